Source: an optimization exercise on an open RTL-to-GDS flow (aim: small area, a short achievable clock period and few clock cycles). Production flows keep margins and buffers that such runs may drop.
Where RTL was checked, it was by simulation tests only, not by an equivalence proof against the original.
The runs stand in the order in which they began. Some may have run side by side, so a run need not build on the results above it, and the first need not be the original design.
The series may have gaps, and a smaller design here may also do less where the tests do not look.
The RTL of runs 2 to 4, 9, 14, 15, 19, 25, 26 and 32 was laid out without a check of its function.
Power and IR drop assume default switching activity.

==> design.v <==
module gsm7_def_s2c (
    input  wire [6:0]  sept,
    output reg  [15:0] cu
);
    always @(*) begin
        case (sept)
            7'h00: cu = 16'h0040;
            7'h01: cu = 16'h00A3;
            7'h02: cu = 16'h0024;
            7'h03: cu = 16'h00A5;
            7'h04: cu = 16'h00E8;
            7'h05: cu = 16'h00E9;
            7'h06: cu = 16'h00F9;
            7'h07: cu = 16'h00EC;
            7'h08: cu = 16'h00F2;
            7'h09: cu = 16'h00C7;
            7'h0A: cu = 16'h000A;
            7'h0B: cu = 16'h00D8;
            7'h0C: cu = 16'h00F8;
            7'h0D: cu = 16'h000D;
            7'h0E: cu = 16'h00C5;
            7'h0F: cu = 16'h00E5;
            7'h10: cu = 16'h0394;
            7'h11: cu = 16'h005F;
            7'h12: cu = 16'h03A6;
            7'h13: cu = 16'h0393;
            7'h14: cu = 16'h039B;
            7'h15: cu = 16'h03A9;
            7'h16: cu = 16'h03A0;
            7'h17: cu = 16'h03A8;
            7'h18: cu = 16'h03A3;
            7'h19: cu = 16'h0398;
            7'h1A: cu = 16'h039E;
            7'h1C: cu = 16'h00C6;
            7'h1D: cu = 16'h00E6;
            7'h1E: cu = 16'h00DF;
            7'h1F: cu = 16'h00C9;
            7'h20: cu = 16'h0020;
            7'h21: cu = 16'h0021;
            7'h22: cu = 16'h0022;
            7'h23: cu = 16'h0023;
            7'h24: cu = 16'h00A4;
            7'h25: cu = 16'h0025;
            7'h26: cu = 16'h0026;
            7'h27: cu = 16'h0027;
            7'h28: cu = 16'h0028;
            7'h29: cu = 16'h0029;
            7'h2A: cu = 16'h002A;
            7'h2B: cu = 16'h002B;
            7'h2C: cu = 16'h002C;
            7'h2D: cu = 16'h002D;
            7'h2E: cu = 16'h002E;
            7'h2F: cu = 16'h002F;
            7'h30: cu = 16'h0030;
            7'h31: cu = 16'h0031;
            7'h32: cu = 16'h0032;
            7'h33: cu = 16'h0033;
            7'h34: cu = 16'h0034;
            7'h35: cu = 16'h0035;
            7'h36: cu = 16'h0036;
            7'h37: cu = 16'h0037;
            7'h38: cu = 16'h0038;
            7'h39: cu = 16'h0039;
            7'h3A: cu = 16'h003A;
            7'h3B: cu = 16'h003B;
            7'h3C: cu = 16'h003C;
            7'h3D: cu = 16'h003D;
            7'h3E: cu = 16'h003E;
            7'h3F: cu = 16'h003F;
            7'h40: cu = 16'h00A1;
            7'h41: cu = 16'h0041;
            7'h42: cu = 16'h0042;
            7'h43: cu = 16'h0043;
            7'h44: cu = 16'h0044;
            7'h45: cu = 16'h0045;
            7'h46: cu = 16'h0046;
            7'h47: cu = 16'h0047;
            7'h48: cu = 16'h0048;
            7'h49: cu = 16'h0049;
            7'h4A: cu = 16'h004A;
            7'h4B: cu = 16'h004B;
            7'h4C: cu = 16'h004C;
            7'h4D: cu = 16'h004D;
            7'h4E: cu = 16'h004E;
            7'h4F: cu = 16'h004F;
            7'h50: cu = 16'h0050;
            7'h51: cu = 16'h0051;
            7'h52: cu = 16'h0052;
            7'h53: cu = 16'h0053;
            7'h54: cu = 16'h0054;
            7'h55: cu = 16'h0055;
            7'h56: cu = 16'h0056;
            7'h57: cu = 16'h0057;
            7'h58: cu = 16'h0058;
            7'h59: cu = 16'h0059;
            7'h5A: cu = 16'h005A;
            7'h5B: cu = 16'h00C4;
            7'h5C: cu = 16'h00D6;
            7'h5D: cu = 16'h00D1;
            7'h5E: cu = 16'h00DC;
            7'h5F: cu = 16'h00A7;
            7'h60: cu = 16'h00BF;
            7'h61: cu = 16'h0061;
            7'h62: cu = 16'h0062;
            7'h63: cu = 16'h0063;
            7'h64: cu = 16'h0064;
            7'h65: cu = 16'h0065;
            7'h66: cu = 16'h0066;
            7'h67: cu = 16'h0067;
            7'h68: cu = 16'h0068;
            7'h69: cu = 16'h0069;
            7'h6A: cu = 16'h006A;
            7'h6B: cu = 16'h006B;
            7'h6C: cu = 16'h006C;
            7'h6D: cu = 16'h006D;
            7'h6E: cu = 16'h006E;
            7'h6F: cu = 16'h006F;
            7'h70: cu = 16'h0070;
            7'h71: cu = 16'h0071;
            7'h72: cu = 16'h0072;
            7'h73: cu = 16'h0073;
            7'h74: cu = 16'h0074;
            7'h75: cu = 16'h0075;
            7'h76: cu = 16'h0076;
            7'h77: cu = 16'h0077;
            7'h78: cu = 16'h0078;
            7'h79: cu = 16'h0079;
            7'h7A: cu = 16'h007A;
            7'h7B: cu = 16'h00E4;
            7'h7C: cu = 16'h00F6;
            7'h7D: cu = 16'h00F1;
            7'h7E: cu = 16'h00FC;
            7'h7F: cu = 16'h00E0;
            default: cu = 16'h0000;
        endcase
    end
endmodule
module gsm7_esc_s2c (
    input  wire [6:0]  sept,
    output reg         hit,
    output reg  [15:0] cu
);
    always @(*) begin
        hit = 1'b1;
        case (sept)
            7'h14: cu = 16'h005E;
            7'h28: cu = 16'h007B;
            7'h29: cu = 16'h007D;
            7'h2F: cu = 16'h005C;
            7'h3C: cu = 16'h005B;
            7'h3D: cu = 16'h007E;
            7'h3E: cu = 16'h005D;
            7'h40: cu = 16'h007C;
            7'h65: cu = 16'h20AC;
            default: begin hit = 1'b0; cu = 16'h0000; end
        endcase
    end
endmodule
module gsm7_c2s (
    input  wire [15:0] cu,
    output reg         def_hit,
    output reg         esc_hit,
    output reg  [6:0]  sept
);
    always @(*) begin
        def_hit = 1'b1;
        esc_hit = 1'b0;
        case (cu)
            16'h000A: sept = 7'h0A;
            16'h000D: sept = 7'h0D;
            16'h0020: sept = 7'h20;
            16'h0021: sept = 7'h21;
            16'h0022: sept = 7'h22;
            16'h0023: sept = 7'h23;
            16'h0024: sept = 7'h02;
            16'h0025: sept = 7'h25;
            16'h0026: sept = 7'h26;
            16'h0027: sept = 7'h27;
            16'h0028: sept = 7'h28;
            16'h0029: sept = 7'h29;
            16'h002A: sept = 7'h2A;
            16'h002B: sept = 7'h2B;
            16'h002C: sept = 7'h2C;
            16'h002D: sept = 7'h2D;
            16'h002E: sept = 7'h2E;
            16'h002F: sept = 7'h2F;
            16'h0030: sept = 7'h30;
            16'h0031: sept = 7'h31;
            16'h0032: sept = 7'h32;
            16'h0033: sept = 7'h33;
            16'h0034: sept = 7'h34;
            16'h0035: sept = 7'h35;
            16'h0036: sept = 7'h36;
            16'h0037: sept = 7'h37;
            16'h0038: sept = 7'h38;
            16'h0039: sept = 7'h39;
            16'h003A: sept = 7'h3A;
            16'h003B: sept = 7'h3B;
            16'h003C: sept = 7'h3C;
            16'h003D: sept = 7'h3D;
            16'h003E: sept = 7'h3E;
            16'h003F: sept = 7'h3F;
            16'h0040: sept = 7'h00;
            16'h0041: sept = 7'h41;
            16'h0042: sept = 7'h42;
            16'h0043: sept = 7'h43;
            16'h0044: sept = 7'h44;
            16'h0045: sept = 7'h45;
            16'h0046: sept = 7'h46;
            16'h0047: sept = 7'h47;
            16'h0048: sept = 7'h48;
            16'h0049: sept = 7'h49;
            16'h004A: sept = 7'h4A;
            16'h004B: sept = 7'h4B;
            16'h004C: sept = 7'h4C;
            16'h004D: sept = 7'h4D;
            16'h004E: sept = 7'h4E;
            16'h004F: sept = 7'h4F;
            16'h0050: sept = 7'h50;
            16'h0051: sept = 7'h51;
            16'h0052: sept = 7'h52;
            16'h0053: sept = 7'h53;
            16'h0054: sept = 7'h54;
            16'h0055: sept = 7'h55;
            16'h0056: sept = 7'h56;
            16'h0057: sept = 7'h57;
            16'h0058: sept = 7'h58;
            16'h0059: sept = 7'h59;
            16'h005A: sept = 7'h5A;
            16'h005F: sept = 7'h11;
            16'h0061: sept = 7'h61;
            16'h0062: sept = 7'h62;
            16'h0063: sept = 7'h63;
            16'h0064: sept = 7'h64;
            16'h0065: sept = 7'h65;
            16'h0066: sept = 7'h66;
            16'h0067: sept = 7'h67;
            16'h0068: sept = 7'h68;
            16'h0069: sept = 7'h69;
            16'h006A: sept = 7'h6A;
            16'h006B: sept = 7'h6B;
            16'h006C: sept = 7'h6C;
            16'h006D: sept = 7'h6D;
            16'h006E: sept = 7'h6E;
            16'h006F: sept = 7'h6F;
            16'h0070: sept = 7'h70;
            16'h0071: sept = 7'h71;
            16'h0072: sept = 7'h72;
            16'h0073: sept = 7'h73;
            16'h0074: sept = 7'h74;
            16'h0075: sept = 7'h75;
            16'h0076: sept = 7'h76;
            16'h0077: sept = 7'h77;
            16'h0078: sept = 7'h78;
            16'h0079: sept = 7'h79;
            16'h007A: sept = 7'h7A;
            16'h00A1: sept = 7'h40;
            16'h00A3: sept = 7'h01;
            16'h00A4: sept = 7'h24;
            16'h00A5: sept = 7'h03;
            16'h00A7: sept = 7'h5F;
            16'h00BF: sept = 7'h60;
            16'h00C4: sept = 7'h5B;
            16'h00C5: sept = 7'h0E;
            16'h00C6: sept = 7'h1C;
            16'h00C7: sept = 7'h09;
            16'h00C9: sept = 7'h1F;
            16'h00D1: sept = 7'h5D;
            16'h00D6: sept = 7'h5C;
            16'h00D8: sept = 7'h0B;
            16'h00DC: sept = 7'h5E;
            16'h00DF: sept = 7'h1E;
            16'h00E0: sept = 7'h7F;
            16'h00E4: sept = 7'h7B;
            16'h00E5: sept = 7'h0F;
            16'h00E6: sept = 7'h1D;
            16'h00E8: sept = 7'h04;
            16'h00E9: sept = 7'h05;
            16'h00EC: sept = 7'h07;
            16'h00F1: sept = 7'h7D;
            16'h00F2: sept = 7'h08;
            16'h00F6: sept = 7'h7C;
            16'h00F8: sept = 7'h0C;
            16'h00F9: sept = 7'h06;
            16'h00FC: sept = 7'h7E;
            16'h0393: sept = 7'h13;
            16'h0394: sept = 7'h10;
            16'h0398: sept = 7'h19;
            16'h039B: sept = 7'h14;
            16'h039E: sept = 7'h1A;
            16'h03A0: sept = 7'h16;
            16'h03A3: sept = 7'h18;
            16'h03A6: sept = 7'h12;
            16'h03A8: sept = 7'h17;
            16'h03A9: sept = 7'h15;
            16'h005B: begin def_hit = 1'b0; esc_hit = 1'b1; sept = 7'h3C; end
            16'h005C: begin def_hit = 1'b0; esc_hit = 1'b1; sept = 7'h2F; end
            16'h005D: begin def_hit = 1'b0; esc_hit = 1'b1; sept = 7'h3E; end
            16'h005E: begin def_hit = 1'b0; esc_hit = 1'b1; sept = 7'h14; end
            16'h007B: begin def_hit = 1'b0; esc_hit = 1'b1; sept = 7'h28; end
            16'h007C: begin def_hit = 1'b0; esc_hit = 1'b1; sept = 7'h40; end
            16'h007D: begin def_hit = 1'b0; esc_hit = 1'b1; sept = 7'h29; end
            16'h007E: begin def_hit = 1'b0; esc_hit = 1'b1; sept = 7'h3D; end
            16'h20AC: begin def_hit = 1'b0; esc_hit = 1'b1; sept = 7'h65; end
            default: begin def_hit = 1'b0; sept = 7'h00; end
        endcase
    end
endmodule
module gsm7_codec (
    input  wire        clk,
    input  wire        rst,
    input  wire        cmd_valid,
    output wire        cmd_ready,
    input  wire        cmd_dec,       
    input  wire [2:0]  cmd_pad,       
    input  wire [8:0]  cmd_len,       
    input  wire        in_valid,
    output wire        in_ready,
    input  wire [15:0] in_data,
    output reg         out_valid,
    output reg  [15:0] out_data,
    output reg         done,
    output reg         done_err,
    output reg  [8:0]  done_pos,
    output reg         done_escp
);
    localparam [2:0] S_IDLE  = 3'd0,
                     S_ENC   = 3'd1,
                     S_ENC2  = 3'd2,
                     S_FLUSH = 3'd3,
                     S_DEC   = 3'd4;
    localparam [6:0] ESC_MARK = 7'h1B;
    reg  [2:0]  state;
    reg  [14:0] acc;         
    reg  [3:0]  nbits;       
    reg  [8:0]  len;         
    reg  [8:0]  idx;         
    reg  [9:0]  oct_rem;     
    reg  [2:0]  skip;        
    reg  [6:0]  esc_sept;    
    reg         esc;         
    reg         err;
    reg  [8:0]  err_pos;
    wire        c2s_def, c2s_esc;
    wire [6:0]  c2s_sept;
    gsm7_c2s u_c2s (.cu(in_data), .def_hit(c2s_def), .esc_hit(c2s_esc), .sept(c2s_sept));
    wire [6:0]  dec_sept = acc[6:0];
    wire [15:0] def_cu;
    wire        esc_hit;
    wire [15:0] esc_cu;
    gsm7_def_s2c u_def (.sept(dec_sept), .cu(def_cu));
    gsm7_esc_s2c u_esc (.sept(dec_sept), .hit(esc_hit), .cu(esc_cu));
    assign cmd_ready = (state == S_IDLE);
    wire enc_take  = (state == S_ENC) && (idx != len);
    wire dec_load  = (state == S_DEC) && (oct_rem != 10'd0) &&
                     ((idx == len) || (nbits < 4'd7));
    assign in_ready = enc_take || dec_load;
    wire [11:0] dec_bits = {3'b000, cmd_len, 3'b000} - {3'b000, cmd_len} + {9'd0, cmd_pad} + 12'd7;
    reg        enc_add;
    reg  [6:0] enc_sept;
    always @(*) begin
        enc_add  = 1'b0;
        enc_sept = 7'h00;
        if (state == S_ENC2) begin
            enc_add  = 1'b1;
            enc_sept = esc_sept;
        end else if (enc_take && in_valid) begin
            if (c2s_def) begin
                enc_add  = 1'b1;
                enc_sept = c2s_sept;
            end else if (c2s_esc) begin
                enc_add  = 1'b1;
                enc_sept = ESC_MARK;
            end
        end
    end
    wire [14:0] enc_acc   = acc | ({8'd0, enc_sept} << nbits);
    wire [3:0]  enc_nbits = nbits + 4'd7;
    wire [7:0]  dec_oct   = in_data[7:0] >> skip;
    wire [14:0] dec_acc   = acc | ({7'd0, dec_oct} << nbits);
    wire [3:0]  dec_nbits = nbits + 4'd8 - {1'b0, skip};
    always @(posedge clk) begin
        if (rst) begin
            state     <= S_IDLE;
            acc       <= 15'd0;
            nbits     <= 4'd0;
            len       <= 9'd0;
            idx       <= 9'd0;
            oct_rem   <= 10'd0;
            skip      <= 3'd0;
            esc_sept  <= 7'd0;
            esc       <= 1'b0;
            err       <= 1'b0;
            err_pos   <= 9'd0;
            out_valid <= 1'b0;
            out_data  <= 16'd0;
            done      <= 1'b0;
            done_err  <= 1'b0;
            done_pos  <= 9'd0;
            done_escp <= 1'b0;
        end else begin
            out_valid <= 1'b0;
            done      <= 1'b0;
            case (state)
                S_IDLE: begin
                    if (cmd_valid) begin
                        len     <= cmd_len;
                        idx     <= 9'd0;
                        esc     <= 1'b0;
                        err     <= 1'b0;
                        err_pos <= 9'd0;
                        acc     <= 15'd0;
                        if (cmd_dec) begin
                            nbits   <= 4'd0;
                            skip    <= cmd_pad;
                            oct_rem <= dec_bits[11:3];
                            state   <= S_DEC;
                        end else begin
                            nbits   <= {1'b0, cmd_pad};
                            state   <= S_ENC;
                        end
                    end
                end
                S_ENC, S_ENC2: begin
                    if (state == S_ENC && !enc_take) begin
                        state <= S_FLUSH;
                    end else begin
                        if (state == S_ENC2)
                            state <= S_ENC;
                        if (enc_take && in_valid) begin
                            idx <= idx + 9'd1;
                            if (c2s_esc && !c2s_def) begin
                                esc_sept <= c2s_sept;
                                state    <= S_ENC2;
                            end
                            if (!c2s_def && !c2s_esc && !err) begin
                                err     <= 1'b1;
                                err_pos <= idx;
                            end
                        end
                        if (enc_add) begin
                            if (enc_nbits >= 4'd8) begin
                                out_valid <= 1'b1;
                                out_data  <= {8'd0, enc_acc[7:0]};
                                acc       <= enc_acc >> 8;
                                nbits     <= enc_nbits - 4'd8;
                            end else begin
                                acc       <= enc_acc;
                                nbits     <= enc_nbits;
                            end
                        end
                    end
                end
                S_FLUSH: begin
                    if (nbits != 4'd0) begin
                        out_valid <= 1'b1;
                        out_data  <= {8'd0, acc[7:0]};
                    end
                    acc       <= 15'd0;
                    nbits     <= 4'd0;
                    done      <= 1'b1;
                    done_err  <= err;
                    done_pos  <= err_pos;
                    done_escp <= 1'b0;
                    state     <= S_IDLE;
                end
                S_DEC: begin
                    if (idx != len && nbits >= 4'd7) begin
                        acc   <= acc >> 7;
                        nbits <= nbits - 4'd7;
                        idx   <= idx + 9'd1;
                        if (dec_sept == ESC_MARK) begin
                            esc <= 1'b1;
                        end else if (esc) begin
                            esc <= 1'b0;
                            if (!esc_hit) begin
                                if (!err) begin
                                    err     <= 1'b1;
                                    err_pos <= idx;
                                end
                            end else if (!err) begin
                                out_valid <= 1'b1;
                                out_data  <= esc_cu;
                            end
                        end else if (!err) begin
                            out_valid <= 1'b1;
                            out_data  <= def_cu;
                        end
                    end else if (oct_rem != 10'd0) begin
                        if (in_valid) begin
                            oct_rem <= oct_rem - 10'd1;
                            skip    <= 3'd0;
                            if (idx != len) begin
                                acc   <= dec_acc;
                                nbits <= dec_nbits;
                            end
                        end
                    end else begin
                        done      <= 1'b1;
                        done_err  <= err;
                        done_pos  <= err_pos;
                        done_escp <= esc;
                        acc       <= 15'd0;
                        nbits     <= 4'd0;
                        state     <= S_IDLE;
                    end
                end
                default: state <= S_IDLE;
            endcase
        end
    end
endmodule
==> run.sh <==
#!/bin/bash
# synth_recipe.tcl (not shown) runs the flow's synth.tcl, then flattens the netlist and writes it again
# the make line also repeats each setting of config.mk as NAME=value (left out here)
make -C /OpenROAD-flow-scripts/flow DESIGN_CONFIG=/design/flow/config.mk WORK_HOME=/design/flow/orfs CLKGATE_MAP_FILE= SYNTH_SCRIPT=/design/flow/synth_recipe.tcl finish
==> config.mk <==
export PLATFORM = sky130hd
export DESIGN_NAME = gsm7_codec
export DESIGN_NICKNAME = gsm7_codec
export VERILOG_FILES = /design/flow/design.v
export SDC_FILE = /design/flow/constraint.sdc
export NUM_CORES = 4
export LEC_CHECK = 0
export CAP_MARGIN = 20
export CORE_MARGIN = 5
export CORE_UTILIZATION = 25
export SLEW_MARGIN = 20
==> constraint.sdc <==
create_clock -name core_clock -period 8.0 [get_ports {clk}]
set_input_delay 1.6000 -clock core_clock [delete_from_list [all_inputs] [get_ports {clk}]]
set_output_delay 1.6000 -clock core_clock [all_outputs]
set_load 0.01 [all_outputs]
==> impl_metrics.toml, run 1 <==
[routing]
wire_per_inst_um = 21.0
drt_first_pass_iters = 6
wl_um = 42900
vias = 12200
ant_nets = 0
routed_via_density = 5.96
drcViolationCount = 0
drtIter0Drc = 1648

[timing]
final-setup-viol-count = 0
finClkSkew_ps = 11.8
worst_slack_ps = 824
rsz0062_at_grt = "no"
fin_tns_setup_ps = 0
hold_violations = 0
period_share = 0.897
fin_crit_ps = 7180
timing.fmax_ghz = 0.139
slew_headroom = 0.345
timing.hold.ws_ps = 462
worst_pin_slew_ps = 981
final_max_slew_viol_count = 0

[flow_run]
cap_violations = 0

[global_route]
first_global_vias = 11400
track_usage = 0.174
grt_max_degree = 77
grt-ovfl-total = 0
antenna_found_initial = 0
grt_pass1_wl_um = 67400

[clock_tree]
clk_latency_ps = 360
cts_max_path_buffers = 2
clk_pin_slew_ps = 80
cts_root_buffer = "clkbuf_16"
post_cts_resized = 0
cts_setup_buffers = 0
hold_buffers = 0
cts_buffers = 9
cts_tree = "built"
clock_sinks = 103
h-tree-depth = 3

[final_layout]
final_common_cell = "nor2_1"
finalInstanceArea_mm2 = 0.0122
final_cells = 2039
drive_gt1_frac = 0.105
area.growth.synth_to_final_pct = 14.3
final_util = 0.290
num_antenna_cells = 0
layout_common_cells = "nor2_1 (157), nand2_1 (148), a21oi_1 (116)"
num-nets-final = 1562

[synth]
ys_ff_latch = 103
synth_ff_type = "dfxtp_1"
ys_types = 109
synth.avg_cell_area_um2 = 7.23
synth_edf_count = 0
ys_seq_area_frac = 0.193
synth_warnings = 4
synth_cells = 1477
synthArstFlopShare = 0
synthesis.area_mm2 = 0.0107

[worst_hold_path]
hold_class = "reg2reg"

[die]
rows = 75
die_x_um = 217
dieArea_mm2 = 0.0470
initial_core_util = 0.254
die_h_um = 217
core_area_mm2 = 0.0421
ios = 64

[power]
power_density_mw_per_mm2 = 214
ir_drop_mv = 0.139
power.total_mw = 2.62
leakage_nw = 4.33

[placed_design]
place.gp.congestion = 1.00
numPortBuffers = 58
postPlaceCellArea_mm2 = 0.0119
post-dp-hpwl_um = 32200
pre_cts_ws_ps = 656
placed_cells = 2023

[setup_path]
endpoint_kind = "flop"
crit_required_ps = 8250
path_max_fanout = 20
criticalPathCategory = "in2reg"
setup.worst_path.start_class = "primary input"
arrival_ps = 7420

[outcome]
outcome = "complete, no violations"
## flip-flops by register name, indices dropped and copies added, names as in the netlist
register   cells
acc           15
oct_rem       10
out_data      10
def_cu         9
done_pos       9
err_pos        9
idx            9
len            9
esc_sept       7
nbits          4
skip           3
state          3
done           1
done_err       1
done_escp      1
err            1
esc            1
out_valid      1
## worst max-delay path, stage by stage
cell,delay (ps)
clkdlybuf4s50_1,890
buf_4,400
nand4bb_1,300
o22ai_1,220
nor4_1,720
o22ai_1,180
nor2_1,360
a311oi_1,200
or2_1,280
a221oi_2,370
nand2_1,170
a211oi_2,370
o22a_4,210
buf_4,160
nand2b_1,300
nor2_1,90
a2bb2o_1,290
a221o_1,310
## power by group
| part | total (mW) | internal, mW | switching, mW |
|---|---|---|---|
| logic | 1.47 | 0.525 | 0.944 |
| registers | 0.689 | 0.588 | 0.102 |
| clock network | 0.460 | 0.225 | 0.235 |
## worst paths after layout
kind,to,slack (ps),cells after the start,from
worst max-delay path,def_cu[5],820,18,in_data[3]
worst min-delay path,err_pos[4],460,2,err_pos[4]
worst max register to register,def_cu[3],2940,15,state[1]
worst min register to register,err_pos[4],460,2,err_pos[4]
## logic make-up after synthesis
group	count (synthesis)	synth area share
AO/OA/AOI/OAI	480	0.317
AND/OR/NAND/NOR	608	0.300
multiplexers	38	0.0422
XOR/XNOR	36	0.0295
other	1	0.000351
flip-flops	103	0.193
adder cells (fa/ha/maj)	34	0.0405
buffers and inverters	177	0.0774
## routing by layer
| metal | global-route usage | wire length, um | part of all wire | vias up |
|---|---|---|---|---|
| li1 | - | - | - | 5611 |
| met2 | 0.276 | 19100 | 0.45 | 657 |
| met1 | 0.248 | 19000 | 0.44 | 5781 |
| met5 | 0 | 0 | 0 | - |
| met3 | 0.0264 | 3560 | 0.083 | 105 |
| met4 | 0.0477 | 1220 | 0.028 | 0 |
## layout make-up
| type | count | area, um^2 |
|---|---|---|
| flip-flops and latches | 103 | 2060 |
| multi-input cells | 1201 | 7820 |
| clock buffers | 9 | 225 |
| clock inverters | 7 | 91.3 |
| fillers | 4551 | 29900 |
| well taps | 539 | 674 |
| repair buffers | 133 | 1160 |
| inverters | 47 | 179 |
## Yosys cell counts, types with 7 or more instances
cell	count	share of area
inv_1	41	0.014
nor2b_1	19	0.011
a211oi_1	29	0.020
o22ai_1	16	0.0094
o31ai_1	11	0.0077
buf_2	27	0.013
ha_1	33	0.039
or2_2	8	0.0047
o211ai_1	17	0.012
nor4bb_1	10	0.0094
dfxtp_1	103	0.19
nand3b_1	8	0.0056
nor3b_1	7	0.0049
nand4bb_1	7	0.0074
buf_6	9	0.0095
nand4_1	17	0.010
nand3_1	48	0.022
a21oi_1	116	0.054
nand4b_1	7	0.0057
o21ai_0	82	0.038
nor2_1	157	0.055
o32ai_1	9	0.0074
xnor2_1	20	0.016
nor3_1	52	0.024
and3_1	12	0.0070
or3_1	11	0.0064
nand2b_1	21	0.012
mux2i_1	27	0.025
xor2_1	16	0.013
buf_4	15	0.011
a2111oi_0	11	0.0090
a32oi_1	13	0.011
nand2_1	148	0.052
a22oi_1	20	0.014
a31oi_1	22	0.013
nor4_1	15	0.0088
o2111ai_1	7	0.0057
a221oi_1	14	0.011
and2_1	13	0.0076
a21o_1	8	0.0056
clkbuf_1	71	0.025
Testbench counts, summed over its fixed seeds: cycles 23,120.
==> run 2: changes to the inputs <==
==> design.v (replaced) <==
module gsm7_c2s (
    input  wire [15:0] cu,
    output wire        def_hit,    
    output wire        esc_hit,    
    output wire [6:0]  sept
);
    wire [7:0] hi = cu[15:8];
    wire [7:0] lo = cu[7:0];
    wire h00 = (hi == 8'h00);
    wire h03 = (hi == 8'h03);
    wire h20 = (hi == 8'h20);
    assign sept[0] = (~lo[0] & ~lo[1] & lo[2] & lo[3] & lo[4] & ~lo[5] & ~lo[7]) | (lo[0] & lo[1] & lo[2] & ~lo[7]) | (lo[1] & lo[2] & lo[3] & lo[4] & lo[5] & lo[6]) | (lo[0] & ~lo[4] & ~lo[7]) | (lo[0] & ~lo[3] & lo[4]) | (lo[0] & ~lo[1] & lo[2] & lo[5]) | (~lo[1] & lo[3] & ~lo[6] & lo[7]) | (lo[0] & lo[1] & ~lo[4] & ~hi[0]) | (lo[0] & ~lo[1] & ~lo[2] & ~lo[7]) | (~lo[3] & ~lo[4] & lo[5] & lo[6] & lo[7]) | (lo[0] & lo[3] & ~lo[4]) | (~lo[0] & ~lo[1] & lo[2] & ~lo[4] & lo[6] & lo[7]) | (lo[0] & ~lo[6] & ~lo[7]) | (~lo[0] & ~lo[2] & ~lo[5] & lo[7]);
    assign sept[1] = (~lo[0] & lo[2] & ~lo[3] & ~lo[4] & ~lo[6] & ~lo[7]) | (lo[1] & ~lo[3] & ~lo[7]) | (~lo[1] & lo[2] & lo[3] & lo[4] & ~lo[5]) | (lo[1] & ~lo[4] & ~lo[7]) | (~lo[1] & lo[2] & lo[6] & lo[7]) | (lo[1] & ~lo[6] & ~lo[7]) | (~lo[0] & ~lo[4] & hi[0]) | (lo[3] & ~lo[5] & lo[7] & ~hi[0]) | (~lo[0] & lo[1] & ~lo[2] & ~lo[7]) | (lo[0] & lo[2] & ~lo[4] & lo[5] & lo[7]) | (~lo[0] & lo[1] & hi[0]) | (~lo[2] & ~lo[3] & ~lo[5] & hi[0]) | (lo[0] & ~lo[1] & lo[3] & lo[4] & lo[7]) | (~lo[0] & ~lo[1] & ~lo[2] & ~lo[3] & lo[7]);
    assign sept[2] = (lo[0] & lo[1] & ~lo[2] & lo[3] & lo[4] & ~lo[5]) | (lo[2] & ~lo[4] & lo[6] & ~lo[7]) | (lo[2] & ~lo[3] & lo[4] & ~hi[0]) | (lo[2] & lo[3] & ~lo[6] & ~lo[7]) | (~lo[1] & lo[3] & lo[5] & lo[7]) | (~lo[0] & lo[1] & lo[2] & ~hi[0]) | (lo[0] & ~lo[1] & lo[6] & lo[7]) | (~lo[1] & lo[2] & lo[3] & ~lo[5]) | (lo[0] & lo[2] & ~lo[3] & ~lo[7]) | (~lo[0] & ~lo[2] & ~lo[4] & lo[7]) | (~lo[0] & ~lo[6] & lo[7] & ~hi[0]) | (lo[2] & lo[4] & lo[6] & lo[7]) | (lo[1] & lo[2] & ~lo[4] & ~lo[6] & ~hi[0]);
    assign sept[3] = (~lo[1] & lo[3] & ~lo[5]) | (~lo[3] & lo[6] & lo[7]) | (lo[3] & ~lo[4] & ~lo[7]) | (~lo[2] & lo[3] & ~lo[7]) | (lo[3] & ~lo[6] & ~lo[7]) | (~lo[0] & lo[3] & lo[4] & lo[7]) | (lo[1] & lo[6] & lo[7]) | (lo[0] & lo[3] & lo[5] & ~lo[7]) | (lo[1] & ~lo[2] & ~lo[4] & hi[0]) | (lo[1] & lo[3] & lo[5] & lo[6]) | (lo[0] & lo[1] & lo[2] & ~lo[4] & lo[7]);
    assign sept[4] = (lo[0] & lo[4] & ~lo[5]) | (hi[0]) | (~lo[1] & ~lo[2] & lo[4] & ~lo[7]) | (~lo[3] & lo[4] & ~lo[7]) | (lo[4] & ~lo[6] & ~lo[7]) | (~lo[0] & lo[2] & ~lo[3] & lo[6] & lo[7]) | (~lo[0] & lo[1] & lo[4] & ~lo[7]) | (lo[2] & lo[4] & lo[6] & lo[7]) | (~lo[1] & ~lo[2] & ~lo[3] & lo[6] & lo[7]) | (~lo[2] & ~lo[4] & ~lo[5] & lo[7]) | (lo[1] & lo[2] & ~lo[4] & ~lo[6] & lo[7]);
    assign sept[5] = (~lo[1] & lo[2] & lo[3] & lo[4] & ~lo[5] & ~lo[7]) | (lo[2] & lo[4] & lo[5] & lo[7]) | (~lo[2] & lo[5] & ~lo[7]) | (lo[0] & lo[5] & ~lo[7]) | (lo[1] & lo[5] & ~lo[7]) | (~lo[0] & ~lo[1] & ~lo[3] & lo[5] & lo[6]) | (lo[2] & lo[3] & lo[5] & ~lo[6]) | (~lo[1] & ~lo[3] & lo[4] & lo[5]) | (~lo[0] & ~lo[6] & lo[7] & ~hi[0]) | (~lo[4] & lo[5] & lo[6] & ~lo[7]) | (lo[0] & lo[1] & ~lo[2] & lo[3] & lo[4] & lo[6]);
    assign sept[6] = (lo[0] & ~lo[3] & lo[6] & ~lo[7]) | (lo[3] & ~lo[4] & lo[6] & ~lo[7]) | (~lo[3] & lo[4] & lo[6] & ~lo[7]) | (lo[2] & ~lo[4] & lo[6] & ~lo[7]) | (~lo[0] & ~lo[2] & lo[4] & lo[6] & ~lo[7]) | (~lo[0] & lo[2] & lo[4] & lo[6] & lo[7]) | (~lo[1] & ~lo[2] & ~lo[3] & lo[7] & ~hi[0]) | (lo[1] & ~lo[2] & ~lo[4] & lo[6]) | (lo[3] & ~lo[6] & lo[7] & ~hi[0]) | (lo[0] & ~lo[1] & ~lo[2] & lo[6] & ~lo[7]) | (~lo[0] & ~lo[1] & ~lo[3] & lo[6] & lo[7]) | (lo[0] & lo[1] & lo[2] & ~lo[6] & lo[7]) | (~lo[0] & ~lo[1] & lo[5] & lo[6] & ~lo[7]);
    wire d0, g3, e0;
    assign d0 = (~lo[0] & lo[1] & ~lo[2] & lo[3] & ~lo[4] & ~lo[7]) | (lo[0] & ~lo[1] & lo[2] & lo[3] & ~lo[4] & ~lo[7]) | (lo[5] & ~lo[6] & ~lo[7]) | (lo[0] & ~lo[3] & ~lo[4] & lo[5] & ~lo[6]) | (~lo[0] & ~lo[1] & ~lo[4] & lo[5] & lo[6] & lo[7]) | (lo[0] & ~lo[1] & ~lo[2] & lo[3] & ~lo[4] & lo[6]) | (~lo[1] & lo[2] & ~lo[3] & ~lo[4] & lo[5]) | (lo[0] & lo[1] & lo[2] & lo[3] & lo[4] & lo[5] & ~lo[6]) | (lo[0] & ~lo[1] & ~lo[2] & ~lo[3] & lo[4] & lo[6]) | (~lo[0] & lo[1] & lo[2] & ~lo[3] & lo[6]) | (lo[2] & ~lo[3] & ~lo[4] & ~lo[5] & lo[6]) | (~lo[0] & ~lo[1] & lo[3] & lo[4] & lo[6] & lo[7]) | (lo[0] & lo[1] & lo[2] & lo[3] & lo[4] & ~lo[5] & lo[6]) | (~lo[0] & lo[1] & ~lo[3] & lo[4] & lo[5] & lo[6]) | (lo[1] & ~lo[4] & lo[6] & ~lo[7]) | (~lo[3] & lo[4] & lo[6] & ~lo[7]) | (~lo[0] & ~lo[2] & lo[3] & lo[6] & ~lo[7]) | (lo[0] & ~lo[1] & ~lo[2] & lo[6] & ~lo[7]) | (lo[3] & ~lo[4] & lo[6] & ~lo[7]) | (~lo[3] & ~lo[5] & lo[6] & ~lo[7]) | (~lo[1] & ~lo[2] & lo[3] & lo[5] & lo[6]);
    assign g3 = (~lo[0] & ~lo[1] & ~lo[2] & ~lo[4] & lo[5] & ~lo[6] & lo[7]) | (lo[0] & lo[1] & ~lo[2] & ~lo[3] & ~lo[4] & lo[5] & ~lo[6] & lo[7]) | (~lo[0] & lo[1] & lo[2] & ~lo[3] & ~lo[4] & lo[5] & ~lo[6] & lo[7]) | (~lo[1] & ~lo[2] & lo[3] & ~lo[4] & lo[5] & ~lo[6] & lo[7]) | (lo[0] & lo[1] & ~lo[2] & lo[4] & ~lo[5] & ~lo[6] & lo[7]) | (~lo[0] & ~lo[1] & ~lo[2] & lo[3] & lo[4] & ~lo[5] & ~lo[6] & lo[7]) | (~lo[0] & ~lo[1] & lo[2] & ~lo[3] & lo[4] & ~lo[5] & ~lo[6] & lo[7]) | (~lo[0] & lo[1] & lo[2] & lo[3] & lo[4] & ~lo[5] & ~lo[6] & lo[7]);
    assign e0 = (lo[0] & lo[1] & ~lo[2] & lo[3] & lo[4] & lo[6] & ~lo[7]) | (~lo[1] & lo[2] & lo[3] & lo[4] & lo[6] & ~lo[7]) | (~lo[0] & lo[2] & lo[3] & lo[4] & lo[6] & ~lo[7]);
    assign def_hit = (h00 & d0) | (h03 & g3);
    assign esc_hit = (h00 & e0) | (h20 & (lo == 8'hAC));
endmodule
module gsm7_s2c (
    input  wire        esc,
    input  wire [6:0]  sept,
    output wire [15:0] cu,
    output wire        esc_ok
);
    assign cu[0] = (sept[0] & ~sept[2] & ~sept[3]) | (~sept[0] & sept[1] & sept[2] & ~sept[4] & ~sept[5] & ~sept[6]) | (~sept[1] & sept[2] & ~sept[3] & sept[4] & ~sept[5] & ~sept[6] & ~esc) | (~sept[0] & ~sept[1] & ~sept[2] & sept[3] & sept[4] & ~sept[5] & ~sept[6]) | (sept[1] & sept[2] & sept[3] & ~sept[5] & ~sept[6]) | (~sept[1] & ~sept[2] & ~sept[3] & ~sept[4] & sept[6] & ~esc) | (sept[0] & ~sept[4] & sept[6] & ~esc) | (sept[0] & sept[5] & ~sept[6] & ~esc) | (sept[0] & ~sept[1] & sept[6] & ~esc) | (sept[0] & ~sept[1] & ~sept[4] & ~sept[6]) | (~sept[0] & sept[3] & esc) | (sept[0] & sept[1] & ~sept[3] & sept[6]) | (sept[0] & sept[2] & ~sept[5] & sept[6]);
    assign cu[1] = (~sept[0] & ~sept[1] & sept[2] & sept[4] & ~sept[5] & ~sept[6]) | (~sept[1] & sept[2] & sept[3] & sept[4] & ~sept[5] & ~sept[6]) | (sept[1] & ~sept[4] & sept[6]) | (sept[1] & ~sept[3] & sept[6]) | (sept[0] & sept[1] & sept[2] & ~sept[5] & sept[6]) | (~sept[0] & ~sept[2] & ~sept[3] & ~sept[4] & sept[5] & sept[6]) | (~sept[0] & ~sept[1] & sept[2] & sept[3] & sept[4] & sept[6]) | (sept[1] & sept[5] & ~sept[6] & ~esc) | (~sept[0] & sept[1] & ~sept[2] & sept[3]) | (~sept[1] & sept[4] & esc) | (sept[1] & ~sept[2] & sept[4] & ~sept[6]) | (~sept[0] & ~sept[2] & sept[3] & ~sept[5] & ~sept[6]) | (sept[0] & ~sept[1] & ~sept[2] & ~sept[4] & ~sept[5] & ~sept[6]) | (~sept[0] & sept[3] & ~sept[4] & esc) | (~sept[0] & sept[3] & sept[4] & ~sept[5] & ~sept[6]) | (sept[0] & ~sept[2] & ~sept[3] & sept[4] & ~sept[5] & ~sept[6]);
    assign cu[2] = (sept[0] & ~sept[1] & sept[3] & ~sept[4] & ~sept[5] & ~sept[6]) | (~sept[1] & ~sept[2] & ~sept[3] & sept[4] & ~sept[5] & ~sept[6]) | (sept[0] & esc) | (sept[2] & ~sept[3] & sept[6]) | (~sept[0] & ~sept[1] & ~sept[3] & ~sept[4] & sept[5] & sept[6]) | (sept[0] & sept[1] & ~sept[2] & sept[3] & sept[4] & sept[6]) | (sept[2] & sept[5] & ~sept[6] & ~esc) | (sept[2] & ~sept[4] & sept[6]) | (~sept[0] & sept[2] & sept[3] & sept[4] & ~esc) | (~sept[5] & esc) | (sept[0] & sept[1] & sept[2] & ~sept[4]) | (~sept[0] & sept[1] & sept[2] & sept[3]) | (~sept[0] & sept[1] & ~sept[2] & sept[4] & ~sept[5] & ~sept[6]) | (sept[1] & ~sept[2] & ~sept[3] & ~sept[4] & ~sept[5] & ~sept[6]) | (sept[1] & sept[2] & ~sept[5] & sept[6]) | (sept[0] & ~sept[1] & sept[2] & sept[3] & ~sept[6]);
    assign cu[3] = (sept[2] & ~sept[3] & ~sept[4] & ~sept[5] & ~sept[6]) | (~sept[1] & sept[2] & ~sept[3] & ~sept[5] & ~sept[6]) | (sept[3] & sept[5] & ~sept[6]) | (esc) | (sept[3] & ~sept[4] & sept[6]) | (~sept[0] & ~sept[1] & ~sept[2] & ~sept[4] & sept[5] & sept[6]) | (~sept[0] & sept[1] & sept[3] & sept[4]) | (~sept[1] & ~sept[2] & sept[3] & sept[6]) | (~sept[1] & sept[2] & sept[3] & ~sept[4]) | (sept[1] & ~sept[2] & sept[3] & ~sept[6]) | (sept[0] & ~sept[1] & ~sept[2] & sept[4] & ~sept[5] & ~sept[6]) | (sept[0] & sept[1] & sept[2] & sept[4] & ~sept[5] & ~sept[6]);
    assign cu[4] = (~sept[0] & sept[1] & sept[2] & ~sept[3] & ~sept[4] & ~sept[5] & ~sept[6]) | (~sept[0] & ~sept[1] & sept[3] & ~sept[4] & ~sept[5] & ~sept[6]) | (sept[0] & sept[1] & ~sept[2] & sept[3] & ~sept[5] & ~sept[6]) | (~sept[0] & ~sept[1] & ~sept[3] & sept[4]) | (~sept[0] & sept[1] & sept[3] & sept[4]) | (sept[4] & sept[5] & ~sept[6]) | (~sept[3] & sept[4] & sept[6]) | (~sept[0] & ~sept[1] & ~sept[2] & ~sept[3] & sept[5] & sept[6]) | (~sept[1] & sept[4] & sept[6]) | (~sept[2] & esc) | (sept[0] & ~sept[2] & sept[4] & ~sept[6]) | (sept[1] & esc);
    assign cu[5] = (sept[0] & ~sept[3] & ~sept[4] & ~sept[6]) | (~sept[0] & sept[1] & ~sept[3] & ~sept[6]) | (~sept[0] & ~sept[1] & ~sept[2] & sept[3] & ~sept[6]) | (sept[0] & ~sept[1] & sept[2] & sept[4] & ~sept[6]) | (sept[5] & ~esc) | (~sept[0] & ~sept[1] & ~sept[2] & ~sept[3] & ~sept[4] & sept[6]) | (sept[0] & sept[1] & sept[2] & sept[3] & sept[4] & sept[6]) | (~sept[1] & ~sept[4] & sept[5]) | (~sept[0] & ~sept[1] & sept[2] & ~sept[4] & ~sept[6]) | (sept[0] & sept[2] & ~sept[3] & ~sept[6]) | (sept[0] & sept[1] & sept[2] & ~sept[4] & ~sept[5] & ~sept[6]);
    assign cu[6] = (~sept[0] & ~sept[1] & ~sept[4] & ~sept[5] & ~sept[6]) | (sept[2] & ~sept[3] & ~sept[4] & ~sept[5]) | (sept[0] & ~sept[1] & ~sept[2] & ~sept[3] & sept[4] & ~sept[5]) | (sept[3] & sept[5] & sept[6]) | (~sept[3] & sept[4] & sept[6]) | (sept[1] & ~sept[4] & sept[6]) | (~sept[1] & sept[3] & sept[6]) | (~sept[6] & esc) | (~sept[0] & sept[2] & sept[3] & ~sept[5]) | (sept[0] & ~sept[2] & sept[6]) | (sept[0] & sept[1] & sept[3] & ~sept[5] & ~sept[6]) | (sept[2] & ~sept[3] & sept[6] & ~esc) | (~sept[0] & esc) | (sept[1] & ~sept[2] & sept[6]) | (sept[2] & sept[3] & sept[4] & ~sept[5] & ~sept[6]) | (sept[0] & ~sept[2] & sept[3] & ~sept[4] & ~sept[5]);
    assign cu[7] = (~sept[0] & ~sept[1] & sept[2] & ~sept[3] & ~sept[4] & ~sept[6]) | (~sept[0] & ~sept[1] & ~sept[2] & ~sept[3] & ~sept[4] & sept[6] & ~esc) | (sept[0] & sept[1] & sept[3] & sept[4] & sept[6]) | (sept[2] & sept[3] & sept[4] & sept[6]) | (sept[1] & sept[2] & ~sept[5] & ~sept[6]) | (~sept[0] & sept[4] & ~sept[5] & ~sept[6] & ~esc) | (sept[0] & ~sept[2] & ~sept[4] & ~sept[5] & ~sept[6]) | (sept[3] & sept[4] & ~sept[5] & ~sept[6]) | (sept[0] & sept[2] & ~sept[3] & ~sept[5] & ~sept[6]) | (~sept[0] & ~sept[1] & sept[3] & ~sept[5] & ~sept[6]) | (sept[0] & ~sept[3] & esc) | (sept[0] & sept[1] & ~sept[5] & ~sept[6]);
    assign cu[8] = (~sept[2] & sept[3] & sept[4] & ~sept[5] & ~sept[6]) | (sept[1] & ~sept[3] & sept[4] & ~sept[5] & ~sept[6]) | (~sept[0] & ~sept[3] & sept[4] & ~sept[5] & ~sept[6] & ~esc) | (sept[2] & ~sept[3] & sept[4] & ~sept[5] & ~sept[6] & ~esc);
    assign cu[9] = (~sept[2] & sept[3] & sept[4] & ~sept[5] & ~sept[6]) | (sept[1] & ~sept[3] & sept[4] & ~sept[5] & ~sept[6]) | (~sept[0] & ~sept[3] & sept[4] & ~sept[5] & ~sept[6] & ~esc) | (sept[2] & ~sept[3] & sept[4] & ~sept[5] & ~sept[6] & ~esc);
    assign cu[10] = 1'b0;
    assign cu[11] = 1'b0;
    assign cu[12] = 1'b0;
    assign cu[13] = (~sept[3] & sept[5] & esc);
    assign cu[14] = 1'b0;
    assign cu[15] = 1'b0;
    assign esc_ok = (~sept[0] & ~sept[1] & ~sept[2] & ~sept[3] & ~sept[4] & ~sept[5] & sept[6]) | (sept[0] & ~sept[1] & sept[2] & ~sept[3] & ~sept[4] & sept[5] & sept[6]) | (~sept[1] & ~sept[2] & sept[3] & ~sept[4] & sept[5] & ~sept[6]) | (sept[0] & sept[1] & sept[2] & sept[3] & ~sept[4] & sept[5] & ~sept[6]) | (~sept[0] & sept[2] & sept[3] & sept[4] & sept[5] & ~sept[6]) | (~sept[0] & ~sept[1] & sept[2] & ~sept[3] & sept[4] & ~sept[5] & ~sept[6]) | (~sept[1] & sept[2] & sept[3] & sept[4] & sept[5] & ~sept[6]);
endmodule
module gsm7_codec (
    input  wire        clk,
    input  wire        rst,
    input  wire        cmd_valid,
    output wire        cmd_ready,
    input  wire        cmd_dec,       
    input  wire [2:0]  cmd_pad,       
    input  wire [8:0]  cmd_len,       
    input  wire        in_valid,
    output wire        in_ready,
    input  wire [15:0] in_data,
    output reg         out_valid,
    output reg  [15:0] out_data,
    output reg         done,
    output wire        done_err,
    output wire [8:0]  done_pos,
    output wire        done_escp
);
    localparam [6:0] ESC_MARK = 7'h1B;
    reg         busy;        
    reg         dec;         
    reg         cmd_rdy;
    reg         in_rdy;
    reg         fin;         
    reg  [8:0]  cnt;         
    reg         zw;          
    reg  [15:0] w;           
    reg         v0, v1;      
    reg         half;        
    reg  [2:0]  n;           
    reg  [6:0]  acc;         
    reg         esc;
    reg         err;
    reg  [8:0]  pos;         
    assign cmd_ready = cmd_rdy;
    assign in_ready  = in_rdy;
    assign done_err  = err;
    assign done_pos  = pos;
    assign done_escp = esc;
    wire cmd_acc = cmd_valid & cmd_rdy;
    wire in_acc  = in_valid & in_rdy;
    wire        c_def, c_esc;
    wire [6:0]  c_sept;
    gsm7_c2s u_c2s (.cu(w), .def_hit(c_def), .esc_hit(c_esc), .sept(c_sept));
    wire        e_tok  = busy && !dec && v0;             
    wire        e_hit  = c_def | c_esc;
    wire        e_two  = e_tok && c_esc && !half;         
    wire        e_cons = e_tok && !e_two;                 
    wire        e_add  = e_tok && e_hit;
    wire [6:0]  e_sept = !e_add ? 7'd0 : (c_esc && !half) ? ESC_MARK : c_sept;
    wire [14:0] e_comb = {8'd0, acc} | ({8'd0, e_sept} << n);
    wire        e_emit = e_add && (n != 3'd0);            
    wire        e_lastt = e_cons && (cnt == 9'd0);        
    wire        e_left = e_add ? (n != 3'd1) : (n != 3'd0);
    wire        e_done = fin || (e_lastt && !(e_emit && e_left));
    wire        e_out  = fin ? (n != 3'd0) : (e_emit || (e_lastt && e_left));
    wire [7:0]  il = in_data[7:0];
    wire        in_esc = ((in_data[15:8] == 8'h00) &&
                          (il == 8'h5B || il == 8'h5C || il == 8'h5D || il == 8'h5E ||
                           il == 8'h7B || il == 8'h7C || il == 8'h7D || il == 8'h7E)) ||
                         (in_data == 16'h20AC);
    wire [15:0] d_win  = w >> n;
    wire [6:0]  d_sept = d_win[6:0];
    wire        d_ext  = busy && dec && (cnt != 9'd0) && v0 && (n <= 3'd1 || v1);
    wire        d_shift = d_ext && (n != 3'd0);           
    wire        d_mark = (d_sept == ESC_MARK);
    wire [15:0] d_cu;
    wire        d_eok;
    gsm7_s2c u_s2c (.esc(esc), .sept(d_sept), .cu(d_cu), .esc_ok(d_eok));
    wire        d_bad  = d_ext && !d_mark && esc && !d_eok;
    wire        d_out  = d_ext && !d_mark && !err && !d_bad;
    wire        d_lastt = d_ext && (cnt == 9'd1);
    wire        d_done = d_lastt || (zw && in_acc) || (fin && dec);
    wire        a0 = d_shift ? v1 : v0;
    wire        a1 = d_shift ? 1'b0 : v1;
    wire        to1 = in_acc && a0;                       
    wire        fin_done = dec ? d_done : e_done;
    wire        busy_n = cmd_acc || (busy && !fin_done);
    wire [8:0]  cnt_n  = cmd_acc ? cmd_len :
                         (!dec && in_acc) || d_ext ? cnt - 9'd1 : cnt;
    wire [2:0]  n_n    = cmd_acc ? cmd_pad :
                         (e_add || d_ext) ? n - 3'd1 : n;
    wire        dec_n  = cmd_acc ? cmd_dec : dec;
    wire        v0_n   = dec ? (a0 || in_acc) : ((v0 && !e_cons) || in_acc);
    wire        v1_n   = dec && (a1 || to1);
    wire        enc_rdy = (cnt_n != 9'd0) && !(in_acc && in_esc);
    wire        cnt_ge3 = (cnt_n[8:2] != 7'd0) || (cnt_n[1:0] == 2'd3);
    wire        cnt_2   = (cnt_n == 9'd2);
    wire        cnt_1   = (cnt_n == 9'd1);
    wire        both_n  = v0_n && v1_n;
    wire        need_n  = !v0_n ? (cnt_n != 9'd0) :
                          cnt_ge3 || (cnt_2 && (!v1_n || n_n > 3'd2)) ||
                          (cnt_1 && !v1_n && n_n >= 3'd2);
    wire        zw_n    = cmd_acc ? (cmd_dec && cmd_len == 9'd0 && cmd_pad != 3'd0) :
                          (zw && !in_acc);
    wire        dec_rdy = (zw_n || need_n) && (!both_n || n_n != 3'd0);
    always @(posedge clk) begin
        if (rst) begin
            busy      <= 1'b0;
            cmd_rdy   <= 1'b0;
            in_rdy    <= 1'b0;
            fin       <= 1'b0;
            v0        <= 1'b0;
            v1        <= 1'b0;
            half      <= 1'b0;
            zw        <= 1'b0;
            out_valid <= 1'b0;
            done      <= 1'b0;
        end else begin
            busy    <= busy_n;
            dec     <= dec_n;
            cnt     <= cnt_n;
            n       <= n_n;
            zw      <= zw_n;
            cmd_rdy <= !busy_n;
            in_rdy  <= busy_n && (dec_n ? dec_rdy : enc_rdy);
            v0      <= busy_n && v0_n;
            v1      <= busy_n && v1_n;
            half    <= e_two;
            fin     <= cmd_acc ? (cmd_len == 9'd0 && !(cmd_dec && cmd_pad != 3'd0)) :
                       (e_lastt && e_emit && e_left);
            if (in_acc) begin
                if (!dec || !to1) w[7:0] <= in_data[7:0];
                if (!dec)         w[15:8] <= in_data[15:8];
                else if (to1)     w[15:8] <= in_data[7:0];
            end else if (d_shift) begin
                w[7:0] <= w[15:8];
            end
            if (in_acc && dec && !to1 && d_shift) w[7:0] <= in_data[7:0];
            if (in_acc && dec && to1 && d_shift) w[7:0] <= w[15:8];
            if (cmd_acc)
                acc <= 7'd0;
            else if (e_add || fin)
                acc <= (fin || e_done) ? 7'd0 : (n != 3'd0) ? e_comb[14:8] : e_comb[6:0];
            out_valid <= dec ? d_out : e_out;
            out_data  <= dec ? d_cu : {8'd0, e_comb[7:0]};
            done      <= busy && fin_done;
            if (cmd_acc) begin
                esc <= 1'b0;
                err <= 1'b0;
                pos <= 9'd0;
            end else begin
                if (d_ext) esc <= d_mark;
                if ((e_cons && !e_hit) || d_bad) err <= 1'b1;
                if ((e_cons || d_ext) && !err && !(e_cons && !e_hit) && !d_bad)
                    pos <= pos + 9'd1;
            end
        end
    end
endmodule
==> run 2 against run 1 <==
Net effect:
- utilization grew 0.94 points
- via count fell by 46%
- register-to-register slack improved by 570 ps
- cell count down 42%
- clock skew decreased by 6.3 ps
- largest power group is now clock
- count of clock-buffer cells in the layout unchanged
- highest routed layer unchanged
- area after synthesis down 38%
- worst hold slack better by 33 ps
- design area decreased by 36%
==> impl_metrics.toml, run 2 <==
[synth]
synth_edf_count = 57
synth_warnings = 1
yosysTopAreaCell = "edfxtp_1"
ys_types = 86
yosysMostFrequentCell = "nor2_1"
synth_cells = 834
synth_top_area_share = 0.259
ys_seq_area_frac = 0.289
synth_ff_type = "edfxtp_1"
ys_top_cells_by_count = "nor2_1 (83), a21oi_1 (78), nand2_1 (67), edfxtp_1 (57), o21ai_0 (52)"
ys_ff_latch = 67
synthesis.area_mm2 = 0.00661
synth_area_leaders = "edfxtp_1 (26%), a21oi_1 (5.9%), nor2_1 (4.7%)"
synth.avg_cell_area_um2 = 7.93
synthArstFlopShare = 0

[die]
dieArea_mm2 = 0.0298
rows = 59
initial_core_util = 0.254
die_h_um = 173
die_x_um = 173
ios = 64
core_area_mm2 = 0.0261

[routing]
drtIter0Drc = 821
vias = 6623
drcViolationCount = 0
drt_first_pass_iters = 6
wl_um = 20200
routed_via_density = 5.56
wire_per_inst_um = 17.0
ant_nets = 0

[setup_path]
path_max_fanout = 31
endpoint_kind = "flop"
crit_required_ps = 8240
cpMostUsedCell = "nor2_1"
cp_slowest_stage_delay_ps = 460
path_cells = "clkdlybuf4s50_1 -> and2_1 -> buf_4 -> inv_1 -> and3_1 -> a221oi_1 -> o311ai_0 -> nor2_1 -> nand3_1 -> nor4_1 -> o2111ai_1 -> a31oi_1 -> nor2_1"
arrival_ps = 4800
setup.worst_path.start_class = "primary input"
crit_path_top_delay_cell = "clkdlybuf4s50_1"
criticalPathCategory = "in2reg"

[timing]
finClkSkew_ps = 5.56
period_share = 0.570
rsz0062_at_grt = "no"
fin_crit_ps = 4560
timing.fmax_ghz = 0.219
hold_violations = 0
final_max_slew_viol_count = 0
fin_tns_setup_ps = 0
final-setup-viol-count = 0
slew_headroom = 0.289
worst_pin_slew_ps = 1070

[final_layout]
multi_input_area_mm2 = 0.00431
layout_common_cells = "nor2_1 (83), a21oi_1 (78), nand2_1 (67)"
drive_gt1_frac = 0.100
finalInstanceArea_mm2 = 0.00780
final_common_cell = "nor2_1"
top_regs = "w: 16 flops, out_data: 10 flops"
area.growth.synth_to_final_pct = 17.9
top_register = "w"
nFillCells = 2758
num-nets-final = 890
seqCellArea_mm2 = 0.00191
largest_reg_flops = 16
num_antenna_cells = 0

[outcome]
outcome = "complete, no violations"

[global_route]
grt_pass1_wl_um = 32600
track_usage = 0.129
grt-ovfl-total = 0
first_global_vias = 6115
grt_max_degree = 45
antenna_found_initial = 0

[clock_tree]
cts_max_path_buffers = 2
h-tree-depth = 3
cts_root_buffer = "clkbuf_16"
cts_setup_buffers = 0
clock_sinks = 67
cts_tree = "built"
cts_buffers = 9
clk_pin_slew_ps = 60
clk_latency_ps = 350
hold_buffers = 0
post_cts_resized = 0

[power]
leakage_nw = 2.61
power_density_mw_per_mm2 = 153
ir_drop_mv = 0.0810
power.total_mw = 1.19

[flow_run]
cap_violations = 0

[placed_design]
postPlaceCellArea_mm2 = 0.00745
post-dp-hpwl_um = 14400
numPortBuffers = 58
place.gp.congestion = 0.939

[worst_hold_path]
hold_class = "reg2reg"
[run 2: changes by cell type after synthesis, moves of 15 or more]
cell      before  now
dfxtp_1      103   10
nand2_1      148   67
nor2_1       157   83
edfxtp_1       0   57
a21oi_1      116   78
o21ai_0       82   52
ha_1          33    6
clkbuf_1      71   49
nor3_1        52   30
a211oi_1      29    8
buf_2         27   10
mux2_2         6   23
nand3_1       48   32
a22oi_1       20    5
[run 2: final cells by class]
cell class	count	share of cell area
clock inverter	7	0.0159
multi-input combinational	671	0.553
tap	335	0.0538
timing repair buffer	74	0.0899
inverter	28	0.0135
clock buffer	9	0.0289
sequential	67	0.245
[run 2: cell families after synthesis]
kind of cell	count (synthesis)	share of synthesized area
simple gates	337	0.265
compound gates	259	0.257
buf+inv	100	0.0621
flops	67	0.289
mux	52	0.0990
xor+xnor	11	0.0146
fa+ha+maj	7	0.0129
other cells	1	0.000567
[run 2: worst paths after layout]
| kind | depth (start not counted) | to | slack (ps) | start |
|---|---|---|---|---|
| setup / recovery | 13 | in_rdy | 3440 | cmd_valid |
| hold / removal | 2 | zw | 490 | zw |
| setup reg to reg | 10 | pos[1] | 3510 | n[1] |
| hold reg to reg | 2 | zw | 490 | zw |
[run 2: critical path: cells and delay by family]
| family | cells | cell delay [ps] |
|---|---|---|
| simple gates | 6 | 1170 |
| compound gates | 4 | 860 |
| buf+inv | 3 | 1160 |
[run 2: through the flow]
stage	hold WS, ps	setup WS [ps]	util	cells
after floorplan	468	4490	-	838
after global placement	500	3260	0.286	1175
after detailed placement	488	3120	0.286	1175
after CTS	496	3490	0.299	1191
after global routing	532	3040	0.299	1191
final	495	3440	0.299	1191
[run 2: metal layers]
layer / share of wire / global-route usage / up-vias / routed length, um
met5: 0 / 0 / - / 0
met4: 0.022 / 0.0386 / 0 / 438
met3: 0.069 / 0.0271 / 40 / 1400
met2: 0.44 / 0.194 / 286 / 8920
met1: 0.47 / 0.187 / 3097 / 9440
li1: - / - / 3200 / -
[run 2: report_power, final]
| part | internal [mW] | switching [mW] |
|---|---|---|
| registers | 0.400 | 0.0191 |
| logic | 0.119 | 0.184 |
| clock network | 0.307 | 0.160 |
| total | 0.826 | 0.363 |
==> run 3: changes to the inputs <==
==> design.v (replaced) <==
module gsm7_c2s (
    input  wire [15:0] cu,
    output wire        def_hit,
    output wire        esc_hit,
    output wire [6:0]  sept
);
    wire [7:0] hi = cu[15:8];
    wire [7:0] lo = cu[7:0];
    wire h00 = (hi == 8'h00);
    wire h03 = (hi == 8'h03);
    wire h20 = (hi == 8'h20);
    wire id;
    assign id = (lo[3] & ~lo[4] & ~lo[7]) | (~lo[3] & lo[4] & ~lo[7]) | (lo[0] & ~lo[4] & ~lo[7]) | (lo[3] & ~lo[6] & ~lo[7]) | (lo[1] & ~lo[4] & ~lo[7]) | (~lo[1] & ~lo[2] & lo[3] & ~lo[7]) | (lo[2] & ~lo[3] & lo[6] & ~lo[7]) | (~lo[0] & ~lo[2] & lo[3] & ~lo[7]) | (~lo[2] & ~lo[6] & ~lo[7]);
    wire [6:0] x;
    assign x[0] = (lo[0] & lo[1] & lo[2] & ~lo[7]) | (~lo[1] & lo[3] & ~lo[6]) | (~lo[1] & ~lo[3] & lo[5] & lo[6]) | (lo[0] & lo[1] & ~lo[4] & ~hi[0]) | (~lo[1] & ~lo[2] & ~lo[5] & lo[7]) | (lo[0] & ~lo[1] & lo[2] & lo[5]) | (lo[2] & ~lo[4] & lo[5] & lo[6]) | (lo[0] & ~lo[3] & lo[4]) | (lo[0] & lo[3] & ~lo[4]) | (~lo[0] & lo[1] & lo[5] & ~lo[7]) | (~lo[0] & ~lo[1] & lo[3] & ~lo[5] & ~lo[7]) | (~lo[0] & ~lo[1] & lo[2] & ~lo[4] & lo[6]);
    assign x[1] = (~lo[1] & lo[2] & lo[6] & lo[7]) | (~lo[1] & lo[3] & ~lo[5] & lo[6]) | (~lo[0] & ~lo[4] & hi[0]) | (lo[0] & lo[2] & ~lo[4] & lo[5]) | (lo[2] & lo[3] & ~lo[5] & lo[7]) | (~lo[6] & ~lo[7]) | (~lo[2] & ~lo[3] & ~lo[5] & hi[0]) | (lo[0] & ~lo[1] & ~lo[2] & lo[3] & lo[4]) | (~lo[2] & ~lo[3] & ~lo[4] & lo[5] & lo[6]);
    assign x[2] = (~lo[1] & lo[3] & lo[5] & lo[7]) | (~lo[0] & lo[1] & lo[2] & ~hi[0]) | (lo[0] & ~lo[1] & lo[6] & lo[7]) | (~lo[1] & lo[2] & lo[3] & ~lo[5]) | (~lo[0] & ~lo[2] & ~lo[4] & lo[5]) | (lo[1] & ~lo[2] & lo[3] & ~lo[5]) | (~lo[0] & ~lo[6] & lo[7] & ~hi[0]) | (lo[2] & lo[4] & lo[6] & lo[7]) | (lo[1] & lo[2] & ~lo[4] & ~lo[6] & ~hi[0]);
    assign x[3] = (~lo[3] & lo[6] & lo[7]) | (~lo[1] & lo[3] & ~lo[5]) | (~lo[0] & lo[3] & lo[4] & lo[7]) | (lo[0] & ~lo[2] & ~lo[7]) | (lo[0] & ~lo[1] & ~lo[7]) | (lo[1] & lo[5] & lo[6]) | (lo[1] & lo[6] & lo[7]) | (lo[1] & lo[2] & ~lo[4] & ~hi[0]) | (lo[0] & ~lo[3] & lo[5] & hi[0]);
    assign x[4] = (hi[0]) | (~lo[0] & lo[1] & lo[2]) | (lo[0] & lo[4] & ~lo[5]) | (~lo[0] & ~lo[1] & ~lo[3] & lo[6] & lo[7]) | (lo[2] & lo[4] & lo[6] & lo[7]) | (lo[0] & ~lo[3] & lo[4]) | (lo[0] & ~lo[2] & ~lo[5]) | (lo[1] & lo[2] & ~lo[4] & lo[5]);
    assign x[5] = (lo[2] & lo[4] & lo[5] & lo[7]) | (~lo[0] & ~lo[1] & ~lo[3] & lo[5] & lo[7] & ~hi[0]) | (lo[0] & lo[5] & ~lo[7]) | (~lo[1] & lo[4] & ~lo[5] & ~lo[7]) | (lo[3] & ~lo[6] & ~hi[0]) | (lo[0] & ~lo[2] & ~lo[7]) | (lo[1] & lo[5] & ~lo[7]) | (~lo[1] & ~lo[3] & lo[4] & lo[5]);
    assign x[6] = (~lo[0] & lo[2] & lo[4] & lo[6] & lo[7]) | (~lo[1] & ~lo[2] & ~lo[3] & lo[7] & ~hi[0]) | (lo[3] & ~lo[6] & ~hi[0]) | (~lo[0] & ~lo[1] & ~lo[3] & lo[6] & lo[7]) | (lo[0] & lo[1] & lo[2] & lo[5]) | (~lo[0] & ~lo[1] & lo[3] & lo[5] & ~lo[7]);
    assign sept = id ? lo[6:0] : x;
    wire d0, g3, e0;
    assign d0 = (~lo[0] & lo[1] & ~lo[2] & lo[3] & ~lo[4] & ~lo[7]) | (lo[0] & ~lo[1] & lo[2] & lo[3] & ~lo[4] & ~lo[7]) | (lo[5] & ~lo[6] & ~lo[7]) | (lo[0] & ~lo[3] & ~lo[4] & lo[5] & ~lo[6]) | (~lo[0] & ~lo[1] & ~lo[4] & lo[5] & lo[6] & lo[7]) | (lo[0] & ~lo[1] & ~lo[2] & lo[3] & ~lo[4] & lo[6]) | (~lo[1] & lo[2] & ~lo[3] & ~lo[4] & lo[5]) | (lo[0] & lo[1] & lo[2] & lo[3] & lo[4] & lo[5] & ~lo[6]) | (lo[0] & ~lo[1] & ~lo[2] & ~lo[3] & lo[4] & lo[6]) | (~lo[0] & lo[1] & lo[2] & ~lo[3] & lo[6]) | (lo[2] & ~lo[3] & ~lo[4] & ~lo[5] & lo[6]) | (~lo[0] & ~lo[1] & lo[3] & lo[4] & lo[6] & lo[7]) | (lo[0] & lo[1] & lo[2] & lo[3] & lo[4] & ~lo[5] & lo[6]) | (~lo[0] & lo[1] & ~lo[3] & lo[4] & lo[5] & lo[6]) | (lo[1] & ~lo[4] & lo[6] & ~lo[7]) | (~lo[3] & lo[4] & lo[6] & ~lo[7]) | (~lo[0] & ~lo[2] & lo[3] & lo[6] & ~lo[7]) | (lo[0] & ~lo[1] & ~lo[2] & lo[6] & ~lo[7]) | (lo[3] & ~lo[4] & lo[6] & ~lo[7]) | (~lo[3] & ~lo[5] & lo[6] & ~lo[7]) | (~lo[1] & ~lo[2] & lo[3] & lo[5] & lo[6]);
    assign g3 = (~lo[0] & ~lo[1] & ~lo[2] & ~lo[4] & lo[5] & ~lo[6] & lo[7]) | (lo[0] & lo[1] & ~lo[2] & ~lo[3] & ~lo[4] & lo[5] & ~lo[6] & lo[7]) | (~lo[0] & lo[1] & lo[2] & ~lo[3] & ~lo[4] & lo[5] & ~lo[6] & lo[7]) | (~lo[1] & ~lo[2] & lo[3] & ~lo[4] & lo[5] & ~lo[6] & lo[7]) | (lo[0] & lo[1] & ~lo[2] & lo[4] & ~lo[5] & ~lo[6] & lo[7]) | (~lo[0] & ~lo[1] & ~lo[2] & lo[3] & lo[4] & ~lo[5] & ~lo[6] & lo[7]) | (~lo[0] & ~lo[1] & lo[2] & ~lo[3] & lo[4] & ~lo[5] & ~lo[6] & lo[7]) | (~lo[0] & lo[1] & lo[2] & lo[3] & lo[4] & ~lo[5] & ~lo[6] & lo[7]);
    assign e0 = (lo[0] & lo[1] & ~lo[2] & lo[3] & lo[4] & lo[6] & ~lo[7]) | (~lo[1] & lo[2] & lo[3] & lo[4] & lo[6] & ~lo[7]) | (~lo[0] & lo[2] & lo[3] & lo[4] & lo[6] & ~lo[7]);
    assign def_hit = (h00 & d0) | (h03 & g3);
    assign esc_hit = (h00 & e0) | (h20 & (lo == 8'hAC));
endmodule
module gsm7_s2c (
    input  wire        esc,
    input  wire [6:0]  sept,
    output wire [15:0] cu,
    output wire        esc_ok
);
    wire id;
    assign id = (~sept[0] & sept[1] & ~sept[2] & sept[3] & ~sept[4]) | (sept[0] & ~sept[1] & sept[2] & sept[3] & ~sept[4]) | (sept[1] & ~sept[3] & sept[5]) | (sept[3] & sept[5] & ~sept[6] & ~esc) | (sept[3] & ~sept[4] & sept[6]) | (~sept[3] & sept[4] & sept[6]) | (sept[0] & ~sept[4] & sept[6] & ~esc) | (~sept[3] & sept[4] & sept[5]) | (~sept[0] & ~sept[2] & sept[3] & sept[6]) | (sept[2] & ~sept[3] & sept[6] & ~esc) | (sept[0] & sept[5] & ~sept[6] & ~esc) | (sept[0] & ~sept[1] & ~sept[2] & sept[6]) | (sept[1] & ~sept[4] & sept[6]) | (~sept[2] & sept[5] & ~sept[6] & ~esc);
    wire [15:0] x;
    assign x[0] = (sept[0] & ~sept[2] & ~sept[3]) | (~sept[0] & sept[1] & sept[2] & ~sept[4]) | (~sept[1] & sept[2] & ~sept[3] & sept[4] & ~esc) | (~sept[0] & ~sept[1] & ~sept[2] & sept[3] & sept[4]) | (~sept[0] & sept[3] & esc) | (sept[0] & ~sept[1] & ~sept[4] & ~sept[6]) | (sept[1] & sept[2] & sept[3] & ~sept[6] & ~esc) | (~sept[4] & sept[6] & ~esc) | (sept[0] & ~sept[1] & sept[3] & sept[6]) | (sept[0] & sept[2] & ~sept[5] & sept[6]);
    assign x[1] = (~sept[0] & ~sept[1] & sept[2] & sept[4]) | (sept[0] & sept[1] & sept[2] & ~sept[5] & sept[6]) | (~sept[0] & ~sept[2] & sept[3]) | (sept[0] & ~sept[2] & ~sept[3] & sept[4]) | (sept[0] & ~sept[1] & ~sept[2] & ~sept[4] & ~esc) | (sept[0] & ~sept[1] & sept[2] & sept[3] & ~sept[6]) | (~sept[2] & ~sept[3] & sept[5]) | (sept[1] & ~sept[2] & sept[4] & ~sept[6]) | (~sept[0] & sept[3] & sept[4] & ~sept[5] & ~sept[6]);
    assign x[2] = (sept[0] & ~sept[1] & sept[3] & ~sept[4]) | (~sept[1] & ~sept[2] & ~sept[3] & sept[4]) | (sept[1] & ~sept[5] & sept[6]) | (~sept[0] & sept[1] & sept[3]) | (~sept[3] & esc) | (~sept[0] & sept[5] & ~esc) | (sept[0] & sept[1] & sept[2] & ~sept[4]) | (~sept[0] & sept[1] & ~sept[2]) | (sept[0] & ~sept[1] & sept[2] & sept[3] & ~sept[6]) | (~sept[0] & sept[2] & sept[3] & sept[4] & ~sept[5]) | (sept[0] & ~sept[2] & sept[6]) | (sept[1] & ~sept[2] & ~sept[3] & ~sept[4]);
    assign x[3] = (esc) | (sept[0] & sept[2] & ~sept[3]) | (~sept[0] & sept[1] & sept[3] & sept[4]) | (sept[0] & ~sept[1] & ~sept[2] & sept[4]) | (sept[2] & ~sept[3] & ~sept[4] & ~sept[5]) | (~sept[2] & ~sept[3] & sept[5]) | (sept[1] & ~sept[2] & sept[3] & ~sept[6]) | (~sept[1] & sept[2] & ~sept[4] & ~sept[5]) | (~sept[1] & sept[2] & ~sept[3] & ~sept[5]) | (sept[1] & sept[3] & sept[4] & ~sept[6]);
    assign x[4] = (~sept[0] & sept[1] & sept[2] & ~sept[3] & ~sept[4]) | (~sept[0] & ~sept[1] & ~sept[3] & sept[4]) | (~sept[0] & sept[1] & sept[3] & sept[4]) | (~sept[1] & sept[3] & sept[5]) | (sept[0] & ~sept[2] & sept[4] & ~sept[6]) | (~sept[1] & sept[3] & sept[6]) | (~sept[0] & ~sept[1] & sept[3] & ~sept[4]) | (~sept[0] & esc) | (sept[1] & esc) | (~sept[2] & ~sept[3] & sept[5]) | (sept[1] & ~sept[2] & sept[3] & ~sept[6]);
    assign x[5] = (sept[0] & ~sept[3] & ~sept[4]) | (~sept[0] & sept[1] & ~sept[3]) | (~sept[0] & ~sept[1] & ~sept[2] & sept[3]) | (sept[0] & ~sept[1] & sept[2] & ~sept[6]) | (sept[0] & sept[1] & sept[2] & sept[6]) | (sept[5] & ~esc) | (~sept[4] & sept[6]) | (~sept[1] & sept[2] & ~sept[4]) | (~sept[2] & esc) | (sept[0] & sept[2] & ~sept[3]) | (sept[0] & sept[2] & ~sept[4] & ~sept[5]);
    assign x[6] = (sept[3] & ~sept[4]) | (sept[0] & ~sept[1] & ~sept[2] & ~sept[3] & sept[4]) | (sept[4] & sept[5]) | (~sept[0] & sept[2] & sept[3]) | (sept[2] & ~sept[4] & ~sept[5]) | (~sept[0] & esc) | (~sept[1] & sept[2] & sept[3]) | (sept[0] & ~sept[2] & sept[6]) | (sept[2] & sept[3] & ~sept[6]) | (~sept[0] & ~sept[1] & ~sept[2] & ~sept[4] & ~sept[6]);
    assign x[7] = (sept[6] & ~esc) | (sept[2] & ~esc) | (sept[3] & ~esc) | (sept[0] & ~sept[3] & ~sept[4]) | (sept[1] & ~sept[2] & sept[4]) | (~sept[0] & sept[4] & ~esc);
    assign x[8] = (sept[1] & ~sept[3] & sept[4]) | (~sept[0] & ~sept[2] & sept[4]) | (sept[2] & ~sept[3] & sept[4] & ~esc) | (~sept[1] & ~sept[2] & sept[3] & sept[4]);
    assign x[9] = (sept[1] & ~sept[3] & sept[4]) | (~sept[0] & ~sept[2] & sept[4]) | (sept[2] & ~sept[3] & sept[4] & ~esc) | (~sept[1] & ~sept[2] & sept[3] & sept[4]);
    assign x[10] = 1'b0;
    assign x[11] = 1'b0;
    assign x[12] = 1'b0;
    assign x[13] = (sept[0] & ~sept[4] & sept[6]);
    assign x[14] = 1'b0;
    assign x[15] = 1'b0;
    assign cu = id ? {9'd0, sept} : x;
    assign esc_ok = (~sept[0] & ~sept[1] & ~sept[2] & ~sept[3] & ~sept[4] & ~sept[5] & sept[6]) | (sept[0] & ~sept[1] & sept[2] & ~sept[3] & ~sept[4] & sept[5] & sept[6]) | (~sept[1] & ~sept[2] & sept[3] & ~sept[4] & sept[5] & ~sept[6]) | (sept[0] & sept[1] & sept[2] & sept[3] & ~sept[4] & sept[5] & ~sept[6]) | (~sept[0] & sept[2] & sept[3] & sept[4] & sept[5] & ~sept[6]) | (~sept[0] & ~sept[1] & sept[2] & ~sept[3] & sept[4] & ~sept[5] & ~sept[6]) | (~sept[1] & sept[2] & sept[3] & sept[4] & sept[5] & ~sept[6]);
endmodule
module gsm7_codec (
    input  wire        clk,
    input  wire        rst,
    input  wire        cmd_valid,
    output wire        cmd_ready,
    input  wire        cmd_dec,       
    input  wire [2:0]  cmd_pad,       
    input  wire [8:0]  cmd_len,       
    input  wire        in_valid,
    output wire        in_ready,
    input  wire [15:0] in_data,
    output reg         out_valid,
    output reg  [15:0] out_data,
    output reg         done,
    output wire        done_err,
    output wire [8:0]  done_pos,
    output wire        done_escp
);
    localparam [6:0] ESC_MARK = 7'h1B;
    reg         busy;        
    reg         dec;         
    reg         cmd_rdy;
    reg         in_rdy;
    reg         fin;         
    reg  [8:0]  cnt;         
    reg         zw;          
    reg  [15:0] w;           
    reg         v0, v1;      
    reg         half;        
    reg  [2:0]  n;           
    reg  [6:0]  acc;         
    reg         esc;
    reg         err;
    reg  [8:0]  pos;         
    assign cmd_ready = cmd_rdy;
    assign in_ready  = in_rdy;
    assign done_err  = err;
    assign done_pos  = pos;
    assign done_escp = esc;
    wire cmd_acc = cmd_valid & cmd_rdy;
    wire in_acc  = in_valid & in_rdy;
    wire        c_def, c_esc;
    wire [6:0]  c_sept;
    gsm7_c2s u_c2s (.cu(w), .def_hit(c_def), .esc_hit(c_esc), .sept(c_sept));
    wire        e_tok  = busy && !dec && v0;             
    wire        e_hit  = c_def | c_esc;
    wire        e_two  = e_tok && c_esc && !half;         
    wire        e_cons = e_tok && !e_two;                 
    wire        e_add  = e_tok && e_hit;
    wire [6:0]  e_sept = !e_add ? 7'd0 : (c_esc && !half) ? ESC_MARK : c_sept;
    wire [14:0] e_comb = {8'd0, acc} | ({8'd0, e_sept} << n);
    wire        e_emit = e_add && (n != 3'd0);            
    wire        e_lastt = e_cons && (cnt == 9'd0);        
    wire        e_left = e_add ? (n != 3'd1) : (n != 3'd0);
    wire        e_done = fin || (e_lastt && !(e_emit && e_left));
    wire        e_out  = fin ? (n != 3'd0) : (e_emit || (e_lastt && e_left));
    wire [7:0]  il = in_data[7:0];
    wire        in_esc = ((in_data[15:8] == 8'h00) &&
                          (il == 8'h5B || il == 8'h5C || il == 8'h5D || il == 8'h5E ||
                           il == 8'h7B || il == 8'h7C || il == 8'h7D || il == 8'h7E)) ||
                         (in_data == 16'h20AC);
    wire [15:0] d_win  = w >> n;
    wire [6:0]  d_sept = d_win[6:0];
    wire        d_ext  = busy && dec && (cnt != 9'd0) && v0 && (n <= 3'd1 || v1);
    wire        d_shift = d_ext && (n != 3'd0);           
    wire        d_mark = (d_sept == ESC_MARK);
    wire [15:0] d_cu;
    wire        d_eok;
    gsm7_s2c u_s2c (.esc(esc), .sept(d_sept), .cu(d_cu), .esc_ok(d_eok));
    wire        d_bad  = d_ext && !d_mark && esc && !d_eok;
    wire        d_out  = d_ext && !d_mark && !err && !d_bad;
    wire        d_lastt = d_ext && (cnt == 9'd1);
    wire        d_done = d_lastt || (zw && in_acc) || (fin && dec);
    wire        a0 = d_shift ? v1 : v0;
    wire        a1 = d_shift ? 1'b0 : v1;
    wire        to1 = in_acc && a0;                       
    wire        fin_done = dec ? d_done : e_done;
    wire        busy_n = cmd_acc || (busy && !fin_done);
    wire [8:0]  cnt_n  = cmd_acc ? cmd_len :
                         (!dec && in_acc) || d_ext ? cnt - 9'd1 : cnt;
    wire [2:0]  n_n    = cmd_acc ? cmd_pad :
                         (e_add || d_ext) ? n - 3'd1 : n;
    wire        dec_n  = cmd_acc ? cmd_dec : dec;
    wire        v0_n   = dec ? (a0 || in_acc) : ((v0 && !e_cons) || in_acc);
    wire        v1_n   = dec && (a1 || to1);
    wire        enc_rdy = (cnt_n != 9'd0) && !(in_acc && in_esc);
    wire        cnt_ge3 = (cnt_n[8:2] != 7'd0) || (cnt_n[1:0] == 2'd3);
    wire        cnt_2   = (cnt_n == 9'd2);
    wire        cnt_1   = (cnt_n == 9'd1);
    wire        both_n  = v0_n && v1_n;
    wire        need_n  = !v0_n ? (cnt_n != 9'd0) :
                          cnt_ge3 || (cnt_2 && (!v1_n || n_n > 3'd2)) ||
                          (cnt_1 && !v1_n && n_n >= 3'd2);
    wire        zw_n    = cmd_acc ? (cmd_dec && cmd_len == 9'd0 && cmd_pad != 3'd0) :
                          (zw && !in_acc);
    wire        dec_rdy = (zw_n || need_n) && (!both_n || n_n != 3'd0);
    always @(posedge clk) begin
        if (rst) begin
            busy      <= 1'b0;
            cmd_rdy   <= 1'b0;
            in_rdy    <= 1'b0;
            fin       <= 1'b0;
            v0        <= 1'b0;
            v1        <= 1'b0;
            half      <= 1'b0;
            zw        <= 1'b0;
            out_valid <= 1'b0;
            done      <= 1'b0;
        end else begin
            busy    <= busy_n;
            dec     <= dec_n;
            cnt     <= cnt_n;
            n       <= n_n;
            zw      <= zw_n;
            cmd_rdy <= !busy_n;
            in_rdy  <= busy_n && (dec_n ? dec_rdy : enc_rdy);
            v0      <= busy_n && v0_n;
            v1      <= busy_n && v1_n;
            half    <= e_two;
            fin     <= cmd_acc ? (cmd_len == 9'd0 && !(cmd_dec && cmd_pad != 3'd0)) :
                       (e_lastt && e_emit && e_left);
            if (in_acc) begin
                if (!dec || !to1) w[7:0] <= in_data[7:0];
                if (!dec)         w[15:8] <= in_data[15:8];
                else if (to1)     w[15:8] <= in_data[7:0];
            end else if (d_shift) begin
                w[7:0] <= w[15:8];
            end
            if (in_acc && dec && !to1 && d_shift) w[7:0] <= in_data[7:0];
            if (in_acc && dec && to1 && d_shift) w[7:0] <= w[15:8];
            if (cmd_acc)
                acc <= 7'd0;
            else if (e_add || fin)
                acc <= (fin || e_done) ? 7'd0 : (n != 3'd0) ? e_comb[14:8] : e_comb[6:0];
            out_valid <= dec ? d_out : e_out;
            out_data  <= dec ? d_cu : {8'd0, e_comb[7:0]};
            done      <= busy && fin_done;
            if (cmd_acc) begin
                esc <= 1'b0;
                err <= 1'b0;
                pos <= 9'h1FF;
            end else begin
                if (d_ext) esc <= d_mark;
                if ((e_cons && !e_hit) || d_bad) err <= 1'b1;
                if (((e_tok && !half) || d_ext) && !err)
                    pos <= pos + 9'd1;
            end
        end
    end
endmodule
--- a/config.mk
+++ b/config.mk
@@ -5,7 +5,9 @@
 export SDC_FILE = /design/flow/constraint.sdc
 export NUM_CORES = 4
 export LEC_CHECK = 0
+export ABC_CLOCK_PERIOD_IN_PS = 3000
 export CAP_MARGIN = 20
 export CORE_MARGIN = 5
 export CORE_UTILIZATION = 25
+export SETUP_SLACK_MARGIN = 5
 export SLEW_MARGIN = 20
==> run 3 against run 2 <==
Net effect:
- utilization is 6.3 points higher
- die area is 2.9% lower
- first-iteration DRC count grew 3.0%
- fmax up 43%
- largest cell class unchanged
==> impl_metrics.toml, run 3 <==
[final_layout]
layout_common_cells = "buf_4 (87), nand2_1 (75), nor2_1 (60)"
largest_reg_flops = 16
num-nets-final = 932
top_register = "w"
seqCellArea_mm2 = 0.00191
num_antenna_cells = 0
nFillCells = 2501
multi_input_area_mm2 = 0.00463
drive_gt1_frac = 0.323
final_common_cell = "buf_4"
top_regs = "w: 16 flops, out_data: 10 flops"
area.growth.synth_to_final_pct = 42.2

[die]
core_area_mm2 = 0.0252
rows = 58
dieArea_mm2 = 0.0289
die_x_um = 170
die_h_um = 170
ios = 64
initial_core_util = 0.254

[setup_path]
setup.worst_path.start_class = "primary input"
arrival_ps = 3390
rr_endpoint = "out_data[2]"
path_cells = "buf_8 -> nand2_4 -> or2_4 -> o31ai_4 -> nand3_2 -> xor2_1 -> o21ai_2 -> nor4_2 -> nand2_1 -> a2111oi_4 -> o21ai_1"
timing.rr.start = "w[3]"
crit_required_ps = 8220
path_max_fanout = 6
ff2ff_setup_slack_ps = 4840
endpoint_kind = "flop"
criticalPathCategory = "in2reg"
cp_slowest_stage_delay_ps = 300
r2r_cells = 12
crit_path_top_delay_cell = "nor4_2"

[power]
power_frac_seq = 0.317
power_frac_comb = 0.349
internal_power_mw = 0.886
power_density_mw_per_mm2 = 144
swShare = 0.324
ir_drop_mv = 0.110
leakage_nw = 3.14
clockPowerShare = 0.334
p_switching_mw = 0.425

[timing]
fin_crit_ps = 3180
worst_pin_slew_ps = 741
finClkSkew_ps = 17.0
fin_tns_setup_ps = 0
final-setup-viol-count = 0
final_max_slew_viol_count = 0
timing.fmax_ghz = 0.315
period_share = 0.397
hold_violations = 0
slew_headroom = 0.506
timing.hold.ws_ps = 493
rsz0062_at_grt = "yes"

[routing]
wire_per_inst_um = 18.1
drt_first_pass_iters = 8
vias = 6963
ant_nets = 0
drtIter0Drc = 846
wl_um = 22200
drcViolationCount = 0
routed_via_density = 5.67

[synth]
synth_xor_area_frac = 0.0219
synth_compound_area_frac = 0.253
synth_cells = 766
ys_seq_area_frac = 0.298
synth_warnings = 1
synth_top_area_share = 0.267
ys_types = 95
yosysTopAreaCell = "edfxtp_1"
synth_edf_count = 57
synth_comb_area_leader = "compound AO/OA/AOI/OAI gates"
synthesis.area_mm2 = 0.00641
synth.avg_cell_area_um2 = 8.36
synthSimpleGateAreaFrac = 0.244
synth_mux_area_frac = 0.0961
yosysMostFrequentCell = "nand2_1"
ys_ff_latch = 67
yosys.area_share.adder = 0.0148
synth_area_leaders = "edfxtp_1 (27%), nand2_1 (4.6%), nor2_1 (3.9%)"
ys_top_cells_by_count = "nand2_1 (79), nor2_1 (67), edfxtp_1 (57), o21ai_0 (49), a21oi_1 (46)"
synth_ff_type = "edfxtp_1"
synthArstFlopShare = 0

[clock_tree]
clock_sinks = 67
cts_tree = "built"
cts_root_buffer = "clkbuf_16"
h-tree-depth = 3
clk_pin_slew_ps = 70
cts_buffers = 9
clk_latency_ps = 350
cts_max_path_buffers = 2

[outcome]
outcome = "complete, no violations"

[global_route]
antenna_found_initial = 1
first_global_vias = 6493
grt_max_degree = 36
track_usage = 0.143
grt_pass1_wl_um = 34200
grt-ovfl-total = 0

[worst_hold_path]
holdPathEnd = "half"
holdPathStages = 1
hold_class = "reg2reg"
min_from = "half"

[placed_design]
numPortBuffers = 58
post-dp-hpwl_um = 13300
place.gp.congestion = 0.868

[flow_run]
cap_violations = 0
==> run 3: cell count changes after synthesis, sizes merged, moves of 5 or more <==
cell | previous run | this run
nand2 | 68 | 79
or4 | 6 | 1
a32oi | 7 | 1
a211oi | 9 | 15
nand2b | 21 | 11
mux2i | 20 | 11
a21oi | 79 | 47
xor2 | 4 | 10
clkbuf | 49 | 26
o31a | 2 | 7
buf | 23 | 41
nor2 | 83 | 68
==> run 3: cell type report <==
class,instances,share of cell area
tap,330,0.0453
inverter,26,0.0122
timing repair buffer,175,0.187
timing repair inverter,3,0.00220
multi-input combinational,611,0.508
clock inverter,7,0.0109
sequential,67,0.210
clock buffer,9,0.0247
==> run 3: logic make-up (layout without fill, tap and decap cells) <==
family / after synthesis / count (layout)
buf+inv: 93 / 220
xor+xnor: 16 / 16
other cells: 1 / 5
compound gates: 234 / 235
flops: 67 / 67
fa+ha+maj: 8 / 8
mux: 42 / 42
simple gates: 305 / 305
==> run 3: worst max-delay path by stage <==
stage               startpoint     end  slack [ps]
global route              n[2]  in_rdy        4720
global placement     cmd_valid  in_rdy        3750
finish                in_valid  in_rdy        4820
CTS                   in_valid  in_rdy        4880
floorplan             in_valid  in_rdy        4830
detailed placement   cmd_valid  in_rdy        3640
==> run 3: metrics by stage <==
stage                     utilization  worst slack (ps)  std cells  cell area, um^2  total power [mW]
after floorplan                     -              4830        770             6460             0.657
after global placement          0.286              3750       1108             7210             0.740
after detailed placement        0.286              3640       1108             7210             0.742
after CTS                       0.342              4880       1208             8620              1.26
after global routing            0.362              4720       1228             9110              1.37
final                           0.362              4820       1228             9110              1.31
==> run 3: power by group through the flow <==
stage	Combinational (mW)	Clock, mW	Sequential, mW
4_1_cts	0.404	0.445	0.416
3_3_place_gp	0.311	0	0.429
6_report	0.458	0.438	0.416
3_5_place_dp	0.313	0	0.429
5_1_grt	0.489	0.460	0.418
2_1_floorplan	0.234	0	0.423
==> run 3: what timing repair did <==
action / in CTS / in global routing
setup buffers: 73 / 19
resized for setup: 91 / 81
pin swaps: 30 / 43
hold buffers: 0 / 0
setup endpoints to repair: 106 / 39
cloned: 11 / 1
==> run 3: metal layers <==
metal,part of all wire,global-route usage
met3,0.085,0.0244
met1,0.43,0.199
met2,0.46,0.229
met5,0.00059,0
met4,0.025,0.0406
==> run 3: worst max-delay path, delay by kind of cell <==
kind / cells / cell delay (ps)
simple gates: 5 / 890
compound gates: 4 / 610
xor+xnor: 1 / 210
buf+inv: 1 / 80
==> run 4: changes to the inputs <==
--- a/config.mk
+++ b/config.mk
@@ -8,6 +8,6 @@
 export ABC_CLOCK_PERIOD_IN_PS = 3000
 export CAP_MARGIN = 20
 export CORE_MARGIN = 5
-export CORE_UTILIZATION = 25
+export CORE_UTILIZATION = 50
 export SETUP_SLACK_MARGIN = 5
 export SLEW_MARGIN = 20
==> run 4 against run 3 <==
Net effect:
- still clean on timing, DRC and antenna
- via count rose by 0.80%
- synthesized cell count did not move
- global-route usage up 13 points
- critical endpoint unchanged
- highest routed layer is now met4
==> impl_metrics.toml, run 4 <==
[setup_path]
endpoint_kind = "flop"
cp_top_family = "simple AND/OR/NAND/NOR gates"
arrival_ps = 3470
crit_required_ps = 8200
setup.worst_path.start_class = "primary input"
criticalPathCategory = "in2reg"
rr_endpoint = "in_rdy"
path_cells = "buf_8 -> nand2_4 -> or2_4 -> o31ai_4 -> nand3_2 -> xor2_2 -> o21ai_2 -> nor4_2 -> nand2_1 -> buf_6 -> o311ai_2 -> o21ai_1"
ff2ff_setup_slack_ps = 4800
cp_num_buf_inv = 2
cp_slowest_stage_delay_ps = 270
timing.rr.start = "w[8]"
path_max_fanout = 5
crit_path_top_delay_cell = "or2_4"
r2r_cells = 11

[timing]
fin_crit_ps = 3260
worst_pin_slew_ps = 797
rsz0062_at_grt = "yes"
period_share = 0.408
fin_tns_setup_ps = 0
slew_headroom = 0.466
final-setup-viol-count = 0
finClkSkew_ps = 4.67
final_max_slew_viol_count = 0
hold_violations = 0
timing.fmax_ghz = 0.306

[final_layout]
top_register = "w"
final_cells = 1065
final_util = 0.694
final_common_cell = "buf_4"
top_regs = "w: 16 flops, out_data: 10 flops"
area.growth.synth_to_final_pct = 36.1
num_antenna_cells = 0
finalInstanceArea_mm2 = 0.00872
drive_gt1_frac = 0.302
largest_reg_flops = 16
num-nets-final = 927
layout_common_cells = "buf_4 (91), nand2_1 (75), nor2_1 (61)"

[power]
swShare = 0.327
p_switching_mw = 0.409
power_density_mw_per_mm2 = 144
ir_drop_mv = 0.177
power_frac_seq = 0.333
internal_power_mw = 0.844
leakage_nw = 3.06
clockPowerShare = 0.310
power_frac_comb = 0.357

[die]
ios = 64
die_x_um = 123
die_h_um = 123
core_area_mm2 = 0.0126
dieArea_mm2 = 0.0152
initial_core_util = 0.510
rows = 41

[clock_tree]
cts_root_buffer = "clkbuf_16"
cts_max_path_buffers = 2
cts_tree = "built"
clock_sinks = 67
clk_pin_slew_ps = 50
clk_latency_ps = 330
h-tree-depth = 3
cts_buffers = 9

[synth]
yosysTopAreaCell = "edfxtp_1"
ys_top_cells_by_count = "nand2_1 (79), nor2_1 (67), edfxtp_1 (57), o21ai_0 (49), a21oi_1 (46)"
synth_cells = 766
ys_seq_area_frac = 0.298
synth.avg_cell_area_um2 = 8.36
synth_top_area_share = 0.267
synthesis.area_mm2 = 0.00641
ys_types = 95
yosysMostFrequentCell = "nand2_1"
synth_area_leaders = "edfxtp_1 (27%), nand2_1 (4.6%), nor2_1 (3.9%)"
synth_edf_count = 57
ys_ff_latch = 67
synthArstFlopShare = 0
synth_ff_type = "edfxtp_1"
synth_warnings = 1

[global_route]
antenna_found_initial = 0
first_global_vias = 6384
grt_max_degree = 39
grt_pass1_wl_um = 33000
track_usage = 0.274
grt-ovfl-total = 0

[routing]
vias = 7019
drcViolationCount = 0
routed_via_density = 6.59
wl_um = 21900
ant_nets = 0
drt_first_pass_iters = 5
drtIter0Drc = 872
wire_per_inst_um = 20.6

[flow_run]
cap_violations = 0

[worst_hold_path]
holdPathStages = 1
hold_class = "reg2reg"
min_from = "half"
holdPathEnd = "half"

[placed_design]
place.gp.congestion = 0.907
post-dp-hpwl_um = 13300
numPortBuffers = 58
postPlaceCellArea_mm2 = 0.00696
placed_cells = 942

[outcome]
outcome = "complete, no violations"
==> run 4: cell counts after synthesis <==
Identical to the previous run, type by type.
==> run 4: how the worst max path moves through the flow <==
stage                          from      to  cells past startpoint
after global placement    cmd_valid  in_rdy                     11
after CTS                       dec  in_rdy                     11
after floorplan            in_valid  in_rdy                     10
after detailed placement  cmd_valid  in_rdy                     11
final                      in_valid  in_rdy                     12
after global routing       in_valid  in_rdy                     12
==> run 4: kinds of logic after synthesis <==
kind of cell,count (synthesis),synth area share
flops,67,0.298
other cells,1,0.000585
buf+inv,93,0.0721
mux,42,0.0961
simple gates,305,0.244
fa+ha+maj,8,0.0148
compound gates,234,0.253
xor+xnor,16,0.0219
==> run 4: power groups by stage <==
stage	Sequential, mW	Clock, mW	Combinational, mW
finish	0.417	0.388	0.448
global route	0.419	0.413	0.479
CTS	0.419	0.393	0.364
detailed placement	0.437	0	0.304
global placement	0.436	0	0.301
floorplan	0.423	0	0.234
==> run 4: per-stage QoR <==
stage                     hold slack [ps]  setup slack [ps]  power [mW]
final                                 474              4740        1.25
after global routing                  516              4620        1.31
after CTS                             468              4710        1.18
after detailed placement              460              3620       0.742
after global placement                457              3760       0.737
after floorplan                       438              4830       0.657
==> run 4: what timing repair did <==
| action | CTS | global route |
|---|---|---|
| setup buffers | 46 | 54 |
| hold buffers | 0 | 0 |
| pin swaps | 10 | 35 |
| gates cloned | 5 | 2 |
| gates resized for setup | 46 | 86 |
| setup endpoints to repair | 113 | 54 |
==> run 4: cell type report <==
type,count,area (um^2)
multi-input cells,613,4640
fillers,1010,3850
flip-flops and latches,67,1910
repair buffers,169,1540
clock buffers,9,225
well taps,172,215
inverters,26,111
clock inverters,7,67.6
repair inverters,2,15.0
==> run 4: layer usage <==
metal	vias up	global-route usage	part of all wire
li1	3169	-	-
met1	3318	0.375	0.41
met2	458	0.430	0.46
met3	74	0.0590	0.095
met4	0	0.0948	0.033
met5	-	0	0
==> run 5: changes to the inputs <==
--- a/design.v
+++ b/design.v
@@ -67,7 +67,7 @@
     output wire        in_ready,
     input  wire [15:0] in_data,
     output reg         out_valid,
-    output reg  [15:0] out_data,
+    output wire [15:0] out_data,
     output reg         done,
     output wire        done_err,
     output wire [8:0]  done_pos,
@@ -88,12 +88,16 @@
     reg  [6:0]  acc;         
     reg         esc;
     reg         err;
-    reg  [8:0]  pos;         
+    reg  [8:0]  pos;
+    reg  [7:0]  out_lo;      
+    reg         out_g;       
+    reg         out_e;       
     assign cmd_ready = cmd_rdy;
     assign in_ready  = in_rdy;
     assign done_err  = err;
     assign done_pos  = pos;
     assign done_escp = esc;
+    assign out_data  = {2'b00, out_e, 3'b000, out_g, out_g, out_lo};
     wire cmd_acc = cmd_valid & cmd_rdy;
     wire in_acc  = in_valid & in_rdy;
     wire        c_def, c_esc;
@@ -140,17 +144,28 @@
     wire        dec_n  = cmd_acc ? cmd_dec : dec;
     wire        v0_n   = dec ? (a0 || in_acc) : ((v0 && !e_cons) || in_acc);
     wire        v1_n   = dec && (a1 || to1);
-    wire        enc_rdy = (cnt_n != 9'd0) && !(in_acc && in_esc);
-    wire        cnt_ge3 = (cnt_n[8:2] != 7'd0) || (cnt_n[1:0] == 2'd3);
-    wire        cnt_2   = (cnt_n == 9'd2);
-    wire        cnt_1   = (cnt_n == 9'd1);
-    wire        both_n  = v0_n && v1_n;
-    wire        need_n  = !v0_n ? (cnt_n != 9'd0) :
-                          cnt_ge3 || (cnt_2 && (!v1_n || n_n > 3'd2)) ||
-                          (cnt_1 && !v1_n && n_n >= 3'd2);
+    wire        c_ge1 = (cnt != 9'd0);
+    wire        c_ge2 = (cnt[8:1] != 8'd0);
+    wire        c_ge3 = (cnt[8:2] != 7'd0) || (cnt[1:0] == 2'd3);
+    wire        c_ge4 = (cnt[8:2] != 7'd0);
+    wire        nz_n  = d_ext ? c_ge2 : c_ge1;
+    wire        ge3_n = d_ext ? c_ge4 : c_ge3;
+    wire        eq2_n = d_ext ? (c_ge3 && !c_ge4) : (c_ge2 && !c_ge3);
+    wire        eq1_n = d_ext ? (c_ge2 && !c_ge3) : (c_ge1 && !c_ge2);
+    wire [2:0]  p_n   = d_ext ? n - 3'd1 : n;
+    wire        dn_need = !a0 ? nz_n :
+                          ge3_n || (eq2_n && (!a1 || p_n > 3'd2)) || (eq1_n && !a1 && p_n >= 3'd2);
+    wire        dn_rdy  = busy && !d_lastt && !fin && (zw || dn_need) && (!(a0 && a1) || p_n != 3'd0);
+    wire        da_need = ge3_n || (eq2_n && (!a0 || p_n > 3'd2)) || (eq1_n && !a0 && p_n >= 3'd2);
+    wire        da_rdy  = !zw && da_need && (!a0 || p_n != 3'd0);
+    wire        en_rdy  = busy && c_ge1;
+    wire        ea_rdy  = (cnt != 9'd1) && !in_esc;
+    wire        new_rdy = (cmd_len != 9'd0) || (cmd_dec && cmd_pad != 3'd0);
     wire        zw_n    = cmd_acc ? (cmd_dec && cmd_len == 9'd0 && cmd_pad != 3'd0) :
                           (zw && !in_acc);
-    wire        dec_rdy = (zw_n || need_n) && (!both_n || n_n != 3'd0);
+    wire        rdy_n   = cmd_acc ? new_rdy :
+                          in_acc  ? (dec ? da_rdy : ea_rdy) :
+                                    (dec ? dn_rdy : en_rdy);
     always @(posedge clk) begin
         if (rst) begin
             busy      <= 1'b0;
@@ -159,49 +174,51 @@
             fin       <= 1'b0;
             v0        <= 1'b0;
             v1        <= 1'b0;
-            half      <= 1'b0;
-            zw        <= 1'b0;
             out_valid <= 1'b0;
             done      <= 1'b0;
         end else begin
-            busy    <= busy_n;
-            dec     <= dec_n;
-            cnt     <= cnt_n;
-            n       <= n_n;
-            zw      <= zw_n;
-            cmd_rdy <= !busy_n;
-            in_rdy  <= busy_n && (dec_n ? dec_rdy : enc_rdy);
-            v0      <= busy_n && v0_n;
-            v1      <= busy_n && v1_n;
-            half    <= e_two;
-            fin     <= cmd_acc ? (cmd_len == 9'd0 && !(cmd_dec && cmd_pad != 3'd0)) :
-                       (e_lastt && e_emit && e_left);
-            if (in_acc) begin
-                if (!dec || !to1) w[7:0] <= in_data[7:0];
-                if (!dec)         w[15:8] <= in_data[15:8];
-                else if (to1)     w[15:8] <= in_data[7:0];
-            end else if (d_shift) begin
-                w[7:0] <= w[15:8];
-            end
-            if (in_acc && dec && !to1 && d_shift) w[7:0] <= in_data[7:0];
-            if (in_acc && dec && to1 && d_shift) w[7:0] <= w[15:8];
-            if (cmd_acc)
-                acc <= 7'd0;
-            else if (e_add || fin)
-                acc <= (fin || e_done) ? 7'd0 : (n != 3'd0) ? e_comb[14:8] : e_comb[6:0];
+            busy      <= busy_n;
+            cmd_rdy   <= !busy_n;
+            in_rdy    <= rdy_n;
+            v0        <= busy_n && v0_n;
+            v1        <= busy_n && v1_n;
+            fin       <= cmd_acc ? (cmd_len == 9'd0 && !(cmd_dec && cmd_pad != 3'd0)) :
+                         (e_lastt && e_emit && e_left);
             out_valid <= dec ? d_out : e_out;
-            out_data  <= dec ? d_cu : {8'd0, e_comb[7:0]};
             done      <= busy && fin_done;
-            if (cmd_acc) begin
-                esc <= 1'b0;
-                err <= 1'b0;
-                pos <= 9'h1FF;
-            end else begin
-                if (d_ext) esc <= d_mark;
-                if ((e_cons && !e_hit) || d_bad) err <= 1'b1;
-                if (((e_tok && !half) || d_ext) && !err)
-                    pos <= pos + 9'd1;
-            end
+        end
+    end
+    always @(posedge clk) begin
+        dec  <= dec_n;
+        cnt  <= cnt_n;
+        n    <= n_n;
+        zw   <= zw_n;
+        half <= e_two;
+        if (in_acc) begin
+            if (!dec || !to1) w[7:0] <= in_data[7:0];
+            if (!dec)         w[15:8] <= in_data[15:8];
+            else if (to1)     w[15:8] <= in_data[7:0];
+        end else if (d_shift) begin
+            w[7:0] <= w[15:8];
+        end
+        if (in_acc && dec && !to1 && d_shift) w[7:0] <= in_data[7:0];
+        if (in_acc && dec && to1 && d_shift) w[7:0] <= w[15:8];
+        if (cmd_acc)
+            acc <= 7'd0;
+        else if (e_add)
+            acc <= (n != 3'd0) ? e_comb[14:8] : e_comb[6:0];
+        out_lo <= dec ? d_cu[7:0] : e_comb[7:0];
+        out_g  <= dec && d_cu[8];
+        out_e  <= dec && d_cu[13];
+        if (cmd_acc) begin
+            esc <= 1'b0;
+            err <= 1'b0;
+            pos <= 9'h1FF;
+        end else begin
+            if (d_ext) esc <= d_mark;
+            if ((e_cons && !e_hit) || d_bad) err <= 1'b1;
+            if (((e_tok && !half) || d_ext) && !err)
+                pos <= pos + 9'd1;
         end
     end
 endmodule
==> run 5 against run 4 <==
Net effect:
- register-to-register slack improved by 230 ps
- die area fell by 2.8%
- non-clock buffer count fell by 45
- first-iteration DRC count fell by 5.8%
- combinational power fell by 25%
- clock skew rose by 2.0 ps
- critical endpoint is now done_escp
==> impl_metrics.toml, run 5 <==
[outcome]
outcome = "complete, no violations"

[flow_run]
cap_violations = 0

[clock_tree]
h-tree-depth = 3
cts_buffers = 9
cts_root_buffer = "clkbuf_16"
clk_pin_slew_ps = 50
clk_latency_ps = 340
hold_buffers = 0
cts_max_path_buffers = 2
cts_tree = "built"
clock_sinks = 67

[die]
initial_core_util = 0.513
die_h_um = 121
dieArea_mm2 = 0.0148
rows = 40
core_area_mm2 = 0.0121
die_x_um = 121
ios = 64

[global_route]
grt_max_degree = 36
first_global_vias = 6182
antenna_found_initial = 0
track_usage = 0.263
grt-ovfl-total = 0
grt_pass1_wl_um = 31600

[setup_path]
cp_top_family = "buffers and inverters"
endpoint_kind = "primary output"
crit_path_start = "esc"
arrival_ps = 1370
cp_slowest_stage_delay_ps = 570
path_cells = "clkdlybuf4s50_1"
cp_num_buf_inv = 1
path_max_fanout = 16
crit_required_ps = 6400
crit_path_top_delay_cell = "clkdlybuf4s50_1"
timing.rr.start = "w[3]"
criticalPathCategory = "reg2out"
setup.worst_path.start_class = "flop"

[routing]
wl_um = 19800
vias = 6560
drcViolationCount = 0
routed_via_density = 6.53
ant_nets = 0
drt_first_pass_iters = 6
wire_per_inst_um = 19.7
drtIter0Drc = 821

[synth]
synthArstFlopShare = 0
ys_top_cells_by_count = "nand2_1 (78), nor2_1 (61), a21oi_1 (56), o21ai_0 (48), dfxtp_1 (38)"
synth_cells = 761
synth_edf_count = 29
synth_ff_type = "dfxtp_1"
synth.avg_cell_area_um2 = 8.16
synth_warnings = 1
ys_seq_area_frac = 0.263
ys_ff_latch = 67
ys_types = 108
yosysTopAreaCell = "edfxtp_1"
synth_area_leaders = "edfxtp_1 (14%), dfxtp_1 (12%), mux2_2 (4.7%)"
synth_top_area_share = 0.140
yosysMostFrequentCell = "nand2_1"
synthesis.area_mm2 = 0.00621

[final_layout]
top_register = "w"
num_antenna_cells = 0
final_common_cell = "nand2_1"
area.growth.synth_to_final_pct = 26.2
drive_gt1_frac = 0.233
top_regs = "w: 16 flops, cnt: 9 flops, pos: 9 flops"
largest_reg_flops = 16
layout_common_cells = "nand2_1 (77), nor2_1 (59), clkdlybuf4s50_1 (57)"
num-nets-final = 871

[timing]
final_max_slew_viol_count = 0
slew_headroom = 0.595
timing.fmax_ghz = 0.336
period_share = 0.372
final-setup-viol-count = 0
hold_violations = 0
fin_crit_ps = 2970
fin_tns_setup_ps = 0
finClkSkew_ps = 6.65
rsz0062_at_grt = "yes"
worst_pin_slew_ps = 602
timing.hold.ws_ps = 493

[power]
power_density_mw_per_mm2 = 137
leakage_nw = 2.74
ir_drop_mv = 0.128

[placed_design]
place.gp.congestion = 0.929
numPortBuffers = 58
post-dp-hpwl_um = 12900

[worst_hold_path]
min_from = "pos[8]"
hold_class = "reg2reg"
## run 5: cell types whose count changed in the layout (fill, tap and decap cells not counted), moves of 9 or more
cell | before | now
a21oi_1 | 37 | 51
a311oi_1 | 1 | 10
buf_4 | 91 | 56
dfxtp_1 | 10 | 37
edfxtp_1 | 57 | 29
inv_1 | 19 | 5
## run 5: worst reg2reg max path, stage by stage (launching register included)
cell,delay (ps)
edfxtp_1,390
buf_8,190
or4b_4,600
o221a_4,300
nand2_4,120
mux2i_4,300
buf_4,180
o22ai_1,80
a32oi_1,290
nand2_1,100
o211ai_1,140
o21ai_0,140
## run 5: metal layers
| metal | share of wire | vias to the layer above | wire length [um] | global-route usage |
|---|---|---|---|---|
| li1 | - | 3059 | - | - |
| met1 | 0.43 | 3119 | 8480 | 0.363 |
| met2 | 0.47 | 338 | 9330 | 0.414 |
| met3 | 0.079 | 44 | 1570 | 0.0531 |
| met4 | 0.022 | 0 | 439 | 0.0791 |
| met5 | 0 | - | 0 | 0 |
## run 5: cells by family (layout without fill, tap and decap cells)
family | count (synthesis) | after routing | share of synthesized area
buf+inv | 85 | 155 | 0.0671
mux | 51 | 51 | 0.107
flops | 67 | 67 | 0.263
xor+xnor | 11 | 11 | 0.0155
compound gates | 253 | 254 | 0.294
other cells | 1 | 5 | 0.000604
simple gates | 286 | 286 | 0.239
fa+ha+maj | 7 | 7 | 0.0141
## run 5: worst paths after layout
check	to	slack [ps]	depth (start not counted)
hold reg to reg	pos[8]	490	2
setup reg to reg	out_lo[7]	5030	11
setup / recovery	done_escp	5030	1
hold / removal	pos[8]	490	2
## run 5: power breakdown
group	total, mW	switching [mW]	internal [mW]
clock	0.356	0.145	0.211
sequential	0.384	0.0101	0.374
combinational	0.336	0.188	0.148
total	1.08	0.344	0.733
## run 5: metrics by stage
step                      setup slack [ps]  cells  utilization  total power, mW  area (um^2)
after floorplan                       5050    765            -            0.585         6230
after global placement                4300    934        0.558            0.658         6760
after detailed placement              4150    934        0.558            0.659         6760
after CTS                             5000    985        0.613             1.04         7420
after global routing                  4910   1004        0.647             1.13         7840
final                                 5030   1004        0.647             1.08         7840
## run 5: final cells by class
type	instances	area (um^2)
clock buffer	12	236
clock inverter	4	26.3
fill	1043	4270
inverter	14	63.8
multi-input combinational	614	4490
sequential	67	1640
tap	168	210
timing repair buffer	124	1170
timing repair inverter	1	5.00
## run 5: repair_timing
| item | 4_1_cts | 5_1_grt |
|---|---|---|
| resized for setup | 26 | 54 |
| setup buffers | 33 | 18 |
| setup endpoints to repair | 72 | 36 |
| cloned | 2 | 1 |
| pin swaps | 5 | 16 |
Testbench counts for the RTL of run 5, summed over its fixed seeds: cycles 16,021.
==> run 6: changes to the inputs <==
--- a/config.mk
+++ b/config.mk
@@ -8,6 +8,6 @@
 export ABC_CLOCK_PERIOD_IN_PS = 3000
 export CAP_MARGIN = 20
 export CORE_MARGIN = 5
-export CORE_UTILIZATION = 50
+export CORE_UTILIZATION = 25
 export SETUP_SLACK_MARGIN = 5
 export SLEW_MARGIN = 20
==> run 6 against run 5 <==
Net effect:
- power fell by 0.36%
- area after synthesis did not move
- sequential power about the same
- utilization fell by 32 points
- design area up 0.88%
- count of clock-buffer cells in the layout is 2 lower
- critical endpoint is now out_lo[6]
- highest routed layer unchanged
==> impl_metrics.toml, run 6 <==
[worst_hold_path]
hold_class = "reg2reg"
holdPathStages = 2
holdPathEnd = "pos[8]"
min_from = "pos[8]"

[synth]
ys_types = 108
synthesis.area_mm2 = 0.00621
synthArstFlopShare = 0
synth_warnings = 1
ys_top_cells_by_count = "nand2_1 (78), nor2_1 (61), a21oi_1 (56), o21ai_0 (48), dfxtp_1 (38)"
synth.avg_cell_area_um2 = 8.16
synth_top_area_share = 0.140
synth_cells = 761
ys_seq_area_frac = 0.263
synth_ff_type = "dfxtp_1"
synth_edf_count = 29
synth_area_leaders = "edfxtp_1 (14%), dfxtp_1 (12%), mux2_2 (4.7%)"
ys_ff_latch = 67
yosysMostFrequentCell = "nand2_1"
yosysTopAreaCell = "edfxtp_1"

[die]
dieArea_mm2 = 0.0281
core_area_mm2 = 0.0244
die_x_um = 168
die_h_um = 168
ios = 64
rows = 57
initial_core_util = 0.255

[routing]
vias = 6607
wire_per_inst_um = 17.9
wl_um = 20800
ant_nets = 0
drt_first_pass_iters = 6
routed_via_density = 5.71
drcViolationCount = 0
drtIter0Drc = 622

[timing]
final_max_slew_viol_count = 0
period_share = 0.378
fin_crit_ps = 3020
timing.hold.ws_ps = 500
worst_pin_slew_ps = 721
rsz0062_at_grt = "yes"
slew_headroom = 0.519
final-setup-viol-count = 0
fin_tns_setup_ps = 0
hold_violations = 0
timing.fmax_ghz = 0.331
finClkSkew_ps = 9.48

[clock_tree]
clock_sinks = 67
clk_pin_slew_ps = 60
hold_buffers = 0
cts_root_buffer = "clkbuf_16"
clk_latency_ps = 340
cts_buffers = 9
cts_max_path_buffers = 2
h-tree-depth = 3
cts_tree = "built"

[final_layout]
drive_gt1_frac = 0.221
top_regs = "w: 16 flops, cnt: 9 flops, pos: 9 flops"
num-nets-final = 868
multi_input_area_mm2 = 0.00437
finalInstanceArea_mm2 = 0.00791
nFillCells = 2544
layout_common_cells = "nand2_1 (77), nor2_1 (61), clkdlybuf4s50_1 (57)"
top_register = "w"
seqCellArea_mm2 = 0.00164
num_antenna_cells = 0
largest_reg_flops = 16
area.growth.synth_to_final_pct = 27.3
final_common_cell = "nand2_1"

[setup_path]
endpoint_kind = "flop"
path_max_fanout = 34
criticalPathCategory = "reg2reg"
arrival_ps = 3220
crit_required_ps = 8200
rr_endpoint = "out_lo[6]"
ff2ff_setup_slack_ps = 4980
r2r_cells = 10
timing.rr.start = "w[3]"
setup.worst_path.start_class = "flop"

[power]
power_frac_seq = 0.358
swShare = 0.325
power_density_mw_per_mm2 = 136
power.total_mw = 1.07
power_frac_comb = 0.297
leakage_nw = 2.68
internal_power_mw = 0.724
ir_drop_mv = 0.0943
p_switching_mw = 0.349
clockPowerShare = 0.345

[global_route]
first_global_vias = 6052
gr-max-usage-layer = "met2"
grtUsageMet3 = 0.0339
met1_usage = 0.199
track_usage = 0.141
grt_max_degree = 36
grt-ovfl-total = 0
grt_pass1_wl_um = 32900
antenna_found_initial = 0
globalRouteMet2Util = 0.210

[placed_design]
post-dp-hpwl_um = 13500
numPortBuffers = 58
postPlaceCellArea_mm2 = 0.00693
place.gp.congestion = 0.906

[flow_run]
cap_violations = 0

[outcome]
outcome = "complete, no violations"
==> run 6: per-layer routing <==
layer	vias to the layer above	share of wire
met1	3105	0.44
met2	383	0.44
met3	44	0.096
met5	-	0
met4	0	0.021
li1	3075	-
==> run 6: worst max-delay path by stage <==
stage | slack, ps | cells after the start | startpoint | endpoint
final | 4980 | 10 | w[3] | out_lo[6]
after global routing | 4820 | 7 | n[0] | w[15]
after CTS | 4990 | 3 | in_valid | w[14]
after detailed placement | 4090 | 10 | n[1] | w[7]
after global placement | 4200 | 10 | n[1] | w[0]
after floorplan | 5050 | 14 | n[1] | w[0]
==> run 6: metrics by stage <==
step	cells	setup slack (ps)	util
after floorplan	765	5050	-
after global placement	1087	4200	0.284
after detailed placement	1087	4090	0.284
after CTS	1139	4990	0.313
after global routing	1157	4820	0.324
final	1157	4980	0.324
==> run 6: kinds of logic after synthesis <==
group,synth area share
multiplexers,0.107
adder cells (fa/ha/maj),0.0141
XOR/XNOR,0.0155
AND/OR/NAND/NOR,0.239
flip-flops,0.263
buffers and inverters,0.0671
other,0.000604
AO/OA/AOI/OAI,0.294
==> run 6: repair_timing <==
item | in CTS | in global routing
setup buffers | 33 | 18
resized for setup | 28 | 26
endpoints found under the setup margin | 73 | 49
cloned | 3 | 0
hold endpoints to repair | 0 | 0
pin swaps | 6 | 5
==> run 6: power groups by stage <==
| stage | combinational, mW | clock, mW | sequential, mW |
|---|---|---|---|
| global placement | 0.262 | 0 | 0.397 |
| detailed placement | 0.263 | 0 | 0.397 |
| global route | 0.342 | 0.396 | 0.385 |
| CTS | 0.297 | 0.381 | 0.384 |
| floorplan | 0.192 | 0 | 0.393 |
| finish | 0.319 | 0.370 | 0.384 |
==> run 6: critical path: stages, from the launching register on <==
cell and delay [ps]:
edfxtp_1 380, buf_6 200, or4b_4 590, o221a_4 290
nand2_2 140, mux2_2 380, o21ai_1 200, a221oi_2 80
mux2_2 310, a21oi_4 200, a221oi_2 90
==> run 6: area by class of cell <==
cell class                      instances  area share
Clock buffer                           10      0.0290
Timing Repair Buffer                  121       0.145
Timing Repair inverter                  1    0.000633
Sequential cell                        67       0.207
Clock inverter                          6     0.00617
Multi-Input combinational cell        614       0.553
Inverter                               14     0.00807
Tap cell                              324      0.0513
==> run 7: changes to the inputs <==
--- a/config.mk
+++ b/config.mk
@@ -9,5 +9,6 @@
 export CAP_MARGIN = 20
 export CORE_MARGIN = 5
 export CORE_UTILIZATION = 25
+export CTS_BUF_LIST = sky130_fd_sc_hd__clkbuf_2 sky130_fd_sc_hd__clkbuf_4 sky130_fd_sc_hd__clkbuf_8
 export SETUP_SLACK_MARGIN = 5
 export SLEW_MARGIN = 20
==> run 7 against run 6 <==
Net effect:
- still clean
- register-to-register slack barely moved
- power fell by 9.2%
- clock skew rose by 3.0 ps
- fmax rose by 0.22%
- combinational power rose by 3%
- design area rose by 1.2%
- synthesized cell count did not move
- via count rose by 1.2%
- critical path depth did not move
- area after synthesis did not move
- die area did not move
- flip-flop and latch count did not move
- largest power group unchanged
==> impl_metrics.toml, run 7 <==
[routing]
ant_nets = 0
wl_um = 21300
vias = 6685
drt_first_pass_iters = 6
drtIter0Drc = 624
routed_via_density = 5.74
wire_per_inst_um = 18.3
drcViolationCount = 0

[setup_path]
crit_path_top_delay_cell = "or4b_4"
cp_slowest_stage_delay_ps = 570
setup.worst_path.start_class = "flop"
cpMostUsedCell = "a221oi_2"
arrival_ps = 3270
crit_required_ps = 8260
endpoint_kind = "flop"
path_cells = "buf_12 -> or4b_4 -> o221a_4 -> nand3_1 -> o31ai_2 -> buf_4 -> a221oi_2 -> mux2_2 -> a21oi_4 -> a221oi_2"
path_max_fanout = 17
cp_num_buf_inv = 2
criticalPathCategory = "reg2reg"
cp_top_family = "compound AO/OA/AOI/OAI gates"

[timing]
hold_violations = 0
finClkSkew_ps = 12.5
worst_pin_slew_ps = 558
slew_headroom = 0.623
timing.fmax_ghz = 0.332
timing.hold.ws_ps = 505
fin_tns_setup_ps = 0
final_max_slew_viol_count = 0
fin_crit_ps = 3020
final-setup-viol-count = 0
rsz0062_at_grt = "yes"
period_share = 0.377

[global_route]
track_usage = 0.139
grt-ovfl-total = 0
antenna_found_initial = 0
first_global_vias = 5986
grt_max_degree = 36
grt_pass1_wl_um = 32700

[die]
initial_core_util = 0.255
die_x_um = 168
die_h_um = 168
rows = 57
core_area_mm2 = 0.0244
dieArea_mm2 = 0.0281
ios = 64

[synth]
synth_mux_area_frac = 0.107
synthesis.area_mm2 = 0.00621
ys_seq_area_frac = 0.263
ys_ff_latch = 67
yosysTopAreaCell = "edfxtp_1"
synth_ff_type = "dfxtp_1"
synthSimpleGateAreaFrac = 0.239
synth_warnings = 1
synthArstFlopShare = 0
synth_comb_area_leader = "compound AO/OA/AOI/OAI gates"
synth_compound_area_frac = 0.294
synth_xor_area_frac = 0.0155
ys_top_cells_by_count = "nand2_1 (78), nor2_1 (61), a21oi_1 (56), o21ai_0 (48), dfxtp_1 (38)"
yosys.area_share.adder = 0.0141
synth.avg_cell_area_um2 = 8.16
ys_types = 108
synth_area_leaders = "edfxtp_1 (14%), dfxtp_1 (12%), mux2_2 (4.7%)"
yosysMostFrequentCell = "nand2_1"
synth_top_area_share = 0.140
synth_cells = 761
synth_edf_count = 29

[final_layout]
largest_reg_flops = 16
num_antenna_cells = 0
final_common_cell = "nand2_1"
top_register = "w"
num-nets-final = 876
layout_common_cells = "nand2_1 (77), nor2_1 (60), clkdlybuf4s50_1 (58)"
drive_gt1_frac = 0.237
area.growth.synth_to_final_pct = 28.8
top_regs = "w: 16 flops, cnt: 9 flops, pos: 9 flops"

[clock_tree]
cts_max_path_buffers = 2
clk_pin_slew_ps = 80
hold_buffers = 0
cts_root_buffer = "clkbuf_8"
clk_latency_ps = 360
h-tree-depth = 3
cts_buffers = 9
clock_sinks = 67
cts_tree = "built"

[placed_design]
numPortBuffers = 58
place.gp.congestion = 0.906
post-dp-hpwl_um = 13500

[power]
power_density_mw_per_mm2 = 122
leakage_nw = 2.71
ir_drop_mv = 0.0761

[outcome]
outcome = "complete, no violations"

[flow_run]
cap_violations = 0

[worst_hold_path]
hold_class = "reg2reg"
run 7: cell counts after synthesis:
Identical to the previous run, type by type.
run 7: path summary, 6_finish.rpt:
| path | start | to | slack, ps | cells after the start |
|---|---|---|---|---|
| hold reg to reg | pos[8] | pos[8] | 510 | 2 |
| hold / removal | pos[8] | pos[8] | 510 | 2 |
| setup / recovery | w[3] | out_lo[6] | 4980 | 10 |
| setup reg to reg | w[3] | out_lo[6] | 4980 | 10 |
run 7: cells by family after synthesis:
family / count (synthesis)
simple gates: 286
compound gates: 253
buf+inv: 85
flops: 67
mux: 51
xor+xnor: 11
fa+ha+maj: 7
other cells: 1
run 7: power by group:
part / internal (mW) / switching [mW] / total [mW] / leakage [nW]
Clock: 0.118 / 0.142 / 0.260 / 0.0829
Sequential: 0.373 / 0.0108 / 0.384 / 0.577
Combinational: 0.143 / 0.186 / 0.330 / 2.05
run 7: metal layers:
metal / GRT usage / up-vias / share of wire
li1: - / 3084 / -
met1: 0.202 / 3136 / 0.44
met3: 0.0306 / 49 / 0.10
met5: 0 / - / 0
met2: 0.209 / 416 / 0.44
met4: 0.0374 / 0 / 0.020
run 7: final cells by class:
| class | instances | area [um^2] |
|---|---|---|
| Tap cell | 324 | 405 |
| Clock inverter | 6 | 48.8 |
| Inverter | 14 | 66.3 |
| Sequential cell | 67 | 1640 |
| Timing Repair Buffer | 128 | 1230 |
| Multi-Input combinational cell | 615 | 4480 |
| Clock buffer | 10 | 131 |
| Timing Repair inverter | 1 | 5.00 |
| Fill cell | 2537 | 16400 |
run 7: through the flow:
stage               setup slack, ps   util  instance area [um^2]  power [mW]  instances
floorplan                      5050      -                  6230       0.585        765
global placement               4200  0.284                  6930       0.660       1087
detailed placement             4090  0.284                  6930       0.660       1087
CTS                            5000  0.312                  7610       0.956       1146
global route                   4910  0.328                  8000        1.02       1165
finish                         4980  0.328                  8000       0.974       1165
run 7: repair_timing:
item                       in CTS  in global routing
setup buffers                  40                 17
gates resized for setup        31                 45
cloned                          3                  2
pin swaps                       7                 11
setup endpoints to repair      75                 47
run 7: tightest hold or removal path: stages, from the launching register on:
cell	delay, ps
dfxtp_1	350
xor2_1	70
nand2_1	60
==> run 8: changes to the inputs <==
==> flow/run.sh (new file) <==
#!/bin/bash
# Own flow: the standard flow, with the port buffers made from the
# smallest buffer cell instead of the default choice.
set -euo pipefail
# the standard synthesis, unchanged
bash standard.sh synth > synth.log 2>&1
# the rest of the standard flow
bash standard.sh 'BUFFER_PORTS_ARGS=-buffer_cell sky130_fd_sc_hd__buf_1' finish > layout.log 2>&1
==> standard.sh (new file) <==
#!/bin/bash
# synth_recipe.tcl (not shown) runs the flow's synth.tcl, then flattens the netlist and writes it again
# the make line also repeats each setting of config.mk as NAME=value (left out here)
make -C /OpenROAD-flow-scripts/flow DESIGN_CONFIG=/design/flow/config.mk WORK_HOME=/design/flow/orfs CLKGATE_MAP_FILE= SYNTH_SCRIPT=/design/flow/synth_recipe.tcl "${@:-finish}"
--- a/config.mk
+++ b/config.mk
@@ -9,6 +9,5 @@
 export CAP_MARGIN = 20
 export CORE_MARGIN = 5
 export CORE_UTILIZATION = 25
-export CTS_BUF_LIST = sky130_fd_sc_hd__clkbuf_2 sky130_fd_sc_hd__clkbuf_4 sky130_fd_sc_hd__clkbuf_8
 export SETUP_SLACK_MARGIN = 5
 export SLEW_MARGIN = 20
removed: run.sh
==> run 8 against run 7 <==
Net effect:
- area after synthesis unchanged
- via count about the same
- synthesized cell count stayed put
- register-to-register slack hardly changed
- count of clock-buffer cells in the layout down 1
- design area shrank 3.7%
- sequential power about the same
- sequential share of layout area rose by 0.71 points
- highest routed layer unchanged
==> impl_metrics.toml, run 8 <==
[clock_tree]
clk_latency_ps = 350
cts_buffers = 9
h-tree-depth = 3
clk_pin_slew_ps = 60
cts_root_buffer = "clkbuf_16"
cts_max_path_buffers = 2
clock_sinks = 67
cts_tree = "built"

[setup_path]
setup.worst_path.start_class = "flop"
crit_required_ps = 8200
endpoint_kind = "flop"
path_max_fanout = 12
criticalPathCategory = "reg2reg"
arrival_ps = 3220

[die]
ios = 64
core_area_mm2 = 0.0244
die_x_um = 168
initial_core_util = 0.255
dieArea_mm2 = 0.0281
rows = 57
die_h_um = 168

[timing]
rsz0062_at_grt = "yes"
final-setup-viol-count = 0
timing.hold.ws_ps = 494
fin_crit_ps = 3020
worst_pin_slew_ps = 747
finClkSkew_ps = 8.39
timing.fmax_ghz = 0.331
final_max_slew_viol_count = 0
period_share = 0.377
fin_tns_setup_ps = 0
hold_violations = 0
slew_headroom = 0.502

[final_layout]
num-nets-final = 875
num_antenna_cells = 0
area.growth.synth_to_final_pct = 24.0
drive_gt1_frac = 0.229
layout_common_cells = "nand2_1 (78), nor2_1 (61), buf_4 (61)"
final_util = 0.316
nFillCells = 2571
largest_reg_flops = 16
final_common_cell = "nand2_1"
top_register = "w"
top_regs = "w: 16 flops, cnt: 9 flops, pos: 9 flops"

[synth]
ys_types = 108
synthArstFlopShare = 0
synthesis.area_mm2 = 0.00621
synth.avg_cell_area_um2 = 8.16
synth_area_leaders = "edfxtp_1 (14%), dfxtp_1 (12%), mux2_2 (4.7%)"
ys_top_cells_by_count = "nand2_1 (78), nor2_1 (61), a21oi_1 (56), o21ai_0 (48), dfxtp_1 (38)"
synth_cells = 761
synth_ff_type = "dfxtp_1"
ys_seq_area_frac = 0.263
synth_top_area_share = 0.140
synth_warnings = 1
ys_ff_latch = 67
yosysMostFrequentCell = "nand2_1"
synth_edf_count = 29
yosysTopAreaCell = "edfxtp_1"

[power]
ir_drop_mv = 0.117
leakage_nw = 2.61
power_density_mw_per_mm2 = 143
power.total_mw = 1.10

[global_route]
track_usage = 0.139
grt_max_degree = 36
grt_pass1_wl_um = 32700
grt-ovfl-total = 0
antenna_found_initial = 0
first_global_vias = 6047

[routing]
wl_um = 21400
drtIter0Drc = 687
routed_via_density = 5.75
vias = 6688
drt_first_pass_iters = 5
ant_nets = 0
drcViolationCount = 0
wire_per_inst_um = 18.3

[flow_run]
cap_violations = 0

[outcome]
outcome = "complete, no violations"

[placed_design]
numPortBuffers = 58
place.gp.congestion = 0.915
post-dp-hpwl_um = 13400

[worst_hold_path]
hold_class = "reg2reg"
## run 8: cell counts after synthesis
No cell type changed its count.
## run 8: power by group
part,total [mW],internal [mW],switching (mW)
sequential,0.385,0.374,0.0114
clock,0.415,0.247,0.168
combinational,0.305,0.121,0.184
total,1.10,0.741,0.364
## run 8: layer usage
| layer | vias up | GRT usage | wire length [um] | part of all wire |
|---|---|---|---|---|
| li1 | 3066 | - | - | - |
| met3 | 60 | 0.0368 | 2220 | 0.10 |
| met2 | 388 | 0.203 | 9170 | 0.43 |
| met4 | 0 | 0.0423 | 594 | 0.028 |
| met5 | - | 0 | 0 | 0 |
| met1 | 3174 | 0.201 | 9380 | 0.44 |
## run 8: cells by family (layout without fill, tap and decap cells)
family,Yosys count,count (layout),synth area share
buffers and inverters,85,158,0.0671
xor gates and xnor gates,11,11,0.0155
AOI/OAI and AO/OA,253,255,0.294
DFF,67,67,0.263
and+or+nand+nor,286,286,0.239
muxes,51,51,0.107
other,1,5,0.000604
adders and majority gates,7,7,0.0141
## run 8: area by class of cell
| class | count | area, um^2 | area share |
|---|---|---|---|
| Clock buffer | 9 | 225 | 0.0292 |
| Clock inverter | 7 | 83.8 | 0.0109 |
| Inverter | 14 | 60.1 | 0.00780 |
| Multi-Input combinational cell | 615 | 4460 | 0.579 |
| Sequential cell | 67 | 1630 | 0.212 |
| Tap cell | 324 | 405 | 0.0526 |
| Timing Repair Buffer | 128 | 835 | 0.108 |
## run 8: metrics by stage
stage                     instance area (um^2)  std cells  worst slack, ps
after floorplan                           6230        765             5050
after global placement                    6570       1087             4250
after detailed placement                  6570       1087             4100
after CTS                                 7310       1144             5000
after global routing                      7700       1164             4890
final                                     7700       1164             4980
## run 8: critical path, stage by stage (launching register included)
cell and delay [ps]:
edfxtp_1 420, buf_12 170, or4b_4 570, o221ai_4 190
o211ai_1 190, o31ai_2 270, o211ai_1 240, nor2_1 200
a21oi_2 80, a311oi_1 440, a311oi_1 80
## run 8: worst paths after layout
kind	startpoint	to	slack, ps	cells past startpoint
max	w[3]	out_lo[3]	4980	10
max reg2reg	w[3]	out_lo[3]	4980	10
min reg2reg	pos[8]	pos[8]	490	2
min	pos[8]	pos[8]	490	2
## run 8: what timing repair did
item	CTS	global route
setup buffers	40	18
gates resized for setup	21	42
setup endpoints to repair	72	46
hold buffers	0	0
pin swaps	6	12
gates cloned	1	2
==> run 9: changes to the inputs <==
--- a/design.v
+++ b/design.v
@@ -75,6 +75,7 @@
 );
     localparam [6:0] ESC_MARK = 7'h1B;
     reg         busy;        
+    reg         fresh;       
     reg         dec;         
     reg         cmd_rdy;
     reg         in_rdy;
@@ -83,12 +84,13 @@
     reg         zw;          
     reg  [15:0] w;           
     reg         v0, v1;      
+    reg         wesc;        
     reg         half;        
     reg  [2:0]  n;           
     reg  [6:0]  acc;         
     reg         esc;
     reg         err;
-    reg  [8:0]  pos;
+    reg  [8:0]  pos;         
     reg  [7:0]  out_lo;      
     reg         out_g;       
     reg         out_e;       
@@ -104,17 +106,15 @@
     wire [6:0]  c_sept;
     gsm7_c2s u_c2s (.cu(w), .def_hit(c_def), .esc_hit(c_esc), .sept(c_sept));
     wire        e_tok  = busy && !dec && v0;             
-    wire        e_hit  = c_def | c_esc;
-    wire        e_two  = e_tok && c_esc && !half;         
+    wire        e_two  = e_tok && wesc && !half;          
     wire        e_cons = e_tok && !e_two;                 
-    wire        e_add  = e_tok && e_hit;
-    wire [6:0]  e_sept = !e_add ? 7'd0 : (c_esc && !half) ? ESC_MARK : c_sept;
+    wire [6:0]  e_sept = !e_tok ? 7'd0 : e_two ? ESC_MARK : c_sept;
     wire [14:0] e_comb = {8'd0, acc} | ({8'd0, e_sept} << n);
-    wire        e_emit = e_add && (n != 3'd0);            
+    wire        e_emit = e_tok && (n != 3'd0);            
     wire        e_lastt = e_cons && (cnt == 9'd0);        
-    wire        e_left = e_add ? (n != 3'd1) : (n != 3'd0);
+    wire        e_left = (n != 3'd1);
     wire        e_done = fin || (e_lastt && !(e_emit && e_left));
-    wire        e_out  = fin ? (n != 3'd0) : (e_emit || (e_lastt && e_left));
+    wire        e_out  = fin ? (n != 3'd0) : (e_emit || e_lastt);
     wire [7:0]  il = in_data[7:0];
     wire        in_esc = ((in_data[15:8] == 8'h00) &&
                           (il == 8'h5B || il == 8'h5C || il == 8'h5D || il == 8'h5E ||
@@ -129,7 +129,7 @@
     wire        d_eok;
     gsm7_s2c u_s2c (.esc(esc), .sept(d_sept), .cu(d_cu), .esc_ok(d_eok));
     wire        d_bad  = d_ext && !d_mark && esc && !d_eok;
-    wire        d_out  = d_ext && !d_mark && !err && !d_bad;
+    wire        d_out  = d_ext && !d_mark;
     wire        d_lastt = d_ext && (cnt == 9'd1);
     wire        d_done = d_lastt || (zw && in_acc) || (fin && dec);
     wire        a0 = d_shift ? v1 : v0;
@@ -140,10 +140,10 @@
     wire [8:0]  cnt_n  = cmd_acc ? cmd_len :
                          (!dec && in_acc) || d_ext ? cnt - 9'd1 : cnt;
     wire [2:0]  n_n    = cmd_acc ? cmd_pad :
-                         (e_add || d_ext) ? n - 3'd1 : n;
+                         (e_tok || d_ext) ? n - 3'd1 : n;
     wire        dec_n  = cmd_acc ? cmd_dec : dec;
-    wire        v0_n   = dec ? (a0 || in_acc) : ((v0 && !e_cons) || in_acc);
-    wire        v1_n   = dec && (a1 || to1);
+    wire        v0_n   = !cmd_acc && (dec ? (a0 || in_acc) : ((v0 && !e_cons) || in_acc));
+    wire        v1_n   = !cmd_acc && dec && (a1 || to1);
     wire        c_ge1 = (cnt != 9'd0);
     wire        c_ge2 = (cnt[8:1] != 8'd0);
     wire        c_ge3 = (cnt[8:2] != 7'd0) || (cnt[1:0] == 2'd3);
@@ -163,6 +163,11 @@
     wire        new_rdy = (cmd_len != 9'd0) || (cmd_dec && cmd_pad != 3'd0);
     wire        zw_n    = cmd_acc ? (cmd_dec && cmd_len == 9'd0 && cmd_pad != 3'd0) :
                           (zw && !in_acc);
+    wire        fin_n   = cmd_acc ? (cmd_len == 9'd0 && !(cmd_dec && cmd_pad != 3'd0)) :
+                          (e_lastt && e_emit && e_left);
+    wire        end_n   = fin_n ||
+                          (!cmd_acc && dec && !d_lastt && !fin && eq1_n &&
+                           (in_acc ? (a0 || p_n <= 3'd1) : (a0 && (a1 || p_n <= 3'd1))));
     wire        rdy_n   = cmd_acc ? new_rdy :
                           in_acc  ? (dec ? da_rdy : ea_rdy) :
                                     (dec ? dn_rdy : en_rdy);
@@ -178,12 +183,11 @@
             done      <= 1'b0;
         end else begin
             busy      <= busy_n;
-            cmd_rdy   <= !busy_n;
+            cmd_rdy   <= !busy_n || end_n;
             in_rdy    <= rdy_n;
             v0        <= busy_n && v0_n;
             v1        <= busy_n && v1_n;
-            fin       <= cmd_acc ? (cmd_len == 9'd0 && !(cmd_dec && cmd_pad != 3'd0)) :
-                         (e_lastt && e_emit && e_left);
+            fin       <= fin_n;
             out_valid <= dec ? d_out : e_out;
             done      <= busy && fin_done;
         end
@@ -194,6 +198,8 @@
         n    <= n_n;
         zw   <= zw_n;
         half <= e_two;
+        fresh <= cmd_acc;
+        if (in_acc) wesc <= in_esc;
         if (in_acc) begin
             if (!dec || !to1) w[7:0] <= in_data[7:0];
             if (!dec)         w[15:8] <= in_data[15:8];
@@ -205,18 +211,18 @@
         if (in_acc && dec && to1 && d_shift) w[7:0] <= w[15:8];
         if (cmd_acc)
             acc <= 7'd0;
-        else if (e_add)
+        else if (e_tok)
             acc <= (n != 3'd0) ? e_comb[14:8] : e_comb[6:0];
         out_lo <= dec ? d_cu[7:0] : e_comb[7:0];
         out_g  <= dec && d_cu[8];
         out_e  <= dec && d_cu[13];
-        if (cmd_acc) begin
+        if (fresh) begin
             esc <= 1'b0;
             err <= 1'b0;
             pos <= 9'h1FF;
         end else begin
             if (d_ext) esc <= d_mark;
-            if ((e_cons && !e_hit) || d_bad) err <= 1'b1;
+            if ((e_cons && !(c_def || c_esc)) || d_bad) err <= 1'b1;
             if (((e_tok && !half) || d_ext) && !err)
                 pos <= pos + 9'd1;
         end
==> run.sh (new file) <==
#!/bin/bash
# synth_recipe.tcl (not shown) runs the flow's synth.tcl, then flattens the netlist and writes it again
# the make line also repeats each setting of config.mk as NAME=value (left out here)
make -C /OpenROAD-flow-scripts/flow DESIGN_CONFIG=/design/flow/config.mk WORK_HOME=/design/flow/orfs CLKGATE_MAP_FILE= SYNTH_SCRIPT=/design/flow/synth_recipe.tcl finish
--- a/config.mk
+++ b/config.mk
@@ -9,5 +9,7 @@
 export CAP_MARGIN = 20
 export CORE_MARGIN = 5
 export CORE_UTILIZATION = 25
+export CTS_BUF_LIST = sky130_fd_sc_hd__clkbuf_4 sky130_fd_sc_hd__clkbuf_8
+export CTS_CLUSTER_SIZE = 30
 export SETUP_SLACK_MARGIN = 5
 export SLEW_MARGIN = 20
removed: flow/run.sh
removed: standard.sh
==> run 9 against run 8 <==
Net effect:
- critical endpoint unchanged
- first-iteration DRC count up 0.15%
- register-to-register slack better by 40 ps
- power down 12%
- sequential share of layout area up 0.38 points
- largest power group is now sequential cells
- fmax up 1.2%
- still clean on timing, DRC and antenna
- cell count up 1.6%
- sequential power up 5%
==> impl_metrics.toml, run 9 <==
[power]
power.total_mw = 0.975
swShare = 0.347
power_frac_comb = 0.331
ir_drop_mv = 0.0852
internal_power_mw = 0.637
clockPowerShare = 0.255
power_frac_seq = 0.414
power_density_mw_per_mm2 = 125
p_switching_mw = 0.338
leakage_nw = 2.66

[timing]
fin_tns_setup_ps = 0
fin_crit_ps = 2980
timing.fmax_ghz = 0.335
slew_headroom = 0.388
rsz0062_at_grt = "yes"
finClkSkew_ps = 8.44
final_max_slew_viol_count = 0
period_share = 0.373
hold_violations = 0
worst_pin_slew_ps = 914
final-setup-viol-count = 0

[global_route]
first_global_vias = 6313
grt_pass1_wl_um = 33500
antenna_found_initial = 0
grt_max_degree = 38
track_usage = 0.141
grt-ovfl-total = 0

[routing]
drtIter0Drc = 688
wire_per_inst_um = 17.8
vias = 6688
drt_first_pass_iters = 6
ant_nets = 0
routed_via_density = 5.65
wl_um = 21000
drcViolationCount = 0

[worst_hold_path]
holdPathStages = 2
hold_class = "reg2reg"
holdPathEnd = "pos[8]"
min_from = "pos[8]"

[synth]
synth_edf_count = 30
synth_ff_type = "dfxtp_1"
ys_top_cells_by_count = "nand2_1 (70), nor2_1 (63), a21oi_1 (58), o21ai_0 (54), dfxtp_1 (39)"
synth_warnings = 1
synthArstFlopShare = 0
yosysTopAreaCell = "edfxtp_1"
synth_top_area_share = 0.143
ys_seq_area_frac = 0.268
synth_area_leaders = "edfxtp_1 (14%), dfxtp_1 (12%), a21oi_1 (4.6%)"
yosysMostFrequentCell = "nand2_1"
synthesis.area_mm2 = 0.00628
synth_cells = 790
synth.avg_cell_area_um2 = 7.95
ys_types = 94
ys_ff_latch = 69

[final_layout]
drive_gt1_frac = 0.176
top_register = "w"
num_antenna_cells = 0
final_common_cell = "nand2_1"
largest_reg_flops = 16
top_regs = "w: 16 flops, cnt: 9 flops, pos: 9 flops"
layout_common_cells = "nand2_1 (68), nor2_1 (63), clkdlybuf4s50_1 (57)"
finalInstanceArea_mm2 = 0.00782
num-nets-final = 888
nFillCells = 2703
area.growth.synth_to_final_pct = 24.5

[clock_tree]
cts_max_path_buffers = 2
cts_buffers = 9
hold_buffers = 0
clock_sinks = 69
clk_latency_ps = 360
cts_root_buffer = "clkbuf_8"
h-tree-depth = 3
clk_pin_slew_ps = 80
cts_tree = "built"

[setup_path]
setup.worst_path.start_class = "flop"
ff2ff_setup_slack_ps = 5020
arrival_ps = 3230
criticalPathCategory = "reg2reg"
timing.rr.start = "w[6]"
path_cells = "buf_4 -> mux4_2 -> mux2_4 -> nor3_4 -> o22ai_2 -> o211ai_4 -> nor2_4 -> or3_1 -> o311a_1"
crit_path_top_delay_cell = "mux4_2"
endpoint_kind = "flop"
cp_top_family = "multiplexers"
rr_endpoint = "out_lo[3]"
path_max_fanout = 15
cp_num_buf_inv = 1
crit_required_ps = 8250
r2r_cells = 9
cp_slowest_stage_delay_ps = 540

[die]
die_h_um = 169
ios = 64
core_area_mm2 = 0.0250
initial_core_util = 0.252
die_x_um = 169
dieArea_mm2 = 0.0284
rows = 58

[outcome]
outcome = "complete, no violations"

[placed_design]
numPortBuffers = 58
postPlaceCellArea_mm2 = 0.00703
place.gp.congestion = 0.915
post-dp-hpwl_um = 14000

[flow_run]
cap_violations = 0
-- run 9: per-layer routing --
layer / GRT usage / wire length, um / up-vias
met4: 0.0473 / 625 / 0
met3: 0.0313 / 1800 / 57
met1: 0.188 / 8960 / 3153
met5: 0 / 0 / -
met2: 0.227 / 9650 / 332
li1: - / - / 3146
-- run 9: how the worst max path moves through the flow --
stage | startpoint | cells past startpoint | end | slack, ps
final | w[6] | 9 | out_lo[3] | 5020
after global routing | w[6] | 9 | out_lo[3] | 4900
after CTS | w[7] | 8 | acc[6] | 4950
after detailed placement | cmd_valid | 5 | v1 | 4150
after global placement | cmd_valid | 5 | v1 | 4160
after floorplan | n[1] | 13 | pos[7] | 4980
-- run 9: final cells by class --
cell class,instances,area [um^2],area share
Sequential cell,69,1690,0.216
Timing Repair Buffer,116,1070,0.137
Timing Repair inverter,1,7.51,0.000960
Tap cell,330,413,0.0528
Multi-Input combinational cell,633,4400,0.562
Inverter,18,80.1,0.0102
Clock buffer,9,124,0.0158
Clock inverter,7,42.5,0.00544
-- run 9: per-stage QoR --
step | util | hold WS, ps | std cells | worst slack, ps
after floorplan | - | 439 | 794 | 4980
after global placement | 0.281 | 486 | 1120 | 4160
after detailed placement | 0.281 | 491 | 1120 | 4150
after CTS | 0.301 | 514 | 1163 | 4950
after global routing | 0.313 | 550 | 1183 | 4900
final | 0.313 | 512 | 1183 | 5020
-- run 9: kinds of logic (layout without fill, tap and decap cells) --
logic type               after synthesis  count (layout)  synth area share
multiplexers                          43              45            0.0982
other                                  1               5          0.000597
adder cells (fa/ha/maj)                8               8            0.0155
flip-flops                            69              69             0.268
AND/OR/NAND/NOR                      303             303             0.250
AO/OA/AOI/OAI                        259             259             0.280
XOR/XNOR                              13              13            0.0181
buffers and inverters                 94             151            0.0693
-- run 9: what timing repair did --
action,4_1_cts,5_1_grt
pin swaps,1,2
endpoints found under the setup margin,69,41
setup buffers,25,18
gates cloned,2,2
resized for setup,27,27
-- run 9: worst reg2reg max path, stage by stage (launching register included) --
cell      delay (ps)
edfxtp_1         520
buf_4            210
mux4_2           540
mux2_4           410
nor3_4           290
o22ai_2          130
o211ai_4         250
nor2_4           100
or3_1            320
o311a_1          110
-- run 9: power groups by stage --
stage	logic, mW	clock network, mW	registers, mW
after floorplan	0.190	0	0.409
after global placement	0.268	0	0.413
after detailed placement	0.268	0	0.414
after CTS	0.293	0.258	0.404
after global routing	0.347	0.271	0.406
final	0.322	0.249	0.404
==> run 10: changes to the inputs <==
--- a/design.v
+++ b/design.v
@@ -102,9 +102,9 @@
     assign out_data  = {2'b00, out_e, 3'b000, out_g, out_g, out_lo};
     wire cmd_acc = cmd_valid & cmd_rdy;
     wire in_acc  = in_valid & in_rdy;
-    wire        c_def, c_esc;
+    wire        c_def;
     wire [6:0]  c_sept;
-    gsm7_c2s u_c2s (.cu(w), .def_hit(c_def), .esc_hit(c_esc), .sept(c_sept));
+    gsm7_c2s u_c2s (.cu(w), .def_hit(c_def), .esc_hit(), .sept(c_sept));
     wire        e_tok  = busy && !dec && v0;             
     wire        e_two  = e_tok && wesc && !half;          
     wire        e_cons = e_tok && !e_two;                 
@@ -222,7 +222,7 @@
             pos <= 9'h1FF;
         end else begin
             if (d_ext) esc <= d_mark;
-            if ((e_cons && !(c_def || c_esc)) || d_bad) err <= 1'b1;
+            if ((e_cons && !(c_def || wesc)) || d_bad) err <= 1'b1;
             if (((e_tok && !half) || d_ext) && !err)
                 pos <= pos + 9'd1;
         end
==> flow/run.sh (new file) <==
#!/bin/bash
# Own flow: the standard flow, with the port buffers made from the
# smallest buffer cell instead of the default choice.
set -euo pipefail
# the standard synthesis, unchanged
bash standard.sh synth > synth.log 2>&1
# the rest of the standard flow
bash standard.sh 'BUFFER_PORTS_ARGS=-buffer_cell sky130_fd_sc_hd__buf_1' finish > layout.log 2>&1
==> standard.sh (new file) <==
#!/bin/bash
# synth_recipe.tcl (not shown) runs the flow's synth.tcl, then flattens the netlist and writes it again
# the make line also repeats each setting of config.mk as NAME=value (left out here)
make -C /OpenROAD-flow-scripts/flow DESIGN_CONFIG=/design/flow/config.mk WORK_HOME=/design/flow/orfs CLKGATE_MAP_FILE= SYNTH_SCRIPT=/design/flow/synth_recipe.tcl "${@:-finish}"
removed: run.sh
==> run 10 against run 9 <==
Net effect:
- largest power group unchanged
- utilization decreased by 1.2 points
- critical endpoint is now w[3]
- sequential share of layout area increased by 1.4 points
- critical path type unchanged
- cell count decreased by 4.1%
- power increased by 6.0%
- critical path depth unchanged
- highest routed layer unchanged
- first-iteration DRC count increased by 12%
- still clean
- area after synthesis decreased by 2.0%
==> impl_metrics.toml, run 10 <==
[outcome]
outcome = "complete, no violations"

[synth]
synth_cells = 737
synth_ff_type = "dfxtp_1"
synth_compound_area_frac = 0.294
yosysTopAreaCell = "edfxtp_1"
ys_ff_latch = 69
yosysMostFrequentCell = "nor2_1"
yosys.area_share.adder = 0.0142
ys_types = 96
synth_mux_area_frac = 0.119
synthesis.area_mm2 = 0.00616
ys_top_cells_by_count = "nor2_1 (75), a21oi_1 (50), nand2_1 (49), o21ai_0 (42)"
synth_edf_count = 30
synth_comb_area_leader = "compound AO/OA/AOI/OAI gates"
synth_area_leaders = "edfxtp_1 (15%), dfxtp_1 (13%), nor2_1 (4.6%)"
synth.avg_cell_area_um2 = 8.36
ys_seq_area_frac = 0.273
synth_xor_area_frac = 0.0213
synthSimpleGateAreaFrac = 0.204
synth_top_area_share = 0.146
synth_warnings = 1
synthArstFlopShare = 0

[final_layout]
layout_common_cells = "nor2_1 (71), buf_4 (60), buf_1 (58)"
top_register = "w"
seqCellArea_mm2 = 0.00168
final_cells = 1134
area.growth.synth_to_final_pct = 19.2
largest_reg_flops = 16
num-nets-final = 845
final_common_cell = "nor2_1"
num_antenna_cells = 0
top_regs = "w: 16 flops, cnt: 9 flops, pos: 9 flops"
nFillCells = 2604
drive_gt1_frac = 0.209
multi_input_area_mm2 = 0.00417

[timing]
rsz0062_at_grt = "yes"
period_share = 0.374
worst_pin_slew_ps = 942
final_max_slew_viol_count = 0
fin_crit_ps = 2990
timing.fmax_ghz = 0.335
slew_headroom = 0.369
finClkSkew_ps = 14.5
hold_violations = 0
timing.hold.ws_ps = 493
fin_tns_setup_ps = 0
final-setup-viol-count = 0

[clock_tree]
h-tree-depth = 3
hold_buffers = 0
clk_latency_ps = 380
cts_buffers = 9
clk_pin_slew_ps = 90
cts_max_path_buffers = 2
cts_tree = "built"
cts_root_buffer = "clkbuf_8"
clock_sinks = 69

[setup_path]
criticalPathCategory = "reg2reg"
crit_required_ps = 8130
endpoint_kind = "flop"
setup.worst_path.start_class = "flop"
path_cells = "buf_4 -> clkinvlp_4 -> ha_1 -> o21a_1 -> o2111ai_4 -> buf_4 -> o31a_1 -> a21oi_4 -> mux2_2"
cpMostUsedCell = "buf_4"
cp_top_family = "compound AO/OA/AOI/OAI gates"
cp_slowest_stage_delay_ps = 520
path_max_fanout = 15
arrival_ps = 3120
crit_path_top_delay_cell = "edfxtp_1"
cp_num_buf_inv = 3

[placed_design]
post-dp-hpwl_um = 13400
numPortBuffers = 58
place.gp.congestion = 0.914
placed_cells = 1058

[global_route]
antenna_found_initial = 0
first_global_vias = 5711
track_usage = 0.136
grt_max_degree = 36
grt-ovfl-total = 0
grt_pass1_wl_um = 31600

[routing]
routed_via_density = 5.66
wl_um = 20600
vias = 6417
drt_first_pass_iters = 5
ant_nets = 0
wire_per_inst_um = 18.2
drtIter0Drc = 772
drcViolationCount = 0

[die]
ios = 64
rows = 57
die_h_um = 167
dieArea_mm2 = 0.0279
die_x_um = 167
core_area_mm2 = 0.0243
initial_core_util = 0.253

[power]
ir_drop_mv = 0.0807
power_density_mw_per_mm2 = 141
leakage_nw = 2.53

[worst_hold_path]
hold_class = "reg2reg"

[flow_run]
cap_violations = 0
==> run 10: per-layer routing <==
layer	share of wire	routed length (um)	track usage
met5	0	0	0
met4	0.024	490	0.0423
met3	0.086	1770	0.0232
met2	0.46	9400	0.209
met1	0.43	8950	0.194
==> run 10: area by class of cell <==
class                   instances  area share
inverters                      20      0.0113
clock inverters                 7      0.0111
clock buffers                   9      0.0169
repair buffers                124       0.107
repair inverters                1    0.000682
multi-input cells             580       0.569
well taps                     324      0.0552
flip-flops and latches         69       0.229
==> run 10: final timing paths <==
path	start	end	slack [ps]	depth (start not counted)
worst max-delay path	n[1]	w[3]	5010	9
worst min register to register	acc[0]	acc[0]	490	2
worst max register to register	n[1]	w[3]	5010	9
worst min-delay path	acc[0]	acc[0]	490	2
==> run 10: kinds of logic after synthesis <==
family | count (synthesis)
other | 1
DFF | 69
and+or+nand+nor | 249
xor gates and xnor gates | 15
muxes | 51
buffers and inverters | 94
adders and majority gates | 7
AOI/OAI and AO/OA | 251
==> run 10: worst register-to-register path, stage by stage, from the launching register on <==
cell        delay [ps]
edfxtp_1           520
buf_4              200
clkinvlp_4         200
ha_1               210
o21a_1             200
o2111ai_4          180
buf_4              220
o31a_1             350
a21oi_4            290
mux2_2             380
==> run 10: per-stage QoR <==
stage	utilization	area [um^2]	power, mW	setup slack [ps]
finish	0.302	7340	1.03	5010
global route	0.302	7340	1.08	4930
CTS	0.289	7030	1.01	5000
detailed placement	0.267	6490	0.673	4290
global placement	0.267	6490	0.673	4270
floorplan	-	6180	0.609	5000
==> run 10: timing repair <==
action,in CTS,in global routing
cloned,0,4
setup endpoints to repair,72,35
resized for setup,12,24
setup buffers,37,19
pin swaps,3,4
==> run 10: power by group <==
part           switching (mW)  total, mW  internal [mW]
clock                   0.162      0.310          0.148
combinational           0.195      0.323          0.129
sequential             0.0122      0.401          0.388
total                   0.369       1.03          0.665
Testbench counts for the RTL of run 10, summed over its fixed seeds: cycles 15,854.
==> run 11: changes to the inputs <==
==> flow/run.sh (replaced) <==
#!/bin/bash
set -euo pipefail
# the standard synthesis, unchanged
bash standard.sh synth > synth.log 2>&1
# the rest of the standard flow
bash standard.sh 'BUFFER_PORTS_ARGS=-buffer_cell sky130_fd_sc_hd__buf_1' \
    SETUP_SLACK_MARGIN=5.3 finish > layout.log 2>&1
==> run 11 against run 10 <==
Net effect:
- sequential share of layout area is 2.9 points lower
- largest power group is now combinational logic
- setup slack worse by 11 ps
- largest cell class unchanged
- combinational power is 26% higher
- first-iteration DRC count increased by 6.0%
==> impl_metrics.toml, run 11 <==
[setup_path]
cpMostUsedCell = "buf_4"
r2r_cells = 11
criticalPathCategory = "reg2reg"
crit_path_start = "n[0]"
crit_path_top_delay_cell = "mux4_2"
timing.rr.start = "n[0]"
rr_endpoint = "out_lo[4]"
setup.worst_path.end = "out_lo[4]"
endpoint_kind = "flop"
setup.worst_path.start_class = "flop"
crit_required_ps = 8230
ff2ff_setup_slack_ps = 5000
path_cells = "buf_6 -> buf_16 -> mux4_2 -> buf_4 -> mux2i_4 -> buf_4 -> nor2_1 -> o311ai_0 -> nand4_1 -> o21ai_0 -> a22oi_1"
cp_slowest_stage_delay_ps = 520
arrival_ps = 3230
path_max_fanout = 6

[timing]
rsz0062_at_grt = "yes"
timing.hold.ws_ps = 499
fin_crit_ps = 3000
fin_tns_setup_ps = 0
period_share = 0.375
final-setup-viol-count = 0
worst_slack_ps = 5000
worst_pin_slew_ps = 634
hold_violations = 0
timing.fmax_ghz = 0.333
finClkSkew_ps = 11.5
slew_headroom = 0.567
final_max_slew_viol_count = 0

[synth]
yosysMostFrequentCell = "nor2_1"
synth_edf_count = 30
synthArstFlopShare = 0
synth.avg_cell_area_um2 = 8.36
synth_warnings = 1
synth_top_area_share = 0.146
synthesis.area_mm2 = 0.00616
ys_ff_latch = 69
synth_cells = 737
synth_ff_type = "dfxtp_1"
ys_seq_area_frac = 0.273
yosysTopAreaCell = "edfxtp_1"
ys_types = 96
ys_top_cells_by_count = "nor2_1 (75), a21oi_1 (50), nand2_1 (49), o21ai_0 (42)"
synth_area_leaders = "edfxtp_1 (15%), dfxtp_1 (13%), nor2_1 (4.6%)"

[clock_tree]
cts_root_buffer = "clkbuf_8"
cts_tree = "built"
clk_pin_slew_ps = 80
cts_buffers = 9
cts_max_path_buffers = 2
clock_sinks = 69
h-tree-depth = 3
hold_buffers = 0
clk_latency_ps = 370

[routing]
routed_via_density = 5.70
ant_nets = 0
drt_first_pass_iters = 8
vias = 6864
wl_um = 22200
drtIter0Drc = 818
wire_per_inst_um = 18.4
drcViolationCount = 0

[final_layout]
num_antenna_cells = 0
top_register = "w"
final_util = 0.347
num-nets-final = 915
area.growth.synth_to_final_pct = 37.0
top_regs = "w: 16 flops, cnt: 9 flops, pos: 9 flops"
final_common_cell = "buf_4"
largest_reg_flops = 16
drive_gt1_frac = 0.335
layout_common_cells = "buf_4 (105), nor2_1 (62), buf_1 (57)"

[power]
power_frac_seq = 0.361
swShare = 0.355
ir_drop_mv = 0.0863
power_density_mw_per_mm2 = 131
p_switching_mw = 0.394
internal_power_mw = 0.714
power_frac_comb = 0.369
clockPowerShare = 0.270
leakage_nw = 3.01

[global_route]
track_usage = 0.146
first_global_vias = 6292
grt-ovfl-total = 0
grt_max_degree = 37
grt_pass1_wl_um = 33800
antenna_found_initial = 0

[die]
dieArea_mm2 = 0.0279
die_h_um = 167
rows = 57
core_area_mm2 = 0.0243
die_x_um = 167
initial_core_util = 0.253
ios = 64

[worst_hold_path]
hold_class = "reg2reg"

[placed_design]
post-dp-hpwl_um = 13100
pre_cts_ws_ps = 4270
numPortBuffers = 58
place.gp.congestion = 0.939

[outcome]
outcome = "complete, no violations"

[flow_run]
cap_violations = 0
[run 11: cell counts after synthesis]
Identical to the previous run, type by type.
[run 11: layout make-up]
| class | count | area, um^2 |
|---|---|---|
| well taps | 324 | 405 |
| multi-input cells | 581 | 4600 |
| repair inverters | 1 | 7.51 |
| clock inverters | 7 | 72.6 |
| flip-flops and latches | 69 | 1690 |
| inverters | 20 | 91.3 |
| repair buffers | 193 | 1450 |
| clock buffers | 9 | 124 |
| fillers | 2436 | 15900 |
[run 11: cell families after synthesis]
family,synth area share
buf+inv,0.0737
other cells,0.000609
flops,0.273
simple gates,0.204
compound gates,0.294
mux,0.119
xor+xnor,0.0213
fa+ha+maj,0.0142
[run 11: worst max-delay path, delay by kind of cell, from the launching register on]
| family | cells | cell delay [ps] |
|---|---|---|
| AOI/OAI and AO/OA | 3 | 840 |
| buffers and inverters | 4 | 630 |
| DFF | 1 | 420 |
| muxes | 2 | 740 |
| and+or+nand+nor | 2 | 220 |
[run 11: how the worst min path moves through the flow]
stage / cells after the start / start / slack [ps] / endpoint
3_3_place_gp: 2 / pos[8] / 480 / pos[8]
3_5_place_dp: 2 / acc[0] / 490 / acc[0]
6_report: 2 / pos[8] / 500 / pos[8]
4_1_cts: 2 / acc[0] / 500 / acc[0]
2_1_floorplan: 1 / fresh / 420 / pos[5]
5_1_grt: 2 / acc[0] / 520 / acc[0]
[run 11: repair_timing]
action | CTS | global route
gates resized for setup | 75 | 64
cloned | 5 | 3
setup endpoints to repair | 81 | 52
pin swaps | 22 | 33
setup buffers | 94 | 31
[run 11: power by group through the flow]
stage                     Combinational [mW]  Clock (mW)  Sequential [mW]
after detailed placement               0.253           0            0.417
after global placement                 0.255           0            0.418
after global routing                   0.435       0.324            0.402
after floorplan                        0.202           0            0.410
final                                  0.408       0.299            0.400
after CTS                              0.348       0.308            0.400
[run 11: per-layer routing]
metal  share of wire  wire length, um  vias up  track usage
li1                -                -     3119            -
met1            0.42             9300     3233        0.194
met2            0.46            10100      419        0.233
met3           0.091             2010       93       0.0332
met4           0.033              724        0       0.0512
met5               0                0        -            0
[run 11: metrics by stage]
| step | cells | power, mW | cell area (um^2) |
|---|---|---|---|
| after global placement | 1055 | 0.673 | 6520 |
| final | 1204 | 1.11 | 8440 |
| after CTS | 1170 | 1.06 | 7900 |
| after floorplan | 741 | 0.612 | 6240 |
| after global routing | 1204 | 1.16 | 8440 |
| after detailed placement | 1055 | 0.671 | 6520 |
==> run 12: changes to the inputs <==
==> flow/run.sh (replaced) <==
#!/bin/bash
# Own flow: the standard flow, with the port buffers made from the
# smallest buffer cell instead of the default choice.
set -euo pipefail
# the standard synthesis, unchanged
bash standard.sh synth > synth.log 2>&1
# the rest of the standard flow
bash standard.sh 'BUFFER_PORTS_ARGS=-buffer_cell sky130_fd_sc_hd__buf_1' finish > layout.log 2>&1
--- a/config.mk
+++ b/config.mk
@@ -6,10 +6,10 @@
 export NUM_CORES = 4
 export LEC_CHECK = 0
 export ABC_CLOCK_PERIOD_IN_PS = 3000
-export CAP_MARGIN = 20
+export CAP_MARGIN = 0
 export CORE_MARGIN = 5
 export CORE_UTILIZATION = 25
 export CTS_BUF_LIST = sky130_fd_sc_hd__clkbuf_4 sky130_fd_sc_hd__clkbuf_8
 export CTS_CLUSTER_SIZE = 30
 export SETUP_SLACK_MARGIN = 5
-export SLEW_MARGIN = 20
+export SLEW_MARGIN = 0
==> run 12 against run 11 <==
Net effect:
- area after synthesis unchanged
- combinational power decreased by 21%
- global-route usage decreased by 1.0 points
- die area stayed put
- register-to-register slack is essentially flat
- non-clock buffer count is 69 lower
- first-iteration DRC count down 5.6%
- count of clock-buffer cells in the layout unchanged
- clock skew grew 2.9 ps
- critical path depth shrank 2
- fmax up 0.35%
- setup slack better by 11 ps
- critical path type unchanged
- critical endpoint is now w[3]
- highest routed layer unchanged
==> impl_metrics.toml, run 12 <==
[outcome]
outcome = "complete, no violations"

[timing]
timing.fmax_ghz = 0.335
slew_headroom = 0.369
final_max_slew_viol_count = 0
worst_slack_ps = 5010
rsz0062_at_grt = "yes"
hold_violations = 0
fin_tns_setup_ps = 0
fin_crit_ps = 2990
final-setup-viol-count = 0
period_share = 0.374
worst_pin_slew_ps = 942
finClkSkew_ps = 14.5

[setup_path]
path_max_fanout = 15
ff2ff_setup_slack_ps = 5010
rr_endpoint = "w[3]"
arrival_ps = 3120
setup.worst_path.start_class = "flop"
r2r_cells = 9
crit_required_ps = 8130
criticalPathCategory = "reg2reg"
endpoint_kind = "flop"
timing.rr.start = "n[1]"

[routing]
top_layer = "met4"
vias = 6417
ant_nets = 0
wl_met1_um = 8950
drt_first_pass_iters = 5
drcViolationCount = 0
dr_wl_met3_um = 1770
wire_per_inst_um = 18.2
drtIter0Drc = 772
routed_via_density = 5.66
wl_um = 20600
wl_met2_um = 9400

[die]
dieArea_mm2 = 0.0279
die_x_um = 167
die_h_um = 167
ios = 64
rows = 57
initial_core_util = 0.253
core_area_mm2 = 0.0243

[worst_hold_path]
holdPathStages = 2
min_from = "acc[0]"
hold_class = "reg2reg"
holdPathEnd = "acc[0]"

[final_layout]
layout_common_cells = "nor2_1 (71), buf_4 (60), buf_1 (58)"
top_register = "w"
top_regs = "w: 16 flops, cnt: 9 flops, pos: 9 flops"
num_antenna_cells = 0
final_common_cell = "nor2_1"
nFillCells = 2604
area.growth.synth_to_final_pct = 19.2
num-nets-final = 845
drive_gt1_frac = 0.209
largest_reg_flops = 16

[synth]
ys_types = 96
ys_ff_latch = 69
synth_edf_count = 30
synth_top_area_share = 0.146
synth_area_leaders = "edfxtp_1 (15%), dfxtp_1 (13%), nor2_1 (4.6%)"
synth.avg_cell_area_um2 = 8.36
synth_warnings = 1
ys_seq_area_frac = 0.273
yosysMostFrequentCell = "nor2_1"
yosysTopAreaCell = "edfxtp_1"
ys_top_cells_by_count = "nor2_1 (75), a21oi_1 (50), nand2_1 (49), o21ai_0 (42)"
synth_ff_type = "dfxtp_1"
synthArstFlopShare = 0
synth_cells = 737
synthesis.area_mm2 = 0.00616

[clock_tree]
clock_sinks = 69
clk_pin_slew_ps = 90
cts_tree = "built"
clk_latency_ps = 380
h-tree-depth = 3
cts_buffers = 9
hold_buffers = 0
cts_root_buffer = "clkbuf_8"
cts_max_path_buffers = 2

[power]
power_frac_comb = 0.313
leakage_nw = 2.53
power_frac_seq = 0.388
internal_power_mw = 0.665
p_switching_mw = 0.369
clockPowerShare = 0.300
ir_drop_mv = 0.0807
power_density_mw_per_mm2 = 141
swShare = 0.357

[global_route]
grt-ovfl-total = 0
grt_pass1_wl_um = 31600
first_global_vias = 5711
antenna_found_initial = 0
track_usage = 0.136
grt_max_degree = 36

[placed_design]
post-dp-hpwl_um = 13400
place.gp.congestion = 0.914
pre_cts_ws_ps = 4290
numPortBuffers = 58

[flow_run]
cap_violations = 0
run 12: layer usage:
layer / global-route usage / up-vias
li1: - / 2967
met1: 0.194 / 3059
met2: 0.209 / 340
met3: 0.0232 / 51
met4: 0.0423 / 0
met5: 0 / -
run 12: repair_timing:
action	CTS	global route
setup buffers	37	19
hold endpoints to repair	0	0
gates cloned	0	4
setup endpoints to repair	72	35
resized for setup	12	24
pin swaps	3	4
run 12: cell type report:
cell class,instances,area [um^2],area share
Clock buffer,9,124,0.0169
Clock inverter,7,81.3,0.0111
Inverter,20,82.6,0.0113
Multi-Input combinational cell,580,4170,0.569
Sequential cell,69,1680,0.229
Tap cell,324,405,0.0552
Timing Repair Buffer,124,785,0.107
Timing Repair inverter,1,5.00,0.000682
run 12: through the flow:
step | hold WS (ps) | utilization | area [um^2] | total power [mW] | instances
after floorplan | 420 | - | 6180 | 0.609 | 741
after global placement | 473 | 0.267 | 6490 | 0.673 | 1058
after detailed placement | 482 | 0.267 | 6490 | 0.673 | 1058
after CTS | 494 | 0.289 | 7030 | 1.01 | 1111
after global routing | 513 | 0.302 | 7340 | 1.08 | 1134
final | 493 | 0.302 | 7340 | 1.03 | 1134
run 12: power groups by stage:
stage          clock network, mW  logic [mW]  registers [mW]
2_1_floorplan                  0       0.200           0.410
3_3_place_gp                   0       0.257           0.416
3_5_place_dp                   0       0.257           0.416
4_1_cts                    0.318       0.288           0.401
5_1_grt                    0.333       0.347           0.403
6_report                   0.310       0.323           0.401
run 12: kinds of logic after synthesis:
group | Yosys count | synth area share
AO/OA/AOI/OAI | 251 | 0.294
AND/OR/NAND/NOR | 249 | 0.204
buffers and inverters | 94 | 0.0737
flip-flops | 69 | 0.273
multiplexers | 51 | 0.119
XOR/XNOR | 15 | 0.0213
adder cells (fa/ha/maj) | 7 | 0.0142
other | 1 | 0.000609
run 12: worst max-delay path by stage:
stage | from | end | slack, ps | cells past startpoint
finish | n[1] | w[3] | 5010 | 9
global route | n[1] | w[3] | 4930 | 9
CTS | esc | done_escp | 5000 | 1
detailed placement | n[1] | out_lo[4] | 4290 | 8
global placement | cmd_valid | cmd_rdy | 4270 | 7
floorplan | cnt[1] | w[0] | 5000 | 10
run 12: critical path: stages, from the launching register on:
cell and delay (ps):
edfxtp_1 520, buf_4 200, clkinvlp_4 200, ha_1 210, o21a_1 200, o2111ai_4 180, buf_4 210, o31a_1 350
a21oi_4 290, mux2_2 380
==> run 13: changes to the inputs <==
--- a/config.mk
+++ b/config.mk
@@ -6,10 +6,11 @@
 export NUM_CORES = 4
 export LEC_CHECK = 0
 export ABC_CLOCK_PERIOD_IN_PS = 3000
-export CAP_MARGIN = 0
+export CAP_MARGIN = 20
 export CORE_MARGIN = 5
-export CORE_UTILIZATION = 25
+export CORE_UTILIZATION = 45
 export CTS_BUF_LIST = sky130_fd_sc_hd__clkbuf_4 sky130_fd_sc_hd__clkbuf_8
 export CTS_CLUSTER_SIZE = 30
+export PLACE_DENSITY = 0.7
 export SETUP_SLACK_MARGIN = 5
-export SLEW_MARGIN = 0
+export SLEW_MARGIN = 20
==> run 13 against run 12 <==
Net effect:
- still clean
- global-route usage is 9.5 points higher
- critical path depth unchanged
- combinational power down 3%
- count of clock-buffer cells in the layout unchanged
- cell count shrank 13%
- critical endpoint is now out_lo[5]
- largest cell class unchanged
==> impl_metrics.toml, run 13 <==
[timing]
timing.fmax_ghz = 0.337
timing.hold.ws_ps = 504
period_share = 0.371
final_max_slew_viol_count = 0
fin_tns_setup_ps = 0
hold_violations = 0
final-setup-viol-count = 0
fin_crit_ps = 2970
finClkSkew_ps = 10.8
rsz0062_at_grt = "no"
slew_headroom = 0.389
worst_pin_slew_ps = 913

[die]
die_h_um = 127
dieArea_mm2 = 0.0161
core_area_mm2 = 0.0133
die_x_um = 127
ios = 64
rows = 42
initial_core_util = 0.461

[clock_tree]
cts_buffers = 9
clock_sinks = 69
clk_pin_slew_ps = 80
h-tree-depth = 3
cts_root_buffer = "clkbuf_8"
cts_max_path_buffers = 2
cts_tree = "built"
clk_latency_ps = 370

[global_route]
first_global_vias = 6045
antenna_found_initial = 0
track_usage = 0.230
grt-ovfl-total = 0
grt_pass1_wl_um = 30800
grt_max_degree = 36

[setup_path]
path_max_fanout = 15
timing.rr.start = "w[2]"
criticalPathCategory = "reg2reg"
endpoint_kind = "flop"
crit_required_ps = 8210
arrival_ps = 3180
ff2ff_setup_slack_ps = 5030
rr_endpoint = "out_lo[5]"
setup.worst_path.start_class = "flop"
r2r_cells = 9

[power]
power_density_mw_per_mm2 = 146
ir_drop_mv = 0.162
leakage_nw = 2.56

[final_layout]
top_regs = "w: 16 flops, cnt: 9 flops, pos: 9 flops"
layout_common_cells = "nor2_1 (73), buf_4 (69), buf_1 (58)"
multi_input_area_mm2 = 0.00415
top_register = "w"
largest_reg_flops = 16
num_antenna_cells = 0
final_util = 0.536
finalInstanceArea_mm2 = 0.00715
area.growth.synth_to_final_pct = 16.1
final_common_cell = "nor2_1"
seqCellArea_mm2 = 0.00168
drive_gt1_frac = 0.203
nFillCells = 1245
num-nets-final = 851

[placed_design]
post-dp-hpwl_um = 12700
postPlaceCellArea_mm2 = 0.00628
place.gp.congestion = 0.953
numPortBuffers = 58

[synth]
synth_comb_area_leader = "compound AO/OA/AOI/OAI gates"
synth_edf_count = 30
synth_top_area_share = 0.146
ys_top_cells_by_count = "nor2_1 (75), a21oi_1 (50), nand2_1 (49), o21ai_0 (42)"
yosysTopAreaCell = "edfxtp_1"
synthArstFlopShare = 0
synth_compound_area_frac = 0.294
yosys.area_share.adder = 0.0142
synth_xor_area_frac = 0.0213
synth_area_leaders = "edfxtp_1 (15%), dfxtp_1 (13%), nor2_1 (4.6%)"
synthesis.area_mm2 = 0.00616
ys_seq_area_frac = 0.273
synth_cells = 737
ys_ff_latch = 69
yosysMostFrequentCell = "nor2_1"
synth.avg_cell_area_um2 = 8.36
ys_types = 96
synth_mux_area_frac = 0.119
synth_warnings = 1
synth_ff_type = "dfxtp_1"
synthSimpleGateAreaFrac = 0.204

[worst_hold_path]
hold_class = "reg2reg"
holdPathEnd = "acc[0]"
holdPathStages = 2
min_from = "acc[0]"

[outcome]
outcome = "complete, no violations"

[routing]
vias = 6626
drt_first_pass_iters = 7
drtIter0Drc = 1085
ant_nets = 0
drcViolationCount = 0
wl_um = 19600
routed_via_density = 6.68
wire_per_inst_um = 19.7

[flow_run]
cap_violations = 0
run 13: per-layer routing:
layer / share of wire / routed length, um / vias to the layer above / GRT usage
met5: 0 / 0 / - / 0
met4: 0.034 / 673 / 0 / 0.0700
met3: 0.11 / 2170 / 75 / 0.0426
met2: 0.47 / 9150 / 486 / 0.384
met1: 0.39 / 7590 / 3081 / 0.305
li1: - / - / 2984 / -
run 13: worst max-delay path by stage:
stage | start | slack (ps) | endpoint | cells past startpoint
6_report | w[2] | 5030 | out_lo[5] | 9
5_1_grt | n[1] | 4960 | in_rdy | 11
4_1_cts | n[1] | 4990 | pos[7] | 8
3_5_place_dp | n[0] | 4250 | out_lo[5] | 7
3_3_place_gp | n[0] | 4300 | out_lo[4] | 8
2_1_floorplan | cnt[1] | 5000 | w[0] | 10
run 13: area by class of cell:
cell class	instances	share of cell area
clock buffers	9	0.0173
clock inverters	7	0.0138
inverters	20	0.0119
multi-input cells	579	0.580
flip-flops and latches	69	0.235
well taps	176	0.0308
repair buffers	131	0.110
repair inverters	1	0.000700
run 13: metrics by stage:
step / cells / worst slack [ps] / power [mW]
6_report: 992 / 5030 / 1.04
2_1_floorplan: 741 / 5000 / 0.609
3_3_place_gp: 907 / 4300 / 0.668
4_1_cts: 952 / 4990 / 1.01
3_5_place_dp: 907 / 4250 / 0.671
5_1_grt: 992 / 4960 / 1.08
run 13: cell families (layout without fill, tap and decap cells):
| logic type | after synthesis | in the layout |
|---|---|---|
| compound gates | 251 | 252 |
| simple gates | 249 | 249 |
| buf+inv | 94 | 168 |
| flops | 69 | 69 |
| mux | 51 | 51 |
| xor+xnor | 15 | 15 |
| fa+ha+maj | 7 | 7 |
| other cells | 1 | 5 |
run 13: power breakdown:
part           total, mW  switching [mW]  leakage [nW]  internal, mW
clock              0.325           0.148         0.110         0.177
combinational      0.312           0.188          1.85         0.124
sequential         0.403          0.0142         0.596         0.389
run 13: timing repair:
action                     4_1_cts  5_1_grt
pin swaps                        2        3
resized for setup               11       14
setup endpoints to repair       71       38
hold buffers                     0        0
setup buffers                   29       38
gates cloned                     0        2
run 13: worst max-delay path: stages, from the launching register on:
cell and delay, ps:
edfxtp_1 580, buf_4 280, and2_1 180, a311o_1 320
a211oi_1 370, o21ai_0 150, o2bb2ai_1 220, a211o_1 310
a211oi_1 280, a311oi_1 130
==> run 14: changes to the inputs <==
--- a/design.v
+++ b/design.v
@@ -81,12 +81,11 @@
     reg         in_rdy;
     reg         fin;         
     reg  [8:0]  cnt;         
-    reg         zw;          
     reg  [15:0] w;           
-    reg         v0, v1;      
+    reg         v0;          
     reg         wesc;        
     reg         half;        
-    reg  [2:0]  n;           
+    reg  [3:0]  n;           
     reg  [6:0]  acc;         
     reg         esc;
     reg         err;
@@ -102,72 +101,79 @@
     assign out_data  = {2'b00, out_e, 3'b000, out_g, out_g, out_lo};
     wire cmd_acc = cmd_valid & cmd_rdy;
     wire in_acc  = in_valid & in_rdy;
-    wire        c_def;
-    wire [6:0]  c_sept;
-    gsm7_c2s u_c2s (.cu(w), .def_hit(c_def), .esc_hit(), .sept(c_sept));
+    wire        i_def;
+    wire [6:0]  i_sept;
+    gsm7_c2s u_c2s (.cu(in_data), .def_hit(i_def), .esc_hit(), .sept(i_sept));
     wire        e_tok  = busy && !dec && v0;             
     wire        e_two  = e_tok && wesc && !half;          
     wire        e_cons = e_tok && !e_two;                 
-    wire [6:0]  e_sept = !e_tok ? 7'd0 : e_two ? ESC_MARK : c_sept;
-    wire [14:0] e_comb = {8'd0, acc} | ({8'd0, e_sept} << n);
-    wire        e_emit = e_tok && (n != 3'd0);            
+    wire [6:0]  e_sept = !e_tok ? 7'd0 : e_two ? ESC_MARK : w[6:0];
+    wire        e_emit = e_tok && (n[2:0] != 3'd0);       
     wire        e_lastt = e_cons && (cnt == 9'd0);        
-    wire        e_left = (n != 3'd1);
+    wire        e_left = (n[2:0] != 3'd1);
     wire        e_done = fin || (e_lastt && !(e_emit && e_left));
-    wire        e_out  = fin ? (n != 3'd0) : (e_emit || e_lastt);
+    wire        e_out  = fin ? (n != 4'd0) : (e_emit || e_lastt);
     wire [7:0]  il = in_data[7:0];
     wire        in_esc = ((in_data[15:8] == 8'h00) &&
                           (il == 8'h5B || il == 8'h5C || il == 8'h5D || il == 8'h5E ||
                            il == 8'h7B || il == 8'h7C || il == 8'h7D || il == 8'h7E)) ||
                          (in_data == 16'h20AC);
-    wire [15:0] d_win  = w >> n;
-    wire [6:0]  d_sept = d_win[6:0];
-    wire        d_ext  = busy && dec && (cnt != 9'd0) && v0 && (n <= 3'd1 || v1);
-    wire        d_shift = d_ext && (n != 3'd0);           
+    wire [6:0]  d_sept = acc;
+    wire        d_ext  = busy && dec && (cnt != 9'd0) && (n >= 4'd7);
+    wire        d_real = d_ext && !half;                  
     wire        d_mark = (d_sept == ESC_MARK);
     wire [15:0] d_cu;
     wire        d_eok;
     gsm7_s2c u_s2c (.esc(esc), .sept(d_sept), .cu(d_cu), .esc_ok(d_eok));
-    wire        d_bad  = d_ext && !d_mark && esc && !d_eok;
-    wire        d_out  = d_ext && !d_mark;
-    wire        d_lastt = d_ext && (cnt == 9'd1);
+    wire        d_bad  = d_real && !d_mark && esc && !d_eok;
+    wire        d_out  = d_real && !d_mark;
+    wire        d_lastt = d_real && (cnt == 9'd1);
+    wire        zw     = dec && half && (cnt == 9'd0);    
     wire        d_done = d_lastt || (zw && in_acc) || (fin && dec);
-    wire        a0 = d_shift ? v1 : v0;
-    wire        a1 = d_shift ? 1'b0 : v1;
-    wire        to1 = in_acc && a0;                       
+    wire [3:0]  d_n1   = d_ext ? n - 4'd7 : n;            
+    wire        d_load = busy && dec && v0 && (d_n1 <= 4'd7);
+    wire [14:0] d_base = d_ext ? {7'd0, w[15:8]} : {w[15:8], acc};
+    wire [7:0]  s_data = dec ? (d_load ? w[7:0] : 8'd0) : {1'b0, e_sept};
+    wire [14:0] s_base = dec ? d_base : {8'd0, acc};
+    wire [14:0] comb   = s_base | ({7'd0, s_data} << d_n1[2:0]);
     wire        fin_done = dec ? d_done : e_done;
     wire        busy_n = cmd_acc || (busy && !fin_done);
     wire [8:0]  cnt_n  = cmd_acc ? cmd_len :
-                         (!dec && in_acc) || d_ext ? cnt - 9'd1 : cnt;
-    wire [2:0]  n_n    = cmd_acc ? cmd_pad :
-                         (e_tok || d_ext) ? n - 3'd1 : n;
+                         (!dec && in_acc) || d_real ? cnt - 9'd1 : cnt;
+    wire [3:0]  dn_n   = d_load ? d_n1 + 4'd8 : d_n1;
+    wire [3:0]  n_n    = cmd_acc ? (!cmd_dec ? {1'b0, cmd_pad} :
+                                    (cmd_pad == 3'd0) ? 4'd0 : 4'd7 - {1'b0, cmd_pad}) :
+                         dec ? dn_n :
+                         e_tok ? {1'b0, n[2:0] - 3'd1} : n;
+    wire        half_n = cmd_acc ? (cmd_dec && cmd_pad != 3'd0) :
+                         dec ? (half && !d_ext) : e_two;
     wire        dec_n  = cmd_acc ? cmd_dec : dec;
-    wire        v0_n   = !cmd_acc && (dec ? (a0 || in_acc) : ((v0 && !e_cons) || in_acc));
-    wire        v1_n   = !cmd_acc && dec && (a1 || to1);
+    wire        v0_n   = !cmd_acc && ((v0 && !(dec ? d_load : e_cons)) || in_acc);
     wire        c_ge1 = (cnt != 9'd0);
     wire        c_ge2 = (cnt[8:1] != 8'd0);
     wire        c_ge3 = (cnt[8:2] != 7'd0) || (cnt[1:0] == 2'd3);
     wire        c_ge4 = (cnt[8:2] != 7'd0);
-    wire        nz_n  = d_ext ? c_ge2 : c_ge1;
-    wire        ge3_n = d_ext ? c_ge4 : c_ge3;
-    wire        eq2_n = d_ext ? (c_ge3 && !c_ge4) : (c_ge2 && !c_ge3);
-    wire        eq1_n = d_ext ? (c_ge2 && !c_ge3) : (c_ge1 && !c_ge2);
-    wire [2:0]  p_n   = d_ext ? n - 3'd1 : n;
-    wire        dn_need = !a0 ? nz_n :
-                          ge3_n || (eq2_n && (!a1 || p_n > 3'd2)) || (eq1_n && !a1 && p_n >= 3'd2);
-    wire        dn_rdy  = busy && !d_lastt && !fin && (zw || dn_need) && (!(a0 && a1) || p_n != 3'd0);
-    wire        da_need = ge3_n || (eq2_n && (!a0 || p_n > 3'd2)) || (eq1_n && !a0 && p_n >= 3'd2);
-    wire        da_rdy  = !zw && da_need && (!a0 || p_n != 3'd0);
+    wire        c_ge5 = (cnt[8:3] != 6'd0) || (cnt[2:0] > 3'd4);
+    wire        k_ge1 = d_real ? c_ge2 : (c_ge1 || half_n);
+    wire        k_ge2 = d_real ? c_ge3 : (c_ge2 || (c_ge1 && half_n));
+    wire        k_ge3 = d_real ? c_ge4 : (c_ge3 || (c_ge2 && half_n));
+    wire        k_ge4 = d_real ? c_ge5 : (c_ge4 || (c_ge3 && half_n));
+    function need(input [4:0] have);
+        need = k_ge4 || (k_ge3 && have < 5'd21) || (k_ge2 && have < 5'd14) ||
+               (k_ge1 && have < 5'd7);
+    endfunction
+    wire        v0_keep = v0 && !d_load;
+    wire        dn_rdy  = busy && !d_done && need({1'b0, dn_n} + (v0_keep ? 5'd8 : 5'd0)) &&
+                          (!v0_keep || dn_n <= 4'd14);
+    wire        da_rdy  = !zw && need({1'b0, dn_n} + 5'd8) && (dn_n <= 4'd14);
     wire        en_rdy  = busy && c_ge1;
     wire        ea_rdy  = (cnt != 9'd1) && !in_esc;
     wire        new_rdy = (cmd_len != 9'd0) || (cmd_dec && cmd_pad != 3'd0);
-    wire        zw_n    = cmd_acc ? (cmd_dec && cmd_len == 9'd0 && cmd_pad != 3'd0) :
-                          (zw && !in_acc);
     wire        fin_n   = cmd_acc ? (cmd_len == 9'd0 && !(cmd_dec && cmd_pad != 3'd0)) :
                           (e_lastt && e_emit && e_left);
+    wire        eq1_n   = d_real ? (c_ge2 && !c_ge3) : (c_ge1 && !c_ge2);
     wire        end_n   = fin_n ||
-                          (!cmd_acc && dec && !d_lastt && !fin && eq1_n &&
-                           (in_acc ? (a0 || p_n <= 3'd1) : (a0 && (a1 || p_n <= 3'd1))));
+                          (!cmd_acc && dec && !d_done && eq1_n && !half_n && dn_n >= 4'd7);
     wire        rdy_n   = cmd_acc ? new_rdy :
                           in_acc  ? (dec ? da_rdy : ea_rdy) :
                                     (dec ? dn_rdy : en_rdy);
@@ -178,7 +184,6 @@
             in_rdy    <= 1'b0;
             fin       <= 1'b0;
             v0        <= 1'b0;
-            v1        <= 1'b0;
             out_valid <= 1'b0;
             done      <= 1'b0;
         end else begin
@@ -186,34 +191,31 @@
             cmd_rdy   <= !busy_n || end_n;
             in_rdy    <= rdy_n;
             v0        <= busy_n && v0_n;
-            v1        <= busy_n && v1_n;
             fin       <= fin_n;
             out_valid <= dec ? d_out : e_out;
             done      <= busy && fin_done;
         end
     end
     always @(posedge clk) begin
-        dec  <= dec_n;
-        cnt  <= cnt_n;
-        n    <= n_n;
-        zw   <= zw_n;
-        half <= e_two;
+        dec   <= dec_n;
+        cnt   <= cnt_n;
+        n     <= n_n;
+        half  <= half_n;
         fresh <= cmd_acc;
         if (in_acc) wesc <= in_esc;
-        if (in_acc) begin
-            if (!dec || !to1) w[7:0] <= in_data[7:0];
-            if (!dec)         w[15:8] <= in_data[15:8];
-            else if (to1)     w[15:8] <= in_data[7:0];
-        end else if (d_shift) begin
-            w[7:0] <= w[15:8];
+        if (in_acc) w[7:0] <= dec ? in_data[7:0] : {i_def || in_esc, i_sept};
+        if (cmd_acc) begin
+            w[15:8] <= 8'd0;
+            acc     <= 7'd0;
+        end else if (dec) begin
+            if (busy) begin
+                w[15:8] <= comb[14:7];
+                acc     <= comb[6:0];
+            end
+        end else begin
+            if (e_tok) acc <= (n[2:0] != 3'd0) ? comb[14:8] : comb[6:0];
         end
-        if (in_acc && dec && !to1 && d_shift) w[7:0] <= in_data[7:0];
-        if (in_acc && dec && to1 && d_shift) w[7:0] <= w[15:8];
-        if (cmd_acc)
-            acc <= 7'd0;
-        else if (e_tok)
-            acc <= (n != 3'd0) ? e_comb[14:8] : e_comb[6:0];
-        out_lo <= dec ? d_cu[7:0] : e_comb[7:0];
+        out_lo <= dec ? d_cu[7:0] : comb[7:0];
         out_g  <= dec && d_cu[8];
         out_e  <= dec && d_cu[13];
         if (fresh) begin
@@ -221,9 +223,9 @@
             err <= 1'b0;
             pos <= 9'h1FF;
         end else begin
-            if (d_ext) esc <= d_mark;
-            if ((e_cons && !(c_def || wesc)) || d_bad) err <= 1'b1;
-            if (((e_tok && !half) || d_ext) && !err)
+            if (d_real) esc <= d_mark;
+            if ((e_cons && !w[7]) || d_bad) err <= 1'b1;
+            if (((e_tok && !half) || d_real) && !err)
                 pos <= pos + 9'd1;
         end
     end
--- a/config.mk
+++ b/config.mk
@@ -8,9 +8,8 @@
 export ABC_CLOCK_PERIOD_IN_PS = 3000
 export CAP_MARGIN = 20
 export CORE_MARGIN = 5
-export CORE_UTILIZATION = 45
+export CORE_UTILIZATION = 25
 export CTS_BUF_LIST = sky130_fd_sc_hd__clkbuf_4 sky130_fd_sc_hd__clkbuf_8
 export CTS_CLUSTER_SIZE = 30
-export PLACE_DENSITY = 0.7
 export SETUP_SLACK_MARGIN = 5
 export SLEW_MARGIN = 20
==> run 14 against run 13 <==
Net effect:
- design area grew 13%
- clock skew grew 3.0 ps
- register-to-register slack lost 20 ps
- worst hold slack lost 39 ps
- synthesized cell count grew 16%
==> impl_metrics.toml, run 14 <==
[clock_tree]
cts_tree = "built"
clk_latency_ps = 370
cts_buffers = 9
clk_pin_slew_ps = 70
h-tree-depth = 3
cts_root_buffer = "clkbuf_8"
clock_sinks = 68
cts_max_path_buffers = 2

[setup_path]
ff2ff_setup_slack_ps = 5010
arrival_ps = 3300
setup.worst_path.start_class = "primary input"
rr_endpoint = "in_rdy"
criticalPathCategory = "in2reg"
r2r_cells = 12
path_max_fanout = 4
crit_required_ps = 8250
endpoint_kind = "flop"
timing.rr.start = "cnt[0]"

[synth]
yosysTopAreaCell = "dfxtp_1"
synth.avg_cell_area_um2 = 7.33
synth_top_area_share = 0.144
ys_types = 85
ys_seq_area_frac = 0.254
synth_ff_type = "dfxtp_1"
synth_area_leaders = "dfxtp_1 (14%), edfxtp_1 (11%), a21oi_1 (5.9%)"
synth_cells = 856
synthesis.area_mm2 = 0.00628
ys_top_cells_by_count = "nand2_1 (79), nor2_1 (78), a21oi_1 (74), o21ai_0 (74), clkbuf_1 (55)"
ys_ff_latch = 68
yosysMostFrequentCell = "nand2_1"
synthArstFlopShare = 0
synth_warnings = 1
synth_edf_count = 23

[worst_hold_path]
holdPathEnd = "w[12]"
min_from = "w[12]"
hold_class = "reg2reg"
holdPathStages = 2

[placed_design]
post-dp-hpwl_um = 14000
numPortBuffers = 58
postPlaceCellArea_mm2 = 0.00670
place.gp.congestion = 0.871

[timing]
fin_tns_setup_ps = 0
worst_pin_slew_ps = 921
final_max_slew_viol_count = 0
period_share = 0.381
final-setup-viol-count = 0
slew_headroom = 0.385
finClkSkew_ps = 13.7
fin_crit_ps = 3040
timing.fmax_ghz = 0.328
rsz0062_at_grt = "yes"
hold_violations = 0

[final_layout]
final_common_cell = "nand2_1"
drive_gt1_frac = 0.212
layout_common_cells = "nand2_1 (77), nor2_1 (76), a21oi_1 (69)"
multi_input_area_mm2 = 0.00457
area.growth.synth_to_final_pct = 29.2
largest_reg_flops = 16
seqCellArea_mm2 = 0.00159
top_register = "w"
finalInstanceArea_mm2 = 0.00811
top_regs = "w: 16 flops, cnt: 9 flops, pos: 9 flops"
nFillCells = 2660
num-nets-final = 979
num_antenna_cells = 0

[power]
ir_drop_mv = 0.0856
power.total_mw = 1.28
leakage_nw = 2.85
power_density_mw_per_mm2 = 158

[die]
core_area_mm2 = 0.0250
ios = 64
initial_core_util = 0.251
die_x_um = 168
rows = 58
die_h_um = 168
dieArea_mm2 = 0.0284

[global_route]
grt_pass1_wl_um = 33000
first_global_vias = 6087
antenna_found_initial = 0
track_usage = 0.139
grt_max_degree = 36
grt-ovfl-total = 0

[outcome]
outcome = "complete, no violations"

[routing]
drcViolationCount = 0
ant_nets = 0
wire_per_inst_um = 17.5
drt_first_pass_iters = 7
wl_um = 22100
vias = 7117
routed_via_density = 5.61
drtIter0Drc = 926

[flow_run]
cap_violations = 0
-- run 14: changes by cell type in the layout (fill, tap and decap cells not counted), sizes merged, moves of 11 or more --
cell    delta
o22ai     +13
clkbuf    +13
mux2      -18
mux4      -11
nand2     +30
a21oi     +23
o21ai     +31
-- run 14: routing by layer --
metal / routed length (um) / vias up / track usage
met4: 691 / 0 / 0.0508
met3: 1860 / 63 / 0.0218
li1: - / 3362 / -
met1: 9690 / 3282 / 0.199
met2: 9900 / 410 / 0.210
met5: 0 / - / 0
-- run 14: power by group --
group	total, mW	switching [mW]	internal (mW)
Combinational	0.503	0.294	0.209
Clock	0.325	0.139	0.186
Sequential	0.449	0.0504	0.399
Total	1.28	0.484	0.794
-- run 14: timing repair --
item / 4_1_cts / 5_1_grt
endpoints found under the setup margin: 62 / 32
pin swaps: 5 / 36
setup buffers: 15 / 49
gates resized for setup: 42 / 86
hold buffers: 0 / 0
cloned: 1 / 9
-- run 14: through the flow --
stage	setup WS (ps)	utilization	hold WS, ps	std cells
after floorplan	4790	-	420	860
after global placement	4170	0.268	447	1178
after detailed placement	4130	0.268	452	1178
after CTS	4980	0.289	463	1210
after global routing	4900	0.325	492	1269
final	4960	0.325	465	1269
-- run 14: worst max path at each step --
stage	from	endpoint	slack (ps)
after global routing	cmd_valid	in_rdy	4900
final	cmd_pad[0]	in_rdy	4960
after global placement	in_data[1]	in_rdy	4170
after CTS	in_data[6]	in_rdy	4980
after detailed placement	in_data[1]	in_rdy	4130
after floorplan	in_data[1]	w[5]	4790
-- run 14: layout make-up --
type,instances,area share
Tap cell,330,0.0509
Timing Repair Buffer,144,0.145
Multi-Input combinational cell,679,0.563
Clock inverter,4,0.00911
Timing Repair inverter,1,0.000617
Clock buffer,12,0.0181
Inverter,31,0.0161
Sequential cell,68,0.196
-- run 14: cells by family after synthesis --
| family | after synthesis | share of synthesized area |
|---|---|---|
| AOI/OAI and AO/OA | 317 | 0.344 |
| xor gates and xnor gates | 16 | 0.0235 |
| adders and majority gates | 12 | 0.0239 |
| buffers and inverters | 113 | 0.0752 |
| DFF | 68 | 0.254 |
| muxes | 18 | 0.0343 |
| other | 1 | 0.000598 |
| and+or+nand+nor | 311 | 0.245 |
-- run 14: critical path, stage by stage --
cell	delay, ps
buf_1	150
o31ai_4	320
or2_2	180
o211ai_1	150
buf_4	190
a211oi_2	260
a311oi_1	100
nor4_1	280
a211oi_1	70
==> run 15: changes to the inputs <==
==> flow/run.sh (replaced) <==
#!/bin/bash
set -euo pipefail
# the standard synthesis, unchanged
bash standard.sh synth > synth.log 2>&1
# the rest of the standard flow
bash standard.sh 'BUFFER_PORTS_ARGS=-buffer_cell sky130_fd_sc_hd__buf_1' \
    SETUP_SLACK_MARGIN=5.3 finish > layout.log 2>&1
==> run 15 against run 14 <==
Net effect:
- count of clock-buffer cells in the layout stayed put
- design area up 8.5%
- via count up 6.9%
- critical path type is now reg2reg
- largest cell class unchanged
==> impl_metrics.toml, run 15 <==
[timing]
rsz0062_at_grt = "yes"
worst_slack_ps = 5030
fin_crit_ps = 2970
hold_violations = 0
period_share = 0.372
final-setup-viol-count = 0
worst_pin_slew_ps = 890
fin_tns_setup_ps = 0
finClkSkew_ps = 11.3
timing.fmax_ghz = 0.336
slew_headroom = 0.406
final_max_slew_viol_count = 0

[global_route]
grt_pass1_wl_um = 37600
grt_max_degree = 33
grt-ovfl-total = 0
first_global_vias = 6910
antenna_found_initial = 0
track_usage = 0.159

[setup_path]
cp_top_family = "compound AO/OA/AOI/OAI gates"
path_cells = "inv_2 -> ha_4 -> or4b_4 -> o2111a_2 -> o31a_4 -> buf_4 -> a211oi_1 -> o22ai_2 -> a311oi_2"
rr_endpoint = "out_lo[6]"
crit_required_ps = 8280
crit_path_top_delay_cell = "or4b_4"
r2r_cells = 9
setup.worst_path.start_class = "flop"
timing.rr.start = "cnt[0]"
cp_slowest_stage_delay_ps = 510
endpoint_kind = "flop"
criticalPathCategory = "reg2reg"
path_max_fanout = 4
ff2ff_setup_slack_ps = 5030
cp_num_buf_inv = 2
arrival_ps = 3250

[placed_design]
place.gp.congestion = 0.902
postPlaceCellArea_mm2 = 0.00682
post-dp-hpwl_um = 14300
placed_cells = 1182
numPortBuffers = 58
pre_cts_ws_ps = 4360

[final_layout]
nFillCells = 2521
area.growth.synth_to_final_pct = 40.1
final_common_cell = "buf_4"
top_regs = "w: 16 flops, cnt: 9 flops, pos: 9 flops"
largest_reg_flops = 16
final_util = 0.352
seqCellArea_mm2 = 0.00160
num_antenna_cells = 0
drive_gt1_frac = 0.277
layout_common_cells = "buf_4 (84), nand2_1 (73), nor2_1 (73)"
final_cells = 1304
multi_input_area_mm2 = 0.00489
finalInstanceArea_mm2 = 0.00879
top_register = "w"
num-nets-final = 1016

[routing]
ant_nets = 0
vias = 7609
wire_per_inst_um = 18.7
drcViolationCount = 0
routed_via_density = 5.84
drt_first_pass_iters = 6
drtIter0Drc = 1195
wl_um = 24300

[synth]
ys_seq_area_frac = 0.254
yosysMostFrequentCell = "nand2_1"
ys_ff_latch = 68
synthArstFlopShare = 0
synth_warnings = 1
synth_ff_type = "dfxtp_1"
yosysTopAreaCell = "dfxtp_1"
synth_area_leaders = "dfxtp_1 (14%), edfxtp_1 (11%), a21oi_1 (5.9%)"
ys_top_cells_by_count = "nand2_1 (79), nor2_1 (78), a21oi_1 (74), o21ai_0 (74), clkbuf_1 (55)"
ys_types = 85
synth_edf_count = 23
synth_cells = 856
synth.avg_cell_area_um2 = 7.33
synthesis.area_mm2 = 0.00628
synth_top_area_share = 0.144

[clock_tree]
clk_pin_slew_ps = 80
cts_buffers = 9
cts_tree = "built"
h-tree-depth = 3
cts_max_path_buffers = 2
cts_root_buffer = "clkbuf_8"
clk_latency_ps = 370
clock_sinks = 68
hold_buffers = 0

[die]
rows = 58
dieArea_mm2 = 0.0284
ios = 64
core_area_mm2 = 0.0250
die_x_um = 168
die_h_um = 168
initial_core_util = 0.251

[worst_hold_path]
holdPathStages = 2
hold_class = "reg2reg"
holdPathEnd = "w[11]"
min_from = "w[11]"

[power]
leakage_nw = 3.14
power_density_mw_per_mm2 = 149
ir_drop_mv = 0.0743

[outcome]
outcome = "complete, no violations"

[flow_run]
cap_violations = 0
## run 15: cell counts after synthesis
No cell type changed its count.
## run 15: timing repair
action,in CTS,in global routing
pin swaps,50,42
endpoints found under the setup margin,55,40
setup buffers,66,29
gates cloned,10,3
hold endpoints to repair,0,0
gates resized for setup,132,65
## run 15: how the worst max path moves through the flow
stage               startpoint        end  cells after the start
floorplan           in_data[1]       w[5]                      9
global placement    in_data[5]       w[7]                      7
detailed placement  in_data[5]       w[7]                      7
CTS                  cmd_valid     in_rdy                      9
global route            cnt[0]  out_lo[6]                     11
finish                  cnt[0]  out_lo[6]                      9
## run 15: power breakdown
| group | switching, mW | total, mW | internal [mW] |
|---|---|---|---|
| Sequential | 0.0483 | 0.447 | 0.399 |
| Clock | 0.139 | 0.299 | 0.161 |
| Combinational | 0.328 | 0.561 | 0.233 |
| Total | 0.515 | 1.31 | 0.793 |
## run 15: routing by layer
layer  share of wire  up-vias  wire length [um]  global-route usage
met3           0.099      101              2420              0.0324
met1            0.41     3594             10100               0.217
li1                -     3439                 -                   -
met5               0        -                 0                   0
met2            0.45      475             11000               0.251
met4           0.035        0               860              0.0512
## run 15: cell type report
| cell class | instances | share of cell area |
|---|---|---|
| Clock inverter | 2 | 0.00398 |
| Timing Repair Buffer | 181 | 0.177 |
| Inverter | 31 | 0.0155 |
| Tap cell | 330 | 0.0470 |
| Sequential cell | 68 | 0.182 |
| Multi-Input combinational cell | 680 | 0.556 |
| Clock buffer | 12 | 0.0181 |
## run 15: per-stage QoR
stage	hold slack (ps)	power (mW)
CTS	466	1.25
global placement	449	0.863
floorplan	420	0.750
finish	465	1.31
global route	477	1.38
detailed placement	454	0.864
## run 15: tightest hold or removal path, delay by kind of cell, from the launching register on
kind,cells,cell delay [ps]
flops,1,310
simple gates,2,120
## run 15: logic make-up (layout without fill, tap and decap cells)
logic type / Yosys count / count (layout) / share of synthesized area
buffers and inverters: 113 / 226 / 0.0752
adder cells (fa/ha/maj): 12 / 12 / 0.0239
multiplexers: 18 / 18 / 0.0343
other: 1 / 5 / 0.000598
AND/OR/NAND/NOR: 311 / 311 / 0.245
XOR/XNOR: 16 / 16 / 0.0235
AO/OA/AOI/OAI: 317 / 318 / 0.344
flip-flops: 68 / 68 / 0.254
==> run 16: changes to the inputs <==
==> design.v: back to that of run 10 <==
==> flow/run.sh (replaced) <==
#!/bin/bash
# Own flow: the standard flow, with the port buffers made from the
# smallest buffer cell instead of the default choice.
set -euo pipefail
# the standard synthesis, unchanged
bash standard.sh synth > synth.log 2>&1
# the rest of the standard flow
bash standard.sh 'BUFFER_PORTS_ARGS=-buffer_cell sky130_fd_sc_hd__buf_1' finish > layout.log 2>&1
--- a/config.mk
+++ b/config.mk
@@ -10,6 +10,7 @@
 export CORE_MARGIN = 5
 export CORE_UTILIZATION = 25
 export CTS_BUF_LIST = sky130_fd_sc_hd__clkbuf_4 sky130_fd_sc_hd__clkbuf_8
-export CTS_CLUSTER_SIZE = 30
+export CTS_CLUSTER_DIAMETER = 200
+export CTS_CLUSTER_SIZE = 60
 export SETUP_SLACK_MARGIN = 5
 export SLEW_MARGIN = 20
==> run 16 against run 15 <==
Net effect:
- count of clock-buffer cells in the layout is 3 lower
- critical endpoint is now w[3]
- highest routed layer unchanged
- global-route usage fell by 2.3 points
- cell count down 13%
- combinational power fell by 42%
- setup slack got worse by 15 ps
- clock skew increased by 3.2 ps
- worst hold slack improved by 28 ps
- flip-flop and latch count rose by 1
- first-iteration DRC count decreased by 35%
- non-clock buffer count fell by 57
==> impl_metrics.toml, run 16 <==
[outcome]
outcome = "complete, no violations"

[synth]
synth_top_area_share = 0.146
synth_area_leaders = "edfxtp_1 (15%), dfxtp_1 (13%), nor2_1 (4.6%)"
ys_top_cells_by_count = "nor2_1 (75), a21oi_1 (50), nand2_1 (49), o21ai_0 (42)"
synthArstFlopShare = 0
ys_types = 96
synth_warnings = 1
ys_ff_latch = 69
synth_cells = 737
synth.avg_cell_area_um2 = 8.36
synthesis.area_mm2 = 0.00616
ys_seq_area_frac = 0.273
synth_ff_type = "dfxtp_1"
yosysMostFrequentCell = "nor2_1"
yosysTopAreaCell = "edfxtp_1"
synth_edf_count = 30

[placed_design]
post-dp-hpwl_um = 13400
numPortBuffers = 58
place.gp.congestion = 0.914

[routing]
drt_first_pass_iters = 5
drtIter0Drc = 772
vias = 6417
wl_um = 20600
ant_nets = 0
routed_via_density = 5.66
wire_per_inst_um = 18.2
drcViolationCount = 0

[clock_tree]
cts_buffers = 9
hold_buffers = 0
h-tree-depth = 3
clk_latency_ps = 380
cts_max_path_buffers = 2
cts_tree = "built"
clk_pin_slew_ps = 90
clock_sinks = 69
cts_root_buffer = "clkbuf_8"

[setup_path]
endpoint_kind = "flop"
crit_path_top_delay_cell = "edfxtp_1"
arrival_ps = 3120
crit_required_ps = 8130
cp_num_buf_inv = 3
cp_slowest_stage_delay_ps = 520
cp_top_family = "compound AO/OA/AOI/OAI gates"
cpMostUsedCell = "buf_4"
path_max_fanout = 15
path_cells = "buf_4 -> clkinvlp_4 -> ha_1 -> o21a_1 -> o2111ai_4 -> buf_4 -> o31a_1 -> a21oi_4 -> mux2_2"
setup.worst_path.start_class = "flop"
criticalPathCategory = "reg2reg"

[die]
die_x_um = 167
core_area_mm2 = 0.0243
die_h_um = 167
rows = 57
initial_core_util = 0.253
ios = 64
dieArea_mm2 = 0.0279

[flow_run]
cap_violations = 0

[timing]
hold_violations = 0
finClkSkew_ps = 14.5
rsz0062_at_grt = "yes"
fin_tns_setup_ps = 0
final_max_slew_viol_count = 0
fin_crit_ps = 2990
slew_headroom = 0.369
timing.hold.ws_ps = 493
worst_pin_slew_ps = 942
period_share = 0.374
timing.fmax_ghz = 0.335
final-setup-viol-count = 0

[global_route]
met1_usage = 0.194
track_usage = 0.136
globalRouteMet2Util = 0.209
antenna_found_initial = 0
grtUsageMet3 = 0.0232
grt_pass1_wl_um = 31600
grt-ovfl-total = 0
first_global_vias = 5711
gr-max-usage-layer = "met2"
grt_max_degree = 36

[final_layout]
top_register = "w"
num-nets-final = 845
top_regs = "w: 16 flops, cnt: 9 flops, pos: 9 flops"
area.growth.synth_to_final_pct = 19.2
drive_gt1_frac = 0.209
largest_reg_flops = 16
final_common_cell = "nor2_1"
layout_common_cells = "nor2_1 (71), buf_4 (60), buf_1 (58)"
num_antenna_cells = 0

[power]
internal_power_mw = 0.665
ir_drop_mv = 0.0807
p_switching_mw = 0.369
swShare = 0.357
power_frac_comb = 0.313
power_density_mw_per_mm2 = 141
power_frac_seq = 0.388
clockPowerShare = 0.300
leakage_nw = 2.53

[worst_hold_path]
hold_class = "reg2reg"
## run 16: worst register-to-register path, stage by stage (launching register included)
cell and delay [ps]:
edfxtp_1 520, buf_4 200, clkinvlp_4 200, ha_1 210, o21a_1 200, o2111ai_4 180, buf_4 220, o31a_1 350
a21oi_4 290, mux2_2 380
## run 16: area by class of cell
type                            count  area [um^2]
Clock buffer                        9          124
Fill cell                        2604        17000
Tap cell                          324          405
Multi-Input combinational cell    580         4170
Clock inverter                      7         81.3
Sequential cell                    69         1680
Timing Repair Buffer              124          785
Inverter                           20         82.6
Timing Repair inverter              1         5.00
## run 16: layer usage
layer	up-vias	wire length (um)
li1	2967	-
met1	3059	8950
met2	340	9400
met3	51	1770
met5	-	0
met4	0	490
## run 16: path summary, 6_finish.rpt
check,from,endpoint,slack (ps),cells after the start
setup reg to reg,n[1],w[3],5010,9
hold reg to reg,acc[0],acc[0],490,2
hold / removal,acc[0],acc[0],490,2
setup / recovery,n[1],w[3],5010,9
## run 16: cell families after synthesis
kind of cell | synth area share
multiplexers | 0.119
flip-flops | 0.273
AO/OA/AOI/OAI | 0.294
buffers and inverters | 0.0737
XOR/XNOR | 0.0213
other | 0.000609
adder cells (fa/ha/maj) | 0.0142
AND/OR/NAND/NOR | 0.204
## run 16: per-stage QoR
| stage | cells | worst slack (ps) | total power [mW] | utilization | area [um^2] |
|---|---|---|---|---|---|
| 3_5_place_dp | 1058 | 4290 | 0.673 | 0.267 | 6490 |
| 5_1_grt | 1134 | 4930 | 1.08 | 0.302 | 7340 |
| 6_report | 1134 | 5010 | 1.03 | 0.302 | 7340 |
| 2_1_floorplan | 741 | 5000 | 0.609 | - | 6180 |
| 4_1_cts | 1111 | 5000 | 1.01 | 0.289 | 7030 |
| 3_3_place_gp | 1058 | 4270 | 0.673 | 0.267 | 6490 |
## run 16: repair_timing
item | in CTS | in global routing
pin swaps | 3 | 4
cloned | 0 | 4
resized for setup | 12 | 24
endpoints found under the setup margin | 72 | 35
setup buffers | 37 | 19
## run 16: power groups by stage
stage                     Clock (mW)  Combinational (mW)  Sequential, mW
after floorplan                    0               0.200           0.410
after global placement             0               0.257           0.416
after detailed placement           0               0.257           0.416
after CTS                      0.318               0.288           0.401
after global routing           0.333               0.347           0.403
final                          0.310               0.323           0.401
Testbench counts for the RTL of run 16, summed over its fixed seeds: cycles 15,854.
==> run 17: changes to the inputs <==
--- a/config.mk
+++ b/config.mk
@@ -5,12 +5,12 @@
 export SDC_FILE = /design/flow/constraint.sdc
 export NUM_CORES = 4
 export LEC_CHECK = 0
+export ABC_AREA = 1
 export ABC_CLOCK_PERIOD_IN_PS = 3000
 export CAP_MARGIN = 20
 export CORE_MARGIN = 5
 export CORE_UTILIZATION = 25
 export CTS_BUF_LIST = sky130_fd_sc_hd__clkbuf_4 sky130_fd_sc_hd__clkbuf_8
-export CTS_CLUSTER_DIAMETER = 200
-export CTS_CLUSTER_SIZE = 60
+export CTS_CLUSTER_SIZE = 30
 export SETUP_SLACK_MARGIN = 5
 export SLEW_MARGIN = 20
==> run 17 against run 16 <==
Net effect:
- combinational power up 22%
- setup slack better by 150 ps
- critical path type unchanged
- cell count increased by 19%
- utilization fell by 0.20 points
- via count rose by 7.3%
- largest power group unchanged
- highest routed layer unchanged
- critical endpoint is now out_lo[6]
- first-iteration DRC count decreased by 0.39%
- sequential share of layout area rose by 0.96 points
- still clean
==> impl_metrics.toml, run 17 <==
[clock_tree]
h-tree-depth = 3
clk_pin_slew_ps = 80
cts_root_buffer = "clkbuf_8"
clock_sinks = 69
cts_max_path_buffers = 2
cts_tree = "built"
cts_buffers = 9
clk_latency_ps = 370
hold_buffers = 0

[routing]
ant_nets = 0
drcViolationCount = 0
routed_via_density = 5.10
wl_um = 20100
drtIter0Drc = 769
drt_first_pass_iters = 6
wire_per_inst_um = 14.9
vias = 6884

[synth]
synth_comb_area_leader = "simple AND/OR/NAND/NOR gates"
ys_seq_area_frac = 0.281
yosys.area_share.adder = 0.0147
synth_mux_area_frac = 0
synth.avg_cell_area_um2 = 6.28
synth_compound_area_frac = 0.214
yosysMostFrequentCell = "nand2_1"
ys_ff_latch = 69
ys_types = 59
ys_top_cells_by_count = "nand2_1 (236), nor2_1 (101), nand3_1 (93), inv_1 (79), o21ai_0 (79)"
synthSimpleGateAreaFrac = 0.372
synth_edf_count = 30
synth_area_leaders = "edfxtp_1 (15%), nand2_1 (15%), dfxtp_1 (13%)"
yosysTopAreaCell = "edfxtp_1"
synth_warnings = 1
synth_cells = 951
synth_xor_area_frac = 0.00586
synthArstFlopShare = 0
synth_ff_type = "dfxtp_1"
synth_top_area_share = 0.151
synthesis.area_mm2 = 0.00598

[die]
initial_core_util = 0.255
dieArea_mm2 = 0.0271
ios = 64
die_x_um = 165
core_area_mm2 = 0.0235
die_h_um = 165
rows = 56

[power]
p_switching_mw = 0.436
power_frac_comb = 0.366
clockPowerShare = 0.247
internal_power_mw = 0.639
power_frac_seq = 0.387
swShare = 0.406
ir_drop_mv = 0.162
leakage_nw = 2.85
power_density_mw_per_mm2 = 153

[final_layout]
num_antenna_cells = 0
layout_common_cells = "nand2_1 (235), nor2_1 (99), nand3_1 (91)"
top_regs = "w: 16 flops, cnt: 9 flops, pos: 9 flops"
drive_gt1_frac = 0.128
area.growth.synth_to_final_pct = 17.8
top_register = "w"
nFillCells = 2620
final_common_cell = "nand2_1"
largest_reg_flops = 16
num-nets-final = 1065

[setup_path]
path_cells = "buf_2 -> o21ai_0 -> o21ai_2 -> o21ai_4 -> clkinvlp_4 -> buf_4 -> nand2_1 -> inv_1 -> nand2_1 -> o21ai_2 -> nor2_8 -> nand3_1 -> nand3_1 -> nand2_1"
crit_path_top_delay_cell = "edfxtp_1"
endpoint_kind = "flop"
path_max_fanout = 11
cp_top_family = "compound AO/OA/AOI/OAI gates"
setup.worst_path.start_class = "flop"
cpMostUsedCell = "nand2_1"
cp_slowest_stage_delay_ps = 510
crit_required_ps = 8260
cp_num_buf_inv = 4
arrival_ps = 3090
r2r_cells = 14
cp.depth = 14
criticalPathCategory = "reg2reg"

[worst_hold_path]
hold_class = "reg2reg"
holdPathStages = 2

[placed_design]
post-dp-hpwl_um = 14100
numPortBuffers = 58
pre_cts_ws_ps = 4110
place.gp.congestion = 1.01

[timing]
slew_headroom = 0.524
fin_crit_ps = 2840
timing.fmax_ghz = 0.353
finClkSkew_ps = 13.4
final-setup-viol-count = 0
worst_slack_ps = 5160
fin_tns_setup_ps = 0
hold_violations = 0
period_share = 0.354
final_max_slew_viol_count = 0
rsz0062_at_grt = "no"
worst_pin_slew_ps = 713

[global_route]
grt_max_degree = 24
track_usage = 0.144
first_global_vias = 6388
grt_pass1_wl_um = 32000
grt-ovfl-total = 0
antenna_found_initial = 0

[flow_run]
cap_violations = 0

[outcome]
outcome = "complete, no violations"
-- run 17: changes by cell type in the layout (fill, tap and decap cells not counted), moves of 9 or more --
cell and delta:
nand2b_1 -18, nand3_1 +74, mux4_2 -11, inv_1 +59, buf_4 -9, mux2_2 -21
mux2i_1 -11, o21ai_0 +36, a311oi_1 -9, nand2_1 +187, inv_2 +11, nor2_1 +28
-- run 17: worst register-to-register path, delay by kind of cell (launching register included) --
kind / cells / cell delay, ps
AO/OA/AOI/OAI: 4 / 830
buffers and inverters: 4 / 720
AND/OR/NAND/NOR: 6 / 670
flip-flops: 1 / 510
-- run 17: timing repair --
item                       CTS  global route
setup buffers               15            38
resized for setup           10            17
cloned                       2             1
pin swaps                    1             4
setup endpoints to repair   69            45
hold endpoints to repair     0             0
-- run 17: power groups by stage --
stage / Combinational (mW) / Sequential, mW / Clock [mW]
2_1_floorplan: 0.261 / 0.421 / 0
3_3_place_gp: 0.326 / 0.437 / 0
3_5_place_dp: 0.324 / 0.437 / 0
4_1_cts: 0.349 / 0.419 / 0.276
5_1_grt: 0.434 / 0.419 / 0.290
6_report: 0.394 / 0.416 / 0.266
-- run 17: cell type report --
cell class	instances	area [um^2]	share of cell area
Clock inverter	7	50.0	0.00711
Tap cell	319	399	0.0567
Multi-Input combinational cell	735	3750	0.533
Timing Repair inverter	2	10.0	0.00142
Sequential cell	69	1680	0.239
Timing Repair Buffer	112	637	0.0905
Inverter	96	383	0.0544
Clock buffer	9	124	0.0176
-- run 17: kinds of logic (layout without fill, tap and decap cells) --
kind of cell,count (synthesis),after routing
AO/OA/AOI/OAI,209,210
other,1,5
flip-flops,69,69
XOR/XNOR,4,4
AND/OR/NAND/NOR,509,509
adder cells (fa/ha/maj),7,7
buffers and inverters,152,226
-- run 17: per-layer routing --
| metal | vias up | track usage | share of wire |
|---|---|---|---|
| li1 | 3377 | - | - |
| met1 | 3059 | 0.192 | 0.43 |
| met2 | 373 | 0.229 | 0.45 |
| met3 | 75 | 0.0285 | 0.087 |
| met4 | 0 | 0.0590 | 0.037 |
| met5 | - | 0 | 0 |
-- run 17: final timing paths --
| kind | from | to | slack (ps) |
|---|---|---|---|
| worst max-delay path | n[0] | out_lo[6] | 5160 |
| worst max register to register | n[0] | out_lo[6] | 5160 |
| worst min-delay path | pos[8] | pos[8] | 490 |
| worst min register to register | pos[8] | pos[8] | 490 |
-- run 17: stage by stage --
| stage | utilization | total power, mW | instance area (um^2) | hold WS (ps) | cells |
|---|---|---|---|---|---|
| floorplan | - | 0.682 | 5990 | 448 | 955 |
| global placement | 0.269 | 0.763 | 6310 | 473 | 1277 |
| detailed placement | 0.269 | 0.760 | 6310 | 485 | 1277 |
| CTS | 0.284 | 1.04 | 6660 | 502 | 1310 |
| global route | 0.300 | 1.14 | 7040 | 541 | 1349 |
| finish | 0.300 | 1.08 | 7040 | 492 | 1349 |
==> run 18: changes to the inputs <==
==> flow/run.sh (replaced) <==
#!/bin/bash
set -euo pipefail
# the standard synthesis, unchanged
bash standard.sh synth > synth.log 2>&1
# the rest of the standard flow
bash standard.sh 'BUFFER_PORTS_ARGS=-buffer_cell sky130_fd_sc_hd__buf_1' \
    SETUP_SLACK_MARGIN=5.2 finish > layout.log 2>&1
==> run 18 against run 17 <==
Net effect:
- still clean on timing, DRC and antenna
- worst hold slack improved by 13 ps
- clock skew about the same
- count of clock-buffer cells in the layout stayed put
- power grew 6.2%
- area after synthesis is the same
- clock power up 14%
- critical path depth unchanged
- largest cell class unchanged
- highest routed layer unchanged
==> impl_metrics.toml, run 18 <==
[synth]
synth_mux_area_frac = 0
yosysTopAreaCell = "edfxtp_1"
synth_comb_area_leader = "simple AND/OR/NAND/NOR gates"
yosys.area_share.adder = 0.0147
synth_xor_area_frac = 0.00586
synthSimpleGateAreaFrac = 0.372
synthesis.area_mm2 = 0.00598
synth_area_leaders = "edfxtp_1 (15%), nand2_1 (15%), dfxtp_1 (13%)"
ys_top_cells_by_count = "nand2_1 (236), nor2_1 (101), nand3_1 (93), inv_1 (79), o21ai_0 (79)"
synth_cells = 951
synth_compound_area_frac = 0.214
synth_ff_type = "dfxtp_1"
ys_seq_area_frac = 0.281
yosysMostFrequentCell = "nand2_1"
ys_ff_latch = 69
synth_top_area_share = 0.151
synthArstFlopShare = 0
synth.avg_cell_area_um2 = 6.28
synth_warnings = 1
synth_edf_count = 30
ys_types = 59

[setup_path]
path_max_fanout = 6
cp_top_family = "compound AO/OA/AOI/OAI gates"
arrival_ps = 3040
endpoint_kind = "flop"
crit_path_start = "n[0]"
setup.worst_path.start_class = "flop"
crit_required_ps = 8280
path_cells = "buf_4 -> o21ai_0 -> o21ai_2 -> o21ai_4 -> clkinvlp_4 -> buf_4 -> nand2_1 -> inv_1 -> nand2_1 -> o21ai_2 -> buf_4 -> nor2_8 -> nand2_2 -> o22ai_1"
cp_num_buf_inv = 5
cpMostUsedCell = "buf_4"
timing.rr.start = "n[0]"
crit_path_top_delay_cell = "edfxtp_1"
criticalPathCategory = "reg2reg"
cp_slowest_stage_delay_ps = 480

[final_layout]
drive_gt1_frac = 0.160
final_common_cell = "nand2_1"
layout_common_cells = "nand2_1 (235), nor2_1 (94), nand3_1 (90)"
largest_reg_flops = 16
num-nets-final = 1085
area.growth.synth_to_final_pct = 22.0
num_antenna_cells = 0
nFillCells = 2574
top_regs = "w: 16 flops, cnt: 9 flops, pos: 9 flops"
final_cells = 1369
top_register = "w"
final_util = 0.311

[flow_run]
cap_violations = 0

[worst_hold_path]
hold_class = "reg2reg"
min_from = "pos[8]"

[routing]
vias = 7111
routed_via_density = 5.19
ant_nets = 0
drt_first_pass_iters = 5
wire_per_inst_um = 15.1
wl_um = 20700
drtIter0Drc = 889
drcViolationCount = 0

[timing]
fin_crit_ps = 2760
hold_violations = 0
fin_tns_setup_ps = 0
final_max_slew_viol_count = 0
period_share = 0.344
timing.fmax_ghz = 0.363
worst_slack_ps = 5240
timing.hold.ws_ps = 505
worst_pin_slew_ps = 565
finClkSkew_ps = 13.6
rsz0062_at_grt = "yes"
final-setup-viol-count = 0
slew_headroom = 0.621

[clock_tree]
cts_root_buffer = "clkbuf_8"
clk_latency_ps = 380
h-tree-depth = 3
cts_tree = "built"
cts_buffers = 9
clk_pin_slew_ps = 90
cts_max_path_buffers = 2
clock_sinks = 69

[placed_design]
pre_cts_ws_ps = 4160
post-dp-hpwl_um = 14100
place.gp.congestion = 0.974
numPortBuffers = 58
placed_cells = 1277

[die]
rows = 56
ios = 64
die_h_um = 165
core_area_mm2 = 0.0235
dieArea_mm2 = 0.0271
die_x_um = 165
initial_core_util = 0.255

[global_route]
track_usage = 0.147
grt_pass1_wl_um = 32300
grt-ovfl-total = 0
first_global_vias = 6366
grt_max_degree = 24
antenna_found_initial = 0

[power]
leakage_nw = 2.96
power_density_mw_per_mm2 = 157
ir_drop_mv = 0.201

[outcome]
outcome = "complete, no violations"
run 18: cell counts after synthesis:
No cell type changed its count.
run 18: metal layers:
layer	share of wire	vias to the layer above	track usage
met3	0.097	91	0.0292
met4	0.039	0	0.0571
met2	0.45	420	0.234
li1	-	3416	-
met1	0.42	3184	0.195
met5	0	-	0
run 18: cells by family after synthesis:
group,after synthesis
xor gates and xnor gates,4
other,1
adders and majority gates,7
buffers and inverters,152
DFF,69
and+or+nand+nor,509
AOI/OAI and AO/OA,209
run 18: final cells by class:
| class | count | area, um^2 | area share |
|---|---|---|---|
| repair inverters | 3 | 17.5 | 0.00240 |
| multi-input cells | 735 | 3810 | 0.523 |
| clock inverters | 7 | 80.1 | 0.0110 |
| well taps | 319 | 399 | 0.0548 |
| flip-flops and latches | 69 | 1680 | 0.231 |
| clock buffers | 9 | 124 | 0.0170 |
| repair buffers | 131 | 778 | 0.107 |
| inverters | 96 | 392 | 0.0537 |
run 18: through the flow:
stage	power [mW]	area, um^2
after global placement	0.763	6310
after detailed placement	0.760	6310
after global routing	1.21	7290
after CTS	1.10	6870
after floorplan	0.682	6000
final	1.14	7290
run 18: worst paths after layout:
path,endpoint,slack [ps],cells after the start
worst min register to register,pos[8],500,2
worst max register to register,out_lo[7],5240,14
worst min-delay path,pos[8],500,2
worst max-delay path,out_lo[7],5240,14
run 18: what timing repair did:
item	CTS	global route
gates cloned	2	2
setup endpoints to repair	72	51
setup buffers	31	41
gates resized for setup	18	32
hold buffers	0	0
pin swaps	4	10
run 18: worst register-to-register path: cells and delay by family, from the launching register on:
kind | cells | cell delay (ps)
AOI/OAI and AO/OA | 5 | 940
buffers and inverters | 5 | 840
DFF | 1 | 480
and+or+nand+nor | 4 | 400
run 18: power by group:
group | switching [mW] | total [mW] | internal [mW]
clock | 0.156 | 0.303 | 0.148
sequential | 0.0184 | 0.414 | 0.396
combinational | 0.278 | 0.424 | 0.146
==> run 19: changes to the inputs <==
--- a/design.v
+++ b/design.v
@@ -81,12 +81,11 @@
     reg         in_rdy;
     reg         fin;         
     reg  [8:0]  cnt;         
-    reg         zw;          
     reg  [15:0] w;           
-    reg         v0, v1;      
+    reg         v0;          
     reg         wesc;        
     reg         half;        
-    reg  [2:0]  n;           
+    reg  [3:0]  n;           
     reg  [6:0]  acc;         
     reg         esc;
     reg         err;
@@ -102,72 +101,82 @@
     assign out_data  = {2'b00, out_e, 3'b000, out_g, out_g, out_lo};
     wire cmd_acc = cmd_valid & cmd_rdy;
     wire in_acc  = in_valid & in_rdy;
-    wire        c_def;
-    wire [6:0]  c_sept;
-    gsm7_c2s u_c2s (.cu(w), .def_hit(c_def), .esc_hit(), .sept(c_sept));
+    wire        i_def;
+    wire [6:0]  i_sept;
+    gsm7_c2s u_c2s (.cu(in_data), .def_hit(i_def), .esc_hit(), .sept(i_sept));
     wire        e_tok  = busy && !dec && v0;             
     wire        e_two  = e_tok && wesc && !half;          
     wire        e_cons = e_tok && !e_two;                 
-    wire [6:0]  e_sept = !e_tok ? 7'd0 : e_two ? ESC_MARK : c_sept;
-    wire [14:0] e_comb = {8'd0, acc} | ({8'd0, e_sept} << n);
-    wire        e_emit = e_tok && (n != 3'd0);            
+    wire [6:0]  e_sept = !e_tok ? 7'd0 : e_two ? ESC_MARK : w[6:0];
+    wire        e_emit = e_tok && (n[2:0] != 3'd0);       
     wire        e_lastt = e_cons && (cnt == 9'd0);        
-    wire        e_left = (n != 3'd1);
+    wire        e_left = (n[2:0] != 3'd1);
     wire        e_done = fin || (e_lastt && !(e_emit && e_left));
-    wire        e_out  = fin ? (n != 3'd0) : (e_emit || e_lastt);
+    wire        e_out  = fin ? (n != 4'd0) : (e_emit || e_lastt);
     wire [7:0]  il = in_data[7:0];
     wire        in_esc = ((in_data[15:8] == 8'h00) &&
                           (il == 8'h5B || il == 8'h5C || il == 8'h5D || il == 8'h5E ||
                            il == 8'h7B || il == 8'h7C || il == 8'h7D || il == 8'h7E)) ||
                          (in_data == 16'h20AC);
-    wire [15:0] d_win  = w >> n;
-    wire [6:0]  d_sept = d_win[6:0];
-    wire        d_ext  = busy && dec && (cnt != 9'd0) && v0 && (n <= 3'd1 || v1);
-    wire        d_shift = d_ext && (n != 3'd0);           
+    wire [6:0]  d_sept = acc;
+    wire        d_ext  = busy && dec && (cnt != 9'd0) && (n >= 4'd7) && !half;
+    wire        d_real = d_ext;
     wire        d_mark = (d_sept == ESC_MARK);
     wire [15:0] d_cu;
     wire        d_eok;
     gsm7_s2c u_s2c (.esc(esc), .sept(d_sept), .cu(d_cu), .esc_ok(d_eok));
-    wire        d_bad  = d_ext && !d_mark && esc && !d_eok;
-    wire        d_out  = d_ext && !d_mark;
-    wire        d_lastt = d_ext && (cnt == 9'd1);
+    wire        d_bad  = d_real && !d_mark && esc && !d_eok;
+    wire        d_out  = d_real && !d_mark;
+    wire        d_lastt = d_real && (cnt == 9'd1);
+    wire        zw     = dec && half && (cnt == 9'd0);    
     wire        d_done = d_lastt || (zw && in_acc) || (fin && dec);
-    wire        a0 = d_shift ? v1 : v0;
-    wire        a1 = d_shift ? 1'b0 : v1;
-    wire        to1 = in_acc && a0;                       
+    wire [3:0]  d_n1   = d_ext ? n - 4'd7 : n;            
+    wire        d_load = busy && dec && v0 && (d_n1 <= 4'd7);
+    wire [14:0] d_base = d_ext ? {7'd0, w[15:8]} : {w[15:8], acc};
+    wire [7:0]  s_data = dec ? (d_load ? w[7:0] : 8'd0) : {1'b0, e_sept};
+    wire [14:0] s_base = dec ? d_base : {8'd0, acc};
+    wire [14:0] comb   = s_base | ({7'd0, s_data} << d_n1[2:0]);
     wire        fin_done = dec ? d_done : e_done;
     wire        busy_n = cmd_acc || (busy && !fin_done);
     wire [8:0]  cnt_n  = cmd_acc ? cmd_len :
-                         (!dec && in_acc) || d_ext ? cnt - 9'd1 : cnt;
-    wire [2:0]  n_n    = cmd_acc ? cmd_pad :
-                         (e_tok || d_ext) ? n - 3'd1 : n;
+                         (!dec && in_acc) || d_real ? cnt - 9'd1 : cnt;
+    wire [3:0]  dn_n   = (d_load && !half) ? d_n1 + 4'd8 : d_n1;
+    wire [3:0]  n_n    = cmd_acc ? (!cmd_dec ? {1'b0, cmd_pad} :
+                                    (cmd_pad == 3'd0) ? 4'd0 : 4'd8 - {1'b0, cmd_pad}) :
+                         dec ? dn_n :
+                         e_tok ? {1'b0, n[2:0] - 3'd1} : n;
+    wire        half_n = cmd_acc ? (cmd_dec && cmd_pad != 3'd0) :
+                         dec ? (half && !d_load) : e_two;
     wire        dec_n  = cmd_acc ? cmd_dec : dec;
-    wire        v0_n   = !cmd_acc && (dec ? (a0 || in_acc) : ((v0 && !e_cons) || in_acc));
-    wire        v1_n   = !cmd_acc && dec && (a1 || to1);
+    wire        v0_n   = !cmd_acc && ((v0 && !(dec ? d_load : e_cons)) || in_acc);
     wire        c_ge1 = (cnt != 9'd0);
     wire        c_ge2 = (cnt[8:1] != 8'd0);
     wire        c_ge3 = (cnt[8:2] != 7'd0) || (cnt[1:0] == 2'd3);
     wire        c_ge4 = (cnt[8:2] != 7'd0);
-    wire        nz_n  = d_ext ? c_ge2 : c_ge1;
-    wire        ge3_n = d_ext ? c_ge4 : c_ge3;
-    wire        eq2_n = d_ext ? (c_ge3 && !c_ge4) : (c_ge2 && !c_ge3);
-    wire        eq1_n = d_ext ? (c_ge2 && !c_ge3) : (c_ge1 && !c_ge2);
-    wire [2:0]  p_n   = d_ext ? n - 3'd1 : n;
-    wire        dn_need = !a0 ? nz_n :
-                          ge3_n || (eq2_n && (!a1 || p_n > 3'd2)) || (eq1_n && !a1 && p_n >= 3'd2);
-    wire        dn_rdy  = busy && !d_lastt && !fin && (zw || dn_need) && (!(a0 && a1) || p_n != 3'd0);
-    wire        da_need = ge3_n || (eq2_n && (!a0 || p_n > 3'd2)) || (eq1_n && !a0 && p_n >= 3'd2);
-    wire        da_rdy  = !zw && da_need && (!a0 || p_n != 3'd0);
+    wire        c_ge5 = (cnt[8:3] != 6'd0) || (cnt[2:0] > 3'd4);
+    wire        k_ge1 = d_real ? c_ge2 : c_ge1;
+    wire        k_ge2 = d_real ? c_ge3 : c_ge2;
+    wire        k_ge3 = d_real ? c_ge4 : c_ge3;
+    wire        k_ge4 = d_real ? c_ge5 : c_ge4;
+    function need(input [4:0] have);
+        need = k_ge4 || (k_ge3 && have < 5'd21) || (k_ge2 && have < 5'd14) ||
+               (k_ge1 && have < 5'd7);
+    endfunction
+    wire        v0_keep = v0 && !d_load;
+    wire        dn_rdy  = busy && !d_done &&
+                          ((half_n && !v0_keep) ||
+                           need({1'b0, dn_n} + ((v0_keep && !half_n) ? 5'd8 : 5'd0))) &&
+                          (!v0_keep || half_n || dn_n <= 4'd14);
+    wire        da_rdy  = !zw && need({1'b0, dn_n} + (half_n ? 5'd0 : 5'd8)) &&
+                          (half_n || dn_n <= 4'd14);
     wire        en_rdy  = busy && c_ge1;
     wire        ea_rdy  = (cnt != 9'd1) && !in_esc;
     wire        new_rdy = (cmd_len != 9'd0) || (cmd_dec && cmd_pad != 3'd0);
-    wire        zw_n    = cmd_acc ? (cmd_dec && cmd_len == 9'd0 && cmd_pad != 3'd0) :
-                          (zw && !in_acc);
     wire        fin_n   = cmd_acc ? (cmd_len == 9'd0 && !(cmd_dec && cmd_pad != 3'd0)) :
                           (e_lastt && e_emit && e_left);
+    wire        eq1_n   = d_real ? (c_ge2 && !c_ge3) : (c_ge1 && !c_ge2);
     wire        end_n   = fin_n ||
-                          (!cmd_acc && dec && !d_lastt && !fin && eq1_n &&
-                           (in_acc ? (a0 || p_n <= 3'd1) : (a0 && (a1 || p_n <= 3'd1))));
+                          (!cmd_acc && dec && !d_done && eq1_n && !half_n && dn_n >= 4'd7);
     wire        rdy_n   = cmd_acc ? new_rdy :
                           in_acc  ? (dec ? da_rdy : ea_rdy) :
                                     (dec ? dn_rdy : en_rdy);
@@ -178,7 +187,6 @@
             in_rdy    <= 1'b0;
             fin       <= 1'b0;
             v0        <= 1'b0;
-            v1        <= 1'b0;
             out_valid <= 1'b0;
             done      <= 1'b0;
         end else begin
@@ -186,34 +194,31 @@
             cmd_rdy   <= !busy_n || end_n;
             in_rdy    <= rdy_n;
             v0        <= busy_n && v0_n;
-            v1        <= busy_n && v1_n;
             fin       <= fin_n;
             out_valid <= dec ? d_out : e_out;
             done      <= busy && fin_done;
         end
     end
     always @(posedge clk) begin
-        dec  <= dec_n;
-        cnt  <= cnt_n;
-        n    <= n_n;
-        zw   <= zw_n;
-        half <= e_two;
+        dec   <= dec_n;
+        cnt   <= cnt_n;
+        n     <= n_n;
+        half  <= half_n;
         fresh <= cmd_acc;
         if (in_acc) wesc <= in_esc;
-        if (in_acc) begin
-            if (!dec || !to1) w[7:0] <= in_data[7:0];
-            if (!dec)         w[15:8] <= in_data[15:8];
-            else if (to1)     w[15:8] <= in_data[7:0];
-        end else if (d_shift) begin
-            w[7:0] <= w[15:8];
+        if (in_acc) w[7:0] <= dec ? in_data[7:0] : {i_def || in_esc, i_sept};
+        if (cmd_acc) begin
+            w[15:8] <= 8'd0;
+            acc     <= 7'd0;
+        end else if (dec) begin
+            if (busy) begin
+                w[15:8] <= half ? 8'd0 : comb[14:7];
+                acc     <= half ? comb[14:8] : comb[6:0];
+            end
+        end else begin
+            if (e_tok) acc <= (n[2:0] != 3'd0) ? comb[14:8] : comb[6:0];
         end
-        if (in_acc && dec && !to1 && d_shift) w[7:0] <= in_data[7:0];
-        if (in_acc && dec && to1 && d_shift) w[7:0] <= w[15:8];
-        if (cmd_acc)
-            acc <= 7'd0;
-        else if (e_tok)
-            acc <= (n != 3'd0) ? e_comb[14:8] : e_comb[6:0];
-        out_lo <= dec ? d_cu[7:0] : e_comb[7:0];
+        out_lo <= dec ? d_cu[7:0] : comb[7:0];
         out_g  <= dec && d_cu[8];
         out_e  <= dec && d_cu[13];
         if (fresh) begin
@@ -221,9 +226,9 @@
             err <= 1'b0;
             pos <= 9'h1FF;
         end else begin
-            if (d_ext) esc <= d_mark;
-            if ((e_cons && !(c_def || wesc)) || d_bad) err <= 1'b1;
-            if (((e_tok && !half) || d_ext) && !err)
+            if (d_real) esc <= d_mark;
+            if ((e_cons && !w[7]) || d_bad) err <= 1'b1;
+            if (((e_tok && !half) || d_real) && !err)
                 pos <= pos + 9'd1;
         end
     end
==> flow/run.sh (replaced) <==
#!/bin/bash
# Own flow: the standard flow, with the port buffers made from the
# smallest buffer cell instead of the default choice.
set -euo pipefail
# the standard synthesis, unchanged
bash standard.sh synth > synth.log 2>&1
# the rest of the standard flow
bash standard.sh 'BUFFER_PORTS_ARGS=-buffer_cell sky130_fd_sc_hd__buf_1' finish > layout.log 2>&1
==> run 19 against run 18 <==
Net effect:
- cell count decreased by 3.4%
- register-to-register slack got worse by 120 ps
- critical path type is now in2reg
- non-clock buffer count fell by 51
- sequential power increased by 11%
- largest power group is now sequential cells
- die area is 0.95% lower
- fmax shrank 8.7%
- global-route usage shrank 0.60 points
- wire length down 5.4%
- still clean
- via count down 4.1%
- largest cell class unchanged
- worst hold slack got worse by 18 ps
==> impl_metrics.toml, run 19 <==
[setup_path]
cp_slowest_stage_delay_ps = 270
path_cells = "buf_12 -> inv_12 -> ha_4 -> ha_4 -> nor2_4 -> nor2_1 -> inv_1 -> nand2_4 -> inv_4 -> nor2_4 -> ha_4 -> nand2_1 -> nand2_1 -> inv_2 -> nor2_1 -> nand3_1 -> nand2_1 -> nand2_1 -> nand2_1 -> a21oi_2"
criticalPathCategory = "in2reg"
crit_required_ps = 8260
setup.worst_path.start_class = "primary input"
cp_num_buf_inv = 5
arrival_ps = 3270
crit_path_top_delay_cell = "ha_4"
path_max_fanout = 4
cpMostUsedCell = "nand2_1"
endpoint_kind = "flop"
cp_top_family = "simple AND/OR/NAND/NOR gates"

[power]
leakage_nw = 2.93
power_density_mw_per_mm2 = 171
ir_drop_mv = 0.0661

[clock_tree]
h-tree-depth = 3
clock_sinks = 68
clk_latency_ps = 370
cts_tree = "built"
cts_buffers = 9
cts_max_path_buffers = 2
clk_pin_slew_ps = 90
cts_root_buffer = "clkbuf_8"

[timing]
hold_violations = 0
finClkSkew_ps = 19.1
final-setup-viol-count = 0
fin_tns_setup_ps = 0
rsz0062_at_grt = "yes"
fin_crit_ps = 3020
period_share = 0.377
timing.fmax_ghz = 0.331
final_max_slew_viol_count = 0
slew_headroom = 0.336
worst_pin_slew_ps = 992

[global_route]
track_usage = 0.141
antenna_found_initial = 0
grt-ovfl-total = 0
first_global_vias = 6173
grt_pass1_wl_um = 31100
grt_max_degree = 37

[synth]
synth_ff_type = "dfxtp_1"
synth_cells = 949
synthesis.area_mm2 = 0.00592
ys_seq_area_frac = 0.269
ys_types = 61
yosysMostFrequentCell = "nand2_1"
synth_top_area_share = 0.152
synth_area_leaders = "dfxtp_1 (15%), nand2_1 (14%), edfxtp_1 (12%)"
ys_ff_latch = 68
synth.avg_cell_area_um2 = 6.23
synth_warnings = 1
synth_edf_count = 23
ys_top_cells_by_count = "nand2_1 (222), nor2_1 (117), nand3_1 (98), inv_1 (89), o21ai_0 (62)"
yosysTopAreaCell = "dfxtp_1"
synthArstFlopShare = 0

[routing]
ant_nets = 0
routed_via_density = 5.16
wl_um = 19600
wire_per_inst_um = 14.8
drtIter0Drc = 592
vias = 6820
drt_first_pass_iters = 5
drcViolationCount = 0

[die]
rows = 56
die_x_um = 164
ios = 64
core_area_mm2 = 0.0234
initial_core_util = 0.253
dieArea_mm2 = 0.0268
die_h_um = 164

[final_layout]
top_regs = "w: 16 flops, cnt: 9 flops, pos: 9 flops"
drive_gt1_frac = 0.110
area.growth.synth_to_final_pct = 17.0
nFillCells = 2630
seqCellArea_mm2 = 0.00159
multi_input_area_mm2 = 0.00385
top_register = "w"
finalInstanceArea_mm2 = 0.00692
largest_reg_flops = 16
final_common_cell = "nand2_1"
layout_common_cells = "nand2_1 (219), nor2_1 (112), nand3_1 (98)"
num_antenna_cells = 0
num-nets-final = 1048

[flow_run]
cap_violations = 0

[worst_hold_path]
hold_class = "reg2reg"

[outcome]
outcome = "complete, no violations"

[placed_design]
post-dp-hpwl_um = 14000
numPortBuffers = 58
postPlaceCellArea_mm2 = 0.00640
place.gp.congestion = 0.954
run 19: cell types whose count changed after synthesis, sizes merged, moves of 10 or more:
cell    change
buf        -21
nand2      -10
o21ai      -21
ha         +10
clkbuf     +13
nor2       +14
run 19: area by class of cell:
cell class,count,share of cell area
inverter,106,0.0645
tap,319,0.0577
multi-input combinational,732,0.556
clock inverter,6,0.00795
clock buffer,10,0.0190
timing repair buffer,80,0.0634
sequential,68,0.230
timing repair inverter,1,0.00127
run 19: final timing paths:
path	from	to	slack, ps	cells after the start
hold reg to reg	pos[5]	pos[5]	490	1
setup / recovery	cmd_pad[1]	in_rdy	4980	20
hold / removal	pos[5]	pos[5]	490	1
setup reg to reg	cnt[0]	in_rdy	5120	24
run 19: worst register-to-register path, stage by stage, from the launching register on:
cell,delay [ps]
edfxtp_1,450
inv_1,110
ha_1,160
nand2_1,50
nor2_1,190
nand2_4,190
nand3_2,200
nand3_2,150
nand2_1,90
nand2_1,80
nand2_4,110
inv_4,50
nor2_4,130
inv_2,40
ha_2,160
inv_1,50
nor2_1,30
nand2_1,50
nand2_1,50
nor2_1,90
nand3_1,90
nand2_1,70
nand2_1,50
nand2_1,70
a21oi_2,50
run 19: cell families (layout without fill, tap and decap cells):
logic type,after synthesis,after routing,synth area share
buf+inv,154,203,0.107
fa+ha+maj,17,17,0.0360
xor+xnor,4,4,0.00592
compound gates,203,203,0.208
simple gates,502,503,0.374
flops,68,68,0.269
other cells,1,5,0.000634
run 19: repair_timing:
| item | in CTS | in global routing |
|---|---|---|
| hold buffers | 0 | 0 |
| gates cloned | 0 | 2 |
| setup buffers | 5 | 16 |
| pin swaps | 3 | 11 |
| gates resized for setup | 21 | 31 |
| endpoints found under the setup margin | 25 | 21 |
run 19: where the power goes:
group / total, mW / internal, mW / leakage, nW / switching [mW]
sequential: 0.458 / 0.404 / 0.585 / 0.0541
combinational: 0.440 / 0.144 / 2.25 / 0.296
clock: 0.285 / 0.144 / 0.0945 / 0.141
total: 1.18 / 0.692 / 2.93 / 0.491
run 19: metrics by stage:
stage / cells / setup slack (ps) / utilization / total power, mW / hold slack, ps
floorplan: 953 / 4790 / - / 0.756 / 455
global placement: 1283 / 3980 / 0.273 / 0.877 / 467
detailed placement: 1283 / 3880 / 0.273 / 0.873 / 473
CTS: 1304 / 4880 / 0.286 / 1.17 / 492
global route: 1322 / 4880 / 0.296 / 1.26 / 515
finish: 1322 / 4980 / 0.296 / 1.18 / 486
run 19: metal layers:
metal,track usage,part of all wire,vias up,routed length [um]
met5,0,0,-,0
met4,0.0534,0.025,0,484
met3,0.0186,0.074,42,1440
met2,0.225,0.45,364,8870
met1,0.193,0.45,3088,8780
li1,-,-,3326,-
==> run 20: changes to the inputs <==
==> design.v: back to that of run 10 <==
--- a/config.mk
+++ b/config.mk
@@ -6,7 +6,7 @@
 export NUM_CORES = 4
 export LEC_CHECK = 0
 export ABC_AREA = 1
-export ABC_CLOCK_PERIOD_IN_PS = 3000
+export ABC_CLOCK_PERIOD_IN_PS = 2500
 export CAP_MARGIN = 20
 export CORE_MARGIN = 5
 export CORE_UTILIZATION = 25
==> run 20 against run 19 <==
Net effect:
- still clean
- wire length is 2.5% higher
- clock power decreased by 7%
- sequential power decreased by 9.2%
- clock skew is 5.6 ps lower
- sequential share of layout area is 0.90 points higher
- count of clock-buffer cells in the layout fell by 1
- cell count increased by 2.0%
- critical path depth down 6
- non-clock buffer count is 32 higher
- die area up 0.95%
- area after synthesis rose by 1.0%
- register-to-register slack better by 40 ps
- critical endpoint is now out_lo[6]
- largest cell class unchanged
==> impl_metrics.toml, run 20 <==
[outcome]
outcome = "complete, no violations"

[timing]
final-setup-viol-count = 0
timing.fmax_ghz = 0.353
hold_violations = 0
finClkSkew_ps = 13.4
fin_tns_setup_ps = 0
worst_pin_slew_ps = 713
slew_headroom = 0.524
period_share = 0.354
final_max_slew_viol_count = 0
worst_slack_ps = 5160
fin_crit_ps = 2840
rsz0062_at_grt = "no"

[global_route]
first_global_vias = 6388
grt-ovfl-total = 0
grtUsageMet3 = 0.0285
met1_usage = 0.192
track_usage = 0.144
antenna_found_initial = 0
grt_max_degree = 24
gr-max-usage-layer = "met2"
globalRouteMet2Util = 0.229
grt_pass1_wl_um = 32000

[setup_path]
cpMostUsedCell = "nand2_1"
crit_path_top_delay_cell = "edfxtp_1"
cp_slowest_stage_delay_ps = 510
crit_path_start = "n[0]"
timing.rr.start = "n[0]"
crit_required_ps = 8260
path_cells = "buf_2 -> o21ai_0 -> o21ai_2 -> o21ai_4 -> clkinvlp_4 -> buf_4 -> nand2_1 -> inv_1 -> nand2_1 -> o21ai_2 -> nor2_8 -> nand3_1 -> nand3_1 -> nand2_1"
ff2ff_setup_slack_ps = 5160
path_max_fanout = 11
arrival_ps = 3090
criticalPathCategory = "reg2reg"
endpoint_kind = "flop"
setup.worst_path.start_class = "flop"

[clock_tree]
clk_latency_ps = 370
cts_max_path_buffers = 2
hold_buffers = 0
cts_buffers = 9
cts_root_buffer = "clkbuf_8"
clk_pin_slew_ps = 80
cts_tree = "built"
clock_sinks = 69
h-tree-depth = 3

[routing]
drcViolationCount = 0
wire_per_inst_um = 14.9
wl_um = 20100
drt_first_pass_iters = 6
ant_nets = 0
vias = 6884
drtIter0Drc = 769
routed_via_density = 5.10

[synth]
ys_types = 59
ys_top_cells_by_count = "nand2_1 (236), nor2_1 (101), nand3_1 (93), inv_1 (79), o21ai_0 (79)"
synth_ff_type = "dfxtp_1"
ys_seq_area_frac = 0.281
synth_edf_count = 30
synth_compound_area_frac = 0.214
ys_ff_latch = 69
synth_cells = 951
synth_area_leaders = "edfxtp_1 (15%), nand2_1 (15%), dfxtp_1 (13%)"
yosys.area_share.adder = 0.0147
synthSimpleGateAreaFrac = 0.372
synth_top_area_share = 0.151
yosysTopAreaCell = "edfxtp_1"
yosysMostFrequentCell = "nand2_1"
synthesis.area_mm2 = 0.00598
synth_comb_area_leader = "simple AND/OR/NAND/NOR gates"
synth_warnings = 1
synthArstFlopShare = 0
synth_mux_area_frac = 0
synth_xor_area_frac = 0.00586
synth.avg_cell_area_um2 = 6.28

[power]
swShare = 0.406
internal_power_mw = 0.639
power_frac_seq = 0.387
power_frac_comb = 0.366
ir_drop_mv = 0.162
p_switching_mw = 0.436
power_density_mw_per_mm2 = 153
leakage_nw = 2.85
clockPowerShare = 0.247

[flow_run]
cap_violations = 0

[worst_hold_path]
min_from = "pos[8]"
hold_class = "reg2reg"

[die]
dieArea_mm2 = 0.0271
initial_core_util = 0.255
ios = 64
die_x_um = 165
core_area_mm2 = 0.0235
die_h_um = 165
rows = 56

[final_layout]
layout_common_cells = "nand2_1 (235), nor2_1 (99), nand3_1 (91)"
num_antenna_cells = 0
drive_gt1_frac = 0.128
top_register = "w"
nFillCells = 2620
largest_reg_flops = 16
final_common_cell = "nand2_1"
num-nets-final = 1065
top_regs = "w: 16 flops, cnt: 9 flops, pos: 9 flops"
area.growth.synth_to_final_pct = 17.8

[placed_design]
post-dp-hpwl_um = 14100
place.gp.congestion = 1.01
numPortBuffers = 58
pre_cts_ws_ps = 4110
==> run 20: cell types whose count changed after synthesis, sizes merged, moves of 7 or more <==
cell    before  now
a21oi       62   55
nand3      102   94
a31oi       15    7
nor3        22   30
nand2      230  240
clkbuf      29   16
buf         19   40
o21ai       72   93
nor2       122  108
ha          17    7
edfxtp      23   30
==> run 20: power groups by stage <==
stage,clock network [mW],logic (mW),registers [mW]
after detailed placement,0,0.324,0.437
after global routing,0.290,0.434,0.419
after CTS,0.276,0.349,0.419
after floorplan,0,0.261,0.421
final,0.266,0.394,0.416
after global placement,0,0.326,0.437
==> run 20: worst paths after layout <==
| path | end | cells after the start |
|---|---|---|
| max | out_lo[6] | 14 |
| min | pos[8] | 2 |
| max reg2reg | out_lo[6] | 14 |
| min reg2reg | pos[8] | 2 |
==> run 20: per-layer routing <==
layer / part of all wire / wire length [um] / vias up
met1: 0.43 / 8650 / 3059
met2: 0.45 / 8930 / 373
li1: - / - / 3377
met3: 0.087 / 1740 / 75
met5: 0 / 0 / -
met4: 0.037 / 738 / 0
==> run 20: area by class of cell <==
cell class	count	area, um^2	area share
multi-input cells	735	3750	0.533
inverters	96	383	0.0544
flip-flops and latches	69	1680	0.239
repair inverters	2	10.0	0.00142
well taps	319	399	0.0567
clock inverters	7	50.0	0.00711
repair buffers	112	637	0.0905
clock buffers	9	124	0.0176
==> run 20: cells by family after synthesis <==
kind of cell | after synthesis
simple gates | 509
compound gates | 209
buf+inv | 152
flops | 69
fa+ha+maj | 7
xor+xnor | 4
other cells | 1
==> run 20: per-stage QoR <==
stage	hold WS, ps	util	std cells	power (mW)	cell area, um^2
2_1_floorplan	448	-	955	0.682	5990
3_3_place_gp	473	0.269	1277	0.763	6310
3_5_place_dp	485	0.269	1277	0.760	6310
4_1_cts	502	0.284	1310	1.04	6660
5_1_grt	541	0.300	1349	1.14	7040
6_report	492	0.300	1349	1.08	7040
==> run 20: repair_timing <==
item,in CTS,in global routing
setup endpoints to repair,69,45
gates resized for setup,10,17
pin swaps,1,4
gates cloned,2,1
setup buffers,15,38
==> run 20: critical path: cells and delay by family, from the launching register on <==
family	cells	cell delay [ps]
flip-flops	1	510
buffers and inverters	4	720
AND/OR/NAND/NOR	6	670
AO/OA/AOI/OAI	4	830
Testbench counts for the RTL of run 20, summed over its fixed seeds: cycles 15,854.
==> run 21: changes to the inputs <==
--- a/config.mk
+++ b/config.mk
@@ -6,7 +6,6 @@
 export NUM_CORES = 4
 export LEC_CHECK = 0
 export ABC_AREA = 1
-export ABC_CLOCK_PERIOD_IN_PS = 2500
 export CAP_MARGIN = 20
 export CORE_MARGIN = 5
 export CORE_UTILIZATION = 25
==> run 21 against run 20 <==
Net effect:
- design area unchanged
- largest power group unchanged
- fmax did not move
- sequential share of layout area unchanged
- synthesized cell count unchanged
- largest cell class unchanged
- first-iteration DRC count did not move
- clock power about the same
- register-to-register slack barely moved
- flip-flop and latch count did not move
- still clean
- non-clock buffer count did not move
==> impl_metrics.toml, run 21 <==
[global_route]
antenna_found_initial = 0
grt_max_degree = 24
first_global_vias = 6388
grt-ovfl-total = 0
track_usage = 0.144
grt_pass1_wl_um = 32000

[timing]
worst_slack_ps = 5160
period_share = 0.354
fin_tns_setup_ps = 0
hold_violations = 0
slew_headroom = 0.524
final_max_slew_viol_count = 0
rsz0062_at_grt = "no"
final-setup-viol-count = 0
fin_crit_ps = 2840
timing.fmax_ghz = 0.353
worst_pin_slew_ps = 713
finClkSkew_ps = 13.4

[synth]
synth_xor_area_frac = 0.00586
synth_comb_area_leader = "simple AND/OR/NAND/NOR gates"
synth.avg_cell_area_um2 = 6.28
ys_ff_latch = 69
ys_top_cells_by_count = "nand2_1 (236), nor2_1 (101), nand3_1 (93), inv_1 (79), o21ai_0 (79)"
ys_seq_area_frac = 0.281
yosysTopAreaCell = "edfxtp_1"
synth_compound_area_frac = 0.214
synth_edf_count = 30
synthArstFlopShare = 0
synth_ff_type = "dfxtp_1"
synthesis.area_mm2 = 0.00598
synth_area_leaders = "edfxtp_1 (15%), nand2_1 (15%), dfxtp_1 (13%)"
yosys.area_share.adder = 0.0147
synth_warnings = 1
ys_types = 59
synthSimpleGateAreaFrac = 0.372
synth_cells = 951
synth_top_area_share = 0.151
synth_mux_area_frac = 0
yosysMostFrequentCell = "nand2_1"

[clock_tree]
cts_max_path_buffers = 2
clk_pin_slew_ps = 80
clock_sinks = 69
hold_buffers = 0
cts_tree = "built"
clk_latency_ps = 370
cts_root_buffer = "clkbuf_8"
cts_buffers = 9
h-tree-depth = 3

[placed_design]
numPortBuffers = 58
pre_cts_ws_ps = 4110
post-dp-hpwl_um = 14100
place.gp.congestion = 1.01

[routing]
drtIter0Drc = 769
vias = 6884
wl_um = 20100
wire_per_inst_um = 14.9
routed_via_density = 5.10
ant_nets = 0
drt_first_pass_iters = 6
drcViolationCount = 0

[setup_path]
cpMostUsedCell = "nand2_1"
arrival_ps = 3090
rr_endpoint = "out_lo[6]"
crit_required_ps = 8260
cp_top_family = "compound AO/OA/AOI/OAI gates"
setup.worst_path.start_class = "flop"
timing.rr.start = "n[0]"
endpoint_kind = "flop"
criticalPathCategory = "reg2reg"
r2r_cells = 14
ff2ff_setup_slack_ps = 5160
crit_path_top_delay_cell = "edfxtp_1"
cp_num_buf_inv = 4
path_cells = "buf_2 -> o21ai_0 -> o21ai_2 -> o21ai_4 -> clkinvlp_4 -> buf_4 -> nand2_1 -> inv_1 -> nand2_1 -> o21ai_2 -> nor2_8 -> nand3_1 -> nand3_1 -> nand2_1"
path_max_fanout = 11
cp_slowest_stage_delay_ps = 510

[worst_hold_path]
holdPathStages = 2
min_from = "pos[8]"
holdPathEnd = "pos[8]"
hold_class = "reg2reg"

[final_layout]
layout_common_cells = "nand2_1 (235), nor2_1 (99), nand3_1 (91)"
num_antenna_cells = 0
final_common_cell = "nand2_1"
top_register = "w"
largest_reg_flops = 16
area.growth.synth_to_final_pct = 17.8
top_regs = "w: 16 flops, cnt: 9 flops, pos: 9 flops"
seqCellArea_mm2 = 0.00168
drive_gt1_frac = 0.128
nFillCells = 2620
multi_input_area_mm2 = 0.00375
num-nets-final = 1065

[power]
ir_drop_mv = 0.162
power_density_mw_per_mm2 = 153
leakage_nw = 2.85

[die]
die_x_um = 165
die_h_um = 165
rows = 56
initial_core_util = 0.255
dieArea_mm2 = 0.0271
core_area_mm2 = 0.0235
ios = 64

[outcome]
outcome = "complete, no violations"

[flow_run]
cap_violations = 0
-- run 21: cell counts in the layout (fill, tap and decap cells not counted) --
No cell type changed its count.
-- run 21: metrics by stage --
stage	utilization	hold WS, ps	cells	cell area (um^2)	power, mW
2_1_floorplan	-	448	955	5990	0.682
3_3_place_gp	0.269	473	1277	6310	0.763
3_5_place_dp	0.269	485	1277	6310	0.760
4_1_cts	0.284	502	1310	6660	1.04
5_1_grt	0.300	541	1349	7040	1.14
6_report	0.300	492	1349	7040	1.08
-- run 21: how the worst max path moves through the flow --
stage / start / end / slack, ps / depth (start not counted)
2_1_floorplan: n[1] / w[0] / 5020 / 12
3_3_place_gp: n[1] / w[6] / 4140 / 10
3_5_place_dp: n[1] / w[6] / 4110 / 10
4_1_cts: cnt[1] / w[4] / 5000 / 12
5_1_grt: n[0] / err / 4960 / 12
6_report: n[0] / out_lo[6] / 5160 / 14
-- run 21: cells by family after synthesis --
family                   Yosys count
AO/OA/AOI/OAI                    209
XOR/XNOR                           4
adder cells (fa/ha/maj)            7
buffers and inverters            152
flip-flops                        69
other                              1
AND/OR/NAND/NOR                  509
-- run 21: layout make-up --
type | count | share of cell area
Clock buffer | 9 | 0.0176
Clock inverter | 7 | 0.00711
Inverter | 96 | 0.0544
Multi-Input combinational cell | 735 | 0.533
Sequential cell | 69 | 0.239
Tap cell | 319 | 0.0567
Timing Repair Buffer | 112 | 0.0905
Timing Repair inverter | 2 | 0.00142
-- run 21: worst min-delay path: stages (launching register included) --
cell and delay (ps):
dfxtp_1 340, nand2_1 60, nand3_1 60
-- run 21: power breakdown --
group / internal (mW) / leakage (nW) / total [mW] / switching, mW
Combinational: 0.130 / 2.17 / 0.394 / 0.264
Clock: 0.113 / 0.0837 / 0.266 / 0.152
Sequential: 0.396 / 0.595 / 0.416 / 0.0198
-- run 21: layer usage --
layer / vias to the layer above / routed length, um / GRT usage / share of wire
li1: 3377 / - / - / -
met1: 3059 / 8650 / 0.192 / 0.43
met2: 373 / 8930 / 0.229 / 0.45
met3: 75 / 1740 / 0.0285 / 0.087
met4: 0 / 738 / 0.0590 / 0.037
met5: - / 0 / 0 / 0
-- run 21: repair_timing --
item                                    4_1_cts  5_1_grt
setup buffers                                15       38
endpoints found under the setup margin       69       45
hold endpoints to repair                      0        0
cloned                                        2        1
pin swaps                                     1        4
gates resized for setup                      10       17
==> run 22: changes to the inputs <==
==> design.v (replaced) <==
module gsm7_c2s(cu, def_hit, sept);
  input [15:0] cu;
  wire [15:0] cu;
  output def_hit;
  wire def_hit;
  output [6:0] sept;
  wire [6:0] sept;
  wire _0_;
  wire _100_;
  wire _101_;
  wire _102_;
  wire _103_;
  wire _104_;
  wire _105_;
  wire _106_;
  wire _107_;
  wire _108_;
  wire _109_;
  wire _10_;
  wire _110_;
  wire _111_;
  wire _112_;
  wire _113_;
  wire _114_;
  wire _115_;
  wire _116_;
  wire _117_;
  wire _118_;
  wire _119_;
  wire _11_;
  wire _120_;
  wire _121_;
  wire _122_;
  wire _123_;
  wire _124_;
  wire _125_;
  wire _126_;
  wire _127_;
  wire _128_;
  wire _129_;
  wire _12_;
  wire _130_;
  wire _131_;
  wire _132_;
  wire _133_;
  wire _134_;
  wire _135_;
  wire _136_;
  wire _137_;
  wire _138_;
  wire _139_;
  wire _13_;
  wire _140_;
  wire _141_;
  wire _142_;
  wire _143_;
  wire _144_;
  wire _145_;
  wire _146_;
  wire _147_;
  wire _148_;
  wire _149_;
  wire _14_;
  wire _150_;
  wire _151_;
  wire _152_;
  wire _153_;
  wire _154_;
  wire _155_;
  wire _156_;
  wire _157_;
  wire _158_;
  wire _159_;
  wire _15_;
  wire _160_;
  wire _161_;
  wire _162_;
  wire _163_;
  wire _164_;
  wire _165_;
  wire _166_;
  wire _167_;
  wire _168_;
  wire _169_;
  wire _16_;
  wire _170_;
  wire _171_;
  wire _172_;
  wire _173_;
  wire _174_;
  wire _175_;
  wire _176_;
  wire _177_;
  wire _178_;
  wire _179_;
  wire _17_;
  wire _180_;
  wire _181_;
  wire _182_;
  wire _183_;
  wire _184_;
  wire _185_;
  wire _186_;
  wire _187_;
  wire _188_;
  wire _189_;
  wire _18_;
  wire _190_;
  wire _191_;
  wire _192_;
  wire _193_;
  wire _194_;
  wire _195_;
  wire _196_;
  wire _197_;
  wire _198_;
  wire _199_;
  wire _19_;
  wire _1_;
  wire _200_;
  wire _201_;
  wire _202_;
  wire _203_;
  wire _204_;
  wire _205_;
  wire _206_;
  wire _207_;
  wire _208_;
  wire _209_;
  wire _20_;
  wire _210_;
  wire _211_;
  wire _212_;
  wire _213_;
  wire _214_;
  wire _215_;
  wire _216_;
  wire _217_;
  wire _218_;
  wire _219_;
  wire _21_;
  wire _220_;
  wire _221_;
  wire _222_;
  wire _223_;
  wire _224_;
  wire _225_;
  wire _226_;
  wire _227_;
  wire _228_;
  wire _229_;
  wire _22_;
  wire _230_;
  wire _231_;
  wire _232_;
  wire _233_;
  wire _234_;
  wire _235_;
  wire _236_;
  wire _237_;
  wire _238_;
  wire _239_;
  wire _23_;
  wire _240_;
  wire _241_;
  wire _242_;
  wire _243_;
  wire _244_;
  wire _245_;
  wire _246_;
  wire _247_;
  wire _248_;
  wire _249_;
  wire _24_;
  wire _250_;
  wire _251_;
  wire _252_;
  wire _253_;
  wire _254_;
  wire _255_;
  wire _256_;
  wire _257_;
  wire _258_;
  wire _259_;
  wire _25_;
  wire _260_;
  wire _261_;
  wire _262_;
  wire _263_;
  wire _264_;
  wire _265_;
  wire _266_;
  wire _267_;
  wire _268_;
  wire _269_;
  wire _26_;
  wire _270_;
  wire _271_;
  wire _272_;
  wire _273_;
  wire _274_;
  wire _275_;
  wire _276_;
  wire _277_;
  wire _278_;
  wire _279_;
  wire _27_;
  wire _280_;
  wire _281_;
  wire _282_;
  wire _283_;
  wire _284_;
  wire _285_;
  wire _286_;
  wire _287_;
  wire _288_;
  wire _289_;
  wire _28_;
  wire _290_;
  wire _291_;
  wire _292_;
  wire _293_;
  wire _294_;
  wire _29_;
  wire _2_;
  wire _30_;
  wire _31_;
  wire _32_;
  wire _33_;
  wire _34_;
  wire _35_;
  wire _36_;
  wire _37_;
  wire _38_;
  wire _39_;
  wire _3_;
  wire _40_;
  wire _41_;
  wire _42_;
  wire _43_;
  wire _44_;
  wire _45_;
  wire _46_;
  wire _47_;
  wire _48_;
  wire _49_;
  wire _4_;
  wire _50_;
  wire _51_;
  wire _52_;
  wire _53_;
  wire _54_;
  wire _55_;
  wire _56_;
  wire _57_;
  wire _58_;
  wire _59_;
  wire _5_;
  wire _60_;
  wire _61_;
  wire _62_;
  wire _63_;
  wire _64_;
  wire _65_;
  wire _66_;
  wire _67_;
  wire _68_;
  wire _69_;
  wire _6_;
  wire _70_;
  wire _71_;
  wire _72_;
  wire _73_;
  wire _74_;
  wire _75_;
  wire _76_;
  wire _77_;
  wire _78_;
  wire _79_;
  wire _7_;
  wire _80_;
  wire _81_;
  wire _82_;
  wire _83_;
  wire _84_;
  wire _85_;
  wire _86_;
  wire _87_;
  wire _88_;
  wire _89_;
  wire _8_;
  wire _90_;
  wire _91_;
  wire _92_;
  wire _93_;
  wire _94_;
  wire _95_;
  wire _96_;
  wire _97_;
  wire _98_;
  wire _99_;
  wire _9_;
  wire [15:0] \u.cu ;
  wire \u.def_hit ;
  wire [7:0] \u.hi ;
  wire [7:0] \u.lo ;
  wire [6:0] \u.sept ;
  assign _270_ = 4'h1 >> { cu[6], cu[7] };
  assign _269_ = 4'h8 >> { cu[0], cu[4] };
  assign _268_ = 4'h8 >> { _269_, cu[3] };
  assign _267_ = 4'h8 >> { _268_, cu[1] };
  assign _266_ = 4'h8 >> { cu[1], cu[3] };
  assign _265_ = 4'h8 >> { _266_, _269_ };
  assign _264_ = 4'h1 >> { cu[1], cu[3] };
  assign _263_ = 4'h8 >> { cu[2], cu[4] };
  assign _262_ = 4'h1 >> { _263_, _264_ };
  assign _261_ = 4'h1 >> { cu[0], cu[4] };
  assign _260_ = 4'h4 >> { _261_, cu[2] };
  assign _259_ = 4'h1 >> { _260_, cu[3] };
  assign _258_ = 4'h1 >> { _259_, _262_ };
  assign _257_ = 4'h1 >> { _258_, cu[7] };
  assign _255_ = 4'h4 >> { _257_, _256_ };
  assign _254_ = 4'h1 >> { _256_, cu[7] };
  assign _253_ = 4'h4 >> { _254_, _258_ };
  assign _251_ = 4'h1 >> { _252_, _270_ };
  assign _250_ = 4'h2 >> { cu[6], cu[3] };
  assign _249_ = 4'h4 >> { _250_, cu[8] };
  assign _248_ = 4'h8 >> { cu[1], cu[2] };
  assign _247_ = 4'h1 >> { cu[1], cu[2] };
  assign _246_ = 4'h1 >> { _247_, _248_ };
  assign _245_ = 4'h4 >> { _246_, cu[7] };
  assign _244_ = 4'h4 >> { _245_, cu[5] };
  assign _243_ = 4'h1 >> { _244_, _249_ };
  assign _242_ = 4'h2 >> { _243_, _251_ };
  assign _241_ = 4'h2 >> { cu[1], cu[2] };
  assign _240_ = 4'h2 >> { cu[6], cu[0] };
  assign _239_ = 4'h1 >> { _240_, _241_ };
  assign _238_ = 4'h1 >> { cu[3], cu[4] };
  assign _237_ = 4'h8 >> { _256_, cu[2] };
  assign _236_ = 4'h8 >> { _248_, _268_ };
  assign _234_ = 4'h1 >> { _235_, _238_ };
  assign _233_ = 4'h1 >> { _234_, _239_ };
  assign _232_ = 4'h4 >> { _233_, cu[0] };
  assign _231_ = 4'h4 >> { _232_, cu[6] };
  assign _230_ = 4'h1 >> { cu[6], cu[0] };
  assign _229_ = 4'h8 >> { _230_, _233_ };
  assign _227_ = 4'h1 >> { _228_, _251_ };
  assign _226_ = 4'h1 >> { cu[7], cu[0] };
  assign _225_ = 4'h4 >> { _226_, cu[1] };
  assign _224_ = 4'h1 >> { cu[0], cu[1] };
  assign _223_ = 4'h4 >> { _224_, cu[7] };
  assign _222_ = 4'h8 >> { _262_, cu[7] };
  assign _221_ = 4'h1 >> { cu[0], cu[8] };
  assign _220_ = 4'h1 >> { _221_, cu[4] };
  assign _219_ = 4'h1 >> { _220_, _222_ };
  assign _217_ = 4'h4 >> { _219_, _218_ };
  assign _216_ = 4'h1 >> { _220_, _218_ };
  assign _215_ = 4'h4 >> { _216_, _222_ };
  assign _213_ = 4'h1 >> { _214_, _227_ };
  assign _212_ = 4'h2 >> { _213_, cu[5] };
  assign _211_ = 4'h1 >> { _212_, _242_ };
  assign _210_ = 4'h4 >> { _227_, cu[4] };
  assign _209_ = 4'h8 >> { cu[0], cu[5] };
  assign _208_ = 4'h8 >> { _209_, _248_ };
  assign _207_ = 4'h1 >> { cu[2], cu[5] };
  assign _206_ = 4'h4 >> { cu[0], cu[4] };
  assign _205_ = 4'h4 >> { _206_, _207_ };
  assign _204_ = 4'h4 >> { _205_, _208_ };
  assign _203_ = 4'h1 >> { _248_, cu[0] };
  assign _202_ = 4'h8 >> { _268_, cu[5] };
  assign _201_ = 4'h1 >> { _202_, _203_ };
  assign _200_ = 4'h8 >> { cu[6], cu[7] };
  assign _199_ = 4'h4 >> { _200_, _262_ };
  assign _198_ = 4'h1 >> { _199_, _201_ };
  assign _197_ = 4'h4 >> { _198_, _227_ };
  assign _196_ = 4'h1 >> { _197_, _204_ };
  assign _195_ = 4'h1 >> { _196_, cu[8] };
  assign sept[4] = 4'h1 >> { _195_, _210_ };
  assign _194_ = 4'h2 >> { cu[3], cu[8] };
  assign _193_ = 4'h8 >> { _194_, _209_ };
  assign _192_ = 4'h4 >> { cu[1], cu[8] };
  assign _191_ = 4'h4 >> { _192_, cu[4] };
  assign _190_ = 4'h8 >> { _191_, cu[2] };
  assign _189_ = 4'h2 >> { cu[1], cu[3] };
  assign _188_ = 4'h2 >> { _189_, cu[6] };
  assign _187_ = 4'h2 >> { cu[0], cu[4] };
  assign _186_ = 4'h8 >> { _187_, cu[3] };
  assign _185_ = 4'h1 >> { _186_, _188_ };
  assign _184_ = 4'h4 >> { _185_, _190_ };
  assign _183_ = 4'h4 >> { _184_, _193_ };
  assign _182_ = 4'h1 >> { _186_, _193_ };
  assign _181_ = 4'h4 >> { _182_, _188_ };
  assign _180_ = 4'h4 >> { _181_, _190_ };
  assign _178_ = 4'h2 >> { _179_, cu[7] };
  assign _177_ = 4'h1 >> { _211_, cu[7] };
  assign _176_ = 4'h4 >> { _189_, cu[5] };
  assign _175_ = 4'h1 >> { _176_, _227_ };
  assign _174_ = 4'h4 >> { _175_, _177_ };
  assign _173_ = 4'h2 >> { _174_, cu[3] };
  assign _172_ = 4'h1 >> { _173_, _178_ };
  assign _171_ = 4'h8 >> { _207_, _266_ };
  assign _170_ = 4'h8 >> { _189_, cu[7] };
  assign _169_ = 4'h1 >> { _170_, _260_ };
  assign _168_ = 4'h2 >> { _169_, cu[5] };
  assign _167_ = 4'h4 >> { _200_, cu[1] };
  assign _166_ = 4'h8 >> { _167_, cu[0] };
  assign _165_ = 4'h1 >> { _166_, _168_ };
  assign _164_ = 4'h4 >> { _165_, _171_ };
  assign _163_ = 4'h1 >> { _166_, _171_ };
  assign _162_ = 4'h4 >> { _163_, _168_ };
  assign _160_ = 4'h1 >> { _161_, _227_ };
  assign _159_ = 4'h4 >> { cu[6], cu[4] };
  assign _158_ = 4'h1 >> { _191_, _200_ };
  assign _157_ = 4'h1 >> { _158_, _159_ };
  assign _156_ = 4'h2 >> { _157_, _175_ };
  assign _155_ = 4'h2 >> { _156_, cu[2] };
  assign _154_ = 4'h2 >> { cu[6], cu[7] };
  assign _153_ = 4'h1 >> { _154_, _248_ };
  assign _152_ = 4'h2 >> { _153_, _221_ };
  assign _151_ = 4'h1 >> { _152_, _155_ };
  assign _150_ = 4'h4 >> { _151_, _160_ };
  assign _149_ = 4'h1 >> { _152_, _160_ };
  assign _148_ = 4'h4 >> { _149_, _155_ };
  assign _147_ = 4'h4 >> { _227_, cu[1] };
  assign _146_ = 4'h8 >> { _247_, _269_ };
  assign _145_ = 4'h8 >> { _207_, cu[7] };
  assign _144_ = 4'h1 >> { _145_, cu[5] };
  assign _143_ = 4'h8 >> { _144_, cu[7] };
  assign _142_ = 4'h1 >> { _143_, _146_ };
  assign _141_ = 4'h2 >> { _142_, cu[3] };
  assign _140_ = 4'h8 >> { _159_, cu[5] };
  assign _139_ = 4'h8 >> cu[6:5];
  assign _138_ = 4'h4 >> { _139_, cu[4] };
  assign _137_ = 4'h2 >> { cu[5], cu[8] };
  assign _135_ = 4'h1 >> { _137_, _136_ };
  assign _134_ = 4'h1 >> { _135_, cu[3] };
  assign _133_ = 4'h1 >> { _134_, cu[2] };
  assign _132_ = 4'h4 >> { _136_, cu[3] };
  assign _131_ = 4'h4 >> { _194_, cu[5] };
  assign _130_ = 4'h1 >> { _131_, cu[2] };
  assign _129_ = 4'h4 >> { _130_, _132_ };
  assign _128_ = 4'h8 >> { _206_, cu[5] };
  assign _127_ = 4'h4 >> { _209_, cu[4] };
  assign _126_ = 4'h2 >> { _167_, cu[2] };
  assign _124_ = 4'h4 >> { _126_, _125_ };
  assign _122_ = 4'h1 >> { _124_, _123_ };
  assign _121_ = 4'h1 >> { _122_, _141_ };
  assign _120_ = 4'h8 >> { _176_, cu[6] };
  assign _119_ = 4'h8 >> { _261_, cu[8] };
  assign _118_ = 4'h1 >> { _119_, _120_ };
  assign _117_ = 4'h8 >> { _118_, _251_ };
  assign _116_ = 4'h8 >> { _117_, _121_ };
  assign _115_ = 4'h2 >> { _119_, _121_ };
  assign _114_ = 4'h8 >> { _115_, _251_ };
  assign _113_ = 4'h4 >> { _114_, _120_ };
  assign _112_ = 4'h1 >> { _125_, _167_ };
  assign _111_ = 4'h2 >> { _112_, cu[2] };
  assign _110_ = 4'h4 >> { _238_, cu[2] };
  assign _109_ = 4'h8 >> { _110_, _139_ };
  assign _108_ = 4'h8 >> { _194_, _207_ };
  assign _107_ = 4'h1 >> { _108_, _119_ };
  assign _106_ = 4'h4 >> { _107_, _109_ };
  assign _105_ = 4'h4 >> { _106_, _120_ };
  assign _104_ = 4'h4 >> { _105_, _111_ };
  assign _103_ = 4'h8 >> { _104_, _251_ };
  assign _102_ = 4'h4 >> { _103_, _141_ };
  assign sept[1] = 4'h1 >> { _101_, _147_ };
  assign _100_ = 4'h2 >> { _192_, _238_ };
  assign _99_ = 4'h1 >> { _100_, _268_ };
  assign _98_ = 4'h4 >> { _248_, cu[7] };
  assign _97_ = 4'h1 >> { _98_, _99_ };
  assign _96_ = 4'h2 >> { _97_, _177_ };
  assign _95_ = 4'h8 >> { _139_, _264_ };
  assign _94_ = 4'h2 >> { _136_, cu[1] };
  assign _93_ = 4'h4 >> { _159_, cu[0] };
  assign _92_ = 4'h1 >> { _93_, _209_ };
  assign _91_ = 4'h2 >> { _92_, cu[2] };
  assign _90_ = 4'h1 >> { _145_, _250_ };
  assign _89_ = 4'h4 >> { _90_, _91_ };
  assign _88_ = 4'h1 >> { _89_, _94_ };
  assign _87_ = 4'h1 >> { _88_, _95_ };
  assign _86_ = 4'h4 >> { _87_, _96_ };
  assign _85_ = 4'h2 >> { _86_, _251_ };
  assign _84_ = 4'h8 >> { _97_, _251_ };
  assign _83_ = 4'h2 >> { _84_, cu[0] };
  assign _82_ = 4'h1 >> { _83_, _85_ };
  assign _81_ = 4'h8 >> { _139_, _245_ };
  assign _80_ = 4'h1 >> { _81_, _199_ };
  assign _79_ = 4'h1 >> { _80_, cu[0] };
  assign _78_ = 4'h1 >> { _208_, _252_ };
  assign _77_ = 4'h1 >> { _78_, _270_ };
  assign _76_ = 4'h4 >> { _247_, cu[3] };
  assign _75_ = 4'h4 >> { _264_, cu[2] };
  assign _73_ = 4'h1 >> { _74_, _250_ };
  assign _72_ = 4'h4 >> { cu[7], cu[8] };
  assign _71_ = 4'h4 >> { _72_, _73_ };
  assign _70_ = 4'h1 >> { _71_, _77_ };
  assign _69_ = 4'h4 >> { _70_, _79_ };
  assign _68_ = 4'h1 >> { _71_, _79_ };
  assign _67_ = 4'h4 >> { _68_, _77_ };
  assign _66_ = 4'h2 >> { _238_, cu[5] };
  assign _65_ = 4'h1 >> { _209_, _269_ };
  assign _64_ = 4'h1 >> { _65_, _66_ };
  assign _63_ = 4'h1 >> { _266_, cu[4] };
  assign _62_ = 4'h4 >> { _63_, _64_ };
  assign _61_ = 4'h2 >> { _62_, cu[5] };
  assign _60_ = 4'h1 >> { _186_, cu[5] };
  assign _59_ = 4'h8 >> { _187_, _241_ };
  assign _58_ = 4'h8 >> { _59_, _60_ };
  assign _57_ = 4'h1 >> { _60_, _246_ };
  assign _56_ = 4'h1 >> { _57_, _58_ };
  assign _55_ = 4'h2 >> { _59_, _60_ };
  assign _54_ = 4'h2 >> { _60_, _246_ };
  assign _53_ = 4'h1 >> { _54_, _55_ };
  assign _51_ = 4'h4 >> { _52_, _61_ };
  assign _50_ = 4'h4 >> { _64_, cu[2] };
  assign _49_ = 4'h8 >> { _50_, cu[1] };
  assign _48_ = 4'h4 >> { cu[1], cu[2] };
  assign _47_ = 4'h8 >> { _48_, _64_ };
  assign _45_ = 4'h1 >> { _46_, _51_ };
  assign _44_ = 4'h8 >> { _154_, cu[9] };
  assign _43_ = 4'h8 >> { _44_, cu[8] };
  assign _42_ = 4'h8 >> cu[9:8];
  assign _41_ = 4'h8 >> { _42_, _154_ };
  assign _39_ = 4'h4 >> { _40_, _45_ };
  assign _38_ = 4'h8 >> { _167_, _261_ };
  assign _37_ = 4'h1 >> { _233_, _270_ };
  assign _36_ = 4'h4 >> { _37_, _38_ };
  assign _35_ = 4'h1 >> { _38_, _270_ };
  assign _34_ = 4'h4 >> { _35_, _233_ };
  assign _33_ = 4'h8 >> { _189_, _205_ };
  assign _32_ = 4'h8 >> { _260_, _266_ };
  assign _31_ = 4'h1 >> { _32_, cu[5] };
  assign _30_ = 4'h4 >> { _31_, _33_ };
  assign _29_ = 4'h1 >> { _32_, _33_ };
  assign _28_ = 4'h4 >> { _29_, cu[5] };
  assign _27_ = 4'h1 >> { _33_, cu[5] };
  assign _26_ = 4'h4 >> { _27_, _32_ };
  assign _23_ = 4'h1 >> { _24_, _25_ };
  assign _22_ = 4'h4 >> { _144_, _234_ };
  assign _21_ = 4'h2 >> { cu[0], cu[1] };
  assign _20_ = 4'h4 >> { _21_, _207_ };
  assign _19_ = 4'h4 >> { _20_, _260_ };
  assign _18_ = 4'h1 >> { _19_, _146_ };
  assign _17_ = 4'h1 >> { _18_, cu[3] };
  assign _16_ = 4'h8 >> { _20_, _259_ };
  assign _15_ = 4'h4 >> { _146_, cu[3] };
  assign _14_ = 4'h1 >> { _15_, _16_ };
  assign _13_ = 4'h1 >> { _206_, cu[5] };
  assign _12_ = 4'h2 >> { _13_, _247_ };
  assign _11_ = 4'h8 >> { _12_, cu[3] };
  assign _10_ = 4'h8 >> { _247_, cu[3] };
  assign _9_ = 4'h4 >> { _10_, _13_ };
  assign _8_ = 4'h8 >> { _170_, _187_ };
  assign _6_ = 4'h1 >> { _8_, _7_ };
  assign _5_ = 4'h4 >> { _6_, _252_ };
  assign _3_ = 4'h8 >> { _5_, _4_ };
  assign _2_ = 4'h1 >> { _7_, _252_ };
  assign _1_ = 4'h2 >> { _8_, _4_ };
  assign _0_ = 4'h8 >> { _1_, _2_ };
  assign _293_ = 4'h4 >> { _294_, _22_ };
  assign _292_ = 4'h4 >> { _6_, _15_ };
  assign _291_ = 4'h4 >> { _292_, _16_ };
  assign _290_ = 4'h1 >> { _22_, _252_ };
  assign _289_ = 4'h8 >> { _290_, _291_ };
  assign _287_ = 4'h2 >> { _288_, cu[6] };
  assign _286_ = 4'h1 >> { _287_, _23_ };
  assign _285_ = 4'h1 >> cu[9:8];
  assign _284_ = 4'h4 >> { _285_, _286_ };
  assign _283_ = 4'h1 >> { _284_, _39_ };
  assign _282_ = 4'h1 >> cu[11:10];
  assign _281_ = 4'h1 >> { cu[15], cu[12] };
  assign _280_ = 4'h8 >> { _281_, _282_ };
  assign _279_ = 4'h4 >> { _280_, cu[13] };
  assign _278_ = 4'h4 >> { _279_, cu[14] };
  assign _277_ = 4'h1 >> cu[13:12];
  assign _276_ = 4'h1 >> cu[15:14];
  assign _275_ = 4'h8 >> { _276_, _277_ };
  assign _274_ = 4'h8 >> { _275_, _282_ };
  assign def_hit = 4'h4 >> { _273_, _283_ };
  assign _256_ = 4'he >> { _267_, _265_ };
  assign _252_ = 4'he >> { _255_, _253_ };
  assign _235_ = 4'he >> { _237_, _236_ };
  assign _228_ = 4'he >> { _231_, _229_ };
  assign _218_ = 4'he >> { _225_, _223_ };
  assign _214_ = 4'he >> { _217_, _215_ };
  assign _179_ = 4'he >> { _183_, _180_ };
  assign _161_ = 4'he >> { _164_, _162_ };
  assign _272_ = 4'he >> { _150_, _148_ };
  assign _136_ = 4'he >> { _140_, _138_ };
  assign _123_ = 4'he >> { _133_, _129_ };
  assign _125_ = 4'he >> { _128_, _127_ };
  assign _101_ = 8'hfe >> { _116_, _113_, _102_ };
  assign _74_ = 4'he >> { _76_, _75_ };
  assign _271_ = 4'he >> { _69_, _67_ };
  assign _52_ = 4'hb >> { _56_, _53_ };
  assign _46_ = 4'he >> { _49_, _47_ };
  assign _40_ = 4'he >> { _43_, _41_ };
  assign _25_ = 4'he >> { _36_, _34_ };
  assign _24_ = 8'hfe >> { _30_, _28_, _26_ };
  assign _4_ = 4'hb >> { _17_, _14_ };
  assign _7_ = 4'he >> { _11_, _9_ };
  assign _294_ = 4'he >> { _3_, _0_ };
  assign _288_ = 4'he >> { _293_, _289_ };
  assign _273_ = 4'he >> { _278_, _274_ };
  assign sept[5] = 2'h1 >> _211_;
  assign sept[3] = 2'h1 >> _172_;
  assign sept[2] = 2'h1 >> _272_;
  assign sept[0] = 2'h1 >> _82_;
  assign sept[6] = 2'h1 >> _271_;
  assign \u.lo  = cu[7:0];
  assign \u.hi  = cu[15:8];
  assign \u.sept  = sept;
  assign \u.def_hit  = def_hit;
  assign \u.cu  = cu;
endmodule
module gsm7_s2c(esc, sept, lo, g, e, esc_ok);
  input esc;
  wire esc;
  input [6:0] sept;
  wire [6:0] sept;
  output [7:0] lo;
  wire [7:0] lo;
  output g;
  wire g;
  output e;
  wire e;
  output esc_ok;
  wire esc_ok;
  wire _0_;
  wire _100_;
  wire _101_;
  wire _102_;
  wire _103_;
  wire _104_;
  wire _105_;
  wire _106_;
  wire _107_;
  wire _108_;
  wire _109_;
  wire _10_;
  wire _110_;
  wire _111_;
  wire _112_;
  wire _113_;
  wire _114_;
  wire _115_;
  wire _116_;
  wire _117_;
  wire _118_;
  wire _119_;
  wire _11_;
  wire _120_;
  wire _121_;
  wire _122_;
  wire _123_;
  wire _124_;
  wire _125_;
  wire _126_;
  wire _127_;
  wire _128_;
  wire _129_;
  wire _12_;
  wire _130_;
  wire _131_;
  wire _132_;
  wire _133_;
  wire _134_;
  wire _135_;
  wire _136_;
  wire _137_;
  wire _138_;
  wire _139_;
  wire _13_;
  wire _140_;
  wire _141_;
  wire _142_;
  wire _143_;
  wire _144_;
  wire _145_;
  wire _146_;
  wire _147_;
  wire _148_;
  wire _149_;
  wire _14_;
  wire _150_;
  wire _151_;
  wire _152_;
  wire _153_;
  wire _154_;
  wire _155_;
  wire _156_;
  wire _157_;
  wire _158_;
  wire _159_;
  wire _15_;
  wire _160_;
  wire _161_;
  wire _162_;
  wire _163_;
  wire _164_;
  wire _165_;
  wire _166_;
  wire _167_;
  wire _168_;
  wire _169_;
  wire _16_;
  wire _170_;
  wire _171_;
  wire _172_;
  wire _173_;
  wire _174_;
  wire _175_;
  wire _176_;
  wire _177_;
  wire _178_;
  wire _179_;
  wire _17_;
  wire _180_;
  wire _181_;
  wire _182_;
  wire _183_;
  wire _184_;
  wire _185_;
  wire _186_;
  wire _187_;
  wire _188_;
  wire _189_;
  wire _18_;
  wire _190_;
  wire _191_;
  wire _192_;
  wire _193_;
  wire _194_;
  wire _195_;
  wire _196_;
  wire _197_;
  wire _198_;
  wire _199_;
  wire _19_;
  wire _1_;
  wire _200_;
  wire _201_;
  wire _202_;
  wire _203_;
  wire _204_;
  wire _205_;
  wire _206_;
  wire _207_;
  wire _208_;
  wire _209_;
  wire _20_;
  wire _210_;
  wire _211_;
  wire _212_;
  wire _213_;
  wire _214_;
  wire _215_;
  wire _216_;
  wire _217_;
  wire _218_;
  wire _219_;
  wire _21_;
  wire _220_;
  wire _221_;
  wire _222_;
  wire _223_;
  wire _224_;
  wire _225_;
  wire _226_;
  wire _227_;
  wire _228_;
  wire _229_;
  wire _22_;
  wire _230_;
  wire _231_;
  wire _232_;
  wire _233_;
  wire _234_;
  wire _235_;
  wire _236_;
  wire _237_;
  wire _238_;
  wire _239_;
  wire _23_;
  wire _240_;
  wire _241_;
  wire _242_;
  wire _243_;
  wire _244_;
  wire _245_;
  wire _246_;
  wire _247_;
  wire _248_;
  wire _249_;
  wire _24_;
  wire _250_;
  wire _251_;
  wire _252_;
  wire _253_;
  wire _254_;
  wire _255_;
  wire _256_;
  wire _257_;
  wire _258_;
  wire _25_;
  wire _26_;
  wire _27_;
  wire _28_;
  wire _29_;
  wire _2_;
  wire _30_;
  wire _31_;
  wire _32_;
  wire _33_;
  wire _34_;
  wire _35_;
  wire _36_;
  wire _37_;
  wire _38_;
  wire _39_;
  wire _3_;
  wire _40_;
  wire _41_;
  wire _42_;
  wire _43_;
  wire _44_;
  wire _45_;
  wire _46_;
  wire _47_;
  wire _48_;
  wire _49_;
  wire _4_;
  wire _50_;
  wire _51_;
  wire _52_;
  wire _53_;
  wire _54_;
  wire _55_;
  wire _56_;
  wire _57_;
  wire _58_;
  wire _59_;
  wire _5_;
  wire _60_;
  wire _61_;
  wire _62_;
  wire _63_;
  wire _64_;
  wire _65_;
  wire _66_;
  wire _67_;
  wire _68_;
  wire _69_;
  wire _6_;
  wire _70_;
  wire _71_;
  wire _72_;
  wire _73_;
  wire _74_;
  wire _75_;
  wire _76_;
  wire _77_;
  wire _78_;
  wire _79_;
  wire _7_;
  wire _80_;
  wire _81_;
  wire _82_;
  wire _83_;
  wire _84_;
  wire _85_;
  wire _86_;
  wire _87_;
  wire _88_;
  wire _89_;
  wire _8_;
  wire _90_;
  wire _91_;
  wire _92_;
  wire _93_;
  wire _94_;
  wire _95_;
  wire _96_;
  wire _97_;
  wire _98_;
  wire _99_;
  wire _9_;
  wire [15:0] cu;
  wire [15:0] \u.cu ;
  wire \u.esc ;
  wire \u.esc_ok ;
  wire [6:0] \u.sept ;
  wire [15:0] \u.x ;
  assign _239_ = 4'h4 >> { sept[0], sept[2] };
  assign _238_ = 4'h1 >> { sept[3], sept[4] };
  assign _237_ = 4'h2 >> { sept[1], sept[6] };
  assign _236_ = 4'h8 >> { _237_, _238_ };
  assign _235_ = 4'h2 >> { esc, sept[2] };
  assign _234_ = 4'h2 >> { _235_, _236_ };
  assign _233_ = 4'h4 >> { _234_, _239_ };
  assign _232_ = 4'h1 >> { _235_, _239_ };
  assign _231_ = 4'h8 >> { _232_, _236_ };
  assign _230_ = 4'h1 >> { sept[1], sept[4] };
  assign _229_ = 4'h1 >> { _230_, sept[3] };
  assign _228_ = 4'h2 >> { _229_, esc };
  assign _227_ = 4'h2 >> { sept[0], sept[2] };
  assign _226_ = 4'h4 >> { _227_, sept[1] };
  assign _225_ = 4'h1 >> { sept[0], sept[1] };
  assign _224_ = 4'h8 >> { _225_, sept[2] };
  assign _222_ = 4'h8 >> { _223_, _238_ };
  assign _221_ = 4'h2 >> { _222_, sept[5] };
  assign _220_ = 4'h4 >> { _221_, _228_ };
  assign _219_ = 4'h2 >> { _228_, sept[5] };
  assign _218_ = 4'h4 >> { _219_, _222_ };
  assign _216_ = 4'h1 >> { _217_, sept[6] };
  assign _214_ = 4'h1 >> { _216_, _215_ };
  assign _213_ = 4'h2 >> { sept[2], sept[4] };
  assign _212_ = 4'h2 >> { sept[1], sept[3] };
  assign _211_ = 4'h2 >> { _212_, sept[0] };
  assign _210_ = 4'h2 >> { _211_, _213_ };
  assign _209_ = 4'h1 >> { _235_, sept[1] };
  assign _208_ = 4'h2 >> { sept[3], sept[4] };
  assign _207_ = 4'h4 >> { _208_, _209_ };
  assign _206_ = 4'h1 >> { _207_, _210_ };
  assign g = 4'h1 >> { _206_, _214_ };
  assign _205_ = 4'h8 >> { _213_, sept[1] };
  assign _204_ = 4'h4 >> { sept[1], sept[2] };
  assign _203_ = 4'h8 >> { _204_, sept[4] };
  assign _202_ = 4'h8 >> { _238_, sept[0] };
  assign _201_ = 4'h2 >> { sept[0], sept[4] };
  assign _200_ = 4'h1 >> { sept[2], sept[6] };
  assign _199_ = 4'h4 >> { _200_, sept[3] };
  assign _198_ = 4'h4 >> { _199_, _201_ };
  assign _197_ = 4'h1 >> { sept[2], sept[3] };
  assign _196_ = 4'h1 >> { _201_, sept[6] };
  assign _195_ = 4'h8 >> { _196_, _197_ };
  assign _193_ = 4'h1 >> { _194_, esc };
  assign _192_ = 4'h1 >> { _193_, _202_ };
  assign _190_ = 4'h4 >> { _192_, _191_ };
  assign _189_ = 4'h8 >> { sept[3], sept[4] };
  assign _188_ = 4'h8 >> { _189_, sept[6] };
  assign _187_ = 4'h4 >> { _188_, _210_ };
  assign _186_ = 4'h2 >> { _187_, _214_ };
  assign _185_ = 4'h8 >> { sept[0], sept[4] };
  assign _184_ = 4'h2 >> { _185_, sept[3] };
  assign _183_ = 4'h1 >> { _184_, _212_ };
  assign _182_ = 4'h1 >> { _183_, _210_ };
  assign _181_ = 4'h4 >> { sept[0], sept[1] };
  assign _180_ = 4'h4 >> { sept[2], sept[4] };
  assign _179_ = 4'h8 >> { _180_, _181_ };
  assign _178_ = 4'h4 >> { _204_, sept[0] };
  assign _177_ = 4'h1 >> { _178_, _179_ };
  assign _176_ = 4'h4 >> { _181_, sept[4] };
  assign _175_ = 4'h1 >> { _176_, _204_ };
  assign _174_ = 4'h1 >> { _175_, _239_ };
  assign _172_ = 4'h8 >> { _173_, _182_ };
  assign _171_ = 4'h1 >> { _172_, _186_ };
  assign lo[7] = 4'h4 >> { _171_, _190_ };
  assign _170_ = 4'h8 >> { _192_, _230_ };
  assign _169_ = 4'h4 >> { esc, sept[0] };
  assign _168_ = 4'h8 >> { sept[1], sept[6] };
  assign _167_ = 4'h1 >> { _168_, _213_ };
  assign _166_ = 4'h1 >> { _167_, sept[5] };
  assign _165_ = 4'h2 >> { _166_, sept[3] };
  assign _164_ = 4'h1 >> { _165_, _169_ };
  assign _163_ = 4'h4 >> { _180_, sept[5] };
  assign _162_ = 4'h8 >> { sept[1], sept[3] };
  assign _161_ = 4'h2 >> { _162_, _163_ };
  assign _160_ = 4'h8 >> { _181_, _213_ };
  assign _159_ = 4'h1 >> { _160_, _161_ };
  assign _158_ = 4'h1 >> { _159_, sept[3] };
  assign _157_ = 4'h4 >> { _181_, sept[6] };
  assign _156_ = 4'h1 >> { sept[1], sept[6] };
  assign _155_ = 4'h8 >> { _156_, sept[0] };
  assign _154_ = 4'h1 >> { sept[0], sept[5] };
  assign _153_ = 4'h2 >> { _154_, sept[2] };
  assign _151_ = 4'h4 >> { _153_, _152_ };
  assign _150_ = 4'h4 >> { _189_, _200_ };
  assign _149_ = 4'h4 >> { _150_, _151_ };
  assign _148_ = 4'h1 >> { _149_, _158_ };
  assign _147_ = 4'h8 >> { _148_, _164_ };
  assign _146_ = 4'h2 >> { _149_, _164_ };
  assign _145_ = 4'h4 >> { _146_, _158_ };
  assign _143_ = 4'h4 >> { _144_, _186_ };
  assign _142_ = 4'h4 >> { _143_, _170_ };
  assign _141_ = 4'h1 >> { _171_, sept[6] };
  assign lo[6] = 4'h1 >> { _141_, _142_ };
  assign _140_ = 4'h1 >> { _168_, _230_ };
  assign _139_ = 4'h8 >> { _140_, sept[2] };
  assign _138_ = 4'h4 >> { _139_, _163_ };
  assign _137_ = 4'h2 >> { _163_, sept[2] };
  assign _136_ = 4'h8 >> { _137_, _140_ };
  assign _135_ = 4'h4 >> { esc, sept[2] };
  assign _134_ = 4'h2 >> { sept[0], sept[1] };
  assign _133_ = 4'h1 >> { _197_, _239_ };
  assign _132_ = 4'h2 >> { sept[0], sept[3] };
  assign _131_ = 4'h1 >> { _132_, sept[2] };
  assign _129_ = 4'h1 >> { _130_, _134_ };
  assign _128_ = 4'h1 >> { _129_, _135_ };
  assign _126_ = 4'h1 >> { _128_, _127_ };
  assign _125_ = 4'h1 >> { _126_, _202_ };
  assign _124_ = 4'h2 >> { _125_, _171_ };
  assign _123_ = 4'h8 >> { _171_, esc };
  assign _122_ = 4'h2 >> { _123_, sept[5] };
  assign _121_ = 4'h1 >> { _156_, sept[3] };
  assign _120_ = 4'h1 >> { _121_, _152_ };
  assign _119_ = 4'h1 >> { _120_, _239_ };
  assign _118_ = 4'h8 >> { _119_, _171_ };
  assign _117_ = 4'h2 >> { _120_, _171_ };
  assign _116_ = 4'h4 >> { _117_, _239_ };
  assign _114_ = 4'h1 >> { _115_, _122_ };
  assign _113_ = 4'h4 >> { _114_, _124_ };
  assign _112_ = 4'h1 >> { _115_, _124_ };
  assign _111_ = 4'h1 >> { _119_, _202_ };
  assign _110_ = 4'h4 >> { _111_, _126_ };
  assign _109_ = 4'h2 >> { _110_, _171_ };
  assign _107_ = 4'h1 >> { _108_, _122_ };
  assign _106_ = 4'h2 >> { _180_, sept[5] };
  assign _105_ = 4'h1 >> { esc, sept[3] };
  assign _104_ = 4'h8 >> { _134_, _180_ };
  assign _103_ = 4'h2 >> { _104_, _105_ };
  assign _102_ = 4'h1 >> { _103_, _181_ };
  assign _101_ = 4'h1 >> { _102_, _106_ };
  assign _100_ = 4'h2 >> { _101_, _171_ };
  assign _99_ = 4'h2 >> { _115_, sept[4] };
  assign _98_ = 4'h1 >> { _99_, _100_ };
  assign _97_ = 4'h8 >> { _143_, sept[6] };
  assign _96_ = 4'h1 >> { _230_, _237_ };
  assign _95_ = 4'h1 >> { _96_, _97_ };
  assign _94_ = 4'h4 >> { _171_, _197_ };
  assign _93_ = 4'h4 >> { _94_, _95_ };
  assign _92_ = 4'h1 >> { _191_, _223_ };
  assign _91_ = 4'h2 >> { _92_, _140_ };
  assign _90_ = 4'h1 >> { _185_, sept[5] };
  assign _89_ = 4'h2 >> { _90_, _197_ };
  assign _88_ = 4'h1 >> { _89_, _91_ };
  assign _87_ = 4'h2 >> { _180_, _184_ };
  assign _86_ = 4'h2 >> { _87_, _88_ };
  assign _85_ = 4'h1 >> { sept[1], sept[3] };
  assign _84_ = 4'h1 >> { _85_, _162_ };
  assign _83_ = 4'h1 >> { _84_, _86_ };
  assign _82_ = 4'h2 >> { _83_, _159_ };
  assign _81_ = 4'h4 >> { _82_, esc };
  assign _80_ = 4'h4 >> { _159_, esc };
  assign _79_ = 4'h4 >> { _80_, _83_ };
  assign _77_ = 4'h8 >> { _78_, _93_ };
  assign lo[4] = 4'h1 >> { _77_, _98_ };
  assign _76_ = 4'h4 >> { _127_, _212_ };
  assign _75_ = 4'h4 >> { _76_, _134_ };
  assign _74_ = 4'h1 >> { _134_, _212_ };
  assign _73_ = 4'h8 >> { _74_, _127_ };
  assign _71_ = 4'h1 >> { _72_, _186_ };
  assign _70_ = 4'h8 >> { _71_, _78_ };
  assign _69_ = 4'h4 >> { _186_, sept[3] };
  assign lo[3] = 4'h1 >> { _69_, _70_ };
  assign _68_ = 4'h1 >> { _97_, _186_ };
  assign _67_ = 4'h2 >> { _68_, sept[2] };
  assign _66_ = 4'h1 >> { _204_, sept[4] };
  assign _65_ = 4'h4 >> { _66_, _225_ };
  assign _64_ = 4'h1 >> { _225_, sept[4] };
  assign _63_ = 4'h4 >> { _64_, _204_ };
  assign _62_ = 4'h4 >> { _201_, _209_ };
  assign _61_ = 4'h2 >> { esc, sept[1] };
  assign _60_ = 4'h1 >> { _61_, sept[3] };
  assign _59_ = 4'h1 >> { _60_, _238_ };
  assign _58_ = 4'h2 >> { esc, sept[4] };
  assign _57_ = 4'h1 >> { _58_, sept[3] };
  assign _56_ = 4'h1 >> { _57_, _85_ };
  assign _54_ = 4'h4 >> { _55_, _62_ };
  assign _52_ = 4'h4 >> { _54_, _53_ };
  assign _51_ = 4'h1 >> { _204_, _225_ };
  assign _50_ = 4'h2 >> { _51_, sept[3] };
  assign _49_ = 4'h2 >> { _60_, sept[4] };
  assign _48_ = 4'h1 >> { _49_, _50_ };
  assign _47_ = 4'h1 >> { _48_, _62_ };
  assign _46_ = 4'h2 >> { _227_, sept[1] };
  assign _45_ = 4'h8 >> { sept[0], sept[1] };
  assign _44_ = 4'h1 >> { _45_, _204_ };
  assign _43_ = 4'h1 >> { _213_, sept[5] };
  assign _42_ = 4'h8 >> { _43_, _105_ };
  assign _40_ = 4'h8 >> { _42_, _41_ };
  assign _39_ = 4'h8 >> { _41_, _105_ };
  assign _38_ = 4'h4 >> { _105_, _204_ };
  assign _37_ = 4'h4 >> { _38_, _45_ };
  assign _35_ = 4'h8 >> { _36_, _43_ };
  assign _32_ = 4'h1 >> { _33_, _34_ };
  assign _31_ = 4'h1 >> { _32_, _149_ };
  assign _30_ = 4'h1 >> { _31_, _186_ };
  assign _29_ = 4'h1 >> { _30_, _67_ };
  assign _28_ = 4'h2 >> { _68_, sept[1] };
  assign _27_ = 4'h4 >> { _149_, sept[6] };
  assign _26_ = 4'h2 >> { esc, sept[0] };
  assign _25_ = 4'h8 >> { _26_, _230_ };
  assign _24_ = 4'h4 >> { _181_, esc };
  assign _23_ = 4'h4 >> { _24_, sept[4] };
  assign _22_ = 4'h4 >> { _176_, esc };
  assign _20_ = 4'h1 >> { _21_, _132_ };
  assign _19_ = 4'h1 >> { _20_, sept[2] };
  assign _18_ = 4'h2 >> { _19_, _88_ };
  assign _17_ = 4'h4 >> { _18_, _27_ };
  assign _16_ = 4'h1 >> { _17_, _186_ };
  assign _15_ = 4'h1 >> { _16_, _28_ };
  assign _14_ = 4'h2 >> { _93_, sept[0] };
  assign _13_ = 4'h4 >> { _97_, _181_ };
  assign _12_ = 4'h4 >> { _213_, sept[1] };
  assign _11_ = 4'h1 >> { _12_, esc };
  assign _10_ = 4'h2 >> { _11_, _132_ };
  assign _9_ = 4'h1 >> { _213_, esc };
  assign _8_ = 4'h2 >> { _61_, _132_ };
  assign _7_ = 4'h4 >> { _8_, _9_ };
  assign _6_ = 4'h1 >> { _84_, esc };
  assign _5_ = 4'h8 >> { _6_, _139_ };
  assign _4_ = 4'h8 >> { _140_, _235_ };
  assign _3_ = 4'h4 >> { _4_, _84_ };
  assign _1_ = 4'h1 >> { _2_, _104_ };
  assign _258_ = 4'h4 >> { _1_, _0_ };
  assign _257_ = 4'h1 >> { _0_, _104_ };
  assign _256_ = 4'h4 >> { _257_, _2_ };
  assign _254_ = 4'h2 >> { _255_, _171_ };
  assign _253_ = 4'h1 >> { _254_, _13_ };
  assign _252_ = 4'h4 >> { _253_, _14_ };
  assign e = 4'h8 >> { _215_, sept[0] };
  assign _251_ = 4'h1 >> { _72_, _106_ };
  assign _250_ = 4'h1 >> { _251_, sept[6] };
  assign _249_ = 4'h1 >> { _250_, _236_ };
  assign _248_ = 4'h4 >> { _182_, _204_ };
  assign _240_ = 4'h1 >> { _154_, _179_ };
  assign _241_ = 4'h1 >> { _240_, _163_ };
  assign _242_ = 4'h4 >> { _154_, _163_ };
  assign _243_ = 4'h8 >> { _137_, _176_ };
  assign _244_ = 4'h1 >> { _243_, _242_ };
  assign _246_ = 4'h4 >> { _245_, _248_ };
  assign esc_ok = 4'h1 >> { _246_, _249_ };
  assign _215_ = 4'he >> { _233_, _231_ };
  assign _223_ = 4'he >> { _226_, _224_ };
  assign _217_ = 4'he >> { _220_, _218_ };
  assign _191_ = 4'he >> { _205_, _203_ };
  assign _194_ = 4'he >> { _198_, _195_ };
  assign _173_ = 4'hb >> { _177_, _174_ };
  assign _152_ = 4'he >> { _157_, _155_ };
  assign _144_ = 4'he >> { _147_, _145_ };
  assign _127_ = 4'he >> { _138_, _136_ };
  assign _130_ = 4'hb >> { _133_, _131_ };
  assign _115_ = 4'he >> { _118_, _116_ };
  assign _108_ = 4'hb >> { _112_, _109_ };
  assign _247_ = 4'he >> { _113_, _107_ };
  assign _78_ = 4'he >> { _81_, _79_ };
  assign _72_ = 4'he >> { _75_, _73_ };
  assign _53_ = 4'he >> { _65_, _63_ };
  assign _55_ = 4'he >> { _59_, _56_ };
  assign _34_ = 4'he >> { _52_, _47_ };
  assign _41_ = 4'hb >> { _46_, _44_ };
  assign _36_ = 4'he >> { _39_, _37_ };
  assign _33_ = 4'he >> { _40_, _35_ };
  assign _21_ = 8'hfe >> { _25_, _23_, _22_ };
  assign _0_ = 4'he >> { _10_, _7_ };
  assign _2_ = 4'he >> { _5_, _3_ };
  assign _255_ = 4'he >> { _258_, _256_ };
  assign _245_ = 4'hb >> { _241_, _244_ };
  assign lo[5] = 2'h1 >> _247_;
  assign lo[2] = 2'h1 >> _29_;
  assign lo[1] = 2'h1 >> _15_;
  assign lo[0] = 2'h1 >> _252_;
  assign { \u.x [15:14], \u.x [12:9] } = { 5'h00, \u.x [8] };
  assign \u.esc_ok  = esc_ok;
  assign \u.cu  = { 2'h0, e, 3'h0, g, g, lo };
  assign \u.sept  = sept;
  assign \u.esc  = esc;
  assign cu = { 2'h0, e, 3'h0, g, g, lo };
endmodule
module gsm7_codec (
    input  wire        clk,
    input  wire        rst,
    input  wire        cmd_valid,
    output wire        cmd_ready,
    input  wire        cmd_dec,       
    input  wire [2:0]  cmd_pad,       
    input  wire [8:0]  cmd_len,       
    input  wire        in_valid,
    output wire        in_ready,
    input  wire [15:0] in_data,
    output reg         out_valid,
    output wire [15:0] out_data,
    output reg         done,
    output wire        done_err,
    output wire [8:0]  done_pos,
    output wire        done_escp
);
    localparam [6:0] ESC_MARK = 7'h1B;
    reg         busy;        
    reg         fresh;       
    reg         dec;         
    reg         cmd_rdy;
    reg         in_rdy;
    reg         fin;         
    reg  [8:0]  cnt;         
    reg         zw;          
    reg  [15:0] w;           
    reg         v0, v1;      
    reg         wesc;        
    reg         half;        
    reg  [2:0]  n;           
    reg  [6:0]  acc;         
    reg         esc;
    reg         err;
    reg  [8:0]  pos;         
    reg  [7:0]  out_lo;      
    reg         out_g;       
    reg         out_e;       
    assign cmd_ready = cmd_rdy;
    assign in_ready  = in_rdy;
    assign done_err  = err;
    assign done_pos  = pos;
    assign done_escp = esc;
    assign out_data  = {2'b00, out_e, 3'b000, out_g, out_g, out_lo};
    wire cmd_acc = cmd_valid & cmd_rdy;
    wire in_acc  = in_valid & in_rdy;
    wire        c_def;
    wire [6:0]  c_sept;
    gsm7_c2s u_c2s (.cu(w), .def_hit(c_def), .sept(c_sept));
    wire        e_tok  = busy && !dec && v0;             
    wire        e_two  = e_tok && wesc && !half;          
    wire        e_cons = e_tok && !e_two;                 
    wire [6:0]  e_sept = !e_tok ? 7'd0 : e_two ? ESC_MARK : c_sept;
    wire [14:0] e_comb = {8'd0, acc} | ({8'd0, e_sept} << n);
    wire        e_emit = e_tok && (n != 3'd0);            
    wire        e_lastt = e_cons && (cnt == 9'd0);        
    wire        e_left = (n != 3'd1);
    wire        e_done = fin || (e_lastt && !(e_emit && e_left));
    wire        e_out  = fin ? (n != 3'd0) : (e_emit || e_lastt);
    wire [7:0]  il = in_data[7:0];
    wire        in_esc = ((in_data[15:8] == 8'h00) &&
                          (il == 8'h5B || il == 8'h5C || il == 8'h5D || il == 8'h5E ||
                           il == 8'h7B || il == 8'h7C || il == 8'h7D || il == 8'h7E)) ||
                         (in_data == 16'h20AC);
    wire [15:0] d_win  = w >> n;
    wire [6:0]  d_sept = d_win[6:0];
    wire        d_ext  = busy && dec && (cnt != 9'd0) && v0 && (n <= 3'd1 || v1);
    wire        d_shift = d_ext && (n != 3'd0);           
    wire        d_mark = (d_sept == ESC_MARK);
    wire [7:0]  d_lo;
    wire        d_g, d_e, d_eok;
    gsm7_s2c u_s2c (.esc(esc), .sept(d_sept), .lo(d_lo), .g(d_g), .e(d_e), .esc_ok(d_eok));
    wire        d_bad  = d_ext && !d_mark && esc && !d_eok;
    wire        d_out  = d_ext && !d_mark;
    wire        d_lastt = d_ext && (cnt == 9'd1);
    wire        d_done = d_lastt || (zw && in_acc) || (fin && dec);
    wire        a0 = d_shift ? v1 : v0;
    wire        a1 = d_shift ? 1'b0 : v1;
    wire        to1 = in_acc && a0;                       
    wire        fin_done = dec ? d_done : e_done;
    wire        busy_n = cmd_acc || (busy && !fin_done);
    wire [8:0]  cnt_n  = cmd_acc ? cmd_len :
                         (!dec && in_acc) || d_ext ? cnt - 9'd1 : cnt;
    wire [2:0]  n_n    = cmd_acc ? cmd_pad :
                         (e_tok || d_ext) ? n - 3'd1 : n;
    wire        dec_n  = cmd_acc ? cmd_dec : dec;
    wire        v0_n   = !cmd_acc && (dec ? (a0 || in_acc) : ((v0 && !e_cons) || in_acc));
    wire        v1_n   = !cmd_acc && dec && (a1 || to1);
    wire        c_ge1 = (cnt != 9'd0);
    wire        c_ge2 = (cnt[8:1] != 8'd0);
    wire        c_ge3 = (cnt[8:2] != 7'd0) || (cnt[1:0] == 2'd3);
    wire        c_ge4 = (cnt[8:2] != 7'd0);
    wire        nz_n  = d_ext ? c_ge2 : c_ge1;
    wire        ge3_n = d_ext ? c_ge4 : c_ge3;
    wire        eq2_n = d_ext ? (c_ge3 && !c_ge4) : (c_ge2 && !c_ge3);
    wire        eq1_n = d_ext ? (c_ge2 && !c_ge3) : (c_ge1 && !c_ge2);
    wire [2:0]  p_n   = d_ext ? n - 3'd1 : n;
    wire        dn_need = !a0 ? nz_n :
                          ge3_n || (eq2_n && (!a1 || p_n > 3'd2)) || (eq1_n && !a1 && p_n >= 3'd2);
    wire        dn_rdy  = busy && !d_lastt && !fin && (zw || dn_need) && (!(a0 && a1) || p_n != 3'd0);
    wire        da_need = ge3_n || (eq2_n && (!a0 || p_n > 3'd2)) || (eq1_n && !a0 && p_n >= 3'd2);
    wire        da_rdy  = !zw && da_need && (!a0 || p_n != 3'd0);
    wire        en_rdy  = busy && c_ge1;
    wire        ea_rdy  = (cnt != 9'd1) && !in_esc;
    wire        new_rdy = (cmd_len != 9'd0) || (cmd_dec && cmd_pad != 3'd0);
    wire        zw_n    = cmd_acc ? (cmd_dec && cmd_len == 9'd0 && cmd_pad != 3'd0) :
                          (zw && !in_acc);
    wire        fin_n   = cmd_acc ? (cmd_len == 9'd0 && !(cmd_dec && cmd_pad != 3'd0)) :
                          (e_lastt && e_emit && e_left);
    wire        end_n   = fin_n ||
                          (!cmd_acc && dec && !d_lastt && !fin && eq1_n &&
                           (in_acc ? (a0 || p_n <= 3'd1) : (a0 && (a1 || p_n <= 3'd1))));
    wire        rdy_n   = cmd_acc ? new_rdy :
                          in_acc  ? (dec ? da_rdy : ea_rdy) :
                                    (dec ? dn_rdy : en_rdy);
    always @(posedge clk) begin
        if (rst) begin
            busy      <= 1'b0;
            cmd_rdy   <= 1'b0;
            in_rdy    <= 1'b0;
            fin       <= 1'b0;
            v0        <= 1'b0;
            v1        <= 1'b0;
            out_valid <= 1'b0;
            done      <= 1'b0;
        end else begin
            busy      <= busy_n;
            cmd_rdy   <= !busy_n || end_n;
            in_rdy    <= rdy_n;
            v0        <= busy_n && v0_n;
            v1        <= busy_n && v1_n;
            fin       <= fin_n;
            out_valid <= dec ? d_out : e_out;
            done      <= busy && fin_done;
        end
    end
    always @(posedge clk) begin
        dec  <= dec_n;
        cnt  <= cnt_n;
        n    <= n_n;
        zw   <= zw_n;
        half <= e_two;
        fresh <= cmd_acc;
        if (in_acc) wesc <= in_esc;
        if (in_acc) begin
            if (!dec || !to1) w[7:0] <= in_data[7:0];
            if (!dec)         w[15:8] <= in_data[15:8];
            else if (to1)     w[15:8] <= in_data[7:0];
        end else if (d_shift) begin
            w[7:0] <= w[15:8];
        end
        if (in_acc && dec && !to1 && d_shift) w[7:0] <= in_data[7:0];
        if (in_acc && dec && to1 && d_shift) w[7:0] <= w[15:8];
        if (cmd_acc)
            acc <= 7'd0;
        else if (e_tok)
            acc <= (n != 3'd0) ? e_comb[14:8] : e_comb[6:0];
        out_lo <= dec ? d_lo : e_comb[7:0];
        out_g  <= dec && d_g;
        out_e  <= dec && d_e;
        if (fresh) begin
            esc <= 1'b0;
            err <= 1'b0;
            pos <= 9'h1FF;
        end else begin
            if (d_ext) esc <= d_mark;
            if ((e_cons && !(c_def || wesc)) || d_bad) err <= 1'b1;
            if (((e_tok && !half) || d_ext) && !err)
                pos <= pos + 9'd1;
        end
    end
endmodule
--- a/config.mk
+++ b/config.mk
@@ -6,6 +6,7 @@
 export NUM_CORES = 4
 export LEC_CHECK = 0
 export ABC_AREA = 1
+export ABC_CLOCK_PERIOD_IN_PS = 3000
 export CAP_MARGIN = 20
 export CORE_MARGIN = 5
 export CORE_UTILIZATION = 25
==> run 22 against run 21 <==
Net effect:
- still clean on timing, DRC and antenna
- combinational power is 25% lower
- sequential share of layout area is 1.3 points higher
- first-iteration DRC count is 23% lower
- global-route usage is 1.0 points lower
- critical path depth is 7 lower
- fmax is 0.79% higher
- power is 12% lower
- setup slack better by 22 ps
- wire length is 9.9% lower
- utilization is 0.63 points lower
- flip-flop and latch count stayed put
- clock skew is 4.0 ps lower
- largest cell class unchanged
==> impl_metrics.toml, run 22 <==
[synth]
synth_ff_type = "dfxtp_1"
synth_cells = 910
synth_edf_count = 30
yosysTopAreaCell = "nand2_1"
ys_types = 60
synth.avg_cell_area_um2 = 6.37
synth_top_area_share = 0.166
synth_warnings = 1
synthesis.area_mm2 = 0.00579
synthArstFlopShare = 0
ys_seq_area_frac = 0.290
ys_ff_latch = 69
synth_area_leaders = "nand2_1 (17%), edfxtp_1 (16%), dfxtp_1 (13%)"
yosysMostFrequentCell = "nand2_1"
ys_top_cells_by_count = "nand2_1 (256), inv_1 (85), nor2_1 (82), o21ai_0 (71), nand3_1 (70)"

[power]
leakage_nw = 2.84
p_switching_mw = 0.341
power.total_mw = 0.952
power_frac_comb = 0.311
swShare = 0.359
ir_drop_mv = 0.0945
clockPowerShare = 0.264
power_density_mw_per_mm2 = 143
internal_power_mw = 0.610
power_frac_seq = 0.425

[die]
die_h_um = 162
ios = 64
die_x_um = 162
initial_core_util = 0.255
core_area_mm2 = 0.0227
dieArea_mm2 = 0.0263
rows = 55

[routing]
wire_per_inst_um = 14.2
drtIter0Drc = 594
wl_um = 18100
drt_first_pass_iters = 6
vias = 6399
ant_nets = 0
routed_via_density = 5.03
drcViolationCount = 0

[setup_path]
path_max_fanout = 15
cp_num_buf_inv = 3
criticalPathCategory = "in2reg"
cp_top_family = "buffers and inverters"
endpoint_kind = "flop"
cp_slowest_stage_delay_ps = 340
arrival_ps = 2920
path_cells = "buf_1 -> nand2_2 -> nor2_1 -> inv_1 -> o31ai_1 -> buf_4 -> mux2_2"
crit_path_top_delay_cell = "mux2_2"
setup.worst_path.start_class = "primary input"
crit_required_ps = 8110

[worst_hold_path]
hold_class = "reg2reg"

[placed_design]
place.gp.congestion = 0.952
numPortBuffers = 58
post-dp-hpwl_um = 13300
pre_cts_ws_ps = 4320

[final_layout]
drive_gt1_frac = 0.123
area.growth.synth_to_final_pct = 15.1
top_regs = "w: 16 flops, cnt: 9 flops, pos: 9 flops"
num-nets-final = 1028
layout_common_cells = "nand2_1 (253), inv_1 (83), nor2_1 (80)"
final_common_cell = "nand2_1"
num_antenna_cells = 0
largest_reg_flops = 16
top_register = "w"

[timing]
timing.hold.ws_ps = 472
final_max_slew_viol_count = 0
worst_pin_slew_ps = 700
fin_crit_ps = 2810
slew_headroom = 0.530
timing.fmax_ghz = 0.356
worst_slack_ps = 5190
finClkSkew_ps = 9.47
hold_violations = 0
fin_tns_setup_ps = 0
final-setup-viol-count = 0
period_share = 0.352
rsz0062_at_grt = "yes"

[outcome]
outcome = "complete, no violations"

[global_route]
grt_pass1_wl_um = 29200
antenna_found_initial = 0
track_usage = 0.134
first_global_vias = 5816
grt-ovfl-total = 0
grt_max_degree = 27

[clock_tree]
cts_buffers = 9
cts_max_path_buffers = 2
clk_pin_slew_ps = 70
clk_latency_ps = 360
h-tree-depth = 3
clock_sinks = 69
cts_root_buffer = "clkbuf_8"
cts_tree = "built"

[flow_run]
cap_violations = 0
run 22: worst paths after layout:
kind,from,endpoint,slack (ps),cells after the start
min,pos[8],pos[8],470,1
max,in_valid,w[6],5190,7
max reg2reg,n[1],in_rdy,5190,18
min reg2reg,pos[8],pos[8],470,1
run 22: final cells by class:
type                       instances  area (um^2)
clock buffer                      13          154
fill                            2539        16000
tap                              285          357
clock inverter                     3         12.5
multi-input combinational        697         3530
sequential                        69         1680
timing repair inverter             1         7.51
inverter                         107          419
timing repair buffer              96          505
run 22: timing repair:
item                                    in CTS  in global routing
gates cloned                                 0                  2
resized for setup                            6                 19
hold buffers                                 0                  0
pin swaps                                    1                  2
endpoints found under the setup margin      54                 37
setup buffers                                7                 30
run 22: cell families (layout without fill, tap and decap cells):
logic type,Yosys count,count (layout),share of synthesized area
and+or+nand+nor,467,468,0.349
DFF,69,69,0.290
muxes,1,1,0.00194
AOI/OAI and AO/OA,202,202,0.205
other,1,5,0.000647
buffers and inverters,149,220,0.112
xor gates and xnor gates,7,7,0.0106
adders and majority gates,14,14,0.0302
run 22: power groups by stage:
stage               clock network (mW)  registers, mW  logic (mW)
finish                           0.251          0.405       0.296
floorplan                            0          0.410       0.205
detailed placement                   0          0.422       0.259
global route                     0.275          0.407       0.330
global placement                     0          0.421       0.261
CTS                              0.262          0.409       0.271
run 22: worst reg2reg max path: cells and delay by family (launching register included):
kind	cells	cell delay, ps
simple gates	13	1420
compound gates	3	540
flops	1	480
buf+inv	2	320
run 22: through the flow:
stage	util	instances	cell area, um^2
6_report	0.294	1271	6670
3_3_place_gp	0.271	1216	6140
4_1_cts	0.281	1239	6380
3_5_place_dp	0.271	1216	6140
2_1_floorplan	-	914	5810
5_1_grt	0.294	1271	6670
run 22: routing by layer:
metal  up-vias  wire length (um)  global-route usage
met1      2893              7830               0.180
met2       295              8570               0.222
met5         -                 0                   0
met4         0               464              0.0454
li1       3170                 -                   -
met3        41              1210              0.0173
Testbench counts for the RTL of run 22, summed over its fixed seeds: cycles 15,854.
==> run 23: changes to the inputs <==
--- a/config.mk
+++ b/config.mk
@@ -10,7 +10,7 @@
 export CAP_MARGIN = 20
 export CORE_MARGIN = 5
 export CORE_UTILIZATION = 25
-export CTS_BUF_LIST = sky130_fd_sc_hd__clkbuf_4 sky130_fd_sc_hd__clkbuf_8
+export CTS_BUF_LIST = sky130_fd_sc_hd__clkbuf_2 sky130_fd_sc_hd__clkbuf_4
 export CTS_CLUSTER_SIZE = 30
 export SETUP_SLACK_MARGIN = 5
 export SLEW_MARGIN = 20
==> run 23 against run 22 <==
Net effect:
- still clean on timing, DRC and antenna
- count of clock-buffer cells in the layout stayed put
- via count is 1.3% lower
- power is 5.1% lower
- synthesized cell count stayed put
- sequential power hardly changed
- area after synthesis stayed put
- worst hold slack better by 5.3 ps
- critical endpoint unchanged
- largest cell class unchanged
==> impl_metrics.toml, run 23 <==
[die]
die_x_um = 162
ios = 64
dieArea_mm2 = 0.0263
rows = 55
core_area_mm2 = 0.0227
initial_core_util = 0.255
die_h_um = 162

[synth]
synth_compound_area_frac = 0.205
synth_edf_count = 30
synthSimpleGateAreaFrac = 0.349
yosys.area_share.adder = 0.0302
ys_types = 60
yosysTopAreaCell = "nand2_1"
yosysMostFrequentCell = "nand2_1"
synthesis.area_mm2 = 0.00579
synth.avg_cell_area_um2 = 6.37
ys_ff_latch = 69
ys_top_cells_by_count = "nand2_1 (256), inv_1 (85), nor2_1 (82), o21ai_0 (71), nand3_1 (70)"
synth_ff_type = "dfxtp_1"
synth_cells = 910
synthArstFlopShare = 0
synth_top_area_share = 0.166
synth_area_leaders = "nand2_1 (17%), edfxtp_1 (16%), dfxtp_1 (13%)"
ys_seq_area_frac = 0.290
synth_comb_area_leader = "simple AND/OR/NAND/NOR gates"
synth_mux_area_frac = 0.00194
synth_xor_area_frac = 0.0106
synth_warnings = 1

[routing]
drt_first_pass_iters = 8
vias = 6318
drtIter0Drc = 509
drcViolationCount = 0
ant_nets = 0
routed_via_density = 4.96
wire_per_inst_um = 14.1
wl_um = 18000

[global_route]
grt_max_degree = 27
track_usage = 0.134
grt-ovfl-total = 0
antenna_found_initial = 0
first_global_vias = 5809
grt_pass1_wl_um = 29200

[setup_path]
setup.worst_path.start_class = "primary input"
criticalPathCategory = "in2reg"
r2r_cells = 17
arrival_ps = 3030
path_max_fanout = 15
endpoint_kind = "flop"
crit_required_ps = 8190

[final_layout]
area.growth.synth_to_final_pct = 15.1
num-nets-final = 1030
num_antenna_cells = 0
largest_reg_flops = 16
top_register = "w"
nFillCells = 2533
drive_gt1_frac = 0.129
top_regs = "w: 16 flops, cnt: 9 flops, pos: 9 flops"
layout_common_cells = "nand2_1 (251), inv_1 (83), nor2_1 (80)"
final_common_cell = "nand2_1"
final_cells = 1273

[timing]
finClkSkew_ps = 16.9
timing.fmax_ghz = 0.352
hold_violations = 0
final-setup-viol-count = 0
final_max_slew_viol_count = 0
fin_crit_ps = 2840
worst_slack_ps = 5160
rsz0062_at_grt = "yes"
worst_pin_slew_ps = 704
slew_headroom = 0.527
period_share = 0.356
fin_tns_setup_ps = 0

[power]
clockPowerShare = 0.220
power_frac_seq = 0.448
p_switching_mw = 0.338
power_frac_comb = 0.332
ir_drop_mv = 0.0853
leakage_nw = 2.86
power_density_mw_per_mm2 = 135
swShare = 0.375
internal_power_mw = 0.565

[clock_tree]
clk_pin_slew_ps = 110
clock_sinks = 69
cts_buffers = 9
cts_max_path_buffers = 2
hold_buffers = 0
h-tree-depth = 3
cts_tree = "built"
cts_root_buffer = "clkbuf_4"
clk_latency_ps = 440

[worst_hold_path]
holdPathStages = 1
hold_class = "reg2reg"

[placed_design]
place.gp.congestion = 0.952
post-dp-hpwl_um = 13300
pre_cts_ws_ps = 4320
placed_cells = 1216
numPortBuffers = 58

[outcome]
outcome = "complete, no violations"

[flow_run]
cap_violations = 0
## run 23: cell counts after synthesis
No cell type changed its count.
## run 23: what timing repair did
item | CTS | global route
setup endpoints to repair | 54 | 29
setup buffers | 7 | 33
pin swaps | 1 | 5
gates resized for setup | 6 | 26
cloned | 0 | 1
## run 23: critical path: stages
cell,delay [ps]
buf_1,70
nand2_1,240
nor2_1,230
inv_1,90
o31ai_1,240
buf_4,230
mux2_2,340
## run 23: power by group through the flow
stage	Sequential (mW)	Clock [mW]	Combinational (mW)
after global routing	0.407	0.219	0.335
after detailed placement	0.422	0	0.259
after CTS	0.408	0.208	0.271
after floorplan	0.410	0	0.205
after global placement	0.421	0	0.261
final	0.404	0.199	0.300
## run 23: layout make-up
type                       instances  area (um^2)  share of cell area
sequential                        69         1680               0.252
timing repair buffer              99          539              0.0809
inverter                         107          422              0.0632
tap                              285          357              0.0535
clock buffer                      13         97.6              0.0146
timing repair inverter             1         5.00            0.000751
clock inverter                     3         12.5             0.00188
multi-input combinational        696         3550               0.533
## run 23: final timing paths
kind / endpoint / slack, ps / from
worst max register to register: out_lo[0] / 5200 / w[4]
worst min register to register: pos[8] / 480 / pos[8]
worst min-delay path: pos[8] / 480 / pos[8]
worst max-delay path: w[6] / 5160 / in_valid
## run 23: stage by stage
stage	utilization	cell area (um^2)	hold slack, ps	power (mW)
final	0.294	6670	477	0.903
after global routing	0.294	6670	511	0.961
after CTS	0.278	6320	481	0.887
after detailed placement	0.271	6140	463	0.681
after global placement	0.271	6140	453	0.683
after floorplan	-	5810	480	0.616
## run 23: cells by family (layout without fill, tap and decap cells)
family	count (synthesis)	in the layout
AOI/OAI and AO/OA	202	202
xor gates and xnor gates	7	7
adders and majority gates	14	14
buffers and inverters	149	223
DFF	69	69
muxes	1	1
other	1	5
and+or+nand+nor	467	467
## run 23: routing by layer
layer  vias to the layer above  track usage  routed length (um)
met2                       251        0.222                8530
met4                         0       0.0465                 353
met1                      2861        0.179                7980
met3                        33       0.0173                1130
met5                         -            0                   0
li1                       3173            -                   -
==> run 24: changes to the inputs <==
==> flow/run.sh (replaced) <==
#!/bin/bash
set -euo pipefail
# the standard synthesis, unchanged
bash standard.sh synth > synth.log 2>&1
# the rest of the standard flow
bash standard.sh 'BUFFER_PORTS_ARGS=-buffer_cell sky130_fd_sc_hd__buf_1' \
    SETUP_SLACK_MARGIN=5.15 finish > layout.log 2>&1
--- a/config.mk
+++ b/config.mk
@@ -10,7 +10,7 @@
 export CAP_MARGIN = 20
 export CORE_MARGIN = 5
 export CORE_UTILIZATION = 25
-export CTS_BUF_LIST = sky130_fd_sc_hd__clkbuf_2 sky130_fd_sc_hd__clkbuf_4
+export CTS_BUF_LIST = sky130_fd_sc_hd__clkbuf_4 sky130_fd_sc_hd__clkbuf_8
 export CTS_CLUSTER_SIZE = 30
 export SETUP_SLACK_MARGIN = 5
 export SLEW_MARGIN = 20
==> run 24 against run 23 <==
Net effect:
- combinational power grew 12%
- sequential power is essentially flat
- first-iteration DRC count grew 56%
- critical path depth shrank 1
- wire length grew 4.8%
- utilization grew 1.9 points
- setup slack gained 90 ps
- clock skew shrank 6.5 ps
==> impl_metrics.toml, run 24 <==
[routing]
wl_um = 18900
drt_first_pass_iters = 6
vias = 6614
drtIter0Drc = 794
routed_via_density = 5.09
wire_per_inst_um = 14.5
ant_nets = 0
drcViolationCount = 0

[global_route]
first_global_vias = 5918
grt_pass1_wl_um = 29200
grt-ovfl-total = 0
track_usage = 0.133
grt_max_degree = 27
antenna_found_initial = 0

[die]
rows = 55
initial_core_util = 0.255
ios = 64
dieArea_mm2 = 0.0263
die_x_um = 162
die_h_um = 162
core_area_mm2 = 0.0227

[clock_tree]
cts_buffers = 9
cts_max_path_buffers = 2
h-tree-depth = 3
cts_root_buffer = "clkbuf_8"
cts_tree = "built"
clock_sinks = 69
hold_buffers = 0
clk_latency_ps = 360
clk_pin_slew_ps = 70

[synth]
synth_ff_type = "dfxtp_1"
ys_ff_latch = 69
yosysMostFrequentCell = "nand2_1"
synth_compound_area_frac = 0.205
ys_types = 60
synth_area_leaders = "nand2_1 (17%), edfxtp_1 (16%), dfxtp_1 (13%)"
yosysTopAreaCell = "nand2_1"
ys_top_cells_by_count = "nand2_1 (256), inv_1 (85), nor2_1 (82), o21ai_0 (71), nand3_1 (70)"
synthSimpleGateAreaFrac = 0.349
synth_mux_area_frac = 0.00194
synth_warnings = 1
synth_xor_area_frac = 0.0106
synth_comb_area_leader = "simple AND/OR/NAND/NOR gates"
synth_cells = 910
synth_edf_count = 30
ys_seq_area_frac = 0.290
synthesis.area_mm2 = 0.00579
yosys.area_share.adder = 0.0302
synth_top_area_share = 0.166
synth.avg_cell_area_um2 = 6.37
synthArstFlopShare = 0

[final_layout]
layout_common_cells = "nand2_1 (246), inv_1 (82), nor2_1 (76)"
final_util = 0.313
drive_gt1_frac = 0.173
area.growth.synth_to_final_pct = 22.5
final_common_cell = "nand2_1"
top_regs = "w: 16 flops, cnt: 9 flops, pos: 9 flops"
num_antenna_cells = 0
num-nets-final = 1056
top_register = "w"
largest_reg_flops = 16

[setup_path]
endpoint_kind = "flop"
criticalPathCategory = "in2reg"
crit_required_ps = 8100
path_max_fanout = 11
setup.worst_path.start_class = "primary input"
timing.rr.start = "n[0]"
arrival_ps = 2860
crit_path_start = "in_valid"

[timing]
hold_violations = 0
period_share = 0.344
final_max_slew_viol_count = 0
fin_tns_setup_ps = 0
final-setup-viol-count = 0
rsz0062_at_grt = "yes"
finClkSkew_ps = 10.4
timing.fmax_ghz = 0.363
fin_crit_ps = 2760

[outcome]
outcome = "complete, no violations"

[power]
power_density_mw_per_mm2 = 144
ir_drop_mv = 0.104
leakage_nw = 3.03

[placed_design]
numPortBuffers = 58
post-dp-hpwl_um = 13400
place.gp.congestion = 0.953

[flow_run]
cap_violations = 0

[worst_hold_path]
min_from = "pos[8]"
hold_class = "reg2reg"
run 24: cell counts after synthesis:
No cell type changed its count.
run 24: stage by stage:
stage | worst slack [ps] | power (mW) | cell area [um^2] | std cells | hold slack [ps]
final | 5240 | 1.02 | 7100 | 1299 | 476
after global routing | 5040 | 1.08 | 7100 | 1299 | 489
after CTS | 5100 | 0.971 | 6520 | 1247 | 478
after detailed placement | 4320 | 0.680 | 6140 | 1215 | 466
after global placement | 4430 | 0.682 | 6140 | 1215 | 454
after floorplan | 5120 | 0.616 | 5810 | 914 | 480
run 24: worst max-delay path, stage by stage:
cell	delay, ps
buf_1	70
nand2_1	240
nor2_1	210
inv_1	110
o31ai_4	270
mux2_2	350
run 24: per-layer routing:
metal,vias up,part of all wire,GRT usage
met5,-,0,0
met4,0,0.029,0.0473
met3,67,0.071,0.0203
met2,314,0.46,0.219
met1,2986,0.44,0.176
li1,3247,-,-
run 24: logic make-up after synthesis:
kind of cell,count (synthesis)
adders and majority gates,14
muxes,1
xor gates and xnor gates,7
and+or+nand+nor,467
AOI/OAI and AO/OA,202
buffers and inverters,149
DFF,69
other,1
run 24: layout make-up:
| cell class | count | area (um^2) |
|---|---|---|
| Fill cell | 2509 | 15600 |
| Multi-Input combinational cell | 698 | 3670 |
| Sequential cell | 69 | 1680 |
| Timing Repair Buffer | 123 | 763 |
| Inverter | 107 | 429 |
| Tap cell | 285 | 357 |
| Clock buffer | 15 | 188 |
| Timing Repair inverter | 1 | 7.51 |
| Clock inverter | 1 | 5.00 |
run 24: path summary, 6_finish.rpt:
path | endpoint | slack, ps | depth (start not counted)
hold / removal | pos[8] | 480 | 1
setup reg to reg | out_lo[3] | 5260 | 15
hold reg to reg | pos[8] | 480 | 1
setup / recovery | w[6] | 5240 | 6
run 24: report_power, final:
group | internal, mW | switching (mW)
registers | 0.390 | 0.0152
logic | 0.121 | 0.216
clock network | 0.148 | 0.131
total | 0.660 | 0.363
run 24: what timing repair did:
action / in CTS / in global routing
setup buffers: 15 / 50
hold endpoints to repair: 0 / 0
gates cloned: 1 / 2
endpoints found under the setup margin: 60 / 48
pin swaps: 2 / 10
resized for setup: 13 / 44
==> run 25: changes to the inputs <==
--- a/design.v
+++ b/design.v
@@ -1234,8 +1234,9 @@
                           (il == 8'h5B || il == 8'h5C || il == 8'h5D || il == 8'h5E ||
                            il == 8'h7B || il == 8'h7C || il == 8'h7D || il == 8'h7E)) ||
                          (in_data == 16'h20AC);
-    wire [15:0] d_win  = w >> n;
-    wire [6:0]  d_sept = d_win[6:0];
+    wire [9:0]  d_s4   = n[2] ? w[13:4] : w[9:0];
+    wire [7:0]  d_s2   = n[1] ? d_s4[9:2] : d_s4[7:0];
+    wire [6:0]  d_sept = n[0] ? d_s2[7:1] : d_s2[6:0];
     wire        d_ext  = busy && dec && (cnt != 9'd0) && v0 && (n <= 3'd1 || v1);
     wire        d_shift = d_ext && (n != 3'd0);           
     wire        d_mark = (d_sept == ESC_MARK);
==> flow/run.sh (replaced) <==
#!/bin/bash
# Own flow: the standard flow, with the port buffers made from the
# smallest buffer cell instead of the default choice.
set -euo pipefail
# the standard synthesis, unchanged
bash standard.sh synth > synth.log 2>&1
# the rest of the standard flow
bash standard.sh 'BUFFER_PORTS_ARGS=-buffer_cell sky130_fd_sc_hd__buf_1' finish > layout.log 2>&1
==> run 25 against run 24 <==
Net effect:
- sequential power is essentially flat
- design area down 4.2%
- cell count down 1.9%
- register-to-register slack got worse by 150 ps
- wire length fell by 3.2%
- flip-flop and latch count unchanged
- sequential share of layout area is 1.0 points higher
- fmax fell by 4.8%
- largest power group unchanged
- non-clock buffer count down 28
==> impl_metrics.toml, run 25 <==
[outcome]
outcome = "complete, no violations"

[routing]
wl_um = 18200
vias = 6224
drcViolationCount = 0
ant_nets = 0
drt_first_pass_iters = 5
wire_per_inst_um = 14.3
routed_via_density = 4.89
drtIter0Drc = 671

[synth]
synth_top_area_share = 0.155
ys_seq_area_frac = 0.289
synth_edf_count = 30
synth_cells = 887
ys_ff_latch = 69
synthArstFlopShare = 0
synthesis.area_mm2 = 0.00581
yosysMostFrequentCell = "nand2_1"
ys_types = 63
synth_ff_type = "dfxtp_1"
yosysTopAreaCell = "edfxtp_1"
synth_area_leaders = "edfxtp_1 (15%), nand2_1 (15%), dfxtp_1 (13%)"
ys_top_cells_by_count = "nand2_1 (234), o21ai_0 (80), inv_1 (79), nor2_1 (79), nand3_1 (76)"
synth.avg_cell_area_um2 = 6.56
synth_warnings = 1

[timing]
final-setup-viol-count = 0
timing.fmax_ghz = 0.346
worst_pin_slew_ps = 664
rsz0062_at_grt = "yes"
period_share = 0.362
final_max_slew_viol_count = 0
timing.hold.ws_ps = 499
finClkSkew_ps = 11.7
slew_headroom = 0.556
fin_tns_setup_ps = 0
fin_crit_ps = 2890
hold_violations = 0

[die]
core_area_mm2 = 0.0228
die_h_um = 163
rows = 55
die_x_um = 163
initial_core_util = 0.255
dieArea_mm2 = 0.0264
ios = 64

[worst_hold_path]
holdPathStages = 2
hold_class = "reg2reg"

[final_layout]
layout_common_cells = "nand2_1 (234), inv_1 (78), o21ai_0 (78)"
largest_reg_flops = 16
finalInstanceArea_mm2 = 0.00680
final_common_cell = "nand2_1"
num-nets-final = 1003
top_register = "w"
top_regs = "w: 16 flops, cnt: 9 flops, pos: 9 flops"
final_util = 0.299
area.growth.synth_to_final_pct = 17.0
nFillCells = 2530
num_antenna_cells = 0
drive_gt1_frac = 0.131

[setup_path]
path_max_fanout = 10
cp_top_family = "simple AND/OR/NAND/NOR gates"
criticalPathCategory = "reg2reg"
arrival_ps = 3170
crit_path_top_delay_cell = "edfxtp_1"
cp.depth = 18
cp_slowest_stage_delay_ps = 410
endpoint_kind = "flop"
cpMostUsedCell = "nand2_1"
path_cells = "buf_4 -> inv_2 -> o21ai_2 -> mux2i_2 -> nand2_2 -> nand2_4 -> inv_4 -> ha_1 -> o21ai_2 -> nand3_1 -> nand3_4 -> nand2_4 -> nor2_1 -> nand3_1 -> nand2_1 -> nand2_1 -> nand2_1 -> inv_1"
cp_num_buf_inv = 4
r2r_cells = 18
setup.worst_path.start_class = "flop"
crit_required_ps = 8280

[placed_design]
postPlaceCellArea_mm2 = 0.00618
post-dp-hpwl_um = 13400
place.gp.congestion = 0.923
numPortBuffers = 58

[power]
leakage_nw = 2.88
power_density_mw_per_mm2 = 156
ir_drop_mv = 0.0685
power.total_mw = 1.06

[flow_run]
cap_violations = 0

[clock_tree]
clock_sinks = 69
cts_max_path_buffers = 2
cts_tree = "built"
cts_root_buffer = "clkbuf_8"
hold_buffers = 0
clk_pin_slew_ps = 80
cts_buffers = 9
clk_latency_ps = 370
h-tree-depth = 3

[global_route]
grt_pass1_wl_um = 29100
grt_max_degree = 29
track_usage = 0.135
first_global_vias = 5701
antenna_found_initial = 0
grt-ovfl-total = 0
## run 25: changes by cell type in the layout (fill, tap and decap cells not counted), sizes merged, moves of 4 or more
cell	before	now
a21oi	52	59
a31oi	12	6
buf	123	95
bufinv	0	4
clkbuf	15	10
inv	100	95
nand2	265	249
nand3	72	81
nor2	92	85
or2	7	3
## run 25: worst reg2reg max path, stage by stage (launching register included)
cell	delay, ps
edfxtp_1	410
buf_4	160
inv_2	170
o21ai_2	100
mux2i_2	280
nand2_2	100
nand2_4	160
inv_4	100
ha_1	250
o21ai_2	200
nand3_1	140
nand3_4	200
nand2_4	90
nor2_1	150
nand3_1	100
nand2_1	70
nand2_1	40
nand2_1	50
inv_1	30
## run 25: per-layer routing
metal	GRT usage	vias up	wire length [um]	share of wire
li1	-	3104	-	-
met1	0.178	2830	8170	0.45
met2	0.223	253	8480	0.46
met3	0.0220	37	1120	0.062
met4	0.0500	0	470	0.026
met5	0	-	0	0
## run 25: area by class of cell
class / instances / area [um^2] / area share
well taps: 313 / 392 / 0.0576
inverters: 99 / 397 / 0.0583
multi-input cells: 682 / 3550 / 0.523
clock inverters: 6 / 134 / 0.0197
flip-flops and latches: 69 / 1680 / 0.247
repair buffers: 95 / 505 / 0.0743
clock buffers: 10 / 138 / 0.0202
## run 25: timing repair
item	4_1_cts	5_1_grt
setup buffers	6	31
pin swaps	0	2
cloned	0	0
gates resized for setup	4	14
setup endpoints to repair	51	45
## run 25: kinds of logic (layout without fill, tap and decap cells)
group,after synthesis,after routing,share of synthesized area
multiplexers,2,2,0.00430
adder cells (fa/ha/maj),14,14,0.0301
buffers and inverters,140,210,0.111
AO/OA/AOI/OAI,200,200,0.208
other,1,5,0.000645
XOR/XNOR,5,5,0.00753
AND/OR/NAND/NOR,456,456,0.349
flip-flops,69,69,0.289
## run 25: metrics by stage
stage	worst slack, ps	cells
final	5110	1274
after global routing	4920	1274
after CTS	4820	1243
after detailed placement	4110	1221
after global placement	4260	1221
after floorplan	5070	891
## run 25: final timing paths
kind	start	endpoint	slack, ps
min reg2reg	pos[8]	pos[8]	500
min	pos[8]	pos[8]	500
max reg2reg	w[3]	out_lo[4]	5110
max	w[3]	out_lo[4]	5110
## run 25: where the power goes
| group | internal [mW] | total [mW] | leakage (nW) | switching, mW |
|---|---|---|---|---|
| Clock | 0.247 | 0.392 | 0.136 | 0.145 |
| Combinational | 0.0845 | 0.265 | 2.15 | 0.180 |
| Sequential | 0.388 | 0.402 | 0.596 | 0.0140 |
==> run 26: changes to the inputs <==
--- a/config.mk
+++ b/config.mk
@@ -14,3 +14,4 @@
 export CTS_CLUSTER_SIZE = 30
 export SETUP_SLACK_MARGIN = 5
 export SLEW_MARGIN = 20
+export SYNTH_HIERARCHICAL = 1
==> run 26 against run 25 <==
Net effect:
- still clean on timing, DRC and antenna
- power is 1.9% higher
- setup slack better by 16 ps
- non-clock buffer count is 24 higher
- clock skew is 5.6 ps higher
- register-to-register slack better by 20 ps
- die area is 1.7% higher
- wire length is 4.1% higher
- area after synthesis is 1.8% higher
- count of clock-buffer cells in the layout stayed put
- sequential power is 1% higher
- highest routed layer unchanged
==> impl_metrics.toml, run 26 <==
[placed_design]
numPortBuffers = 58
place.gp.congestion = 0.910
pre_cts_ws_ps = 4220
post-dp-hpwl_um = 13600

[synth]
synth_area_leaders = "edfxtp_1 (15%), nand2_1 (15%), dfxtp_1 (13%)"
synth_mux_area_frac = 0.00698
yosys.area_share.adder = 0.0317
synth_cells = 895
synth_top_area_share = 0.152
synthSimpleGateAreaFrac = 0.345
synth_ff_type = "dfxtp_1"
yosysMostFrequentCell = "nand2_1"
synth_compound_area_frac = 0.214
synth_warnings = 7
synthesis.area_mm2 = 0.00592
ys_types = 64
synth_edf_count = 30
synth_comb_area_leader = "simple AND/OR/NAND/NOR gates"
yosysTopAreaCell = "edfxtp_1"
ys_top_cells_by_count = "nand2_1 (235), o21ai_0 (89), nor2_1 (79), inv_1 (76), nand3_1 (55)"
synthArstFlopShare = 0
ys_seq_area_frac = 0.284
synth.avg_cell_area_um2 = 6.61
synth_xor_area_frac = 0.00592
ys_ff_latch = 69

[worst_hold_path]
hold_class = "reg2reg"

[global_route]
grt-ovfl-total = 0
first_global_vias = 5880
grt_max_degree = 24
grt_pass1_wl_um = 30000
antenna_found_initial = 0
track_usage = 0.139

[setup_path]
cp_top_family = "simple AND/OR/NAND/NOR gates"
crit_required_ps = 8290
cp_num_buf_inv = 7
criticalPathCategory = "reg2reg"
path_cells = "buf_6 -> mux2i_2 -> nand2_1 -> o21ai_1 -> inv_1 -> nand2_1 -> o21a_1 -> clkinvlp_4 -> buf_6 -> inv_8 -> nand2_8 -> nor3_4 -> nand3_2 -> nand3_4 -> nand2_4 -> nor2_4 -> nand3_2 -> nand2_1 -> inv_2 -> o22ai_2 -> inv_1"
arrival_ps = 3170
endpoint_kind = "flop"
path_max_fanout = 8
cpMostUsedCell = "nand2_1"
crit_path_top_delay_cell = "edfxtp_1"
setup.worst_path.start_class = "flop"
cp_slowest_stage_delay_ps = 450

[power]
swShare = 0.359
ir_drop_mv = 0.0908
power_frac_seq = 0.377
clockPowerShare = 0.311
p_switching_mw = 0.387
power_frac_comb = 0.312
leakage_nw = 3.02
power_density_mw_per_mm2 = 151
internal_power_mw = 0.691

[timing]
timing.fmax_ghz = 0.347
period_share = 0.360
slew_headroom = 0.381
final-setup-viol-count = 0
worst_slack_ps = 5120
worst_pin_slew_ps = 925
final_max_slew_viol_count = 0
rsz0062_at_grt = "yes"
finClkSkew_ps = 17.3
timing.hold.ws_ps = 480
fin_crit_ps = 2880
fin_tns_setup_ps = 0
hold_violations = 0

[routing]
wl_um = 19000
drt_first_pass_iters = 5
ant_nets = 0
vias = 6405
drcViolationCount = 0
drtIter0Drc = 593
routed_via_density = 4.89
wire_per_inst_um = 14.5

[final_layout]
layout_common_cells = "nand2_1 (233), o21ai_0 (80), nor2_1 (76)"
largest_reg_flops = 16
num-nets-final = 1034
top_regs = "w: 16 flops, cnt: 9 flops, pos: 9 flops"
top_register = "w"
drive_gt1_frac = 0.176
area.growth.synth_to_final_pct = 21.0
num_antenna_cells = 0
final_common_cell = "nand2_1"

[die]
ios = 64
die_h_um = 164
die_x_um = 164
dieArea_mm2 = 0.0268
core_area_mm2 = 0.0234
initial_core_util = 0.253
rows = 56

[clock_tree]
cts_root_buffer = "clkbuf_8"
clk_pin_slew_ps = 90
clk_latency_ps = 390
clock_sinks = 69
hold_buffers = 0
cts_max_path_buffers = 2
cts_buffers = 9
h-tree-depth = 3
cts_tree = "built"

[outcome]
outcome = "complete, no violations"

[flow_run]
cap_violations = 0
-- run 26: path summary, 6_finish.rpt --
check | from | slack, ps | endpoint | cells after the start
max | n[2] | 5120 | out_lo[4] | 21
min | acc[5] | 480 | acc[5] | 2
max reg2reg | n[2] | 5120 | out_lo[4] | 21
min reg2reg | acc[5] | 480 | acc[5] | 2
-- run 26: power by group through the flow --
stage                     sequential (mW)  clock [mW]  combinational [mW]
after floorplan                     0.414           0               0.209
after global placement              0.424           0               0.270
after detailed placement            0.424           0               0.265
after CTS                           0.410       0.343               0.284
after global routing                0.409       0.356               0.371
final                               0.407       0.335               0.337
-- run 26: cell families after synthesis --
group / Yosys count
and+or+nand+nor: 447
AOI/OAI and AO/OA: 213
buffers and inverters: 142
DFF: 69
adders and majority gates: 15
xor gates and xnor gates: 4
muxes: 4
other: 1
-- run 26: through the flow --
step | utilization | std cells | power (mW) | cell area [um^2]
2_1_floorplan | - | 899 | 0.623 | 5940
3_3_place_gp | 0.269 | 1235 | 0.694 | 6300
3_5_place_dp | 0.269 | 1235 | 0.689 | 6300
4_1_cts | 0.285 | 1270 | 1.04 | 6680
5_1_grt | 0.306 | 1310 | 1.14 | 7160
6_report | 0.306 | 1310 | 1.08 | 7160
-- run 26: layout make-up --
type / count / area [um^2]
Sequential cell: 69 / 1680
Inverter: 97 / 398
Clock inverter: 6 / 86.3
Clock buffer: 10 / 131
Tap cell: 319 / 399
Fill cell: 2567 / 16200
Multi-Input combinational cell: 688 / 3750
Timing Repair inverter: 2 / 12.5
Timing Repair Buffer: 119 / 707
-- run 26: layer usage --
metal | share of wire | track usage | vias up | routed length, um
met2 | 0.48 | 0.232 | 252 | 9030
met5 | 0 | 0 | - | 0
li1 | - | - | 3184 | -
met3 | 0.061 | 0.0218 | 38 | 1150
met1 | 0.44 | 0.180 | 2931 | 8350
met4 | 0.025 | 0.0530 | 0 | 467
-- run 26: modules after synthesis, one instance, submodules excluded --
module / area, um^2 / flip-flops and latches / cells inside / copies in the design
gsm7_c2s: 863 / 0 / 160 / 1
gsm7_codec: 4180 / 69 / 573 / 1
gsm7_s2c: 870 / 0 / 162 / 1
-- run 26: what timing repair did --
| item | 4_1_cts | 5_1_grt |
|---|---|---|
| pin swaps | 1 | 9 |
| cloned | 1 | 1 |
| setup endpoints to repair | 46 | 28 |
| setup buffers | 18 | 39 |
| hold endpoints to repair | 0 | 0 |
| gates resized for setup | 7 | 46 |
-- run 26: tightest hold or removal path: cells and delay by family, from the launching register on --
family	cells	cell delay [ps]
DFF	1	300
AOI/OAI and AO/OA	1	70
buffers and inverters	1	60
==> run 27: changes to the inputs <==
--- a/design.v
+++ b/design.v
@@ -1234,9 +1234,8 @@
                           (il == 8'h5B || il == 8'h5C || il == 8'h5D || il == 8'h5E ||
                            il == 8'h7B || il == 8'h7C || il == 8'h7D || il == 8'h7E)) ||
                          (in_data == 16'h20AC);
-    wire [9:0]  d_s4   = n[2] ? w[13:4] : w[9:0];
-    wire [7:0]  d_s2   = n[1] ? d_s4[9:2] : d_s4[7:0];
-    wire [6:0]  d_sept = n[0] ? d_s2[7:1] : d_s2[6:0];
+    wire [15:0] d_win  = w >> n;
+    wire [6:0]  d_sept = d_win[6:0];
     wire        d_ext  = busy && dec && (cnt != 9'd0) && v0 && (n <= 3'd1 || v1);
     wire        d_shift = d_ext && (n != 3'd0);           
     wire        d_mark = (d_sept == ESC_MARK);
--- a/config.mk
+++ b/config.mk
@@ -14,4 +14,4 @@
 export CTS_CLUSTER_SIZE = 30
 export SETUP_SLACK_MARGIN = 5
 export SLEW_MARGIN = 20
-export SYNTH_HIERARCHICAL = 1
+export TNS_END_PERCENT = 0
==> run 27 against run 26 <==
Net effect:
- setup slack got worse by 100 ps
- via count fell by 2.7%
- power shrank 12%
- cell count down 4.3%
- synthesized cell count grew 1.7%
- fmax decreased by 3.4%
==> impl_metrics.toml, run 27 <==
[final_layout]
num-nets-final = 1011
largest_reg_flops = 16
num_antenna_cells = 0
layout_common_cells = "nand2_1 (254), inv_1 (83), nor2_1 (82)"
seqCellArea_mm2 = 0.00168
top_register = "w"
multi_input_area_mm2 = 0.00350
final_common_cell = "nand2_1"
nFillCells = 2551
drive_gt1_frac = 0.102
top_regs = "w: 16 flops, cnt: 9 flops, pos: 9 flops"
area.growth.synth_to_final_pct = 12.7

[flow_run]
cap_violations = 0

[synth]
ys_ff_latch = 69
synthesis.area_mm2 = 0.00579
synth_cells = 910
synth_compound_area_frac = 0.205
synth_top_area_share = 0.166
synthArstFlopShare = 0
ys_top_cells_by_count = "nand2_1 (256), inv_1 (85), nor2_1 (82), o21ai_0 (71), nand3_1 (70)"
synth_comb_area_leader = "simple AND/OR/NAND/NOR gates"
synth.avg_cell_area_um2 = 6.37
synth_warnings = 1
synthSimpleGateAreaFrac = 0.349
ys_seq_area_frac = 0.290
synth_xor_area_frac = 0.0106
ys_types = 60
synth_mux_area_frac = 0.00194
yosysMostFrequentCell = "nand2_1"
yosysTopAreaCell = "nand2_1"
synth_area_leaders = "nand2_1 (17%), edfxtp_1 (16%), dfxtp_1 (13%)"
synth_edf_count = 30
synth_ff_type = "dfxtp_1"
yosys.area_share.adder = 0.0302

[timing]
worst_slack_ps = 5020
final-setup-viol-count = 0
timing.fmax_ghz = 0.336
fin_crit_ps = 2980
worst_pin_slew_ps = 718
period_share = 0.372
final_max_slew_viol_count = 0
finClkSkew_ps = 11.3
rsz0062_at_grt = "yes"
fin_tns_setup_ps = 0
hold_violations = 0
slew_headroom = 0.518

[power]
leakage_nw = 2.77
ir_drop_mv = 0.0946
power_density_mw_per_mm2 = 144

[die]
dieArea_mm2 = 0.0263
die_h_um = 162
rows = 55
core_area_mm2 = 0.0227
ios = 64
die_x_um = 162
initial_core_util = 0.255

[routing]
wire_per_inst_um = 14.2
drcViolationCount = 0
vias = 6234
wl_um = 17800
routed_via_density = 4.97
ant_nets = 0
drtIter0Drc = 467
drt_first_pass_iters = 5

[placed_design]
numPortBuffers = 58
post-dp-hpwl_um = 13300
pre_cts_ws_ps = 4320
place.gp.congestion = 0.952

[clock_tree]
clk_pin_slew_ps = 70
clock_sinks = 69
cts_buffers = 9
clk_latency_ps = 360
cts_root_buffer = "clkbuf_8"
hold_buffers = 0
cts_tree = "built"
h-tree-depth = 3
cts_max_path_buffers = 2

[global_route]
gr-max-usage-layer = "met2"
first_global_vias = 5790
grt_max_degree = 27
antenna_found_initial = 0
met1_usage = 0.178
grt-ovfl-total = 0
globalRouteMet2Util = 0.220
grt_pass1_wl_um = 29000
track_usage = 0.133
grtUsageMet3 = 0.0173

[outcome]
outcome = "complete, no violations"

[worst_hold_path]
hold_class = "reg2reg"

[setup_path]
criticalPathCategory = "reg2reg"
path_max_fanout = 16
setup.worst_path.start_class = "flop"
endpoint_kind = "flop"
crit_required_ps = 8110
arrival_ps = 3080
==> run 27: kinds of logic (layout without fill, tap and decap cells) <==
kind of cell / after synthesis / after routing
adder cells (fa/ha/maj): 14 / 14
buffers and inverters: 149 / 204
AO/OA/AOI/OAI: 202 / 202
multiplexers: 1 / 1
flip-flops: 69 / 69
AND/OR/NAND/NOR: 467 / 467
other: 1 / 5
XOR/XNOR: 7 / 7
==> run 27: worst paths after layout <==
kind                             start      to  cells after the start  slack [ps]
worst max register to register    n[0]    w[6]                     11        5020
worst max-delay path              n[0]    w[6]                     11        5020
worst min register to register  pos[8]  pos[8]                      1         470
worst min-delay path            pos[8]  pos[8]                      1         470
==> run 27: through the flow <==
stage	total power [mW]	area [um^2]	util	hold slack [ps]	std cells
floorplan	0.616	5810	-	480	914
global placement	0.683	6140	0.271	453	1216
detailed placement	0.681	6140	0.271	463	1216
CTS	0.939	6350	0.280	474	1236
global route	1.00	6530	0.288	504	1254
finish	0.944	6530	0.288	472	1254
==> run 27: cell type report <==
type                            count  share of cell area
Multi-Input combinational cell    696               0.536
Sequential cell                    69               0.257
Inverter                          107              0.0638
Timing Repair Buffer               80              0.0611
Tap cell                          285              0.0546
Clock buffer                       13              0.0236
Clock inverter                      3             0.00192
Timing Repair inverter              1             0.00115
==> run 27: worst max-delay path: stages, from the launching register on <==
cell and delay [ps]:
edfxtp_1 390, buf_4 200, inv_2 200, ha_1 180, inv_1 60, nor2_1 510, inv_1 90, nand2_1 160
o21ai_2 130, o31ai_1 230, buf_4 230, mux2_2 340
==> run 27: layer usage <==
layer / vias up / share of wire
li1: 3137 / -
met1: 2840 / 0.45
met2: 228 / 0.48
met3: 29 / 0.054
met4: 0 / 0.020
met5: - / 0
==> run 27: report_power, final <==
group	internal (mW)	switching, mW
clock network	0.124	0.129
registers	0.390	0.0158
logic	0.0902	0.195
==> run 27: repair_timing <==
action,CTS,global route
endpoints found under the setup margin,54,65
gates resized for setup,3,11
cloned,0,1
pin swaps,1,0
setup buffers,4,17
Testbench counts for the RTL of run 27, summed over its fixed seeds: cycles 15,854.
==> run 28: changes to the inputs <==
--- a/config.mk
+++ b/config.mk
@@ -14,4 +14,4 @@
 export CTS_CLUSTER_SIZE = 30
 export SETUP_SLACK_MARGIN = 5
 export SLEW_MARGIN = 20
-export TNS_END_PERCENT = 0
+export TNS_END_PERCENT = 20
==> run 28 against run 27 <==
Net effect:
- worst hold slack is essentially flat
- power grew 1.0%
- global-route usage is the same
- setup slack gained 4.6 ps
- first-iteration DRC count grew 9.2%
- design area grew 1.6%
- fmax grew 0.16%
- sequential share of layout area shrank 0.40 points
- critical path depth is the same
- flip-flop and latch count is the same
- count of clock-buffer cells in the layout is the same
==> impl_metrics.toml, run 28 <==
[routing]
vias = 6304
drt_first_pass_iters = 5
drtIter0Drc = 510
routed_via_density = 4.98
wl_um = 17800
drcViolationCount = 0
ant_nets = 0
wire_per_inst_um = 14.1

[clock_tree]
cts_max_path_buffers = 2
clk_pin_slew_ps = 70
hold_buffers = 0
clock_sinks = 69
cts_buffers = 9
h-tree-depth = 3
cts_root_buffer = "clkbuf_8"
clk_latency_ps = 360
cts_tree = "built"

[setup_path]
path_max_fanout = 16
timing.rr.start = "n[0]"
crit_required_ps = 8110
endpoint_kind = "flop"
rr_endpoint = "w[6]"
ff2ff_setup_slack_ps = 5030
arrival_ps = 3080
criticalPathCategory = "reg2reg"
r2r_cells = 11
setup.worst_path.start_class = "flop"

[die]
initial_core_util = 0.255
ios = 64
rows = 55
dieArea_mm2 = 0.0263
die_h_um = 162
core_area_mm2 = 0.0227
die_x_um = 162

[synth]
ys_top_cells_by_count = "nand2_1 (256), inv_1 (85), nor2_1 (82), o21ai_0 (71), nand3_1 (70)"
synth_top_area_share = 0.166
synth_cells = 910
synth_edf_count = 30
ys_types = 60
synth_warnings = 1
ys_seq_area_frac = 0.290
synth_ff_type = "dfxtp_1"
synthesis.area_mm2 = 0.00579
yosysTopAreaCell = "nand2_1"
yosysMostFrequentCell = "nand2_1"
ys_ff_latch = 69
synth.avg_cell_area_um2 = 6.37
synth_area_leaders = "nand2_1 (17%), edfxtp_1 (16%), dfxtp_1 (13%)"
synthArstFlopShare = 0

[final_layout]
num-nets-final = 1024
drive_gt1_frac = 0.115
finalInstanceArea_mm2 = 0.00664
layout_common_cells = "nand2_1 (253), inv_1 (83), nor2_1 (82)"
largest_reg_flops = 16
top_register = "w"
final_common_cell = "nand2_1"
num_antenna_cells = 0
top_regs = "w: 16 flops, cnt: 9 flops, pos: 9 flops"
area.growth.synth_to_final_pct = 14.5

[power]
power_frac_comb = 0.309
clockPowerShare = 0.267
swShare = 0.360
leakage_nw = 2.83
p_switching_mw = 0.343
ir_drop_mv = 0.0953
power_frac_seq = 0.424
internal_power_mw = 0.611
power_density_mw_per_mm2 = 144

[global_route]
antenna_found_initial = 0
grt-ovfl-total = 0
track_usage = 0.133
grt_max_degree = 27
grt_pass1_wl_um = 29000
first_global_vias = 5790

[flow_run]
cap_violations = 0

[outcome]
outcome = "complete, no violations"

[timing]
rsz0062_at_grt = "yes"
period_share = 0.372
slew_headroom = 0.520
fin_crit_ps = 2970
timing.fmax_ghz = 0.336
final_max_slew_viol_count = 0
finClkSkew_ps = 13.6
final-setup-viol-count = 0
fin_tns_setup_ps = 0
worst_pin_slew_ps = 715
hold_violations = 0

[worst_hold_path]
hold_class = "reg2reg"
holdPathStages = 1
min_from = "pos[8]"
holdPathEnd = "pos[8]"

[placed_design]
numPortBuffers = 58
postPlaceCellArea_mm2 = 0.00614
place.gp.congestion = 0.952
post-dp-hpwl_um = 13300
[run 28: cell counts after synthesis]
No cell type changed its count.
[run 28: logic make-up after synthesis]
logic type / Yosys count / share of synthesized area
and+or+nand+nor: 467 / 0.349
AOI/OAI and AO/OA: 202 / 0.205
xor gates and xnor gates: 7 / 0.0106
DFF: 69 / 0.290
muxes: 1 / 0.00194
buffers and inverters: 149 / 0.112
adders and majority gates: 14 / 0.0302
other: 1 / 0.000647
[run 28: worst max-delay path, stage by stage (launching register included)]
cell	delay (ps)
edfxtp_1	390
buf_4	210
inv_2	200
ha_1	180
inv_1	60
nor2_1	520
inv_1	90
nand2_1	160
o21ai_2	120
o31ai_1	220
buf_4	230
mux2_2	340
[run 28: worst max-delay path by stage]
stage,start,end,slack [ps],cells after the start
after CTS,n[2],in_rdy,4810,18
after detailed placement,dec,v0,4320,15
after global placement,dec,v0,4480,15
final,n[0],w[6],5030,11
after global routing,n[1],pos[8],4840,13
after floorplan,in_valid,w[6],5070,5
[run 28: layout make-up]
class,count,area (um^2)
Fill cell,2539,16100
Multi-Input combinational cell,696,3510
Sequential cell,69,1680
Timing Repair Buffer,93,497
Inverter,107,419
Tap cell,285,357
Clock buffer,13,154
Clock inverter,3,12.5
Timing Repair inverter,1,7.51
[run 28: power groups by stage]
stage,combinational [mW],clock (mW),sequential (mW)
global route,0.329,0.275,0.407
floorplan,0.205,0,0.410
detailed placement,0.259,0,0.422
finish,0.295,0.254,0.404
global placement,0.261,0,0.421
CTS,0.267,0.262,0.411
[run 28: per-layer routing]
metal  vias up  part of all wire  track usage
met3        35             0.056       0.0173
met1      2837              0.45        0.178
li1       3168                 -            -
met4         0             0.022       0.0473
met2       264              0.47        0.220
met5         -                 0            0
[run 28: repair_timing]
item	in CTS	in global routing
cloned	0	1
pin swaps	1	2
resized for setup	3	13
setup buffers	4	30
setup endpoints to repair	54	65
[run 28: through the flow]
| stage | std cells | utilization | power (mW) | worst slack (ps) | hold slack (ps) |
|---|---|---|---|---|---|
| 2_1_floorplan | 914 | - | 0.616 | 5070 | 480 |
| 3_3_place_gp | 1216 | 0.271 | 0.683 | 4480 | 453 |
| 3_5_place_dp | 1216 | 0.271 | 0.681 | 4320 | 463 |
| 4_1_cts | 1236 | 0.280 | 0.939 | 4810 | 474 |
| 5_1_grt | 1267 | 0.292 | 1.01 | 4840 | 504 |
| 6_report | 1267 | 0.292 | 0.954 | 5030 | 472 |
==> run 29: changes to the inputs <==
--- a/config.mk
+++ b/config.mk
@@ -12,6 +12,6 @@
 export CORE_UTILIZATION = 25
 export CTS_BUF_LIST = sky130_fd_sc_hd__clkbuf_4 sky130_fd_sc_hd__clkbuf_8
 export CTS_CLUSTER_SIZE = 30
+export GPL_TIMING_DRIVEN = 0
 export SETUP_SLACK_MARGIN = 5
 export SLEW_MARGIN = 20
-export TNS_END_PERCENT = 20
==> run 29 against run 28 <==
Net effect:
- design area increased by 3.7%
- combinational power increased by 6%
- still clean
- clock power increased by 39%
- via count increased by 3.4%
- wire length increased by 5.0%
- setup slack improved by 140 ps
- area after synthesis unchanged
- count of clock-buffer cells in the layout decreased by 3
- critical path type unchanged
- die area unchanged
- clock skew decreased by 4.7 ps
- power increased by 12%
- global-route usage increased by 0.68 points
==> impl_metrics.toml, run 29 <==
[placed_design]
numPortBuffers = 58
placed_cells = 1257
post-dp-hpwl_um = 14400
place.gp.congestion = 0.952

[timing]
final-setup-viol-count = 0
hold_violations = 0
worst_pin_slew_ps = 724
fin_tns_setup_ps = 0
timing.fmax_ghz = 0.353
fin_crit_ps = 2840
period_share = 0.354
slew_headroom = 0.514
finClkSkew_ps = 8.97
final_max_slew_viol_count = 0
rsz0062_at_grt = "yes"

[final_layout]
final_cells = 1290
area.growth.synth_to_final_pct = 18.7
final_util = 0.303
num_antenna_cells = 0
drive_gt1_frac = 0.132
largest_reg_flops = 16
num-nets-final = 1047
top_regs = "w: 16 flops, cnt: 9 flops, pos: 9 flops"
final_common_cell = "nand2_1"
top_register = "w"
nFillCells = 2561
layout_common_cells = "nand2_1 (251), inv_1 (85), nor2_1 (80)"

[power]
leakage_nw = 2.94
ir_drop_mv = 0.123
power.total_mw = 1.07
power_density_mw_per_mm2 = 155

[die]
rows = 55
initial_core_util = 0.255
ios = 64
die_h_um = 162
die_x_um = 162
dieArea_mm2 = 0.0263
core_area_mm2 = 0.0227

[global_route]
first_global_vias = 5987
grt_max_degree = 14
grt_pass1_wl_um = 30200
antenna_found_initial = 0
grt-ovfl-total = 0
track_usage = 0.140

[setup_path]
setup.worst_path.start_class = "flop"
path_max_fanout = 11
crit_required_ps = 8100
criticalPathCategory = "reg2reg"
endpoint_kind = "flop"
r2r_cells = 12
arrival_ps = 2940
path_cells = "buf_6 -> inv_2 -> buf_2 -> ha_1 -> inv_1 -> nor2_4 -> inv_1 -> nand2_2 -> o21ai_4 -> o31ai_2 -> buf_2 -> o21ai_0"
cp_slowest_stage_delay_ps = 480
crit_path_top_delay_cell = "edfxtp_1"

[synth]
synthesis.area_mm2 = 0.00579
ys_top_cells_by_count = "nand2_1 (256), inv_1 (85), nor2_1 (82), o21ai_0 (71), nand3_1 (70)"
yosysTopAreaCell = "nand2_1"
synth_ff_type = "dfxtp_1"
synth_area_leaders = "nand2_1 (17%), edfxtp_1 (16%), dfxtp_1 (13%)"
synth_warnings = 1
ys_types = 60
ys_ff_latch = 69
synth_top_area_share = 0.166
ys_seq_area_frac = 0.290
synth.avg_cell_area_um2 = 6.37
yosysMostFrequentCell = "nand2_1"
synth_edf_count = 30
synthArstFlopShare = 0
synth_cells = 910

[flow_run]
cap_violations = 0

[routing]
drcViolationCount = 0
drtIter0Drc = 665
wl_um = 18700
wire_per_inst_um = 14.5
routed_via_density = 5.05
drt_first_pass_iters = 6
ant_nets = 0
vias = 6517

[worst_hold_path]
holdPathStages = 1
hold_class = "reg2reg"

[outcome]
outcome = "complete, no violations"

[clock_tree]
hold_buffers = 0
cts_root_buffer = "clkbuf_8"
clock_sinks = 69
cts_buffers = 9
h-tree-depth = 3
clk_latency_ps = 370
clk_pin_slew_ps = 70
cts_tree = "built"
cts_max_path_buffers = 2
-- run 29: worst max-delay path: cells and delay by family, from the launching register on --
family / cells / cell delay, ps
DFF: 1 / 480
buffers and inverters: 6 / 920
and+or+nand+nor: 2 / 360
adders and majority gates: 1 / 170
AOI/OAI and AO/OA: 3 / 640
-- run 29: final timing paths --
| check | startpoint | to | slack, ps |
|---|---|---|---|
| worst min-delay path | pos[8] | pos[8] | 480 |
| worst max register to register | n[0] | w[5] | 5160 |
| worst max-delay path | n[0] | w[5] | 5160 |
| worst min register to register | pos[8] | pos[8] | 480 |
-- run 29: timing repair --
action                                  4_1_cts  5_1_grt
cloned                                        0        0
resized for setup                             9       27
endpoints found under the setup margin       32       53
setup buffers                                 1       16
pin swaps                                     2        6
-- run 29: final cells by class --
cell class                      instances  area [um^2]  area share
Sequential cell                        69         1680       0.244
Timing Repair Buffer                   75          345      0.0502
Inverter                              107          410      0.0597
Buffer                                 42          259      0.0376
Clock inverter                          6          113      0.0164
Clock buffer                           10          131      0.0191
Tap cell                              285          357      0.0518
Multi-Input combinational cell        696         3580       0.521
-- run 29: per-stage QoR --
step / setup WS (ps) / area [um^2] / hold slack [ps]
5_1_grt: 4900 / 6880 / 527
3_5_place_dp: 4380 / 6380 / 466
4_1_cts: 4960 / 6670 / 478
2_1_floorplan: 5070 / 5810 / 480
3_3_place_gp: 4440 / 6380 / 461
6_report: 5160 / 6880 / 475
-- run 29: report_power, final --
group	internal [mW]	switching (mW)	leakage, nW
registers	0.389	0.0100	0.597
logic	0.104	0.209	2.22
clock network	0.211	0.142	0.124
-- run 29: cells by family after synthesis --
logic type | Yosys count | share of synthesized area
XOR/XNOR | 7 | 0.0106
buffers and inverters | 149 | 0.112
AND/OR/NAND/NOR | 467 | 0.349
flip-flops | 69 | 0.290
AO/OA/AOI/OAI | 202 | 0.205
adder cells (fa/ha/maj) | 14 | 0.0302
other | 1 | 0.000647
multiplexers | 1 | 0.00194
-- run 29: routing by layer --
metal / vias to the layer above / GRT usage / wire length, um
li1: 3218 / - / -
met1: 2980 / 0.185 / 8250
met2: 283 / 0.229 / 8800
met3: 36 / 0.0198 / 1270
met4: 0 / 0.0554 / 422
met5: - / 0 / 0
==> run 30: changes to the inputs <==
--- a/config.mk
+++ b/config.mk
@@ -12,6 +12,6 @@
 export CORE_UTILIZATION = 25
 export CTS_BUF_LIST = sky130_fd_sc_hd__clkbuf_4 sky130_fd_sc_hd__clkbuf_8
 export CTS_CLUSTER_SIZE = 30
-export GPL_TIMING_DRIVEN = 0
+export GPL_ROUTABILITY_DRIVEN = 0
 export SETUP_SLACK_MARGIN = 5
 export SLEW_MARGIN = 20
==> run 30 against run 29 <==
Net effect:
- area after synthesis stayed put
- sequential power up 2%
- critical path depth rose by 7
==> impl_metrics.toml, run 30 <==
[synth]
synth_ff_type = "dfxtp_1"
synth_warnings = 1
synth_area_leaders = "nand2_1 (17%), edfxtp_1 (16%), dfxtp_1 (13%)"
ys_types = 60
synthArstFlopShare = 0
synthesis.area_mm2 = 0.00579
ys_ff_latch = 69
yosysMostFrequentCell = "nand2_1"
synth_cells = 910
yosysTopAreaCell = "nand2_1"
ys_seq_area_frac = 0.290
synth.avg_cell_area_um2 = 6.37
synth_top_area_share = 0.166
synth_edf_count = 30
ys_top_cells_by_count = "nand2_1 (256), inv_1 (85), nor2_1 (82), o21ai_0 (71), nand3_1 (70)"

[placed_design]
placed_cells = 1216
post-dp-hpwl_um = 13200
pre_cts_ws_ps = 4330
numPortBuffers = 58
postPlaceCellArea_mm2 = 0.00614

[setup_path]
criticalPathCategory = "reg2reg"
endpoint_kind = "flop"
crit_required_ps = 8260
path_max_fanout = 11
setup.worst_path.start_class = "flop"
cpMostUsedCell = "nand2_1"
path_cells = "buf_2 -> nand2_1 -> o21ai_0 -> or2_1 -> nand3_1 -> nand2_4 -> buf_4 -> nor2_1 -> nand3_1 -> nand3_1 -> nand2_1 -> nand3_4 -> nand2_4 -> nor2_1 -> nand2_1 -> nand2_1 -> nand2_1 -> o21ai_1 -> inv_1"
cp_slowest_stage_delay_ps = 500
crit_path_top_delay_cell = "edfxtp_1"
arrival_ps = 3110

[routing]
routed_via_density = 5.06
drtIter0Drc = 661
wire_per_inst_um = 14.2
drt_first_pass_iters = 7
wl_met2_um = 8340
vias = 6451
drcViolationCount = 0
wl_um = 18100
dr_wl_met3_um = 1030
wl_met1_um = 8110
top_layer = "met4"
ant_nets = 0

[final_layout]
final_common_cell = "nand2_1"
drive_gt1_frac = 0.130
final_cells = 1276
finalInstanceArea_mm2 = 0.00674
num_antenna_cells = 0
final_util = 0.297
area.growth.synth_to_final_pct = 16.4
num-nets-final = 1033
top_register = "w"
nFillCells = 2588
largest_reg_flops = 16
top_regs = "w: 16 flops, cnt: 9 flops, pos: 9 flops"
layout_common_cells = "nand2_1 (252), inv_1 (83), nor2_1 (80)"

[clock_tree]
h-tree-depth = 3
hold_buffers = 0
cts_buffers = 9
cts_root_buffer = "clkbuf_8"
cts_max_path_buffers = 2
cts_tree = "built"
clk_latency_ps = 360
clk_pin_slew_ps = 70
clock_sinks = 69

[die]
ios = 64
die_h_um = 162
dieArea_mm2 = 0.0263
die_x_um = 162
initial_core_util = 0.255
core_area_mm2 = 0.0227
rows = 55

[power]
leakage_nw = 2.87
power_frac_seq = 0.420
power_frac_comb = 0.309
ir_drop_mv = 0.0877
clockPowerShare = 0.271
internal_power_mw = 0.618
swShare = 0.359
power_density_mw_per_mm2 = 143
p_switching_mw = 0.346

[timing]
period_share = 0.356
timing.fmax_ghz = 0.351
rsz0062_at_grt = "yes"
hold_violations = 0
worst_slack_ps = 5150
worst_pin_slew_ps = 706
fin_crit_ps = 2850
fin_tns_setup_ps = 0
final-setup-viol-count = 0
slew_headroom = 0.526
finClkSkew_ps = 11.7
final_max_slew_viol_count = 0

[global_route]
antenna_found_initial = 0
grt_pass1_wl_um = 28800
grt-ovfl-total = 0
track_usage = 0.132
grt_max_degree = 27
first_global_vias = 5856

[outcome]
outcome = "complete, no violations"

[flow_run]
cap_violations = 0

[worst_hold_path]
hold_class = "reg2reg"
-- run 30: cell counts after synthesis --
Identical to the previous run, type by type.
-- run 30: kinds of logic (layout without fill, tap and decap cells) --
| logic type | after synthesis | count (layout) | synth area share |
|---|---|---|---|
| AOI/OAI and AO/OA | 202 | 202 | 0.205 |
| xor gates and xnor gates | 7 | 7 | 0.0106 |
| adders and majority gates | 14 | 14 | 0.0302 |
| buffers and inverters | 149 | 226 | 0.112 |
| DFF | 69 | 69 | 0.290 |
| muxes | 1 | 1 | 0.00194 |
| other | 1 | 5 | 0.000647 |
| and+or+nand+nor | 467 | 467 | 0.349 |
-- run 30: timing repair --
item                       CTS  global route
pin swaps                    1             5
setup buffers               11            32
setup endpoints to repair   54            44
cloned                       0             1
gates resized for setup      5            23
-- run 30: worst paths after layout --
path          start   endpoint  slack, ps  cells past startpoint
max            n[0]  out_lo[0]       5150                     19
min          pos[8]     pos[8]        470                      1
max reg2reg    n[0]  out_lo[0]       5150                     19
min reg2reg  pos[8]     pos[8]        470                      1
-- run 30: layout make-up --
class,count,area [um^2],area share
clock buffers,13,160,0.0238
well taps,285,357,0.0529
flip-flops and latches,69,1680,0.249
multi-input cells,696,3550,0.527
inverters,107,423,0.0627
repair buffers,102,549,0.0815
clock inverters,3,13.8,0.00204
repair inverters,1,7.51,0.00111
-- run 30: routing by layer --
layer | global-route usage | up-vias
li1 | - | 3183
met4 | 0.0573 | 0
met5 | 0 | -
met1 | 0.173 | 2945
met2 | 0.217 | 269
met3 | 0.0167 | 54
-- run 30: power groups by stage --
stage | Combinational (mW) | Sequential (mW) | Clock (mW)
floorplan | 0.205 | 0.410 | 0
finish | 0.298 | 0.405 | 0.261
global placement | 0.260 | 0.422 | 0
detailed placement | 0.258 | 0.422 | 0
global route | 0.330 | 0.408 | 0.282
CTS | 0.272 | 0.407 | 0.271
-- run 30: through the flow --
| step | hold WS (ps) | power, mW |
|---|---|---|
| finish | 468 | 0.964 |
| CTS | 475 | 0.950 |
| global placement | 452 | 0.682 |
| floorplan | 480 | 0.616 |
| global route | 506 | 1.02 |
| detailed placement | 465 | 0.680 |
-- run 30: critical path, delay by kind of cell, from the launching register on --
family	cells	cell delay (ps)
buffers and inverters	3	420
AND/OR/NAND/NOR	14	1600
flip-flops	1	500
AO/OA/AOI/OAI	2	200
==> run 31: changes to the inputs <==
--- a/config.mk
+++ b/config.mk
@@ -10,8 +10,8 @@
 export CAP_MARGIN = 20
 export CORE_MARGIN = 5
 export CORE_UTILIZATION = 25
-export CTS_BUF_LIST = sky130_fd_sc_hd__clkbuf_4 sky130_fd_sc_hd__clkbuf_8
-export CTS_CLUSTER_SIZE = 30
-export GPL_ROUTABILITY_DRIVEN = 0
+export CTS_BUF_LIST = sky130_fd_sc_hd__clkbuf_16
+export CTS_CLUSTER_DIAMETER = 500
+export CTS_CLUSTER_SIZE = 100
 export SETUP_SLACK_MARGIN = 5
 export SLEW_MARGIN = 20
==> run 31 against run 30 <==
Net effect:
- via count shrank 2.2%
- sequential power hardly changed
- clock skew down 3.9 ps
- still clean
- clock power up 32%
- global-route usage up 0.33 points
- combinational power hardly changed
- sequential share of layout area fell by 0.092 points
- critical endpoint is now w[6]
- critical path depth fell by 12
- highest routed layer unchanged
- first-iteration DRC count decreased by 22%
- critical path type is now in2reg
==> impl_metrics.toml, run 31 <==
[outcome]
outcome = "complete, no violations"

[synth]
yosysTopAreaCell = "nand2_1"
synth_edf_count = 30
ys_ff_latch = 69
ys_seq_area_frac = 0.290
synthesis.area_mm2 = 0.00579
ys_types = 60
synthArstFlopShare = 0
synth_ff_type = "dfxtp_1"
synth.avg_cell_area_um2 = 6.37
synth_warnings = 1
synth_area_leaders = "nand2_1 (17%), edfxtp_1 (16%), dfxtp_1 (13%)"
synth_cells = 910
synth_top_area_share = 0.166
ys_top_cells_by_count = "nand2_1 (256), inv_1 (85), nor2_1 (82), o21ai_0 (71), nand3_1 (70)"
yosysMostFrequentCell = "nand2_1"

[placed_design]
post-dp-hpwl_um = 13300
postPlaceCellArea_mm2 = 0.00614
numPortBuffers = 58
place.gp.congestion = 0.952
placed_cells = 1216
pre_cts_ws_ps = 4320

[timing]
fin_crit_ps = 2840
final-setup-viol-count = 0
timing.hold.ws_ps = 469
worst_pin_slew_ps = 706
worst_slack_ps = 5160
timing.fmax_ghz = 0.353
finClkSkew_ps = 7.87
fin_tns_setup_ps = 0
period_share = 0.354
slew_headroom = 0.526
final_max_slew_viol_count = 0
hold_violations = 0
rsz0062_at_grt = "yes"

[setup_path]
criticalPathCategory = "in2reg"
setup.worst_path.start_class = "primary input"
path_max_fanout = 15
crit_required_ps = 8090
arrival_ps = 2920
endpoint_kind = "flop"

[clock_tree]
cts_max_path_buffers = 2
hold_buffers = 0
clk_latency_ps = 340
cts_buffers = 9
clk_pin_slew_ps = 50
cts_root_buffer = "clkbuf_16"
cts_tree = "built"
h-tree-depth = 3
clock_sinks = 69

[final_layout]
finalInstanceArea_mm2 = 0.00677
largest_reg_flops = 16
num_antenna_cells = 0
top_register = "w"
top_regs = "w: 16 flops, cnt: 9 flops, pos: 9 flops"
num-nets-final = 1026
seqCellArea_mm2 = 0.00168
drive_gt1_frac = 0.118
final_common_cell = "nand2_1"
area.growth.synth_to_final_pct = 16.8
layout_common_cells = "nand2_1 (252), inv_1 (87), nor2_1 (80)"
nFillCells = 2525
final_util = 0.298
final_cells = 1269
multi_input_area_mm2 = 0.00354

[die]
initial_core_util = 0.255
dieArea_mm2 = 0.0263
die_h_um = 162
ios = 64
rows = 55
die_x_um = 162
core_area_mm2 = 0.0227

[flow_run]
cap_violations = 0

[routing]
ant_nets = 0
wl_um = 18000
routed_via_density = 4.97
drcViolationCount = 0
drt_first_pass_iters = 5
drtIter0Drc = 513
vias = 6307
wire_per_inst_um = 14.2

[global_route]
grt_max_degree = 27
track_usage = 0.135
first_global_vias = 5841
grt_pass1_wl_um = 29300
antenna_found_initial = 0
grt-ovfl-total = 0

[power]
power_density_mw_per_mm2 = 154
ir_drop_mv = 0.113
leakage_nw = 2.89
power.total_mw = 1.04

[worst_hold_path]
hold_class = "reg2reg"
run 31: where the power goes:
part	total, mW	switching, mW	internal, mW	leakage [nW]
logic	0.296	0.199	0.0969	2.16
registers	0.405	0.0143	0.391	0.597
clock network	0.344	0.142	0.202	0.139
total	1.04	0.355	0.689	2.89
run 31: final timing paths:
path | endpoint | slack [ps] | cells after the start | start
hold reg to reg | pos[8] | 470 | 1 | pos[8]
setup reg to reg | out_lo[0] | 5210 | 19 | n[0]
setup / recovery | w[6] | 5160 | 7 | in_valid
hold / removal | pos[8] | 470 | 1 | pos[8]
run 31: final cells by class:
class,instances,area share
multi-input combinational,696,0.523
sequential,69,0.248
timing repair buffer,95,0.0752
inverter,107,0.0623
tap,285,0.0527
clock buffer,9,0.0333
clock inverter,7,0.00407
timing repair inverter,1,0.000740
run 31: critical path, stage by stage:
cell     delay [ps]
buf_1            80
nand2_2         160
nor2_1          180
inv_1            90
o31ai_1         230
buf_4           230
mux2_2          340
run 31: layer usage:
metal | vias up | track usage | wire, um
met5 | - | 0 | 0
met4 | 0 | 0.0484 | 374
met3 | 29 | 0.0180 | 1020
met2 | 224 | 0.225 | 8560
met1 | 2877 | 0.179 | 8050
li1 | 3177 | - | -
run 31: logic make-up after synthesis:
| group | Yosys count | share of synthesized area |
|---|---|---|
| simple gates | 467 | 0.349 |
| xor+xnor | 7 | 0.0106 |
| fa+ha+maj | 14 | 0.0302 |
| mux | 1 | 0.00194 |
| compound gates | 202 | 0.205 |
| buf+inv | 149 | 0.112 |
| other cells | 1 | 0.000647 |
| flops | 69 | 0.290 |
run 31: timing repair:
action	CTS	global route
pin swaps	1	3
hold endpoints to repair	0	0
setup buffers	7	29
gates cloned	1	0
gates resized for setup	9	18
setup endpoints to repair	54	23
==> run 32: changes to the inputs <==
--- a/design.v
+++ b/design.v
@@ -1,6 +1,8 @@
-module gsm7_c2s(cu, def_hit, sept);
-  input [15:0] cu;
-  wire [15:0] cu;
+module gsm7_c2s(cls, lo, def_hit, sept);
+  input [1:0] cls;
+  wire [1:0] cls;
+  input [7:0] lo;
+  wire [7:0] lo;
   output def_hit;
   wire def_hit;
   output [6:0] sept;
@@ -167,60 +169,11 @@
   wire _243_;
   wire _244_;
   wire _245_;
-  wire _246_;
-  wire _247_;
-  wire _248_;
-  wire _249_;
   wire _24_;
-  wire _250_;
-  wire _251_;
-  wire _252_;
-  wire _253_;
-  wire _254_;
-  wire _255_;
-  wire _256_;
-  wire _257_;
-  wire _258_;
-  wire _259_;
   wire _25_;
-  wire _260_;
-  wire _261_;
-  wire _262_;
-  wire _263_;
-  wire _264_;
-  wire _265_;
-  wire _266_;
-  wire _267_;
-  wire _268_;
-  wire _269_;
   wire _26_;
-  wire _270_;
-  wire _271_;
-  wire _272_;
-  wire _273_;
-  wire _274_;
-  wire _275_;
-  wire _276_;
-  wire _277_;
-  wire _278_;
-  wire _279_;
   wire _27_;
-  wire _280_;
-  wire _281_;
-  wire _282_;
-  wire _283_;
-  wire _284_;
-  wire _285_;
-  wire _286_;
-  wire _287_;
-  wire _288_;
-  wire _289_;
   wire _28_;
-  wire _290_;
-  wire _291_;
-  wire _292_;
-  wire _293_;
-  wire _294_;
   wire _29_;
   wire _2_;
   wire _30_;
@@ -300,319 +253,272 @@
   wire _98_;
   wire _99_;
   wire _9_;
+  wire [7:0] hi;
   wire [15:0] \u.cu ;
   wire \u.def_hit ;
   wire [7:0] \u.hi ;
   wire [7:0] \u.lo ;
   wire [6:0] \u.sept ;
-  assign _270_ = 4'h1 >> { cu[6], cu[7] };
-  assign _269_ = 4'h8 >> { cu[0], cu[4] };
-  assign _268_ = 4'h8 >> { _269_, cu[3] };
-  assign _267_ = 4'h8 >> { _268_, cu[1] };
-  assign _266_ = 4'h8 >> { cu[1], cu[3] };
-  assign _265_ = 4'h8 >> { _266_, _269_ };
-  assign _264_ = 4'h1 >> { cu[1], cu[3] };
-  assign _263_ = 4'h8 >> { cu[2], cu[4] };
-  assign _262_ = 4'h1 >> { _263_, _264_ };
-  assign _261_ = 4'h1 >> { cu[0], cu[4] };
-  assign _260_ = 4'h4 >> { _261_, cu[2] };
-  assign _259_ = 4'h1 >> { _260_, cu[3] };
-  assign _258_ = 4'h1 >> { _259_, _262_ };
-  assign _257_ = 4'h1 >> { _258_, cu[7] };
-  assign _255_ = 4'h4 >> { _257_, _256_ };
-  assign _254_ = 4'h1 >> { _256_, cu[7] };
-  assign _253_ = 4'h4 >> { _254_, _258_ };
-  assign _251_ = 4'h1 >> { _252_, _270_ };
-  assign _250_ = 4'h2 >> { cu[6], cu[3] };
-  assign _249_ = 4'h4 >> { _250_, cu[8] };
-  assign _248_ = 4'h8 >> { cu[1], cu[2] };
-  assign _247_ = 4'h1 >> { cu[1], cu[2] };
-  assign _246_ = 4'h1 >> { _247_, _248_ };
-  assign _245_ = 4'h4 >> { _246_, cu[7] };
-  assign _244_ = 4'h4 >> { _245_, cu[5] };
-  assign _243_ = 4'h1 >> { _244_, _249_ };
-  assign _242_ = 4'h2 >> { _243_, _251_ };
-  assign _241_ = 4'h2 >> { cu[1], cu[2] };
-  assign _240_ = 4'h2 >> { cu[6], cu[0] };
-  assign _239_ = 4'h1 >> { _240_, _241_ };
-  assign _238_ = 4'h1 >> { cu[3], cu[4] };
-  assign _237_ = 4'h8 >> { _256_, cu[2] };
-  assign _236_ = 4'h8 >> { _248_, _268_ };
-  assign _234_ = 4'h1 >> { _235_, _238_ };
-  assign _233_ = 4'h1 >> { _234_, _239_ };
-  assign _232_ = 4'h4 >> { _233_, cu[0] };
-  assign _231_ = 4'h4 >> { _232_, cu[6] };
-  assign _230_ = 4'h1 >> { cu[6], cu[0] };
-  assign _229_ = 4'h8 >> { _230_, _233_ };
-  assign _227_ = 4'h1 >> { _228_, _251_ };
-  assign _226_ = 4'h1 >> { cu[7], cu[0] };
-  assign _225_ = 4'h4 >> { _226_, cu[1] };
-  assign _224_ = 4'h1 >> { cu[0], cu[1] };
-  assign _223_ = 4'h4 >> { _224_, cu[7] };
-  assign _222_ = 4'h8 >> { _262_, cu[7] };
-  assign _221_ = 4'h1 >> { cu[0], cu[8] };
-  assign _220_ = 4'h1 >> { _221_, cu[4] };
-  assign _219_ = 4'h1 >> { _220_, _222_ };
-  assign _217_ = 4'h4 >> { _219_, _218_ };
-  assign _216_ = 4'h1 >> { _220_, _218_ };
-  assign _215_ = 4'h4 >> { _216_, _222_ };
-  assign _213_ = 4'h1 >> { _214_, _227_ };
-  assign _212_ = 4'h2 >> { _213_, cu[5] };
-  assign _211_ = 4'h1 >> { _212_, _242_ };
-  assign _210_ = 4'h4 >> { _227_, cu[4] };
-  assign _209_ = 4'h8 >> { cu[0], cu[5] };
-  assign _208_ = 4'h8 >> { _209_, _248_ };
-  assign _207_ = 4'h1 >> { cu[2], cu[5] };
-  assign _206_ = 4'h4 >> { cu[0], cu[4] };
-  assign _205_ = 4'h4 >> { _206_, _207_ };
-  assign _204_ = 4'h4 >> { _205_, _208_ };
-  assign _203_ = 4'h1 >> { _248_, cu[0] };
-  assign _202_ = 4'h8 >> { _268_, cu[5] };
-  assign _201_ = 4'h1 >> { _202_, _203_ };
-  assign _200_ = 4'h8 >> { cu[6], cu[7] };
-  assign _199_ = 4'h4 >> { _200_, _262_ };
-  assign _198_ = 4'h1 >> { _199_, _201_ };
-  assign _197_ = 4'h4 >> { _198_, _227_ };
-  assign _196_ = 4'h1 >> { _197_, _204_ };
-  assign _195_ = 4'h1 >> { _196_, cu[8] };
-  assign sept[4] = 4'h1 >> { _195_, _210_ };
-  assign _194_ = 4'h2 >> { cu[3], cu[8] };
-  assign _193_ = 4'h8 >> { _194_, _209_ };
-  assign _192_ = 4'h4 >> { cu[1], cu[8] };
-  assign _191_ = 4'h4 >> { _192_, cu[4] };
-  assign _190_ = 4'h8 >> { _191_, cu[2] };
-  assign _189_ = 4'h2 >> { cu[1], cu[3] };
-  assign _188_ = 4'h2 >> { _189_, cu[6] };
-  assign _187_ = 4'h2 >> { cu[0], cu[4] };
-  assign _186_ = 4'h8 >> { _187_, cu[3] };
-  assign _185_ = 4'h1 >> { _186_, _188_ };
-  assign _184_ = 4'h4 >> { _185_, _190_ };
-  assign _183_ = 4'h4 >> { _184_, _193_ };
-  assign _182_ = 4'h1 >> { _186_, _193_ };
-  assign _181_ = 4'h4 >> { _182_, _188_ };
-  assign _180_ = 4'h4 >> { _181_, _190_ };
-  assign _178_ = 4'h2 >> { _179_, cu[7] };
-  assign _177_ = 4'h1 >> { _211_, cu[7] };
-  assign _176_ = 4'h4 >> { _189_, cu[5] };
-  assign _175_ = 4'h1 >> { _176_, _227_ };
-  assign _174_ = 4'h4 >> { _175_, _177_ };
-  assign _173_ = 4'h2 >> { _174_, cu[3] };
-  assign _172_ = 4'h1 >> { _173_, _178_ };
-  assign _171_ = 4'h8 >> { _207_, _266_ };
-  assign _170_ = 4'h8 >> { _189_, cu[7] };
-  assign _169_ = 4'h1 >> { _170_, _260_ };
-  assign _168_ = 4'h2 >> { _169_, cu[5] };
-  assign _167_ = 4'h4 >> { _200_, cu[1] };
-  assign _166_ = 4'h8 >> { _167_, cu[0] };
-  assign _165_ = 4'h1 >> { _166_, _168_ };
-  assign _164_ = 4'h4 >> { _165_, _171_ };
-  assign _163_ = 4'h1 >> { _166_, _171_ };
-  assign _162_ = 4'h4 >> { _163_, _168_ };
-  assign _160_ = 4'h1 >> { _161_, _227_ };
-  assign _159_ = 4'h4 >> { cu[6], cu[4] };
-  assign _158_ = 4'h1 >> { _191_, _200_ };
-  assign _157_ = 4'h1 >> { _158_, _159_ };
-  assign _156_ = 4'h2 >> { _157_, _175_ };
-  assign _155_ = 4'h2 >> { _156_, cu[2] };
-  assign _154_ = 4'h2 >> { cu[6], cu[7] };
-  assign _153_ = 4'h1 >> { _154_, _248_ };
-  assign _152_ = 4'h2 >> { _153_, _221_ };
-  assign _151_ = 4'h1 >> { _152_, _155_ };
-  assign _150_ = 4'h4 >> { _151_, _160_ };
-  assign _149_ = 4'h1 >> { _152_, _160_ };
-  assign _148_ = 4'h4 >> { _149_, _155_ };
-  assign _147_ = 4'h4 >> { _227_, cu[1] };
-  assign _146_ = 4'h8 >> { _247_, _269_ };
-  assign _145_ = 4'h8 >> { _207_, cu[7] };
-  assign _144_ = 4'h1 >> { _145_, cu[5] };
-  assign _143_ = 4'h8 >> { _144_, cu[7] };
-  assign _142_ = 4'h1 >> { _143_, _146_ };
-  assign _141_ = 4'h2 >> { _142_, cu[3] };
-  assign _140_ = 4'h8 >> { _159_, cu[5] };
-  assign _139_ = 4'h8 >> cu[6:5];
-  assign _138_ = 4'h4 >> { _139_, cu[4] };
-  assign _137_ = 4'h2 >> { cu[5], cu[8] };
-  assign _135_ = 4'h1 >> { _137_, _136_ };
-  assign _134_ = 4'h1 >> { _135_, cu[3] };
-  assign _133_ = 4'h1 >> { _134_, cu[2] };
-  assign _132_ = 4'h4 >> { _136_, cu[3] };
-  assign _131_ = 4'h4 >> { _194_, cu[5] };
-  assign _130_ = 4'h1 >> { _131_, cu[2] };
-  assign _129_ = 4'h4 >> { _130_, _132_ };
-  assign _128_ = 4'h8 >> { _206_, cu[5] };
-  assign _127_ = 4'h4 >> { _209_, cu[4] };
-  assign _126_ = 4'h2 >> { _167_, cu[2] };
-  assign _124_ = 4'h4 >> { _126_, _125_ };
-  assign _122_ = 4'h1 >> { _124_, _123_ };
-  assign _121_ = 4'h1 >> { _122_, _141_ };
-  assign _120_ = 4'h8 >> { _176_, cu[6] };
-  assign _119_ = 4'h8 >> { _261_, cu[8] };
-  assign _118_ = 4'h1 >> { _119_, _120_ };
-  assign _117_ = 4'h8 >> { _118_, _251_ };
-  assign _116_ = 4'h8 >> { _117_, _121_ };
-  assign _115_ = 4'h2 >> { _119_, _121_ };
-  assign _114_ = 4'h8 >> { _115_, _251_ };
-  assign _113_ = 4'h4 >> { _114_, _120_ };
-  assign _112_ = 4'h1 >> { _125_, _167_ };
-  assign _111_ = 4'h2 >> { _112_, cu[2] };
-  assign _110_ = 4'h4 >> { _238_, cu[2] };
-  assign _109_ = 4'h8 >> { _110_, _139_ };
-  assign _108_ = 4'h8 >> { _194_, _207_ };
-  assign _107_ = 4'h1 >> { _108_, _119_ };
-  assign _106_ = 4'h4 >> { _107_, _109_ };
-  assign _105_ = 4'h4 >> { _106_, _120_ };
-  assign _104_ = 4'h4 >> { _105_, _111_ };
-  assign _103_ = 4'h8 >> { _104_, _251_ };
-  assign _102_ = 4'h4 >> { _103_, _141_ };
-  assign sept[1] = 4'h1 >> { _101_, _147_ };
-  assign _100_ = 4'h2 >> { _192_, _238_ };
-  assign _99_ = 4'h1 >> { _100_, _268_ };
-  assign _98_ = 4'h4 >> { _248_, cu[7] };
-  assign _97_ = 4'h1 >> { _98_, _99_ };
-  assign _96_ = 4'h2 >> { _97_, _177_ };
-  assign _95_ = 4'h8 >> { _139_, _264_ };
-  assign _94_ = 4'h2 >> { _136_, cu[1] };
-  assign _93_ = 4'h4 >> { _159_, cu[0] };
-  assign _92_ = 4'h1 >> { _93_, _209_ };
-  assign _91_ = 4'h2 >> { _92_, cu[2] };
-  assign _90_ = 4'h1 >> { _145_, _250_ };
-  assign _89_ = 4'h4 >> { _90_, _91_ };
-  assign _88_ = 4'h1 >> { _89_, _94_ };
-  assign _87_ = 4'h1 >> { _88_, _95_ };
-  assign _86_ = 4'h4 >> { _87_, _96_ };
-  assign _85_ = 4'h2 >> { _86_, _251_ };
-  assign _84_ = 4'h8 >> { _97_, _251_ };
-  assign _83_ = 4'h2 >> { _84_, cu[0] };
-  assign _82_ = 4'h1 >> { _83_, _85_ };
-  assign _81_ = 4'h8 >> { _139_, _245_ };
-  assign _80_ = 4'h1 >> { _81_, _199_ };
-  assign _79_ = 4'h1 >> { _80_, cu[0] };
-  assign _78_ = 4'h1 >> { _208_, _252_ };
-  assign _77_ = 4'h1 >> { _78_, _270_ };
-  assign _76_ = 4'h4 >> { _247_, cu[3] };
-  assign _75_ = 4'h4 >> { _264_, cu[2] };
-  assign _73_ = 4'h1 >> { _74_, _250_ };
-  assign _72_ = 4'h4 >> { cu[7], cu[8] };
-  assign _71_ = 4'h4 >> { _72_, _73_ };
-  assign _70_ = 4'h1 >> { _71_, _77_ };
-  assign _69_ = 4'h4 >> { _70_, _79_ };
-  assign _68_ = 4'h1 >> { _71_, _79_ };
-  assign _67_ = 4'h4 >> { _68_, _77_ };
-  assign _66_ = 4'h2 >> { _238_, cu[5] };
-  assign _65_ = 4'h1 >> { _209_, _269_ };
-  assign _64_ = 4'h1 >> { _65_, _66_ };
-  assign _63_ = 4'h1 >> { _266_, cu[4] };
-  assign _62_ = 4'h4 >> { _63_, _64_ };
-  assign _61_ = 4'h2 >> { _62_, cu[5] };
-  assign _60_ = 4'h1 >> { _186_, cu[5] };
-  assign _59_ = 4'h8 >> { _187_, _241_ };
-  assign _58_ = 4'h8 >> { _59_, _60_ };
-  assign _57_ = 4'h1 >> { _60_, _246_ };
-  assign _56_ = 4'h1 >> { _57_, _58_ };
-  assign _55_ = 4'h2 >> { _59_, _60_ };
-  assign _54_ = 4'h2 >> { _60_, _246_ };
-  assign _53_ = 4'h1 >> { _54_, _55_ };
-  assign _51_ = 4'h4 >> { _52_, _61_ };
-  assign _50_ = 4'h4 >> { _64_, cu[2] };
-  assign _49_ = 4'h8 >> { _50_, cu[1] };
-  assign _48_ = 4'h4 >> { cu[1], cu[2] };
-  assign _47_ = 4'h8 >> { _48_, _64_ };
-  assign _45_ = 4'h1 >> { _46_, _51_ };
-  assign _44_ = 4'h8 >> { _154_, cu[9] };
-  assign _43_ = 4'h8 >> { _44_, cu[8] };
-  assign _42_ = 4'h8 >> cu[9:8];
-  assign _41_ = 4'h8 >> { _42_, _154_ };
-  assign _39_ = 4'h4 >> { _40_, _45_ };
-  assign _38_ = 4'h8 >> { _167_, _261_ };
-  assign _37_ = 4'h1 >> { _233_, _270_ };
-  assign _36_ = 4'h4 >> { _37_, _38_ };
-  assign _35_ = 4'h1 >> { _38_, _270_ };
-  assign _34_ = 4'h4 >> { _35_, _233_ };
-  assign _33_ = 4'h8 >> { _189_, _205_ };
-  assign _32_ = 4'h8 >> { _260_, _266_ };
-  assign _31_ = 4'h1 >> { _32_, cu[5] };
-  assign _30_ = 4'h4 >> { _31_, _33_ };
-  assign _29_ = 4'h1 >> { _32_, _33_ };
-  assign _28_ = 4'h4 >> { _29_, cu[5] };
-  assign _27_ = 4'h1 >> { _33_, cu[5] };
-  assign _26_ = 4'h4 >> { _27_, _32_ };
-  assign _23_ = 4'h1 >> { _24_, _25_ };
-  assign _22_ = 4'h4 >> { _144_, _234_ };
-  assign _21_ = 4'h2 >> { cu[0], cu[1] };
-  assign _20_ = 4'h4 >> { _21_, _207_ };
-  assign _19_ = 4'h4 >> { _20_, _260_ };
-  assign _18_ = 4'h1 >> { _19_, _146_ };
-  assign _17_ = 4'h1 >> { _18_, cu[3] };
-  assign _16_ = 4'h8 >> { _20_, _259_ };
-  assign _15_ = 4'h4 >> { _146_, cu[3] };
-  assign _14_ = 4'h1 >> { _15_, _16_ };
-  assign _13_ = 4'h1 >> { _206_, cu[5] };
-  assign _12_ = 4'h2 >> { _13_, _247_ };
-  assign _11_ = 4'h8 >> { _12_, cu[3] };
-  assign _10_ = 4'h8 >> { _247_, cu[3] };
-  assign _9_ = 4'h4 >> { _10_, _13_ };
-  assign _8_ = 4'h8 >> { _170_, _187_ };
-  assign _6_ = 4'h1 >> { _8_, _7_ };
-  assign _5_ = 4'h4 >> { _6_, _252_ };
-  assign _3_ = 4'h8 >> { _5_, _4_ };
-  assign _2_ = 4'h1 >> { _7_, _252_ };
-  assign _1_ = 4'h2 >> { _8_, _4_ };
-  assign _0_ = 4'h8 >> { _1_, _2_ };
-  assign _293_ = 4'h4 >> { _294_, _22_ };
-  assign _292_ = 4'h4 >> { _6_, _15_ };
-  assign _291_ = 4'h4 >> { _292_, _16_ };
-  assign _290_ = 4'h1 >> { _22_, _252_ };
-  assign _289_ = 4'h8 >> { _290_, _291_ };
-  assign _287_ = 4'h2 >> { _288_, cu[6] };
-  assign _286_ = 4'h1 >> { _287_, _23_ };
-  assign _285_ = 4'h1 >> cu[9:8];
-  assign _284_ = 4'h4 >> { _285_, _286_ };
-  assign _283_ = 4'h1 >> { _284_, _39_ };
-  assign _282_ = 4'h1 >> cu[11:10];
-  assign _281_ = 4'h1 >> { cu[15], cu[12] };
-  assign _280_ = 4'h8 >> { _281_, _282_ };
-  assign _279_ = 4'h4 >> { _280_, cu[13] };
-  assign _278_ = 4'h4 >> { _279_, cu[14] };
-  assign _277_ = 4'h1 >> cu[13:12];
-  assign _276_ = 4'h1 >> cu[15:14];
-  assign _275_ = 4'h8 >> { _276_, _277_ };
-  assign _274_ = 4'h8 >> { _275_, _282_ };
-  assign def_hit = 4'h4 >> { _273_, _283_ };
-  assign _256_ = 4'he >> { _267_, _265_ };
-  assign _252_ = 4'he >> { _255_, _253_ };
-  assign _235_ = 4'he >> { _237_, _236_ };
-  assign _228_ = 4'he >> { _231_, _229_ };
-  assign _218_ = 4'he >> { _225_, _223_ };
-  assign _214_ = 4'he >> { _217_, _215_ };
-  assign _179_ = 4'he >> { _183_, _180_ };
-  assign _161_ = 4'he >> { _164_, _162_ };
-  assign _272_ = 4'he >> { _150_, _148_ };
-  assign _136_ = 4'he >> { _140_, _138_ };
-  assign _123_ = 4'he >> { _133_, _129_ };
-  assign _125_ = 4'he >> { _128_, _127_ };
-  assign _101_ = 8'hfe >> { _116_, _113_, _102_ };
-  assign _74_ = 4'he >> { _76_, _75_ };
-  assign _271_ = 4'he >> { _69_, _67_ };
-  assign _52_ = 4'hb >> { _56_, _53_ };
-  assign _46_ = 4'he >> { _49_, _47_ };
-  assign _40_ = 4'he >> { _43_, _41_ };
-  assign _25_ = 4'he >> { _36_, _34_ };
-  assign _24_ = 8'hfe >> { _30_, _28_, _26_ };
-  assign _4_ = 4'hb >> { _17_, _14_ };
-  assign _7_ = 4'he >> { _11_, _9_ };
-  assign _294_ = 4'he >> { _3_, _0_ };
-  assign _288_ = 4'he >> { _293_, _289_ };
-  assign _273_ = 4'he >> { _278_, _274_ };
-  assign sept[5] = 2'h1 >> _211_;
-  assign sept[3] = 2'h1 >> _172_;
-  assign sept[2] = 2'h1 >> _272_;
-  assign sept[0] = 2'h1 >> _82_;
-  assign sept[6] = 2'h1 >> _271_;
-  assign \u.lo  = cu[7:0];
-  assign \u.hi  = cu[15:8];
+  assign _227_ = 4'h1 >> { lo[3], lo[1] };
+  assign _226_ = 4'h1 >> { lo[0], lo[4] };
+  assign _225_ = 4'h4 >> { _226_, lo[2] };
+  assign _224_ = 4'h8 >> { _225_, _227_ };
+  assign _223_ = 4'h8 >> { lo[0], lo[1] };
+  assign _222_ = 4'h1 >> { _223_, lo[2] };
+  assign _221_ = 4'h8 >> lo[4:3];
+  assign _220_ = 4'h4 >> { _221_, _222_ };
+  assign _219_ = 4'h1 >> { _220_, lo[7] };
+  assign _218_ = 4'h4 >> { _219_, _224_ };
+  assign _217_ = 4'h1 >> { lo[6], lo[7] };
+  assign _216_ = 4'h1 >> { _217_, _218_ };
+  assign _215_ = 4'h8 >> { lo[2], lo[4] };
+  assign _214_ = 4'h1 >> { _215_, _227_ };
+  assign _213_ = 4'h1 >> { _214_, lo[0] };
+  assign _212_ = 4'h4 >> { lo[2], lo[4] };
+  assign _211_ = 4'h8 >> { _212_, _213_ };
+  assign _210_ = 4'h4 >> { _211_, lo[6] };
+  assign _209_ = 4'h4 >> { _212_, lo[6] };
+  assign _208_ = 4'h8 >> { _209_, _213_ };
+  assign _206_ = 4'h1 >> { _207_, _216_ };
+  assign _205_ = 4'h1 >> { lo[0], cls[0] };
+  assign _204_ = 4'h1 >> { _205_, lo[4] };
+  assign _203_ = 4'h2 >> { _214_, lo[7] };
+  assign _202_ = 4'h4 >> { _203_, _204_ };
+  assign _201_ = 4'h1 >> { _202_, _206_ };
+  assign _200_ = 4'h2 >> { _201_, lo[5] };
+  assign _199_ = 4'h2 >> { lo[6], lo[3] };
+  assign _198_ = 4'h4 >> { _199_, cls[0] };
+  assign _197_ = 4'h8 >> { lo[0], lo[5] };
+  assign _196_ = 4'h4 >> { _197_, lo[3] };
+  assign _195_ = 4'h8 >> { _196_, cls[0] };
+  assign _194_ = 4'h2 >> { lo[3], cls[0] };
+  assign _193_ = 4'h8 >> { _194_, _197_ };
+  assign _192_ = 4'h4 >> { lo[1], cls[0] };
+  assign _191_ = 4'h8 >> { _192_, _212_ };
+  assign _190_ = 4'h4 >> { lo[3], lo[1] };
+  assign _189_ = 4'h4 >> { _190_, lo[5] };
+  assign _188_ = 4'h1 >> { _189_, _191_ };
+  assign _187_ = 4'h1 >> { lo[0], lo[1] };
+  assign _186_ = 4'h1 >> { _187_, lo[7] };
+  assign _185_ = 4'h4 >> { lo[2], lo[5] };
+  assign _184_ = 4'h2 >> { _185_, _186_ };
+  assign _183_ = 4'h2 >> { _184_, _188_ };
+  assign _181_ = 4'h4 >> { _183_, _182_ };
+  assign _180_ = 4'h1 >> { _184_, _182_ };
+  assign _179_ = 4'h8 >> { _180_, _188_ };
+  assign _177_ = 4'h1 >> { _178_, lo[7] };
+  assign _176_ = 4'h1 >> { _177_, _198_ };
+  assign _175_ = 4'h1 >> { _176_, _206_ };
+  assign _174_ = 4'h1 >> { _175_, _200_ };
+  assign _173_ = 4'h4 >> { _206_, lo[1] };
+  assign _172_ = 4'h4 >> { lo[0], lo[1] };
+  assign _171_ = 4'h4 >> { _172_, lo[2] };
+  assign _170_ = 4'h8 >> { _171_, lo[4] };
+  assign _169_ = 4'h8 >> { lo[2], lo[7] };
+  assign _168_ = 4'h4 >> { lo[6], lo[1] };
+  assign _167_ = 4'h1 >> { _168_, _169_ };
+  assign _166_ = 4'h1 >> { _167_, lo[5] };
+  assign _165_ = 4'h1 >> { _166_, _170_ };
+  assign _164_ = 4'h2 >> { _165_, lo[3] };
+  assign _163_ = 4'h1 >> { lo[2], lo[5] };
+  assign _162_ = 4'h4 >> { _163_, lo[3] };
+  assign _161_ = 4'h1 >> { _162_, _226_ };
+  assign _160_ = 4'h2 >> { _161_, cls[0] };
+  assign _159_ = 4'h2 >> { lo[4], lo[5] };
+  assign _158_ = 4'h4 >> { _159_, lo[2] };
+  assign _157_ = 4'h4 >> { lo[6], lo[3] };
+  assign _156_ = 4'h8 >> { _157_, _158_ };
+  assign _155_ = 4'h8 >> { _168_, _169_ };
+  assign _154_ = 4'h8 >> { _197_, _212_ };
+  assign _153_ = 4'h1 >> { _154_, _155_ };
+  assign _152_ = 4'h4 >> { _153_, _156_ };
+  assign _151_ = 4'h4 >> { _152_, _160_ };
+  assign _150_ = 4'h8 >> { _151_, _216_ };
+  assign _149_ = 4'h4 >> { _150_, _164_ };
+  assign _148_ = 4'h4 >> { _151_, _164_ };
+  assign _147_ = 4'h8 >> { _148_, _216_ };
+  assign sept[1] = 4'h1 >> { _146_, _173_ };
+  assign _145_ = 4'h2 >> { lo[6], lo[7] };
+  assign _144_ = 4'h1 >> { _145_, _201_ };
+  assign _143_ = 4'h4 >> lo[4:3];
+  assign _142_ = 4'h1 >> { _212_, lo[5] };
+  assign _141_ = 4'h1 >> { _142_, _143_ };
+  assign _140_ = 4'h4 >> { lo[4], lo[5] };
+  assign _139_ = 4'h1 >> { _140_, _143_ };
+  assign _138_ = 4'h4 >> { _139_, _163_ };
+  assign _137_ = 4'h1 >> { _143_, _163_ };
+  assign _136_ = 4'h4 >> { _137_, _140_ };
+  assign _134_ = 4'h2 >> { _135_, lo[0] };
+  assign _133_ = 4'h8 >> lo[2:1];
+  assign _132_ = 4'h2 >> { _159_, lo[0] };
+  assign _131_ = 4'h2 >> { _132_, _133_ };
+  assign _130_ = 4'h1 >> { _131_, _134_ };
+  assign _129_ = 4'h4 >> { _130_, cls[0] };
+  assign _128_ = 4'h1 >> { _131_, cls[0] };
+  assign _127_ = 4'h4 >> { _128_, _134_ };
+  assign _125_ = 4'h4 >> { _126_, _144_ };
+  assign _124_ = 4'h4 >> { _206_, lo[4] };
+  assign sept[4] = 4'h1 >> { _124_, _125_ };
+  assign _123_ = 4'h8 >> { _133_, _197_ };
+  assign _122_ = 4'h4 >> { _123_, _217_ };
+  assign _121_ = 4'h4 >> { _197_, _217_ };
+  assign _120_ = 4'h8 >> { _121_, _133_ };
+  assign _119_ = 4'h2 >> { lo[1], lo[5] };
+  assign _118_ = 4'h8 >> { _119_, lo[2] };
+  assign _117_ = 4'h1 >> { _118_, lo[7] };
+  assign _116_ = 4'h2 >> { _117_, _213_ };
+  assign _115_ = 4'h1 >> { _116_, _218_ };
+  assign _114_ = 4'h2 >> { _115_, lo[6] };
+  assign _113_ = 4'h4 >> { _227_, lo[2] };
+  assign _112_ = 4'h1 >> { _113_, _199_ };
+  assign _111_ = 4'h4 >> { lo[7], cls[0] };
+  assign _110_ = 4'h4 >> { _111_, _112_ };
+  assign _109_ = 4'h1 >> { _110_, _114_ };
+  assign _107_ = 4'h4 >> { _109_, _108_ };
+  assign _106_ = 4'h1 >> { _110_, _108_ };
+  assign _105_ = 4'h4 >> { _106_, _114_ };
+  assign _104_ = 4'h8 >> { lo[3], lo[1] };
+  assign _103_ = 4'h8 >> { _104_, _225_ };
+  assign _102_ = 4'h1 >> { _103_, lo[6] };
+  assign _101_ = 4'h1 >> lo[4:3];
+  assign _100_ = 4'h8 >> { _104_, _215_ };
+  assign _99_ = 4'h1 >> { _100_, _101_ };
+  assign _98_ = 4'h2 >> { _99_, lo[0] };
+  assign _97_ = 4'h8 >> { _98_, _140_ };
+  assign _96_ = 4'h2 >> { _140_, _171_ };
+  assign _95_ = 4'h8 >> { _96_, lo[3] };
+  assign _94_ = 4'h2 >> { _140_, lo[3] };
+  assign _93_ = 4'h8 >> { _94_, _171_ };
+  assign _92_ = 4'h1 >> { _159_, _221_ };
+  assign _91_ = 4'h2 >> { _92_, lo[7] };
+  assign _90_ = 4'h8 >> { _91_, _187_ };
+  assign _89_ = 4'h8 >> { _187_, lo[7] };
+  assign _88_ = 4'h4 >> { _89_, _92_ };
+  assign _85_ = 4'h1 >> { _86_, _87_ };
+  assign _84_ = 4'h4 >> { _85_, _218_ };
+  assign _83_ = 4'h4 >> { _84_, _97_ };
+  assign _82_ = 4'h1 >> { _83_, _102_ };
+  assign _81_ = 4'h2 >> { _212_, lo[7] };
+  assign _80_ = 4'h1 >> { _81_, lo[5] };
+  assign _79_ = 4'h2 >> { lo[0], lo[1] };
+  assign _78_ = 4'h1 >> { _158_, _163_ };
+  assign _77_ = 4'h8 >> { _78_, _79_ };
+  assign _76_ = 4'h4 >> { _79_, _163_ };
+  assign _75_ = 4'h4 >> { _76_, _158_ };
+  assign _73_ = 4'h1 >> { _74_, _170_ };
+  assign _72_ = 4'h4 >> { _73_, _80_ };
+  assign _71_ = 4'h1 >> { _80_, _170_ };
+  assign _70_ = 4'h4 >> { _71_, _74_ };
+  assign _68_ = 4'h2 >> { _69_, _157_ };
+  assign _67_ = 4'h2 >> { _98_, lo[7] };
+  assign _66_ = 4'h2 >> { _67_, lo[5] };
+  assign _65_ = 4'h4 >> { _66_, lo[6] };
+  assign _64_ = 4'h2 >> lo[6:5];
+  assign _63_ = 4'h4 >> { _64_, _67_ };
+  assign _62_ = 4'h8 >> { _227_, lo[5] };
+  assign _61_ = 4'h4 >> { _119_, lo[3] };
+  assign _60_ = 4'h8 >> { _186_, _190_ };
+  assign _58_ = 4'h1 >> { _60_, _59_ };
+  assign _57_ = 4'h2 >> { _58_, _212_ };
+  assign _56_ = 4'h1 >> { _57_, cls[0] };
+  assign _54_ = 4'h4 >> { _56_, _55_ };
+  assign _53_ = 4'h4 >> { _54_, _68_ };
+  assign _52_ = 4'h4 >> { _56_, _68_ };
+  assign _51_ = 4'h4 >> { _52_, _55_ };
+  assign _49_ = 4'h4 >> { _50_, _82_ };
+  assign _48_ = 4'h2 >> { _104_, _159_ };
+  assign _47_ = 4'h1 >> { _48_, _140_ };
+  assign _46_ = 4'h8 >> { _85_, _222_ };
+  assign _45_ = 4'h8 >> { _143_, _187_ };
+  assign _44_ = 4'h4 >> { _79_, _143_ };
+  assign _43_ = 4'h2 >> { _44_, lo[2] };
+  assign _42_ = 4'h4 >> { _43_, _45_ };
+  assign _41_ = 4'h2 >> { _42_, _145_ };
+  assign _40_ = 4'h4 >> { _41_, _46_ };
+  assign _39_ = 4'h4 >> { _40_, _47_ };
+  assign _38_ = 4'h2 >> { _47_, _145_ };
+  assign _37_ = 4'h4 >> { _38_, _42_ };
+  assign _36_ = 4'h4 >> { _37_, _46_ };
+  assign _34_ = 4'h2 >> { _35_, cls[0] };
+  assign _33_ = 4'h1 >> { _34_, cls[1] };
+  assign def_hit = 4'h4 >> { _33_, _49_ };
+  assign _32_ = 4'h8 >> { _163_, lo[7] };
+  assign _31_ = 4'h1 >> { _32_, _199_ };
+  assign _30_ = 4'h1 >> { _31_, lo[1] };
+  assign _29_ = 4'h2 >> { _117_, lo[4] };
+  assign _28_ = 4'h8 >> { _104_, lo[0] };
+  assign _27_ = 4'h1 >> { _187_, lo[5] };
+  assign _26_ = 4'h4 >> { _27_, _28_ };
+  assign _25_ = 4'h2 >> { _26_, lo[2] };
+  assign _24_ = 4'h4 >> { _25_, _29_ };
+  assign _23_ = 4'h1 >> { _24_, _59_ };
+  assign _22_ = 4'h2 >> { _23_, lo[6] };
+  assign _21_ = 4'h1 >> { _22_, _30_ };
+  assign _20_ = 4'h2 >> { _21_, _216_ };
+  assign _19_ = 4'h4 >> { _101_, _192_ };
+  assign _18_ = 4'h1 >> { _19_, _221_ };
+  assign _17_ = 4'h1 >> { _18_, _118_ };
+  assign _16_ = 4'h8 >> { _17_, _216_ };
+  assign _15_ = 4'h2 >> { _16_, lo[0] };
+  assign _14_ = 4'h1 >> { _15_, _20_ };
+  assign _13_ = 4'h8 >> { lo[6], lo[7] };
+  assign _12_ = 4'h4 >> { _13_, _190_ };
+  assign _11_ = 4'h2 >> { _12_, _178_ };
+  assign _10_ = 4'h2 >> { _11_, _216_ };
+  assign _9_ = 4'h8 >> { lo[4], lo[7] };
+  assign _8_ = 4'h4 >> { _9_, lo[0] };
+  assign _7_ = 4'h2 >> { _8_, _216_ };
+  assign _6_ = 4'h2 >> { _7_, lo[3] };
+  assign _5_ = 4'h1 >> { _6_, _10_ };
+  assign _4_ = 4'h8 >> { _104_, _163_ };
+  assign _3_ = 4'h1 >> { _133_, _145_ };
+  assign _2_ = 4'h2 >> { _3_, _205_ };
+  assign _1_ = 4'h1 >> { _172_, _215_ };
+  assign _0_ = 4'h2 >> { _1_, _13_ };
+  assign _245_ = 4'h1 >> { _0_, _2_ };
+  assign _244_ = 4'h8 >> { _190_, lo[7] };
+  assign _243_ = 4'h1 >> { _244_, _225_ };
+  assign _242_ = 4'h1 >> { _243_, _163_ };
+  assign _241_ = 4'h2 >> { _242_, _245_ };
+  assign _240_ = 4'h4 >> { _241_, _4_ };
+  assign _239_ = 4'h2 >> { _104_, _163_ };
+  assign _238_ = 4'h1 >> { _163_, _225_ };
+  assign _237_ = 4'h4 >> { _238_, _244_ };
+  assign _236_ = 4'h1 >> { _237_, _239_ };
+  assign _235_ = 4'h2 >> { _236_, _245_ };
+  assign _233_ = 4'h1 >> { _234_, _206_ };
+  assign _232_ = 4'h4 >> { _188_, _206_ };
+  assign _231_ = 4'h2 >> { _13_, lo[2] };
+  assign _230_ = 4'h4 >> { _231_, _232_ };
+  assign _229_ = 4'h1 >> { _230_, _233_ };
+  assign _207_ = 4'he >> { _210_, _208_ };
+  assign _182_ = 4'he >> { _195_, _193_ };
+  assign _178_ = 4'he >> { _181_, _179_ };
+  assign _146_ = 4'he >> { _149_, _147_ };
+  assign _135_ = 8'hfe >> { _141_, _138_, _136_ };
+  assign _126_ = 4'he >> { _129_, _127_ };
+  assign _108_ = 4'he >> { _122_, _120_ };
+  assign _228_ = 4'he >> { _107_, _105_ };
+  assign _87_ = 4'he >> { _95_, _93_ };
+  assign _86_ = 4'he >> { _90_, _88_ };
+  assign _74_ = 4'he >> { _77_, _75_ };
+  assign _69_ = 4'he >> { _72_, _70_ };
+  assign _55_ = 4'he >> { _65_, _63_ };
+  assign _59_ = 4'he >> { _62_, _61_ };
+  assign _50_ = 4'he >> { _53_, _51_ };
+  assign _35_ = 4'he >> { _39_, _36_ };
+  assign _234_ = 4'he >> { _240_, _235_ };
+  assign sept[5] = 2'h1 >> _174_;
+  assign sept[6] = 2'h1 >> _228_;
+  assign sept[0] = 2'h1 >> _14_;
+  assign sept[3] = 2'h1 >> _5_;
+  assign sept[2] = 2'h1 >> _229_;
+  assign \u.lo  = lo;
+  assign \u.hi  = { hi[2], hi[2], hi[5], hi[2], hi[2], hi[2], hi[0], hi[0] };
   assign \u.sept  = sept;
   assign \u.def_hit  = def_hit;
-  assign \u.cu  = cu;
+  assign \u.cu  = { hi[2], hi[2], hi[5], hi[2], hi[2], hi[2], hi[0], hi[0], lo };
+  assign { hi[7:6], hi[4:3], hi[1] } = { hi[2], hi[2], hi[2], hi[2], hi[0] };
 endmodule
 module gsm7_s2c(esc, sept, lo, g, e, esc_ok);
   input esc;
@@ -1201,7 +1107,8 @@
     reg         wesc;        
     reg         half;        
     reg  [2:0]  n;           
-    reg  [6:0]  acc;         
+    reg         acc6;        
+    wire [6:0]  acc = {acc6, w[15:10]};
     reg         esc;
     reg         err;
     reg  [8:0]  pos;         
@@ -1218,7 +1125,7 @@
     wire in_acc  = in_valid & in_rdy;
     wire        c_def;
     wire [6:0]  c_sept;
-    gsm7_c2s u_c2s (.cu(w), .def_hit(c_def), .sept(c_sept));
+    gsm7_c2s u_c2s (.cls(w[9:8]), .lo(w[7:0]), .def_hit(c_def), .sept(c_sept));
     wire        e_tok  = busy && !dec && v0;             
     wire        e_two  = e_tok && wesc && !half;          
     wire        e_cons = e_tok && !e_two;                 
@@ -1230,7 +1137,12 @@
     wire        e_done = fin || (e_lastt && !(e_emit && e_left));
     wire        e_out  = fin ? (n != 3'd0) : (e_emit || e_lastt);
     wire [7:0]  il = in_data[7:0];
-    wire        in_esc = ((in_data[15:8] == 8'h00) &&
+    wire        ih00 = (in_data[15:8] == 8'h00);
+    wire        ih03 = (in_data[15:8] == 8'h03);
+    wire        ih20 = (in_data[15:8] == 8'h20);
+    wire        ihx  = !(ih00 || ih03 || ih20);
+    wire [1:0]  in_cls = {ih20 || ihx, ih03 || ihx};
+    wire        in_esc = (ih00 &&
                           (il == 8'h5B || il == 8'h5C || il == 8'h5D || il == 8'h5E ||
                            il == 8'h7B || il == 8'h7C || il == 8'h7D || il == 8'h7E)) ||
                          (in_data == 16'h20AC);
@@ -1316,7 +1228,7 @@
         if (in_acc) wesc <= in_esc;
         if (in_acc) begin
             if (!dec || !to1) w[7:0] <= in_data[7:0];
-            if (!dec)         w[15:8] <= in_data[15:8];
+            if (!dec)         w[9:8] <= in_cls;
             else if (to1)     w[15:8] <= in_data[7:0];
         end else if (d_shift) begin
             w[7:0] <= w[15:8];
@@ -1324,9 +1236,9 @@
         if (in_acc && dec && !to1 && d_shift) w[7:0] <= in_data[7:0];
         if (in_acc && dec && to1 && d_shift) w[7:0] <= w[15:8];
         if (cmd_acc)
-            acc <= 7'd0;
+            {acc6, w[15:10]} <= 7'd0;
         else if (e_tok)
-            acc <= (n != 3'd0) ? e_comb[14:8] : e_comb[6:0];
+            {acc6, w[15:10]} <= (n != 3'd0) ? e_comb[14:8] : e_comb[6:0];
         out_lo <= dec ? d_lo : e_comb[7:0];
         out_g  <= dec && d_g;
         out_e  <= dec && d_e;
--- a/config.mk
+++ b/config.mk
@@ -10,8 +10,7 @@
 export CAP_MARGIN = 20
 export CORE_MARGIN = 5
 export CORE_UTILIZATION = 25
-export CTS_BUF_LIST = sky130_fd_sc_hd__clkbuf_16
-export CTS_CLUSTER_DIAMETER = 500
-export CTS_CLUSTER_SIZE = 100
+export CTS_BUF_LIST = sky130_fd_sc_hd__clkbuf_4 sky130_fd_sc_hd__clkbuf_8
+export CTS_CLUSTER_SIZE = 30
 export SETUP_SLACK_MARGIN = 5
 export SLEW_MARGIN = 20
==> run 32 against run 31 <==
Net effect:
- still clean
- sequential power down 8.6%
- area after synthesis fell by 2.3%
- cell count is 1.0% higher
- flip-flop and latch count down 6
- fmax is 2.1% lower
- critical path depth increased by 3
- utilization fell by 0.27 points
- sequential share of layout area fell by 2.2 points
- count of clock-buffer cells in the layout grew 1
- clock power shrank 9.3%
- global-route usage rose by 0.67 points
- largest cell class unchanged
- largest power group unchanged
==> impl_metrics.toml, run 32 <==
[synth]
synth_compound_area_frac = 0.207
yosysTopAreaCell = "nand2_1"
synth_mux_area_frac = 0
synth_comb_area_leader = "simple AND/OR/NAND/NOR gates"
yosys.area_share.adder = 0.0243
synth_area_leaders = "nand2_1 (17%), dfxtp_1 (14%), edfxtp_1 (13%)"
ys_types = 52
synth_cells = 919
synth_xor_area_frac = 0.00619
ys_top_cells_by_count = "nand2_1 (261), nor2_1 (93), inv_1 (87), nand3_1 (82), o21ai_0 (72)"
synth_edf_count = 24
synthSimpleGateAreaFrac = 0.375
synthArstFlopShare = 0
synth_ff_type = "dfxtp_1"
ys_seq_area_frac = 0.265
synth_top_area_share = 0.173
yosysMostFrequentCell = "nand2_1"
ys_ff_latch = 63
synth_warnings = 1
synth.avg_cell_area_um2 = 6.16
synthesis.area_mm2 = 0.00566

[routing]
drtIter0Drc = 694
drcViolationCount = 0
vias = 6551
routed_via_density = 5.11
drt_first_pass_iters = 5
wl_um = 18900
ant_nets = 0
wire_per_inst_um = 14.7

[final_layout]
top_register = "w"
largest_reg_flops = 16
top_regs = "w: 16 flops, cnt: 9 flops, pos: 9 flops"
drive_gt1_frac = 0.143
layout_common_cells = "nand2_1 (258), nor2_1 (86), inv_1 (83)"
seqCellArea_mm2 = 0.00150
num-nets-final = 1036
area.growth.synth_to_final_pct = 17.1
num_antenna_cells = 0
final_cells = 1282
nFillCells = 2507
final_common_cell = "nand2_1"
multi_input_area_mm2 = 0.00358

[outcome]
outcome = "complete, no violations"

[power]
power_density_mw_per_mm2 = 148
ir_drop_mv = 0.103
power_frac_seq = 0.378
leakage_nw = 2.86
swShare = 0.358
power_frac_comb = 0.304
clockPowerShare = 0.318
p_switching_mw = 0.351
internal_power_mw = 0.628

[worst_hold_path]
holdPathStages = 3
hold_class = "reg2reg"

[timing]
timing.fmax_ghz = 0.345
finClkSkew_ps = 10.3
worst_pin_slew_ps = 915
hold_violations = 0
final_max_slew_viol_count = 0
slew_headroom = 0.387
fin_crit_ps = 2900
period_share = 0.362
fin_tns_setup_ps = 0
final-setup-viol-count = 0
rsz0062_at_grt = "yes"

[clock_tree]
clk_pin_slew_ps = 70
cts_root_buffer = "clkbuf_8"
clk_latency_ps = 360
h-tree-depth = 3
clock_sinks = 63
cts_buffers = 9
cts_max_path_buffers = 2
cts_tree = "built"

[setup_path]
cp.depth = 10
arrival_ps = 3140
crit_path_top_delay_cell = "a2111oi_0"
criticalPathCategory = "in2reg"
setup.worst_path.start_class = "primary input"
cp_num_buf_inv = 1
path_max_fanout = 5
crit_required_ps = 8240
endpoint_kind = "flop"
cp_slowest_stage_delay_ps = 430
r2r_cells = 17
path_cells = "buf_1 -> nand2_1 -> nor2_1 -> a2111oi_0 -> o21ai_0 -> nor2_2 -> a2bb2oi_1 -> a21oi_1 -> nand2_1 -> a21oi_1"
cp_top_family = "compound AO/OA/AOI/OAI gates"

[die]
core_area_mm2 = 0.0224
die_h_um = 160
rows = 55
die_x_um = 160
ios = 64
dieArea_mm2 = 0.0257
initial_core_util = 0.252

[global_route]
first_global_vias = 5969
track_usage = 0.142
grt-ovfl-total = 0
grt_max_degree = 31
antenna_found_initial = 0
grt_pass1_wl_um = 30100

[placed_design]
placed_cells = 1226
numPortBuffers = 58
post-dp-hpwl_um = 13700
place.gp.congestion = 0.959

[flow_run]
cap_violations = 0
[run 32: cell count changes after synthesis, sizes merged, moves of 4 or more]
| cell | change |
|---|---|
| a21oi | +11 |
| a31oi | -4 |
| buf | +8 |
| clkbuf | -8 |
| edfxtp | -6 |
| nand2 | +11 |
| nand3 | +13 |
| nand4 | -5 |
| nor2 | +13 |
| nor3 | -8 |
| o211ai | +4 |
| xor2 | -4 |
[run 32: worst reg2reg max path, cell delays in order, from the launching register on]
cell and delay, ps:
edfxtp_1 510, clkinvlp_4 230, buf_4 190, ha_1 190, a21oi_1 180, a21oi_2 110, nand2_4 110, nor2_2 50
inv_2 130, o21ai_4 100, nor2_1 160, inv_1 60, nor2_1 160, inv_2 60, nand2_2 140, o21ai_1 120
a21oi_1 130, nor2_1 50
[run 32: what timing repair did]
action	in CTS	in global routing
pin swaps	0	6
gates resized for setup	11	28
gates cloned	0	1
endpoints found under the setup margin	50	37
setup buffers	16	23
hold buffers	0	0
[run 32: layout make-up]
type,instances,area share
multi-input combinational,713,0.541
sequential,63,0.227
timing repair buffer,99,0.0823
inverter,105,0.0633
tap,285,0.0538
clock buffer,10,0.0198
clock inverter,6,0.0128
timing repair inverter,1,0.000755
[run 32: logic make-up after synthesis]
family                   Yosys count
XOR/XNOR                           4
adder cells (fa/ha/maj)           11
other                              1
flip-flops                        63
buffers and inverters            147
AND/OR/NAND/NOR                  491
AO/OA/AOI/OAI                    202
[run 32: worst paths after layout]
path	slack [ps]	to	startpoint
worst max-delay path	5100	in_rdy	in_data[0]
worst min-delay path	510	pos[8]	pos[8]
worst max register to register	5190	w[12]	n[1]
worst min register to register	510	pos[8]	pos[8]
[run 32: per-layer routing]
| layer | GRT usage | part of all wire | up-vias |
|---|---|---|---|
| li1 | - | - | 3194 |
| met1 | 0.190 | 0.43 | 2956 |
| met2 | 0.220 | 0.44 | 348 |
| met3 | 0.0334 | 0.090 | 53 |
| met4 | 0.0540 | 0.033 | 0 |
| met5 | 0 | 0 | - |
[run 32: metrics by stage]
step / instance area, um^2 / worst slack (ps) / power (mW) / utilization / hold slack, ps
after floorplan: 5670 / 5120 / 0.575 / - / 445
after global placement: 5970 / 4260 / 0.644 / 0.266 / 485
after detailed placement: 5970 / 4200 / 0.640 / 0.266 / 496
after CTS: 6340 / 5030 / 0.964 / 0.283 / 510
after global routing: 6630 / 4970 / 1.04 / 0.295 / 522
final: 6630 / 5100 / 0.979 / 0.295 / 512
[run 32: power by group through the flow]
stage          clock network (mW)  registers [mW]  logic [mW]
2_1_floorplan                   0           0.375       0.200
3_3_place_gp                    0           0.385       0.259
3_5_place_dp                    0           0.384       0.256
4_1_cts                     0.320           0.371       0.273
5_1_grt                     0.339           0.372       0.329
6_report                    0.312           0.370       0.298

## afterwards: timing with drivers on the ports
The results above use ideal ports. As a check the final layouts listed here were re-extracted and re-timed, cells and wires unchanged.
Step 1 sets driving cells, clkbuf_16 on the clock port and buf_2 on the other inputs (assumed; they add their load-dependent delay and slew).
Step 2 times the ports against the registers' clock, not the clock port: input delays grow and output delays shrink by t, the midpoint of the rising clock arrivals with the driver on.
Slacks: ideal / step 1 / step 2; pairs: ideal / step 1.
run | shift t [ns] | slack for setup (ns) | worst hold slack (ns) | worst data-port slew with drivers (ns) | cell pins on the clock port's net
run 1 | 0.405 | 0.824 / 0.846 / 0.441 | 0.462 / 0.462 / 0.462 | 0.06 | 1
run 2 | 0.387 | 3.439 / 3.456 / 3.069 | 0.495 / 0.495 / 0.495 | 0.04 | 1
run 3 | 0.382 | 4.822 / 4.811 / 4.429 | 0.493 / 0.493 / 0.493 | 0.05 | 1
run 4 | 0.375 | 4.737 / 4.722 / 4.347 | 0.474 / 0.474 / 0.474 | 0.06 | 1
run 5 | 0.372 | 5.026 / 4.986 / 4.710 | 0.493 / 0.493 / 0.493 | 0.04 | 1
run 6 | 0.381 | 4.978 / 4.978 / 4.636 | 0.500 / 0.500 / 0.500 | 0.04 | 1
run 7 | 0.393 | 4.985 / 4.985 / 4.633 | 0.505 / 0.505 / 0.505 | 0.04 | 1
run 8 | 0.382 | 4.982 / 4.982 / 4.726 | 0.494 / 0.494 / 0.494 | 0.04 | 1
run 9 | 0.400 | 5.018 / 5.018 / 4.669 | 0.512 / 0.512 / 0.512 | 0.04 | 1
run 10 | 0.412 | 5.010 / 5.010 / 4.858 | 0.493 / 0.493 / 0.493 | 0.06 | 1
run 11 | 0.412 | 5.000 / 5.000 / 4.907 | 0.499 / 0.499 / 0.499 | 0.06 | 1
run 12 | 0.412 | 5.010 / 5.010 / 4.858 | 0.493 / 0.493 / 0.493 | 0.06 | 1
run 13 | 0.406 | 5.030 / 5.030 / 4.879 | 0.504 / 0.504 / 0.504 | 0.04 | 1
run 14 | 0.399 | 4.956 / 4.968 / 4.569 | 0.465 / 0.465 / 0.465 | 0.04 | 1
run 15 | 0.401 | 5.025 / 5.025 / 4.666 | 0.465 / 0.465 / 0.465 | 0.06 | 1
run 16 | 0.412 | 5.010 / 5.010 / 4.858 | 0.493 / 0.493 / 0.493 | 0.06 | 1
run 17 | 0.403 | 5.165 / 5.165 / 4.835 | 0.492 / 0.492 / 0.492 | 0.03 | 1
run 18 | 0.411 | 5.244 / 5.244 / 4.891 | 0.505 / 0.505 / 0.505 | 0.04 | 1
run 19 | 0.394 | 4.982 / 4.947 / 4.553 | 0.486 / 0.486 / 0.486 | 0.07 | 1
run 20 | 0.403 | 5.165 / 5.165 / 4.835 | 0.492 / 0.492 / 0.492 | 0.03 | 1
run 21 | 0.403 | 5.165 / 5.165 / 4.835 | 0.492 / 0.492 / 0.492 | 0.03 | 1
run 22 | 0.388 | 5.187 / 5.192 / 4.808 | 0.472 / 0.472 / 0.472 | 0.03 | 1
run 23 | 0.463 | 5.155 / 5.148 / 4.698 | 0.477 / 0.477 / 0.477 | 0.03 | 1
run 24 | 0.382 | 5.245 / 5.252 / 4.870 | 0.476 / 0.476 / 0.476 | 0.04 | 1
run 25 | 0.399 | 5.106 / 5.106 / 4.852 | 0.499 / 0.499 / 0.499 | 0.04 | 1
run 26 | 0.415 | 5.122 / 5.122 / 4.857 | 0.480 / 0.480 / 0.480 | 0.04 | 1
run 27 | 0.390 | 5.021 / 5.021 / 4.688 | 0.472 / 0.472 / 0.472 | 0.04 | 1
run 28 | 0.391 | 5.026 / 5.026 / 4.703 | 0.472 / 0.472 / 0.472 | 0.03 | 1
run 29 | 0.395 | 5.165 / 5.165 / 4.894 | 0.475 / 0.475 / 0.475 | 0.04 | 1
run 30 | 0.393 | 5.151 / 5.151 / 4.832 | 0.468 / 0.468 / 0.468 | 0.04 | 1
run 31 | 0.374 | 5.164 / 5.178 / 4.804 | 0.469 / 0.469 / 0.469 | 0.03 | 1
run 32 | 0.392 | 5.103 / 5.111 / 4.720 | 0.512 / 0.512 / 0.512 | 0.04 | 1
After both steps every run listed still meets setup and hold. For run 23, which loses most, drivers alone change the setup slack by -0.007 ns; drivers and shift together by -0.457 ns.
